What follows belongs to an exercise in optimizing a design on an open flow for small area and a short achievable clock period; a production flow would make more cautious choices.
RTL that was checked went through simulation tests only; none was proved equivalent to the original.
Order is by start time. A run may have started before the one above it ended, and the first run may already hold edits.
The series may have gaps, and a smaller design here may also do less where the tests do not look.
For runs 1, 2 and 12, only the layout was checked, not whether the RTL still works.
In runs 6 to 12 the design's own scripts or RTL, not TritonCTS, make the clock network.
The flow treats the clock pin as an ideal source. Dropping or thinning the clock tree relies on that and would not hold on a real chip.
Power is estimated from default activity; no workload was simulated.

[flow/run.sh]
#!/bin/bash
# synth_recipe.tcl (not shown) runs the flow's synth.tcl, then flattens the netlist and writes it again
# the make line also repeats each setting of config.mk as NAME=value (left out here)
make -C /OpenROAD-flow-scripts/flow DESIGN_CONFIG=/design/flow/config.mk WORK_HOME=/design/flow/orfs CLKGATE_MAP_FILE= SYNTH_SCRIPT=/design/flow/synth_recipe.tcl finish
[flow/config.mk]
export PLATFORM = sky130hd
export DESIGN_NAME = gems_quantizer
export DESIGN_NICKNAME = gems_quantizer
export VERILOG_FILES = /design/flow/design.v
export SDC_FILE = /design/flow/constraint.sdc
export NUM_CORES = 4
export LEC_CHECK = 0
export CAP_MARGIN = 20
export CORE_MARGIN = 2
export CORE_UTILIZATION = 40
export SLEW_MARGIN = 20
[flow/constraint.sdc]
create_clock -name core_clock -period 25.0 [get_ports {clk}]
set_input_delay 5.0000 -clock core_clock [delete_from_list [all_inputs] [get_ports {clk}]]
set_output_delay 5.0000 -clock core_clock [all_outputs]
set_load 0.01 [all_outputs]
[flow/design.v]
module gems_quantizer (
    input  wire        clk,
    input  wire        rst,
    input  wire        in_valid,
    input  wire [13:0] fm_raw,
    input  wire [9:0]  psg_div,
    input  wire [6:0]  note_in,
    output reg         out_valid,
    output reg  [6:0]  fm_note,
    output reg  [6:0]  psg_note,
    output reg  [13:0] fm_freq
);
    reg        s1_valid;
    reg [13:0] s1_raw;
    reg [9:0]  s1_div;
    reg [6:0]  s1_note;
    always @(posedge clk) begin
        if (rst)
            s1_valid <= 1'b0;
        else
            s1_valid <= in_valid;
        s1_raw  <= fm_raw;
        s1_div  <= psg_div;
        s1_note <= note_in;
    end
    reg [3:0]  fm_z;
    reg [10:0] fm_h;
    reg        fm_zero;
    reg        fm_up;
    reg [3:0]  fm_semi;
    reg signed [5:0] fm_oct;
    reg [6:0]  fm_note_c;
    always @* begin
        fm_zero = (s1_raw[10:0] == 11'd0);
        casez (s1_raw[10:0])
            11'b1??????????: fm_z = 4'd0;
            11'b01?????????: fm_z = 4'd1;
            11'b001????????: fm_z = 4'd2;
            11'b0001???????: fm_z = 4'd3;
            11'b00001??????: fm_z = 4'd4;
            11'b000001?????: fm_z = 4'd5;
            11'b0000001????: fm_z = 4'd6;
            11'b00000001???: fm_z = 4'd7;
            11'b000000001??: fm_z = 4'd8;
            11'b0000000001?: fm_z = 4'd9;
            default:         fm_z = 4'd10;
        endcase
        fm_h  = s1_raw[10:0] << fm_z;
        fm_up = (fm_h >= 11'd1251);
        if      (fm_h < 11'd1053) fm_semi = 4'd8;
        else if (fm_h < 11'd1115) fm_semi = 4'd9;
        else if (fm_h < 11'd1181) fm_semi = 4'd10;
        else if (fm_h < 11'd1251) fm_semi = 4'd11;
        else if (fm_h < 11'd1326) fm_semi = 4'd0;
        else if (fm_h < 11'd1405) fm_semi = 4'd1;
        else if (fm_h < 11'd1489) fm_semi = 4'd2;
        else if (fm_h < 11'd1577) fm_semi = 4'd3;
        else if (fm_h < 11'd1670) fm_semi = 4'd4;
        else if (fm_h < 11'd1769) fm_semi = 4'd5;
        else if (fm_h < 11'd1875) fm_semi = 4'd6;
        else if (fm_h < 11'd1987) fm_semi = 4'd7;
        else                      fm_semi = 4'd8;
        fm_oct = $signed({3'd0, s1_raw[13:11]}) - $signed({2'd0, fm_z})
                 + $signed({5'd0, fm_up});
        if (fm_zero || fm_oct < 0)
            fm_note_c = 7'd0;
        else if (fm_oct > 7)
            fm_note_c = 7'd95;
        else
            fm_note_c = {fm_oct[2:0], 2'b00} + {1'b0, fm_oct[2:0], 3'b000}
                        + {3'd0, fm_semi};
    end
    reg [3:0]  ff_semi;
    reg [2:0]  ff_oct;
    reg [10:0] ff_fnum;
    always @* begin
        ff_oct  = s1_note / 7'd12;
        ff_semi = s1_note % 7'd12;
        case (ff_semi)
            4'd0:  ff_fnum = 11'd644;
            4'd1:  ff_fnum = 11'd682;
            4'd2:  ff_fnum = 11'd723;
            4'd3:  ff_fnum = 11'd766;
            4'd4:  ff_fnum = 11'd811;
            4'd5:  ff_fnum = 11'd859;
            4'd6:  ff_fnum = 11'd910;
            4'd7:  ff_fnum = 11'd965;
            4'd8:  ff_fnum = 11'd1022;
            4'd9:  ff_fnum = 11'd1083;
            4'd10: ff_fnum = 11'd1147;
            default: ff_fnum = 11'd1215;
        endcase
    end
    function [5:0] psg_k;
        input [9:0] d;
        begin
            if      (d >= 10'd989)  psg_k = 6'd1;
            else if (d >= 10'd933)  psg_k = 6'd2;
            else if (d >= 10'd881)  psg_k = 6'd3;
            else if (d >= 10'd831)  psg_k = 6'd4;
            else if (d >= 10'd785)  psg_k = 6'd5;
            else if (d >= 10'd741)  psg_k = 6'd6;
            else if (d >= 10'd699)  psg_k = 6'd7;
            else if (d >= 10'd660)  psg_k = 6'd8;
            else if (d >= 10'd623)  psg_k = 6'd9;
            else if (d >= 10'd588)  psg_k = 6'd10;
            else if (d >= 10'd555)  psg_k = 6'd11;
            else if (d >= 10'd524)  psg_k = 6'd12;
            else if (d >= 10'd494)  psg_k = 6'd13;
            else if (d >= 10'd467)  psg_k = 6'd14;
            else if (d >= 10'd441)  psg_k = 6'd15;
            else if (d >= 10'd416)  psg_k = 6'd16;
            else if (d >= 10'd393)  psg_k = 6'd17;
            else if (d >= 10'd371)  psg_k = 6'd18;
            else if (d >= 10'd350)  psg_k = 6'd19;
            else if (d >= 10'd330)  psg_k = 6'd20;
            else if (d >= 10'd311)  psg_k = 6'd21;
            else if (d >= 10'd294)  psg_k = 6'd22;
            else if (d >= 10'd277)  psg_k = 6'd23;
            else if (d >= 10'd262)  psg_k = 6'd24;
            else if (d >= 10'd247)  psg_k = 6'd25;
            else if (d >= 10'd233)  psg_k = 6'd26;
            else if (d >= 10'd220)  psg_k = 6'd27;
            else if (d >= 10'd208)  psg_k = 6'd28;
            else if (d >= 10'd196)  psg_k = 6'd29;
            else if (d >= 10'd185)  psg_k = 6'd30;
            else if (d >= 10'd175)  psg_k = 6'd31;
            else if (d >= 10'd165)  psg_k = 6'd32;
            else if (d >= 10'd156)  psg_k = 6'd33;
            else if (d >= 10'd147)  psg_k = 6'd34;
            else if (d >= 10'd139)  psg_k = 6'd35;
            else if (d >= 10'd131)  psg_k = 6'd36;
            else if (d >= 10'd124)  psg_k = 6'd37;
            else if (d >= 10'd117)  psg_k = 6'd38;
            else if (d >= 10'd110)  psg_k = 6'd39;
            else if (d >= 10'd104)  psg_k = 6'd40;
            else if (d >= 10'd98)   psg_k = 6'd41;
            else if (d >= 10'd93)   psg_k = 6'd42;
            else if (d >= 10'd88)   psg_k = 6'd43;
            else if (d >= 10'd83)   psg_k = 6'd44;
            else if (d >= 10'd78)   psg_k = 6'd45;
            else if (d >= 10'd74)   psg_k = 6'd46;
            else if (d >= 10'd69)   psg_k = 6'd47;
            else if (d >= 10'd66)   psg_k = 6'd48;
            else if (d >= 10'd62)   psg_k = 6'd49;
            else if (d >= 10'd59)   psg_k = 6'd50;
            else if (d >= 10'd55)   psg_k = 6'd51;
            else if (d >= 10'd52)   psg_k = 6'd52;
            else if (d >= 10'd49)   psg_k = 6'd53;
            else if (d >= 10'd47)   psg_k = 6'd54;
            else if (d >= 10'd44)   psg_k = 6'd55;
            else if (d >= 10'd41)   psg_k = 6'd56;
            else if (d >= 10'd39)   psg_k = 6'd57;
            else if (d >= 10'd37)   psg_k = 6'd58;
            else if (d >= 10'd35)   psg_k = 6'd59;
            else if (d >= 10'd33)   psg_k = 6'd60;
            else if (d >= 10'd31)   psg_k = 6'd61;
            else if (d >= 10'd29)   psg_k = 6'd62;
            else                    psg_k = 6'd63;
        end
    endfunction
    wire [5:0] ps_k = psg_k(s1_div);
    always @(posedge clk) begin
        if (rst)
            out_valid <= 1'b0;
        else
            out_valid <= s1_valid;
        fm_note  <= fm_note_c;
        psg_note <= {ps_k[5], ~ps_k[5], ps_k[4:0]};
        fm_freq  <= {ff_oct, ff_fnum};
    end
endmodule
==> flow_summary_export.csv, run 1 <==
group,metric,value,unit
detailed_routing,viasPerCell,5.90,
clock_tree,cts_setup_buffers,0,
global_route,grt_pass1_wl,19700,microns
detailed_routing,drtAntennaViolNets,0,
yosys,yosys_warnings,1,
clock_tree,cts_sinks,61,
global_route,grt_use_met3,0.0395,
floorplanning,rows,37,
cells_and_area,final_common_cell,"nand2_1",
worst_setup_path,crit_family,"buffers and inverters",
placement,io_buffers,62,
detailed_routing,vias,4451,
worst_setup_path,cp-end-kind,"output pin",
worst_setup_path,max_stage_delay,0.54,ns
cells_and_area,syn_to_final_growth,19.3,%
timing,skew,0.00606,ns
cells_and_area,antennaDiodeCount,0,
yosys,synth_area_per_cell,7.37,sq um
yosys,synth_flop_cell,"dfxtp_1",
cells_and_area,nNetsFinal,666,
timing,hold_viol,0,
placement,place_area,0.00489,sq mm
worst_setup_path,worstSetupPathType,"register to output pin",
floorplanning,die_area,0.0115,sq mm
flow_run,cap_violations,0,
detailed_routing,avgRoutedWirePerCell,15.6,microns
global_route,grt_max_degree,32,
timing,fmax,161,MHz
placement,gp_congestion,0.928,
power_and_ir_drop,p_leak,1.97,nW
floorplanning,die_w,107,microns
worst_setup_path,arrival,1.23,ns
cells_and_area,drive_gt1_frac,0.0631,
yosys,synthCells,577,
worst_setup_path,critPathRequiredTime,20.00,ns
cells_and_area,most-common-layout-cells,"nand2_1 (70), a21oi_1 (62), clkdlybuf4s50_1 (62), dfxtp_1 (61), o21ai_0 (58)",
timing,min_period_over_period,0.249,
detailed_routing,first_pass_iters,5,
power_and_ir_drop,vdd_drop_max,37.4,uV
floorplanning,die_h,107,microns
cells_and_area,fin_area,0.00507,sq mm
yosys,async_flop_share,0,
global_route,grt_use_total,0.211,
timing,setup_viol,0,
worst_setup_path,r2r_slack,19.51,ns
placement,hpwl,8530,microns
global_route,gr-total-overflow,0,
clock_tree,cts_tree,"done",
timing,drv_slew,0,
floorplanning,coreArea,0.0103,sq mm
power_and_ir_drop,power_density,57.6,mW/mm^2
power_and_ir_drop,p_total,0.292,mW
worst_setup_path,path_cells,"clkdlybuf4s50_1",
timing,tns,0,ns
timing,max-slew-margin-rel,0.319,
min_path,hp-class,"register to register",
global_route,top_usage_layer,"met2",
global_route,antenna_found_initial,0,
yosys,ys_ff_latch,61,
timing,rsz0062_at_grt,"no",
worst_setup_path,startpoint_type,"register",
global_route,grtUsageMet2,0.348,
clock_tree,cts_buffer_depth,2,
worst_setup_path,cp_max_fo,1,
floorplanning,initial_utilization,0.412,
yosys,synth_cell_types,79,
timing,tightest_slew,1.01,ns
floorplanning,ios,63,
worst_setup_path,critPathBufInv,1,
status,status,"timing/DRC/antenna clean",
worst_setup_path,slowest_stage,"clkdlybuf4s50_1",
clock_tree,hold_buffers,0,
yosys,synth_edf_count,0,
yosys,ys_seq_area_frac,0.287,
clock_tree,root_buffer,"clkbuf_8",
clock_tree,clk_latency,0.36,ns
cells_and_area,post-route-util,0.491,
yosys,syn_area,0.00425,sq mm
timing,period_needed,6.23,ns
detailed_routing,drt_iter0_markers,293,
cells_and_area,multi_input_area,0.00277,sq mm
clock_tree,ctsResizeCount,0,
clock_tree,clk_pin_slew,0.08,ns
global_route,use_met1,0.262,
clock_tree,htree_levels,3,
detailed_routing,wirelength,11800,microns
global_route,grt_pass1_vias,4112,
clock_tree,cts_buffers,9,
timing,hold_slack,0.464,ns
detailed_routing,drc,0,
cells_and_area,fillers,1032,
cells_and_area,final-seq-area,0.00122,sq mm
## area by class of cell
| type | instances | share of cell area |
|---|---|---|
| Sequential cell | 61 | 0.241 |
| Inverter | 24 | 0.0178 |
| Multi-Input combinational cell | 453 | 0.546 |
| Clock inverter | 7 | 0.0118 |
| Tap cell | 136 | 0.0336 |
| Timing Repair Buffer | 64 | 0.125 |
| Clock buffer | 9 | 0.0244 |
## kinds of logic (layout without fill, tap and decap cells)
family	count (synthesis)	count (layout)	synth area share
adders and majority gates	22	22	0.0683
xor gates and xnor gates	7	7	0.0144
and+or+nand+nor	211	211	0.241
muxes	5	5	0.0118
AOI/OAI and AO/OA	208	208	0.316
buffers and inverters	63	104	0.0612
DFF	61	61	0.287
## per-layer routing
metal	up-vias	wire length, microns	part of all wire
li1	2172	-	-
met1	2072	5130	0.44
met2	175	5610	0.48
met3	32	632	0.054
met4	0	389	0.033
met5	-	0	0
## power by group
part | switching, mW | leakage [nW] | internal, mW
Clock | 0.0445 | 0.0957 | 0.0373
Sequential | 0.00987 | 0.513 | 0.108
Combinational | 0.0475 | 1.36 | 0.0446
Total | 0.102 | 1.97 | 0.190
## state kept, by name, indices dropped and copies added, names as in the netlist
name       count
fm_freq       14
fm_note        7
out_valid      1
psg_note       7
s1_div        10
s1_note        7
s1_raw        14
s1_valid       1
## cells in the mapped netlist, drive strengths merged, types with 8 or more instances
| library cell | instances | area, sq um |
|---|---|---|
| nand2 | 71 | 269 |
| a21oi | 62 | 310 |
| dfxtp | 61 | 1220 |
| o21ai | 59 | 299 |
| nor2 | 49 | 191 |
| clkbuf | 31 | 116 |
| inv | 23 | 86.3 |
| nor3 | 19 | 100 |
| nand3 | 17 | 85.1 |
| ha | 16 | 200 |
| a31oi | 10 | 62.6 |
| nor2b | 10 | 62.6 |
| and2 | 8 | 50.1 |
| buf | 8 | 53.8 |
## per-stage QoR
step | worst slack, ns | std cells
global placement | 19.18 | 738
global route | 18.72 | 754
floorplan | 19.67 | 577
CTS | 18.75 | 754
detailed placement | 19.16 | 738
finish | 18.77 | 754
## path summary, 6_finish.rpt
| check | startpoint | cells past startpoint | end |
|---|---|---|---|
| max | fm_freq[7]$_DFF_P_ | 1 | fm_freq[7] |
| min | s1_valid$_SDFF_PP0_ | 1 | out_valid$_SDFF_PP0_ |
| max reg2reg | s1_raw[7]$_DFF_P_ | 17 | fm_note[5]$_SDFF_PP0_ |
| min reg2reg | s1_valid$_SDFF_PP0_ | 1 | out_valid$_SDFF_PP0_ |
==> run 2, diff against run 1 <==
==> flow/flow/run.sh (new file) <==
#!/bin/bash
# Standard ORFS layout (standard.sh) with two changes to how the
# layout is made: the port buffers use a small plain buffer instead of the
# delay buffer the resizer picks by default, and CTS inserts no dummy loads.
set -euo pipefail
export BUFFER_PORTS_ARGS="-buffer_cell sky130_fd_sc_hd__buf_1"
export CTS_ARGS="-sink_clustering_enable -repair_clock_nets -dont_use_dummy_load"
bash standard.sh > standard_make.log 2>&1
==> flow/standard.sh (new file) <==
#!/bin/bash
# synth_recipe.tcl (not shown) runs the flow's synth.tcl, then flattens the netlist and writes it again
# the make line also repeats each setting of config.mk as NAME=value (left out here)
make -C /OpenROAD-flow-scripts/flow DESIGN_CONFIG=/design/flow/config.mk WORK_HOME=/design/flow/orfs CLKGATE_MAP_FILE= SYNTH_SCRIPT=/design/flow/synth_recipe.tcl "${@:-finish}"
--- a/flow/config.mk
+++ b/flow/config.mk
@@ -5,7 +5,8 @@
 export SDC_FILE = /design/flow/constraint.sdc
 export NUM_CORES = 4
 export LEC_CHECK = 0
+export ABC_AREA = 1
 export CAP_MARGIN = 20
 export CORE_MARGIN = 2
-export CORE_UTILIZATION = 40
+export CORE_UTILIZATION = 60
 export SLEW_MARGIN = 20
removed: flow/run.sh
==> flow_summary_export.csv, run 2 <==
group,metric,value,unit
cells_and_area,final-seq-area,0.00122,sq mm
power_and_ir_drop,power_density,58.5,mW/mm^2
yosys,synth_cell_types,47,
yosys,muxShareOfSynthArea,0,
cells_and_area,drive_gt1_frac,0.0518,
cells_and_area,most-common-layout-cells,"nand2_1 (182), inv_1 (94), nor2_1 (77), buf_1 (62), dfxtp_1 (61)",
yosys,synth_most_common_cell,"nand2_1",
floorplanning,rows,30,
detailed_routing,drt-met1-wl,4220,microns
cells_and_area,fillers,597,
worst_setup_path,cp-end-kind,"output pin",
detailed_routing,drtAntennaViolNets,0,
worst_setup_path,ff2ff_path_depth,22,
detailed_routing,vias,4570,
yosys,synthSimpleGateAreaFrac,0.318,
timing,skew,0.0193,ns
yosys,synth.top_cell.area_share,0.295,
cells_and_area,reg_top3,"fm_freq: 14 flops, s1_raw: 14 flops, s1_div: 10 flops",
timing,tightest_slew,0.952,ns
placement,io_buffers,62,
worst_setup_path,slowest_stage,"dfxtp_1",
power_and_ir_drop,p_leak,2.20,nW
clock_tree,cts_tree,"done",
global_route,antenna_found_initial,0,
floorplanning,initial_utilization,0.615,
detailed_routing,first_pass_iters,8,
timing,setup_viol,0,
worst_setup_path,crit_family,"flip-flops",
global_route,grt_use_total,0.318,
power_and_ir_drop,vdd_drop_max,46.0,uV
floorplanning,die_h,87.0,microns
worst_setup_path,startpoint_type,"register",
global_route,grt_max_degree,19,
floorplanning,coreArea,0.00672,sq mm
status,status,"timing/DRC/antenna clean",
yosys,synth_common_cells,"nand2_1 (182), inv_1 (94), nor2_1 (77)",
worst_setup_path,path_cells,"buf_1",
clock_tree,clk_latency,0.34,ns
cells_and_area,multi_input_area,0.00247,sq mm
flow_run,cap_violations,0,
yosys,synthAdderAreaFrac,0.0630,
timing,min_period_over_period,0.233,
detailed_routing,drc,0,
worst_setup_path,critPathBufInv,1,
min_path,hp-start,"s1_valid$_SDFF_PP0_",
worst_setup_path,r2r_slack,19.56,ns
timing,period_needed,5.82,ns
clock_tree,htree_levels,3,
worst_setup_path,max_stage_delay,0.32,ns
placement,place_area,0.00442,sq mm
clock_tree,cts_buffer_depth,2,
cells_and_area,final_common_cell,"nand2_1",
yosys,synth_comb_area_leader,"simple AND/OR/NAND/NOR gates",
yosys,ys_seq_area_frac,0.295,
power_and_ir_drop,p_total,0.266,mW
timing,fmax,172,MHz
clock_tree,ctsResizeCount,0,
global_route,grt_pass1_vias,4271,
clock_tree,cts_sinks,61,
timing,tns,0,ns
detailed_routing,route.met3.wl,959,microns
floorplanning,die_w,87.0,microns
placement,gp_congestion,0.995,
worst_setup_path,critPathRequiredTime,20.00,ns
timing,hold_viol,0,
detailed_routing,viasPerCell,5.76,
cells_and_area,fin_area,0.00454,sq mm
worst_setup_path,cp_max_fo,1,
yosys,synthCells,649,
yosys,ys_ff_latch,61,
cells_and_area,nNetsFinal,769,
global_route,gr-total-overflow,0,
floorplanning,ios,63,
global_route,grt_pass1_wl,18900,microns
clock_tree,clk_pin_slew,0.06,ns
worst_setup_path,worstSetupPathType,"register to output pin",
yosys,synth_edf_count,0,
yosys,synth.largest_area_cell,"dfxtp_1",
detailed_routing,wirelength,11500,microns
clock_tree,cts_buffers,9,
placement,post-place-cells,785,
yosys,async_flop_share,0,
clock_tree,root_buffer,"clkbuf_8",
worst_setup_path,r2r_end,"fm_note[5]$_SDFF_PP0_",
timing,drv_slew,0,
yosys,synthTopCellsByArea,"dfxtp_1 (30%), nand2_1 (17%), inv_1 (8.5%)",
min_path,holdPathEnd,"out_valid$_SDFF_PP0_",
detailed_routing,top_layer,"met4",
cells_and_area,antennaDiodeCount,0,
clock_tree,cts_setup_buffers,0,
timing,max-slew-margin-rel,0.360,
yosys,synth_compound_area_frac,0.207,
yosys,synthXorXnorAreaFrac,0.0106,
clock_tree,hold_buffers,0,
detailed_routing,avgRoutedWirePerCell,14.4,microns
detailed_routing,met2WireLength,5720,microns
min_path,hp-class,"register to register",
detailed_routing,drt_iter0_markers,324,
yosys,synth_flop_cell,"dfxtp_1",
floorplanning,die_area,0.00757,sq mm
timing,rsz0062_at_grt,"no",
placement,hpwl,9020,microns
yosys,synth_area_per_cell,6.37,sq um
cells_and_area,fin_cells,794,
cells_and_area,post-route-util,0.676,
min_path,whs_path_depth,2,
yosys,syn_area,0.00413,sq mm
worst_setup_path,arrival,0.82,ns
cells_and_area,syn_to_final_growth,9.93,%
yosys,yosys_warnings,1,
worst_setup_path,reg2reg_from,"s1_raw[10]$_DFF_P_",
## run 2: cell count changes after synthesis, moves of 8 or more
cell	before	now
nand2_1	70	182
and2_1	8	0
inv_2	1	9
a21oi_1	62	47
nor3_1	18	4
inv_1	22	94
nor2_1	48	77
nor2b_1	10	0
clkbuf_1	31	2
## run 2: layer usage
layer / vias to the layer above / track usage
met5: - / 0
met4: 0 / 0.166
met3: 60 / 0.0739
met2: 262 / 0.568
met1: 2022 / 0.349
li1: 2226 / -
## run 2: report_power, final
group | switching [mW] | internal, mW | leakage (nW) | total [mW]
clock network | 0.0325 | 0.0319 | 0.0647 | 0.0644
logic | 0.0571 | 0.0291 | 1.62 | 0.0862
registers | 0.00592 | 0.109 | 0.513 | 0.115
total | 0.0955 | 0.170 | 2.20 | 0.266
## run 2: cell type report
cell class                      count  share of cell area
Clock buffer                        9              0.0273
Tap cell                           80              0.0220
Sequential cell                    61               0.269
Timing Repair Buffer               62              0.0512
Multi-Input combinational cell    478               0.544
Inverter                          104              0.0862
## run 2: through the flow
stage / hold WS, ns / setup slack (ns)
after CTS: 0.426 / 19.17
after floorplan: 0.388 / 19.67
after global routing: 0.465 / 18.92
after global placement: 0.400 / 19.57
final: 0.426 / 19.18
after detailed placement: 0.397 / 19.55
## run 2: worst max-delay path by stage
| stage | cells past startpoint | slack [ns] | start | endpoint |
|---|---|---|---|---|
| 2_1_floorplan | 0 | 19.67 | fm_freq[0]$_DFF_P_ | fm_freq[0] |
| 3_3_place_gp | 1 | 19.57 | fm_freq[13]$_DFF_P_ | fm_freq[13] |
| 3_5_place_dp | 1 | 19.55 | fm_freq[4]$_SDFF_PN1_ | fm_freq[4] |
| 4_1_cts | 1 | 19.17 | fm_freq[4]$_SDFF_PN1_ | fm_freq[4] |
| 5_1_grt | 22 | 18.92 | s1_raw[10]$_DFF_P_ | fm_note[5]$_SDFF_PP0_ |
| 6_report | 1 | 19.18 | fm_freq[0]$_DFF_P_ | fm_freq[0] |
## run 2: worst min-delay path: cells and delay by family (launching register included)
family	cells	cell delay, ns
and+or+nand+nor	1	0.03
buffers and inverters	1	0.04
DFF	1	0.30
## run 2: cells by family after synthesis
group,after synthesis
and+or+nand+nor,307
adders and majority gates,19
AOI/OAI and AO/OA,147
buffers and inverters,110
DFF,61
xor gates and xnor gates,5
==> run 3, diff against run 2 <==
==> flow/design.v (replaced) <==
module gems_quantizer (
    input  wire        clk,
    input  wire        rst,
    input  wire        in_valid,
    input  wire [13:0] fm_raw,
    input  wire [9:0]  psg_div,
    input  wire [6:0]  note_in,
    output reg         out_valid,
    output reg  [6:0]  fm_note,
    output reg  [6:0]  psg_note,
    output reg  [13:0] fm_freq
);
    reg        s1_valid;
    reg [13:0] s1_raw;
    reg [9:0]  s1_div;
    reg [6:0]  s1_note;
    always @(posedge clk) begin
        if (rst)
            s1_valid <= 1'b0;
        else
            s1_valid <= in_valid;
        s1_raw  <= fm_raw;
        s1_div  <= psg_div;
        s1_note <= note_in;
    end
    wire [6:0] fm_note_c;
    wire fm_new_n22, fm_new_n23, fm_new_n24, fm_new_n25, fm_new_n26, fm_new_n27, fm_new_n28, fm_new_n29;
    wire fm_new_n30, fm_new_n31, fm_new_n32, fm_new_n33, fm_new_n34, fm_new_n35, fm_new_n36, fm_new_n37;
    wire fm_new_n38, fm_new_n39, fm_new_n40, fm_new_n41, fm_new_n42, fm_new_n43, fm_new_n44, fm_new_n45;
    wire fm_new_n46, fm_new_n47, fm_new_n48, fm_new_n49, fm_new_n50, fm_new_n51, fm_new_n52, fm_new_n53;
    wire fm_new_n54, fm_new_n55, fm_new_n56, fm_new_n57, fm_new_n58, fm_new_n59, fm_new_n60, fm_new_n61;
    wire fm_new_n62, fm_new_n63, fm_new_n64, fm_new_n65, fm_new_n66, fm_new_n67, fm_new_n68, fm_new_n69;
    wire fm_new_n70, fm_new_n71, fm_new_n72, fm_new_n73, fm_new_n74, fm_new_n75, fm_new_n76, fm_new_n77;
    wire fm_new_n78, fm_new_n79, fm_new_n80, fm_new_n81, fm_new_n82, fm_new_n83, fm_new_n84, fm_new_n85;
    wire fm_new_n86, fm_new_n87, fm_new_n88, fm_new_n89, fm_new_n90, fm_new_n91, fm_new_n92, fm_new_n93;
    wire fm_new_n94, fm_new_n95, fm_new_n96, fm_new_n97, fm_new_n98, fm_new_n99, fm_new_n100, fm_new_n101;
    wire fm_new_n102, fm_new_n103, fm_new_n104, fm_new_n105, fm_new_n106, fm_new_n107, fm_new_n108, fm_new_n109;
    wire fm_new_n110, fm_new_n111, fm_new_n112, fm_new_n113, fm_new_n114, fm_new_n115, fm_new_n116, fm_new_n117;
    wire fm_new_n118, fm_new_n119, fm_new_n120, fm_new_n121, fm_new_n122, fm_new_n123, fm_new_n124, fm_new_n125;
    wire fm_new_n126, fm_new_n127, fm_new_n128, fm_new_n129, fm_new_n130, fm_new_n131, fm_new_n132, fm_new_n133;
    wire fm_new_n134, fm_new_n135, fm_new_n136, fm_new_n137, fm_new_n138, fm_new_n139, fm_new_n140, fm_new_n141;
    wire fm_new_n142, fm_new_n143, fm_new_n144, fm_new_n145, fm_new_n146, fm_new_n147, fm_new_n148, fm_new_n149;
    wire fm_new_n150, fm_new_n151, fm_new_n152, fm_new_n153, fm_new_n154, fm_new_n155, fm_new_n156, fm_new_n157;
    wire fm_new_n158, fm_new_n159, fm_new_n160, fm_new_n161, fm_new_n162, fm_new_n163, fm_new_n164, fm_new_n165;
    wire fm_new_n166, fm_new_n167, fm_new_n168, fm_new_n169, fm_new_n170, fm_new_n171, fm_new_n172, fm_new_n173;
    wire fm_new_n174, fm_new_n175, fm_new_n176, fm_new_n177, fm_new_n178, fm_new_n179, fm_new_n180, fm_new_n181;
    wire fm_new_n182, fm_new_n183, fm_new_n184, fm_new_n185, fm_new_n186, fm_new_n187, fm_new_n188, fm_new_n189;
    wire fm_new_n190, fm_new_n191, fm_new_n192, fm_new_n193, fm_new_n194, fm_new_n195, fm_new_n196, fm_new_n197;
    wire fm_new_n198, fm_new_n199, fm_new_n200, fm_new_n201, fm_new_n202, fm_new_n203, fm_new_n204, fm_new_n205;
    wire fm_new_n206, fm_new_n207, fm_new_n208, fm_new_n209, fm_new_n210, fm_new_n211, fm_new_n212, fm_new_n213;
    wire fm_new_n214, fm_new_n216, fm_new_n217, fm_new_n218, fm_new_n219, fm_new_n220, fm_new_n221, fm_new_n222;
    wire fm_new_n223, fm_new_n224, fm_new_n225, fm_new_n226, fm_new_n228, fm_new_n229, fm_new_n230, fm_new_n231;
    wire fm_new_n232, fm_new_n233, fm_new_n235, fm_new_n236, fm_new_n237, fm_new_n238, fm_new_n239, fm_new_n240;
    wire fm_new_n241, fm_new_n242, fm_new_n243, fm_new_n244, fm_new_n246, fm_new_n247, fm_new_n248, fm_new_n249;
    wire fm_new_n250, fm_new_n251, fm_new_n252, fm_new_n253, fm_new_n255, fm_new_n256, fm_new_n258;
    assign fm_new_n22 = ~s1_raw[5] & ~s1_raw[6];
    assign fm_new_n23 = ~s1_raw[3] & ~s1_raw[4];
    assign fm_new_n24 = fm_new_n22 & fm_new_n23;
    assign fm_new_n25 = s1_raw[13] & ~fm_new_n24;
    assign fm_new_n26 = ~s1_raw[8] & ~s1_raw[10];
    assign fm_new_n27 = ~s1_raw[7] & ~s1_raw[9];
    assign fm_new_n28 = fm_new_n26 & fm_new_n27;
    assign fm_new_n29 = ~fm_new_n25 & fm_new_n28;
    assign fm_new_n30 = ~s1_raw[13] & fm_new_n24;
    assign fm_new_n31 = ~s1_raw[9] & ~s1_raw[10];
    assign fm_new_n32 = fm_new_n22 & ~fm_new_n23;
    assign fm_new_n33 = ~s1_raw[7] & ~s1_raw[8];
    assign fm_new_n34 = ~fm_new_n32 & fm_new_n33;
    assign fm_new_n35 = fm_new_n31 & ~fm_new_n34;
    assign fm_new_n36 = ~s1_raw[12] & fm_new_n35;
    assign fm_new_n37 = s1_raw[2] & ~s1_raw[3];
    assign fm_new_n38 = ~s1_raw[4] & ~fm_new_n37;
    assign fm_new_n39 = ~s1_raw[5] & ~fm_new_n38;
    assign fm_new_n40 = ~s1_raw[6] & ~fm_new_n39;
    assign fm_new_n41 = ~s1_raw[7] & ~fm_new_n40;
    assign fm_new_n42 = fm_new_n26 & ~fm_new_n41;
    assign fm_new_n43 = s1_raw[9] & ~s1_raw[10];
    assign fm_new_n44 = ~fm_new_n42 & ~fm_new_n43;
    assign fm_new_n45 = ~s1_raw[11] & ~fm_new_n44;
    assign fm_new_n46 = s1_raw[12] & ~fm_new_n35;
    assign fm_new_n47 = ~fm_new_n36 & ~fm_new_n46;
    assign fm_new_n48 = fm_new_n45 & fm_new_n47;
    assign fm_new_n49 = ~fm_new_n36 & ~fm_new_n48;
    assign fm_new_n50 = ~fm_new_n30 & fm_new_n49;
    assign fm_new_n51 = fm_new_n29 & ~fm_new_n50;
    assign fm_new_n52 = s1_raw[1] & fm_new_n24;
    assign fm_new_n53 = s1_raw[5] & ~fm_new_n35;
    assign fm_new_n54 = s1_raw[3] & fm_new_n35;
    assign fm_new_n55 = ~fm_new_n53 & ~fm_new_n54;
    assign fm_new_n56 = fm_new_n44 & ~fm_new_n55;
    assign fm_new_n57 = s1_raw[4] & ~fm_new_n35;
    assign fm_new_n58 = s1_raw[2] & fm_new_n35;
    assign fm_new_n59 = ~fm_new_n57 & ~fm_new_n58;
    assign fm_new_n60 = ~fm_new_n44 & ~fm_new_n59;
    assign fm_new_n61 = ~fm_new_n56 & ~fm_new_n60;
    assign fm_new_n62 = ~fm_new_n52 & fm_new_n61;
    assign fm_new_n63 = ~s1_raw[8] & ~fm_new_n62;
    assign fm_new_n64 = fm_new_n27 & ~fm_new_n63;
    assign fm_new_n65 = ~s1_raw[6] & ~s1_raw[10];
    assign fm_new_n66 = ~fm_new_n43 & ~fm_new_n65;
    assign fm_new_n67 = ~s1_raw[8] & ~fm_new_n27;
    assign fm_new_n68 = ~fm_new_n66 & fm_new_n67;
    assign fm_new_n69 = ~s1_raw[9] & s1_raw[10];
    assign fm_new_n70 = ~fm_new_n68 & ~fm_new_n69;
    assign fm_new_n71 = ~fm_new_n64 & fm_new_n70;
    assign fm_new_n72 = s1_raw[0] & fm_new_n24;
    assign fm_new_n73 = ~fm_new_n35 & ~fm_new_n44;
    assign fm_new_n74 = ~s1_raw[3] & fm_new_n73;
    assign fm_new_n75 = fm_new_n44 & fm_new_n59;
    assign fm_new_n76 = ~s1_raw[1] & fm_new_n35;
    assign fm_new_n77 = ~fm_new_n44 & fm_new_n76;
    assign fm_new_n78 = ~fm_new_n75 & ~fm_new_n77;
    assign fm_new_n79 = ~fm_new_n74 & fm_new_n78;
    assign fm_new_n80 = ~fm_new_n72 & ~fm_new_n79;
    assign fm_new_n81 = fm_new_n28 & ~fm_new_n80;
    assign fm_new_n82 = s1_raw[8] & fm_new_n66;
    assign fm_new_n83 = s1_raw[5] & fm_new_n26;
    assign fm_new_n84 = ~fm_new_n43 & ~fm_new_n83;
    assign fm_new_n85 = s1_raw[7] & ~fm_new_n84;
    assign fm_new_n86 = ~fm_new_n82 & ~fm_new_n85;
    assign fm_new_n87 = ~fm_new_n81 & fm_new_n86;
    assign fm_new_n88 = s1_raw[2] & fm_new_n73;
    assign fm_new_n89 = ~fm_new_n35 & fm_new_n44;
    assign fm_new_n90 = s1_raw[3] & fm_new_n89;
    assign fm_new_n91 = ~s1_raw[0] & fm_new_n42;
    assign fm_new_n92 = ~s1_raw[1] & ~fm_new_n42;
    assign fm_new_n93 = ~fm_new_n91 & ~fm_new_n92;
    assign fm_new_n94 = fm_new_n35 & fm_new_n93;
    assign fm_new_n95 = ~fm_new_n90 & ~fm_new_n94;
    assign fm_new_n96 = ~fm_new_n88 & fm_new_n95;
    assign fm_new_n97 = s1_raw[2] & fm_new_n89;
    assign fm_new_n98 = s1_raw[1] & fm_new_n73;
    assign fm_new_n99 = fm_new_n35 & ~fm_new_n42;
    assign fm_new_n100 = s1_raw[0] & fm_new_n99;
    assign fm_new_n101 = ~fm_new_n98 & ~fm_new_n100;
    assign fm_new_n102 = ~fm_new_n97 & fm_new_n101;
    assign fm_new_n103 = ~fm_new_n28 & ~fm_new_n102;
    assign fm_new_n104 = s1_raw[0] & s1_raw[1];
    assign fm_new_n105 = fm_new_n44 & fm_new_n104;
    assign fm_new_n106 = ~fm_new_n103 & ~fm_new_n105;
    assign fm_new_n107 = fm_new_n96 & fm_new_n106;
    assign fm_new_n108 = ~fm_new_n28 & ~fm_new_n107;
    assign fm_new_n109 = ~fm_new_n28 & fm_new_n79;
    assign fm_new_n110 = s1_raw[0] & s1_raw[6];
    assign fm_new_n111 = fm_new_n28 & fm_new_n110;
    assign fm_new_n112 = ~fm_new_n109 & ~fm_new_n111;
    assign fm_new_n113 = ~fm_new_n108 & fm_new_n112;
    assign fm_new_n114 = fm_new_n28 & fm_new_n102;
    assign fm_new_n115 = s1_raw[6] & fm_new_n89;
    assign fm_new_n116 = ~fm_new_n44 & ~fm_new_n55;
    assign fm_new_n117 = s1_raw[4] & fm_new_n99;
    assign fm_new_n118 = ~fm_new_n116 & ~fm_new_n117;
    assign fm_new_n119 = ~fm_new_n115 & fm_new_n118;
    assign fm_new_n120 = ~fm_new_n114 & ~fm_new_n119;
    assign fm_new_n121 = fm_new_n28 & ~fm_new_n96;
    assign fm_new_n122 = ~s1_raw[7] & s1_raw[10];
    assign fm_new_n123 = ~fm_new_n31 & ~fm_new_n65;
    assign fm_new_n124 = ~fm_new_n122 & fm_new_n123;
    assign fm_new_n125 = ~s1_raw[4] & fm_new_n42;
    assign fm_new_n126 = ~s1_raw[5] & ~fm_new_n42;
    assign fm_new_n127 = fm_new_n35 & ~fm_new_n126;
    assign fm_new_n128 = ~fm_new_n125 & fm_new_n127;
    assign fm_new_n129 = ~fm_new_n124 & ~fm_new_n128;
    assign fm_new_n130 = ~fm_new_n121 & fm_new_n129;
    assign fm_new_n131 = ~fm_new_n28 & ~fm_new_n61;
    assign fm_new_n132 = ~fm_new_n22 & fm_new_n28;
    assign fm_new_n133 = fm_new_n93 & fm_new_n132;
    assign fm_new_n134 = ~fm_new_n131 & ~fm_new_n133;
    assign fm_new_n135 = ~fm_new_n130 & ~fm_new_n134;
    assign fm_new_n136 = fm_new_n120 & fm_new_n135;
    assign fm_new_n137 = ~fm_new_n113 & fm_new_n136;
    assign fm_new_n138 = fm_new_n87 & ~fm_new_n137;
    assign fm_new_n139 = ~fm_new_n71 & fm_new_n138;
    assign fm_new_n140 = s1_raw[11] & fm_new_n44;
    assign fm_new_n141 = ~fm_new_n45 & ~fm_new_n140;
    assign fm_new_n142 = ~fm_new_n45 & ~fm_new_n47;
    assign fm_new_n143 = ~fm_new_n48 & ~fm_new_n142;
    assign fm_new_n144 = ~fm_new_n141 & ~fm_new_n143;
    assign fm_new_n145 = ~fm_new_n139 & fm_new_n144;
    assign fm_new_n146 = ~fm_new_n51 & fm_new_n145;
    assign fm_new_n147 = s1_raw[13] & ~fm_new_n28;
    assign fm_new_n148 = ~fm_new_n49 & ~fm_new_n147;
    assign fm_new_n149 = ~fm_new_n29 & ~fm_new_n148;
    assign fm_new_n150 = ~fm_new_n146 & ~fm_new_n149;
    assign fm_new_n151 = fm_new_n49 & fm_new_n147;
    assign fm_new_n152 = fm_new_n145 & fm_new_n151;
    assign fm_new_n153 = ~s1_raw[0] & ~s1_raw[1];
    assign fm_new_n154 = ~fm_new_n35 & ~fm_new_n153;
    assign fm_new_n155 = fm_new_n102 & ~fm_new_n154;
    assign fm_new_n156 = fm_new_n112 & fm_new_n155;
    assign fm_new_n157 = ~fm_new_n28 & ~fm_new_n96;
    assign fm_new_n158 = fm_new_n112 & ~fm_new_n157;
    assign fm_new_n159 = ~fm_new_n134 & ~fm_new_n158;
    assign fm_new_n160 = ~fm_new_n156 & fm_new_n159;
    assign fm_new_n161 = fm_new_n87 & ~fm_new_n120;
    assign fm_new_n162 = fm_new_n130 & fm_new_n161;
    assign fm_new_n163 = ~fm_new_n160 & fm_new_n162;
    assign fm_new_n164 = fm_new_n71 & ~fm_new_n163;
    assign fm_new_n165 = fm_new_n120 & fm_new_n160;
    assign fm_new_n166 = ~fm_new_n96 & ~fm_new_n112;
    assign fm_new_n167 = s1_raw[9] & fm_new_n104;
    assign fm_new_n168 = s1_raw[2] & s1_raw[10];
    assign fm_new_n169 = ~fm_new_n153 & fm_new_n168;
    assign fm_new_n170 = ~fm_new_n167 & ~fm_new_n169;
    assign fm_new_n171 = fm_new_n166 & ~fm_new_n170;
    assign fm_new_n172 = fm_new_n165 & fm_new_n171;
    assign fm_new_n173 = fm_new_n130 & ~fm_new_n172;
    assign fm_new_n174 = ~fm_new_n87 & fm_new_n120;
    assign fm_new_n175 = s1_raw[1] & s1_raw[2];
    assign fm_new_n176 = ~fm_new_n91 & fm_new_n175;
    assign fm_new_n177 = ~fm_new_n79 & ~fm_new_n176;
    assign fm_new_n178 = ~fm_new_n87 & ~fm_new_n177;
    assign fm_new_n179 = fm_new_n160 & fm_new_n178;
    assign fm_new_n180 = ~fm_new_n174 & ~fm_new_n179;
    assign fm_new_n181 = fm_new_n173 & ~fm_new_n180;
    assign fm_new_n182 = ~fm_new_n130 & fm_new_n174;
    assign fm_new_n183 = fm_new_n96 & fm_new_n155;
    assign fm_new_n184 = fm_new_n109 & ~fm_new_n183;
    assign fm_new_n185 = fm_new_n134 & ~fm_new_n184;
    assign fm_new_n186 = fm_new_n182 & ~fm_new_n185;
    assign fm_new_n187 = ~fm_new_n181 & ~fm_new_n186;
    assign fm_new_n188 = ~fm_new_n106 & fm_new_n166;
    assign fm_new_n189 = fm_new_n134 & ~fm_new_n188;
    assign fm_new_n190 = fm_new_n120 & ~fm_new_n189;
    assign fm_new_n191 = fm_new_n130 & ~fm_new_n190;
    assign fm_new_n192 = fm_new_n187 & ~fm_new_n191;
    assign fm_new_n193 = ~fm_new_n164 & ~fm_new_n192;
    assign fm_new_n194 = fm_new_n113 & fm_new_n134;
    assign fm_new_n195 = fm_new_n182 & ~fm_new_n194;
    assign fm_new_n196 = fm_new_n134 & fm_new_n161;
    assign fm_new_n197 = ~s1_raw[10] & fm_new_n104;
    assign fm_new_n198 = ~fm_new_n175 & ~fm_new_n197;
    assign fm_new_n199 = fm_new_n158 & fm_new_n198;
    assign fm_new_n200 = fm_new_n196 & fm_new_n199;
    assign fm_new_n201 = fm_new_n79 & ~fm_new_n107;
    assign fm_new_n202 = fm_new_n134 & ~fm_new_n201;
    assign fm_new_n203 = fm_new_n174 & ~fm_new_n202;
    assign fm_new_n204 = ~fm_new_n130 & ~fm_new_n165;
    assign fm_new_n205 = ~fm_new_n203 & ~fm_new_n204;
    assign fm_new_n206 = ~fm_new_n200 & ~fm_new_n205;
    assign fm_new_n207 = ~fm_new_n195 & fm_new_n206;
    assign fm_new_n208 = ~fm_new_n193 & ~fm_new_n207;
    assign fm_new_n209 = ~fm_new_n171 & fm_new_n196;
    assign fm_new_n210 = fm_new_n138 & ~fm_new_n209;
    assign fm_new_n211 = ~fm_new_n71 & ~fm_new_n210;
    assign fm_new_n212 = fm_new_n187 & fm_new_n211;
    assign fm_new_n213 = ~fm_new_n208 & ~fm_new_n212;
    assign fm_new_n214 = ~fm_new_n152 & ~fm_new_n213;
    assign fm_note_c[0] = ~fm_new_n150 & ~fm_new_n214;
    assign fm_new_n216 = ~fm_new_n87 & ~fm_new_n173;
    assign fm_new_n217 = ~fm_new_n71 & ~fm_new_n216;
    assign fm_new_n218 = fm_new_n71 & fm_new_n195;
    assign fm_new_n219 = ~fm_new_n130 & fm_new_n165;
    assign fm_new_n220 = fm_new_n87 & ~fm_new_n219;
    assign fm_new_n221 = ~fm_new_n218 & ~fm_new_n220;
    assign fm_new_n222 = ~fm_new_n163 & ~fm_new_n221;
    assign fm_new_n223 = ~fm_new_n217 & ~fm_new_n222;
    assign fm_new_n224 = fm_new_n139 & ~fm_new_n191;
    assign fm_new_n225 = ~fm_new_n223 & ~fm_new_n224;
    assign fm_new_n226 = ~fm_new_n150 & ~fm_new_n225;
    assign fm_note_c[1] = fm_new_n152 | fm_new_n226;
    assign fm_new_n228 = fm_new_n164 & ~fm_new_n195;
    assign fm_new_n229 = ~fm_new_n139 & ~fm_new_n228;
    assign fm_new_n230 = fm_new_n141 & ~fm_new_n229;
    assign fm_new_n231 = ~fm_new_n141 & fm_new_n229;
    assign fm_new_n232 = ~fm_new_n230 & ~fm_new_n231;
    assign fm_new_n233 = ~fm_new_n150 & fm_new_n232;
    assign fm_note_c[2] = fm_new_n152 | fm_new_n233;
    assign fm_new_n235 = ~fm_new_n45 & fm_new_n229;
    assign fm_new_n236 = ~fm_new_n140 & ~fm_new_n229;
    assign fm_new_n237 = ~fm_new_n235 & ~fm_new_n236;
    assign fm_new_n238 = fm_new_n47 & ~fm_new_n164;
    assign fm_new_n239 = ~fm_new_n47 & fm_new_n164;
    assign fm_new_n240 = ~fm_new_n238 & ~fm_new_n239;
    assign fm_new_n241 = ~fm_new_n237 & fm_new_n240;
    assign fm_new_n242 = fm_new_n237 & ~fm_new_n240;
    assign fm_new_n243 = ~fm_new_n150 & ~fm_new_n242;
    assign fm_new_n244 = ~fm_new_n241 & fm_new_n243;
    assign fm_note_c[3] = fm_new_n152 | fm_new_n244;
    assign fm_new_n246 = ~fm_new_n141 & fm_new_n218;
    assign fm_new_n247 = fm_new_n143 & ~fm_new_n246;
    assign fm_new_n248 = fm_new_n141 & ~fm_new_n164;
    assign fm_new_n249 = fm_new_n247 & ~fm_new_n248;
    assign fm_new_n250 = fm_new_n151 & ~fm_new_n249;
    assign fm_new_n251 = ~fm_new_n145 & ~fm_new_n249;
    assign fm_new_n252 = fm_new_n149 & ~fm_new_n151;
    assign fm_new_n253 = ~fm_new_n251 & fm_new_n252;
    assign fm_note_c[4] = fm_new_n250 | fm_new_n253;
    assign fm_new_n255 = ~fm_new_n151 & fm_new_n247;
    assign fm_new_n256 = fm_new_n47 & fm_new_n248;
    assign fm_note_c[6] = fm_new_n151 & ~fm_new_n256;
    assign fm_new_n258 = fm_new_n149 & ~fm_note_c[6];
    assign fm_note_c[5] = ~fm_new_n255 & fm_new_n258;
    wire [5:0] ps_k;
    wire ps_new_n17, ps_new_n18, ps_new_n19, ps_new_n20, ps_new_n21, ps_new_n22, ps_new_n23, ps_new_n24;
    wire ps_new_n25, ps_new_n26, ps_new_n27, ps_new_n28, ps_new_n29, ps_new_n30, ps_new_n31, ps_new_n32;
    wire ps_new_n33, ps_new_n34, ps_new_n35, ps_new_n36, ps_new_n37, ps_new_n38, ps_new_n39, ps_new_n40;
    wire ps_new_n41, ps_new_n42, ps_new_n43, ps_new_n44, ps_new_n45, ps_new_n46, ps_new_n47, ps_new_n48;
    wire ps_new_n49, ps_new_n50, ps_new_n51, ps_new_n52, ps_new_n53, ps_new_n54, ps_new_n55, ps_new_n56;
    wire ps_new_n57, ps_new_n58, ps_new_n59, ps_new_n60, ps_new_n61, ps_new_n62, ps_new_n63, ps_new_n64;
    wire ps_new_n65, ps_new_n66, ps_new_n67, ps_new_n68, ps_new_n69, ps_new_n70, ps_new_n71, ps_new_n72;
    wire ps_new_n73, ps_new_n74, ps_new_n75, ps_new_n76, ps_new_n77, ps_new_n78, ps_new_n79, ps_new_n80;
    wire ps_new_n81, ps_new_n82, ps_new_n83, ps_new_n84, ps_new_n85, ps_new_n86, ps_new_n87, ps_new_n88;
    wire ps_new_n89, ps_new_n90, ps_new_n91, ps_new_n93, ps_new_n94, ps_new_n95, ps_new_n96, ps_new_n97;
    wire ps_new_n98, ps_new_n99, ps_new_n100, ps_new_n101, ps_new_n102, ps_new_n103, ps_new_n104, ps_new_n105;
    wire ps_new_n106, ps_new_n107, ps_new_n108, ps_new_n109, ps_new_n110, ps_new_n111, ps_new_n112, ps_new_n113;
    wire ps_new_n114, ps_new_n115, ps_new_n116, ps_new_n117, ps_new_n118, ps_new_n119, ps_new_n120, ps_new_n121;
    wire ps_new_n122, ps_new_n123, ps_new_n124, ps_new_n125, ps_new_n126, ps_new_n127, ps_new_n128, ps_new_n129;
    wire ps_new_n130, ps_new_n131, ps_new_n132, ps_new_n133, ps_new_n134, ps_new_n135, ps_new_n136, ps_new_n137;
    wire ps_new_n138, ps_new_n139, ps_new_n140, ps_new_n141, ps_new_n142, ps_new_n143, ps_new_n144, ps_new_n145;
    wire ps_new_n146, ps_new_n147, ps_new_n148, ps_new_n149, ps_new_n150, ps_new_n151, ps_new_n152, ps_new_n153;
    wire ps_new_n154, ps_new_n155, ps_new_n156, ps_new_n157, ps_new_n158, ps_new_n159, ps_new_n160, ps_new_n161;
    wire ps_new_n162, ps_new_n163, ps_new_n164, ps_new_n165, ps_new_n166, ps_new_n167, ps_new_n168, ps_new_n169;
    wire ps_new_n170, ps_new_n171, ps_new_n172, ps_new_n173, ps_new_n174, ps_new_n175, ps_new_n176, ps_new_n177;
    wire ps_new_n178, ps_new_n179, ps_new_n180, ps_new_n181, ps_new_n182, ps_new_n183, ps_new_n184, ps_new_n185;
    wire ps_new_n186, ps_new_n187, ps_new_n188, ps_new_n189, ps_new_n190, ps_new_n191, ps_new_n192, ps_new_n193;
    wire ps_new_n194, ps_new_n195, ps_new_n196, ps_new_n197, ps_new_n198, ps_new_n199, ps_new_n200, ps_new_n201;
    wire ps_new_n202, ps_new_n203, ps_new_n204, ps_new_n205, ps_new_n206, ps_new_n207, ps_new_n208, ps_new_n209;
    wire ps_new_n210, ps_new_n211, ps_new_n213, ps_new_n214, ps_new_n215, ps_new_n216, ps_new_n217, ps_new_n218;
    wire ps_new_n219, ps_new_n220, ps_new_n221, ps_new_n222, ps_new_n223, ps_new_n224, ps_new_n225, ps_new_n226;
    wire ps_new_n227, ps_new_n228, ps_new_n229, ps_new_n230, ps_new_n231, ps_new_n232, ps_new_n233, ps_new_n234;
    wire ps_new_n235, ps_new_n236, ps_new_n237, ps_new_n238, ps_new_n239, ps_new_n240, ps_new_n241, ps_new_n242;
    wire ps_new_n243, ps_new_n244, ps_new_n246, ps_new_n247, ps_new_n248, ps_new_n249, ps_new_n250, ps_new_n251;
    wire ps_new_n252, ps_new_n253, ps_new_n254, ps_new_n256, ps_new_n257, ps_new_n258, ps_new_n259, ps_new_n260;
    wire ps_new_n261, ps_new_n263, ps_new_n264;
    assign ps_new_n17 = s1_div[8] & s1_div[9];
    assign ps_new_n18 = ~s1_div[5] & ~s1_div[6];
    assign ps_new_n19 = ps_new_n17 & ~ps_new_n18;
    assign ps_new_n20 = ~s1_div[2] & ~s1_div[3];
    assign ps_new_n21 = ~s1_div[0] & ~s1_div[1];
    assign ps_new_n22 = ps_new_n20 & ~ps_new_n21;
    assign ps_new_n23 = s1_div[4] & ~ps_new_n20;
    assign ps_new_n24 = ~ps_new_n22 & ~ps_new_n23;
    assign ps_new_n25 = s1_div[1] & s1_div[2];
    assign ps_new_n26 = ~s1_div[3] & ~s1_div[4];
    assign ps_new_n27 = ~ps_new_n25 & ps_new_n26;
    assign ps_new_n28 = s1_div[8] & ~ps_new_n27;
    assign ps_new_n29 = ~ps_new_n24 & ps_new_n28;
    assign ps_new_n30 = s1_div[9] & ps_new_n29;
    assign ps_new_n31 = ~ps_new_n19 & ~ps_new_n30;
    assign ps_new_n32 = s1_div[5] & s1_div[6];
    assign ps_new_n33 = s1_div[3] & ps_new_n25;
    assign ps_new_n34 = ~s1_div[4] & ~ps_new_n33;
    assign ps_new_n35 = ps_new_n32 & ~ps_new_n34;
    assign ps_new_n36 = s1_div[2] & s1_div[3];
    assign ps_new_n37 = ~ps_new_n20 & ~ps_new_n36;
    assign ps_new_n38 = ps_new_n35 & ~ps_new_n37;
    assign ps_new_n39 = s1_div[3] & s1_div[4];
    assign ps_new_n40 = ~s1_div[1] & ps_new_n20;
    assign ps_new_n41 = s1_div[5] & ps_new_n40;
    assign ps_new_n42 = ~ps_new_n39 & ~ps_new_n41;
    assign ps_new_n43 = s1_div[6] & ~ps_new_n42;
    assign ps_new_n44 = ~ps_new_n35 & ~ps_new_n43;
    assign ps_new_n45 = s1_div[4] & ps_new_n36;
    assign ps_new_n46 = ~s1_div[5] & ~ps_new_n45;
    assign ps_new_n47 = ~ps_new_n21 & ~ps_new_n46;
    assign ps_new_n48 = s1_div[5] & ps_new_n45;
    assign ps_new_n49 = s1_div[1] & ps_new_n48;
    assign ps_new_n50 = ~s1_div[6] & ~ps_new_n49;
    assign ps_new_n51 = ps_new_n47 & ~ps_new_n50;
    assign ps_new_n52 = s1_div[4] & s1_div[5];
    assign ps_new_n53 = ~s1_div[3] & ps_new_n21;
    assign ps_new_n54 = s1_div[0] & s1_div[1];
    assign ps_new_n55 = s1_div[2] & ~ps_new_n54;
    assign ps_new_n56 = ~ps_new_n53 & ~ps_new_n55;
    assign ps_new_n57 = ps_new_n52 & ~ps_new_n56;
    assign ps_new_n58 = s1_div[3] & ps_new_n54;
    assign ps_new_n59 = s1_div[5] & ps_new_n58;
    assign ps_new_n60 = ~s1_div[4] & ~ps_new_n36;
    assign ps_new_n61 = ~ps_new_n45 & ~ps_new_n60;
    assign ps_new_n62 = ~ps_new_n54 & ~ps_new_n61;
    assign ps_new_n63 = ~ps_new_n59 & ~ps_new_n62;
    assign ps_new_n64 = ps_new_n47 & ~ps_new_n63;
    assign ps_new_n65 = ~ps_new_n57 & ~ps_new_n64;
    assign ps_new_n66 = ~ps_new_n20 & ~ps_new_n53;
    assign ps_new_n67 = ~s1_div[5] & s1_div[6];
    assign ps_new_n68 = ~s1_div[4] & ps_new_n67;
    assign ps_new_n69 = ~ps_new_n66 & ps_new_n68;
    assign ps_new_n70 = ~s1_div[1] & ~s1_div[2];
    assign ps_new_n71 = s1_div[3] & ~ps_new_n70;
    assign ps_new_n72 = ~ps_new_n25 & ps_new_n71;
    assign ps_new_n73 = ~s1_div[4] & ~ps_new_n72;
    assign ps_new_n74 = ~s1_div[0] & ps_new_n20;
    assign ps_new_n75 = ~ps_new_n73 & ~ps_new_n74;
    assign ps_new_n76 = ~ps_new_n69 & ~ps_new_n75;
    assign ps_new_n77 = s1_div[6] & ~ps_new_n40;
    assign ps_new_n78 = ~ps_new_n76 & ps_new_n77;
    assign ps_new_n79 = ps_new_n65 & ~ps_new_n78;
    assign ps_new_n80 = ~ps_new_n51 & ~ps_new_n79;
    assign ps_new_n81 = ~ps_new_n44 & ~ps_new_n80;
    assign ps_new_n82 = s1_div[3] & ps_new_n32;
    assign ps_new_n83 = ps_new_n44 & ps_new_n80;
    assign ps_new_n84 = ~ps_new_n82 & ~ps_new_n83;
    assign ps_new_n85 = ~ps_new_n81 & ps_new_n84;
    assign ps_new_n86 = ~ps_new_n38 & ~ps_new_n85;
    assign ps_new_n87 = s1_div[2] & ps_new_n59;
    assign ps_new_n88 = ~ps_new_n52 & ~ps_new_n87;
    assign ps_new_n89 = ~s1_div[6] & ps_new_n88;
    assign ps_new_n90 = s1_div[7] & ~ps_new_n89;
    assign ps_new_n91 = ~s1_div[8] & ~s1_div[9];
    assign ps_k[5] = ~ps_new_n90 & ps_new_n91;
    assign ps_new_n93 = ps_new_n20 & ~ps_new_n54;
    assign ps_new_n94 = s1_div[7] & ~ps_new_n93;
    assign ps_new_n95 = ps_k[5] & ~ps_new_n94;
    assign ps_new_n96 = ~ps_new_n86 & ps_new_n95;
    assign ps_new_n97 = ~s1_div[2] & ps_new_n21;
    assign ps_new_n98 = s1_div[3] & ~ps_new_n97;
    assign ps_new_n99 = ps_new_n32 & ~ps_new_n98;
    assign ps_new_n100 = ~ps_new_n20 & ps_new_n67;
    assign ps_new_n101 = ~ps_new_n99 & ~ps_new_n100;
    assign ps_new_n102 = s1_div[7] & ~ps_new_n101;
    assign ps_new_n103 = ~s1_div[4] & ps_new_n102;
    assign ps_new_n104 = ps_new_n52 & ps_new_n98;
    assign ps_new_n105 = ~s1_div[6] & ~ps_new_n104;
    assign ps_new_n106 = s1_div[4] & ~ps_new_n36;
    assign ps_new_n107 = s1_div[5] & ps_new_n66;
    assign ps_new_n108 = ~ps_new_n106 & ~ps_new_n107;
    assign ps_new_n109 = ~s1_div[7] & ~ps_new_n35;
    assign ps_new_n110 = s1_div[2] & ps_new_n54;
    assign ps_new_n111 = ~s1_div[3] & ~ps_new_n110;
    assign ps_new_n112 = s1_div[4] & ~ps_new_n111;
    assign ps_new_n113 = ~ps_new_n60 & ~ps_new_n112;
    assign ps_new_n114 = ~ps_new_n93 & ~ps_new_n113;
    assign ps_new_n115 = ~s1_div[6] & ~ps_new_n114;
    assign ps_new_n116 = ps_new_n109 & ~ps_new_n115;
    assign ps_new_n117 = ~s1_div[7] & ~ps_new_n116;
    assign ps_new_n118 = ~ps_new_n58 & ps_new_n60;
    assign ps_new_n119 = s1_div[7] & ~ps_new_n118;
    assign ps_new_n120 = ~s1_div[5] & ~ps_new_n119;
    assign ps_new_n121 = ~ps_new_n69 & ps_new_n120;
    assign ps_new_n122 = ps_new_n44 & ps_new_n121;
    assign ps_new_n123 = ~ps_new_n117 & ~ps_new_n122;
    assign ps_new_n124 = ps_new_n108 & ps_new_n123;
    assign ps_new_n125 = ps_k[5] & ~ps_new_n124;
    assign ps_new_n126 = ps_new_n105 & ~ps_new_n125;
    assign ps_new_n127 = ~ps_new_n103 & ~ps_new_n126;
    assign ps_new_n128 = ~ps_new_n96 & ps_new_n127;
    assign ps_new_n129 = ~ps_new_n28 & ~ps_new_n128;
    assign ps_new_n130 = ps_new_n29 & ~ps_new_n109;
    assign ps_new_n131 = ps_new_n78 & ps_new_n130;
    assign ps_new_n132 = s1_div[5] & ~s1_div[6];
    assign ps_new_n133 = ~ps_new_n112 & ps_new_n132;
    assign ps_new_n134 = s1_div[4] & ps_new_n66;
    assign ps_new_n135 = ~s1_div[6] & ~s1_div[7];
    assign ps_new_n136 = ps_new_n39 & ps_new_n110;
    assign ps_new_n137 = ps_new_n135 & ~ps_new_n136;
    assign ps_new_n138 = ~s1_div[5] & ps_new_n137;
    assign ps_new_n139 = ~ps_new_n134 & ps_new_n138;
    assign ps_new_n140 = s1_div[8] & ~ps_new_n139;
    assign ps_new_n141 = ~ps_new_n133 & ps_new_n140;
    assign ps_new_n142 = s1_div[7] & s1_div[8];
    assign ps_new_n143 = ~ps_new_n105 & ps_new_n142;
    assign ps_new_n144 = ~s1_div[9] & ~ps_new_n143;
    assign ps_new_n145 = s1_div[6] & s1_div[7];
    assign ps_new_n146 = ~ps_new_n46 & ps_new_n145;
    assign ps_new_n147 = ps_new_n112 & ps_new_n146;
    assign ps_new_n148 = ps_new_n144 & ~ps_new_n147;
    assign ps_new_n149 = ~ps_new_n141 & ps_new_n148;
    assign ps_new_n150 = ~ps_new_n131 & ~ps_new_n149;
    assign ps_new_n151 = ~ps_new_n129 & ~ps_new_n150;
    assign ps_new_n152 = ~ps_new_n130 & ~ps_new_n142;
    assign ps_new_n153 = s1_div[9] & ~ps_new_n152;
    assign ps_new_n154 = ~s1_div[5] & ps_new_n21;
    assign ps_new_n155 = ps_new_n146 & ~ps_new_n154;
    assign ps_new_n156 = ps_new_n153 & ~ps_new_n155;
    assign ps_new_n157 = ps_new_n25 & ps_new_n39;
    assign ps_new_n158 = ps_new_n67 & ~ps_new_n157;
    assign ps_new_n159 = ~ps_new_n52 & ~ps_new_n158;
    assign ps_new_n160 = ps_new_n116 & ~ps_new_n159;
    assign ps_new_n161 = ps_new_n140 & ~ps_new_n160;
    assign ps_new_n162 = ~s1_div[5] & ps_new_n66;
    assign ps_new_n163 = ps_new_n34 & ps_new_n162;
    assign ps_new_n164 = ps_new_n44 & ~ps_new_n163;
    assign ps_new_n165 = ~s1_div[7] & ~ps_new_n48;
    assign ps_new_n166 = ~ps_new_n164 & ps_new_n165;
    assign ps_new_n167 = ps_new_n46 & ps_new_n119;
    assign ps_new_n168 = ps_new_n55 & ~ps_new_n72;
    assign ps_new_n169 = ~ps_new_n22 & ~ps_new_n168;
    assign ps_new_n170 = ps_new_n52 & ~ps_new_n169;
    assign ps_new_n171 = ~s1_div[2] & ps_new_n54;
    assign ps_new_n172 = s1_div[5] & ~ps_new_n55;
    assign ps_new_n173 = ~ps_new_n171 & ps_new_n172;
    assign ps_new_n174 = ~s1_div[3] & ~ps_new_n173;
    assign ps_new_n175 = ps_new_n60 & ~ps_new_n174;
    assign ps_new_n176 = ps_new_n137 & ~ps_new_n175;
    assign ps_new_n177 = ~ps_new_n170 & ps_new_n176;
    assign ps_new_n178 = ~ps_new_n167 & ~ps_new_n177;
    assign ps_new_n179 = ~ps_new_n166 & ps_new_n178;
    assign ps_new_n180 = ~ps_k[5] & ~ps_new_n102;
    assign ps_new_n181 = ps_new_n179 & ps_new_n180;
    assign ps_new_n182 = ps_k[5] & ~ps_new_n179;
    assign ps_new_n183 = ~ps_new_n146 & ~ps_new_n182;
    assign ps_new_n184 = ~ps_new_n181 & ps_new_n183;
    assign ps_new_n185 = ~ps_new_n108 & ps_new_n147;
    assign ps_new_n186 = ~s1_div[8] & ~ps_new_n185;
    assign ps_new_n187 = ~ps_new_n184 & ps_new_n186;
    assign ps_new_n188 = ~ps_new_n161 & ~ps_new_n187;
    assign ps_new_n189 = ~s1_div[4] & ~ps_new_n98;
    assign ps_new_n190 = ~s1_div[5] & ps_new_n189;
    assign ps_new_n191 = ps_new_n105 & ps_new_n142;
    assign ps_new_n192 = ~ps_new_n190 & ps_new_n191;
    assign ps_new_n193 = ps_new_n35 & ps_new_n142;
    assign ps_new_n194 = ~s1_div[9] & ~ps_new_n193;
    assign ps_new_n195 = ~ps_new_n192 & ps_new_n194;
    assign ps_new_n196 = ~ps_new_n188 & ps_new_n195;
    assign ps_new_n197 = s1_div[7] & s1_div[9];
    assign ps_new_n198 = ~ps_new_n65 & ps_new_n104;
    assign ps_new_n199 = ~s1_div[6] & ~ps_new_n198;
    assign ps_new_n200 = ps_new_n197 & ~ps_new_n199;
    assign ps_new_n201 = ~ps_new_n17 & ~ps_new_n200;
    assign ps_new_n202 = s1_div[5] & ~ps_new_n118;
    assign ps_new_n203 = ps_new_n135 & ~ps_new_n202;
    assign ps_new_n204 = s1_div[9] & ~ps_new_n203;
    assign ps_new_n205 = s1_div[6] & ~s1_div[7];
    assign ps_new_n206 = ps_new_n88 & ps_new_n205;
    assign ps_new_n207 = ~ps_new_n135 & ~ps_new_n206;
    assign ps_new_n208 = ps_new_n204 & ~ps_new_n207;
    assign ps_new_n209 = ps_new_n201 & ~ps_new_n208;
    assign ps_new_n210 = ~ps_new_n196 & ps_new_n209;
    assign ps_new_n211 = ps_new_n31 & ~ps_new_n210;
    assign ps_k[1] = ps_new_n156 | ps_new_n211;
    assign ps_new_n213 = ~s1_div[6] & ~ps_new_n52;
    assign ps_new_n214 = ~ps_new_n32 & ~ps_new_n213;
    assign ps_new_n215 = ps_k[1] & ps_new_n214;
    assign ps_new_n216 = ~s1_div[5] & ~ps_new_n189;
    assign ps_new_n217 = ps_new_n142 & ~ps_new_n216;
    assign ps_new_n218 = ~s1_div[4] & ~ps_new_n71;
    assign ps_new_n219 = s1_div[8] & ps_new_n67;
    assign ps_new_n220 = ~ps_new_n218 & ps_new_n219;
    assign ps_new_n221 = ~ps_new_n217 & ~ps_new_n220;
    assign ps_new_n222 = ~ps_new_n215 & ~ps_new_n221;
    assign ps_new_n223 = ~ps_new_n151 & ~ps_new_n222;
    assign ps_new_n224 = ~s1_div[5] & ps_new_n60;
    assign ps_new_n225 = ~ps_new_n194 & ~ps_new_n224;
    assign ps_new_n226 = ~s1_div[5] & ~ps_new_n23;
    assign ps_new_n227 = s1_div[7] & ~ps_new_n226;
    assign ps_new_n228 = ps_new_n199 & ps_new_n227;
    assign ps_new_n229 = ps_new_n204 & ~ps_new_n206;
    assign ps_new_n230 = ~ps_new_n228 & ps_new_n229;
    assign ps_new_n231 = ps_new_n225 & ~ps_new_n230;
    assign ps_new_n232 = ps_new_n223 & ps_new_n231;
    assign ps_new_n233 = ~ps_new_n223 & ~ps_new_n225;
    assign ps_new_n234 = ps_new_n32 & ps_new_n197;
    assign ps_new_n235 = ~ps_new_n108 & ps_new_n234;
    assign ps_new_n236 = ~ps_new_n17 & ~ps_new_n235;
    assign ps_new_n237 = ~ps_new_n233 & ps_new_n236;
    assign ps_new_n238 = ~ps_new_n232 & ps_new_n237;
    assign ps_new_n239 = ps_new_n31 & ~ps_new_n238;
    assign ps_new_n240 = ps_new_n19 & ~ps_new_n137;
    assign ps_new_n241 = ~ps_new_n239 & ~ps_new_n240;
    assign ps_new_n242 = ps_new_n66 & ~ps_new_n230;
    assign ps_new_n243 = ps_new_n153 & ~ps_new_n242;
    assign ps_new_n244 = ~ps_new_n215 & ps_new_n243;
    assign ps_k[0] = ps_new_n241 | ps_new_n244;
    assign ps_new_n246 = ps_k[5] & ps_new_n123;
    assign ps_new_n247 = ~s1_div[8] & ~ps_new_n146;
    assign ps_new_n248 = ~ps_new_n246 & ps_new_n247;
    assign ps_new_n249 = ~ps_new_n135 & ~ps_new_n160;
    assign ps_new_n250 = ps_new_n140 & ~ps_new_n249;
    assign ps_new_n251 = ps_new_n144 & ~ps_new_n250;
    assign ps_new_n252 = ~ps_new_n248 & ps_new_n251;
    assign ps_new_n253 = ~ps_new_n204 & ~ps_new_n252;
    assign ps_new_n254 = ps_new_n201 & ~ps_new_n253;
    assign ps_k[2] = ~ps_new_n153 & ~ps_new_n254;
    assign ps_new_n256 = ~ps_new_n60 & ps_new_n132;
    assign ps_new_n257 = ~ps_new_n69 & ~ps_new_n256;
    assign ps_new_n258 = ps_new_n109 & ps_new_n257;
    assign ps_new_n259 = ps_k[5] & ~ps_new_n258;
    assign ps_new_n260 = ~ps_new_n140 & ~ps_new_n259;
    assign ps_new_n261 = ps_new_n144 & ~ps_new_n260;
    assign ps_k[3] = ps_new_n201 & ~ps_new_n261;
    assign ps_new_n263 = ~ps_new_n69 & ~ps_new_n135;
    assign ps_new_n264 = ps_k[5] & ps_new_n263;
    assign ps_k[4] = ps_new_n144 & ~ps_new_n264;
    wire [13:0] fm_freq_c;
    wire ff_new_n22, ff_new_n23, ff_new_n24, ff_new_n26, ff_new_n27, ff_new_n28, ff_new_n29, ff_new_n30;
    wire ff_new_n31, ff_new_n32, ff_new_n34, ff_new_n35, ff_new_n36, ff_new_n37, ff_new_n38, ff_new_n39;
    wire ff_new_n41, ff_new_n42, ff_new_n43, ff_new_n44, ff_new_n45, ff_new_n46, ff_new_n47, ff_new_n48;
    wire ff_new_n49, ff_new_n50, ff_new_n51, ff_new_n53, ff_new_n58, ff_new_n59, ff_new_n60, ff_new_n62;
    wire ff_new_n63, ff_new_n65, ff_new_n66, ff_new_n68;
    assign ff_new_n22 = s1_note[6] & ~s1_note[5];
    assign ff_new_n23 = ~s1_note[6] & s1_note[5];
    assign ff_new_n24 = s1_note[4] & ff_new_n23;
    assign fm_freq_c[13] = ff_new_n22 | ff_new_n24;
    assign ff_new_n26 = ~s1_note[4] & ff_new_n23;
    assign ff_new_n27 = s1_note[4] & ff_new_n22;
    assign ff_new_n28 = ~ff_new_n26 & ~ff_new_n27;
    assign ff_new_n29 = ~s1_note[4] & ff_new_n22;
    assign ff_new_n30 = s1_note[4] & ~fm_freq_c[13];
    assign ff_new_n31 = ~ff_new_n29 & ~ff_new_n30;
    assign ff_new_n32 = s1_note[3] & ~ff_new_n31;
    assign fm_freq_c[12] = ~ff_new_n28 | ff_new_n32;
    assign ff_new_n34 = s1_note[3] & ~ff_new_n28;
    assign ff_new_n35 = ~s1_note[3] & ~ff_new_n31;
    assign ff_new_n36 = ~ff_new_n34 & ~ff_new_n35;
    assign ff_new_n37 = ~s1_note[3] & ff_new_n28;
    assign ff_new_n38 = ff_new_n31 & ~ff_new_n37;
    assign ff_new_n39 = s1_note[2] & ff_new_n38;
    assign fm_freq_c[11] = ~ff_new_n36 | ff_new_n39;
    assign ff_new_n41 = ~ff_new_n34 & ff_new_n38;
    assign ff_new_n42 = ~s1_note[2] & ~ff_new_n41;
    assign ff_new_n43 = s1_note[2] & ff_new_n36;
    assign ff_new_n44 = ~ff_new_n42 & ~ff_new_n43;
    assign ff_new_n45 = ~ff_new_n39 & ~ff_new_n42;
    assign ff_new_n46 = ff_new_n36 & ~ff_new_n45;
    assign ff_new_n47 = s1_note[0] & ~ff_new_n46;
    assign ff_new_n48 = ~ff_new_n44 & ~ff_new_n46;
    assign ff_new_n49 = ~s1_note[0] & ~ff_new_n48;
    assign ff_new_n50 = s1_note[1] & ~ff_new_n49;
    assign ff_new_n51 = ~s1_note[1] & ff_new_n49;
    assign fm_freq_c[2] = ff_new_n50 | ff_new_n51;
    assign ff_new_n53 = ~s1_note[0] & ~fm_freq_c[2];
    assign fm_freq_c[0] = ff_new_n47 | ff_new_n53;
    assign fm_freq_c[10] = ff_new_n44 & fm_freq_c[0];
    assign fm_freq_c[8] = ~ff_new_n46 & ~fm_freq_c[10];
    assign fm_freq_c[7] = ff_new_n46 | fm_freq_c[2];
    assign ff_new_n58 = ~s1_note[1] & ff_new_n47;
    assign ff_new_n59 = s1_note[1] & ff_new_n46;
    assign ff_new_n60 = ~ff_new_n44 & ~ff_new_n59;
    assign fm_freq_c[4] = ff_new_n58 | ~ff_new_n60;
    assign ff_new_n62 = ~ff_new_n47 & fm_freq_c[4];
    assign ff_new_n63 = s1_note[0] & ff_new_n48;
    assign fm_freq_c[6] = ff_new_n62 | ff_new_n63;
    assign ff_new_n65 = ~s1_note[0] & ff_new_n46;
    assign ff_new_n66 = ff_new_n48 & ~ff_new_n53;
    assign fm_freq_c[5] = ~ff_new_n65 & ~ff_new_n66;
    assign ff_new_n68 = ff_new_n47 & ~fm_freq_c[4];
    assign fm_freq_c[3] = ~ff_new_n65 & ~ff_new_n68;
    assign fm_freq_c[1] = ff_new_n59 | fm_freq_c[3];
    assign fm_freq_c[9] = ~fm_freq_c[10];
    always @(posedge clk) begin
        if (rst)
            out_valid <= 1'b0;
        else
            out_valid <= s1_valid;
        fm_note  <= fm_note_c;
        psg_note <= {ps_k[5], ~ps_k[5], ps_k[4:0]};
        fm_freq  <= fm_freq_c;
    end
endmodule
==> flow_summary_export.csv, run 3 <==
group,metric,value,unit
worst_setup_path,reg2reg_from,"s1_div[6]$_DFF_P_",
worst_setup_path,cp_max_fo,1,
yosys,synth_most_common_cell,"nand2_1",
clock_tree,cts_sinks,61,
worst_setup_path,path_cells,"buf_1",
cells_and_area,fin_cells,706,
placement,post-place-cells,697,
timing,tightest_slew,0.549,ns
detailed_routing,avgRoutedWirePerCell,13.5,microns
clock_tree,hold_buffers,0,
worst_setup_path,crit_family,"flip-flops",
yosys,synth_common_cells,"nand2_1 (149), inv_1 (81), dfxtp_1 (61)",
clock_tree,cts_setup_buffers,0,
yosys,synth_flop_cell,"dfxtp_1",
clock_tree,clk_latency,0.35,ns
floorplanning,coreArea,0.00599,sq mm
global_route,grt_use_total,0.284,
floorplanning,ios,63,
yosys,ys_seq_area_frac,0.326,
clock_tree,root_buffer,"clkbuf_8",
global_route,antenna_found_initial,0,
global_route,grt_pass1_vias,3770,
detailed_routing,drc,0,
placement,gp_congestion,0.944,
floorplanning,initial_utilization,0.624,
global_route,gr-total-overflow,0,
cells_and_area,fillers,533,
timing,hold_slack,0.385,ns
power_and_ir_drop,p_total,0.250,mW
clock_tree,cts_tree,"done",
yosys,synth_edf_count,0,
power_and_ir_drop,vdd_drop_max,49.4,uV
worst_setup_path,slowest_stage,"dfxtp_1",
global_route,grt_max_degree,16,
yosys,synthTopCellsByArea,"dfxtp_1 (33%), nand2_1 (15%), inv_1 (8.1%)",
yosys,synth.largest_area_cell,"dfxtp_1",
worst_setup_path,worstSetupPathType,"register to output pin",
timing,rsz0062_at_grt,"no",
floorplanning,die_h,83.0,microns
worst_setup_path,startpoint_type,"register",
yosys,synthCells,567,
cells_and_area,syn_to_final_growth,10.9,%
clock_tree,cts_buffer_depth,2,
power_and_ir_drop,pwr-share-seq,0.453,
worst_setup_path,critPathRequiredTime,20.00,ns
worst_setup_path,r2r_slack,22.26,ns
clock_tree,clk_pin_slew,0.07,ns
placement,io_buffers,62,
cells_and_area,nNetsFinal,676,
timing,period_needed,5.82,ns
floorplanning,rows,28,
detailed_routing,drt_iter0_markers,178,
worst_setup_path,critPathBufInv,1,
power_and_ir_drop,netSwitchingFraction,0.348,
timing,skew,0.0238,ns
worst_setup_path,cp-startpoint,"fm_freq[0]$_DFF_P_",
cells_and_area,most-common-layout-cells,"nand2_1 (149), inv_1 (81), buf_1 (62), dfxtp_1 (61), nand3_1 (46)",
status,status,"timing/DRC/antenna clean",
cells_and_area,reg_top3,"fm_freq: 14 flops, s1_raw: 14 flops, s1_div: 10 flops",
cells_and_area,antennaDiodeCount,0,
timing,tns,0,ns
placement,hpwl,7460,microns
yosys,synth_cell_types,41,
cells_and_area,final_common_cell,"nand2_1",
yosys,syn_area,0.00374,sq mm
power_and_ir_drop,p_comb_frac,0.279,
yosys,yosys_warnings,1,
min_path,hp-class,"register to register",
worst_setup_path,cp-end-kind,"output pin",
power_and_ir_drop,power_density,60.2,mW/mm^2
power_and_ir_drop,p_clk_frac,0.269,
floorplanning,die_w,83.0,microns
detailed_routing,drtAntennaViolNets,0,
flow_run,cap_violations,0,
cells_and_area,multi_input_area,0.00211,sq mm
cells_and_area,final-seq-area,0.00122,sq mm
power_and_ir_drop,p_int,0.163,mW
detailed_routing,wirelength,9550,microns
timing,hold_viol,0,
worst_setup_path,arrival,0.82,ns
timing,drv_slew,0,
yosys,synth.top_cell.area_share,0.326,
timing,setup_viol,0,
detailed_routing,first_pass_iters,5,
detailed_routing,viasPerCell,5.54,
timing,min_period_over_period,0.233,
clock_tree,cts_buffers,9,
timing,max-slew-margin-rel,0.633,
min_path,hp-start,"s1_valid$_SDFF_PP0_",
detailed_routing,vias,3913,
timing,fmax,172,MHz
yosys,ys_ff_latch,61,
clock_tree,htree_levels,3,
yosys,synth_area_per_cell,6.60,sq um
worst_setup_path,max_stage_delay,0.33,ns
yosys,async_flop_share,0,
power_and_ir_drop,p_sw,0.0870,mW
clock_tree,ctsResizeCount,0,
cells_and_area,drive_gt1_frac,0.114,
floorplanning,die_area,0.00688,sq mm
global_route,grt_pass1_wl,16100,microns
power_and_ir_drop,p_leak,2.08,nW
==> run 3: final timing paths <==
path | to | cells after the start
worst max-delay path | fm_freq[0] | 1
worst min-delay path | out_valid$_SDFF_PP0_ | 2
worst min register to register | out_valid$_SDFF_PP0_ | 2
worst max register to register | psg_note[0]$_DFF_P_ | 17
==> run 3: cell families (layout without fill, tap and decap cells) <==
kind of cell	count (synthesis)	count (layout)	synth area share
AO/OA/AOI/OAI	98	98	0.161
XOR/XNOR	2	2	0.00468
adder cells (fa/ha/maj)	9	9	0.0321
buffers and inverters	103	167	0.109
flip-flops	61	61	0.326
AND/OR/NAND/NOR	294	294	0.367
==> run 3: layout make-up <==
class	instances	area share
Tap cell	75	0.0226
Clock buffer	9	0.0299
Inverter	96	0.0881
Timing Repair Buffer	62	0.0561
Sequential cell	61	0.294
Multi-Input combinational cell	403	0.509
==> run 3: stage by stage <==
step	setup slack [ns]	util	instance area (sq um)
after CTS	19.16	0.692	4150
after detailed placement	19.54	0.672	4020
after global placement	19.57	0.672	4020
after global routing	19.13	0.692	4150
after floorplan	19.67	-	3740
final	19.18	0.692	4150
==> run 3: power by group through the flow <==
stage               sequential, mW  combinational (mW)  clock (mW)
global placement             0.115              0.0672           0
global route                 0.114              0.0785      0.0721
detailed placement           0.115              0.0685           0
CTS                          0.113              0.0689      0.0688
floorplan                    0.117              0.0486           0
finish                       0.113              0.0696      0.0671
==> run 3: layer usage <==
metal  up-vias  routed length, microns  track usage
li1       1947                       -            -
met1      1726                    3810        0.324
met2       194                    4650        0.492
met3        46                     684       0.0517
met4         0                     411        0.171
met5         -                       0            0
==> run 4, diff against run 3 <==
==> flow/flow/run.sh (replaced) <==
#!/bin/bash
# Standard ORFS layout (standard.sh) with these changes to how the
# layout is made:
#  - after the standard synthesis, its combinational logic is re-mapped to
#    standard cells with an area-oriented ABC script (flow/remap.ys); the
#    flip-flops stay as the standard synthesis made them;
#  - the port buffers use a small plain buffer instead of the delay buffer
#    the resizer picks by default;
#  - CTS inserts no dummy loads.
# Each tool's output goes to a log file of its own in this folder.
set -euo pipefail
R=$PWD/orfs/results/$FLOW_PLATFORM/gems_quantizer/base
export BUFFER_PORTS_ARGS="-buffer_cell sky130_fd_sc_hd__buf_1"
export CTS_ARGS="-sink_clustering_enable -repair_clock_nets -dont_use_dummy_load"

bash standard.sh $R/1_2_yosys.v > log_std_synth.log 2>&1

mkdir -p remap
LIB=$FLOW_HOME/platforms/$FLOW_PLATFORM/lib/sky130_fd_sc_hd__tt_025C_1v80.lib
cp $LIB remap/full.lib
python3 flow/libsplit.py $LIB remap/map.lib remap/comb.lib > log_libsplit.log 2>&1
cp $R/1_2_yosys.v remap/1_2_yosys.std.v
${YOSYS_EXE:-$FLOW_HOME/../tools/install/yosys/bin/yosys} -s flow/remap.ys > log_remap_yosys.log 2>&1
cp remap/1_2_yosys.v $R/1_2_yosys.v
touch $R/1_2_yosys.v

bash standard.sh > log_std_layout.log 2>&1
==> flow/flow/libsplit.py (new file) <==
#!/usr/bin/env python3
"""Split the platform liberty file for the re-mapping step.

usage: libsplit.py LIB OUT_MAP OUT_COMB
OUT_MAP : the library without the platform's don't-use cells (lpflow, probe),
          which ABC maps to.
OUT_COMB: only the combinational cells of OUT_MAP, which Yosys reads as logic
          so that the standard synthesis netlist can be flattened back to gates.
"""
import re, sys

src = open(sys.argv[1]).read()
pat = re.compile(r'\n\s*cell\s*\(\s*"?([A-Za-z0-9_]+)"?\s*\)\s*\{')
head = None
idx = 0
keep, comb = [], []
while True:
    m = pat.search(src, idx)
    if not m:
        tail = src[idx:]
        break
    if head is None:
        head = src[:m.start()]
    j = m.end()
    depth = 1
    while depth:
        c = src[j]
        if c == '{':
            depth += 1
        elif c == '}':
            depth -= 1
        j += 1
    name = m.group(1)
    body = src[m.start():j]
    idx = j
    if 'lpflow' in name or 'probe' in name:
        continue
    keep.append(body)
    if not re.search(r'\b(ff|latch|statetable)\s*\(', body):
        comb.append(body)
open(sys.argv[2], 'w').write(head + ''.join(keep) + tail)
open(sys.argv[3], 'w').write(head + ''.join(comb) + '\n}\n')
==> flow/flow/remap.abc (new file) <==
strash
dc2
dch -f
amap
topo
==> flow/flow/remap.ys (new file) <==
# Re-map the combinational logic of the standard synthesis netlist with an
# area-oriented ABC script. The flip-flops (cells of the liberty read with
# -lib) are kept as they are, with their names and cell types; the other
# cells are read as their logic function and flattened.
read_liberty -lib remap/full.lib
read_liberty -overwrite remap/comb.lib
read_verilog remap/1_2_yosys.std.v
hierarchy -top gems_quantizer
rename -hide gems_quantizer/c:* gems_quantizer/t:*__df* %d
flatten
opt
abc -liberty remap/map.lib -script flow/remap.abc
splitnets
opt_clean -purge
hilomap -singleton -hicell sky130_fd_sc_hd__conb_1 HI -locell sky130_fd_sc_hd__conb_1 LO
insbuf -buf sky130_fd_sc_hd__buf_4 A X
tee -o remap/stat.txt stat -liberty remap/full.lib
write_verilog -noattr -noexpr -nohex -nodec remap/1_2_yosys.v
design -reset
read_liberty -lib remap/full.lib
read_verilog remap/1_2_yosys.v
hierarchy -top gems_quantizer
check -assert -mapped
==> flow_summary_export.csv, run 4 <==
group,metric,value,unit
placement,io_buffers,62,
min_path,hp-class,"register to register",
cells_and_area,final_common_cell,"nor2_1",
clock_tree,cts_tree,"done",
detailed_routing,viasPerCell,5.95,
clock_tree,htree_levels,3,
global_route,antenna_found_initial,0,
yosys,syn_area,0.00305,sq mm
timing,setup_viol,0,
detailed_routing,first_pass_iters,5,
worst_setup_path,arrival,0.83,ns
worst_setup_path,path_cells,"buf_1",
floorplanning,die_w,75.3,microns
clock_tree,ctsResizeCount,0,
detailed_routing,drc,0,
timing,max-slew-margin-rel,0.435,
detailed_routing,drt_iter0_markers,235,
clock_tree,root_buffer,"clkbuf_8",
power_and_ir_drop,netSwitchingFraction,0.308,
floorplanning,ios,63,
clock_tree,cts_buffers,9,
cells_and_area,drive_gt1_frac,0.0180,
worst_setup_path,reg2reg_from,"s1_raw[6]$_DFF_P_",
timing,fmax,171,MHz
cells_and_area,reg_top3,"fm_freq: 14 flops, s1_raw: 14 flops, s1_div: 10 flops",
cells_and_area,nNetsFinal,537,
min_path,whs_path_depth,1,
global_route,grt_pass1_wl,12700,microns
floorplanning,initial_utilization,0.632,
cells_and_area,syn_to_final_growth,14.5,%
timing,drv_slew,0,
clock_tree,cts_setup_buffers,0,
power_and_ir_drop,vdd_drop_max,53.2,uV
clock_tree,clk_latency,0.35,ns
detailed_routing,vias,3377,
placement,gp_congestion,1.01,
detailed_routing,avgRoutedWirePerCell,13.8,microns
timing,hold_viol,0,
power_and_ir_drop,p_total,0.229,mW
min_path,hp-start,"s1_valid$_SDFF_PP0_",
clock_tree,clk_pin_slew,0.08,ns
worst_setup_path,cp-end-kind,"output pin",
power_and_ir_drop,p_leak,1.25,nW
worst_setup_path,worstSetupPathType,"register to output pin",
timing,rsz0062_at_grt,"no",
timing,tightest_slew,0.843,ns
floorplanning,coreArea,0.00482,sq mm
clock_tree,cts_sinks,61,
min_path,holdPathEnd,"out_valid$_SDFF_PP0_",
placement,hpwl,6060,microns
floorplanning,die_area,0.00566,sq mm
power_and_ir_drop,p_comb_frac,0.239,
timing,min_period_over_period,0.233,
power_and_ir_drop,power_density,65.6,mW/mm^2
power_and_ir_drop,pwr-share-seq,0.491,
worst_setup_path,slowest_stage,"dfxtp_1",
worst_setup_path,cp_max_fo,1,
worst_setup_path,r2r_slack,20.12,ns
global_route,grt_use_total,0.298,
yosys,yosys_warnings,1,
worst_setup_path,max_stage_delay,0.32,ns
timing,period_needed,5.83,ns
yosys,synthCells,430,
clock_tree,hold_buffers,0,
global_route,gr-total-overflow,0,
flow_run,cap_violations,0,
timing,tns,0,ns
cells_and_area,most-common-layout-cells,"nor2_1 (84), clkinv_1 (65), buf_1 (62), dfxtp_1 (61), o21ai_0 (41)",
worst_setup_path,startpoint_type,"register",
global_route,grt_pass1_vias,3012,
status,status,"timing/DRC/antenna clean",
clock_tree,cts_buffer_depth,2,
worst_setup_path,crit_family,"flip-flops",
detailed_routing,wirelength,7850,microns
worst_setup_path,critPathRequiredTime,20.00,ns
timing,hold_slack,0.451,ns
worst_setup_path,ff2ff_path_depth,18,
detailed_routing,drtAntennaViolNets,0,
timing,skew,0.0259,ns
worst_setup_path,critPathBufInv,1,
power_and_ir_drop,p_sw,0.0705,mW
power_and_ir_drop,p_int,0.158,mW
cells_and_area,antennaDiodeCount,0,
floorplanning,rows,25,
global_route,grt_max_degree,15,
worst_setup_path,r2r_end,"fm_note[3]$_DFF_P_",
cells_and_area,fillers,404,
floorplanning,die_h,75.3,microns
yosys,synth_area_per_cell,7.09,sq um
power_and_ir_drop,p_clk_frac,0.269,
run 4: power by group through the flow:
| stage | Sequential, mW | Combinational (mW) | Clock [mW] |
|---|---|---|---|
| after global routing | 0.114 | 0.0614 | 0.0666 |
| after detailed placement | 0.114 | 0.0535 | 0 |
| after global placement | 0.114 | 0.0532 | 0 |
| after floorplan | 0.117 | 0.0349 | 0 |
| after CTS | 0.112 | 0.0539 | 0.0632 |
| final | 0.112 | 0.0547 | 0.0617 |
run 4: worst max-delay path by stage:
stage          cells past startpoint  slack, ns                start          end
5_1_grt                            1      19.10   fm_freq[5]$_DFF_P_   fm_freq[5]
2_1_floorplan                      0      19.67   fm_freq[0]$_DFF_P_   fm_freq[0]
3_5_place_dp                       1      19.54   fm_freq[5]$_DFF_P_   fm_freq[5]
3_3_place_gp                       1      19.55  psg_note[5]$_DFF_P_  psg_note[5]
4_1_cts                            1      19.15   fm_freq[5]$_DFF_P_   fm_freq[5]
6_report                           1      19.17   fm_freq[5]$_DFF_P_   fm_freq[5]
run 4: final cells by class:
type / count / area [sq um] / area share
clock buffer: 9 / 124 / 0.0355
inverter: 65 / 244 / 0.0700
multi-input combinational: 304 / 1580 / 0.454
sequential: 61 / 1220 / 0.350
tap: 67 / 83.8 / 0.0240
timing repair buffer: 62 / 233 / 0.0667
run 4: per-layer routing:
| layer | up-vias | global-route usage | part of all wire |
|---|---|---|---|
| met1 | 1472 | 0.336 | 0.39 |
| met3 | 40 | 0.0937 | 0.092 |
| li1 | 1665 | - | - |
| met4 | 0 | 0.150 | 0.042 |
| met5 | - | 0 | 0 |
| met2 | 200 | 0.507 | 0.48 |
run 4: per-stage QoR:
stage	utilization	setup WS [ns]	instances	area (sq um)
2_1_floorplan	-	19.67	430	3050
3_3_place_gp	0.698	19.55	559	3360
3_5_place_dp	0.698	19.54	559	3360
4_1_cts	0.724	19.15	568	3490
5_1_grt	0.724	19.10	568	3490
6_report	0.724	19.17	568	3490
==> run 5, diff against run 4 <==
--- a/flow/flow/run.sh
+++ b/flow/flow/run.sh
@@ -6,12 +6,15 @@
 #    flip-flops stay as the standard synthesis made them;
 #  - the port buffers use a small plain buffer instead of the delay buffer
 #    the resizer picks by default;
-#  - CTS inserts no dummy loads.
+#  - the clock reaches the flip-flops through four clock buffers in
+#    parallel, which flow/clockbuf.tcl inserts before CTS, instead of a
+#    two-level tree.
 # Each tool's output goes to a log file of its own in this folder.
 set -euo pipefail
 R=$PWD/orfs/results/$FLOW_PLATFORM/gems_quantizer/base
 export BUFFER_PORTS_ARGS="-buffer_cell sky130_fd_sc_hd__buf_1"
-export CTS_ARGS="-sink_clustering_enable -repair_clock_nets -dont_use_dummy_load"
+export CTS_ARGS="-sink_clustering_enable -repair_clock_nets -dont_use_dummy_load -clk_nets clk"
+export PRE_CTS_TCL=$PWD/flow/clockbuf.tcl
 
 bash standard.sh $R/1_2_yosys.v > log_std_synth.log 2>&1
 
==> flow/flow/clockbuf.tcl (new file) <==
# PRE_CTS hook: drive the clock sinks from four clock buffers, one per
# quadrant of the sinks (split at the median x, then each half at its median
# y), each placed at its group's centroid; the clock port feeds only these
# buffers. CTS then runs on the port net alone, finds no tree to build, and
# the CTS step's own timing repair and legalisation follow as usual.
set cell sky130_fd_sc_hd__clkbuf_8
set block [ord::get_db_block]
set master [[ord::get_db] findMaster $cell]
set clk [$block findNet clk]
set sinks {}
foreach it [$clk getITerms] {
  set loc [[$it getInst] getLocation]
  lappend sinks [list [lindex $loc 0] [lindex $loc 1] $it]
}
proc halves {l idx} {
  set l [lsort -integer -index $idx $l]
  set h [expr {[llength $l] / 2}]
  return [list [lrange $l 0 [expr {$h - 1}]] [lrange $l $h end]]
}
set groups {}
foreach half [halves $sinks 0] {
  foreach q [halves $half 1] {
    lappend groups $q
  }
}
set g 0
foreach grp $groups {
  set buf [odb::dbInst_create $block $master clkbuf_root_$g]
  set net [odb::dbNet_create $block clknet_root_$g]
  set xs 0
  set ys 0
  foreach s $grp {
    set xs [expr {$xs + [lindex $s 0]}]
    set ys [expr {$ys + [lindex $s 1]}]
    set it [lindex $s 2]
    $it disconnect
    $it connect $net
  }
  set m [llength $grp]
  [$buf findITerm A] connect $clk
  [$buf findITerm X] connect $net
  $net setSigType CLOCK
  $buf setLocation [expr {$xs / $m}] [expr {$ys / $m}]
  $buf setPlacementStatus PLACED
  puts "clockbuf: buffer $g drives $m clock sinks"
  incr g
}
==> flow_summary_export.csv, run 5 <==
group,metric,value,unit
floorplanning,coreArea,0.00482,sq mm
global_route,grt_pass1_vias,2968,
min_path,hp-start,"s1_valid$_SDFF_PP0_",
timing,hold_viol,0,
floorplanning,initial_utilization,0.632,
timing,tns,0,ns
floorplanning,ios,63,
cells_and_area,reg_top3,"fm_freq: 14 flops, s1_raw: 14 flops, s1_div: 10 flops",
power_and_ir_drop,power_density,64.1,mW/mm^2
global_route,grt_max_degree,17,
detailed_routing,drc,0,
min_path,whs_path_depth,1,
global_route,grt_pass1_wl,12800,microns
timing,rsz0062_at_grt,"no",
min_path,holdPathEnd,"out_valid$_SDFF_PP0_",
worst_setup_path,crit_family,"flip-flops",
cells_and_area,most-common-layout-cells,"nor2_1 (84), clkinv_1 (65), buf_1 (62), dfxtp_1 (61), o21ai_0 (41)",
timing,skew,0.0144,ns
timing,drv_slew,0,
yosys,yosys_warnings,1,
clock_tree,cts_setup_buffers,0,
timing,min_period_over_period,0.236,
floorplanning,die_h,75.3,microns
detailed_routing,viasPerCell,5.92,
power_and_ir_drop,p_leak,1.24,nW
yosys,synth_area_per_cell,7.09,sq um
clock_tree,ctsResizeCount,0,
placement,io_buffers,62,
clock_tree,cts_buffers,3,
timing,setup_viol,0,
status,status,"timing/DRC/antenna clean",
worst_setup_path,slowest_stage,"dfxtp_1",
detailed_routing,first_pass_iters,6,
cells_and_area,final_common_cell,"nor2_1",
placement,gp_congestion,1.01,
cells_and_area,antennaDiodeCount,0,
global_route,antenna_found_initial,0,
global_route,gr-total-overflow,0,
worst_setup_path,startpoint_type,"register",
worst_setup_path,critPathBufInv,1,
worst_setup_path,worstSetupPathType,"register to output pin",
timing,period_needed,5.90,ns
power_and_ir_drop,p_total,0.222,mW
clock_tree,clk_latency,0.41,ns
cells_and_area,syn_to_final_growth,13.6,%
worst_setup_path,reg2reg_from,"s1_raw[6]$_DFF_P_",
cells_and_area,nNetsFinal,535,
clock_tree,hold_buffers,0,
timing,tightest_slew,0.824,ns
floorplanning,die_w,75.3,microns
yosys,syn_area,0.00305,sq mm
timing,max-slew-margin-rel,0.447,
worst_setup_path,ff2ff_path_depth,18,
worst_setup_path,max_stage_delay,0.34,ns
timing,fmax,170,MHz
worst_setup_path,cp-end-kind,"output pin",
clock_tree,cts_tree,"done",
power_and_ir_drop,vdd_drop_max,53.5,uV
clock_tree,clk_pin_slew,0.09,ns
worst_setup_path,r2r_slack,20.16,ns
placement,pre_cts_slack,19.54,ns
worst_setup_path,r2r_end,"fm_note[3]$_DFF_P_",
detailed_routing,avgRoutedWirePerCell,14.1,microns
floorplanning,rows,25,
min_path,hp-class,"register to register",
detailed_routing,drtAntennaViolNets,0,
detailed_routing,wirelength,7960,microns
worst_setup_path,critPathRequiredTime,20.00,ns
detailed_routing,vias,3349,
worst_setup_path,arrival,0.90,ns
yosys,synthCells,430,
floorplanning,die_area,0.00566,sq mm
detailed_routing,drt_iter0_markers,304,
cells_and_area,drive_gt1_frac,0.0140,
worst_setup_path,cp_max_fo,1,
worst_setup_path,path_cells,"buf_1",
flow_run,cap_violations,0,
placement,hpwl,6060,microns
global_route,grt_use_total,0.291,
timing,setup_slack,19.10,ns
[run 5: final cells by class, without the clock buffers]
cell class	count	area, sq um
buffer	4	55.1
fill	413	1360
inverter	65	244
multi-input combinational	304	1580
sequential	61	1220
tap	67	83.8
timing repair buffer	62	233
[run 5: where the power goes]
part           internal (mW)  switching, mW  total, mW
logic                 0.0194         0.0356     0.0550
clock network         0.0251         0.0295     0.0546
registers              0.107        0.00527      0.112
[run 5: how the worst max path moves through the flow]
stage	start	to	slack, ns	depth (start not counted)
3_3_place_gp	psg_note[5]$_DFF_P_	psg_note[5]	19.55	1
5_1_grt	psg_note[3]$_DFF_P_	psg_note[3]	19.05	1
4_1_cts	fm_freq[11]$_DFF_P_	fm_freq[11]	19.09	1
2_1_floorplan	fm_freq[0]$_DFF_P_	fm_freq[0]	19.67	0
6_report	fm_freq[11]$_DFF_P_	fm_freq[11]	19.10	1
3_5_place_dp	fm_freq[5]$_DFF_P_	fm_freq[5]	19.54	1
[run 5: metal layers]
metal / wire, microns / part of all wire / global-route usage / up-vias
met5: 0 / 0 / 0 / -
met4: 279 / 0.035 / 0.111 / 0
met3: 726 / 0.091 / 0.0442 / 32
met2: 3800 / 0.48 / 0.510 / 210
met1: 3150 / 0.40 / 0.360 / 1454
li1: - / - / - / 1653
[run 5: metrics by stage]
| step | utilization | area, sq um | std cells | hold slack [ns] |
|---|---|---|---|---|
| 6_report | 0.718 | 3460 | 566 | 0.462 |
| 2_1_floorplan | - | 3050 | 430 | 0.414 |
| 4_1_cts | 0.718 | 3460 | 566 | 0.460 |
| 5_1_grt | 0.718 | 3460 | 566 | 0.481 |
| 3_5_place_dp | 0.698 | 3360 | 559 | 0.431 |
| 3_3_place_gp | 0.698 | 3360 | 559 | 0.434 |
--- run 6: outline of the changes from run 5 ---
flow/design.v: 640 -> 609 lines; modules unchanged: 0
  gems_quantizer: edited, 640 -> 609 lines, shown in part
==> module gems_quantizer as of run 6, first 36 of 609 lines <==
module gems_quantizer (
    input  wire        clk,
    input  wire        rst,
    input  wire        in_valid,
    input  wire [13:0] fm_raw,
    input  wire [9:0]  psg_div,
    input  wire [6:0]  note_in,
    output reg         out_valid,
    output reg  [6:0]  fm_note,
    output reg  [6:0]  psg_note,
    output reg  [13:0] fm_freq
);
    reg        s1_valid;
    reg [13:0] s1_raw;
    reg [9:0]  s1_div;
    reg [6:0]  s1_note;
    always @(posedge clk) begin
        if (rst)
            s1_valid <= 1'b0;
        else
            s1_valid <= in_valid;
        s1_raw  <= fm_raw;
        s1_div  <= psg_div;
        s1_note <= note_in;
    end
    wire [6:0] fm_note_c;
    wire fm_new_n22, fm_new_n23, fm_new_n24, fm_new_n25, fm_new_n26, fm_new_n27, fm_new_n28, fm_new_n29;
    wire fm_new_n30, fm_new_n31, fm_new_n32, fm_new_n33, fm_new_n34, fm_new_n35, fm_new_n36, fm_new_n37;
    wire fm_new_n38, fm_new_n39, fm_new_n40, fm_new_n41, fm_new_n42, fm_new_n43, fm_new_n44, fm_new_n45;
    wire fm_new_n46, fm_new_n47, fm_new_n48, fm_new_n49, fm_new_n50, fm_new_n51, fm_new_n52, fm_new_n53;
    wire fm_new_n54, fm_new_n55, fm_new_n56, fm_new_n57, fm_new_n58, fm_new_n59, fm_new_n60, fm_new_n61;
    wire fm_new_n62, fm_new_n63, fm_new_n64, fm_new_n65, fm_new_n66, fm_new_n67, fm_new_n68, fm_new_n69;
    wire fm_new_n70, fm_new_n71, fm_new_n72, fm_new_n73, fm_new_n74, fm_new_n75, fm_new_n76, fm_new_n77;
    wire fm_new_n78, fm_new_n79, fm_new_n80, fm_new_n81, fm_new_n82, fm_new_n83, fm_new_n84, fm_new_n85;
    wire fm_new_n86, fm_new_n87, fm_new_n88, fm_new_n89, fm_new_n90, fm_new_n91, fm_new_n92, fm_new_n93;
    wire fm_new_n94, fm_new_n95, fm_new_n96, fm_new_n97, fm_new_n98, fm_new_n99, fm_new_n100, fm_new_n101;
--- a/flow/flow/run.sh
+++ b/flow/flow/run.sh
@@ -7,14 +7,16 @@
 #  - the port buffers use a small plain buffer instead of the delay buffer
 #    the resizer picks by default;
 #  - the clock reaches the flip-flops through four clock buffers in
-#    parallel, which flow/clockbuf.tcl inserts before CTS, instead of a
-#    two-level tree.
+#    parallel, which flow/clockbuf.tcl inserts before CTS and
+#    flow/post_cts.tcl connects straight to the clock port after it,
+#    instead of a two-level tree.
 # Each tool's output goes to a log file of its own in this folder.
 set -euo pipefail
 R=$PWD/orfs/results/$FLOW_PLATFORM/gems_quantizer/base
 export BUFFER_PORTS_ARGS="-buffer_cell sky130_fd_sc_hd__buf_1"
 export CTS_ARGS="-sink_clustering_enable -repair_clock_nets -dont_use_dummy_load -clk_nets clk"
 export PRE_CTS_TCL=$PWD/flow/clockbuf.tcl
+export POST_CTS_TCL=$PWD/flow/post_cts.tcl
 
 bash standard.sh $R/1_2_yosys.v > log_std_synth.log 2>&1
 
==> flow/flow/post_cts.tcl (new file) <==
# POST_CTS hook: CTS was given only the clock port's net, which then drives
# the four buffers of flow/clockbuf.tcl, and may have put a small tree of
# its own above them. Connect those four buffers straight to the clock port
# and remove the tree's buffers, which then drive nothing.
set block [ord::get_db_block]
set clk [$block findNet clk]
set mine {}
foreach inst [$block getInsts] {
  if {[string match clkbuf_root_* [$inst getName]]} {
    lappend mine $inst
  }
}
foreach inst $mine {
  set a [$inst findITerm A]
  set old [$a getNet]
  if {$old ne "NULL" && [$old getName] ne "clk"} {
    $a disconnect
    $a connect $clk
  }
}
set removed 1
set nremoved 0
while {$removed} {
  set removed 0
  foreach inst [$block getInsts] {
    set m [$inst getMaster]
    if {![string match sky130_fd_sc_hd__clkbuf_* [$m getName]]} { continue }
    if {[lsearch -exact $mine $inst] >= 0} { continue }
    set out [$inst findITerm X]
    set net [$out getNet]
    set loads 0
    if {$net ne "NULL"} {
      foreach it [$net getITerms] {
        if {[$it isInputSignal]} { incr loads }
      }
      incr loads [llength [$net getBTerms]]
    }
    if {$loads == 0} {
      foreach it [$inst getITerms] { $it disconnect }
      odb::dbInst_destroy $inst
      if {$net ne "NULL" && [llength [$net getITerms]] == 0 && [llength [$net getBTerms]] == 0} {
        odb::dbNet_destroy $net
      }
      set removed 1
      incr nremoved
    }
  }
}
puts "post_cts: removed $nremoved clock tree buffers above the clock buffers"
==> flow_summary_export.csv, run 6 <==
group,metric,value,unit
timing,period_needed,6.09,ns
cells_and_area,syn_to_final_growth,12.6,%
floorplanning,die_h,74.2,microns
detailed_routing,avgRoutedWirePerCell,14.8,microns
worst_setup_path,path_cells,"or3_1 > nor2_1 > clkinv_1 > o21ai_0 > clkinv_1 > o21ai_0 > clkinv_1 > o21ai_0 > nand2_1 > a311oi_1 > and3_1 > a21oi_1 > nor3_1 > o22a_1 > nor2_1 > a2111oi_0 > o31ai_1",
placement,io_buffers,62,
min_path,holdPathEnd,"out_valid$_SDFF_PP0_",
cells_and_area,antennaDiodeCount,0,
timing,rsz0062_at_grt,"no",
yosys,synthCells,415,
detailed_routing,drtAntennaViolNets,0,
global_route,grt_pass1_wl,13100,microns
worst_setup_path,cp-end-kind,"register",
timing,max-slew-margin-rel,0.441,
floorplanning,die_area,0.00551,sq mm
timing,tightest_slew,0.830,ns
floorplanning,rows,25,
detailed_routing,drc,0,
placement,gp_congestion,1.08,
worst_setup_path,r2r_slack,18.91,ns
cells_and_area,final_common_cell,"nor2_1",
cells_and_area,fin_cells,548,
yosys,synth_area_per_cell,7.13,sq um
floorplanning,initial_utilization,0.626,
worst_setup_path,max_stage_delay,0.59,ns
timing,setup_viol,0,
timing,skew,0.0141,ns
worst_setup_path,worstSetupPathType,"register to register",
worst_setup_path,critPathRequiredTime,25.03,ns
detailed_routing,drt_iter0_markers,332,
min_path,whs_path_depth,1,
worst_setup_path,r2r_end,"fm_note[6]$_DFF_P_",
floorplanning,coreArea,0.00472,sq mm
worst_setup_path,arrival,6.12,ns
cells_and_area,post-route-util,0.705,
cells_and_area,drive_gt1_frac,0.00832,
yosys,syn_area,0.00296,sq mm
floorplanning,ios,63,
timing,tns,0,ns
timing,hold_viol,0,
worst_setup_path,startpoint_type,"register",
detailed_routing,vias,3318,
worst_setup_path,ff2ff_path_depth,17,
timing,fmax,164,MHz
global_route,grt_max_degree,17,
timing,min_period_over_period,0.244,
worst_setup_path,slowest_stage,"a311oi_1",
placement,place_area,0.00327,sq mm
clock_tree,clk_latency,0.15,ns
detailed_routing,viasPerCell,6.05,
global_route,gr-total-overflow,0,
cells_and_area,nNetsFinal,517,
detailed_routing,wirelength,8090,microns
cells_and_area,fillers,391,
floorplanning,die_w,74.2,microns
cells_and_area,fin_area,0.00333,sq mm
cells_and_area,reg_top3,"fm_freq: 14 flops, s1_raw: 14 flops, s1_div: 10 flops",
min_path,hp-start,"s1_valid$_SDFF_PP0_",
detailed_routing,first_pass_iters,5,
worst_setup_path,crit_family,"compound AO/OA/AOI/OAI gates",
power_and_ir_drop,power_density,61.6,mW/mm^2
clock_tree,clk_pin_slew,0.10,ns
min_path,hp-class,"register to register",
cells_and_area,final-seq-area,0.00122,sq mm
flow_run,cap_violations,0,
global_route,antenna_found_initial,0,
status,status,"timing/DRC/antenna clean",
global_route,grt_pass1_vias,2965,
yosys,yosys_warnings,1,
worst_setup_path,cp_max_fo,10,
global_route,grt_use_total,0.308,
power_and_ir_drop,p_total,0.205,mW
worst_setup_path,critPathBufInv,3,
power_and_ir_drop,vdd_drop_max,57.1,uV
cells_and_area,most-common-layout-cells,"nor2_1 (87), buf_1 (62), dfxtp_1 (61), clkinv_1 (54), o21ai_0 (43)",
power_and_ir_drop,p_leak,1.23,nW
placement,hpwl,6340,microns
timing,drv_slew,0,
placement,post-place-cells,544,
worst_setup_path,reg2reg_from,"s1_raw[10]$_DFF_P_",
cells_and_area,multi_input_area,0.00153,sq mm
[run 6: where the power goes]
| part | internal, mW | switching [mW] | leakage (nW) |
|---|---|---|---|
| Combinational | 0.0190 | 0.0365 | 0.686 |
| Clock | 0.0148 | 0.0229 | 0.0288 |
| Sequential | 0.107 | 0.00491 | 0.513 |
| Total | 0.141 | 0.0644 | 1.23 |
[run 6: how the worst max path moves through the flow]
| stage | start | endpoint | cells past startpoint |
|---|---|---|---|
| after detailed placement | s1_raw[10]$_DFF_P_ | fm_note[6]$_DFF_P_ | 17 |
| after floorplan | fm_freq[0]$_DFF_P_ | fm_freq[0] | 0 |
| after global routing | s1_raw[10]$_DFF_P_ | fm_note[6]$_DFF_P_ | 17 |
| final | s1_raw[10]$_DFF_P_ | fm_note[6]$_DFF_P_ | 17 |
| after global placement | psg_note[5]$_DFF_P_ | psg_note[5] | 1 |
[run 6: layer usage]
metal  global-route usage  vias to the layer above  share of wire
met3               0.0325                       54          0.082
li1                     -                     1590              -
met2                0.551                      225           0.49
met4                0.173                        0          0.062
met1                0.359                     1449           0.36
met5                    0                        -              0
[run 6: area by class of cell]
| type | count | area share |
|---|---|---|
| multi-input cells | 300 | 0.461 |
| inverters | 54 | 0.0609 |
| flip-flops and latches | 61 | 0.367 |
| repair buffers | 62 | 0.0699 |
| plain buffers | 4 | 0.0165 |
| well taps | 67 | 0.0252 |
[run 6: through the flow]
step	setup WS [ns]	hold slack, ns
global route	18.37	0.496
global placement	19.56	0.417
floorplan	19.67	0.414
detailed placement	19.21	0.460
finish	18.91	0.468
==> run 7, diff against run 6 <==
--- a/flow/flow/run.sh
+++ b/flow/flow/run.sh
@@ -2,7 +2,8 @@
 # Standard ORFS layout (standard.sh) with these changes to how the
 # layout is made:
 #  - after the standard synthesis, its combinational logic is re-mapped to
-#    standard cells with an area-oriented ABC script (flow/remap.ys); the
+#    standard cells with an area-oriented ABC script (flow/remap.ys,
+#    flow/remap.abc: area mapping, then sizing to a delay target); the
 #    flip-flops stay as the standard synthesis made them;
 #  - the port buffers use a small plain buffer instead of the delay buffer
 #    the resizer picks by default;
==> flow/flow/remap.abc (replaced) <==
strash
dc2
dch -f
amap
topo
upsize -D 3500
dnsize -D 3500
topo
==> flow_summary_export.csv, run 7 <==
group,metric,value,unit
status,status,"timing/DRC/antenna clean",
timing,fmax,177,MHz
detailed_routing,vias,3232,
min_path,whs_path_depth,1,
global_route,gr-total-overflow,0,
placement,pre_cts_slack,19.54,ns
power_and_ir_drop,p_total,0.205,mW
yosys,yosys_warnings,1,
global_route,antenna_found_initial,0,
cells_and_area,antennaDiodeCount,0,
worst_setup_path,worstSetupPathType,"register to output pin",
placement,place_area,0.00330,sq mm
detailed_routing,drt_iter0_markers,255,
floorplanning,die_area,0.00555,sq mm
detailed_routing,first_pass_iters,5,
placement,gp_congestion,0.994,
worst_setup_path,path_cells,"buf_1",
detailed_routing,avgRoutedWirePerCell,14.1,microns
worst_setup_path,cp-end-kind,"output pin",
global_route,grt_max_degree,17,
worst_setup_path,critPathBufInv,1,
yosys,synth_area_per_cell,7.19,sq um
timing,setup_slack,19.35,ns
floorplanning,ios,63,
floorplanning,die_w,74.5,microns
yosys,syn_area,0.00298,sq mm
worst_setup_path,max_stage_delay,0.33,ns
floorplanning,initial_utilization,0.627,
worst_setup_path,critPathRequiredTime,20.00,ns
cells_and_area,drive_gt1_frac,0.0208,
cells_and_area,reg_top3,"fm_freq: 14 flops, s1_raw: 14 flops, s1_div: 10 flops",
worst_setup_path,crit_family,"flip-flops",
timing,tightest_slew,0.790,ns
timing,skew,0.0118,ns
power_and_ir_drop,power_density,61.0,mW/mm^2
timing,rsz0062_at_grt,"no",
timing,setup_viol,0,
cells_and_area,post-route-util,0.706,
clock_tree,clk_pin_slew,0.10,ns
timing,hold_viol,0,
worst_setup_path,slowest_stage,"dfxtp_1",
floorplanning,rows,25,
worst_setup_path,arrival,0.65,ns
cells_and_area,fin_area,0.00335,sq mm
timing,period_needed,5.65,ns
yosys,synthCells,415,
power_and_ir_drop,p_leak,1.23,nW
worst_setup_path,startpoint_type,"register",
global_route,grt_pass1_wl,12800,microns
flow_run,cap_violations,0,
cells_and_area,final_common_cell,"nor2_1",
floorplanning,coreArea,0.00475,sq mm
timing,min_period_over_period,0.226,
power_and_ir_drop,vdd_drop_max,51.6,uV
global_route,grt_pass1_vias,2940,
timing,drv_slew,0,
timing,max-slew-margin-rel,0.469,
floorplanning,die_h,74.5,microns
detailed_routing,wirelength,7750,microns
global_route,grt_use_total,0.293,
cells_and_area,nNetsFinal,517,
timing,tns,0,ns
detailed_routing,viasPerCell,5.90,
worst_setup_path,cp_max_fo,1,
worst_setup_path,cp.depth,1,
placement,io_buffers,62,
detailed_routing,drc,0,
min_path,hp-class,"register to register",
cells_and_area,syn_to_final_growth,12.5,%
detailed_routing,drtAntennaViolNets,0,
placement,hpwl,6060,microns
clock_tree,clk_latency,0.16,ns
worst_setup_path,ff2ff_path_depth,16,
cells_and_area,most-common-layout-cells,"nor2_1 (86), buf_1 (62), dfxtp_1 (61), clkinv_1 (53), o21ai_0 (40)",
run 7: worst paths after layout:
path	startpoint	endpoint	slack (ns)
max	fm_freq[2]$_DFF_P_	fm_freq[2]	19.35
min	s1_valid$_SDFF_PP0_	out_valid$_SDFF_PP0_	0.46
max reg2reg	s1_raw[6]$_DFF_P_	fm_note[6]$_DFF_P_	20.10
min reg2reg	s1_valid$_SDFF_PP0_	out_valid$_SDFF_PP0_	0.46
run 7: power by group:
group          internal [mW]  switching [mW]  leakage (nW)
registers              0.107         0.00482         0.513
clock network         0.0148          0.0230        0.0288
logic                 0.0192          0.0359         0.691
total                  0.141          0.0637          1.23
run 7: metal layers:
metal | wire length, microns | global-route usage
met4 | 195 | 0.137
met2 | 4020 | 0.523
met1 | 2930 | 0.344
met3 | 604 | 0.0447
met5 | 0 | 0
run 7: metrics by stage:
stage	hold WS [ns]	cells
after floorplan	0.414	415
after global placement	0.429	544
after detailed placement	0.439	544
after global routing	0.469	548
final	0.455	548
run 7: cell type report:
class | instances | area [sq um]
Sequential cell | 61 | 1220
Timing Repair Buffer | 62 | 233
Buffer | 4 | 55.1
Fill cell | 415 | 1400
Multi-Input combinational cell | 300 | 1560
Inverter | 54 | 203
Tap cell | 67 | 83.8
==> run 8, diff against run 7 <==
==> flow/design.v (replaced) <==
module gems_quantizer (
    input  wire        clk,
    input  wire        rst,
    input  wire        in_valid,
    input  wire [13:0] fm_raw,
    input  wire [9:0]  psg_div,
    input  wire [6:0]  note_in,
    output reg         out_valid,
    output reg  [6:0]  fm_note,
    output reg  [6:0]  psg_note,
    output reg  [13:0] fm_freq
);
    reg        s1_valid;
    reg [13:0] s1_raw;
    reg [9:0]  s1_div;
    reg [6:0]  s1_note;
    always @(posedge clk) begin
        if (rst)
            s1_valid <= 1'b0;
        else
            s1_valid <= in_valid;
        s1_raw  <= fm_raw;
        s1_div  <= psg_div;
        s1_note <= note_in;
    end
    wire [6:0] fm_note_c;
    wire fm_new_n22, fm_new_n23, fm_new_n24, fm_new_n25, fm_new_n26, fm_new_n27, fm_new_n28, fm_new_n29;
    wire fm_new_n30, fm_new_n31, fm_new_n32, fm_new_n33, fm_new_n34, fm_new_n35, fm_new_n36, fm_new_n37;
    wire fm_new_n38, fm_new_n39, fm_new_n40, fm_new_n41, fm_new_n42, fm_new_n43, fm_new_n44, fm_new_n45;
    wire fm_new_n46, fm_new_n47, fm_new_n48, fm_new_n49, fm_new_n50, fm_new_n51, fm_new_n52, fm_new_n53;
    wire fm_new_n54, fm_new_n55, fm_new_n56, fm_new_n57, fm_new_n58, fm_new_n59, fm_new_n60, fm_new_n61;
    wire fm_new_n62, fm_new_n63, fm_new_n64, fm_new_n65, fm_new_n66, fm_new_n67, fm_new_n68, fm_new_n69;
    wire fm_new_n70, fm_new_n71, fm_new_n72, fm_new_n73, fm_new_n74, fm_new_n75, fm_new_n76, fm_new_n77;
    wire fm_new_n78, fm_new_n79, fm_new_n80, fm_new_n81, fm_new_n82, fm_new_n83, fm_new_n84, fm_new_n85;
    wire fm_new_n86, fm_new_n87, fm_new_n88, fm_new_n89, fm_new_n90, fm_new_n91, fm_new_n92, fm_new_n93;
    wire fm_new_n94, fm_new_n95, fm_new_n96, fm_new_n97, fm_new_n98, fm_new_n99, fm_new_n100, fm_new_n101;
    wire fm_new_n102, fm_new_n103, fm_new_n104, fm_new_n105, fm_new_n106, fm_new_n107, fm_new_n108, fm_new_n109;
    wire fm_new_n110, fm_new_n111, fm_new_n112, fm_new_n113, fm_new_n114, fm_new_n115, fm_new_n116, fm_new_n117;
    wire fm_new_n118, fm_new_n119, fm_new_n120, fm_new_n121, fm_new_n122, fm_new_n123, fm_new_n124, fm_new_n125;
    wire fm_new_n126, fm_new_n127, fm_new_n128, fm_new_n129, fm_new_n130, fm_new_n131, fm_new_n132, fm_new_n133;
    wire fm_new_n134, fm_new_n135, fm_new_n136, fm_new_n137, fm_new_n138, fm_new_n139, fm_new_n140, fm_new_n141;
    wire fm_new_n142, fm_new_n143, fm_new_n144, fm_new_n145, fm_new_n146, fm_new_n147, fm_new_n148, fm_new_n149;
    wire fm_new_n150, fm_new_n151, fm_new_n152, fm_new_n153, fm_new_n154, fm_new_n155, fm_new_n156, fm_new_n157;
    wire fm_new_n158, fm_new_n159, fm_new_n160, fm_new_n161, fm_new_n162, fm_new_n163, fm_new_n164, fm_new_n165;
    wire fm_new_n166, fm_new_n167, fm_new_n168, fm_new_n169, fm_new_n170, fm_new_n171, fm_new_n172, fm_new_n173;
    wire fm_new_n174, fm_new_n175, fm_new_n176, fm_new_n177, fm_new_n178, fm_new_n179, fm_new_n180, fm_new_n181;
    wire fm_new_n182, fm_new_n183, fm_new_n184, fm_new_n185, fm_new_n186, fm_new_n187, fm_new_n189, fm_new_n190;
    wire fm_new_n191, fm_new_n192, fm_new_n193, fm_new_n194, fm_new_n195, fm_new_n196, fm_new_n197, fm_new_n198;
    wire fm_new_n199, fm_new_n201, fm_new_n202, fm_new_n203, fm_new_n204, fm_new_n205, fm_new_n206, fm_new_n207;
    wire fm_new_n208, fm_new_n209, fm_new_n210, fm_new_n211, fm_new_n213, fm_new_n214, fm_new_n215, fm_new_n216;
    wire fm_new_n217, fm_new_n218, fm_new_n219, fm_new_n220, fm_new_n221, fm_new_n222, fm_new_n223, fm_new_n224;
    wire fm_new_n226, fm_new_n227, fm_new_n228, fm_new_n229, fm_new_n230, fm_new_n231, fm_new_n232, fm_new_n233;
    wire fm_new_n234, fm_new_n235, fm_new_n237, fm_new_n238, fm_new_n239;
    assign fm_new_n22 = ~s1_raw[9] & ~s1_raw[10];
    assign fm_new_n23 = ~s1_raw[8] & fm_new_n22;
    assign fm_new_n24 = ~s1_raw[7] & fm_new_n23;
    assign fm_new_n25 = s1_raw[6] & fm_new_n24;
    assign fm_new_n26 = ~s1_raw[10] & ~fm_new_n25;
    assign fm_new_n27 = s1_raw[5] & fm_new_n24;
    assign fm_new_n28 = ~s1_raw[9] & ~fm_new_n27;
    assign fm_new_n29 = s1_raw[4] & fm_new_n24;
    assign fm_new_n30 = ~s1_raw[8] & ~fm_new_n29;
    assign fm_new_n31 = fm_new_n28 & ~fm_new_n30;
    assign fm_new_n32 = fm_new_n26 & ~fm_new_n31;
    assign fm_new_n33 = s1_raw[3] & ~fm_new_n22;
    assign fm_new_n34 = fm_new_n26 & fm_new_n28;
    assign fm_new_n35 = ~fm_new_n24 & fm_new_n34;
    assign fm_new_n36 = s1_raw[1] & fm_new_n35;
    assign fm_new_n37 = ~fm_new_n33 & ~fm_new_n36;
    assign fm_new_n38 = ~fm_new_n32 & ~fm_new_n37;
    assign fm_new_n39 = s1_raw[2] & ~fm_new_n22;
    assign fm_new_n40 = s1_raw[0] & fm_new_n35;
    assign fm_new_n41 = ~fm_new_n39 & ~fm_new_n40;
    assign fm_new_n42 = s1_raw[0] & s1_raw[1];
    assign fm_new_n43 = s1_raw[10] & fm_new_n42;
    assign fm_new_n44 = fm_new_n41 & ~fm_new_n43;
    assign fm_new_n45 = s1_raw[1] & s1_raw[9];
    assign fm_new_n46 = fm_new_n32 & fm_new_n45;
    assign fm_new_n47 = fm_new_n44 & ~fm_new_n46;
    assign fm_new_n48 = ~fm_new_n38 & fm_new_n47;
    assign fm_new_n49 = s1_raw[2] & fm_new_n35;
    assign fm_new_n50 = ~s1_raw[4] & ~fm_new_n24;
    assign fm_new_n51 = ~s1_raw[0] & fm_new_n24;
    assign fm_new_n52 = ~fm_new_n50 & ~fm_new_n51;
    assign fm_new_n53 = ~fm_new_n34 & fm_new_n52;
    assign fm_new_n54 = ~fm_new_n49 & ~fm_new_n53;
    assign fm_new_n55 = ~fm_new_n32 & ~fm_new_n54;
    assign fm_new_n56 = fm_new_n32 & ~fm_new_n37;
    assign fm_new_n57 = ~fm_new_n55 & ~fm_new_n56;
    assign fm_new_n58 = fm_new_n48 & fm_new_n57;
    assign fm_new_n59 = ~s1_raw[6] & ~fm_new_n24;
    assign fm_new_n60 = ~s1_raw[2] & fm_new_n24;
    assign fm_new_n61 = ~fm_new_n59 & ~fm_new_n60;
    assign fm_new_n62 = ~fm_new_n34 & fm_new_n61;
    assign fm_new_n63 = fm_new_n34 & fm_new_n52;
    assign fm_new_n64 = ~fm_new_n62 & ~fm_new_n63;
    assign fm_new_n65 = ~fm_new_n32 & fm_new_n64;
    assign fm_new_n66 = s1_raw[3] & fm_new_n35;
    assign fm_new_n67 = ~s1_raw[5] & ~fm_new_n24;
    assign fm_new_n68 = ~s1_raw[1] & fm_new_n24;
    assign fm_new_n69 = ~fm_new_n67 & ~fm_new_n68;
    assign fm_new_n70 = ~fm_new_n34 & fm_new_n69;
    assign fm_new_n71 = ~fm_new_n66 & ~fm_new_n70;
    assign fm_new_n72 = fm_new_n32 & fm_new_n71;
    assign fm_new_n73 = ~fm_new_n65 & ~fm_new_n72;
    assign fm_new_n74 = ~fm_new_n32 & ~fm_new_n71;
    assign fm_new_n75 = fm_new_n32 & ~fm_new_n54;
    assign fm_new_n76 = ~fm_new_n74 & ~fm_new_n75;
    assign fm_new_n77 = fm_new_n73 & ~fm_new_n76;
    assign fm_new_n78 = ~fm_new_n58 & fm_new_n77;
    assign fm_new_n79 = s1_raw[3] & fm_new_n23;
    assign fm_new_n80 = ~s1_raw[7] & ~fm_new_n79;
    assign fm_new_n81 = ~fm_new_n34 & ~fm_new_n80;
    assign fm_new_n82 = fm_new_n34 & fm_new_n69;
    assign fm_new_n83 = ~fm_new_n81 & ~fm_new_n82;
    assign fm_new_n84 = ~fm_new_n32 & fm_new_n83;
    assign fm_new_n85 = fm_new_n32 & fm_new_n64;
    assign fm_new_n86 = ~fm_new_n84 & ~fm_new_n85;
    assign fm_new_n87 = fm_new_n78 & fm_new_n86;
    assign fm_new_n88 = fm_new_n26 & ~fm_new_n80;
    assign fm_new_n89 = fm_new_n28 & ~fm_new_n88;
    assign fm_new_n90 = ~fm_new_n32 & ~fm_new_n89;
    assign fm_new_n91 = fm_new_n34 & fm_new_n61;
    assign fm_new_n92 = ~fm_new_n30 & ~fm_new_n34;
    assign fm_new_n93 = ~fm_new_n91 & ~fm_new_n92;
    assign fm_new_n94 = fm_new_n32 & ~fm_new_n93;
    assign fm_new_n95 = ~fm_new_n90 & ~fm_new_n94;
    assign fm_new_n96 = fm_new_n32 & fm_new_n83;
    assign fm_new_n97 = ~fm_new_n32 & fm_new_n93;
    assign fm_new_n98 = ~fm_new_n96 & ~fm_new_n97;
    assign fm_new_n99 = fm_new_n95 & ~fm_new_n98;
    assign fm_new_n100 = ~fm_new_n87 & fm_new_n99;
    assign fm_new_n101 = ~s1_raw[11] & fm_new_n32;
    assign fm_new_n102 = fm_new_n100 & fm_new_n101;
    assign fm_new_n103 = s1_raw[12] & ~fm_new_n34;
    assign fm_new_n104 = fm_new_n102 & ~fm_new_n103;
    assign fm_new_n105 = s1_raw[11] & ~fm_new_n32;
    assign fm_new_n106 = ~fm_new_n100 & fm_new_n105;
    assign fm_new_n107 = ~s1_raw[12] & fm_new_n34;
    assign fm_new_n108 = ~fm_new_n106 & fm_new_n107;
    assign fm_new_n109 = fm_new_n32 & fm_new_n89;
    assign fm_new_n110 = ~fm_new_n108 & ~fm_new_n109;
    assign fm_new_n111 = ~fm_new_n104 & fm_new_n110;
    assign fm_new_n112 = ~s1_raw[13] & fm_new_n24;
    assign fm_new_n113 = fm_new_n111 & ~fm_new_n112;
    assign fm_new_n114 = s1_raw[11] & s1_raw[12];
    assign fm_new_n115 = ~fm_new_n26 & fm_new_n114;
    assign fm_new_n116 = ~fm_new_n100 & fm_new_n115;
    assign fm_new_n117 = s1_raw[13] & ~fm_new_n24;
    assign fm_new_n118 = ~fm_new_n116 & ~fm_new_n117;
    assign fm_new_n119 = ~fm_new_n113 & fm_new_n118;
    assign fm_new_n120 = ~fm_new_n86 & fm_new_n95;
    assign fm_new_n121 = s1_raw[0] & ~s1_raw[10];
    assign fm_new_n122 = fm_new_n45 & fm_new_n121;
    assign fm_new_n123 = s1_raw[2] & s1_raw[10];
    assign fm_new_n124 = ~s1_raw[0] & ~s1_raw[1];
    assign fm_new_n125 = fm_new_n123 & ~fm_new_n124;
    assign fm_new_n126 = ~fm_new_n122 & ~fm_new_n125;
    assign fm_new_n127 = fm_new_n32 & ~fm_new_n41;
    assign fm_new_n128 = ~fm_new_n38 & ~fm_new_n127;
    assign fm_new_n129 = ~fm_new_n57 & ~fm_new_n128;
    assign fm_new_n130 = ~fm_new_n126 & fm_new_n129;
    assign fm_new_n131 = fm_new_n77 & fm_new_n130;
    assign fm_new_n132 = fm_new_n120 & ~fm_new_n131;
    assign fm_new_n133 = ~fm_new_n123 & fm_new_n124;
    assign fm_new_n134 = fm_new_n22 & ~fm_new_n42;
    assign fm_new_n135 = ~fm_new_n133 & ~fm_new_n134;
    assign fm_new_n136 = ~fm_new_n128 & fm_new_n135;
    assign fm_new_n137 = fm_new_n57 & ~fm_new_n136;
    assign fm_new_n138 = ~fm_new_n76 & ~fm_new_n137;
    assign fm_new_n139 = s1_raw[1] & fm_new_n123;
    assign fm_new_n140 = ~fm_new_n122 & ~fm_new_n139;
    assign fm_new_n141 = fm_new_n57 & fm_new_n140;
    assign fm_new_n142 = fm_new_n138 & ~fm_new_n141;
    assign fm_new_n143 = ~fm_new_n73 & ~fm_new_n142;
    assign fm_new_n144 = fm_new_n132 & ~fm_new_n143;
    assign fm_new_n145 = fm_new_n86 & fm_new_n135;
    assign fm_new_n146 = fm_new_n48 & ~fm_new_n145;
    assign fm_new_n147 = ~fm_new_n57 & fm_new_n73;
    assign fm_new_n148 = ~fm_new_n146 & fm_new_n147;
    assign fm_new_n149 = ~fm_new_n77 & ~fm_new_n148;
    assign fm_new_n150 = fm_new_n86 & ~fm_new_n95;
    assign fm_new_n151 = ~fm_new_n120 & ~fm_new_n150;
    assign fm_new_n152 = ~fm_new_n149 & fm_new_n151;
    assign fm_new_n153 = ~fm_new_n58 & fm_new_n73;
    assign fm_new_n154 = ~fm_new_n77 & fm_new_n150;
    assign fm_new_n155 = ~fm_new_n153 & fm_new_n154;
    assign fm_new_n156 = fm_new_n98 & ~fm_new_n155;
    assign fm_new_n157 = ~fm_new_n152 & fm_new_n156;
    assign fm_new_n158 = ~fm_new_n144 & fm_new_n157;
    assign fm_new_n159 = ~fm_new_n73 & fm_new_n76;
    assign fm_new_n160 = ~fm_new_n130 & fm_new_n159;
    assign fm_new_n161 = ~fm_new_n78 & ~fm_new_n160;
    assign fm_new_n162 = ~fm_new_n95 & ~fm_new_n138;
    assign fm_new_n163 = fm_new_n76 & fm_new_n128;
    assign fm_new_n164 = fm_new_n141 & fm_new_n163;
    assign fm_new_n165 = fm_new_n162 & ~fm_new_n164;
    assign fm_new_n166 = ~fm_new_n161 & ~fm_new_n165;
    assign fm_new_n167 = ~fm_new_n32 & ~fm_new_n44;
    assign fm_new_n168 = ~fm_new_n45 & ~fm_new_n167;
    assign fm_new_n169 = fm_new_n73 & fm_new_n129;
    assign fm_new_n170 = ~fm_new_n168 & fm_new_n169;
    assign fm_new_n171 = ~fm_new_n77 & ~fm_new_n170;
    assign fm_new_n172 = fm_new_n95 & fm_new_n171;
    assign fm_new_n173 = ~fm_new_n86 & ~fm_new_n172;
    assign fm_new_n174 = ~fm_new_n166 & ~fm_new_n173;
    assign fm_new_n175 = ~fm_new_n73 & ~fm_new_n86;
    assign fm_new_n176 = fm_new_n162 & fm_new_n175;
    assign fm_new_n177 = ~fm_new_n98 & ~fm_new_n176;
    assign fm_new_n178 = ~fm_new_n174 & fm_new_n177;
    assign fm_new_n179 = ~fm_new_n158 & ~fm_new_n178;
    assign fm_new_n180 = fm_new_n119 & fm_new_n179;
    assign fm_new_n181 = fm_new_n116 & fm_new_n117;
    assign fm_new_n182 = s1_raw[1] & s1_raw[2];
    assign fm_new_n183 = s1_raw[13] & fm_new_n182;
    assign fm_new_n184 = fm_new_n114 & fm_new_n183;
    assign fm_new_n185 = fm_new_n109 & fm_new_n184;
    assign fm_new_n186 = ~fm_new_n181 & ~fm_new_n185;
    assign fm_new_n187 = ~fm_new_n179 & fm_new_n186;
    assign fm_note_c[0] = ~fm_new_n180 & ~fm_new_n187;
    assign fm_new_n189 = fm_new_n150 & fm_new_n156;
    assign fm_new_n190 = fm_new_n98 & ~fm_new_n132;
    assign fm_new_n191 = fm_new_n77 & fm_new_n150;
    assign fm_new_n192 = ~fm_new_n137 & fm_new_n191;
    assign fm_new_n193 = ~fm_new_n190 & ~fm_new_n192;
    assign fm_new_n194 = ~fm_new_n189 & ~fm_new_n193;
    assign fm_new_n195 = ~fm_new_n86 & fm_new_n171;
    assign fm_new_n196 = fm_new_n100 & ~fm_new_n195;
    assign fm_new_n197 = ~fm_new_n176 & ~fm_new_n196;
    assign fm_new_n198 = ~fm_new_n194 & fm_new_n197;
    assign fm_new_n199 = ~fm_new_n119 & ~fm_new_n198;
    assign fm_note_c[1] = ~fm_new_n186 | fm_new_n199;
    assign fm_new_n201 = s1_raw[0] & ~fm_new_n186;
    assign fm_new_n202 = fm_new_n119 & ~fm_new_n201;
    assign fm_new_n203 = ~fm_new_n98 & fm_new_n176;
    assign fm_new_n204 = ~fm_new_n95 & ~fm_new_n203;
    assign fm_new_n205 = ~fm_new_n189 & fm_new_n204;
    assign fm_new_n206 = ~fm_new_n100 & ~fm_new_n205;
    assign fm_new_n207 = ~fm_new_n101 & ~fm_new_n105;
    assign fm_new_n208 = ~fm_new_n206 & ~fm_new_n207;
    assign fm_new_n209 = fm_new_n206 & fm_new_n207;
    assign fm_new_n210 = fm_new_n186 & ~fm_new_n209;
    assign fm_new_n211 = ~fm_new_n208 & fm_new_n210;
    assign fm_note_c[2] = ~fm_new_n202 & ~fm_new_n211;
    assign fm_new_n213 = ~fm_new_n103 & ~fm_new_n107;
    assign fm_new_n214 = ~fm_new_n102 & ~fm_new_n106;
    assign fm_new_n215 = ~fm_new_n213 & fm_new_n214;
    assign fm_new_n216 = fm_new_n213 & ~fm_new_n214;
    assign fm_new_n217 = ~fm_new_n215 & ~fm_new_n216;
    assign fm_new_n218 = ~fm_new_n181 & fm_new_n217;
    assign fm_new_n219 = ~fm_new_n204 & fm_new_n207;
    assign fm_new_n220 = fm_new_n189 & ~fm_new_n207;
    assign fm_new_n221 = ~fm_new_n219 & ~fm_new_n220;
    assign fm_new_n222 = fm_new_n218 & fm_new_n221;
    assign fm_new_n223 = ~fm_new_n217 & ~fm_new_n221;
    assign fm_new_n224 = ~fm_new_n119 & ~fm_new_n223;
    assign fm_note_c[3] = ~fm_new_n222 & fm_new_n224;
    assign fm_new_n226 = fm_new_n101 & fm_new_n213;
    assign fm_new_n227 = ~fm_new_n101 & ~fm_new_n213;
    assign fm_new_n228 = ~fm_new_n226 & ~fm_new_n227;
    assign fm_new_n229 = fm_new_n221 & fm_new_n228;
    assign fm_new_n230 = fm_new_n111 & fm_new_n117;
    assign fm_new_n231 = ~fm_new_n112 & fm_new_n116;
    assign fm_new_n232 = ~fm_new_n230 & ~fm_new_n231;
    assign fm_new_n233 = ~fm_new_n119 & fm_new_n232;
    assign fm_new_n234 = fm_new_n229 & ~fm_new_n233;
    assign fm_new_n235 = ~fm_new_n229 & fm_new_n232;
    assign fm_note_c[4] = ~fm_new_n234 & ~fm_new_n235;
    assign fm_new_n237 = ~fm_new_n218 & ~fm_new_n233;
    assign fm_new_n238 = ~fm_new_n229 & ~fm_new_n237;
    assign fm_new_n239 = fm_new_n217 & fm_new_n232;
    assign fm_note_c[5] = fm_new_n238 & ~fm_new_n239;
    assign fm_note_c[6] = fm_new_n230 & ~fm_new_n238;
    wire [5:0] ps_k;
    wire ps_new_n17, ps_new_n18, ps_new_n19, ps_new_n20, ps_new_n21, ps_new_n22, ps_new_n23, ps_new_n24;
    wire ps_new_n25, ps_new_n26, ps_new_n27, ps_new_n28, ps_new_n29, ps_new_n30, ps_new_n31, ps_new_n32;
    wire ps_new_n33, ps_new_n34, ps_new_n35, ps_new_n36, ps_new_n37, ps_new_n38, ps_new_n39, ps_new_n40;
    wire ps_new_n41, ps_new_n42, ps_new_n43, ps_new_n44, ps_new_n45, ps_new_n46, ps_new_n47, ps_new_n48;
    wire ps_new_n49, ps_new_n50, ps_new_n51, ps_new_n52, ps_new_n53, ps_new_n54, ps_new_n55, ps_new_n56;
    wire ps_new_n57, ps_new_n58, ps_new_n59, ps_new_n60, ps_new_n61, ps_new_n62, ps_new_n63, ps_new_n64;
    wire ps_new_n65, ps_new_n66, ps_new_n67, ps_new_n68, ps_new_n69, ps_new_n70, ps_new_n71, ps_new_n72;
    wire ps_new_n73, ps_new_n74, ps_new_n75, ps_new_n76, ps_new_n77, ps_new_n78, ps_new_n79, ps_new_n80;
    wire ps_new_n81, ps_new_n82, ps_new_n83, ps_new_n84, ps_new_n85, ps_new_n86, ps_new_n87, ps_new_n88;
    wire ps_new_n89, ps_new_n90, ps_new_n91, ps_new_n92, ps_new_n93, ps_new_n94, ps_new_n95, ps_new_n96;
    wire ps_new_n97, ps_new_n98, ps_new_n99, ps_new_n100, ps_new_n101, ps_new_n102, ps_new_n103, ps_new_n104;
    wire ps_new_n105, ps_new_n106, ps_new_n107, ps_new_n108, ps_new_n109, ps_new_n110, ps_new_n111, ps_new_n112;
    wire ps_new_n113, ps_new_n114, ps_new_n115, ps_new_n116, ps_new_n117, ps_new_n118, ps_new_n119, ps_new_n120;
    wire ps_new_n121, ps_new_n122, ps_new_n123, ps_new_n124, ps_new_n125, ps_new_n126, ps_new_n127, ps_new_n128;
    wire ps_new_n129, ps_new_n130, ps_new_n131, ps_new_n132, ps_new_n133, ps_new_n134, ps_new_n135, ps_new_n136;
    wire ps_new_n137, ps_new_n138, ps_new_n139, ps_new_n140, ps_new_n141, ps_new_n142, ps_new_n143, ps_new_n144;
    wire ps_new_n145, ps_new_n146, ps_new_n147, ps_new_n148, ps_new_n149, ps_new_n150, ps_new_n151, ps_new_n152;
    wire ps_new_n153, ps_new_n154, ps_new_n155, ps_new_n156, ps_new_n157, ps_new_n158, ps_new_n159, ps_new_n160;
    wire ps_new_n161, ps_new_n162, ps_new_n163, ps_new_n164, ps_new_n165, ps_new_n166, ps_new_n167, ps_new_n168;
    wire ps_new_n169, ps_new_n171, ps_new_n172, ps_new_n173, ps_new_n174, ps_new_n175, ps_new_n176, ps_new_n177;
    wire ps_new_n178, ps_new_n179, ps_new_n180, ps_new_n181, ps_new_n182, ps_new_n183, ps_new_n184, ps_new_n185;
    wire ps_new_n186, ps_new_n187, ps_new_n188, ps_new_n189, ps_new_n190, ps_new_n191, ps_new_n192, ps_new_n193;
    wire ps_new_n194, ps_new_n195, ps_new_n196, ps_new_n197, ps_new_n198, ps_new_n199, ps_new_n200, ps_new_n201;
    wire ps_new_n202, ps_new_n203, ps_new_n204, ps_new_n205, ps_new_n206, ps_new_n207, ps_new_n208, ps_new_n209;
    wire ps_new_n210, ps_new_n211, ps_new_n212, ps_new_n213, ps_new_n214, ps_new_n215, ps_new_n216, ps_new_n217;
    wire ps_new_n218, ps_new_n219, ps_new_n220, ps_new_n221, ps_new_n222, ps_new_n223, ps_new_n224, ps_new_n225;
    wire ps_new_n226, ps_new_n228, ps_new_n229, ps_new_n230, ps_new_n231, ps_new_n232, ps_new_n233, ps_new_n234;
    wire ps_new_n235, ps_new_n236, ps_new_n237, ps_new_n238, ps_new_n240, ps_new_n241, ps_new_n242, ps_new_n244;
    wire ps_new_n245;
    assign ps_new_n17 = ~s1_div[8] & s1_div[9];
    assign ps_new_n18 = s1_div[0] & s1_div[1];
    assign ps_new_n19 = ~s1_div[6] & ~ps_new_n18;
    assign ps_new_n20 = s1_div[3] & ~ps_new_n19;
    assign ps_new_n21 = s1_div[2] & s1_div[3];
    assign ps_new_n22 = ~ps_new_n20 & ~ps_new_n21;
    assign ps_new_n23 = ~s1_div[6] & ~ps_new_n22;
    assign ps_new_n24 = ~s1_div[4] & s1_div[5];
    assign ps_new_n25 = ~s1_div[0] & ~s1_div[1];
    assign ps_new_n26 = ~s1_div[2] & ps_new_n25;
    assign ps_new_n27 = s1_div[3] & ~ps_new_n26;
    assign ps_new_n28 = s1_div[1] & s1_div[2];
    assign ps_new_n29 = s1_div[0] & ps_new_n28;
    assign ps_new_n30 = s1_div[4] & s1_div[6];
    assign ps_new_n31 = ~ps_new_n29 & ps_new_n30;
    assign ps_new_n32 = ~ps_new_n27 & ~ps_new_n31;
    assign ps_new_n33 = s1_div[5] & s1_div[6];
    assign ps_new_n34 = ~s1_div[5] & ~s1_div[6];
    assign ps_new_n35 = ~ps_new_n33 & ~ps_new_n34;
    assign ps_new_n36 = s1_div[4] & ~s1_div[5];
    assign ps_new_n37 = s1_div[2] & ~ps_new_n36;
    assign ps_new_n38 = ~ps_new_n19 & ps_new_n37;
    assign ps_new_n39 = ps_new_n35 & ~ps_new_n38;
    assign ps_new_n40 = ~s1_div[3] & ps_new_n39;
    assign ps_new_n41 = ~s1_div[1] & s1_div[6];
    assign ps_new_n42 = ps_new_n21 & ~ps_new_n41;
    assign ps_new_n43 = ps_new_n24 & ~ps_new_n42;
    assign ps_new_n44 = ~s1_div[2] & ~s1_div[3];
    assign ps_new_n45 = ~ps_new_n18 & ps_new_n44;
    assign ps_new_n46 = ps_new_n43 & ~ps_new_n45;
    assign ps_new_n47 = ps_new_n40 & ~ps_new_n46;
    assign ps_new_n48 = ~s1_div[4] & s1_div[6];
    assign ps_new_n49 = s1_div[4] & ~s1_div[6];
    assign ps_new_n50 = ~ps_new_n48 & ~ps_new_n49;
    assign ps_new_n51 = s1_div[1] & ~ps_new_n50;
    assign ps_new_n52 = s1_div[4] & ps_new_n33;
    assign ps_new_n53 = ~ps_new_n51 & ~ps_new_n52;
    assign ps_new_n54 = ~s1_div[0] & ps_new_n36;
    assign ps_new_n55 = ps_new_n21 & ~ps_new_n54;
    assign ps_new_n56 = ~ps_new_n53 & ps_new_n55;
    assign ps_new_n57 = ~s1_div[7] & ~ps_new_n56;
    assign ps_new_n58 = s1_div[2] & ~ps_new_n25;
    assign ps_new_n59 = ~s1_div[3] & ~ps_new_n58;
    assign ps_new_n60 = ps_new_n48 & ps_new_n59;
    assign ps_new_n61 = ~ps_new_n46 & ~ps_new_n60;
    assign ps_new_n62 = ~ps_new_n40 & ~ps_new_n61;
    assign ps_new_n63 = ps_new_n57 & ~ps_new_n62;
    assign ps_new_n64 = ~ps_new_n47 & ps_new_n63;
    assign ps_new_n65 = ps_new_n32 & ~ps_new_n64;
    assign ps_new_n66 = ~ps_new_n24 & ~ps_new_n65;
    assign ps_new_n67 = ps_new_n23 & ps_new_n66;
    assign ps_new_n68 = s1_div[7] & ~ps_new_n67;
    assign ps_new_n69 = s1_div[3] & ps_new_n29;
    assign ps_new_n70 = ~s1_div[4] & ~ps_new_n69;
    assign ps_new_n71 = s1_div[5] & ~ps_new_n70;
    assign ps_new_n72 = ps_new_n23 & ~ps_new_n66;
    assign ps_new_n73 = ~ps_new_n71 & ~ps_new_n72;
    assign ps_new_n74 = ~ps_new_n68 & ~ps_new_n73;
    assign ps_new_n75 = ~ps_new_n44 & ps_new_n49;
    assign ps_new_n76 = ~s1_div[5] & ~ps_new_n75;
    assign ps_new_n77 = ~ps_new_n60 & ~ps_new_n76;
    assign ps_new_n78 = s1_div[7] & ~ps_new_n77;
    assign ps_new_n79 = ~s1_div[4] & ~ps_new_n21;
    assign ps_new_n80 = ps_new_n76 & ps_new_n79;
    assign ps_new_n81 = ~ps_new_n78 & ~ps_new_n80;
    assign ps_new_n82 = ~ps_new_n74 & ps_new_n81;
    assign ps_new_n83 = ps_new_n17 & ~ps_new_n82;
    assign ps_new_n84 = ps_new_n21 & ps_new_n30;
    assign ps_new_n85 = ~ps_new_n23 & ~ps_new_n84;
    assign ps_new_n86 = ps_new_n76 & ~ps_new_n85;
    assign ps_new_n87 = ~ps_new_n21 & ~ps_new_n48;
    assign ps_new_n88 = ~ps_new_n45 & ps_new_n87;
    assign ps_new_n89 = ~s1_div[5] & ~ps_new_n88;
    assign ps_new_n90 = s1_div[7] & ~ps_new_n89;
    assign ps_new_n91 = ~s1_div[7] & ~ps_new_n88;
    assign ps_new_n92 = ps_new_n40 & ~ps_new_n91;
    assign ps_new_n93 = ~ps_new_n90 & ~ps_new_n92;
    assign ps_new_n94 = s1_div[3] & ps_new_n50;
    assign ps_new_n95 = ~ps_new_n32 & ~ps_new_n94;
    assign ps_new_n96 = s1_div[5] & ~ps_new_n95;
    assign ps_new_n97 = ~ps_new_n93 & ~ps_new_n96;
    assign ps_new_n98 = ~ps_new_n86 & ps_new_n97;
    assign ps_new_n99 = ~s1_div[2] & ps_new_n41;
    assign ps_new_n100 = ps_new_n48 & ~ps_new_n99;
    assign ps_new_n101 = ~s1_div[5] & ~ps_new_n100;
    assign ps_new_n102 = ~s1_div[5] & ps_new_n59;
    assign ps_new_n103 = ps_new_n25 & ps_new_n44;
    assign ps_new_n104 = ~s1_div[2] & ~ps_new_n103;
    assign ps_new_n105 = s1_div[4] & ps_new_n19;
    assign ps_new_n106 = ~ps_new_n104 & ps_new_n105;
    assign ps_new_n107 = ~ps_new_n20 & ~ps_new_n106;
    assign ps_new_n108 = ~ps_new_n102 & ps_new_n107;
    assign ps_new_n109 = ~ps_new_n101 & ~ps_new_n108;
    assign ps_new_n110 = ps_new_n19 & ~ps_new_n25;
    assign ps_new_n111 = ~ps_new_n99 & ~ps_new_n110;
    assign ps_new_n112 = ps_new_n43 & ~ps_new_n111;
    assign ps_new_n113 = ~s1_div[4] & ~ps_new_n44;
    assign ps_new_n114 = ~ps_new_n21 & ~ps_new_n113;
    assign ps_new_n115 = ~ps_new_n50 & ps_new_n114;
    assign ps_new_n116 = s1_div[4] & ps_new_n58;
    assign ps_new_n117 = ~ps_new_n115 & ps_new_n116;
    assign ps_new_n118 = ~ps_new_n112 & ~ps_new_n117;
    assign ps_new_n119 = ~ps_new_n109 & ps_new_n118;
    assign ps_new_n120 = ps_new_n57 & ~ps_new_n119;
    assign ps_new_n121 = ~s1_div[6] & ~ps_new_n71;
    assign ps_new_n122 = s1_div[5] & s1_div[7];
    assign ps_new_n123 = ~ps_new_n59 & ps_new_n122;
    assign ps_new_n124 = ps_new_n121 & ps_new_n123;
    assign ps_new_n125 = ~s1_div[9] & ~ps_new_n124;
    assign ps_new_n126 = ~ps_new_n120 & ps_new_n125;
    assign ps_new_n127 = ~ps_new_n98 & ps_new_n126;
    assign ps_new_n128 = ~ps_new_n39 & ~ps_new_n96;
    assign ps_new_n129 = ~s1_div[6] & ~ps_new_n128;
    assign ps_new_n130 = s1_div[4] & ~ps_new_n103;
    assign ps_new_n131 = ~ps_new_n35 & ps_new_n130;
    assign ps_new_n132 = ~s1_div[7] & s1_div[9];
    assign ps_new_n133 = ~ps_new_n131 & ps_new_n132;
    assign ps_new_n134 = ~ps_new_n129 & ps_new_n133;
    assign ps_new_n135 = ps_new_n59 & ps_new_n121;
    assign ps_new_n136 = ~ps_new_n25 & ps_new_n84;
    assign ps_new_n137 = s1_div[7] & s1_div[9];
    assign ps_new_n138 = ~ps_new_n136 & ps_new_n137;
    assign ps_new_n139 = ps_new_n35 & ps_new_n138;
    assign ps_new_n140 = ~ps_new_n135 & ps_new_n139;
    assign ps_new_n141 = s1_div[8] & ~ps_new_n140;
    assign ps_new_n142 = ~ps_new_n134 & ps_new_n141;
    assign ps_new_n143 = ~ps_new_n127 & ~ps_new_n142;
    assign ps_new_n144 = ~ps_new_n83 & ps_new_n143;
    assign ps_new_n145 = ~s1_div[6] & ~ps_new_n66;
    assign ps_new_n146 = ~ps_new_n61 & ps_new_n122;
    assign ps_new_n147 = ~s1_div[5] & ~s1_div[7];
    assign ps_new_n148 = ps_new_n30 & ~ps_new_n122;
    assign ps_new_n149 = ~ps_new_n45 & ps_new_n148;
    assign ps_new_n150 = ~ps_new_n147 & ~ps_new_n149;
    assign ps_new_n151 = ~ps_new_n146 & ps_new_n150;
    assign ps_new_n152 = ~ps_new_n145 & ps_new_n151;
    assign ps_new_n153 = ~s1_div[1] & ps_new_n33;
    assign ps_new_n154 = ~s1_div[7] & ~ps_new_n153;
    assign ps_new_n155 = ps_new_n115 & ~ps_new_n154;
    assign ps_new_n156 = s1_div[4] & ~ps_new_n59;
    assign ps_new_n157 = ~ps_new_n155 & ~ps_new_n156;
    assign ps_new_n158 = ps_new_n121 & ~ps_new_n157;
    assign ps_new_n159 = ps_new_n36 & ps_new_n42;
    assign ps_new_n160 = s1_div[3] & ~ps_new_n99;
    assign ps_new_n161 = ~s1_div[6] & ps_new_n28;
    assign ps_new_n162 = ~s1_div[4] & ~ps_new_n161;
    assign ps_new_n163 = ~ps_new_n160 & ps_new_n162;
    assign ps_new_n164 = ~ps_new_n159 & ~ps_new_n163;
    assign ps_new_n165 = ~s1_div[7] & ~ps_new_n164;
    assign ps_new_n166 = s1_div[8] & ~s1_div[9];
    assign ps_new_n167 = ~ps_new_n165 & ps_new_n166;
    assign ps_new_n168 = ~ps_new_n158 & ps_new_n167;
    assign ps_new_n169 = ~ps_new_n152 & ps_new_n168;
    assign ps_k[0] = ~ps_new_n144 & ~ps_new_n169;
    assign ps_new_n171 = ~s1_div[6] & ~ps_new_n156;
    assign ps_new_n172 = ps_new_n66 & ps_new_n171;
    assign ps_new_n173 = ps_new_n166 & ~ps_new_n172;
    assign ps_new_n174 = ~ps_new_n35 & ~ps_k[0];
    assign ps_new_n175 = ps_new_n35 & ~ps_new_n145;
    assign ps_new_n176 = ~s1_div[7] & ~ps_new_n175;
    assign ps_new_n177 = s1_div[7] & ps_new_n175;
    assign ps_new_n178 = ~ps_new_n176 & ~ps_new_n177;
    assign ps_new_n179 = ~ps_new_n174 & ps_new_n178;
    assign ps_new_n180 = ps_new_n173 & ~ps_new_n179;
    assign ps_new_n181 = ~s1_div[7] & ps_new_n30;
    assign ps_new_n182 = ps_k[0] & ps_new_n181;
    assign ps_new_n183 = ~s1_div[6] & ~ps_new_n74;
    assign ps_new_n184 = ps_new_n134 & ps_new_n183;
    assign ps_new_n185 = s1_div[8] & ~ps_new_n184;
    assign ps_new_n186 = ps_new_n17 & ps_new_n183;
    assign ps_new_n187 = ~ps_new_n185 & ~ps_new_n186;
    assign ps_new_n188 = s1_div[8] & ~ps_new_n33;
    assign ps_new_n189 = ps_new_n138 & ps_new_n188;
    assign ps_new_n190 = ~s1_div[7] & ~s1_div[9];
    assign ps_new_n191 = ps_new_n33 & ps_new_n190;
    assign ps_new_n192 = ~ps_new_n189 & ~ps_new_n191;
    assign ps_new_n193 = ~ps_new_n187 & ps_new_n192;
    assign ps_new_n194 = ~ps_new_n182 & ps_new_n193;
    assign ps_new_n195 = ~s1_div[9] & ~ps_new_n155;
    assign ps_new_n196 = ~ps_new_n86 & ps_new_n195;
    assign ps_new_n197 = ~ps_new_n64 & ps_new_n196;
    assign ps_new_n198 = ~s1_div[5] & ps_new_n50;
    assign ps_new_n199 = ps_new_n197 & ps_new_n198;
    assign ps_new_n200 = s1_div[7] & ~ps_new_n48;
    assign ps_new_n201 = ~ps_new_n71 & ps_new_n200;
    assign ps_new_n202 = ~ps_new_n33 & ~ps_new_n201;
    assign ps_new_n203 = ~s1_div[9] & ~ps_new_n202;
    assign ps_new_n204 = ~s1_div[7] & ~ps_new_n34;
    assign ps_new_n205 = ~ps_new_n203 & ~ps_new_n204;
    assign ps_new_n206 = s1_div[4] & ~ps_new_n33;
    assign ps_new_n207 = ~ps_new_n40 & ps_new_n206;
    assign ps_new_n208 = ps_new_n61 & ps_new_n190;
    assign ps_new_n209 = ~ps_new_n207 & ps_new_n208;
    assign ps_new_n210 = ~ps_new_n205 & ~ps_new_n209;
    assign ps_new_n211 = ~ps_new_n199 & ps_new_n210;
    assign ps_new_n212 = ~s1_div[5] & ps_new_n60;
    assign ps_new_n213 = s1_div[6] & ~ps_new_n212;
    assign ps_new_n214 = ~s1_div[7] & ~ps_new_n213;
    assign ps_new_n215 = s1_div[7] & ~ps_new_n121;
    assign ps_new_n216 = ~s1_div[8] & ~ps_new_n215;
    assign ps_new_n217 = ~ps_new_n214 & ps_new_n216;
    assign ps_new_n218 = ps_new_n71 & ps_new_n217;
    assign ps_new_n219 = ps_new_n211 & ps_new_n218;
    assign ps_new_n220 = ps_new_n33 & ~ps_new_n57;
    assign ps_new_n221 = ~ps_new_n71 & ~ps_new_n220;
    assign ps_new_n222 = ~ps_new_n98 & ps_new_n130;
    assign ps_new_n223 = ~ps_new_n221 & ~ps_new_n222;
    assign ps_new_n224 = ps_new_n197 & ~ps_new_n223;
    assign ps_new_n225 = ~ps_new_n219 & ~ps_new_n224;
    assign ps_new_n226 = ~ps_new_n194 & ps_new_n225;
    assign ps_k[1] = ps_new_n180 | ps_new_n226;
    assign ps_new_n228 = ps_new_n187 & ~ps_new_n211;
    assign ps_new_n229 = s1_div[8] & ps_new_n145;
    assign ps_new_n230 = ps_new_n215 & ~ps_new_n229;
    assign ps_new_n231 = ~s1_div[9] & ps_new_n230;
    assign ps_new_n232 = s1_div[7] & ~ps_new_n231;
    assign ps_new_n233 = ~s1_div[5] & ~ps_new_n60;
    assign ps_new_n234 = ~ps_new_n43 & ~ps_new_n233;
    assign ps_new_n235 = ps_new_n190 & ~ps_new_n234;
    assign ps_new_n236 = ~ps_new_n173 & ps_new_n235;
    assign ps_new_n237 = ~ps_new_n232 & ~ps_new_n236;
    assign ps_new_n238 = ps_new_n194 & ps_new_n237;
    assign ps_k[2] = ps_new_n228 | ps_new_n238;
    assign ps_new_n240 = ~s1_div[7] & ps_new_n17;
    assign ps_new_n241 = ~ps_new_n236 & ~ps_new_n240;
    assign ps_new_n242 = ~ps_new_n231 & ps_new_n241;
    assign ps_k[3] = ps_new_n186 | ~ps_new_n242;
    assign ps_new_n244 = s1_div[8] & ps_new_n230;
    assign ps_new_n245 = ~s1_div[9] & ~ps_new_n217;
    assign ps_k[4] = ~ps_new_n244 & ps_new_n245;
    assign ps_k[5] = ~s1_div[9] & ps_new_n216;
    wire [13:0] fm_freq_c;
    wire ff_new_n22, ff_new_n23, ff_new_n24, ff_new_n26, ff_new_n27, ff_new_n28, ff_new_n29, ff_new_n30;
    wire ff_new_n31, ff_new_n32, ff_new_n34, ff_new_n35, ff_new_n36, ff_new_n37, ff_new_n38, ff_new_n39;
    wire ff_new_n41, ff_new_n42, ff_new_n43, ff_new_n44, ff_new_n45, ff_new_n46, ff_new_n47, ff_new_n48;
    wire ff_new_n49, ff_new_n50, ff_new_n51, ff_new_n53, ff_new_n58, ff_new_n59, ff_new_n60, ff_new_n62;
    wire ff_new_n63, ff_new_n65, ff_new_n66, ff_new_n68;
    assign ff_new_n22 = s1_note[6] & ~s1_note[5];
    assign ff_new_n23 = ~s1_note[6] & s1_note[5];
    assign ff_new_n24 = s1_note[4] & ff_new_n23;
    assign fm_freq_c[13] = ff_new_n22 | ff_new_n24;
    assign ff_new_n26 = ~s1_note[4] & ff_new_n23;
    assign ff_new_n27 = s1_note[4] & ff_new_n22;
    assign ff_new_n28 = ~ff_new_n26 & ~ff_new_n27;
    assign ff_new_n29 = ~s1_note[4] & ff_new_n22;
    assign ff_new_n30 = s1_note[4] & ~fm_freq_c[13];
    assign ff_new_n31 = ~ff_new_n29 & ~ff_new_n30;
    assign ff_new_n32 = s1_note[3] & ~ff_new_n31;
    assign fm_freq_c[12] = ~ff_new_n28 | ff_new_n32;
    assign ff_new_n34 = s1_note[3] & ~ff_new_n28;
    assign ff_new_n35 = ~s1_note[3] & ~ff_new_n31;
    assign ff_new_n36 = ~ff_new_n34 & ~ff_new_n35;
    assign ff_new_n37 = ~s1_note[3] & ff_new_n28;
    assign ff_new_n38 = ff_new_n31 & ~ff_new_n37;
    assign ff_new_n39 = s1_note[2] & ff_new_n38;
    assign fm_freq_c[11] = ~ff_new_n36 | ff_new_n39;
    assign ff_new_n41 = ~ff_new_n34 & ff_new_n38;
    assign ff_new_n42 = ~s1_note[2] & ~ff_new_n41;
    assign ff_new_n43 = s1_note[2] & ff_new_n36;
    assign ff_new_n44 = ~ff_new_n42 & ~ff_new_n43;
    assign ff_new_n45 = ~ff_new_n39 & ~ff_new_n42;
    assign ff_new_n46 = ff_new_n36 & ~ff_new_n45;
    assign ff_new_n47 = s1_note[0] & ~ff_new_n46;
    assign ff_new_n48 = ~ff_new_n44 & ~ff_new_n46;
    assign ff_new_n49 = ~s1_note[0] & ~ff_new_n48;
    assign ff_new_n50 = s1_note[1] & ~ff_new_n49;
    assign ff_new_n51 = ~s1_note[1] & ff_new_n49;
    assign fm_freq_c[2] = ff_new_n50 | ff_new_n51;
    assign ff_new_n53 = ~s1_note[0] & ~fm_freq_c[2];
    assign fm_freq_c[0] = ff_new_n47 | ff_new_n53;
    assign fm_freq_c[10] = ff_new_n44 & fm_freq_c[0];
    assign fm_freq_c[8] = ~ff_new_n46 & ~fm_freq_c[10];
    assign fm_freq_c[7] = ff_new_n46 | fm_freq_c[2];
    assign ff_new_n58 = ~s1_note[1] & ff_new_n47;
    assign ff_new_n59 = s1_note[1] & ff_new_n46;
    assign ff_new_n60 = ~ff_new_n44 & ~ff_new_n59;
    assign fm_freq_c[4] = ff_new_n58 | ~ff_new_n60;
    assign ff_new_n62 = ~ff_new_n47 & fm_freq_c[4];
    assign ff_new_n63 = s1_note[0] & ff_new_n48;
    assign fm_freq_c[6] = ff_new_n62 | ff_new_n63;
    assign ff_new_n65 = ~s1_note[0] & ff_new_n46;
    assign ff_new_n66 = ff_new_n48 & ~ff_new_n53;
    assign fm_freq_c[5] = ~ff_new_n65 & ~ff_new_n66;
    assign ff_new_n68 = ff_new_n47 & ~fm_freq_c[4];
    assign fm_freq_c[3] = ~ff_new_n65 & ~ff_new_n68;
    assign fm_freq_c[1] = ff_new_n59 | fm_freq_c[3];
    assign fm_freq_c[9] = ~fm_freq_c[10];
    always @(posedge clk) begin
        if (rst)
            out_valid <= 1'b0;
        else
            out_valid <= s1_valid;
        fm_note  <= fm_note_c;
        psg_note <= {ps_k[5], ~ps_k[5], ps_k[4:0]};
        fm_freq  <= fm_freq_c;
    end
endmodule
==> flow/flow/remap.abc (replaced) <==
strash
dc2
dch -f
amap
topo
upsize -D 3800
dnsize -D 3800
topo
==> flow_summary_export.csv, run 8 <==
group,metric,value,unit
status,status,"timing/DRC/antenna clean",
power_and_ir_drop,netSwitchingFraction,0.311,
detailed_routing,viasPerCell,5.85,
min_path,hp-class,"register to register",
power_and_ir_drop,vdd_drop_max,56.9,uV
worst_setup_path,crit_family,"flip-flops",
worst_setup_path,cp_max_fo,1,
placement,pre_cts_slack,19.54,ns
min_path,hp-start,"s1_valid$_SDFF_PP0_",
flow_run,cap_violations,0,
timing,hold_slack,0.455,ns
global_route,antenna_found_initial,0,
power_and_ir_drop,p_int,0.141,mW
placement,place_area,0.00327,sq mm
worst_setup_path,startpoint_type,"register",
worst_setup_path,slowest_stage,"dfxtp_1",
timing,fmax,177,MHz
detailed_routing,drtAntennaViolNets,0,
global_route,grt_pass1_vias,2687,
worst_setup_path,critPathBufInv,1,
floorplanning,coreArea,0.00472,sq mm
timing,hold_viol,0,
cells_and_area,fin_area,0.00333,sq mm
timing,setup_slack,19.35,ns
global_route,grt_max_degree,17,
power_and_ir_drop,p_leak,1.20,nW
clock_tree,clk_pin_slew,0.08,ns
floorplanning,initial_utilization,0.625,
cells_and_area,fillers,383,
power_and_ir_drop,p_clk_frac,0.188,
detailed_routing,drc,0,
placement,io_buffers,62,
floorplanning,die_h,74.2,microns
power_and_ir_drop,p_total,0.205,mW
yosys,syn_area,0.00295,sq mm
worst_setup_path,reg2reg_from,"s1_raw[10]$_DFF_P_",
floorplanning,die_area,0.00550,sq mm
worst_setup_path,cp-startpoint,"fm_freq[1]$_DFF_P_",
cells_and_area,final_common_cell,"nor2_1",
detailed_routing,drt_iter0_markers,452,
floorplanning,die_w,74.2,microns
floorplanning,rows,25,
global_route,grt_pass1_wl,11700,microns
cells_and_area,nNetsFinal,511,
power_and_ir_drop,p_sw,0.0636,mW
detailed_routing,vias,3172,
detailed_routing,wirelength,7310,microns
worst_setup_path,worstSetupPathType,"register to output pin",
timing,tns,0,ns
worst_setup_path,path_cells,"buf_1",
timing,tightest_slew,0.773,ns
power_and_ir_drop,pwr-share-seq,0.550,
power_and_ir_drop,p_comb_frac,0.262,
timing,max-slew-margin-rel,0.485,
worst_setup_path,arrival,0.65,ns
floorplanning,ios,63,
worst_setup_path,critPathRequiredTime,20.00,ns
power_and_ir_drop,power_density,61.5,mW/mm^2
cells_and_area,antennaDiodeCount,0,
cells_and_area,reg_top3,"fm_freq: 14 flops, s1_raw: 14 flops, s1_div: 10 flops",
yosys,synthCells,409,
cells_and_area,most-common-layout-cells,"nor2_1 (95), buf_1 (62), dfxtp_1 (61), clkinv_1 (56), o21ai_0 (30)",
placement,gp_congestion,1.01,
placement,hpwl,5590,microns
worst_setup_path,cp-end-kind,"output pin",
global_route,grt_use_total,0.266,
clock_tree,clk_latency,0.16,ns
yosys,synth_area_per_cell,7.22,sq um
detailed_routing,first_pass_iters,6,
timing,min_period_over_period,0.226,
timing,setup_viol,0,
timing,skew,0.0178,ns
yosys,yosys_warnings,1,
detailed_routing,avgRoutedWirePerCell,13.5,microns
timing,period_needed,5.65,ns
cells_and_area,drive_gt1_frac,0.0105,
worst_setup_path,max_stage_delay,0.33,ns
timing,drv_slew,0,
global_route,gr-total-overflow,0,
cells_and_area,syn_to_final_growth,12.6,%
timing,rsz0062_at_grt,"no",
[run 8: worst paths after layout]
| check | cells past startpoint | endpoint | slack [ns] |
|---|---|---|---|
| worst max-delay path | 1 | fm_freq[1] | 19.35 |
| worst min-delay path | 1 | out_valid$_SDFF_PP0_ | 0.46 |
| worst max register to register | 21 | fm_note[5]$_DFF_P_ | 20.04 |
| worst min register to register | 1 | out_valid$_SDFF_PP0_ | 0.46 |
[run 8: worst register-to-register path, cell delays in order (launching register included)]
cell and delay (ns):
dfxtp_1 0.35, nor2_1 0.16, clkinv_1 0.15, nor3_1 0.48, clkinv_1 0.40, o21ai_2 0.29
nor2b_1 0.17, a32oi_1 0.28, a21boi_0 0.26, o221ai_1 0.22, nor2_1 0.17, nor2_1 0.07
a211oi_1 0.37, clkinv_1 0.22, and3_1 0.24, nor3_1 0.17, a311oi_1 0.10, nand2_1 0.12
o21ai_0 0.13, or2_0 0.27, a21oi_1 0.18, o21a_1 0.14
[run 8: per-stage QoR]
step | util | instances
2_1_floorplan | - | 409
3_3_place_gp | 0.692 | 538
3_5_place_dp | 0.692 | 538
5_1_grt | 0.704 | 542
6_report | 0.704 | 542
[run 8: routing by layer]
layer  up-vias  track usage  share of wire
met4         0       0.0788          0.027
met5         -            0              0
met3        28       0.0461           0.10
met1      1345        0.365           0.43
li1       1590            -              -
met2       209        0.431           0.44
[run 8: power by group through the flow]
stage          sequential (mW)  combinational, mW  clock (mW)
2_1_floorplan            0.117             0.0337           0
3_3_place_gp             0.114             0.0512           0
3_5_place_dp             0.114             0.0522           0
5_1_grt                  0.114             0.0598      0.0426
6_report                 0.112             0.0535      0.0385
[run 8: cell type report]
| cell class | count | area [sq um] | area share |
|---|---|---|---|
| Multi-Input combinational cell | 292 | 1520 | 0.458 |
| Inverter | 56 | 210 | 0.0632 |
| Sequential cell | 61 | 1220 | 0.367 |
| Timing Repair Buffer | 62 | 233 | 0.0700 |
| Buffer | 4 | 55.1 | 0.0166 |
| Tap cell | 67 | 83.8 | 0.0252 |
==> run 9, diff against run 8 <==
==> flow/design.v (replaced) <==
module gems_quantizer (
    input  wire        clk,
    input  wire        rst,
    input  wire        in_valid,
    input  wire [13:0] fm_raw,
    input  wire [9:0]  psg_div,
    input  wire [6:0]  note_in,
    output reg         out_valid,
    output reg  [6:0]  fm_note,
    output reg  [6:0]  psg_note,
    output reg  [13:0] fm_freq
);
    reg        s1_valid;
    reg [13:0] s1_raw;
    reg [9:0]  s1_div;
    reg [6:0]  s1_note;
    always @(posedge clk) begin
        if (rst)
            s1_valid <= 1'b0;
        else
            s1_valid <= in_valid;
        s1_raw  <= fm_raw;
        s1_div  <= psg_div;
        s1_note <= note_in;
    end
    wire [6:0] fm_note_c;
    wire fm_new_n22, fm_new_n23, fm_new_n24, fm_new_n25, fm_new_n26, fm_new_n27, fm_new_n28, fm_new_n29;
    wire fm_new_n30, fm_new_n31, fm_new_n32, fm_new_n33, fm_new_n34, fm_new_n35, fm_new_n36, fm_new_n37;
    wire fm_new_n38, fm_new_n39, fm_new_n40, fm_new_n41, fm_new_n42, fm_new_n43, fm_new_n44, fm_new_n45;
    wire fm_new_n46, fm_new_n47, fm_new_n48, fm_new_n49, fm_new_n50, fm_new_n51, fm_new_n52, fm_new_n53;
    wire fm_new_n54, fm_new_n55, fm_new_n56, fm_new_n57, fm_new_n58, fm_new_n59, fm_new_n60, fm_new_n61;
    wire fm_new_n62, fm_new_n63, fm_new_n64, fm_new_n65, fm_new_n66, fm_new_n67, fm_new_n68, fm_new_n69;
    wire fm_new_n70, fm_new_n71, fm_new_n72, fm_new_n73, fm_new_n74, fm_new_n75, fm_new_n76, fm_new_n77;
    wire fm_new_n78, fm_new_n79, fm_new_n80, fm_new_n81, fm_new_n82, fm_new_n83, fm_new_n84, fm_new_n85;
    wire fm_new_n86, fm_new_n87, fm_new_n88, fm_new_n89, fm_new_n90, fm_new_n91, fm_new_n92, fm_new_n93;
    wire fm_new_n94, fm_new_n95, fm_new_n96, fm_new_n97, fm_new_n98, fm_new_n99, fm_new_n100, fm_new_n101;
    wire fm_new_n102, fm_new_n103, fm_new_n104, fm_new_n105, fm_new_n106, fm_new_n107, fm_new_n108, fm_new_n109;
    wire fm_new_n110, fm_new_n111, fm_new_n112, fm_new_n113, fm_new_n114, fm_new_n115, fm_new_n116, fm_new_n117;
    wire fm_new_n118, fm_new_n119, fm_new_n120, fm_new_n121, fm_new_n122, fm_new_n123, fm_new_n124, fm_new_n125;
    wire fm_new_n126, fm_new_n127, fm_new_n128, fm_new_n129, fm_new_n130, fm_new_n131, fm_new_n132, fm_new_n133;
    wire fm_new_n134, fm_new_n135, fm_new_n136, fm_new_n137, fm_new_n138, fm_new_n139, fm_new_n140, fm_new_n141;
    wire fm_new_n142, fm_new_n143, fm_new_n144, fm_new_n145, fm_new_n146, fm_new_n147, fm_new_n148, fm_new_n149;
    wire fm_new_n150, fm_new_n151, fm_new_n152, fm_new_n153, fm_new_n154, fm_new_n155, fm_new_n156, fm_new_n157;
    wire fm_new_n158, fm_new_n159, fm_new_n160, fm_new_n161, fm_new_n162, fm_new_n163, fm_new_n164, fm_new_n165;
    wire fm_new_n166, fm_new_n167, fm_new_n168, fm_new_n169, fm_new_n170, fm_new_n171, fm_new_n172, fm_new_n173;
    wire fm_new_n174, fm_new_n175, fm_new_n176, fm_new_n177, fm_new_n178, fm_new_n179, fm_new_n180, fm_new_n181;
    wire fm_new_n182, fm_new_n183, fm_new_n184, fm_new_n185, fm_new_n186, fm_new_n187, fm_new_n188, fm_new_n189;
    wire fm_new_n190, fm_new_n191, fm_new_n193, fm_new_n194, fm_new_n195, fm_new_n196, fm_new_n197, fm_new_n198;
    wire fm_new_n199, fm_new_n200, fm_new_n202, fm_new_n203, fm_new_n204, fm_new_n205, fm_new_n206, fm_new_n207;
    wire fm_new_n208, fm_new_n209, fm_new_n210, fm_new_n211, fm_new_n213, fm_new_n214, fm_new_n215, fm_new_n216;
    wire fm_new_n217, fm_new_n218, fm_new_n219, fm_new_n220, fm_new_n221, fm_new_n223, fm_new_n224, fm_new_n225;
    wire fm_new_n226, fm_new_n227, fm_new_n228, fm_new_n229, fm_new_n230, fm_new_n232, fm_new_n233, fm_new_n234;
    assign fm_new_n22 = ~s1_raw[9] & ~s1_raw[10];
    assign fm_new_n23 = ~s1_raw[7] & fm_new_n22;
    assign fm_new_n24 = s1_raw[4] & fm_new_n23;
    assign fm_new_n25 = ~s1_raw[8] & ~fm_new_n24;
    assign fm_new_n26 = ~s1_raw[8] & fm_new_n23;
    assign fm_new_n27 = s1_raw[6] & fm_new_n26;
    assign fm_new_n28 = ~s1_raw[10] & ~fm_new_n27;
    assign fm_new_n29 = s1_raw[5] & fm_new_n26;
    assign fm_new_n30 = ~s1_raw[9] & ~fm_new_n29;
    assign fm_new_n31 = s1_raw[2] & fm_new_n26;
    assign fm_new_n32 = s1_raw[6] & ~fm_new_n26;
    assign fm_new_n33 = ~fm_new_n31 & ~fm_new_n32;
    assign fm_new_n34 = fm_new_n30 & ~fm_new_n33;
    assign fm_new_n35 = fm_new_n28 & ~fm_new_n34;
    assign fm_new_n36 = ~fm_new_n25 & ~fm_new_n35;
    assign fm_new_n37 = ~fm_new_n25 & fm_new_n30;
    assign fm_new_n38 = fm_new_n28 & ~fm_new_n37;
    assign fm_new_n39 = fm_new_n28 & fm_new_n30;
    assign fm_new_n40 = s1_raw[5] & ~fm_new_n26;
    assign fm_new_n41 = s1_raw[1] & fm_new_n26;
    assign fm_new_n42 = ~fm_new_n40 & ~fm_new_n41;
    assign fm_new_n43 = fm_new_n39 & ~fm_new_n42;
    assign fm_new_n44 = s1_raw[3] & fm_new_n26;
    assign fm_new_n45 = ~s1_raw[7] & ~fm_new_n44;
    assign fm_new_n46 = ~fm_new_n39 & ~fm_new_n45;
    assign fm_new_n47 = ~fm_new_n43 & ~fm_new_n46;
    assign fm_new_n48 = fm_new_n38 & ~fm_new_n47;
    assign fm_new_n49 = ~fm_new_n36 & ~fm_new_n48;
    assign fm_new_n50 = fm_new_n25 & fm_new_n35;
    assign fm_new_n51 = ~fm_new_n25 & fm_new_n45;
    assign fm_new_n52 = fm_new_n28 & ~fm_new_n51;
    assign fm_new_n53 = fm_new_n30 & ~fm_new_n52;
    assign fm_new_n54 = ~fm_new_n50 & ~fm_new_n53;
    assign fm_new_n55 = ~fm_new_n49 & fm_new_n54;
    assign fm_new_n56 = ~fm_new_n38 & fm_new_n47;
    assign fm_new_n57 = s1_raw[4] & ~fm_new_n26;
    assign fm_new_n58 = s1_raw[0] & fm_new_n26;
    assign fm_new_n59 = ~fm_new_n57 & ~fm_new_n58;
    assign fm_new_n60 = fm_new_n39 & ~fm_new_n59;
    assign fm_new_n61 = ~fm_new_n33 & ~fm_new_n39;
    assign fm_new_n62 = ~fm_new_n60 & ~fm_new_n61;
    assign fm_new_n63 = fm_new_n38 & fm_new_n62;
    assign fm_new_n64 = ~fm_new_n56 & ~fm_new_n63;
    assign fm_new_n65 = ~fm_new_n26 & fm_new_n39;
    assign fm_new_n66 = s1_raw[3] & fm_new_n65;
    assign fm_new_n67 = ~fm_new_n39 & ~fm_new_n42;
    assign fm_new_n68 = ~fm_new_n66 & ~fm_new_n67;
    assign fm_new_n69 = fm_new_n38 & ~fm_new_n68;
    assign fm_new_n70 = ~fm_new_n38 & ~fm_new_n62;
    assign fm_new_n71 = ~fm_new_n69 & ~fm_new_n70;
    assign fm_new_n72 = fm_new_n64 & ~fm_new_n71;
    assign fm_new_n73 = s1_raw[2] & fm_new_n65;
    assign fm_new_n74 = ~fm_new_n39 & ~fm_new_n59;
    assign fm_new_n75 = ~fm_new_n73 & ~fm_new_n74;
    assign fm_new_n76 = ~fm_new_n38 & ~fm_new_n75;
    assign fm_new_n77 = ~s1_raw[2] & ~fm_new_n22;
    assign fm_new_n78 = ~s1_raw[0] & fm_new_n22;
    assign fm_new_n79 = ~fm_new_n77 & ~fm_new_n78;
    assign fm_new_n80 = ~fm_new_n26 & fm_new_n79;
    assign fm_new_n81 = fm_new_n38 & fm_new_n80;
    assign fm_new_n82 = ~fm_new_n76 & ~fm_new_n81;
    assign fm_new_n83 = ~s1_raw[3] & ~fm_new_n22;
    assign fm_new_n84 = ~s1_raw[1] & fm_new_n22;
    assign fm_new_n85 = ~fm_new_n83 & ~fm_new_n84;
    assign fm_new_n86 = ~fm_new_n26 & fm_new_n85;
    assign fm_new_n87 = fm_new_n82 & ~fm_new_n86;
    assign fm_new_n88 = s1_raw[1] & ~fm_new_n22;
    assign fm_new_n89 = ~s1_raw[0] & ~fm_new_n38;
    assign fm_new_n90 = fm_new_n88 & ~fm_new_n89;
    assign fm_new_n91 = ~fm_new_n38 & fm_new_n80;
    assign fm_new_n92 = ~fm_new_n90 & ~fm_new_n91;
    assign fm_new_n93 = fm_new_n38 & ~fm_new_n75;
    assign fm_new_n94 = ~fm_new_n38 & ~fm_new_n68;
    assign fm_new_n95 = ~fm_new_n93 & ~fm_new_n94;
    assign fm_new_n96 = fm_new_n92 & fm_new_n95;
    assign fm_new_n97 = fm_new_n87 & fm_new_n96;
    assign fm_new_n98 = fm_new_n72 & ~fm_new_n97;
    assign fm_new_n99 = fm_new_n55 & fm_new_n98;
    assign fm_new_n100 = fm_new_n54 & ~fm_new_n64;
    assign fm_new_n101 = fm_new_n49 & fm_new_n100;
    assign fm_new_n102 = fm_new_n87 & fm_new_n92;
    assign fm_new_n103 = fm_new_n72 & ~fm_new_n95;
    assign fm_new_n104 = ~fm_new_n102 & fm_new_n103;
    assign fm_new_n105 = fm_new_n49 & ~fm_new_n104;
    assign fm_new_n106 = s1_raw[2] & s1_raw[10];
    assign fm_new_n107 = s1_raw[0] & s1_raw[9];
    assign fm_new_n108 = ~s1_raw[10] & fm_new_n107;
    assign fm_new_n109 = ~fm_new_n106 & ~fm_new_n108;
    assign fm_new_n110 = s1_raw[1] & ~fm_new_n109;
    assign fm_new_n111 = s1_raw[0] & fm_new_n106;
    assign fm_new_n112 = ~fm_new_n110 & ~fm_new_n111;
    assign fm_new_n113 = s1_raw[3] & ~fm_new_n112;
    assign fm_new_n114 = ~fm_new_n82 & fm_new_n113;
    assign fm_new_n115 = fm_new_n71 & fm_new_n95;
    assign fm_new_n116 = ~fm_new_n114 & fm_new_n115;
    assign fm_new_n117 = ~fm_new_n82 & fm_new_n85;
    assign fm_new_n118 = fm_new_n95 & ~fm_new_n117;
    assign fm_new_n119 = ~fm_new_n71 & ~fm_new_n118;
    assign fm_new_n120 = ~fm_new_n64 & ~fm_new_n96;
    assign fm_new_n121 = fm_new_n119 & fm_new_n120;
    assign fm_new_n122 = ~fm_new_n116 & ~fm_new_n121;
    assign fm_new_n123 = fm_new_n105 & fm_new_n122;
    assign fm_new_n124 = ~fm_new_n87 & ~fm_new_n95;
    assign fm_new_n125 = fm_new_n38 & fm_new_n85;
    assign fm_new_n126 = ~fm_new_n76 & ~fm_new_n125;
    assign fm_new_n127 = ~fm_new_n110 & fm_new_n126;
    assign fm_new_n128 = fm_new_n124 & ~fm_new_n127;
    assign fm_new_n129 = ~fm_new_n64 & ~fm_new_n71;
    assign fm_new_n130 = fm_new_n114 & fm_new_n129;
    assign fm_new_n131 = fm_new_n128 & fm_new_n130;
    assign fm_new_n132 = fm_new_n71 & ~fm_new_n128;
    assign fm_new_n133 = ~fm_new_n49 & ~fm_new_n132;
    assign fm_new_n134 = ~fm_new_n131 & fm_new_n133;
    assign fm_new_n135 = ~fm_new_n54 & ~fm_new_n134;
    assign fm_new_n136 = s1_raw[0] & ~fm_new_n84;
    assign fm_new_n137 = ~fm_new_n88 & ~fm_new_n136;
    assign fm_new_n138 = ~fm_new_n106 & fm_new_n137;
    assign fm_new_n139 = fm_new_n126 & fm_new_n138;
    assign fm_new_n140 = fm_new_n124 & ~fm_new_n139;
    assign fm_new_n141 = fm_new_n68 & ~fm_new_n110;
    assign fm_new_n142 = fm_new_n87 & fm_new_n141;
    assign fm_new_n143 = ~fm_new_n140 & ~fm_new_n142;
    assign fm_new_n144 = fm_new_n49 & ~fm_new_n143;
    assign fm_new_n145 = ~fm_new_n100 & ~fm_new_n137;
    assign fm_new_n146 = fm_new_n92 & ~fm_new_n145;
    assign fm_new_n147 = ~fm_new_n71 & ~fm_new_n126;
    assign fm_new_n148 = ~fm_new_n146 & fm_new_n147;
    assign fm_new_n149 = ~fm_new_n54 & fm_new_n64;
    assign fm_new_n150 = ~fm_new_n100 & ~fm_new_n149;
    assign fm_new_n151 = ~fm_new_n119 & ~fm_new_n150;
    assign fm_new_n152 = ~fm_new_n148 & fm_new_n151;
    assign fm_new_n153 = ~fm_new_n144 & ~fm_new_n152;
    assign fm_new_n154 = ~fm_new_n135 & fm_new_n153;
    assign fm_new_n155 = ~fm_new_n123 & ~fm_new_n154;
    assign fm_new_n156 = ~fm_new_n101 & ~fm_new_n155;
    assign fm_new_n157 = fm_new_n71 & fm_new_n101;
    assign fm_new_n158 = ~fm_new_n140 & fm_new_n157;
    assign fm_new_n159 = ~fm_new_n156 & ~fm_new_n158;
    assign fm_new_n160 = ~fm_new_n99 & ~fm_new_n159;
    assign fm_new_n161 = s1_raw[13] & ~fm_new_n26;
    assign fm_new_n162 = ~fm_new_n54 & fm_new_n105;
    assign fm_new_n163 = s1_raw[11] & s1_raw[12];
    assign fm_new_n164 = ~fm_new_n28 & fm_new_n163;
    assign fm_new_n165 = ~fm_new_n162 & fm_new_n164;
    assign fm_new_n166 = fm_new_n161 & fm_new_n165;
    assign fm_new_n167 = ~s1_raw[3] & fm_new_n25;
    assign fm_new_n168 = fm_new_n39 & fm_new_n167;
    assign fm_new_n169 = s1_raw[13] & ~fm_new_n168;
    assign fm_new_n170 = s1_raw[1] & s1_raw[13];
    assign fm_new_n171 = fm_new_n163 & fm_new_n170;
    assign fm_new_n172 = fm_new_n31 & fm_new_n171;
    assign fm_new_n173 = ~fm_new_n169 & fm_new_n172;
    assign fm_new_n174 = ~fm_new_n166 & ~fm_new_n173;
    assign fm_new_n175 = ~fm_new_n160 & ~fm_new_n174;
    assign fm_new_n176 = ~fm_new_n161 & ~fm_new_n165;
    assign fm_new_n177 = fm_new_n26 & ~fm_new_n169;
    assign fm_new_n178 = s1_raw[11] & ~fm_new_n38;
    assign fm_new_n179 = ~fm_new_n162 & fm_new_n178;
    assign fm_new_n180 = ~s1_raw[12] & fm_new_n39;
    assign fm_new_n181 = ~s1_raw[11] & fm_new_n38;
    assign fm_new_n182 = fm_new_n162 & fm_new_n181;
    assign fm_new_n183 = ~fm_new_n179 & ~fm_new_n182;
    assign fm_new_n184 = s1_raw[12] & ~fm_new_n39;
    assign fm_new_n185 = ~fm_new_n180 & ~fm_new_n184;
    assign fm_new_n186 = ~fm_new_n183 & fm_new_n185;
    assign fm_new_n187 = ~fm_new_n180 & ~fm_new_n186;
    assign fm_new_n188 = ~fm_new_n179 & ~fm_new_n187;
    assign fm_new_n189 = ~fm_new_n177 & ~fm_new_n188;
    assign fm_new_n190 = fm_new_n176 & ~fm_new_n189;
    assign fm_new_n191 = fm_new_n160 & ~fm_new_n190;
    assign fm_note_c[0] = fm_new_n175 | fm_new_n191;
    assign fm_new_n193 = fm_new_n119 & ~fm_new_n156;
    assign fm_new_n194 = fm_new_n149 & ~fm_new_n193;
    assign fm_new_n195 = fm_new_n150 & fm_new_n193;
    assign fm_new_n196 = ~fm_new_n55 & ~fm_new_n158;
    assign fm_new_n197 = ~fm_new_n98 & ~fm_new_n196;
    assign fm_new_n198 = ~fm_new_n195 & ~fm_new_n197;
    assign fm_new_n199 = ~fm_new_n194 & fm_new_n198;
    assign fm_new_n200 = ~fm_new_n190 & ~fm_new_n199;
    assign fm_note_c[1] = ~fm_new_n174 | fm_new_n200;
    assign fm_new_n202 = ~s1_raw[0] & fm_new_n190;
    assign fm_new_n203 = ~fm_new_n178 & ~fm_new_n181;
    assign fm_new_n204 = fm_new_n54 & ~fm_new_n158;
    assign fm_new_n205 = ~fm_new_n99 & fm_new_n204;
    assign fm_new_n206 = ~fm_new_n162 & ~fm_new_n205;
    assign fm_new_n207 = fm_new_n203 & ~fm_new_n206;
    assign fm_new_n208 = ~fm_new_n203 & fm_new_n206;
    assign fm_new_n209 = ~fm_new_n207 & ~fm_new_n208;
    assign fm_new_n210 = ~fm_new_n190 & fm_new_n209;
    assign fm_new_n211 = fm_new_n174 & ~fm_new_n210;
    assign fm_note_c[2] = ~fm_new_n202 & ~fm_new_n211;
    assign fm_new_n213 = fm_new_n183 & ~fm_new_n185;
    assign fm_new_n214 = ~fm_new_n186 & ~fm_new_n213;
    assign fm_new_n215 = fm_new_n203 & ~fm_new_n204;
    assign fm_new_n216 = fm_new_n99 & ~fm_new_n203;
    assign fm_new_n217 = ~fm_new_n215 & ~fm_new_n216;
    assign fm_new_n218 = ~fm_new_n214 & ~fm_new_n217;
    assign fm_new_n219 = ~fm_new_n166 & fm_new_n214;
    assign fm_new_n220 = fm_new_n217 & fm_new_n219;
    assign fm_new_n221 = ~fm_new_n218 & ~fm_new_n220;
    assign fm_note_c[3] = ~fm_new_n190 & fm_new_n221;
    assign fm_new_n223 = ~fm_new_n176 & fm_new_n189;
    assign fm_new_n224 = ~fm_new_n190 & ~fm_new_n223;
    assign fm_new_n225 = fm_new_n181 & ~fm_new_n185;
    assign fm_new_n226 = ~fm_new_n181 & fm_new_n185;
    assign fm_new_n227 = ~fm_new_n225 & ~fm_new_n226;
    assign fm_new_n228 = fm_new_n217 & ~fm_new_n227;
    assign fm_new_n229 = ~fm_new_n224 & fm_new_n228;
    assign fm_new_n230 = ~fm_new_n223 & ~fm_new_n228;
    assign fm_note_c[4] = ~fm_new_n229 & ~fm_new_n230;
    assign fm_new_n232 = fm_new_n219 & ~fm_new_n223;
    assign fm_new_n233 = ~fm_new_n219 & ~fm_new_n224;
    assign fm_new_n234 = ~fm_new_n228 & ~fm_new_n233;
    assign fm_note_c[5] = ~fm_new_n232 & fm_new_n234;
    assign fm_note_c[6] = fm_new_n223 & ~fm_new_n234;
    wire [5:0] ps_k;
    wire ps_new_n17, ps_new_n18, ps_new_n19, ps_new_n20, ps_new_n21, ps_new_n22, ps_new_n23, ps_new_n24;
    wire ps_new_n25, ps_new_n26, ps_new_n27, ps_new_n28, ps_new_n29, ps_new_n30, ps_new_n31, ps_new_n32;
    wire ps_new_n33, ps_new_n34, ps_new_n35, ps_new_n36, ps_new_n37, ps_new_n38, ps_new_n39, ps_new_n40;
    wire ps_new_n41, ps_new_n42, ps_new_n43, ps_new_n44, ps_new_n45, ps_new_n46, ps_new_n47, ps_new_n48;
    wire ps_new_n49, ps_new_n50, ps_new_n51, ps_new_n52, ps_new_n53, ps_new_n54, ps_new_n55, ps_new_n56;
    wire ps_new_n57, ps_new_n58, ps_new_n59, ps_new_n60, ps_new_n61, ps_new_n62, ps_new_n63, ps_new_n64;
    wire ps_new_n65, ps_new_n66, ps_new_n67, ps_new_n68, ps_new_n69, ps_new_n70, ps_new_n71, ps_new_n72;
    wire ps_new_n73, ps_new_n74, ps_new_n75, ps_new_n76, ps_new_n77, ps_new_n78, ps_new_n79, ps_new_n80;
    wire ps_new_n81, ps_new_n82, ps_new_n83, ps_new_n84, ps_new_n85, ps_new_n86, ps_new_n87, ps_new_n88;
    wire ps_new_n89, ps_new_n90, ps_new_n91, ps_new_n92, ps_new_n93, ps_new_n94, ps_new_n95, ps_new_n96;
    wire ps_new_n97, ps_new_n98, ps_new_n99, ps_new_n100, ps_new_n101, ps_new_n102, ps_new_n103, ps_new_n104;
    wire ps_new_n105, ps_new_n106, ps_new_n107, ps_new_n108, ps_new_n109, ps_new_n110, ps_new_n111, ps_new_n112;
    wire ps_new_n113, ps_new_n114, ps_new_n115, ps_new_n116, ps_new_n117, ps_new_n118, ps_new_n119, ps_new_n120;
    wire ps_new_n121, ps_new_n122, ps_new_n123, ps_new_n124, ps_new_n125, ps_new_n126, ps_new_n127, ps_new_n128;
    wire ps_new_n129, ps_new_n130, ps_new_n131, ps_new_n132, ps_new_n133, ps_new_n134, ps_new_n135, ps_new_n136;
    wire ps_new_n137, ps_new_n138, ps_new_n139, ps_new_n140, ps_new_n141, ps_new_n142, ps_new_n143, ps_new_n144;
    wire ps_new_n145, ps_new_n146, ps_new_n147, ps_new_n148, ps_new_n149, ps_new_n150, ps_new_n151, ps_new_n152;
    wire ps_new_n153, ps_new_n154, ps_new_n155, ps_new_n156, ps_new_n157, ps_new_n158, ps_new_n159, ps_new_n160;
    wire ps_new_n161, ps_new_n162, ps_new_n163, ps_new_n164, ps_new_n165, ps_new_n166, ps_new_n167, ps_new_n168;
    wire ps_new_n169, ps_new_n171, ps_new_n172, ps_new_n173, ps_new_n174, ps_new_n175, ps_new_n176, ps_new_n177;
    wire ps_new_n178, ps_new_n179, ps_new_n180, ps_new_n181, ps_new_n182, ps_new_n183, ps_new_n184, ps_new_n185;
    wire ps_new_n186, ps_new_n187, ps_new_n188, ps_new_n189, ps_new_n190, ps_new_n191, ps_new_n192, ps_new_n193;
    wire ps_new_n194, ps_new_n195, ps_new_n196, ps_new_n197, ps_new_n198, ps_new_n199, ps_new_n200, ps_new_n201;
    wire ps_new_n202, ps_new_n203, ps_new_n204, ps_new_n205, ps_new_n206, ps_new_n207, ps_new_n208, ps_new_n209;
    wire ps_new_n210, ps_new_n211, ps_new_n212, ps_new_n213, ps_new_n214, ps_new_n215, ps_new_n216, ps_new_n217;
    wire ps_new_n219, ps_new_n220, ps_new_n221, ps_new_n222, ps_new_n223, ps_new_n224, ps_new_n225, ps_new_n227;
    wire ps_new_n228, ps_new_n229, ps_new_n230, ps_new_n231, ps_new_n233, ps_new_n234, ps_new_n235, ps_new_n236;
    wire ps_new_n237, ps_new_n239;
    assign ps_new_n17 = ~s1_div[8] & ~s1_div[9];
    assign ps_new_n18 = ~s1_div[4] & s1_div[5];
    assign ps_new_n19 = s1_div[5] & ~s1_div[6];
    assign ps_new_n20 = ~s1_div[5] & s1_div[6];
    assign ps_new_n21 = ~ps_new_n19 & ~ps_new_n20;
    assign ps_new_n22 = ~s1_div[2] & ~s1_div[3];
    assign ps_new_n23 = ~s1_div[4] & s1_div[6];
    assign ps_new_n24 = ~s1_div[1] & ~s1_div[2];
    assign ps_new_n25 = ps_new_n23 & ~ps_new_n24;
    assign ps_new_n26 = s1_div[0] & s1_div[1];
    assign ps_new_n27 = s1_div[5] & ps_new_n26;
    assign ps_new_n28 = ~ps_new_n25 & ~ps_new_n27;
    assign ps_new_n29 = ~s1_div[3] & ps_new_n28;
    assign ps_new_n30 = ~ps_new_n22 & ~ps_new_n29;
    assign ps_new_n31 = ~ps_new_n21 & ~ps_new_n30;
    assign ps_new_n32 = ps_new_n22 & ~ps_new_n26;
    assign ps_new_n33 = s1_div[5] & s1_div[6];
    assign ps_new_n34 = ~s1_div[1] & ps_new_n33;
    assign ps_new_n35 = ~s1_div[4] & ps_new_n34;
    assign ps_new_n36 = s1_div[2] & s1_div[3];
    assign ps_new_n37 = ~s1_div[4] & ~ps_new_n36;
    assign ps_new_n38 = s1_div[5] & ps_new_n37;
    assign ps_new_n39 = ~ps_new_n35 & ~ps_new_n38;
    assign ps_new_n40 = ~ps_new_n32 & ~ps_new_n39;
    assign ps_new_n41 = ps_new_n31 & ~ps_new_n40;
    assign ps_new_n42 = ~s1_div[0] & ~s1_div[1];
    assign ps_new_n43 = s1_div[2] & ~ps_new_n42;
    assign ps_new_n44 = ~s1_div[3] & ~ps_new_n43;
    assign ps_new_n45 = ps_new_n23 & ps_new_n44;
    assign ps_new_n46 = ~ps_new_n40 & ~ps_new_n45;
    assign ps_new_n47 = ~ps_new_n31 & ~ps_new_n46;
    assign ps_new_n48 = ~s1_div[5] & ~ps_new_n23;
    assign ps_new_n49 = s1_div[4] & ~s1_div[6];
    assign ps_new_n50 = s1_div[5] & ~ps_new_n49;
    assign ps_new_n51 = ~ps_new_n48 & ~ps_new_n50;
    assign ps_new_n52 = s1_div[0] & ps_new_n49;
    assign ps_new_n53 = ~ps_new_n33 & ~ps_new_n52;
    assign ps_new_n54 = ~ps_new_n51 & ps_new_n53;
    assign ps_new_n55 = s1_div[4] & s1_div[6];
    assign ps_new_n56 = ~s1_div[1] & ~ps_new_n55;
    assign ps_new_n57 = ps_new_n36 & ~ps_new_n56;
    assign ps_new_n58 = ~ps_new_n54 & ps_new_n57;
    assign ps_new_n59 = ~s1_div[7] & ~ps_new_n58;
    assign ps_new_n60 = ~ps_new_n47 & ps_new_n59;
    assign ps_new_n61 = ~ps_new_n41 & ps_new_n60;
    assign ps_new_n62 = ~s1_div[2] & ps_new_n42;
    assign ps_new_n63 = s1_div[3] & ~ps_new_n62;
    assign ps_new_n64 = ~ps_new_n61 & ~ps_new_n63;
    assign ps_new_n65 = ~ps_new_n18 & ~ps_new_n64;
    assign ps_new_n66 = ~s1_div[6] & ~ps_new_n65;
    assign ps_new_n67 = ~s1_div[7] & ~ps_new_n66;
    assign ps_new_n68 = s1_div[8] & s1_div[9];
    assign ps_new_n69 = ps_new_n26 & ps_new_n36;
    assign ps_new_n70 = ps_new_n19 & ps_new_n69;
    assign ps_new_n71 = ps_new_n22 & ps_new_n42;
    assign ps_new_n72 = s1_div[4] & ~ps_new_n71;
    assign ps_new_n73 = ~ps_new_n20 & ps_new_n72;
    assign ps_new_n74 = ~ps_new_n70 & ps_new_n73;
    assign ps_new_n75 = ps_new_n68 & ~ps_new_n74;
    assign ps_new_n76 = ps_new_n67 & ps_new_n75;
    assign ps_new_n77 = ~ps_new_n17 & ~ps_new_n76;
    assign ps_new_n78 = s1_div[3] & ps_new_n55;
    assign ps_new_n79 = ps_new_n43 & ps_new_n78;
    assign ps_new_n80 = s1_div[7] & ~ps_new_n33;
    assign ps_new_n81 = ps_new_n68 & ps_new_n80;
    assign ps_new_n82 = ~ps_new_n79 & ps_new_n81;
    assign ps_new_n83 = ~s1_div[4] & ~ps_new_n69;
    assign ps_new_n84 = s1_div[5] & ~ps_new_n83;
    assign ps_new_n85 = ~s1_div[6] & ~ps_new_n84;
    assign ps_new_n86 = s1_div[5] & ~ps_new_n44;
    assign ps_new_n87 = ps_new_n85 & ~ps_new_n86;
    assign ps_new_n88 = ps_new_n82 & ~ps_new_n87;
    assign ps_new_n89 = ~s1_div[7] & ps_new_n84;
    assign ps_new_n90 = ~s1_div[5] & ps_new_n37;
    assign ps_new_n91 = ~s1_div[7] & ~ps_new_n90;
    assign ps_new_n92 = ~ps_new_n22 & ps_new_n49;
    assign ps_new_n93 = ~ps_new_n91 & ~ps_new_n92;
    assign ps_new_n94 = ~s1_div[2] & ~ps_new_n26;
    assign ps_new_n95 = s1_div[3] & ~ps_new_n94;
    assign ps_new_n96 = ps_new_n19 & ps_new_n95;
    assign ps_new_n97 = ~ps_new_n93 & ps_new_n96;
    assign ps_new_n98 = ~ps_new_n89 & ~ps_new_n97;
    assign ps_new_n99 = s1_div[5] & ~ps_new_n45;
    assign ps_new_n100 = ps_new_n93 & ~ps_new_n99;
    assign ps_new_n101 = ~s1_div[8] & ~ps_new_n100;
    assign ps_new_n102 = ps_new_n98 & ps_new_n101;
    assign ps_new_n103 = ~ps_new_n88 & ~ps_new_n102;
    assign ps_new_n104 = ps_new_n77 & ps_new_n103;
    assign ps_new_n105 = s1_div[7] & ps_new_n85;
    assign ps_new_n106 = ~ps_new_n44 & ps_new_n105;
    assign ps_new_n107 = ~ps_new_n104 & ~ps_new_n106;
    assign ps_new_n108 = ps_new_n21 & ~ps_new_n67;
    assign ps_new_n109 = ~ps_new_n32 & ps_new_n55;
    assign ps_new_n110 = ~ps_new_n108 & ps_new_n109;
    assign ps_new_n111 = s1_div[5] & ps_new_n67;
    assign ps_new_n112 = s1_div[7] & ~ps_new_n66;
    assign ps_new_n113 = ps_new_n39 & ps_new_n112;
    assign ps_new_n114 = ~ps_new_n111 & ~ps_new_n113;
    assign ps_new_n115 = ~ps_new_n110 & ~ps_new_n114;
    assign ps_new_n116 = ~s1_div[7] & ~s1_div[9];
    assign ps_new_n117 = ~ps_new_n34 & ps_new_n116;
    assign ps_new_n118 = ps_new_n22 & ps_new_n23;
    assign ps_new_n119 = ~ps_new_n36 & ps_new_n49;
    assign ps_new_n120 = ~s1_div[9] & ~ps_new_n119;
    assign ps_new_n121 = ~ps_new_n118 & ps_new_n120;
    assign ps_new_n122 = ~ps_new_n117 & ~ps_new_n121;
    assign ps_new_n123 = s1_div[4] & ~ps_new_n44;
    assign ps_new_n124 = ~ps_new_n122 & ~ps_new_n123;
    assign ps_new_n125 = ~s1_div[9] & ~ps_new_n85;
    assign ps_new_n126 = ~ps_new_n124 & ~ps_new_n125;
    assign ps_new_n127 = s1_div[1] & s1_div[2];
    assign ps_new_n128 = ~s1_div[6] & ps_new_n127;
    assign ps_new_n129 = ~s1_div[3] & ~s1_div[4];
    assign ps_new_n130 = ~ps_new_n128 & ps_new_n129;
    assign ps_new_n131 = ps_new_n23 & ps_new_n24;
    assign ps_new_n132 = s1_div[1] & s1_div[4];
    assign ps_new_n133 = ~s1_div[5] & ps_new_n132;
    assign ps_new_n134 = ps_new_n36 & ps_new_n133;
    assign ps_new_n135 = ~ps_new_n131 & ~ps_new_n134;
    assign ps_new_n136 = ~ps_new_n130 & ps_new_n135;
    assign ps_new_n137 = ~s1_div[7] & ~ps_new_n136;
    assign ps_new_n138 = ~ps_new_n126 & ~ps_new_n137;
    assign ps_new_n139 = ~ps_new_n115 & ps_new_n138;
    assign ps_new_n140 = ~ps_new_n107 & ps_new_n139;
    assign ps_new_n141 = ~ps_new_n85 & ps_new_n112;
    assign ps_new_n142 = ~ps_new_n18 & ~ps_new_n19;
    assign ps_new_n143 = ps_new_n30 & ps_new_n142;
    assign ps_new_n144 = ~ps_new_n63 & ~ps_new_n142;
    assign ps_new_n145 = ~ps_new_n143 & ~ps_new_n144;
    assign ps_new_n146 = ps_new_n141 & ps_new_n145;
    assign ps_new_n147 = ~s1_div[2] & ps_new_n72;
    assign ps_new_n148 = ps_new_n95 & ~ps_new_n147;
    assign ps_new_n149 = ~ps_new_n32 & ps_new_n48;
    assign ps_new_n150 = ~ps_new_n148 & ps_new_n149;
    assign ps_new_n151 = ~ps_new_n61 & ps_new_n150;
    assign ps_new_n152 = ~ps_new_n146 & ~ps_new_n151;
    assign ps_new_n153 = ps_new_n84 & ~ps_new_n147;
    assign ps_new_n154 = ~ps_new_n39 & ~ps_new_n42;
    assign ps_new_n155 = ps_new_n28 & ~ps_new_n33;
    assign ps_new_n156 = ~ps_new_n154 & ps_new_n155;
    assign ps_new_n157 = ~ps_new_n153 & ps_new_n156;
    assign ps_new_n158 = ~s1_div[5] & ps_new_n45;
    assign ps_new_n159 = ps_new_n28 & ~ps_new_n55;
    assign ps_new_n160 = ~s1_div[3] & ~ps_new_n159;
    assign ps_new_n161 = ~ps_new_n158 & ps_new_n160;
    assign ps_new_n162 = ~ps_new_n157 & ~ps_new_n161;
    assign ps_new_n163 = s1_div[4] & ps_new_n43;
    assign ps_new_n164 = ~ps_new_n119 & ps_new_n163;
    assign ps_new_n165 = ~ps_new_n162 & ~ps_new_n164;
    assign ps_new_n166 = ps_new_n59 & ~ps_new_n165;
    assign ps_new_n167 = ~s1_div[9] & ~ps_new_n166;
    assign ps_new_n168 = ps_new_n152 & ps_new_n167;
    assign ps_new_n169 = ~ps_new_n104 & ~ps_new_n168;
    assign ps_k[0] = ~ps_new_n140 & ~ps_new_n169;
    assign ps_new_n171 = s1_div[6] & ~s1_div[7];
    assign ps_new_n172 = s1_div[4] & ps_new_n171;
    assign ps_new_n173 = ps_k[0] & ps_new_n172;
    assign ps_new_n174 = ~s1_div[6] & ps_new_n98;
    assign ps_new_n175 = ~ps_new_n77 & ps_new_n174;
    assign ps_new_n176 = ~s1_div[8] & ~ps_new_n174;
    assign ps_new_n177 = ~ps_new_n175 & ~ps_new_n176;
    assign ps_new_n178 = ps_new_n33 & ps_new_n116;
    assign ps_new_n179 = ~ps_new_n82 & ~ps_new_n178;
    assign ps_new_n180 = ps_new_n177 & ps_new_n179;
    assign ps_new_n181 = ~ps_new_n173 & ps_new_n180;
    assign ps_new_n182 = ps_new_n33 & ~ps_new_n59;
    assign ps_new_n183 = ~ps_new_n84 & ~ps_new_n182;
    assign ps_new_n184 = ps_new_n72 & ps_new_n152;
    assign ps_new_n185 = ~ps_new_n183 & ~ps_new_n184;
    assign ps_new_n186 = ps_new_n48 & ~ps_new_n49;
    assign ps_new_n187 = ps_new_n148 & ps_new_n186;
    assign ps_new_n188 = ~ps_new_n122 & ~ps_new_n187;
    assign ps_new_n189 = ~ps_new_n61 & ps_new_n188;
    assign ps_new_n190 = ~ps_new_n185 & ps_new_n189;
    assign ps_new_n191 = ~ps_new_n105 & ps_new_n174;
    assign ps_new_n192 = s1_div[4] & ~ps_new_n33;
    assign ps_new_n193 = ps_new_n30 & ps_new_n192;
    assign ps_new_n194 = ps_new_n116 & ~ps_new_n193;
    assign ps_new_n195 = ~ps_new_n191 & ~ps_new_n194;
    assign ps_new_n196 = ps_new_n46 & ~ps_new_n195;
    assign ps_new_n197 = ~s1_div[8] & ps_new_n171;
    assign ps_new_n198 = ps_new_n84 & ps_new_n197;
    assign ps_new_n199 = ~ps_new_n196 & ps_new_n198;
    assign ps_new_n200 = ~ps_new_n190 & ~ps_new_n199;
    assign ps_new_n201 = ~ps_new_n181 & ps_new_n200;
    assign ps_new_n202 = ps_new_n108 & ps_k[0];
    assign ps_new_n203 = ~s1_div[6] & ~ps_new_n123;
    assign ps_new_n204 = ps_new_n65 & ps_new_n203;
    assign ps_new_n205 = s1_div[8] & ~ps_new_n204;
    assign ps_new_n206 = ~s1_div[5] & ~ps_new_n45;
    assign ps_new_n207 = ps_new_n39 & ~ps_new_n206;
    assign ps_new_n208 = ps_new_n116 & ~ps_new_n207;
    assign ps_new_n209 = ~ps_new_n205 & ps_new_n208;
    assign ps_new_n210 = ~s1_div[7] & ~ps_new_n209;
    assign ps_new_n211 = ~s1_div[9] & ps_new_n141;
    assign ps_new_n212 = ~ps_new_n210 & ~ps_new_n211;
    assign ps_new_n213 = ~ps_new_n67 & ~ps_new_n212;
    assign ps_new_n214 = ~ps_new_n21 & ~ps_new_n213;
    assign ps_new_n215 = ~s1_div[9] & ps_new_n205;
    assign ps_new_n216 = ~ps_new_n214 & ps_new_n215;
    assign ps_new_n217 = ~ps_new_n202 & ps_new_n216;
    assign ps_k[1] = ps_new_n201 | ps_new_n217;
    assign ps_new_n219 = ps_new_n181 & ~ps_new_n212;
    assign ps_new_n220 = ps_new_n186 & ps_new_n189;
    assign ps_new_n221 = ~s1_div[9] & ~ps_new_n51;
    assign ps_new_n222 = s1_div[7] & ~ps_new_n221;
    assign ps_new_n223 = ~ps_new_n196 & ~ps_new_n222;
    assign ps_new_n224 = ~ps_new_n220 & ps_new_n223;
    assign ps_new_n225 = ~ps_new_n177 & ~ps_new_n224;
    assign ps_k[2] = ps_new_n219 | ps_new_n225;
    assign ps_new_n227 = ps_new_n84 & ps_new_n174;
    assign ps_new_n228 = s1_div[9] & ~ps_new_n141;
    assign ps_new_n229 = ~ps_new_n227 & ~ps_new_n228;
    assign ps_new_n230 = ~s1_div[8] & ~ps_new_n229;
    assign ps_new_n231 = ~ps_new_n209 & ~ps_new_n211;
    assign ps_k[3] = ps_new_n230 | ~ps_new_n231;
    assign ps_new_n233 = ~ps_new_n158 & ps_new_n171;
    assign ps_new_n234 = ps_new_n17 & ~ps_new_n105;
    assign ps_new_n235 = ~ps_new_n233 & ps_new_n234;
    assign ps_new_n236 = s1_div[8] & ~s1_div[9];
    assign ps_new_n237 = ~ps_new_n141 & ps_new_n236;
    assign ps_k[4] = ps_new_n235 | ps_new_n237;
    assign ps_new_n239 = ps_new_n17 & ~ps_new_n227;
    assign ps_k[5] = ~ps_new_n141 & ps_new_n239;
    wire [13:0] fm_freq_c;
    wire ff_new_n22, ff_new_n24, ff_new_n25, ff_new_n26, ff_new_n27, ff_new_n28, ff_new_n29, ff_new_n31;
    wire ff_new_n32, ff_new_n33, ff_new_n34, ff_new_n35, ff_new_n36, ff_new_n38, ff_new_n39, ff_new_n40;
    wire ff_new_n41, ff_new_n42, ff_new_n44, ff_new_n45, ff_new_n46, ff_new_n48, ff_new_n49, ff_new_n50;
    wire ff_new_n51, ff_new_n54, ff_new_n55, ff_new_n56, ff_new_n57, ff_new_n58, ff_new_n60, ff_new_n61;
    wire ff_new_n63, ff_new_n65, ff_new_n68;
    assign ff_new_n22 = s1_note[5] & s1_note[4];
    assign fm_freq_c[13] = s1_note[6] | ff_new_n22;
    assign ff_new_n24 = s1_note[6] & s1_note[4];
    assign ff_new_n25 = s1_note[5] & ~fm_freq_c[13];
    assign ff_new_n26 = ~ff_new_n24 & ~ff_new_n25;
    assign ff_new_n27 = ~s1_note[5] & s1_note[4];
    assign ff_new_n28 = ~s1_note[6] & ~ff_new_n27;
    assign ff_new_n29 = s1_note[3] & ~ff_new_n28;
    assign fm_freq_c[12] = ~ff_new_n26 | ff_new_n29;
    assign ff_new_n31 = s1_note[3] & ~ff_new_n26;
    assign ff_new_n32 = ~ff_new_n28 & ~fm_freq_c[12];
    assign ff_new_n33 = ~ff_new_n31 & ~ff_new_n32;
    assign ff_new_n34 = s1_note[3] & ff_new_n28;
    assign ff_new_n35 = ff_new_n26 & ~ff_new_n34;
    assign ff_new_n36 = s1_note[2] & ~ff_new_n35;
    assign fm_freq_c[11] = ~ff_new_n33 | ff_new_n36;
    assign ff_new_n38 = ~ff_new_n31 & ~ff_new_n35;
    assign ff_new_n39 = ~s1_note[2] & ff_new_n38;
    assign ff_new_n40 = s1_note[2] & ~ff_new_n33;
    assign ff_new_n41 = ~ff_new_n39 & ~ff_new_n40;
    assign ff_new_n42 = ~s1_note[1] & ~s1_note[0];
    assign fm_freq_c[10] = ~ff_new_n41 & ~ff_new_n42;
    assign ff_new_n44 = ~s1_note[2] & ff_new_n33;
    assign ff_new_n45 = ~ff_new_n38 & ~ff_new_n44;
    assign ff_new_n46 = ~ff_new_n39 & ~ff_new_n45;
    assign fm_freq_c[8] = ~fm_freq_c[10] & ~ff_new_n46;
    assign ff_new_n48 = ~ff_new_n40 & ff_new_n45;
    assign ff_new_n49 = ~s1_note[0] & ~ff_new_n48;
    assign ff_new_n50 = s1_note[1] & ~ff_new_n49;
    assign ff_new_n51 = ~s1_note[1] & ff_new_n49;
    assign fm_freq_c[2] = ff_new_n50 | ff_new_n51;
    assign fm_freq_c[7] = ff_new_n46 | fm_freq_c[2];
    assign ff_new_n54 = s1_note[0] & ~ff_new_n41;
    assign ff_new_n55 = s1_note[0] & ~ff_new_n46;
    assign ff_new_n56 = s1_note[1] & ff_new_n46;
    assign ff_new_n57 = ff_new_n41 & ~ff_new_n56;
    assign ff_new_n58 = ~ff_new_n55 & ff_new_n57;
    assign fm_freq_c[6] = ~ff_new_n54 & ~ff_new_n58;
    assign ff_new_n60 = ~s1_note[0] & ff_new_n46;
    assign ff_new_n61 = ~ff_new_n42 & ff_new_n48;
    assign fm_freq_c[5] = ~ff_new_n60 & ~ff_new_n61;
    assign ff_new_n63 = ~s1_note[1] & ff_new_n55;
    assign fm_freq_c[4] = ~ff_new_n57 | ff_new_n63;
    assign ff_new_n65 = ff_new_n55 & ~fm_freq_c[4];
    assign fm_freq_c[3] = ~ff_new_n60 & ~ff_new_n65;
    assign fm_freq_c[1] = ff_new_n56 | fm_freq_c[3];
    assign ff_new_n68 = ~s1_note[0] & ~fm_freq_c[2];
    assign fm_freq_c[0] = ff_new_n55 | ff_new_n68;
    assign fm_freq_c[9] = ~fm_freq_c[10];
    always @(posedge clk) begin
        if (rst)
            out_valid <= 1'b0;
        else
            out_valid <= s1_valid;
        fm_note  <= fm_note_c;
        psg_note <= {ps_k[5], ~ps_k[5], ps_k[4:0]};
        fm_freq  <= fm_freq_c;
    end
endmodule
==> flow_summary_export.csv, run 9 <==
group,metric,value,unit
floorplanning,ios,63,
detailed_routing,drc,0,
floorplanning,die_h,73.8,microns
placement,gp_congestion,1.02,
timing,hold_viol,0,
timing,fmax,177,MHz
detailed_routing,drtAntennaViolNets,0,
yosys,yosys_warnings,1,
timing,tightest_slew,0.926,ns
cells_and_area,antennaDiodeCount,0,
detailed_routing,wirelength,7760,microns
global_route,grt_max_degree,17,
worst_setup_path,worstSetupPathType,"register to output pin",
timing,min_period_over_period,0.226,
timing,setup_viol,0,
worst_setup_path,r2r_slack,19.75,ns
timing,skew,0.0183,ns
detailed_routing,first_pass_iters,5,
cells_and_area,drive_gt1_frac,0.0108,
detailed_routing,viasPerCell,5.98,
worst_setup_path,slowest_stage,"dfxtp_1",
placement,place_area,0.00324,sq mm
worst_setup_path,cp-end-kind,"output pin",
power_and_ir_drop,vdd_drop_max,64.1,uV
timing,drv_slew,0,
yosys,syn_area,0.00292,sq mm
cells_and_area,most-common-layout-cells,"nor2_1 (82), buf_1 (62), dfxtp_1 (61), clkinv_1 (60), o21ai_0 (37)",
floorplanning,coreArea,0.00472,sq mm
worst_setup_path,critPathBufInv,1,
worst_setup_path,critPathRequiredTime,20.00,ns
cells_and_area,fin_area,0.00329,sq mm
worst_setup_path,cp_max_fo,1,
floorplanning,rows,25,
detailed_routing,vias,3171,
worst_setup_path,startpoint_type,"register",
cells_and_area,nNetsFinal,499,
global_route,grt_pass1_wl,12700,microns
worst_setup_path,crit_family,"flip-flops",
detailed_routing,drt_iter0_markers,247,
clock_tree,clk_pin_slew,0.08,ns
timing,tns,0,ns
floorplanning,initial_utilization,0.618,
worst_setup_path,arrival,0.66,ns
worst_setup_path,ff2ff_path_depth,20,
global_route,grt_use_total,0.297,
cells_and_area,reg_top3,"fm_freq: 14 flops, s1_raw: 14 flops, s1_div: 10 flops",
detailed_routing,avgRoutedWirePerCell,14.6,microns
yosys,synthCells,397,
cells_and_area,syn_to_final_growth,12.7,%
yosys,synth_area_per_cell,7.36,sq um
flow_run,cap_violations,0,
min_path,hp-class,"register to register",
global_route,grt_pass1_vias,2832,
global_route,antenna_found_initial,0,
min_path,whs_path_depth,1,
worst_setup_path,path_cells,"buf_1",
placement,io_buffers,62,
worst_setup_path,reg2reg_from,"s1_raw[10]$_DFF_P_",
worst_setup_path,endpoint,"fm_freq[0]",
worst_setup_path,r2r_end,"fm_note[5]$_DFF_P_",
timing,rsz0062_at_grt,"no",
worst_setup_path,cp-startpoint,"fm_freq[0]$_DFF_P_",
placement,hpwl,6030,microns
power_and_ir_drop,power_density,62.0,mW/mm^2
cells_and_area,final_common_cell,"nor2_1",
power_and_ir_drop,p_leak,1.16,nW
clock_tree,clk_latency,0.16,ns
floorplanning,die_w,73.8,microns
worst_setup_path,max_stage_delay,0.35,ns
worst_setup_path,cp.depth,1,
global_route,gr-total-overflow,0,
timing,period_needed,5.66,ns
power_and_ir_drop,p_total,0.204,mW
floorplanning,die_area,0.00544,sq mm
status,status,"timing/DRC/antenna clean",
timing,max-slew-margin-rel,0.376,
## run 9: cell type report
cell class              instances  area, sq um
inverters                      60          225
fillers                       392         1430
plain buffers                   4         55.1
repair buffers                 62          233
multi-input cells             276         1470
flip-flops and latches         61         1220
well taps                      67         83.8
## run 9: how the worst min path moves through the flow
stage | start | to | slack (ns)
floorplan | s1_valid$_SDFF_PP0_ | out_valid$_SDFF_PP0_ | 0.41
global placement | s1_valid$_SDFF_PP0_ | out_valid$_SDFF_PP0_ | 0.42
detailed placement | s1_valid$_SDFF_PP0_ | out_valid$_SDFF_PP0_ | 0.44
global route | s1_valid$_SDFF_PP0_ | out_valid$_SDFF_PP0_ | 0.47
finish | s1_valid$_SDFF_PP0_ | out_valid$_SDFF_PP0_ | 0.46
## run 9: routing by layer
layer,global-route usage,vias to the layer above,wire (microns)
met5,0,-,0
met1,0.392,1411,3260
met3,0.0549,22,799
met2,0.482,206,3530
li1,-,1532,-
met4,0.107,0,171
## run 9: stage by stage
step | worst slack [ns] | hold WS (ns) | std cells | utilization
floorplan | 19.67 | 0.414 | 397 | -
global placement | 19.57 | 0.421 | 526 | 0.685
detailed placement | 19.52 | 0.437 | 526 | 0.685
global route | 19.12 | 0.469 | 530 | 0.697
finish | 19.34 | 0.463 | 530 | 0.697
## run 9: report_power, final
group | internal [mW] | switching, mW
logic | 0.0189 | 0.0344
clock network | 0.0148 | 0.0236
registers | 0.107 | 0.00511
==> run 10, diff against run 9 <==
--- a/flow/flow/run.sh
+++ b/flow/flow/run.sh
@@ -2,9 +2,10 @@
 # Standard ORFS layout (standard.sh) with these changes to how the
 # layout is made:
 #  - after the standard synthesis, its combinational logic is re-mapped to
-#    standard cells with an area-oriented ABC script (flow/remap.ys,
-#    flow/remap.abc: area mapping, then sizing to a delay target); the
-#    flip-flops stay as the standard synthesis made them;
+#    standard cells by area-oriented ABC scripts (flow/remap.ys with each
+#    flow/remap_*.abc: area mapping, then sizing to a delay target; the
+#    smallest result is kept); the flip-flops stay as the standard
+#    synthesis made them;
 #  - the port buffers use a small plain buffer instead of the delay buffer
 #    the resizer picks by default;
 #  - the clock reaches the flip-flops through four clock buffers in
@@ -26,7 +27,25 @@
 cp $LIB remap/full.lib
 python3 flow/libsplit.py $LIB remap/map.lib remap/comb.lib > log_libsplit.log 2>&1
 cp $R/1_2_yosys.v remap/1_2_yosys.std.v
-${YOSYS_EXE:-$FLOW_HOME/../tools/install/yosys/bin/yosys} -s flow/remap.ys > log_remap_yosys.log 2>&1
+YOSYS=${YOSYS_EXE:-$FLOW_HOME/../tools/install/yosys/bin/yosys}
+# Re-map with each ABC script flow/remap_*.abc and keep the smallest result.
+best=
+best_area=
+for s in flow/remap_*.abc; do
+  n=$(basename $s .abc)
+  cp $s remap/script.abc
+  $YOSYS -s flow/remap.ys > log_${n}_yosys.log 2>&1
+  cp remap/1_2_yosys.v remap/$n.v
+  cp remap/stat.txt remap/$n.stat
+  a=$(awk '/Chip area/ {print $NF}' remap/$n.stat)
+  echo "$n $a" >> log_remap_choice.log
+  if [[ -z "$best" ]] || awk -v a="$a" -v b="$best_area" 'BEGIN {exit !(a < b)}'; then
+    best=$n
+    best_area=$a
+  fi
+done
+echo "chosen: $best $best_area" >> log_remap_choice.log
+cp remap/$best.v remap/1_2_yosys.v
 cp remap/1_2_yosys.v $R/1_2_yosys.v
 touch $R/1_2_yosys.v
 
--- a/flow/flow/remap.ys
+++ b/flow/flow/remap.ys
@@ -9,7 +9,7 @@
 rename -hide gems_quantizer/c:* gems_quantizer/t:*__df* %d
 flatten
 opt
-abc -liberty remap/map.lib -script flow/remap.abc
+abc -liberty remap/map.lib -script remap/script.abc
 splitnets
 opt_clean -purge
 hilomap -singleton -hicell sky130_fd_sc_hd__conb_1 HI -locell sky130_fd_sc_hd__conb_1 LO
==> flow/flow/remap_a.abc (new file) <==
strash
dc2
dch -f
amap
topo
upsize -D 3800
dnsize -D 3800
topo
==> flow/flow/remap_b.abc (new file) <==
strash
dch -f
amap
strash
dch -f
amap
strash
dch -f
amap
topo
upsize -D 3800
dnsize -D 3800
topo
==> flow/flow/remap_c.abc (new file) <==
strash
dc2
dch -f
amap
strash
dch -f
map -a
strash
dch -f
amap
topo
upsize -D 3800
dnsize -D 3800
topo
removed: flow/flow/remap.abc
==> flow_summary_export.csv, run 10 <==
group,metric,value,unit
global_route,grtUsageMet2,0.447,
timing,fmax,177,MHz
min_path,whs_path_depth,2,
worst_setup_path,max_stage_delay,0.34,ns
detailed_routing,drtAntennaViolNets,0,
global_route,grt_use_met3,0.0727,
yosys,yosys_warnings,1,
worst_setup_path,r2r_end,"psg_note[1]$_DFF_P_",
placement,gp_congestion,1.04,
timing,hold_viol,0,
cells_and_area,reg_top3,"fm_freq: 14 flops, s1_raw: 14 flops, s1_div: 10 flops",
timing,min_period_over_period,0.226,
cells_and_area,post-route-util,0.696,
floorplanning,initial_utilization,0.618,
global_route,gr-total-overflow,0,
floorplanning,rows,25,
yosys,synth_area_per_cell,7.39,sq um
cells_and_area,multi_input_area,0.00144,sq mm
placement,hpwl,5520,microns
worst_setup_path,worstSetupPathType,"register to output pin",
clock_tree,clk_latency,0.16,ns
floorplanning,die_h,73.3,microns
worst_setup_path,cp-end-kind,"output pin",
worst_setup_path,r2r_slack,20.35,ns
worst_setup_path,critPathBufInv,1,
min_path,holdPathEnd,"fm_freq[13]$_DFF_P_",
global_route,grt_max_degree,17,
detailed_routing,wirelength,7100,microns
flow_run,cap_violations,0,
cells_and_area,final_common_cell,"nor2_1",
detailed_routing,vias,3117,
worst_setup_path,arrival,0.66,ns
cells_and_area,fillers,375,
cells_and_area,nNetsFinal,493,
global_route,grt_use_total,0.273,
detailed_routing,drc,0,
power_and_ir_drop,p_leak,1.15,nW
detailed_routing,viasPerCell,6.10,
detailed_routing,drt_iter0_markers,492,
timing,tightest_slew,0.996,ns
worst_setup_path,cp_max_fo,1,
clock_tree,clk_pin_slew,0.09,ns
worst_setup_path,slowest_stage,"dfxtp_1",
placement,io_buffers,62,
worst_setup_path,critPathRequiredTime,20.00,ns
worst_setup_path,startpoint_type,"register",
cells_and_area,drive_gt1_frac,0.0109,
power_and_ir_drop,vdd_drop_max,55.5,uV
detailed_routing,first_pass_iters,8,
power_and_ir_drop,power_density,62.4,mW/mm^2
floorplanning,die_area,0.00537,sq mm
yosys,synthCells,390,
timing,rsz0062_at_grt,"no",
cells_and_area,most-common-layout-cells,"nor2_1 (76), buf_1 (62), dfxtp_1 (61), clkinv_1 (58), o21ai_0 (38)",
power_and_ir_drop,p_total,0.202,mW
cells_and_area,syn_to_final_growth,12.6,%
worst_setup_path,reg2reg_from,"s1_div[5]$_DFF_P_",
global_route,grt_pass1_wl,11600,microns
timing,drv_slew,0,
timing,hold_slack,0.464,ns
worst_setup_path,ff2ff_path_depth,17,
min_path,hp-class,"register to register",
detailed_routing,avgRoutedWirePerCell,13.9,microns
floorplanning,ios,63,
global_route,use_met1,0.351,
status,status,"timing/DRC/antenna clean",
floorplanning,die_w,73.3,microns
timing,period_needed,5.66,ns
global_route,antenna_found_initial,0,
timing,tns,0,ns
min_path,hp-start,"s1_note[6]$_DFF_P_",
timing,setup_viol,0,
timing,max-slew-margin-rel,0.329,
global_route,grt_pass1_vias,2702,
worst_setup_path,crit_family,"flip-flops",
floorplanning,coreArea,0.00466,sq mm
cells_and_area,final-seq-area,0.00122,sq mm
yosys,syn_area,0.00288,sq mm
global_route,top_usage_layer,"met2",
timing,skew,0.0126,ns
worst_setup_path,path_cells,"buf_1",
cells_and_area,antennaDiodeCount,0,
-- run 10: worst max-delay path by stage --
| stage | startpoint | slack [ns] | cells after the start | end |
|---|---|---|---|---|
| floorplan | fm_freq[0]$_DFF_P_ | 19.67 | 0 | fm_freq[0] |
| global placement | fm_freq[4]$_DFF_P_ | 19.54 | 1 | fm_freq[4] |
| detailed placement | fm_freq[2]$_DFF_P_ | 19.51 | 1 | fm_freq[2] |
| global route | fm_freq[2]$_DFF_P_ | 19.31 | 1 | fm_freq[2] |
| finish | fm_freq[2]$_DFF_P_ | 19.34 | 1 | fm_freq[2] |
-- run 10: metal layers --
layer / part of all wire / up-vias
li1: - / 1522
met1: 0.41 / 1347
met2: 0.45 / 211
met3: 0.11 / 37
met4: 0.031 / 0
met5: 0 / -
-- run 10: layout make-up --
cell class	instances	area share
inverter	58	0.0671
timing repair buffer	63	0.0741
tap	54	0.0208
buffer	4	0.0170
multi-input combinational	271	0.444
sequential	61	0.377
-- run 10: tightest hold or removal path, cell delays in order, from the launching register on --
cell      delay, ns
dfxtp_1        0.32
clkinv_1       0.06
nand2_1        0.04
-- run 10: power by group --
| group | internal (mW) | leakage [nW] | switching, mW | total (mW) |
|---|---|---|---|---|
| logic | 0.0185 | 0.612 | 0.0336 | 0.0522 |
| registers | 0.107 | 0.513 | 0.00472 | 0.112 |
| clock network | 0.0148 | 0.0288 | 0.0236 | 0.0384 |
-- run 10: metrics by stage --
step	area (sq um)	instances	worst slack (ns)
final	3240	511	19.34
after global routing	3240	511	19.31
after detailed placement	3190	507	19.51
after global placement	3190	507	19.54
after floorplan	2880	390	19.67
==> run 11, diff against run 10 <==
--- a/flow/design.v
+++ b/flow/design.v
@@ -285,293 +285,262 @@
     wire ps_new_n145, ps_new_n146, ps_new_n147, ps_new_n148, ps_new_n149, ps_new_n150, ps_new_n151, ps_new_n152;
     wire ps_new_n153, ps_new_n154, ps_new_n155, ps_new_n156, ps_new_n157, ps_new_n158, ps_new_n159, ps_new_n160;
     wire ps_new_n161, ps_new_n162, ps_new_n163, ps_new_n164, ps_new_n165, ps_new_n166, ps_new_n167, ps_new_n168;
-    wire ps_new_n169, ps_new_n171, ps_new_n172, ps_new_n173, ps_new_n174, ps_new_n175, ps_new_n176, ps_new_n177;
+    wire ps_new_n169, ps_new_n170, ps_new_n172, ps_new_n173, ps_new_n174, ps_new_n175, ps_new_n176, ps_new_n177;
     wire ps_new_n178, ps_new_n179, ps_new_n180, ps_new_n181, ps_new_n182, ps_new_n183, ps_new_n184, ps_new_n185;
     wire ps_new_n186, ps_new_n187, ps_new_n188, ps_new_n189, ps_new_n190, ps_new_n191, ps_new_n192, ps_new_n193;
-    wire ps_new_n194, ps_new_n195, ps_new_n196, ps_new_n197, ps_new_n198, ps_new_n199, ps_new_n200, ps_new_n201;
-    wire ps_new_n202, ps_new_n203, ps_new_n204, ps_new_n205, ps_new_n206, ps_new_n207, ps_new_n208, ps_new_n209;
-    wire ps_new_n210, ps_new_n211, ps_new_n212, ps_new_n213, ps_new_n214, ps_new_n215, ps_new_n216, ps_new_n217;
-    wire ps_new_n219, ps_new_n220, ps_new_n221, ps_new_n222, ps_new_n223, ps_new_n224, ps_new_n225, ps_new_n227;
-    wire ps_new_n228, ps_new_n229, ps_new_n230, ps_new_n231, ps_new_n233, ps_new_n234, ps_new_n235, ps_new_n236;
-    wire ps_new_n237, ps_new_n239;
-    assign ps_new_n17 = ~s1_div[8] & ~s1_div[9];
-    assign ps_new_n18 = ~s1_div[4] & s1_div[5];
-    assign ps_new_n19 = s1_div[5] & ~s1_div[6];
-    assign ps_new_n20 = ~s1_div[5] & s1_div[6];
-    assign ps_new_n21 = ~ps_new_n19 & ~ps_new_n20;
-    assign ps_new_n22 = ~s1_div[2] & ~s1_div[3];
-    assign ps_new_n23 = ~s1_div[4] & s1_div[6];
-    assign ps_new_n24 = ~s1_div[1] & ~s1_div[2];
-    assign ps_new_n25 = ps_new_n23 & ~ps_new_n24;
-    assign ps_new_n26 = s1_div[0] & s1_div[1];
-    assign ps_new_n27 = s1_div[5] & ps_new_n26;
-    assign ps_new_n28 = ~ps_new_n25 & ~ps_new_n27;
-    assign ps_new_n29 = ~s1_div[3] & ps_new_n28;
-    assign ps_new_n30 = ~ps_new_n22 & ~ps_new_n29;
-    assign ps_new_n31 = ~ps_new_n21 & ~ps_new_n30;
-    assign ps_new_n32 = ps_new_n22 & ~ps_new_n26;
-    assign ps_new_n33 = s1_div[5] & s1_div[6];
-    assign ps_new_n34 = ~s1_div[1] & ps_new_n33;
-    assign ps_new_n35 = ~s1_div[4] & ps_new_n34;
-    assign ps_new_n36 = s1_div[2] & s1_div[3];
-    assign ps_new_n37 = ~s1_div[4] & ~ps_new_n36;
-    assign ps_new_n38 = s1_div[5] & ps_new_n37;
-    assign ps_new_n39 = ~ps_new_n35 & ~ps_new_n38;
-    assign ps_new_n40 = ~ps_new_n32 & ~ps_new_n39;
-    assign ps_new_n41 = ps_new_n31 & ~ps_new_n40;
-    assign ps_new_n42 = ~s1_div[0] & ~s1_div[1];
-    assign ps_new_n43 = s1_div[2] & ~ps_new_n42;
-    assign ps_new_n44 = ~s1_div[3] & ~ps_new_n43;
-    assign ps_new_n45 = ps_new_n23 & ps_new_n44;
-    assign ps_new_n46 = ~ps_new_n40 & ~ps_new_n45;
-    assign ps_new_n47 = ~ps_new_n31 & ~ps_new_n46;
-    assign ps_new_n48 = ~s1_div[5] & ~ps_new_n23;
-    assign ps_new_n49 = s1_div[4] & ~s1_div[6];
-    assign ps_new_n50 = s1_div[5] & ~ps_new_n49;
-    assign ps_new_n51 = ~ps_new_n48 & ~ps_new_n50;
-    assign ps_new_n52 = s1_div[0] & ps_new_n49;
-    assign ps_new_n53 = ~ps_new_n33 & ~ps_new_n52;
-    assign ps_new_n54 = ~ps_new_n51 & ps_new_n53;
-    assign ps_new_n55 = s1_div[4] & s1_div[6];
-    assign ps_new_n56 = ~s1_div[1] & ~ps_new_n55;
-    assign ps_new_n57 = ps_new_n36 & ~ps_new_n56;
-    assign ps_new_n58 = ~ps_new_n54 & ps_new_n57;
-    assign ps_new_n59 = ~s1_div[7] & ~ps_new_n58;
-    assign ps_new_n60 = ~ps_new_n47 & ps_new_n59;
-    assign ps_new_n61 = ~ps_new_n41 & ps_new_n60;
-    assign ps_new_n62 = ~s1_div[2] & ps_new_n42;
-    assign ps_new_n63 = s1_div[3] & ~ps_new_n62;
-    assign ps_new_n64 = ~ps_new_n61 & ~ps_new_n63;
-    assign ps_new_n65 = ~ps_new_n18 & ~ps_new_n64;
-    assign ps_new_n66 = ~s1_div[6] & ~ps_new_n65;
-    assign ps_new_n67 = ~s1_div[7] & ~ps_new_n66;
-    assign ps_new_n68 = s1_div[8] & s1_div[9];
-    assign ps_new_n69 = ps_new_n26 & ps_new_n36;
-    assign ps_new_n70 = ps_new_n19 & ps_new_n69;
-    assign ps_new_n71 = ps_new_n22 & ps_new_n42;
-    assign ps_new_n72 = s1_div[4] & ~ps_new_n71;
-    assign ps_new_n73 = ~ps_new_n20 & ps_new_n72;
-    assign ps_new_n74 = ~ps_new_n70 & ps_new_n73;
-    assign ps_new_n75 = ps_new_n68 & ~ps_new_n74;
-    assign ps_new_n76 = ps_new_n67 & ps_new_n75;
-    assign ps_new_n77 = ~ps_new_n17 & ~ps_new_n76;
-    assign ps_new_n78 = s1_div[3] & ps_new_n55;
-    assign ps_new_n79 = ps_new_n43 & ps_new_n78;
-    assign ps_new_n80 = s1_div[7] & ~ps_new_n33;
-    assign ps_new_n81 = ps_new_n68 & ps_new_n80;
-    assign ps_new_n82 = ~ps_new_n79 & ps_new_n81;
-    assign ps_new_n83 = ~s1_div[4] & ~ps_new_n69;
-    assign ps_new_n84 = s1_div[5] & ~ps_new_n83;
-    assign ps_new_n85 = ~s1_div[6] & ~ps_new_n84;
-    assign ps_new_n86 = s1_div[5] & ~ps_new_n44;
-    assign ps_new_n87 = ps_new_n85 & ~ps_new_n86;
-    assign ps_new_n88 = ps_new_n82 & ~ps_new_n87;
-    assign ps_new_n89 = ~s1_div[7] & ps_new_n84;
-    assign ps_new_n90 = ~s1_div[5] & ps_new_n37;
-    assign ps_new_n91 = ~s1_div[7] & ~ps_new_n90;
-    assign ps_new_n92 = ~ps_new_n22 & ps_new_n49;
-    assign ps_new_n93 = ~ps_new_n91 & ~ps_new_n92;
-    assign ps_new_n94 = ~s1_div[2] & ~ps_new_n26;
-    assign ps_new_n95 = s1_div[3] & ~ps_new_n94;
-    assign ps_new_n96 = ps_new_n19 & ps_new_n95;
-    assign ps_new_n97 = ~ps_new_n93 & ps_new_n96;
-    assign ps_new_n98 = ~ps_new_n89 & ~ps_new_n97;
-    assign ps_new_n99 = s1_div[5] & ~ps_new_n45;
-    assign ps_new_n100 = ps_new_n93 & ~ps_new_n99;
-    assign ps_new_n101 = ~s1_div[8] & ~ps_new_n100;
-    assign ps_new_n102 = ps_new_n98 & ps_new_n101;
-    assign ps_new_n103 = ~ps_new_n88 & ~ps_new_n102;
-    assign ps_new_n104 = ps_new_n77 & ps_new_n103;
-    assign ps_new_n105 = s1_div[7] & ps_new_n85;
-    assign ps_new_n106 = ~ps_new_n44 & ps_new_n105;
-    assign ps_new_n107 = ~ps_new_n104 & ~ps_new_n106;
-    assign ps_new_n108 = ps_new_n21 & ~ps_new_n67;
-    assign ps_new_n109 = ~ps_new_n32 & ps_new_n55;
-    assign ps_new_n110 = ~ps_new_n108 & ps_new_n109;
-    assign ps_new_n111 = s1_div[5] & ps_new_n67;
-    assign ps_new_n112 = s1_div[7] & ~ps_new_n66;
-    assign ps_new_n113 = ps_new_n39 & ps_new_n112;
-    assign ps_new_n114 = ~ps_new_n111 & ~ps_new_n113;
-    assign ps_new_n115 = ~ps_new_n110 & ~ps_new_n114;
-    assign ps_new_n116 = ~s1_div[7] & ~s1_div[9];
-    assign ps_new_n117 = ~ps_new_n34 & ps_new_n116;
-    assign ps_new_n118 = ps_new_n22 & ps_new_n23;
-    assign ps_new_n119 = ~ps_new_n36 & ps_new_n49;
-    assign ps_new_n120 = ~s1_div[9] & ~ps_new_n119;
-    assign ps_new_n121 = ~ps_new_n118 & ps_new_n120;
-    assign ps_new_n122 = ~ps_new_n117 & ~ps_new_n121;
-    assign ps_new_n123 = s1_div[4] & ~ps_new_n44;
-    assign ps_new_n124 = ~ps_new_n122 & ~ps_new_n123;
-    assign ps_new_n125 = ~s1_div[9] & ~ps_new_n85;
-    assign ps_new_n126 = ~ps_new_n124 & ~ps_new_n125;
-    assign ps_new_n127 = s1_div[1] & s1_div[2];
-    assign ps_new_n128 = ~s1_div[6] & ps_new_n127;
-    assign ps_new_n129 = ~s1_div[3] & ~s1_div[4];
-    assign ps_new_n130 = ~ps_new_n128 & ps_new_n129;
-    assign ps_new_n131 = ps_new_n23 & ps_new_n24;
-    assign ps_new_n132 = s1_div[1] & s1_div[4];
-    assign ps_new_n133 = ~s1_div[5] & ps_new_n132;
-    assign ps_new_n134 = ps_new_n36 & ps_new_n133;
-    assign ps_new_n135 = ~ps_new_n131 & ~ps_new_n134;
-    assign ps_new_n136 = ~ps_new_n130 & ps_new_n135;
-    assign ps_new_n137 = ~s1_div[7] & ~ps_new_n136;
-    assign ps_new_n138 = ~ps_new_n126 & ~ps_new_n137;
-    assign ps_new_n139 = ~ps_new_n115 & ps_new_n138;
-    assign ps_new_n140 = ~ps_new_n107 & ps_new_n139;
-    assign ps_new_n141 = ~ps_new_n85 & ps_new_n112;
-    assign ps_new_n142 = ~ps_new_n18 & ~ps_new_n19;
-    assign ps_new_n143 = ps_new_n30 & ps_new_n142;
-    assign ps_new_n144 = ~ps_new_n63 & ~ps_new_n142;
-    assign ps_new_n145 = ~ps_new_n143 & ~ps_new_n144;
-    assign ps_new_n146 = ps_new_n141 & ps_new_n145;
-    assign ps_new_n147 = ~s1_div[2] & ps_new_n72;
-    assign ps_new_n148 = ps_new_n95 & ~ps_new_n147;
-    assign ps_new_n149 = ~ps_new_n32 & ps_new_n48;
-    assign ps_new_n150 = ~ps_new_n148 & ps_new_n149;
-    assign ps_new_n151 = ~ps_new_n61 & ps_new_n150;
-    assign ps_new_n152 = ~ps_new_n146 & ~ps_new_n151;
-    assign ps_new_n153 = ps_new_n84 & ~ps_new_n147;
-    assign ps_new_n154 = ~ps_new_n39 & ~ps_new_n42;
-    assign ps_new_n155 = ps_new_n28 & ~ps_new_n33;
-    assign ps_new_n156 = ~ps_new_n154 & ps_new_n155;
-    assign ps_new_n157 = ~ps_new_n153 & ps_new_n156;
-    assign ps_new_n158 = ~s1_div[5] & ps_new_n45;
-    assign ps_new_n159 = ps_new_n28 & ~ps_new_n55;
-    assign ps_new_n160 = ~s1_div[3] & ~ps_new_n159;
-    assign ps_new_n161 = ~ps_new_n158 & ps_new_n160;
-    assign ps_new_n162 = ~ps_new_n157 & ~ps_new_n161;
-    assign ps_new_n163 = s1_div[4] & ps_new_n43;
-    assign ps_new_n164 = ~ps_new_n119 & ps_new_n163;
-    assign ps_new_n165 = ~ps_new_n162 & ~ps_new_n164;
-    assign ps_new_n166 = ps_new_n59 & ~ps_new_n165;
-    assign ps_new_n167 = ~s1_div[9] & ~ps_new_n166;
-    assign ps_new_n168 = ps_new_n152 & ps_new_n167;
-    assign ps_new_n169 = ~ps_new_n104 & ~ps_new_n168;
-    assign ps_k[0] = ~ps_new_n140 & ~ps_new_n169;
-    assign ps_new_n171 = s1_div[6] & ~s1_div[7];
-    assign ps_new_n172 = s1_div[4] & ps_new_n171;
-    assign ps_new_n173 = ps_k[0] & ps_new_n172;
-    assign ps_new_n174 = ~s1_div[6] & ps_new_n98;
-    assign ps_new_n175 = ~ps_new_n77 & ps_new_n174;
-    assign ps_new_n176 = ~s1_div[8] & ~ps_new_n174;
-    assign ps_new_n177 = ~ps_new_n175 & ~ps_new_n176;
-    assign ps_new_n178 = ps_new_n33 & ps_new_n116;
-    assign ps_new_n179 = ~ps_new_n82 & ~ps_new_n178;
-    assign ps_new_n180 = ps_new_n177 & ps_new_n179;
-    assign ps_new_n181 = ~ps_new_n173 & ps_new_n180;
-    assign ps_new_n182 = ps_new_n33 & ~ps_new_n59;
-    assign ps_new_n183 = ~ps_new_n84 & ~ps_new_n182;
-    assign ps_new_n184 = ps_new_n72 & ps_new_n152;
-    assign ps_new_n185 = ~ps_new_n183 & ~ps_new_n184;
-    assign ps_new_n186 = ps_new_n48 & ~ps_new_n49;
-    assign ps_new_n187 = ps_new_n148 & ps_new_n186;
-    assign ps_new_n188 = ~ps_new_n122 & ~ps_new_n187;
-    assign ps_new_n189 = ~ps_new_n61 & ps_new_n188;
-    assign ps_new_n190 = ~ps_new_n185 & ps_new_n189;
-    assign ps_new_n191 = ~ps_new_n105 & ps_new_n174;
-    assign ps_new_n192 = s1_div[4] & ~ps_new_n33;
-    assign ps_new_n193 = ps_new_n30 & ps_new_n192;
-    assign ps_new_n194 = ps_new_n116 & ~ps_new_n193;
-    assign ps_new_n195 = ~ps_new_n191 & ~ps_new_n194;
-    assign ps_new_n196 = ps_new_n46 & ~ps_new_n195;
-    assign ps_new_n197 = ~s1_div[8] & ps_new_n171;
-    assign ps_new_n198 = ps_new_n84 & ps_new_n197;
-    assign ps_new_n199 = ~ps_new_n196 & ps_new_n198;
-    assign ps_new_n200 = ~ps_new_n190 & ~ps_new_n199;
-    assign ps_new_n201 = ~ps_new_n181 & ps_new_n200;
-    assign ps_new_n202 = ps_new_n108 & ps_k[0];
-    assign ps_new_n203 = ~s1_div[6] & ~ps_new_n123;
-    assign ps_new_n204 = ps_new_n65 & ps_new_n203;
-    assign ps_new_n205 = s1_div[8] & ~ps_new_n204;
-    assign ps_new_n206 = ~s1_div[5] & ~ps_new_n45;
-    assign ps_new_n207 = ps_new_n39 & ~ps_new_n206;
-    assign ps_new_n208 = ps_new_n116 & ~ps_new_n207;
-    assign ps_new_n209 = ~ps_new_n205 & ps_new_n208;
-    assign ps_new_n210 = ~s1_div[7] & ~ps_new_n209;
-    assign ps_new_n211 = ~s1_div[9] & ps_new_n141;
-    assign ps_new_n212 = ~ps_new_n210 & ~ps_new_n211;
-    assign ps_new_n213 = ~ps_new_n67 & ~ps_new_n212;
-    assign ps_new_n214 = ~ps_new_n21 & ~ps_new_n213;
-    assign ps_new_n215 = ~s1_div[9] & ps_new_n205;
-    assign ps_new_n216 = ~ps_new_n214 & ps_new_n215;
-    assign ps_new_n217 = ~ps_new_n202 & ps_new_n216;
-    assign ps_k[1] = ps_new_n201 | ps_new_n217;
-    assign ps_new_n219 = ps_new_n181 & ~ps_new_n212;
-    assign ps_new_n220 = ps_new_n186 & ps_new_n189;
-    assign ps_new_n221 = ~s1_div[9] & ~ps_new_n51;
-    assign ps_new_n222 = s1_div[7] & ~ps_new_n221;
-    assign ps_new_n223 = ~ps_new_n196 & ~ps_new_n222;
-    assign ps_new_n224 = ~ps_new_n220 & ps_new_n223;
-    assign ps_new_n225 = ~ps_new_n177 & ~ps_new_n224;
-    assign ps_k[2] = ps_new_n219 | ps_new_n225;
-    assign ps_new_n227 = ps_new_n84 & ps_new_n174;
-    assign ps_new_n228 = s1_div[9] & ~ps_new_n141;
-    assign ps_new_n229 = ~ps_new_n227 & ~ps_new_n228;
-    assign ps_new_n230 = ~s1_div[8] & ~ps_new_n229;
-    assign ps_new_n231 = ~ps_new_n209 & ~ps_new_n211;
-    assign ps_k[3] = ps_new_n230 | ~ps_new_n231;
-    assign ps_new_n233 = ~ps_new_n158 & ps_new_n171;
-    assign ps_new_n234 = ps_new_n17 & ~ps_new_n105;
-    assign ps_new_n235 = ~ps_new_n233 & ps_new_n234;
-    assign ps_new_n236 = s1_div[8] & ~s1_div[9];
-    assign ps_new_n237 = ~ps_new_n141 & ps_new_n236;
-    assign ps_k[4] = ps_new_n235 | ps_new_n237;
-    assign ps_new_n239 = ps_new_n17 & ~ps_new_n227;
-    assign ps_k[5] = ~ps_new_n141 & ps_new_n239;
+    wire ps_new_n194, ps_new_n196, ps_new_n197, ps_new_n198, ps_new_n201, ps_new_n202, ps_new_n203, ps_new_n204;
+    wire ps_new_n205, ps_new_n207, ps_new_n208, ps_new_n209, ps_new_n210, ps_new_n211;
+    assign ps_new_n17 = s1_div[6] & s1_div[7];
+    assign ps_new_n18 = s1_div[0] & s1_div[1];
+    assign ps_new_n19 = s1_div[2] & ps_new_n18;
+    assign ps_new_n20 = ~s1_div[3] & ~ps_new_n19;
+    assign ps_new_n21 = s1_div[4] & ~ps_new_n20;
+    assign ps_new_n22 = s1_div[2] & s1_div[3];
+    assign ps_new_n23 = ~s1_div[4] & ~ps_new_n22;
+    assign ps_new_n24 = ~s1_div[1] & ~s1_div[4];
+    assign ps_new_n25 = s1_div[6] & ~ps_new_n24;
+    assign ps_new_n26 = ~ps_new_n23 & ps_new_n25;
+    assign ps_new_n27 = ~ps_new_n21 & ~ps_new_n26;
+    assign ps_new_n28 = s1_div[5] & ~ps_new_n27;
+    assign ps_new_n29 = ~s1_div[0] & ~s1_div[1];
+    assign ps_new_n30 = ~s1_div[2] & ps_new_n29;
+    assign ps_new_n31 = s1_div[3] & ~ps_new_n30;
+    assign ps_new_n32 = s1_div[7] & ps_new_n31;
+    assign ps_new_n33 = ps_new_n28 & ps_new_n32;
+    assign ps_new_n34 = ~ps_new_n17 & ~ps_new_n33;
+    assign ps_new_n35 = ~s1_div[9] & ps_new_n34;
+    assign ps_new_n36 = ~s1_div[4] & ~ps_new_n19;
+    assign ps_new_n37 = ~ps_new_n30 & ps_new_n36;
+    assign ps_new_n38 = s1_div[5] & ~ps_new_n23;
+    assign ps_new_n39 = s1_div[7] & ps_new_n38;
+    assign ps_new_n40 = ~ps_new_n37 & ps_new_n39;
+    assign ps_new_n41 = ps_new_n35 & ~ps_new_n40;
+    assign ps_new_n42 = ~s1_div[7] & ~ps_new_n38;
+    assign ps_new_n43 = ps_new_n41 & ~ps_new_n42;
+    assign ps_new_n44 = ~ps_new_n17 & ~ps_new_n43;
+    assign ps_new_n45 = ~s1_div[2] & ~s1_div[3];
+    assign ps_new_n46 = ~ps_new_n18 & ps_new_n45;
+    assign ps_new_n47 = s1_div[4] & ~ps_new_n46;
+    assign ps_new_n48 = ~ps_new_n44 & ps_new_n47;
+    assign ps_new_n49 = ~s1_div[5] & ~s1_div[9];
+    assign ps_new_n50 = ~s1_div[6] & ~s1_div[7];
+    assign ps_new_n51 = ~ps_new_n17 & ~ps_new_n50;
+    assign ps_new_n52 = s1_div[1] & s1_div[2];
+    assign ps_new_n53 = ~s1_div[3] & ~s1_div[4];
+    assign ps_new_n54 = ~ps_new_n17 & ps_new_n53;
+    assign ps_new_n55 = ~ps_new_n52 & ps_new_n54;
+    assign ps_new_n56 = ~ps_new_n51 & ~ps_new_n55;
+    assign ps_new_n57 = ~s1_div[2] & ps_new_n24;
+    assign ps_new_n58 = s1_div[6] & ~ps_new_n53;
+    assign ps_new_n59 = ~ps_new_n57 & ps_new_n58;
+    assign ps_new_n60 = ~ps_new_n56 & ~ps_new_n59;
+    assign ps_new_n61 = ps_new_n49 & ~ps_new_n60;
+    assign ps_new_n62 = ~ps_new_n49 & ~ps_new_n56;
+    assign ps_new_n63 = s1_div[3] & s1_div[4];
+    assign ps_new_n64 = ~ps_new_n62 & ~ps_new_n63;
+    assign ps_new_n65 = ~ps_new_n61 & ps_new_n64;
+    assign ps_new_n66 = s1_div[2] & ~ps_new_n29;
+    assign ps_new_n67 = ps_new_n53 & ~ps_new_n66;
+    assign ps_new_n68 = s1_div[5] & ~ps_new_n67;
+    assign ps_new_n69 = s1_div[7] & ~ps_new_n68;
+    assign ps_new_n70 = s1_div[5] & ~s1_div[7];
+    assign ps_new_n71 = ps_new_n19 & ps_new_n70;
+    assign ps_new_n72 = ~s1_div[6] & s1_div[9];
+    assign ps_new_n73 = ~ps_new_n71 & ps_new_n72;
+    assign ps_new_n74 = ~ps_new_n69 & ps_new_n73;
+    assign ps_new_n75 = ~ps_new_n65 & ~ps_new_n74;
+    assign ps_new_n76 = ~ps_new_n48 & ps_new_n75;
+    assign ps_new_n77 = s1_div[8] & ~ps_new_n76;
+    assign ps_new_n78 = ~s1_div[7] & ~ps_new_n23;
+    assign ps_new_n79 = ~s1_div[5] & ~ps_new_n78;
+    assign ps_new_n80 = s1_div[6] & ~s1_div[8];
+    assign ps_new_n81 = ~ps_new_n79 & ps_new_n80;
+    assign ps_new_n82 = ~ps_new_n69 & ps_new_n81;
+    assign ps_new_n83 = ~s1_div[8] & ~s1_div[9];
+    assign ps_new_n84 = s1_div[4] & s1_div[6];
+    assign ps_new_n85 = ps_new_n83 & ~ps_new_n84;
+    assign ps_new_n86 = s1_div[4] & ~ps_new_n45;
+    assign ps_new_n87 = ~s1_div[6] & ~ps_new_n86;
+    assign ps_new_n88 = ~s1_div[8] & ps_new_n87;
+    assign ps_new_n89 = ps_new_n79 & ps_new_n88;
+    assign ps_new_n90 = ~ps_new_n85 & ~ps_new_n89;
+    assign ps_new_n91 = ~ps_new_n82 & ps_new_n90;
+    assign ps_new_n92 = ~s1_div[2] & ~ps_new_n18;
+    assign ps_new_n93 = ps_new_n53 & ps_new_n92;
+    assign ps_new_n94 = ~s1_div[5] & ~ps_new_n47;
+    assign ps_new_n95 = ~ps_new_n93 & ps_new_n94;
+    assign ps_new_n96 = ~ps_new_n37 & ps_new_n87;
+    assign ps_new_n97 = s1_div[3] & ~ps_new_n92;
+    assign ps_new_n98 = ~s1_div[6] & ~ps_new_n97;
+    assign ps_new_n99 = ~s1_div[4] & ps_new_n66;
+    assign ps_new_n100 = ps_new_n98 & ~ps_new_n99;
+    assign ps_new_n101 = ~s1_div[3] & ~ps_new_n66;
+    assign ps_new_n102 = s1_div[4] & ~ps_new_n101;
+    assign ps_new_n103 = ~ps_new_n53 & ~ps_new_n102;
+    assign ps_new_n104 = ~ps_new_n100 & ~ps_new_n103;
+    assign ps_new_n105 = ~ps_new_n96 & ~ps_new_n104;
+    assign ps_new_n106 = s1_div[6] & ps_new_n24;
+    assign ps_new_n107 = ~ps_new_n70 & ~ps_new_n106;
+    assign ps_new_n108 = ~ps_new_n105 & ~ps_new_n107;
+    assign ps_new_n109 = ps_new_n63 & ps_new_n66;
+    assign ps_new_n110 = ~ps_new_n69 & ~ps_new_n109;
+    assign ps_new_n111 = ~ps_new_n108 & ps_new_n110;
+    assign ps_new_n112 = ~ps_new_n95 & ~ps_new_n111;
+    assign ps_new_n113 = ps_new_n59 & ps_new_n95;
+    assign ps_new_n114 = ps_new_n35 & ~ps_new_n113;
+    assign ps_new_n115 = ~ps_new_n112 & ps_new_n114;
+    assign ps_new_n116 = ~ps_new_n91 & ~ps_new_n115;
+    assign ps_new_n117 = ~ps_new_n77 & ~ps_new_n116;
+    assign ps_new_n118 = ~s1_div[5] & ~ps_new_n109;
+    assign ps_new_n119 = ps_new_n17 & ~ps_new_n118;
+    assign ps_new_n120 = ps_new_n29 & ps_new_n45;
+    assign ps_new_n121 = s1_div[4] & ~ps_new_n120;
+    assign ps_new_n122 = ~s1_div[5] & ps_new_n50;
+    assign ps_new_n123 = ~ps_new_n121 & ps_new_n122;
+    assign ps_new_n124 = s1_div[6] & ~s1_div[7];
+    assign ps_new_n125 = ~s1_div[9] & ~ps_new_n124;
+    assign ps_new_n126 = s1_div[8] & ~ps_new_n125;
+    assign ps_new_n127 = ~ps_new_n123 & ps_new_n126;
+    assign ps_new_n128 = ~ps_new_n119 & ps_new_n127;
+    assign ps_new_n129 = s1_div[6] & ~ps_new_n22;
+    assign ps_new_n130 = ~s1_div[6] & ps_new_n52;
+    assign ps_new_n131 = s1_div[4] & ~ps_new_n130;
+    assign ps_new_n132 = s1_div[3] & ~ps_new_n131;
+    assign ps_new_n133 = ~ps_new_n129 & ~ps_new_n132;
+    assign ps_new_n134 = ps_new_n41 & ~ps_new_n133;
+    assign ps_new_n135 = ps_new_n41 & ps_new_n121;
+    assign ps_new_n136 = ~s1_div[7] & ~ps_new_n36;
+    assign ps_new_n137 = ~ps_new_n21 & ~ps_new_n136;
+    assign ps_new_n138 = ~ps_new_n135 & ~ps_new_n137;
+    assign ps_new_n139 = ~ps_new_n134 & ~ps_new_n138;
+    assign ps_new_n140 = ps_new_n24 & ps_new_n45;
+    assign ps_new_n141 = s1_div[5] & ~ps_new_n140;
+    assign ps_new_n142 = ~ps_new_n91 & ps_new_n141;
+    assign ps_new_n143 = ~ps_new_n139 & ps_new_n142;
+    assign ps_new_n144 = s1_div[8] & ~ps_new_n28;
+    assign ps_new_n145 = ps_new_n19 & ps_new_n63;
+    assign ps_new_n146 = s1_div[6] & ps_new_n45;
+    assign ps_new_n147 = s1_div[7] & ~ps_new_n146;
+    assign ps_new_n148 = ~ps_new_n26 & ps_new_n49;
+    assign ps_new_n149 = ~ps_new_n147 & ps_new_n148;
+    assign ps_new_n150 = ~ps_new_n145 & ps_new_n149;
+    assign ps_new_n151 = ~s1_div[2] & s1_div[7];
+    assign ps_new_n152 = ps_new_n63 & ~ps_new_n151;
+    assign ps_new_n153 = ps_new_n49 & ~ps_new_n152;
+    assign ps_new_n154 = s1_div[6] & ~s1_div[9];
+    assign ps_new_n155 = s1_div[7] & ~ps_new_n154;
+    assign ps_new_n156 = ~ps_new_n153 & ps_new_n155;
+    assign ps_new_n157 = ~ps_new_n150 & ~ps_new_n156;
+    assign ps_new_n158 = ~ps_new_n144 & ps_new_n157;
+    assign ps_new_n159 = ~ps_new_n143 & ps_new_n158;
+    assign ps_new_n160 = ~ps_new_n128 & ~ps_new_n159;
+    assign ps_new_n161 = ps_new_n43 & ~ps_new_n106;
+    assign ps_new_n162 = ps_new_n101 & ps_new_n149;
+    assign ps_new_n163 = ~s1_div[8] & ~ps_new_n162;
+    assign ps_new_n164 = ~ps_new_n34 & ~ps_new_n98;
+    assign ps_new_n165 = ps_new_n163 & ~ps_new_n164;
+    assign ps_new_n166 = ~s1_div[5] & ~s1_div[6];
+    assign ps_new_n167 = ~ps_new_n102 & ps_new_n166;
+    assign ps_new_n168 = ps_new_n34 & ~ps_new_n167;
+    assign ps_new_n169 = ~s1_div[9] & ~ps_new_n168;
+    assign ps_new_n170 = ~ps_new_n165 & ~ps_new_n169;
+    assign ps_k[3] = ~ps_new_n161 & ~ps_new_n170;
+    assign ps_new_n172 = ps_new_n80 & ~ps_new_n153;
+    assign ps_new_n173 = ~ps_new_n21 & ~ps_new_n93;
+    assign ps_new_n174 = ~s1_div[9] & ~ps_new_n173;
+    assign ps_new_n175 = ~s1_div[5] & ~s1_div[7];
+    assign ps_new_n176 = ~ps_new_n174 & ~ps_new_n175;
+    assign ps_new_n177 = ~s1_div[8] & ~ps_new_n176;
+    assign ps_new_n178 = ~s1_div[8] & s1_div[9];
+    assign ps_new_n179 = s1_div[7] & ~ps_new_n178;
+    assign ps_new_n180 = s1_div[9] & ~ps_new_n121;
+    assign ps_new_n181 = s1_div[5] & ~ps_new_n180;
+    assign ps_new_n182 = ~s1_div[9] & ps_new_n52;
+    assign ps_new_n183 = ps_new_n63 & ps_new_n182;
+    assign ps_new_n184 = ~ps_new_n181 & ~ps_new_n183;
+    assign ps_new_n185 = s1_div[6] & ~ps_new_n184;
+    assign ps_new_n186 = ~ps_new_n179 & ~ps_new_n185;
+    assign ps_new_n187 = ~ps_new_n177 & ps_new_n186;
+    assign ps_new_n188 = ~ps_new_n172 & ~ps_new_n187;
+    assign ps_new_n189 = ps_k[3] & ~ps_new_n188;
+    assign ps_new_n190 = ~ps_k[3] & ps_new_n188;
+    assign ps_new_n191 = ~ps_new_n189 & ~ps_new_n190;
+    assign ps_new_n192 = ~ps_new_n35 & ~ps_new_n83;
+    assign ps_new_n193 = ~ps_new_n40 & ps_new_n51;
+    assign ps_new_n194 = ps_new_n163 & ps_new_n193;
+    assign ps_k[4] = ~ps_new_n192 & ~ps_new_n194;
+    assign ps_new_n196 = ~s1_div[4] & ps_new_n157;
+    assign ps_new_n197 = ps_new_n98 & ps_new_n196;
+    assign ps_new_n198 = ~ps_k[4] & ps_new_n197;
+    assign ps_k[2] = ps_new_n191 | ps_new_n198;
+    assign ps_k[5] = ~s1_div[8] & ps_new_n41;
+    assign ps_new_n201 = ~ps_new_n31 & ps_new_n196;
+    assign ps_new_n202 = ~ps_k[5] & ps_new_n201;
+    assign ps_new_n203 = ~ps_k[2] & ~ps_new_n202;
+    assign ps_new_n204 = ps_new_n160 & ~ps_new_n203;
+    assign ps_new_n205 = ~ps_new_n160 & ~ps_k[2];
+    assign ps_k[1] = ps_new_n204 | ps_new_n205;
+    assign ps_new_n207 = ps_new_n116 & ps_new_n202;
+    assign ps_new_n208 = ~ps_new_n76 & ps_new_n207;
+    assign ps_new_n209 = ps_k[1] & ~ps_new_n208;
+    assign ps_new_n210 = ~ps_new_n117 & ~ps_new_n209;
+    assign ps_new_n211 = ps_new_n117 & ps_k[1];
+    assign ps_k[0] = ps_new_n210 | ps_new_n211;
     wire [13:0] fm_freq_c;
-    wire ff_new_n22, ff_new_n24, ff_new_n25, ff_new_n26, ff_new_n27, ff_new_n28, ff_new_n29, ff_new_n31;
-    wire ff_new_n32, ff_new_n33, ff_new_n34, ff_new_n35, ff_new_n36, ff_new_n38, ff_new_n39, ff_new_n40;
-    wire ff_new_n41, ff_new_n42, ff_new_n44, ff_new_n45, ff_new_n46, ff_new_n48, ff_new_n49, ff_new_n50;
-    wire ff_new_n51, ff_new_n54, ff_new_n55, ff_new_n56, ff_new_n57, ff_new_n58, ff_new_n60, ff_new_n61;
-    wire ff_new_n63, ff_new_n65, ff_new_n68;
-    assign ff_new_n22 = s1_note[5] & s1_note[4];
-    assign fm_freq_c[13] = s1_note[6] | ff_new_n22;
-    assign ff_new_n24 = s1_note[6] & s1_note[4];
-    assign ff_new_n25 = s1_note[5] & ~fm_freq_c[13];
-    assign ff_new_n26 = ~ff_new_n24 & ~ff_new_n25;
-    assign ff_new_n27 = ~s1_note[5] & s1_note[4];
-    assign ff_new_n28 = ~s1_note[6] & ~ff_new_n27;
-    assign ff_new_n29 = s1_note[3] & ~ff_new_n28;
-    assign fm_freq_c[12] = ~ff_new_n26 | ff_new_n29;
-    assign ff_new_n31 = s1_note[3] & ~ff_new_n26;
-    assign ff_new_n32 = ~ff_new_n28 & ~fm_freq_c[12];
-    assign ff_new_n33 = ~ff_new_n31 & ~ff_new_n32;
-    assign ff_new_n34 = s1_note[3] & ff_new_n28;
-    assign ff_new_n35 = ff_new_n26 & ~ff_new_n34;
-    assign ff_new_n36 = s1_note[2] & ~ff_new_n35;
-    assign fm_freq_c[11] = ~ff_new_n33 | ff_new_n36;
-    assign ff_new_n38 = ~ff_new_n31 & ~ff_new_n35;
-    assign ff_new_n39 = ~s1_note[2] & ff_new_n38;
-    assign ff_new_n40 = s1_note[2] & ~ff_new_n33;
-    assign ff_new_n41 = ~ff_new_n39 & ~ff_new_n40;
-    assign ff_new_n42 = ~s1_note[1] & ~s1_note[0];
-    assign fm_freq_c[10] = ~ff_new_n41 & ~ff_new_n42;
-    assign ff_new_n44 = ~s1_note[2] & ff_new_n33;
-    assign ff_new_n45 = ~ff_new_n38 & ~ff_new_n44;
-    assign ff_new_n46 = ~ff_new_n39 & ~ff_new_n45;
-    assign fm_freq_c[8] = ~fm_freq_c[10] & ~ff_new_n46;
-    assign ff_new_n48 = ~ff_new_n40 & ff_new_n45;
+    wire ff_new_n22, ff_new_n23, ff_new_n24, ff_new_n26, ff_new_n27, ff_new_n28, ff_new_n29, ff_new_n30;
+    wire ff_new_n31, ff_new_n32, ff_new_n34, ff_new_n35, ff_new_n36, ff_new_n37, ff_new_n38, ff_new_n39;
+    wire ff_new_n41, ff_new_n42, ff_new_n43, ff_new_n44, ff_new_n45, ff_new_n46, ff_new_n47, ff_new_n48;
+    wire ff_new_n49, ff_new_n50, ff_new_n51, ff_new_n53, ff_new_n58, ff_new_n59, ff_new_n60, ff_new_n62;
+    wire ff_new_n63, ff_new_n65, ff_new_n66, ff_new_n68;
+    assign ff_new_n22 = s1_note[6] & ~s1_note[5];
+    assign ff_new_n23 = ~s1_note[6] & s1_note[5];
+    assign ff_new_n24 = s1_note[4] & ff_new_n23;
+    assign fm_freq_c[13] = ff_new_n22 | ff_new_n24;
+    assign ff_new_n26 = ~s1_note[4] & ff_new_n23;
+    assign ff_new_n27 = s1_note[4] & ff_new_n22;
+    assign ff_new_n28 = ~ff_new_n26 & ~ff_new_n27;
+    assign ff_new_n29 = ~s1_note[4] & ff_new_n22;
+    assign ff_new_n30 = s1_note[4] & ~fm_freq_c[13];
+    assign ff_new_n31 = ~ff_new_n29 & ~ff_new_n30;
+    assign ff_new_n32 = s1_note[3] & ~ff_new_n31;
+    assign fm_freq_c[12] = ~ff_new_n28 | ff_new_n32;
+    assign ff_new_n34 = s1_note[3] & ~ff_new_n28;
+    assign ff_new_n35 = ~s1_note[3] & ~ff_new_n31;
+    assign ff_new_n36 = ~ff_new_n34 & ~ff_new_n35;
+    assign ff_new_n37 = ~s1_note[3] & ff_new_n28;
+    assign ff_new_n38 = ff_new_n31 & ~ff_new_n37;
+    assign ff_new_n39 = s1_note[2] & ff_new_n38;
+    assign fm_freq_c[11] = ~ff_new_n36 | ff_new_n39;
+    assign ff_new_n41 = ~ff_new_n34 & ff_new_n38;
+    assign ff_new_n42 = ~s1_note[2] & ~ff_new_n41;
+    assign ff_new_n43 = s1_note[2] & ff_new_n36;
+    assign ff_new_n44 = ~ff_new_n42 & ~ff_new_n43;
+    assign ff_new_n45 = ~ff_new_n39 & ~ff_new_n42;
+    assign ff_new_n46 = ff_new_n36 & ~ff_new_n45;
+    assign ff_new_n47 = s1_note[0] & ~ff_new_n46;
+    assign ff_new_n48 = ~ff_new_n44 & ~ff_new_n46;
     assign ff_new_n49 = ~s1_note[0] & ~ff_new_n48;
     assign ff_new_n50 = s1_note[1] & ~ff_new_n49;
     assign ff_new_n51 = ~s1_note[1] & ff_new_n49;
     assign fm_freq_c[2] = ff_new_n50 | ff_new_n51;
+    assign ff_new_n53 = ~s1_note[0] & ~fm_freq_c[2];
+    assign fm_freq_c[0] = ff_new_n47 | ff_new_n53;
+    assign fm_freq_c[10] = ff_new_n44 & fm_freq_c[0];
+    assign fm_freq_c[8] = ~ff_new_n46 & ~fm_freq_c[10];
     assign fm_freq_c[7] = ff_new_n46 | fm_freq_c[2];
-    assign ff_new_n54 = s1_note[0] & ~ff_new_n41;
-    assign ff_new_n55 = s1_note[0] & ~ff_new_n46;
-    assign ff_new_n56 = s1_note[1] & ff_new_n46;
-    assign ff_new_n57 = ff_new_n41 & ~ff_new_n56;
-    assign ff_new_n58 = ~ff_new_n55 & ff_new_n57;
-    assign fm_freq_c[6] = ~ff_new_n54 & ~ff_new_n58;
-    assign ff_new_n60 = ~s1_note[0] & ff_new_n46;
-    assign ff_new_n61 = ~ff_new_n42 & ff_new_n48;
-    assign fm_freq_c[5] = ~ff_new_n60 & ~ff_new_n61;
-    assign ff_new_n63 = ~s1_note[1] & ff_new_n55;
-    assign fm_freq_c[4] = ~ff_new_n57 | ff_new_n63;
-    assign ff_new_n65 = ff_new_n55 & ~fm_freq_c[4];
-    assign fm_freq_c[3] = ~ff_new_n60 & ~ff_new_n65;
-    assign fm_freq_c[1] = ff_new_n56 | fm_freq_c[3];
-    assign ff_new_n68 = ~s1_note[0] & ~fm_freq_c[2];
-    assign fm_freq_c[0] = ff_new_n55 | ff_new_n68;
+    assign ff_new_n58 = ~s1_note[1] & ff_new_n47;
+    assign ff_new_n59 = s1_note[1] & ff_new_n46;
+    assign ff_new_n60 = ~ff_new_n44 & ~ff_new_n59;
+    assign fm_freq_c[4] = ff_new_n58 | ~ff_new_n60;
+    assign ff_new_n62 = ~ff_new_n47 & fm_freq_c[4];
+    assign ff_new_n63 = s1_note[0] & ff_new_n48;
+    assign fm_freq_c[6] = ff_new_n62 | ff_new_n63;
+    assign ff_new_n65 = ~s1_note[0] & ff_new_n46;
+    assign ff_new_n66 = ff_new_n48 & ~ff_new_n53;
+    assign fm_freq_c[5] = ~ff_new_n65 & ~ff_new_n66;
+    assign ff_new_n68 = ff_new_n47 & ~fm_freq_c[4];
+    assign fm_freq_c[3] = ~ff_new_n65 & ~ff_new_n68;
+    assign fm_freq_c[1] = ff_new_n59 | fm_freq_c[3];
     assign fm_freq_c[9] = ~fm_freq_c[10];
     always @(posedge clk) begin
         if (rst)
==> flow/flow/remap_d.abc (new file) <==
strash
dc2
dch -f
amap
strash
dch -f
map -a
strash
dch -f
amap
strash
dch -f
map -a
strash
dch -f
amap
topo
upsize -D 3800
dnsize -D 3800
topo
==> flow/flow/remap_e.abc (new file) <==
strash
dc2
dch -f
amap
strash
dc2
dch -f
map -a
strash
dc2
dch -f
amap
topo
upsize -D 3800
dnsize -D 3800
topo
==> flow_summary_export.csv, run 11 <==
group,metric,value,unit
power_and_ir_drop,p_sw,0.0600,mW
cells_and_area,antennaDiodeCount,0,
timing,hold_viol,0,
yosys,synthCells,383,
min_path,hp-start,"s1_valid$_SDFF_PP0_",
worst_setup_path,worstSetupPathType,"register to output pin",
floorplanning,die_area,0.00524,sq mm
floorplanning,die_w,72.4,microns
cells_and_area,drive_gt1_frac,0.00891,
yosys,syn_area,0.00280,sq mm
global_route,grt_pass1_vias,2614,
power_and_ir_drop,p_clk_frac,0.187,
global_route,antenna_found_initial,0,
cells_and_area,syn_to_final_growth,12.6,%
clock_tree,clk_pin_slew,0.08,ns
timing,hold_slack,0.450,ns
cells_and_area,final_common_cell,"nor2_1",
timing,fmax,176,MHz
floorplanning,initial_utilization,0.635,
detailed_routing,avgRoutedWirePerCell,13.1,microns
detailed_routing,viasPerCell,5.80,
timing,drv_slew,0,
power_and_ir_drop,netSwitchingFraction,0.299,
timing,period_needed,5.67,ns
timing,setup_viol,0,
status,status,"timing/DRC/antenna clean",
flow_run,cap_violations,0,
worst_setup_path,slowest_stage,"dfxtp_1",
global_route,grt_pass1_wl,11000,microns
min_path,holdPathEnd,"out_valid$_SDFF_PP0_",
worst_setup_path,arrival,0.67,ns
worst_setup_path,ff2ff_path_depth,18,
min_path,whs_path_depth,1,
power_and_ir_drop,power_density,63.5,mW/mm^2
placement,io_buffers,62,
global_route,grt_use_total,0.265,
timing,tightest_slew,0.858,ns
worst_setup_path,cp.depth,1,
cells_and_area,most-common-layout-cells,"nor2_1 (72), buf_1 (62), dfxtp_1 (61), clkinv_1 (49), o21ai_0 (47)",
worst_setup_path,r2r_slack,19.78,ns
floorplanning,rows,24,
min_path,hp-class,"register to register",
timing,min_period_over_period,0.227,
yosys,yosys_warnings,1,
power_and_ir_drop,p_leak,1.14,nW
worst_setup_path,max_stage_delay,0.35,ns
clock_tree,clk_latency,0.15,ns
detailed_routing,drtAntennaViolNets,0,
worst_setup_path,reg2reg_from,"s1_raw[10]$_DFF_P_",
global_route,gr-total-overflow,0,
yosys,synth_area_per_cell,7.32,sq um
global_route,grt_max_degree,17,
power_and_ir_drop,p_int,0.140,mW
timing,rsz0062_at_grt,"no",
floorplanning,die_h,72.4,microns
worst_setup_path,cp_max_fo,1,
floorplanning,ios,63,
power_and_ir_drop,pwr-share-seq,0.561,
timing,skew,0.00764,ns
worst_setup_path,critPathRequiredTime,20.00,ns
detailed_routing,first_pass_iters,5,
worst_setup_path,crit_family,"flip-flops",
cells_and_area,reg_top3,"fm_freq: 14 flops, s1_raw: 14 flops, s1_div: 10 flops",
cells_and_area,nNetsFinal,485,
worst_setup_path,critPathBufInv,1,
worst_setup_path,r2r_end,"fm_note[6]$_DFF_P_",
floorplanning,coreArea,0.00441,sq mm
timing,tns,0,ns
detailed_routing,vias,2904,
detailed_routing,drt_iter0_markers,374,
placement,gp_congestion,0.941,
power_and_ir_drop,vdd_drop_max,53.2,uV
power_and_ir_drop,p_comb_frac,0.252,
timing,max-slew-margin-rel,0.423,
worst_setup_path,path_cells,"buf_1",
detailed_routing,drc,0,
worst_setup_path,cp-end-kind,"output pin",
placement,hpwl,5100,microns
worst_setup_path,startpoint_type,"register",
detailed_routing,wirelength,6590,microns
[run 11: worst max-delay path by stage]
stage	from	to	slack, ns
2_1_floorplan	fm_freq[0]$_DFF_P_	fm_freq[0]	19.67
3_3_place_gp	fm_freq[1]$_DFF_P_	fm_freq[1]	19.56
3_5_place_dp	fm_freq[3]$_DFF_P_	fm_freq[3]	19.55
5_1_grt	s1_raw[10]$_DFF_P_	fm_note[6]$_DFF_P_	19.16
6_report	fm_freq[4]$_DFF_P_	fm_freq[4]	19.33
[run 11: area by class of cell]
class	count	area [sq um]
tap	52	65.1
timing repair buffer	62	233
fill	369	1260
inverter	49	184
sequential	61	1220
multi-input combinational	273	1400
buffer	4	55.1
[run 11: stage by stage]
stage / worst slack [ns] / util / power, mW / instance area, sq um / std cells
finish: 19.33 / 0.715 / 0.200 / 3160 / 501
global route: 19.16 / 0.715 / 0.212 / 3160 / 501
floorplan: 19.67 / - / 0.149 / 2800 / 383
detailed placement: 19.55 / 0.703 / 0.164 / 3100 / 497
global placement: 19.56 / 0.703 / 0.163 / 3100 / 497
[run 11: routing by layer]
layer	global-route usage	part of all wire	wire (microns)	vias up
met5	0	0	0	-
met4	0.0922	0.020	134	0
met3	0.0778	0.092	607	14
met2	0.418	0.44	2880	159
met1	0.346	0.45	2970	1250
li1	-	-	-	1481
[run 11: power groups by stage]
stage	sequential [mW]	clock, mW	combinational (mW)
2_1_floorplan	0.118	0	0.0313
3_3_place_gp	0.114	0	0.0488
3_5_place_dp	0.114	0	0.0493
5_1_grt	0.113	0.0415	0.0570
6_report	0.112	0.0375	0.0504
==> run 12, diff against run 11 <==
--- a/flow/design.v
+++ b/flow/design.v
@@ -278,269 +278,265 @@
     wire ps_new_n89, ps_new_n90, ps_new_n91, ps_new_n92, ps_new_n93, ps_new_n94, ps_new_n95, ps_new_n96;
     wire ps_new_n97, ps_new_n98, ps_new_n99, ps_new_n100, ps_new_n101, ps_new_n102, ps_new_n103, ps_new_n104;
     wire ps_new_n105, ps_new_n106, ps_new_n107, ps_new_n108, ps_new_n109, ps_new_n110, ps_new_n111, ps_new_n112;
-    wire ps_new_n113, ps_new_n114, ps_new_n115, ps_new_n116, ps_new_n117, ps_new_n118, ps_new_n119, ps_new_n120;
-    wire ps_new_n121, ps_new_n122, ps_new_n123, ps_new_n124, ps_new_n125, ps_new_n126, ps_new_n127, ps_new_n128;
-    wire ps_new_n129, ps_new_n130, ps_new_n131, ps_new_n132, ps_new_n133, ps_new_n134, ps_new_n135, ps_new_n136;
-    wire ps_new_n137, ps_new_n138, ps_new_n139, ps_new_n140, ps_new_n141, ps_new_n142, ps_new_n143, ps_new_n144;
-    wire ps_new_n145, ps_new_n146, ps_new_n147, ps_new_n148, ps_new_n149, ps_new_n150, ps_new_n151, ps_new_n152;
-    wire ps_new_n153, ps_new_n154, ps_new_n155, ps_new_n156, ps_new_n157, ps_new_n158, ps_new_n159, ps_new_n160;
-    wire ps_new_n161, ps_new_n162, ps_new_n163, ps_new_n164, ps_new_n165, ps_new_n166, ps_new_n167, ps_new_n168;
-    wire ps_new_n169, ps_new_n170, ps_new_n172, ps_new_n173, ps_new_n174, ps_new_n175, ps_new_n176, ps_new_n177;
-    wire ps_new_n178, ps_new_n179, ps_new_n180, ps_new_n181, ps_new_n182, ps_new_n183, ps_new_n184, ps_new_n185;
-    wire ps_new_n186, ps_new_n187, ps_new_n188, ps_new_n189, ps_new_n190, ps_new_n191, ps_new_n192, ps_new_n193;
-    wire ps_new_n194, ps_new_n196, ps_new_n197, ps_new_n198, ps_new_n201, ps_new_n202, ps_new_n203, ps_new_n204;
-    wire ps_new_n205, ps_new_n207, ps_new_n208, ps_new_n209, ps_new_n210, ps_new_n211;
-    assign ps_new_n17 = s1_div[6] & s1_div[7];
+    wire ps_new_n113, ps_new_n115, ps_new_n116, ps_new_n117, ps_new_n118, ps_new_n119, ps_new_n120, ps_new_n121;
+    wire ps_new_n122, ps_new_n123, ps_new_n124, ps_new_n125, ps_new_n126, ps_new_n127, ps_new_n128, ps_new_n129;
+    wire ps_new_n130, ps_new_n131, ps_new_n132, ps_new_n133, ps_new_n134, ps_new_n135, ps_new_n136, ps_new_n137;
+    wire ps_new_n138, ps_new_n139, ps_new_n140, ps_new_n141, ps_new_n142, ps_new_n143, ps_new_n144, ps_new_n145;
+    wire ps_new_n146, ps_new_n147, ps_new_n148, ps_new_n149, ps_new_n150, ps_new_n151, ps_new_n152, ps_new_n153;
+    wire ps_new_n154, ps_new_n155, ps_new_n156, ps_new_n157, ps_new_n158, ps_new_n159, ps_new_n160, ps_new_n161;
+    wire ps_new_n162, ps_new_n163, ps_new_n164, ps_new_n165, ps_new_n166, ps_new_n167, ps_new_n168, ps_new_n169;
+    wire ps_new_n170, ps_new_n171, ps_new_n172, ps_new_n173, ps_new_n175, ps_new_n176, ps_new_n177, ps_new_n178;
+    wire ps_new_n179, ps_new_n180, ps_new_n181, ps_new_n182, ps_new_n183, ps_new_n184, ps_new_n185, ps_new_n186;
+    wire ps_new_n187, ps_new_n188, ps_new_n189, ps_new_n190, ps_new_n191, ps_new_n192, ps_new_n193, ps_new_n194;
+    wire ps_new_n195, ps_new_n196, ps_new_n197, ps_new_n198, ps_new_n200, ps_new_n201, ps_new_n203, ps_new_n204;
+    wire ps_new_n205, ps_new_n207, ps_new_n208, ps_new_n209;
+    assign ps_new_n17 = ~s1_div[2] & ~s1_div[3];
     assign ps_new_n18 = s1_div[0] & s1_div[1];
-    assign ps_new_n19 = s1_div[2] & ps_new_n18;
-    assign ps_new_n20 = ~s1_div[3] & ~ps_new_n19;
-    assign ps_new_n21 = s1_div[4] & ~ps_new_n20;
-    assign ps_new_n22 = s1_div[2] & s1_div[3];
-    assign ps_new_n23 = ~s1_div[4] & ~ps_new_n22;
-    assign ps_new_n24 = ~s1_div[1] & ~s1_div[4];
-    assign ps_new_n25 = s1_div[6] & ~ps_new_n24;
-    assign ps_new_n26 = ~ps_new_n23 & ps_new_n25;
-    assign ps_new_n27 = ~ps_new_n21 & ~ps_new_n26;
-    assign ps_new_n28 = s1_div[5] & ~ps_new_n27;
-    assign ps_new_n29 = ~s1_div[0] & ~s1_div[1];
-    assign ps_new_n30 = ~s1_div[2] & ps_new_n29;
-    assign ps_new_n31 = s1_div[3] & ~ps_new_n30;
-    assign ps_new_n32 = s1_div[7] & ps_new_n31;
-    assign ps_new_n33 = ps_new_n28 & ps_new_n32;
-    assign ps_new_n34 = ~ps_new_n17 & ~ps_new_n33;
-    assign ps_new_n35 = ~s1_div[9] & ps_new_n34;
-    assign ps_new_n36 = ~s1_div[4] & ~ps_new_n19;
-    assign ps_new_n37 = ~ps_new_n30 & ps_new_n36;
-    assign ps_new_n38 = s1_div[5] & ~ps_new_n23;
-    assign ps_new_n39 = s1_div[7] & ps_new_n38;
-    assign ps_new_n40 = ~ps_new_n37 & ps_new_n39;
-    assign ps_new_n41 = ps_new_n35 & ~ps_new_n40;
-    assign ps_new_n42 = ~s1_div[7] & ~ps_new_n38;
-    assign ps_new_n43 = ps_new_n41 & ~ps_new_n42;
-    assign ps_new_n44 = ~ps_new_n17 & ~ps_new_n43;
-    assign ps_new_n45 = ~s1_div[2] & ~s1_div[3];
-    assign ps_new_n46 = ~ps_new_n18 & ps_new_n45;
-    assign ps_new_n47 = s1_div[4] & ~ps_new_n46;
-    assign ps_new_n48 = ~ps_new_n44 & ps_new_n47;
-    assign ps_new_n49 = ~s1_div[5] & ~s1_div[9];
-    assign ps_new_n50 = ~s1_div[6] & ~s1_div[7];
-    assign ps_new_n51 = ~ps_new_n17 & ~ps_new_n50;
-    assign ps_new_n52 = s1_div[1] & s1_div[2];
-    assign ps_new_n53 = ~s1_div[3] & ~s1_div[4];
-    assign ps_new_n54 = ~ps_new_n17 & ps_new_n53;
-    assign ps_new_n55 = ~ps_new_n52 & ps_new_n54;
-    assign ps_new_n56 = ~ps_new_n51 & ~ps_new_n55;
-    assign ps_new_n57 = ~s1_div[2] & ps_new_n24;
-    assign ps_new_n58 = s1_div[6] & ~ps_new_n53;
-    assign ps_new_n59 = ~ps_new_n57 & ps_new_n58;
-    assign ps_new_n60 = ~ps_new_n56 & ~ps_new_n59;
-    assign ps_new_n61 = ps_new_n49 & ~ps_new_n60;
-    assign ps_new_n62 = ~ps_new_n49 & ~ps_new_n56;
-    assign ps_new_n63 = s1_div[3] & s1_div[4];
+    assign ps_new_n19 = ps_new_n17 & ~ps_new_n18;
+    assign ps_new_n20 = s1_div[4] & ~ps_new_n19;
+    assign ps_new_n21 = s1_div[2] & s1_div[3];
+    assign ps_new_n22 = ~s1_div[4] & ~ps_new_n21;
+    assign ps_new_n23 = s1_div[5] & ~ps_new_n22;
+    assign ps_new_n24 = ~s1_div[7] & ~ps_new_n23;
+    assign ps_new_n25 = s1_div[1] & s1_div[2];
+    assign ps_new_n26 = s1_div[0] & ps_new_n25;
+    assign ps_new_n27 = ~s1_div[3] & ~ps_new_n26;
+    assign ps_new_n28 = s1_div[4] & ~ps_new_n27;
+    assign ps_new_n29 = ~s1_div[1] & ~s1_div[4];
+    assign ps_new_n30 = s1_div[6] & ~ps_new_n29;
+    assign ps_new_n31 = ~ps_new_n22 & ps_new_n30;
+    assign ps_new_n32 = ~ps_new_n28 & ~ps_new_n31;
+    assign ps_new_n33 = s1_div[5] & ~ps_new_n32;
+    assign ps_new_n34 = ~s1_div[0] & ~s1_div[1];
+    assign ps_new_n35 = ~s1_div[2] & ps_new_n34;
+    assign ps_new_n36 = s1_div[3] & ~ps_new_n35;
+    assign ps_new_n37 = ps_new_n33 & ps_new_n36;
+    assign ps_new_n38 = ~s1_div[6] & ~ps_new_n37;
+    assign ps_new_n39 = s1_div[7] & ~ps_new_n38;
+    assign ps_new_n40 = ~s1_div[9] & ~ps_new_n39;
+    assign ps_new_n41 = ~s1_div[4] & ~ps_new_n26;
+    assign ps_new_n42 = ~ps_new_n35 & ps_new_n41;
+    assign ps_new_n43 = s1_div[7] & ps_new_n23;
+    assign ps_new_n44 = ~ps_new_n42 & ps_new_n43;
+    assign ps_new_n45 = ps_new_n40 & ~ps_new_n44;
+    assign ps_new_n46 = ~ps_new_n24 & ps_new_n45;
+    assign ps_new_n47 = s1_div[6] & s1_div[7];
+    assign ps_new_n48 = ~ps_new_n46 & ~ps_new_n47;
+    assign ps_new_n49 = ps_new_n20 & ~ps_new_n48;
+    assign ps_new_n50 = ~s1_div[5] & ~s1_div[9];
+    assign ps_new_n51 = ~s1_div[2] & ps_new_n29;
+    assign ps_new_n52 = ~s1_div[3] & ~s1_div[4];
+    assign ps_new_n53 = s1_div[6] & ~ps_new_n52;
+    assign ps_new_n54 = ~ps_new_n51 & ps_new_n53;
+    assign ps_new_n55 = ~s1_div[6] & ~s1_div[7];
+    assign ps_new_n56 = ~ps_new_n47 & ~ps_new_n55;
+    assign ps_new_n57 = ~s1_div[6] & ps_new_n52;
+    assign ps_new_n58 = ~ps_new_n25 & ps_new_n57;
+    assign ps_new_n59 = ~ps_new_n56 & ~ps_new_n58;
+    assign ps_new_n60 = ~ps_new_n54 & ~ps_new_n59;
+    assign ps_new_n61 = ps_new_n50 & ~ps_new_n60;
+    assign ps_new_n62 = s1_div[3] & s1_div[4];
+    assign ps_new_n63 = ~ps_new_n50 & ~ps_new_n59;
     assign ps_new_n64 = ~ps_new_n62 & ~ps_new_n63;
     assign ps_new_n65 = ~ps_new_n61 & ps_new_n64;
-    assign ps_new_n66 = s1_div[2] & ~ps_new_n29;
-    assign ps_new_n67 = ps_new_n53 & ~ps_new_n66;
+    assign ps_new_n66 = s1_div[2] & ~ps_new_n34;
+    assign ps_new_n67 = ps_new_n52 & ~ps_new_n66;
     assign ps_new_n68 = s1_div[5] & ~ps_new_n67;
     assign ps_new_n69 = s1_div[7] & ~ps_new_n68;
     assign ps_new_n70 = s1_div[5] & ~s1_div[7];
-    assign ps_new_n71 = ps_new_n19 & ps_new_n70;
+    assign ps_new_n71 = ps_new_n26 & ps_new_n70;
     assign ps_new_n72 = ~s1_div[6] & s1_div[9];
     assign ps_new_n73 = ~ps_new_n71 & ps_new_n72;
     assign ps_new_n74 = ~ps_new_n69 & ps_new_n73;
     assign ps_new_n75 = ~ps_new_n65 & ~ps_new_n74;
-    assign ps_new_n76 = ~ps_new_n48 & ps_new_n75;
-    assign ps_new_n77 = s1_div[8] & ~ps_new_n76;
-    assign ps_new_n78 = ~s1_div[7] & ~ps_new_n23;
-    assign ps_new_n79 = ~s1_div[5] & ~ps_new_n78;
-    assign ps_new_n80 = s1_div[6] & ~s1_div[8];
-    assign ps_new_n81 = ~ps_new_n79 & ps_new_n80;
-    assign ps_new_n82 = ~ps_new_n69 & ps_new_n81;
-    assign ps_new_n83 = ~s1_div[8] & ~s1_div[9];
-    assign ps_new_n84 = s1_div[4] & s1_div[6];
-    assign ps_new_n85 = ps_new_n83 & ~ps_new_n84;
-    assign ps_new_n86 = s1_div[4] & ~ps_new_n45;
-    assign ps_new_n87 = ~s1_div[6] & ~ps_new_n86;
-    assign ps_new_n88 = ~s1_div[8] & ps_new_n87;
-    assign ps_new_n89 = ps_new_n79 & ps_new_n88;
-    assign ps_new_n90 = ~ps_new_n85 & ~ps_new_n89;
-    assign ps_new_n91 = ~ps_new_n82 & ps_new_n90;
-    assign ps_new_n92 = ~s1_div[2] & ~ps_new_n18;
-    assign ps_new_n93 = ps_new_n53 & ps_new_n92;
-    assign ps_new_n94 = ~s1_div[5] & ~ps_new_n47;
-    assign ps_new_n95 = ~ps_new_n93 & ps_new_n94;
-    assign ps_new_n96 = ~ps_new_n37 & ps_new_n87;
-    assign ps_new_n97 = s1_div[3] & ~ps_new_n92;
-    assign ps_new_n98 = ~s1_div[6] & ~ps_new_n97;
-    assign ps_new_n99 = ~s1_div[4] & ps_new_n66;
-    assign ps_new_n100 = ps_new_n98 & ~ps_new_n99;
-    assign ps_new_n101 = ~s1_div[3] & ~ps_new_n66;
-    assign ps_new_n102 = s1_div[4] & ~ps_new_n101;
-    assign ps_new_n103 = ~ps_new_n53 & ~ps_new_n102;
-    assign ps_new_n104 = ~ps_new_n100 & ~ps_new_n103;
-    assign ps_new_n105 = ~ps_new_n96 & ~ps_new_n104;
-    assign ps_new_n106 = s1_div[6] & ps_new_n24;
-    assign ps_new_n107 = ~ps_new_n70 & ~ps_new_n106;
-    assign ps_new_n108 = ~ps_new_n105 & ~ps_new_n107;
-    assign ps_new_n109 = ps_new_n63 & ps_new_n66;
-    assign ps_new_n110 = ~ps_new_n69 & ~ps_new_n109;
-    assign ps_new_n111 = ~ps_new_n108 & ps_new_n110;
-    assign ps_new_n112 = ~ps_new_n95 & ~ps_new_n111;
-    assign ps_new_n113 = ps_new_n59 & ps_new_n95;
-    assign ps_new_n114 = ps_new_n35 & ~ps_new_n113;
-    assign ps_new_n115 = ~ps_new_n112 & ps_new_n114;
-    assign ps_new_n116 = ~ps_new_n91 & ~ps_new_n115;
-    assign ps_new_n117 = ~ps_new_n77 & ~ps_new_n116;
-    assign ps_new_n118 = ~s1_div[5] & ~ps_new_n109;
-    assign ps_new_n119 = ps_new_n17 & ~ps_new_n118;
-    assign ps_new_n120 = ps_new_n29 & ps_new_n45;
-    assign ps_new_n121 = s1_div[4] & ~ps_new_n120;
-    assign ps_new_n122 = ~s1_div[5] & ps_new_n50;
-    assign ps_new_n123 = ~ps_new_n121 & ps_new_n122;
-    assign ps_new_n124 = s1_div[6] & ~s1_div[7];
-    assign ps_new_n125 = ~s1_div[9] & ~ps_new_n124;
-    assign ps_new_n126 = s1_div[8] & ~ps_new_n125;
-    assign ps_new_n127 = ~ps_new_n123 & ps_new_n126;
-    assign ps_new_n128 = ~ps_new_n119 & ps_new_n127;
-    assign ps_new_n129 = s1_div[6] & ~ps_new_n22;
-    assign ps_new_n130 = ~s1_div[6] & ps_new_n52;
-    assign ps_new_n131 = s1_div[4] & ~ps_new_n130;
-    assign ps_new_n132 = s1_div[3] & ~ps_new_n131;
-    assign ps_new_n133 = ~ps_new_n129 & ~ps_new_n132;
-    assign ps_new_n134 = ps_new_n41 & ~ps_new_n133;
-    assign ps_new_n135 = ps_new_n41 & ps_new_n121;
-    assign ps_new_n136 = ~s1_div[7] & ~ps_new_n36;
-    assign ps_new_n137 = ~ps_new_n21 & ~ps_new_n136;
+    assign ps_new_n76 = ~ps_new_n49 & ps_new_n75;
+    assign ps_new_n77 = ~s1_div[7] & ~ps_new_n22;
+    assign ps_new_n78 = ~s1_div[5] & ~ps_new_n77;
+    assign ps_new_n79 = s1_div[6] & ~ps_new_n78;
+    assign ps_new_n80 = ~ps_new_n69 & ps_new_n79;
+    assign ps_new_n81 = s1_div[4] & s1_div[6];
+    assign ps_new_n82 = ~s1_div[9] & ~ps_new_n81;
+    assign ps_new_n83 = s1_div[4] & ~ps_new_n17;
+    assign ps_new_n84 = ~s1_div[6] & ~ps_new_n83;
+    assign ps_new_n85 = ps_new_n78 & ps_new_n84;
+    assign ps_new_n86 = ~ps_new_n82 & ~ps_new_n85;
+    assign ps_new_n87 = ~ps_new_n80 & ps_new_n86;
+    assign ps_new_n88 = ~s1_div[8] & ~ps_new_n87;
+    assign ps_new_n89 = ~s1_div[2] & ~ps_new_n18;
+    assign ps_new_n90 = s1_div[3] & ~ps_new_n89;
+    assign ps_new_n91 = ~s1_div[6] & ~ps_new_n90;
+    assign ps_new_n92 = ~s1_div[4] & ps_new_n66;
+    assign ps_new_n93 = ps_new_n91 & ~ps_new_n92;
+    assign ps_new_n94 = ~s1_div[3] & ~ps_new_n66;
+    assign ps_new_n95 = s1_div[4] & ~ps_new_n94;
+    assign ps_new_n96 = ~ps_new_n52 & ~ps_new_n95;
+    assign ps_new_n97 = ~ps_new_n93 & ~ps_new_n96;
+    assign ps_new_n98 = ~ps_new_n42 & ps_new_n84;
+    assign ps_new_n99 = ~ps_new_n97 & ~ps_new_n98;
+    assign ps_new_n100 = ps_new_n62 & ps_new_n66;
+    assign ps_new_n101 = s1_div[6] & ps_new_n29;
+    assign ps_new_n102 = ~ps_new_n70 & ~ps_new_n101;
+    assign ps_new_n103 = ~ps_new_n100 & ps_new_n102;
+    assign ps_new_n104 = ~ps_new_n99 & ~ps_new_n103;
+    assign ps_new_n105 = ~ps_new_n69 & ~ps_new_n104;
+    assign ps_new_n106 = ~s1_div[4] & ps_new_n19;
+    assign ps_new_n107 = ~s1_div[5] & ~ps_new_n20;
+    assign ps_new_n108 = ~ps_new_n106 & ps_new_n107;
+    assign ps_new_n109 = ~ps_new_n105 & ~ps_new_n108;
+    assign ps_new_n110 = ps_new_n54 & ps_new_n108;
+    assign ps_new_n111 = ps_new_n40 & ~ps_new_n110;
+    assign ps_new_n112 = ~ps_new_n109 & ps_new_n111;
+    assign ps_new_n113 = ps_new_n88 & ~ps_new_n112;
+    assign ps_k[5] = ~s1_div[8] & ps_new_n45;
+    assign ps_new_n115 = s1_div[6] & ps_new_n17;
+    assign ps_new_n116 = s1_div[7] & ~ps_new_n115;
+    assign ps_new_n117 = ~ps_new_n31 & ps_new_n50;
+    assign ps_new_n118 = ~ps_new_n116 & ps_new_n117;
+    assign ps_new_n119 = s1_div[2] & ps_new_n62;
+    assign ps_new_n120 = ps_new_n18 & ps_new_n119;
+    assign ps_new_n121 = ps_new_n118 & ~ps_new_n120;
+    assign ps_new_n122 = ps_new_n50 & ~ps_new_n119;
+    assign ps_new_n123 = s1_div[6] & ~s1_div[9];
+    assign ps_new_n124 = s1_div[7] & ~ps_new_n123;
+    assign ps_new_n125 = ~ps_new_n122 & ps_new_n124;
+    assign ps_new_n126 = ~ps_new_n121 & ~ps_new_n125;
+    assign ps_new_n127 = ~s1_div[4] & ps_new_n126;
+    assign ps_new_n128 = ~ps_new_n36 & ps_new_n127;
+    assign ps_new_n129 = ~ps_k[5] & ps_new_n128;
+    assign ps_new_n130 = ps_new_n113 & ps_new_n129;
+    assign ps_new_n131 = ~ps_new_n76 & ps_new_n130;
+    assign ps_new_n132 = s1_div[8] & ~ps_new_n76;
+    assign ps_new_n133 = ~ps_new_n113 & ~ps_new_n132;
+    assign ps_new_n134 = ~s1_div[6] & ~s1_div[9];
+    assign ps_new_n135 = ~ps_new_n47 & ~ps_new_n134;
+    assign ps_new_n136 = ~s1_div[5] & s1_div[9];
+    assign ps_new_n137 = ~ps_new_n100 & ps_new_n136;
     assign ps_new_n138 = ~ps_new_n135 & ~ps_new_n137;
-    assign ps_new_n139 = ~ps_new_n134 & ~ps_new_n138;
-    assign ps_new_n140 = ps_new_n24 & ps_new_n45;
-    assign ps_new_n141 = s1_div[5] & ~ps_new_n140;
-    assign ps_new_n142 = ~ps_new_n91 & ps_new_n141;
-    assign ps_new_n143 = ~ps_new_n139 & ps_new_n142;
-    assign ps_new_n144 = s1_div[8] & ~ps_new_n28;
-    assign ps_new_n145 = ps_new_n19 & ps_new_n63;
-    assign ps_new_n146 = s1_div[6] & ps_new_n45;
-    assign ps_new_n147 = s1_div[7] & ~ps_new_n146;
-    assign ps_new_n148 = ~ps_new_n26 & ps_new_n49;
-    assign ps_new_n149 = ~ps_new_n147 & ps_new_n148;
-    assign ps_new_n150 = ~ps_new_n145 & ps_new_n149;
-    assign ps_new_n151 = ~s1_div[2] & s1_div[7];
-    assign ps_new_n152 = ps_new_n63 & ~ps_new_n151;
-    assign ps_new_n153 = ps_new_n49 & ~ps_new_n152;
-    assign ps_new_n154 = s1_div[6] & ~s1_div[9];
-    assign ps_new_n155 = s1_div[7] & ~ps_new_n154;
-    assign ps_new_n156 = ~ps_new_n153 & ps_new_n155;
-    assign ps_new_n157 = ~ps_new_n150 & ~ps_new_n156;
-    assign ps_new_n158 = ~ps_new_n144 & ps_new_n157;
-    assign ps_new_n159 = ~ps_new_n143 & ps_new_n158;
-    assign ps_new_n160 = ~ps_new_n128 & ~ps_new_n159;
-    assign ps_new_n161 = ps_new_n43 & ~ps_new_n106;
-    assign ps_new_n162 = ps_new_n101 & ps_new_n149;
-    assign ps_new_n163 = ~s1_div[8] & ~ps_new_n162;
-    assign ps_new_n164 = ~ps_new_n34 & ~ps_new_n98;
-    assign ps_new_n165 = ps_new_n163 & ~ps_new_n164;
-    assign ps_new_n166 = ~s1_div[5] & ~s1_div[6];
-    assign ps_new_n167 = ~ps_new_n102 & ps_new_n166;
-    assign ps_new_n168 = ps_new_n34 & ~ps_new_n167;
-    assign ps_new_n169 = ~s1_div[9] & ~ps_new_n168;
-    assign ps_new_n170 = ~ps_new_n165 & ~ps_new_n169;
-    assign ps_k[3] = ~ps_new_n161 & ~ps_new_n170;
-    assign ps_new_n172 = ps_new_n80 & ~ps_new_n153;
-    assign ps_new_n173 = ~ps_new_n21 & ~ps_new_n93;
-    assign ps_new_n174 = ~s1_div[9] & ~ps_new_n173;
-    assign ps_new_n175 = ~s1_div[5] & ~s1_div[7];
-    assign ps_new_n176 = ~ps_new_n174 & ~ps_new_n175;
-    assign ps_new_n177 = ~s1_div[8] & ~ps_new_n176;
-    assign ps_new_n178 = ~s1_div[8] & s1_div[9];
-    assign ps_new_n179 = s1_div[7] & ~ps_new_n178;
-    assign ps_new_n180 = s1_div[9] & ~ps_new_n121;
-    assign ps_new_n181 = s1_div[5] & ~ps_new_n180;
-    assign ps_new_n182 = ~s1_div[9] & ps_new_n52;
-    assign ps_new_n183 = ps_new_n63 & ps_new_n182;
-    assign ps_new_n184 = ~ps_new_n181 & ~ps_new_n183;
-    assign ps_new_n185 = s1_div[6] & ~ps_new_n184;
-    assign ps_new_n186 = ~ps_new_n179 & ~ps_new_n185;
-    assign ps_new_n187 = ~ps_new_n177 & ps_new_n186;
-    assign ps_new_n188 = ~ps_new_n172 & ~ps_new_n187;
-    assign ps_new_n189 = ps_k[3] & ~ps_new_n188;
-    assign ps_new_n190 = ~ps_k[3] & ps_new_n188;
-    assign ps_new_n191 = ~ps_new_n189 & ~ps_new_n190;
-    assign ps_new_n192 = ~ps_new_n35 & ~ps_new_n83;
-    assign ps_new_n193 = ~ps_new_n40 & ps_new_n51;
-    assign ps_new_n194 = ps_new_n163 & ps_new_n193;
-    assign ps_k[4] = ~ps_new_n192 & ~ps_new_n194;
-    assign ps_new_n196 = ~s1_div[4] & ps_new_n157;
-    assign ps_new_n197 = ps_new_n98 & ps_new_n196;
-    assign ps_new_n198 = ~ps_k[4] & ps_new_n197;
-    assign ps_k[2] = ps_new_n191 | ps_new_n198;
-    assign ps_k[5] = ~s1_div[8] & ps_new_n41;
-    assign ps_new_n201 = ~ps_new_n31 & ps_new_n196;
-    assign ps_new_n202 = ~ps_k[5] & ps_new_n201;
-    assign ps_new_n203 = ~ps_k[2] & ~ps_new_n202;
-    assign ps_new_n204 = ps_new_n160 & ~ps_new_n203;
-    assign ps_new_n205 = ~ps_new_n160 & ~ps_k[2];
+    assign ps_new_n139 = ~s1_div[5] & ~s1_div[6];
+    assign ps_new_n140 = ~s1_div[7] & ps_new_n139;
+    assign ps_new_n141 = ps_new_n17 & ps_new_n34;
+    assign ps_new_n142 = s1_div[4] & ~ps_new_n141;
+    assign ps_new_n143 = ps_new_n140 & ~ps_new_n142;
+    assign ps_new_n144 = s1_div[8] & ~ps_new_n143;
+    assign ps_new_n145 = ~ps_new_n138 & ps_new_n144;
+    assign ps_new_n146 = s1_div[6] & ~ps_new_n21;
+    assign ps_new_n147 = ~s1_div[6] & ps_new_n25;
+    assign ps_new_n148 = s1_div[4] & ~ps_new_n147;
+    assign ps_new_n149 = s1_div[3] & ~ps_new_n148;
+    assign ps_new_n150 = ~ps_new_n146 & ~ps_new_n149;
+    assign ps_new_n151 = ps_new_n45 & ~ps_new_n150;
+    assign ps_new_n152 = ps_new_n45 & ps_new_n142;
+    assign ps_new_n153 = ~s1_div[7] & ~ps_new_n41;
+    assign ps_new_n154 = ~ps_new_n28 & ~ps_new_n153;
+    assign ps_new_n155 = ~ps_new_n152 & ~ps_new_n154;
+    assign ps_new_n156 = ~ps_new_n151 & ~ps_new_n155;
+    assign ps_new_n157 = ps_new_n17 & ps_new_n29;
+    assign ps_new_n158 = s1_div[5] & ~ps_new_n157;
+    assign ps_new_n159 = ps_new_n88 & ps_new_n158;
+    assign ps_new_n160 = ~ps_new_n156 & ps_new_n159;
+    assign ps_new_n161 = s1_div[8] & ~ps_new_n33;
+    assign ps_new_n162 = ps_new_n126 & ~ps_new_n161;
+    assign ps_new_n163 = ~ps_new_n160 & ps_new_n162;
+    assign ps_new_n164 = ~ps_new_n145 & ~ps_new_n163;
+    assign ps_new_n165 = ~ps_new_n95 & ps_new_n139;
+    assign ps_new_n166 = ~ps_new_n39 & ~ps_new_n165;
+    assign ps_new_n167 = ~s1_div[9] & ~ps_new_n166;
+    assign ps_new_n168 = ps_new_n94 & ps_new_n118;
+    assign ps_new_n169 = ~s1_div[8] & ~ps_new_n168;
+    assign ps_new_n170 = ps_new_n39 & ~ps_new_n91;
+    assign ps_new_n171 = ps_new_n169 & ~ps_new_n170;
+    assign ps_new_n172 = ~ps_new_n167 & ~ps_new_n171;
+    assign ps_new_n173 = ps_new_n46 & ~ps_new_n101;
+    assign ps_k[3] = ~ps_new_n172 & ~ps_new_n173;
+    assign ps_new_n175 = s1_div[9] & ~ps_new_n142;
+    assign ps_new_n176 = s1_div[5] & ~ps_new_n175;
+    assign ps_new_n177 = s1_div[1] & ~s1_div[9];
+    assign ps_new_n178 = ps_new_n119 & ps_new_n177;
+    assign ps_new_n179 = ~ps_new_n176 & ~ps_new_n178;
+    assign ps_new_n180 = s1_div[6] & ~ps_new_n179;
+    assign ps_new_n181 = s1_div[5] & ~ps_new_n106;
+    assign ps_new_n182 = ~ps_new_n28 & ps_new_n181;
+    assign ps_new_n183 = ~s1_div[8] & ~ps_new_n182;
+    assign ps_new_n184 = ~s1_div[7] & ~ps_new_n183;
+    assign ps_new_n185 = ~ps_new_n180 & ps_new_n184;
+    assign ps_new_n186 = ~s1_div[7] & ps_new_n62;
+    assign ps_new_n187 = ps_new_n122 & ~ps_new_n186;
+    assign ps_new_n188 = ~s1_div[8] & ~ps_new_n134;
+    assign ps_new_n189 = ~ps_new_n140 & ps_new_n188;
+    assign ps_new_n190 = ~ps_new_n187 & ps_new_n189;
+    assign ps_new_n191 = ~ps_new_n185 & ~ps_new_n190;
+    assign ps_new_n192 = ps_k[3] & ~ps_new_n191;
+    assign ps_new_n193 = ~ps_k[3] & ps_new_n191;
+    assign ps_new_n194 = ~ps_new_n192 & ~ps_new_n193;
+    assign ps_new_n195 = s1_div[8] & ps_new_n39;
+    assign ps_new_n196 = ~ps_new_n44 & ps_new_n56;
+    assign ps_new_n197 = ps_new_n169 & ps_new_n196;
+    assign ps_new_n198 = ~s1_div[9] & ~ps_new_n197;
+    assign ps_k[4] = ~ps_new_n195 & ps_new_n198;
+    assign ps_new_n200 = ps_new_n91 & ps_new_n127;
+    assign ps_new_n201 = ~ps_k[4] & ps_new_n200;
+    assign ps_k[2] = ps_new_n194 | ps_new_n201;
+    assign ps_new_n203 = ~ps_new_n129 & ~ps_k[2];
+    assign ps_new_n204 = ps_new_n164 & ~ps_new_n203;
+    assign ps_new_n205 = ~ps_new_n164 & ~ps_k[2];
     assign ps_k[1] = ps_new_n204 | ps_new_n205;
-    assign ps_new_n207 = ps_new_n116 & ps_new_n202;
-    assign ps_new_n208 = ~ps_new_n76 & ps_new_n207;
-    assign ps_new_n209 = ps_k[1] & ~ps_new_n208;
-    assign ps_new_n210 = ~ps_new_n117 & ~ps_new_n209;
-    assign ps_new_n211 = ps_new_n117 & ps_k[1];
-    assign ps_k[0] = ps_new_n210 | ps_new_n211;
+    assign ps_new_n207 = ~ps_new_n133 & ps_k[1];
+    assign ps_new_n208 = ps_new_n133 & ~ps_k[1];
+    assign ps_new_n209 = ~ps_new_n207 & ~ps_new_n208;
+    assign ps_k[0] = ps_new_n131 | ps_new_n209;
     wire [13:0] fm_freq_c;
-    wire ff_new_n22, ff_new_n23, ff_new_n24, ff_new_n26, ff_new_n27, ff_new_n28, ff_new_n29, ff_new_n30;
-    wire ff_new_n31, ff_new_n32, ff_new_n34, ff_new_n35, ff_new_n36, ff_new_n37, ff_new_n38, ff_new_n39;
-    wire ff_new_n41, ff_new_n42, ff_new_n43, ff_new_n44, ff_new_n45, ff_new_n46, ff_new_n47, ff_new_n48;
-    wire ff_new_n49, ff_new_n50, ff_new_n51, ff_new_n53, ff_new_n58, ff_new_n59, ff_new_n60, ff_new_n62;
-    wire ff_new_n63, ff_new_n65, ff_new_n66, ff_new_n68;
-    assign ff_new_n22 = s1_note[6] & ~s1_note[5];
-    assign ff_new_n23 = ~s1_note[6] & s1_note[5];
-    assign ff_new_n24 = s1_note[4] & ff_new_n23;
-    assign fm_freq_c[13] = ff_new_n22 | ff_new_n24;
-    assign ff_new_n26 = ~s1_note[4] & ff_new_n23;
-    assign ff_new_n27 = s1_note[4] & ff_new_n22;
-    assign ff_new_n28 = ~ff_new_n26 & ~ff_new_n27;
-    assign ff_new_n29 = ~s1_note[4] & ff_new_n22;
-    assign ff_new_n30 = s1_note[4] & ~fm_freq_c[13];
-    assign ff_new_n31 = ~ff_new_n29 & ~ff_new_n30;
-    assign ff_new_n32 = s1_note[3] & ~ff_new_n31;
-    assign fm_freq_c[12] = ~ff_new_n28 | ff_new_n32;
-    assign ff_new_n34 = s1_note[3] & ~ff_new_n28;
-    assign ff_new_n35 = ~s1_note[3] & ~ff_new_n31;
-    assign ff_new_n36 = ~ff_new_n34 & ~ff_new_n35;
-    assign ff_new_n37 = ~s1_note[3] & ff_new_n28;
-    assign ff_new_n38 = ff_new_n31 & ~ff_new_n37;
-    assign ff_new_n39 = s1_note[2] & ff_new_n38;
-    assign fm_freq_c[11] = ~ff_new_n36 | ff_new_n39;
-    assign ff_new_n41 = ~ff_new_n34 & ff_new_n38;
-    assign ff_new_n42 = ~s1_note[2] & ~ff_new_n41;
-    assign ff_new_n43 = s1_note[2] & ff_new_n36;
-    assign ff_new_n44 = ~ff_new_n42 & ~ff_new_n43;
-    assign ff_new_n45 = ~ff_new_n39 & ~ff_new_n42;
-    assign ff_new_n46 = ff_new_n36 & ~ff_new_n45;
-    assign ff_new_n47 = s1_note[0] & ~ff_new_n46;
-    assign ff_new_n48 = ~ff_new_n44 & ~ff_new_n46;
-    assign ff_new_n49 = ~s1_note[0] & ~ff_new_n48;
-    assign ff_new_n50 = s1_note[1] & ~ff_new_n49;
-    assign ff_new_n51 = ~s1_note[1] & ff_new_n49;
-    assign fm_freq_c[2] = ff_new_n50 | ff_new_n51;
-    assign ff_new_n53 = ~s1_note[0] & ~fm_freq_c[2];
-    assign fm_freq_c[0] = ff_new_n47 | ff_new_n53;
-    assign fm_freq_c[10] = ff_new_n44 & fm_freq_c[0];
-    assign fm_freq_c[8] = ~ff_new_n46 & ~fm_freq_c[10];
-    assign fm_freq_c[7] = ff_new_n46 | fm_freq_c[2];
-    assign ff_new_n58 = ~s1_note[1] & ff_new_n47;
-    assign ff_new_n59 = s1_note[1] & ff_new_n46;
-    assign ff_new_n60 = ~ff_new_n44 & ~ff_new_n59;
-    assign fm_freq_c[4] = ff_new_n58 | ~ff_new_n60;
-    assign ff_new_n62 = ~ff_new_n47 & fm_freq_c[4];
-    assign ff_new_n63 = s1_note[0] & ff_new_n48;
-    assign fm_freq_c[6] = ff_new_n62 | ff_new_n63;
-    assign ff_new_n65 = ~s1_note[0] & ff_new_n46;
-    assign ff_new_n66 = ff_new_n48 & ~ff_new_n53;
-    assign fm_freq_c[5] = ~ff_new_n65 & ~ff_new_n66;
-    assign ff_new_n68 = ff_new_n47 & ~fm_freq_c[4];
-    assign fm_freq_c[3] = ~ff_new_n65 & ~ff_new_n68;
-    assign fm_freq_c[1] = ff_new_n59 | fm_freq_c[3];
+    wire ff_new_n22, ff_new_n23, ff_new_n24, ff_new_n25, ff_new_n26, ff_new_n27, ff_new_n28, ff_new_n29;
+    wire ff_new_n30, ff_new_n31, ff_new_n32, ff_new_n33, ff_new_n34, ff_new_n35, ff_new_n36, ff_new_n37;
+    wire ff_new_n38, ff_new_n39, ff_new_n40, ff_new_n41, ff_new_n42, ff_new_n43, ff_new_n44, ff_new_n45;
+    wire ff_new_n47, ff_new_n49, ff_new_n50, ff_new_n51, ff_new_n52, ff_new_n54, ff_new_n58, ff_new_n59;
+    wire ff_new_n66, ff_new_n67;
+    assign ff_new_n22 = s1_note[4] & s1_note[6];
+    assign ff_new_n23 = ~s1_note[5] & ff_new_n22;
+    assign ff_new_n24 = ~s1_note[4] & ~s1_note[6];
+    assign ff_new_n25 = s1_note[5] & ~ff_new_n22;
+    assign ff_new_n26 = ~ff_new_n24 & ~ff_new_n25;
+    assign ff_new_n27 = ~ff_new_n23 & ff_new_n26;
+    assign ff_new_n28 = ~s1_note[3] & ~ff_new_n27;
+    assign ff_new_n29 = s1_note[5] & ff_new_n24;
+    assign ff_new_n30 = ~ff_new_n23 & ~ff_new_n29;
+    assign ff_new_n31 = s1_note[3] & ff_new_n30;
+    assign ff_new_n32 = ~ff_new_n28 & ~ff_new_n31;
+    assign ff_new_n33 = ff_new_n28 & ff_new_n30;
+    assign ff_new_n34 = ff_new_n26 & ff_new_n31;
+    assign ff_new_n35 = ~ff_new_n33 & ~ff_new_n34;
+    assign ff_new_n36 = s1_note[2] & ff_new_n35;
+    assign ff_new_n37 = ~s1_note[2] & ~ff_new_n35;
+    assign ff_new_n38 = ~ff_new_n36 & ~ff_new_n37;
+    assign ff_new_n39 = ~ff_new_n32 & ~ff_new_n38;
+    assign ff_new_n40 = s1_note[0] & ~ff_new_n39;
+    assign ff_new_n41 = ~s1_note[2] & ~ff_new_n32;
+    assign ff_new_n42 = ~ff_new_n36 & ~ff_new_n41;
+    assign ff_new_n43 = ~s1_note[0] & ~ff_new_n42;
+    assign ff_new_n44 = ~s1_note[1] & ~ff_new_n43;
+    assign ff_new_n45 = s1_note[1] & ff_new_n43;
+    assign fm_freq_c[2] = ~ff_new_n44 & ~ff_new_n45;
+    assign ff_new_n47 = ~s1_note[0] & ~fm_freq_c[2];
+    assign fm_freq_c[0] = ff_new_n40 | ff_new_n47;
+    assign ff_new_n49 = ~s1_note[0] & ff_new_n39;
+    assign ff_new_n50 = ~ff_new_n42 & ~ff_new_n49;
+    assign ff_new_n51 = fm_freq_c[2] & ~ff_new_n50;
+    assign ff_new_n52 = ~ff_new_n40 & ff_new_n44;
+    assign fm_freq_c[4] = ~ff_new_n51 & ~ff_new_n52;
+    assign ff_new_n54 = ff_new_n40 & ff_new_n51;
+    assign fm_freq_c[3] = ~ff_new_n49 & ~ff_new_n54;
+    assign fm_freq_c[1] = fm_freq_c[4] | fm_freq_c[3];
+    assign fm_freq_c[5] = ff_new_n50 | ff_new_n52;
+    assign ff_new_n58 = s1_note[0] & ff_new_n42;
+    assign ff_new_n59 = ~ff_new_n40 & fm_freq_c[4];
+    assign fm_freq_c[6] = ff_new_n58 | ff_new_n59;
+    assign fm_freq_c[7] = ff_new_n39 | fm_freq_c[2];
+    assign fm_freq_c[10] = fm_freq_c[0] & ff_new_n50;
+    assign fm_freq_c[8] = ~ff_new_n39 & ~fm_freq_c[10];
+    assign fm_freq_c[11] = ff_new_n32 | ff_new_n36;
+    assign fm_freq_c[12] = ~ff_new_n30 | ff_new_n34;
+    assign ff_new_n66 = ~s1_note[5] & s1_note[6];
+    assign ff_new_n67 = s1_note[4] & ff_new_n25;
+    assign fm_freq_c[13] = ff_new_n66 | ff_new_n67;
     assign fm_freq_c[9] = ~fm_freq_c[10];
     always @(posedge clk) begin
         if (rst)
==> flow_summary_export.csv, run 12 <==
group,metric,value,unit
status,status,"timing/DRC/antenna clean",
timing,skew,0.00942,ns
cells_and_area,reg_top3,"fm_freq: 14 flops, s1_raw: 14 flops, s1_div: 10 flops",
timing,rsz0062_at_grt,"no",
worst_setup_path,max_stage_delay,0.35,ns
timing,min_period_over_period,0.227,
floorplanning,die_area,0.00524,sq mm
detailed_routing,first_pass_iters,5,
power_and_ir_drop,p_sw,0.0613,mW
clock_tree,clk_pin_slew,0.10,ns
power_and_ir_drop,pwr-share-seq,0.558,
worst_setup_path,critPathRequiredTime,20.00,ns
yosys,yosys_warnings,1,
worst_setup_path,path_cells,"buf_1",
worst_setup_path,critPathBufInv,1,
power_and_ir_drop,p_clk_frac,0.189,
cells_and_area,most-common-layout-cells,"buf_1 (62), dfxtp_1 (61), nor2_1 (60), clkinv_1 (53), o21ai_0 (45)",
worst_setup_path,r2r_slack,19.57,ns
floorplanning,die_w,72.4,microns
cells_and_area,drive_gt1_frac,0.00905,
global_route,gr-total-overflow,0,
power_and_ir_drop,power_density,63.9,mW/mm^2
placement,io_buffers,62,
detailed_routing,viasPerCell,5.99,
detailed_routing,drtAntennaViolNets,0,
worst_setup_path,slowest_stage,"dfxtp_1",
flow_run,cap_violations,0,
global_route,grt_pass1_vias,2701,
yosys,synth_area_per_cell,7.46,sq um
floorplanning,coreArea,0.00441,sq mm
yosys,synthCells,376,
power_and_ir_drop,p_total,0.202,mW
timing,tightest_slew,0.971,ns
detailed_routing,drt_iter0_markers,229,
timing,tns,0,ns
placement,hpwl,5600,microns
min_path,hp-class,"register to register",
global_route,grt_use_total,0.285,
worst_setup_path,cp-end-kind,"output pin",
worst_setup_path,cp_max_fo,1,
clock_tree,clk_latency,0.15,ns
timing,period_needed,5.66,ns
floorplanning,die_h,72.4,microns
worst_setup_path,arrival,0.66,ns
floorplanning,rows,24,
worst_setup_path,crit_family,"flip-flops",
power_and_ir_drop,p_leak,1.13,nW
cells_and_area,nNetsFinal,478,
power_and_ir_drop,p_comb_frac,0.254,
placement,gp_congestion,1.00,
floorplanning,ios,63,
floorplanning,initial_utilization,0.635,
cells_and_area,antennaDiodeCount,0,
global_route,grt_pass1_wl,11900,microns
cells_and_area,final_common_cell,"buf_1",
timing,drv_slew,0,
detailed_routing,drc,0,
timing,fmax,177,MHz
worst_setup_path,worstSetupPathType,"register to output pin",
power_and_ir_drop,vdd_drop_max,55.9,uV
timing,setup_viol,0,
global_route,grt_max_degree,17,
timing,max-slew-margin-rel,0.346,
power_and_ir_drop,p_int,0.141,mW
detailed_routing,vias,2957,
worst_setup_path,startpoint_type,"register",
timing,hold_viol,0,
power_and_ir_drop,netSwitchingFraction,0.304,
detailed_routing,wirelength,7250,microns
yosys,syn_area,0.00280,sq mm
detailed_routing,avgRoutedWirePerCell,14.7,microns
global_route,antenna_found_initial,0,
cells_and_area,syn_to_final_growth,12.6,%
[run 12: metrics by stage]
stage	util	std cells	hold slack, ns	area (sq um)	setup slack [ns]
5_1_grt	0.715	494	0.467	3160	18.96
3_5_place_dp	0.703	490	0.430	3100	19.52
2_1_floorplan	-	376	0.414	2800	19.67
3_3_place_gp	0.703	490	0.419	3100	19.56
6_report	0.715	494	0.454	3160	19.34
[run 12: final cells by class]
| cell class | instances | area [sq um] |
|---|---|---|
| inverter | 53 | 199 |
| multi-input combinational | 262 | 1380 |
| timing repair buffer | 62 | 233 |
| buffer | 4 | 55.1 |
| tap | 52 | 65.1 |
| sequential | 61 | 1220 |
| fill | 365 | 1260 |
[run 12: metal layers]
metal / part of all wire / track usage
met1: 0.44 / 0.379
met2: 0.46 / 0.478
met3: 0.092 / 0.0625
met4: 0.012 / 0.0566
met5: 0 / 0
[run 12: power by group through the flow]
stage	combinational [mW]	sequential (mW)	clock, mW
after detailed placement	0.0501	0.115	0
after global placement	0.0485	0.114	0
final	0.0512	0.113	0.0381
after global routing	0.0572	0.114	0.0423
after floorplan	0.0316	0.118	0
[run 12: path summary, 6_finish.rpt]
check | start | endpoint | cells after the start
worst max-delay path | fm_freq[3]$_DFF_P_ | fm_freq[3] | 1
worst min-delay path | s1_valid$_SDFF_PP0_ | out_valid$_SDFF_PP0_ | 1
worst max register to register | s1_raw[10]$_DFF_P_ | fm_note[5]$_DFF_P_ | 17
worst min register to register | s1_valid$_SDFF_PP0_ | out_valid$_SDFF_PP0_ | 1

-- separate check: timing with driven ports --
Ports are ideal in the flow. The routed layouts listed here were re-timed in OpenROAD. Step 1 assumes that a clkbuf_16 drives the clock port and a buf_2 every other input. Step 2 times the ports against the registers' clock, not the clock port: input delays grow and output delays shrink by t, the midpoint of the rising clock arrivals with the driver on. a / b / c = no drivers / after step 1 / after step 2; a / b = the first two.
run	t (ns)	setup slack, ns	worst setup path at the end	latest minus earliest clock arrival (ns)	worst data-port slew with drivers (ns)
run 1	0.394	18.771 / 18.737 / 19.130	register to output	0.009 / 0.009	0.04
run 2	0.364	19.176 / 19.144 / 19.509	register to output	0.020 / 0.019	0.04
run 3	0.367	19.177 / 19.144 / 19.511	register to output	0.024 / 0.024	0.04
run 4	0.362	19.169 / 19.138 / 19.500	register to output	0.035 / 0.035	0.04
run 5	0.429	19.102 / 19.072 / 19.502	register to output	0.014 / 0.015	0.04
run 6	0.207	18.908 / 18.908 / 18.908	register to register	0.014 / 0.015	0.04
run 7	0.201	19.353 / 19.302 / 19.503	register to output	0.012 / 0.012	0.04
run 8	0.200	19.354 / 19.304 / 19.504	register to output	0.018 / 0.019	0.04
run 9	0.212	19.339 / 19.279 / 19.490	register to output	0.019 / 0.019	0.05
run 10	0.206	19.339 / 19.283 / 19.489	register to output	0.017 / 0.017	0.04
run 11	0.203	19.333 / 19.277 / 19.480	register to output	0.008 / 0.008	0.04
run 12	0.205	19.337 / 19.280 / 19.485	register to output	0.012 / 0.011	0.05
After both steps setup and hold are still met in every run listed.
